This is an optimization exercise on Yosys and OpenROAD, whose aim is small area, not a production implementation. Where RTL was checked, it was by simulation tests only, not by an equivalence proof against the original. The runs stand in the order in which they began. Some may have run side by side, so a run need not build on the results above it, and the first need not be the original design. Some runs may be left out. An edit can pass the tests and still lose a function that they never use. Only the layout flow was run in runs 4 to 8, 18, 19, 29, 31 and 32; the RTL was not checked for function there. The flow treats the clock pin as an ideal source, which a real chip does not have.

**flow/design.v**
```verilog
module mwf1_crc32 (
    input  wire [31:0] s,
    input  wire [7:0]  b,
    output reg  [31:0] o
);
    integer i;
    reg [31:0] t;
    always @* begin
        t = s ^ {24'd0, b};
        for (i = 0; i < 8; i = i + 1) begin
            if (t[0])
                t = (t >> 1) ^ 32'hEDB88320;
            else
                t = t >> 1;
        end
        o = t;
    end
endmodule
module mwf1_rx (
    input  wire        clk,
    input  wire        rst,
    input  wire        rx_valid,
    input  wire [7:0]  rx_data,
    output wire        rx_ready,
    output wire        tx_valid,
    output wire [7:0]  tx_data,
    input  wire        tx_ready,
    output wire        pay_we,
    output wire [14:0] pay_addr,
    output wire [7:0]  pay_wdata,
    output wire        frm_valid,
    output wire [14:0] frm_len,
    input  wire        frm_ready,
    output wire [1:0]  st_phase,
    output wire [1:0]  st_rx_state
);
    localparam [31:0] FB     = 32'd26928;
    localparam [31:0] MAXLEN = FB + 32'd9;
    localparam [15:0] T_MAGIC = 16'd48;
    localparam [15:0] T_LEN   = 16'd32;
    localparam [15:0] T_PAY   = 16'd40000;
    localparam [15:0] T_CRC   = 16'd32;
    localparam [1:0] PH_RECEIVE  = 2'd1;
    localparam [1:0] PH_DISPATCH = 2'd2;
    localparam [1:0] PH_ACK      = 2'd3;
    localparam [1:0] S_SEEK = 2'd0;
    localparam [1:0] S_LEN  = 2'd1;
    localparam [1:0] S_PAY  = 2'd2;
    localparam [1:0] S_CRC  = 2'd3;
    reg [1:0]  phase;
    reg [1:0]  rx_state;
    reg [7:0]  win [0:3];
    reg [2:0]  win_cnt;
    reg [31:0] fld_acc;
    reg [1:0]  fld_cnt;
    reg [31:0] frm_len_r;
    reg [14:0] pay_cnt;
    reg [31:0] crc;
    reg [15:0] tmr;
    reg [7:0]  ack_q [0:2];
    reg [1:0]  ack_cnt;
    wire rx_fire  = rx_valid && (phase == PH_RECEIVE);
    wire tx_fire  = tx_ready && (ack_cnt != 2'd0);
    wire frm_fire = frm_ready && (phase == PH_DISPATCH);
    wire [31:0] crc_next;
    mwf1_crc32 u_crc (.s(crc), .b(rx_data), .o(crc_next));
    wire [31:0] field = fld_acc | ({24'd0, rx_data} << {fld_cnt, 3'b000});
    wire        len_ok = (field >= 32'd9) && (field <= MAXLEN);
    wire        crc_ok = (field == ~crc);
    wire        pay_last = ({17'd0, pay_cnt} + 32'd1) == frm_len_r;
    reg [7:0] w0, w1, w2, w3;
    always @* begin
        w0 = win[0];
        w1 = win[1];
        w2 = win[2];
        w3 = win[3];
        case (win_cnt)
            3'd0: w0 = rx_data;
            3'd1: w1 = rx_data;
            3'd2: w2 = rx_data;
            default: w3 = rx_data;
        endcase
    end
    wire magic_hit = (win_cnt == 3'd3) &&
                     (w0 == 8'h4D) && (w1 == 8'h57) && (w2 == 8'h46) && (w3 == 8'h31);
    reg [15:0] t_bound;
    always @* begin
        case (rx_state)
            S_SEEK:  t_bound = T_MAGIC;
            S_LEN:   t_bound = T_LEN;
            S_PAY:   t_bound = T_PAY;
            default: t_bound = T_CRC;
        endcase
    end
    wire expire = (phase == PH_RECEIVE) && !rx_valid && (tmr >= t_bound) &&
                  ((rx_state != S_SEEK) || (win_cnt != 3'd0));
    wire [15:0] tmr_inc = (tmr == 16'hFFFF) ? tmr : tmr + 16'd1;
    always @(posedge clk) begin
        if (rst) begin
            phase     <= PH_RECEIVE;
            rx_state  <= S_SEEK;
            win_cnt   <= 3'd0;
            fld_acc   <= 32'd0;
            fld_cnt   <= 2'd0;
            frm_len_r <= 32'd0;
            pay_cnt   <= 15'd0;
            crc       <= 32'hFFFFFFFF;
            tmr       <= 16'd0;
            ack_cnt   <= 2'd0;
        end else begin
            case (phase)
                PH_RECEIVE: begin
                    if (rx_fire) begin
                        tmr <= tmr_inc;
                        case (rx_state)
                            S_SEEK: begin
                                tmr <= 16'd0;
                                if (win_cnt == 3'd3) begin
                                    if (magic_hit) begin
                                        win_cnt  <= 3'd0;
                                        fld_acc  <= 32'd0;
                                        fld_cnt  <= 2'd0;
                                        rx_state <= S_LEN;
                                    end else begin
                                        win[0] <= w1;
                                        win[1] <= w2;
                                        win[2] <= w3;
                                    end
                                end else begin
                                    win[0]  <= w0;
                                    win[1]  <= w1;
                                    win[2]  <= w2;
                                    win[3]  <= w3;
                                    win_cnt <= win_cnt + 3'd1;
                                end
                            end
                            S_LEN: begin
                                if (fld_cnt == 2'd3) begin
                                    fld_cnt <= 2'd0;
                                    if (len_ok) begin
                                        frm_len_r <= field;
                                        pay_cnt   <= 15'd0;
                                        crc       <= 32'hFFFFFFFF;
                                        rx_state  <= S_PAY;
                                        tmr       <= 16'd0;
                                    end else begin
                                        ack_q[0] <= 8'h45;
                                        ack_q[1] <= 8'h52;
                                        ack_q[2] <= 8'h4C;
                                        ack_cnt  <= 2'd3;
                                        phase    <= PH_ACK;
                                        rx_state <= S_SEEK;
                                        win_cnt  <= 3'd0;
                                        tmr      <= 16'd0;
                                    end
                                end else begin
                                    fld_acc <= field;
                                    fld_cnt <= fld_cnt + 2'd1;
                                end
                            end
                            S_PAY: begin
                                crc     <= crc_next;
                                pay_cnt <= pay_cnt + 15'd1;
                                if (pay_last) begin
                                    fld_acc  <= 32'd0;
                                    fld_cnt  <= 2'd0;
                                    rx_state <= S_CRC;
                                    tmr      <= 16'd0;
                                end
                            end
                            default: begin  
                                if (fld_cnt == 2'd3) begin
                                    fld_cnt  <= 2'd0;
                                    rx_state <= S_SEEK;
                                    win_cnt  <= 3'd0;
                                    tmr      <= 16'd0;
                                    if (crc_ok) begin
                                        phase <= PH_DISPATCH;
                                    end else begin
                                        ack_q[0] <= 8'h45;
                                        ack_q[1] <= 8'h52;
                                        ack_q[2] <= 8'h43;
                                        ack_cnt  <= 2'd3;
                                        phase    <= PH_ACK;
                                    end
                                end else begin
                                    fld_acc <= field;
                                    fld_cnt <= fld_cnt + 2'd1;
                                end
                            end
                        endcase
                    end else if (expire) begin
                        rx_state <= S_SEEK;
                        win_cnt  <= 3'd0;
                        fld_cnt  <= 2'd0;
                        tmr      <= 16'd0;
                    end else begin
                        tmr <= tmr_inc;
                    end
                end
                PH_DISPATCH: begin
                    if (frm_fire) begin
                        ack_q[0] <= 8'h4F;
                        ack_q[1] <= 8'h4B;
                        ack_cnt  <= 2'd2;
                        phase    <= PH_ACK;
                    end
                end
                default: begin  
                    if (tx_fire) begin
                        ack_q[0] <= ack_q[1];
                        ack_q[1] <= ack_q[2];
                        ack_cnt  <= ack_cnt - 2'd1;
                        if (ack_cnt == 2'd1)
                            phase <= PH_RECEIVE;
                    end
                end
            endcase
        end
    end
    assign rx_ready    = (phase == PH_RECEIVE);
    assign tx_valid    = (ack_cnt != 2'd0);
    assign tx_data     = ack_q[0];
    assign pay_we      = rx_fire && (rx_state == S_PAY);
    assign pay_addr    = pay_cnt;
    assign pay_wdata   = rx_data;
    assign frm_valid   = (phase == PH_DISPATCH);
    assign frm_len     = frm_len_r[14:0];
    assign st_phase    = phase;
    assign st_rx_state = rx_state;
endmodule
```
**flow/config.mk**
```make
export PLATFORM = sky130hd
export DESIGN_NAME = mwf1_rx
export DESIGN_NICKNAME = mwf1_rx
export VERILOG_FILES = /design/flow/design.v
export SDC_FILE = /design/flow/constraint.sdc
export NUM_CORES = 4
export LEC_CHECK = 0
export CAP_MARGIN = 20
export CORE_MARGIN = 2
export CORE_UTILIZATION = 40
export PLACE_DENSITY = 0.6
export SLEW_MARGIN = 20
```
**flow/run.sh**
```bash
#!/bin/bash
# synth_recipe.tcl (not shown) runs the flow's synth.tcl, then flattens the netlist and writes it again
# the make line also repeats each setting of config.mk as NAME=value (left out here)
make -C /OpenROAD-flow-scripts/flow DESIGN_CONFIG=/design/flow/config.mk WORK_HOME=/design/flow/orfs CLKGATE_MAP_FILE= SYNTH_SCRIPT=/design/flow/synth_recipe.tcl finish
```
**flow/constraint.sdc**
```tcl
create_clock -name core_clock -period 5.0 [get_ports {clk}]
set_input_delay 1.0000 -clock core_clock [delete_from_list [all_inputs] [get_ports {clk}]]
set_output_delay 1.0000 -clock core_clock [all_outputs]
set_load 0.01 [all_outputs]
```
==> flow_metrics.py, run 1 <==
metrics = {
    "floorplanning": {
        "die_area_um2": 27400,
        "die_y_um": 166,
        "die_w_um": 166,
        "start_util_pct": 40.4,
        "num_rows": 59,
        "ios": 67,
        "core-area_um2": 25800,
    },
    "synthesis": {
        "synth-compound-area-share_pct": 18.2,
        "ys.flop_type": "dfxtp_1",
        "async_flop_share_pct": 0,
        "ys_seq_area_share_pct": 39.1,
        "synth_comb_area_leader": "simple AND/OR/NAND/NOR gates",
        "syn_avg_cell_area_um2": 8.73,
        "synth-adder-area-share_pct": 2.28,
        "yosysWarnings": 4,
        "synth-xor-area-share_pct": 9.12,
        "synthTopCellsByArea": "dfxtp_1 (26%), edfxtp_1 (13%), xnor2_1 (6.6%)",
        "syn_area_um2": 10400,
        "synth_top_area_cell": "dfxtp_1",
        "yosys.area.top_type_share_pct": 26.4,
        "synth_mux_area_share_pct": 3.98,
        "synthCells": 1196,
        "synth-simple-area-share_pct": 20.6,
        "ys_seq_elements": 182,
        "synth_edf_count": 44,
        "synthDistinctLibCells": 76,
    },
    "detailed_routing": {
        "antenna_left": 0,
        "wl_mm": 30.0,
        "drtIter0Drc": 925,
        "detail_route.wl_per_cell_um": 19.2,
        "drcViolationCount": 0,
        "routed-via-count": 9092,
        "vias_per_cell": 5.83,
        "dr.pass1.iters": 7,
    },
    "critical_path": {
        "path_max_fanout": 24,
        "crit_path_end_kind": "flop",
        "critical-path-top-delay-family": "simple AND/OR/NAND/NOR gates",
        "required_ns": 5.30,
        "crit_top_cell": "nand4_1",
        "crit_type": "flop to flop",
        "cp-start-kind": "flop",
        "cp_num_buf_inv": 1,
        "slowest_delay_ns": 0.59,
        "cp_slowest_cell": "a2111oi_0",
        "worstPathArrival_ns": 4.21,
        "path_cells": "ha_1 > nand4_1 > or4_1 > xnor2_1 > a2111oi_0 > nand4_1 > a211o_1 > nand2_1 > buf_4 > o32ai_1",
    },
    "clock_network": {
        "cts_hold_buf": 0,
        "postCtsSetupBuffers": 0,
        "path_clk_slew_ns": 0.07,
        "cts_buffers": 17,
        "cts_tree": "built",
        "cts_max_path_buffers": 2,
        "cts-resized-gates": 0,
        "cts.sinks": 182,
        "insertion_delay_ns": 0.44,
        "h-tree-depth": 4,
        "cts_root_buf": "clkbuf_16",
    },
    "global_route": {
        "grt_first_pass_wirelength_mm": 47.4,
        "grt_util_all_layers_pct": 22.2,
        "antenna_found_initial": 0,
        "grt_pass1_vias": 8446,
        "grt_max_degree": 62,
        "grt.overflow.total": 0,
    },
    "place": {
        "place.gp.congestion": 0.888,
        "io_buffers": 63,
        "dp_hpwl_mm": 20.9,
    },
    "sta": {
        "slew_violations": 0,
        "worstMarginPinSlew_ns": 1.07,
        "hold_viol_final": 0,
        "fin_crit_sh_pct": 78.3,
        "clock_skew_ns": 0.0107,
        "slew-limit-headroom_pct": 28.4,
        "timing.fmax_ghz": 0.255,
        "finalCriticalPeriod_ns": 3.92,
        "finalSetupTns_ns": 0,
        "rsz0062_at_grt": "false",
        "setup_viol": 0,
    },
    "finish": {
        "regArea_um2": 4080,
        "drive_gt1_share_pct": 7.60,
        "antennaDiodeCount": 0,
        "fill_cells": 2548,
        "areaGrowthSynthToFinish_pct": 13.6,
        "layout.nets": 1243,
        "multi_input_area_um2": 5700,
    },
    "job": {
        "drv_cap": 0,
    },
    "min_path": {
        "hold_class": "flop to flop",
    },
    "status": {
        "outcome": "timing/DRC/antenna clean",
    },
}
Yosys cell counts, drive strengths merged (19+ instances only):
cell and n:
nand3 20, a21oi 57, o21ai 37, xnor2 79, nand4 21, o22ai 36, edfxtp 44, buf 53
xor2 27, a31oi 51, nand2 87, nor2 106, nor3 44, ha 19, dfxtp 138, nand2b 22
clkbuf 46, and2 24, mux2i 31, inv 49, nor4 26
cell type report:
type	instances	area share, %
clock inverters	12	1.13
multi-input cells	867	48.0
flip-flops and latches	182	34.4
inverters	49	1.55
well taps	335	3.53
clock buffers	20	4.03
repair buffers	94	7.34
final timing paths:
| path | startpoint | end | slack, ns | cells past startpoint |
|---|---|---|---|---|
| worst max-delay path | pay_cnt[0] | fld_acc[7] | 1.08 | 10 |
| worst min-delay path | frm_len_r[18] | frm_len_r[18] | 0.46 | 1 |
| worst max register to register | pay_cnt[0] | fld_acc[7] | 1.08 | 10 |
| worst min register to register | frm_len_r[18] | frm_len_r[18] | 0.46 | 1 |
state kept, by name, indices dropped and copies added (netlist names):
signal     flops
ack_cnt        2
ack_q         12
crc           32
fld_acc       32
fld_cnt        2
frm_len_r     32
pay_cnt       15
phase          2
rx_state       2
tmr           16
win           32
win_cnt        3
layout by cell type (no fill, tap or decap), types with 12 or more instances in the layout:
cell type / Yosys / final
a211oi_1: 18 / 18
a21o_1: 14 / 14
a21oi_1: 56 / 55
a22o_1: 12 / 12
a31oi_1: 50 / 50
and2_1: 24 / 24
buf_4: 28 / 30
clkbuf_16: 0 / 18
clkdlybuf4s50_1: 0 / 62
dfxtp_1: 138 / 138
edfxtp_1: 44 / 44
ha_1: 19 / 19
inv_1: 49 / 49
mux2i_1: 31 / 31
nand2_1: 87 / 87
nand2b_1: 22 / 22
nand3_1: 20 / 20
nand4_1: 21 / 21
nor2_1: 104 / 104
nor3_1: 44 / 43
nor4_1: 25 / 25
o21ai_0: 34 / 34
o22ai_1: 36 / 36
xnor2_1: 79 / 78
xor2_1: 27 / 27
worst register-to-register path, cell delays in order (launching register included):
cell and delay (ns):
dfxtp_1 0.52, ha_1 0.49, nand4_1 0.22, or4_1 0.58, xnor2_1 0.17, a2111oi_0 0.59
nand4_1 0.36, a211o_1 0.38, nand2_1 0.07, buf_4 0.27, o32ai_1 0.14
per-layer routing:
| metal | wire length (um) | global-route usage [%] | up-vias |
|---|---|---|---|
| met2 | 13600 | 34.7 | 299 |
| met4 | 495 | 6.74 | 0 |
| met5 | 0 | 0 | - |
| met1 | 14200 | 31.4 | 4391 |
| met3 | 1600 | 3.60 | 37 |
| li1 | - | - | 4365 |
cell families after synthesis:
family,after synthesis
flip-flops,182
adder cells (fa/ha/maj),19
other,2
XOR/XNOR,107
buffers and inverters,148
multiplexers,40
AO/OA/AOI/OAI,284
AND/OR/NAND/NOR,414
stage by stage:
step	hold WS, ns	instance area [um^2]	utilization [%]	instances	setup slack [ns]
floorplan	0.420	10400	-	1197	0.896
global placement	0.434	11200	43.5	1527	0.718
detailed placement	0.440	11300	43.5	1527	0.690
CTS	0.460	11900	45.9	1559	1.09
global route	0.473	11900	45.9	1559	0.604
finish	0.455	11900	45.9	1559	1.08
Power of run 1 is not shown: the default activity estimate is doubtful for this run.
==> inputs of run 2 (changes only) <==
==> flow/design.v (replaced) <==
module mwf1_crc32 (
    input  wire [31:0] s,
    input  wire [7:0]  b,
    output reg  [31:0] o
);
    integer i;
    reg [31:0] t;
    always @* begin
        t = s ^ {24'd0, b};
        for (i = 0; i < 8; i = i + 1) begin
            if (t[0])
                t = (t >> 1) ^ 32'hEDB88320;
            else
                t = t >> 1;
        end
        o = t;
    end
endmodule
module mwf1_rx (
    input  wire        clk,
    input  wire        rst,
    input  wire        rx_valid,
    input  wire [7:0]  rx_data,
    output wire        rx_ready,
    output wire        tx_valid,
    output wire [7:0]  tx_data,
    input  wire        tx_ready,
    output wire        pay_we,
    output wire [14:0] pay_addr,
    output wire [7:0]  pay_wdata,
    output wire        frm_valid,
    output wire [14:0] frm_len,
    input  wire        frm_ready,
    output wire [1:0]  st_phase,
    output wire [1:0]  st_rx_state
);
    localparam [14:0] MAXLEN = 15'd26937;
    localparam [1:0] PH_RECEIVE  = 2'd1;
    localparam [1:0] PH_DISPATCH = 2'd2;
    localparam [1:0] PH_ACK      = 2'd3;
    localparam [1:0] S_SEEK = 2'd0;
    localparam [1:0] S_LEN  = 2'd1;
    localparam [1:0] S_PAY  = 2'd2;
    localparam [1:0] S_CRC  = 2'd3;
    localparam [2:0] A_ERL0 = 3'd0, A_ERL1 = 3'd1, A_ERL2 = 3'd2;
    localparam [2:0] A_ERC0 = 3'd4, A_ERC1 = 3'd5, A_ERC2 = 3'd6;
    localparam [2:0] A_OK0  = 3'd3, A_OK1  = 3'd7;
    reg [1:0]  phase;
    reg [1:0]  rx_state;
    reg        win_ne;       
    reg [1:0]  mm;           
    reg [14:0] len_r;
    reg        len_ovf;      
    reg [14:0] pay_cnt;
    reg [31:0] crc;
    reg [15:0] tmr;
    reg        tmr_ge;       
    reg [2:0]  ack;
    wire recv   = (phase == PH_RECEIVE);
    wire rx_fire = rx_valid && recv;
    wire st_seek = (rx_state == S_SEEK);
    wire st_len  = (rx_state == S_LEN);
    wire st_pay  = (rx_state == S_PAY);
    wire st_crc  = (rx_state == S_CRC);
    wire [31:0] crc_next;
    mwf1_crc32 u_crc (.s(crc), .b(rx_data), .o(crc_next));
    wire crc_ok = (crc_next == 32'hDEBB20E3);
    wire [14:0] cnt_inc  = pay_cnt + 15'd1;
    wire        fld_last = (pay_cnt[1:0] == 2'd3);
    wire        pay_last = (cnt_inc == len_r);
    wire        len_ok   = !len_ovf && (rx_data == 8'd0) &&
                           (len_r >= 15'd9) && (len_r <= MAXLEN);
    wire b_m0 = (rx_data == 8'h4D);
    wire b_m1 = (rx_data == 8'h57);
    wire b_m2 = (rx_data == 8'h46);
    wire b_m3 = (rx_data == 8'h31);
    wire magic_hit = (mm == 2'd3) && b_m3;
    reg tmr_hit;
    always @* begin
        case (rx_state)
            S_SEEK:  tmr_hit = tmr[5] & tmr[4];                                
            S_PAY:   tmr_hit = tmr[15] & tmr[12] & tmr[11] & tmr[10] & tmr[6];  
            default: tmr_hit = tmr[5];                                         
        endcase
    end
    wire ge     = tmr_ge | tmr_hit;
    wire expire = recv && !rx_valid && ge && (!st_seek || win_ne);
    wire len_end = rx_fire && st_len && fld_last;
    wire pay_end = rx_fire && st_pay && pay_last;
    wire crc_end = rx_fire && st_crc && fld_last;
    wire tmr_clr = (rx_fire && (st_seek || fld_last && !st_pay || pay_end)) || expire;
    always @(posedge clk) begin
        if (tmr_clr) begin
            tmr    <= 16'd0;
            tmr_ge <= 1'b0;
        end else begin
            tmr    <= tmr + 16'd1;
            tmr_ge <= ge;
        end
        if (st_seek || len_end || pay_end)
            pay_cnt <= 15'd0;
        else if (rx_fire)
            pay_cnt <= cnt_inc;
        if (rx_fire && st_len) begin
            if (pay_cnt[1:0] == 2'd0) len_r[7:0] <= rx_data;
            if (pay_cnt[1:0] == 2'd1) begin
                len_r[14:8] <= rx_data[6:0];
                len_ovf     <= rx_data[7];
            end else begin
                len_ovf     <= len_ovf | (rx_data != 8'd0);
            end
        end
        if (!(st_pay || st_crc))
            crc <= 32'hFFFFFFFF;
        else if (rx_fire)
            crc <= crc_next;
        if (rst) begin
            phase    <= PH_RECEIVE;
            rx_state <= S_SEEK;
            win_ne   <= 1'b0;
            mm       <= 2'd0;
        end else begin
            if (!st_seek || expire) begin
                win_ne <= 1'b0;
                mm     <= 2'd0;
            end else if (rx_fire) begin
                win_ne <= !magic_hit;
                if (b_m0)                        mm <= 2'd1;
                else if (mm == 2'd1 && b_m1)     mm <= 2'd2;
                else if (mm == 2'd2 && b_m2)     mm <= 2'd3;
                else                             mm <= 2'd0;
            end
            case (phase)
                PH_RECEIVE: begin
                    if (rx_fire) begin
                        case (rx_state)
                            S_SEEK: if (magic_hit) rx_state <= S_LEN;
                            S_LEN: if (fld_last) begin
                                if (len_ok) begin
                                    rx_state <= S_PAY;
                                end else begin
                                    rx_state <= S_SEEK;
                                    phase    <= PH_ACK;
                                    ack      <= A_ERL0;
                                end
                            end
                            S_PAY: if (pay_last) rx_state <= S_CRC;
                            default: if (fld_last) begin
                                rx_state <= S_SEEK;
                                if (crc_ok) begin
                                    phase <= PH_DISPATCH;
                                end else begin
                                    phase <= PH_ACK;
                                    ack   <= A_ERC0;
                                end
                            end
                        endcase
                    end else if (expire) begin
                        rx_state <= S_SEEK;
                    end
                end
                PH_DISPATCH: begin
                    if (frm_ready) begin
                        phase <= PH_ACK;
                        ack   <= A_OK0;
                    end
                end
                default: begin
                    if (tx_ready) begin
                        case (ack)
                            A_ERL0: ack <= A_ERL1;
                            A_ERL1: ack <= A_ERL2;
                            A_ERC0: ack <= A_ERC1;
                            A_ERC1: ack <= A_ERC2;
                            A_OK0:  ack <= A_OK1;
                            default: phase <= PH_RECEIVE;
                        endcase
                    end
                end
            endcase
        end
    end
    reg [7:0] ack_byte;
    always @* begin
        case (ack)
            A_ERL0, A_ERC0: ack_byte = 8'h45;
            A_ERL1, A_ERC1: ack_byte = 8'h52;
            A_ERL2:         ack_byte = 8'h4C;
            A_ERC2:         ack_byte = 8'h43;
            A_OK0:          ack_byte = 8'h4F;
            default:        ack_byte = 8'h4B;
        endcase
    end
    assign rx_ready    = recv;
    assign tx_valid    = (phase == PH_ACK);
    assign tx_data     = ack_byte;
    assign pay_we      = rx_fire && st_pay;
    assign pay_addr    = pay_cnt;
    assign pay_wdata   = rx_data;
    assign frm_valid   = (phase == PH_DISPATCH);
    assign frm_len     = len_r;
    assign st_phase    = phase;
    assign st_rx_state = rx_state;
endmodule
==> flow_metrics.py, run 2 <==
metrics = {
    "sta": {
        "timing.fmax_ghz": 0.255,
        "worstMarginPinSlew_ns": 0.992,
        "hold_viol_final": 0,
        "layout_setup_ws_ns": 1.07,
        "slew_violations": 0,
        "clock_skew_ns": 0.00589,
        "rsz0062_at_grt": "false",
        "finalCriticalPeriod_ns": 3.93,
        "finalSetupTns_ns": 0,
        "slew-limit-headroom_pct": 33.9,
        "fin_crit_sh_pct": 78.6,
        "setup_viol": 0,
    },
    "finish": {
        "final_cells": 835,
        "antennaDiodeCount": 0,
        "largest_reg_flops": 32,
        "top_register": "crc",
        "final_cell_mix": "dfxtp_1 (71), nand2_1 (70), nor2_1 (64), clkdlybuf4s50_1 (63), xnor2_1 (61)",
        "layout.nets": 676,
        "final_util_pct": 48.4,
        "drive_gt1_share_pct": 5.77,
        "areaGrowthSynthToFinish_pct": 17.7,
        "top_regs": "crc: 32 flops, tmr: 16 flops",
        "final_common_cell": "dfxtp_1",
    },
    "floorplanning": {
        "start_util_pct": 41.1,
        "die_w_um": 121,
        "ios": 67,
        "core-area_um2": 13300,
        "die_area_um2": 14600,
        "num_rows": 42,
        "die_y_um": 121,
    },
    "critical_path": {
        "r2r_start": "pay_cnt[0]",
        "cp-start-kind": "primary input",
        "cp-startpoint": "rx_data[3]",
        "path_max_fanout": 7,
        "path_cells": "clkdlybuf4s50_1 > xnor2_2 > xor2_1 > xnor2_1 > nor3b_1 > o221ai_1 > or4_1 > o32ai_1 > a31oi_1",
        "slowest_delay_ns": 0.61,
        "crit_type": "primary input to flop",
        "crit_path_end_kind": "flop",
        "cp_slowest_cell": "xnor2_2",
        "worstPathArrival_ns": 4.15,
        "required_ns": 5.22,
    },
    "job": {
        "drv_cap": 0,
    },
    "detailed_routing": {
        "drtIter0Drc": 300,
        "antenna_left": 0,
        "met2_length_mm": 6.72,
        "detail_route.wl_per_cell_um": 15.9,
        "routed-via-count": 4381,
        "met1_length_mm": 5.80,
        "wl_mm": 13.3,
        "highest_layer": "met4",
        "wl_met3_um": 471,
        "vias_per_cell": 5.25,
        "dr.pass1.iters": 5,
        "drcViolationCount": 0,
    },
    "clock_network": {
        "insertion_delay_ns": 0.34,
        "cts_hold_buf": 0,
        "cts_root_buf": "clkbuf_16",
        "cts.sinks": 90,
        "cts_tree": "built",
        "path_clk_slew_ns": 0.06,
        "cts_max_path_buffers": 2,
        "postCtsSetupBuffers": 0,
        "cts_buffers": 9,
        "cts-resized-gates": 0,
        "h-tree-depth": 3,
    },
    "place": {
        "dp_slack_ns": 0.729,
        "place.gp.congestion": 0.923,
        "dp.cells": 820,
        "dp_hpwl_mm": 9.74,
        "io_buffers": 63,
    },
    "global_route": {
        "grt_util_all_layers_pct": 19.1,
        "grt_max_degree": 71,
        "grt_first_pass_wirelength_mm": 22.0,
        "grt.overflow.total": 0,
        "grt_pass1_vias": 4311,
        "antenna_found_initial": 0,
    },
    "synthesis": {
        "ys.flop_type": "dfxtp_1",
        "synth_top_area_cell": "dfxtp_1",
        "async_flop_share_pct": 0,
        "syn_area_um2": 5470,
        "ys_seq_elements": 90,
        "syn_avg_cell_area_um2": 8.93,
        "synth_commonest_cells": "dfxtp_1 (71), nand2_1 (71), nor2_1 (64)",
        "synth_edf_count": 19,
        "synthTopCellsByArea": "dfxtp_1 (26%), edfxtp_1 (10%), xnor2_1 (9.8%)",
        "synthCells": 612,
        "synthDistinctLibCells": 65,
        "yosysWarnings": 2,
        "yosys.area.top_type_share_pct": 26.0,
        "ys_seq_area_share_pct": 36.4,
    },
    "status": {
        "outcome": "timing/DRC/antenna clean",
    },
    "min_path": {
        "hold_class": "flop to flop",
        "hold_start": "tmr[0]",
    },
}
## run 2: cell count changes in the layout (fill, tap and decap cells not counted), sizes merged, moves of 25 or more
cell / delta
dfxtp: -67
a31oi: -48
a21oi: -43
nor2: -41
inv: -37
o22ai: -35
nor3: -30
buf: -29
mux2i: -27
edfxtp: -25
## run 2: cell families after synthesis
logic type / Yosys count / share of synthesized area [%]
muxes: 8 / 1.56
buffers and inverters: 51 / 4.35
adders and majority gates: 8 / 1.83
xor gates and xnor gates: 117 / 22.4
other: 2 / 0.137
AOI/OAI and AO/OA: 97 / 12.6
and+or+nand+nor: 239 / 20.8
DFF: 90 / 36.4
## run 2: worst max-delay path: cells and delay by family
family	cells	cell delay, ns
xor gates and xnor gates	3	1.16
and+or+nand+nor	2	0.82
buffers and inverters	1	0.57
AOI/OAI and AO/OA	3	0.61
## run 2: worst paths after layout
check / to / slack [ns] / cells past startpoint
min reg2reg: tmr[0] / 0.46 / 1
max: phase[0] / 1.07 / 9
min: tmr[0] / 0.46 / 1
max reg2reg: pay_cnt[10] / 1.34 / 9
## run 2: cell type report
type / instances / area, um^2
Clock buffer: 13 / 250
Clock inverter: 2 / 13.8
Fill cell: 1302 / 6860
Inverter: 16 / 60.1
Multi-Input combinational cell: 472 / 3240
Sequential cell: 90 / 1990
Tap cell: 176 / 220
Timing Repair Buffer: 66 / 653
## run 2: per-layer routing
layer  GRT usage (%)  vias up
met5               0        -
met4            6.83        0
met3            3.95       15
met2            32.5       70
met1            23.8     2093
li1                -     2203
## run 2: through the flow
step | hold WS (ns) | cell area (um^2)
2_1_floorplan | 0.426 | 5470
3_3_place_gp | 0.442 | 6170
3_5_place_dp | 0.448 | 6170
5_1_grt | 0.492 | 6430
4_1_cts | 0.463 | 6430
6_report | 0.460 | 6430
Power of run 2 is not shown: the default activity estimate is doubtful for this run.
==> inputs of run 3 (changes only) <==
--- a/flow/design.v
+++ b/flow/design.v
@@ -65,7 +65,7 @@
     wire [31:0] crc_next;
     mwf1_crc32 u_crc (.s(crc), .b(rx_data), .o(crc_next));
     wire crc_ok = (crc_next == 32'hDEBB20E3);
-    wire [14:0] cnt_inc  = pay_cnt + 15'd1;
+    wire [14:0] cnt_inc  = pay_cnt + {14'd0, rx_fire};
     wire        fld_last = (pay_cnt[1:0] == 2'd3);
     wire        pay_last = (cnt_inc == len_r);
     wire        len_ok   = !len_ovf && (rx_data == 8'd0) &&
@@ -78,9 +78,9 @@
     reg tmr_hit;
     always @* begin
         case (rx_state)
-            S_SEEK:  tmr_hit = tmr[5] & tmr[4];                                
-            S_PAY:   tmr_hit = tmr[15] & tmr[12] & tmr[11] & tmr[10] & tmr[6];  
-            default: tmr_hit = tmr[5];                                         
+            S_SEEK:  tmr_hit = ((tmr & 16'h0109) == 16'h0101);  
+            S_PAY:   tmr_hit = ((tmr & 16'h7FBE) == 16'h6320);  
+            default: tmr_hit = ((tmr & 16'h4040) == 16'h4040);  
         endcase
     end
     wire ge     = tmr_ge | tmr_hit;
@@ -94,12 +94,12 @@
             tmr    <= 16'd0;
             tmr_ge <= 1'b0;
         end else begin
-            tmr    <= tmr + 16'd1;
+            tmr    <= {tmr[14:0], ~(tmr[15] ^ tmr[12] ^ tmr[5] ^ tmr[3])};
             tmr_ge <= ge;
         end
         if (st_seek || len_end || pay_end)
             pay_cnt <= 15'd0;
-        else if (rx_fire)
+        else
             pay_cnt <= cnt_inc;
         if (rx_fire && st_len) begin
             if (pay_cnt[1:0] == 2'd0) len_r[7:0] <= rx_data;
==> flow_metrics.py, run 3 <==
metrics = {
    "finish": {
        "multi_input_area_um2": 2930,
        "final_common_cell": "dfxtp_1",
        "antennaDiodeCount": 0,
        "largest_reg_flops": 32,
        "drive_gt1_share_pct": 7.93,
        "top_register": "crc",
        "regArea_um2": 1990,
        "fill_cells": 1173,
        "areaGrowthSynthToFinish_pct": 20.3,
        "top_regs": "crc: 32 flops, tmr: 16 flops",
        "layout.nets": 607,
        "final_cell_mix": "dfxtp_1 (71), clkdlybuf4s50_1 (63), nand2_1 (51), xnor2_1 (46), nor2_1 (37)",
    },
    "synthesis": {
        "ys_seq_area_share_pct": 38.7,
        "ys.flop_type": "dfxtp_1",
        "yosysWarnings": 2,
        "async_flop_share_pct": 0,
        "syn_area_um2": 5140,
        "ys_seq_elements": 90,
        "synth_most_common_cell": "dfxtp_1",
        "synthDistinctLibCells": 65,
        "syn_avg_cell_area_um2": 9.59,
        "synthTopCellsByArea": "dfxtp_1 (28%), edfxtp_1 (11%), xnor2_1 (7.8%)",
        "synthCells": 536,
        "synth_top_area_cell": "dfxtp_1",
        "synth_commonest_cells": "dfxtp_1 (71), nand2_1 (52), xnor2_1 (46)",
        "synth_edf_count": 19,
        "yosys.area.top_type_share_pct": 27.6,
    },
    "sta": {
        "clock_skew_ns": 0.0120,
        "finalCriticalPeriod_ns": 4.13,
        "finalSetupTns_ns": 0,
        "slew_violations": 0,
        "timing.fmax_ghz": 0.242,
        "fin_crit_sh_pct": 82.5,
        "worstMarginPinSlew_ns": 0.989,
        "slew-limit-headroom_pct": 33.7,
        "setup_viol": 0,
        "hold_viol_final": 0,
        "whs_ns": 0.452,
        "rsz0062_at_grt": "false",
    },
    "clock_network": {
        "cts.sinks": 90,
        "cts_hold_buf": 0,
        "path_clk_slew_ns": 0.06,
        "postCtsSetupBuffers": 0,
        "cts_root_buf": "clkbuf_16",
        "h-tree-depth": 3,
        "insertion_delay_ns": 0.35,
        "cts_tree": "built",
        "cts-resized-gates": 0,
        "cts_buffers": 9,
        "cts_max_path_buffers": 2,
    },
    "detailed_routing": {
        "routed-via-count": 3940,
        "drcViolationCount": 0,
        "antenna_left": 0,
        "vias_per_cell": 5.15,
        "detail_route.wl_per_cell_um": 16.0,
        "dr.pass1.iters": 5,
        "wl_mm": 12.2,
        "drtIter0Drc": 251,
    },
    "global_route": {
        "grt_max_degree": 68,
        "grt_util_all_layers_pct": 18.2,
        "grt_pass1_vias": 3784,
        "antenna_found_initial": 0,
        "grt_first_pass_wirelength_mm": 19.9,
        "grt.overflow.total": 0,
    },
    "floorplanning": {
        "ios": 67,
        "core-area_um2": 12600,
        "num_rows": 41,
        "start_util_pct": 40.9,
        "die_y_um": 117,
        "die_area_um2": 13800,
        "die_w_um": 117,
    },
    "critical_path": {
        "path_cells": "clkdlybuf4s50_1 > nand2_2 > inv_1 > ha_1 > ha_1 > xnor2_1 > xor2_1 > nand4_1 > a2111oi_1 > nand4_1 > o41ai_2 > a31oi_1 > and2_1",
        "critical-path-top-delay-family": "compound AO/OA/AOI/OAI gates",
        "crit_path_end_kind": "flop",
        "crit_type": "primary input to flop",
        "cp_slowest_cell": "clkdlybuf4s50_1",
        "slowest_delay_ns": 0.48,
        "cp_num_buf_inv": 2,
        "path_max_fanout": 17,
        "cp-start-kind": "primary input",
        "worstPathArrival_ns": 4.36,
        "required_ns": 5.24,
    },
    "place": {
        "dp_hpwl_mm": 9.03,
        "io_buffers": 63,
        "place.gp.congestion": 0.881,
    },
    "job": {
        "drv_cap": 0,
    },
    "min_path": {
        "hold_class": "flop to flop",
    },
    "status": {
        "outcome": "timing/DRC/antenna clean",
    },
}
[run 3: changes by cell type in the layout (fill, tap and decap cells not counted), sizes merged, moves of 4 or more]
| cell | change |
|---|---|
| and3 | -9 |
| buf | +4 |
| clkbuf | -4 |
| nor2 | -28 |
| mux2 | -4 |
| and2 | +14 |
| nor2b | -5 |
| nor4 | +4 |
| nand2 | -19 |
| o21ai | -7 |
| nand2b | +6 |
| xnor2 | -16 |
| nand3 | -9 |
[run 3: worst register-to-register path, stage by stage (launching register included)]
cell	delay (ns)
dfxtp_1	0.40
inv_1	0.06
ha_1	0.34
nand2_2	0.15
inv_1	0.07
ha_1	0.22
ha_1	0.24
xnor2_1	0.28
xor2_1	0.18
nand4_1	0.10
a2111oi_1	0.36
nand4_1	0.20
o41ai_2	0.42
a31oi_1	0.41
and2_1	0.31
[run 3: stage by stage]
| step | setup WS (ns) | util (%) | std cells | cell area (um^2) |
|---|---|---|---|---|
| 2_1_floorplan | 1.20 | - | 537 | 5140 |
| 3_5_place_dp | 0.565 | 46.8 | 749 | 5880 |
| 5_1_grt | 0.562 | 49.2 | 765 | 6180 |
| 3_3_place_gp | 0.640 | 46.8 | 749 | 5880 |
| 4_1_cts | 0.888 | 49.2 | 765 | 6180 |
| 6_report | 0.874 | 49.2 | 765 | 6180 |
[run 3: layer usage]
metal  part of all wire (%)  global-route usage (%)
met2                     47                    29.0
met1                     46                    23.6
met3                    4.5                    4.47
met5                      0                       0
met4                    2.5                    7.53
[run 3: final timing paths]
| kind | from | end | slack, ns | cells after the start |
|---|---|---|---|---|
| worst max-delay path | rx_valid | tmr[3] | 0.87 | 13 |
| worst min-delay path | tmr[9] | tmr[10] | 0.45 | 1 |
| worst max register to register | phase[1] | tmr[3] | 1.16 | 14 |
| worst min register to register | tmr[9] | tmr[10] | 0.45 | 1 |
[run 3: logic make-up after synthesis]
kind of cell               Yosys count  share of synthesized area (%)
and+or+nand+nor                    197                           19.6
xor gates and xnor gates           101                           22.2
DFF                                 90                           38.7
AOI/OAI and AO/OA                   89                           12.5
buffers and inverters               46                           4.33
adders and majority gates            6                           1.46
muxes                                5                          0.974
other                                2                          0.146
[run 3: final cells by class]
| cell class | instances | area share (%) |
|---|---|---|
| Multi-Input combinational cell | 401 | 47.4 |
| Sequential cell | 90 | 32.2 |
| Timing Repair Buffer | 70 | 11.0 |
| Clock buffer | 9 | 3.64 |
| Tap cell | 172 | 3.48 |
| Clock inverter | 7 | 1.21 |
| Inverter | 16 | 0.971 |
Power of run 3 is not shown: the default activity estimate is doubtful for this run.
==> inputs of run 4 (changes only) <==
--- a/flow/design.v
+++ b/flow/design.v
@@ -1,20 +1,108 @@
 module mwf1_crc32 (
     input  wire [31:0] s,
     input  wire [7:0]  b,
-    output reg  [31:0] o
+    output wire [31:0] o
 );
-    integer i;
-    reg [31:0] t;
-    always @* begin
-        t = s ^ {24'd0, b};
-        for (i = 0; i < 8; i = i + 1) begin
-            if (t[0])
-                t = (t >> 1) ^ 32'hEDB88320;
-            else
-                t = t >> 1;
-        end
-        o = t;
-    end
+    wire n40 = s[0] ^ b[0];
+    wire n41 = s[1] ^ b[1];
+    wire n42 = s[6] ^ b[6];
+    wire n43 = s[3] ^ b[3];
+    wire n44 = s[4] ^ b[4];
+    wire n45 = s[2] ^ b[2];
+    wire n46 = s[7] ^ b[7];
+    wire n47 = s[5] ^ b[5];
+    wire n48 = n41 ^ n46;
+    wire n49 = n40 ^ n47;
+    wire n50 = n43 ^ n45;
+    wire n51 = n42 ^ n50;
+    wire n52 = n43 ^ n44;
+    wire n53 = n42 ^ n49;
+    wire n54 = n40 ^ n44;
+    wire n55 = n41 ^ n49;
+    wire n56 = n41 ^ n45;
+    wire n57 = n46 ^ n52;
+    wire n58 = n44 ^ n53;
+    wire n59 = n44 ^ n47;
+    wire n60 = n42 ^ n48;
+    wire n61 = n45 ^ n46;
+    wire n62 = n42 ^ n57;
+    wire n63 = n48 ^ n51;
+    wire n64 = n48 ^ n52;
+    wire n65 = s[8] ^ n45;
+    wire n66 = s[9] ^ n40;
+    wire n67 = n66 ^ n43;
+    wire n68 = s[10] ^ n41;
+    wire n69 = n68 ^ n54;
+    wire n70 = s[11] ^ n47;
+    wire n71 = n70 ^ n56;
+    wire n72 = s[12] ^ n40;
+    wire n73 = n72 ^ n51;
+    wire n74 = s[13] ^ n64;
+    wire n75 = s[14] ^ n59;
+    wire n76 = s[15] ^ n53;
+    wire n77 = s[16] ^ n60;
+    wire n78 = s[17] ^ n46;
+    wire n79 = s[18] ^ n45;
+    wire n80 = s[19] ^ n43;
+    wire n81 = s[20] ^ n54;
+    wire n82 = s[21] ^ n55;
+    wire n83 = s[22] ^ n42;
+    wire n84 = n83 ^ n56;
+    wire n85 = s[23] ^ n46;
+    wire n86 = n85 ^ n50;
+    wire n87 = s[24] ^ n50;
+    wire n88 = n87 ^ n54;
+    wire n89 = s[25] ^ n52;
+    wire n90 = n89 ^ n55;
+    wire n91 = s[26] ^ n56;
+    wire n92 = n91 ^ n58;
+    wire n93 = s[27] ^ n47;
+    wire n94 = n93 ^ n63;
+    wire n95 = s[28] ^ n62;
+    wire n96 = s[29] ^ n59;
+    wire n97 = n96 ^ n61;
+    wire n98 = s[30] ^ n47;
+    wire n99 = n98 ^ n51;
+    wire n100 = s[31] ^ n62;
+    wire n101 = n44 ^ n49;
+    wire n102 = n101 ^ n61;
+    wire n103 = n51 ^ n55;
+    wire n104 = n54 ^ n63;
+    wire n105 = n47 ^ n64;
+    wire n106 = n48 ^ n53;
+    wire n107 = n40 ^ n60;
+    assign o[0] = n65;
+    assign o[1] = n67;
+    assign o[2] = n69;
+    assign o[3] = n71;
+    assign o[4] = n73;
+    assign o[5] = n74;
+    assign o[6] = n75;
+    assign o[7] = n76;
+    assign o[8] = n77;
+    assign o[9] = n78;
+    assign o[10] = n79;
+    assign o[11] = n80;
+    assign o[12] = n81;
+    assign o[13] = n82;
+    assign o[14] = n84;
+    assign o[15] = n86;
+    assign o[16] = n88;
+    assign o[17] = n90;
+    assign o[18] = n92;
+    assign o[19] = n94;
+    assign o[20] = n95;
+    assign o[21] = n97;
+    assign o[22] = n99;
+    assign o[23] = n100;
+    assign o[24] = n102;
+    assign o[25] = n103;
+    assign o[26] = n104;
+    assign o[27] = n105;
+    assign o[28] = n58;
+    assign o[29] = n106;
+    assign o[30] = n107;
+    assign o[31] = n48;
 endmodule
 module mwf1_rx (
     input  wire        clk,
==> flow/flow/run.sh (new file) <==
#!/bin/bash
set -o pipefail
cp standard.sh standard_sh.txt
export BUFFER_PORTS_ARGS="-buffer_cell sky130_fd_sc_hd__buf_1"
bash standard.sh > standard.log 2>&1
==> flow/standard.sh (new file) <==
#!/bin/bash
# synth_recipe.tcl (not shown) runs the flow's synth.tcl, then flattens the netlist and writes it again
# the make line also repeats each setting of config.mk as NAME=value (left out here)
make -C /OpenROAD-flow-scripts/flow DESIGN_CONFIG=/design/flow/config.mk WORK_HOME=/design/flow/orfs CLKGATE_MAP_FILE= SYNTH_SCRIPT=/design/flow/synth_recipe.tcl "${@:-finish}"
removed: flow/run.sh
==> flow_metrics.py, run 4 <==
metrics = {
    "detailed_routing": {
        "wl_mm": 12.1,
        "detail_route.wl_per_cell_um": 15.8,
        "routed-via-count": 3963,
        "dr.pass1.iters": 4,
        "antenna_left": 0,
        "drcViolationCount": 0,
        "vias_per_cell": 5.16,
        "drtIter0Drc": 166,
    },
    "synthesis": {
        "yosysWarnings": 1,
        "async_flop_share_pct": 0,
        "synthTopCellsByArea": "dfxtp_1 (28%), edfxtp_1 (11%), xnor2_1 (8.4%)",
        "syn_avg_cell_area_um2": 9.34,
        "synth_top_area_cell": "dfxtp_1",
        "synthDistinctLibCells": 58,
        "ys_seq_elements": 90,
        "syn_area_um2": 5110,
        "ys_seq_area_share_pct": 39.0,
        "synth_commonest_cells": "nand2_1 (79), dfxtp_1 (71), nor2_1 (56)",
        "ys.flop_type": "dfxtp_1",
        "synth_edf_count": 19,
        "synth_most_common_cell": "nand2_1",
        "synthCells": 547,
        "yosys.area.top_type_share_pct": 27.8,
    },
    "place": {
        "io_buffers": 63,
        "placed_cell_area_um2": 5410,
        "place.gp.congestion": 0.849,
        "dp_hpwl_mm": 8.94,
    },
    "finish": {
        "drive_gt1_share_pct": 5.70,
        "antennaDiodeCount": 0,
        "layout.nets": 610,
        "largest_reg_flops": 32,
        "final_cell_mix": "nand2_1 (78), dfxtp_1 (71), buf_1 (63), nor2_1 (56), xnor2_1 (49)",
        "top_regs": "crc: 32 flops, tmr: 16 flops",
        "areaGrowthSynthToFinish_pct": 11.2,
        "top_register": "crc",
        "fill_cells": 1228,
        "postLayoutCellArea_um2": 5680,
        "final_common_cell": "nand2_1",
    },
    "clock_network": {
        "h-tree-depth": 3,
        "cts_hold_buf": 0,
        "cts_max_path_buffers": 2,
        "cts_root_buf": "clkbuf_16",
        "cts_tree": "built",
        "postCtsSetupBuffers": 0,
        "insertion_delay_ns": 0.35,
        "cts_buffers": 9,
        "cts-resized-gates": 0,
        "cts.sinks": 90,
        "path_clk_slew_ns": 0.07,
    },
    "floorplanning": {
        "start_util_pct": 40.7,
        "num_rows": 41,
        "die_y_um": 117,
        "ios": 67,
        "core-area_um2": 12600,
        "die_w_um": 117,
        "die_area_um2": 13700,
    },
    "critical_path": {
        "crit_type": "flop to flop",
        "required_ns": 5.21,
        "path_max_fanout": 20,
        "cp-start-kind": "flop",
        "crit_path_end_kind": "flop",
        "r2r_slack_ns": 1.13,
        "path_cells": "ha_1 > nand2_2 > inv_1 > buf_4 > ha_1 > nand2_1 > nor4_1 > nor3b_1 > o211ai_1 > nor4_1 > a22o_1 > nor2_1",
        "cp_slowest_cell": "a22o_1",
        "worstPathArrival_ns": 4.09,
        "slowest_delay_ns": 0.59,
    },
    "sta": {
        "finalCriticalPeriod_ns": 3.87,
        "worstMarginPinSlew_ns": 0.933,
        "slew-limit-headroom_pct": 37.3,
        "finalSetupTns_ns": 0,
        "clock_skew_ns": 0.00540,
        "hold_viol_final": 0,
        "rsz0062_at_grt": "false",
        "setup_viol": 0,
        "slew_violations": 0,
        "fin_crit_sh_pct": 77.5,
        "timing.fmax_ghz": 0.258,
    },
    "global_route": {
        "grt_pass1_vias": 3842,
        "antenna_found_initial": 0,
        "grt_util_all_layers_pct": 18.5,
        "grt_first_pass_wirelength_mm": 19.4,
        "grt.overflow.total": 0,
        "grt_max_degree": 60,
    },
    "job": {
        "drv_cap": 0,
    },
    "status": {
        "outcome": "timing/DRC/antenna clean",
    },
    "min_path": {
        "hold_class": "flop to flop",
    },
}
run 4: changes by cell type in the layout (fill, tap and decap cells not counted), sizes merged, moves of 4 or more:
cell           change
nand2             +27
clkdlybuf4s50     -63
a21oi              -4
xor2              -15
buf               +60
nor2              +19
and2              -18
xnor3              +7
o22ai              -4
xor3               +6
run 4: cells by family (layout without fill, tap and decap cells):
logic type                 after synthesis  in the layout  synth area share (%)
AOI/OAI and AO/OA                       68             68                  9.18
xor gates and xnor gates               100            100                  23.4
adders and majority gates                6              6                  1.47
buffers and inverters                   48             96                  4.60
DFF                                     90             90                  39.0
muxes                                    8              8                  1.59
other                                    2              3                 0.147
and+or+nand+nor                        225            225                  20.6
run 4: cell type report:
type,instances,area (um^2),area share (%)
clock buffer,9,225,3.96
clock inverter,7,43.8,0.771
inverter,13,48.8,0.859
multi-input combinational,410,2890,50.9
sequential,90,1990,35.1
tap,172,215,3.79
timing repair buffer,67,267,4.69
run 4: critical path, delay by kind of cell (launching register included):
| kind | cells | cell delay [ns] |
|---|---|---|
| buf+inv | 2 | 0.34 |
| flops | 1 | 0.42 |
| simple gates | 6 | 1.56 |
| compound gates | 2 | 0.71 |
| fa+ha+maj | 2 | 0.70 |
run 4: path summary, 6_finish.rpt:
check | startpoint | endpoint | depth (start not counted)
max | phase[0] | pay_cnt[11] | 12
min reg2reg | tmr[9] | tmr[10] | 2
min | tmr[9] | tmr[10] | 2
max reg2reg | phase[0] | pay_cnt[11] | 12
run 4: stage by stage:
stage | worst slack [ns] | hold WS [ns] | util (%) | std cells
finish | 1.13 | 0.429 | 45.2 | 768
CTS | 1.05 | 0.429 | 45.2 | 768
floorplan | 1.34 | 0.406 | - | 548
global route | 0.667 | 0.441 | 45.2 | 768
detailed placement | 0.780 | 0.420 | 43.1 | 752
global placement | 1.05 | 0.410 | 43.1 | 752
run 4: metal layers:
layer	part of all wire, %	global-route usage, %	wire length [um]	vias to the layer above
li1	-	-	-	1972
met1	46	22.5	5510	1896
met2	49	32.5	5970	75
met3	3.3	4.12	402	20
met4	1.7	6.20	208	0
met5	0	0	0	-
Power of run 4 is not shown: the default activity estimate is doubtful for this run.
==> inputs of run 5 (changes only) <==
==> flow/flow/run.sh (replaced) <==
#!/bin/bash
set -o pipefail
export BUFFER_PORTS_ARGS="-buffer_cell sky130_fd_sc_hd__buf_1"
export CTS_ARGS="-sink_clustering_enable -repair_clock_nets -buf_list sky130_fd_sc_hd__clkbuf_8 -sink_clustering_size 30 -dont_use_dummy_load"
bash standard.sh > standard.log 2>&1
==> flow_metrics.py, run 5 <==
metrics = {
    "clock_network": {
        "cts_root_buf": "clkbuf_8",
        "cts_buffers": 9,
        "cts.sinks": 90,
        "postCtsSetupBuffers": 0,
        "cts-resized-gates": 0,
        "path_clk_slew_ns": 0.08,
        "cts_max_path_buffers": 2,
        "cts_tree": "built",
        "insertion_delay_ns": 0.38,
        "cts_hold_buf": 0,
        "h-tree-depth": 3,
    },
    "synthesis": {
        "yosys.area.top_type_share_pct": 27.8,
        "async_flop_share_pct": 0,
        "synth_most_common_cell": "nand2_1",
        "synthCells": 547,
        "ys_seq_area_share_pct": 39.0,
        "yosysWarnings": 1,
        "ys_seq_elements": 90,
        "syn_avg_cell_area_um2": 9.34,
        "syn_area_um2": 5110,
        "synth_top_area_cell": "dfxtp_1",
        "synthTopCellsByArea": "dfxtp_1 (28%), edfxtp_1 (11%), xnor2_1 (8.4%)",
        "synthDistinctLibCells": 58,
        "synth_edf_count": 19,
        "ys.flop_type": "dfxtp_1",
        "synth_commonest_cells": "nand2_1 (79), dfxtp_1 (71), nor2_1 (56)",
    },
    "sta": {
        "slew-limit-headroom_pct": 38.2,
        "finalCriticalPeriod_ns": 3.86,
        "worstMarginPinSlew_ns": 0.919,
        "rsz0062_at_grt": "false",
        "slew_violations": 0,
        "clock_skew_ns": 0.0181,
        "hold_viol_final": 0,
        "timing.fmax_ghz": 0.259,
        "finalSetupTns_ns": 0,
        "setup_viol": 0,
        "fin_crit_sh_pct": 77.3,
    },
    "critical_path": {
        "worstPathArrival_ns": 4.10,
        "cp_slowest_cell": "a22o_1",
        "critical-path-top-delay-family": "simple AND/OR/NAND/NOR gates",
        "slowest_delay_ns": 0.58,
        "path_cells": "ha_1 > nand2_2 > inv_1 > buf_4 > ha_1 > nand2_1 > nor4_1 > nor3b_1 > o211ai_1 > nor4_1 > a22o_1 > nor2_1",
        "crit_path_end_kind": "flop",
        "path_max_fanout": 20,
        "required_ns": 5.24,
        "cp_num_buf_inv": 2,
        "crit_type": "flop to flop",
        "cp-start-kind": "flop",
    },
    "global_route": {
        "antenna_found_initial": 0,
        "grt_pass1_vias": 3801,
        "grt_first_pass_wirelength_mm": 19.4,
        "grt_max_degree": 60,
        "grt_util_all_layers_pct": 18.6,
        "grt.overflow.total": 0,
    },
    "detailed_routing": {
        "detail_route.wl_per_cell_um": 15.9,
        "drcViolationCount": 0,
        "antenna_left": 0,
        "dr.pass1.iters": 4,
        "wl_mm": 12.1,
        "drtIter0Drc": 206,
        "vias_per_cell": 5.18,
        "routed-via-count": 3939,
    },
    "floorplanning": {
        "ios": 67,
        "num_rows": 41,
        "die_y_um": 117,
        "core-area_um2": 12600,
        "die_w_um": 117,
        "die_area_um2": 13700,
        "start_util_pct": 40.7,
    },
    "finish": {
        "top_register": "crc",
        "areaGrowthSynthToFinish_pct": 8.32,
        "layout.nets": 610,
        "drive_gt1_share_pct": 4.92,
        "fill_cells": 1240,
        "largest_reg_flops": 32,
        "top_regs": "crc: 32 flops, tmr: 16 flops",
        "final_common_cell": "nand2_1",
        "antennaDiodeCount": 0,
        "final_cell_mix": "nand2_1 (78), dfxtp_1 (71), buf_1 (63), nor2_1 (56), xnor2_1 (49)",
    },
    "status": {
        "outcome": "timing/DRC/antenna clean",
    },
    "place": {
        "io_buffers": 63,
        "dp_hpwl_mm": 8.94,
        "place.gp.congestion": 0.849,
    },
    "min_path": {
        "hold_class": "flop to flop",
    },
    "job": {
        "drv_cap": 0,
    },
}
## run 5: kinds of logic after synthesis
group / count (synthesis) / synth area share (%)
buffers and inverters: 48 / 4.60
XOR/XNOR: 100 / 23.4
AND/OR/NAND/NOR: 225 / 20.6
multiplexers: 8 / 1.59
AO/OA/AOI/OAI: 68 / 9.18
other: 2 / 0.147
adder cells (fa/ha/maj): 6 / 1.47
flip-flops: 90 / 39.0
## run 5: layout make-up
| class | instances | area, um^2 | area share, % |
|---|---|---|---|
| inverters | 13 | 48.8 | 0.881 |
| flip-flops and latches | 90 | 1990 | 36.0 |
| multi-input cells | 410 | 2890 | 52.2 |
| well taps | 172 | 215 | 3.89 |
| clock buffers | 9 | 124 | 2.24 |
| repair buffers | 67 | 267 | 4.81 |
## run 5: stage by stage
stage          std cells  hold slack [ns]  utilization [%]  cell area [um^2]  setup slack [ns]
5_1_grt              761            0.444             44.1              5540             0.681
2_1_floorplan        548            0.406                -              5110              1.34
4_1_cts              761            0.432             44.1              5540              1.04
6_report             761            0.429             44.1              5540              1.14
3_5_place_dp         752            0.420             43.1              5410             0.780
3_3_place_gp         752            0.410             43.1              5410              1.05
## run 5: worst min-delay path, stage by stage, from the launching register on
cell and delay (ns):
dfxtp_1 0.31, nand2_1 0.05, nor2_1 0.03
## run 5: path summary, 6_finish.rpt
kind                            cells past startpoint  slack, ns      from     endpoint
worst max register to register                     12       1.14  phase[0]  pay_cnt[11]
worst min-delay path                                2       0.43    tmr[9]      tmr[10]
worst max-delay path                               12       1.14  phase[0]  pay_cnt[11]
worst min register to register                      2       0.43    tmr[9]      tmr[10]
## run 5: routing by layer
layer | vias up | GRT usage, % | share of wire [%] | wire length, um
li1 | 1964 | - | - | -
met1 | 1880 | 22.7 | 46 | 5520
met2 | 79 | 32.5 | 49 | 5960
met3 | 16 | 3.45 | 3.1 | 378
met4 | 0 | 7.22 | 1.7 | 204
met5 | - | 0 | 0 | 0
Power of run 5 is not shown: the default activity estimate is doubtful for this run.
==> inputs of run 6 (changes only) <==
==> flow/flow/run.sh (replaced) <==
#!/bin/bash
set -o pipefail
export BUFFER_PORTS_ARGS="-buffer_cell sky130_fd_sc_hd__buf_1"
export CTS_ARGS="-sink_clustering_enable -repair_clock_nets -buf_list {sky130_fd_sc_hd__clkbuf_4 sky130_fd_sc_hd__clkbuf_8} -sink_clustering_size 15 -dont_use_dummy_load"
bash standard.sh > standard.log 2>&1
==> flow_metrics.py, run 6 <==
metrics = {
    "floorplanning": {
        "core-area_um2": 12600,
        "die_y_um": 117,
        "num_rows": 41,
        "die_w_um": 117,
        "ios": 67,
        "start_util_pct": 40.7,
        "die_area_um2": 13700,
    },
    "critical_path": {
        "crit_type": "flop to flop",
        "cp_num_buf_inv": 2,
        "path_max_fanout": 20,
        "cp-start-kind": "flop",
        "r2r_slack_ns": 1.14,
        "slowest_delay_ns": 0.58,
        "path_cells": "ha_1 > nand2_2 > inv_1 > buf_4 > ha_1 > nand2_1 > nor4_1 > nor3b_1 > o211ai_1 > nor4_1 > a22o_1 > nor2_1",
        "crit_path_end_kind": "flop",
        "worstPathArrival_ns": 4.10,
        "worstReg2RegEnd": "pay_cnt[11]",
        "r2r_start": "phase[0]",
        "reg2reg_depth": 12,
        "required_ns": 5.24,
        "cp_slowest_cell": "a22o_1",
        "critical-path-top-delay-family": "simple AND/OR/NAND/NOR gates",
    },
    "detailed_routing": {
        "drtIter0Drc": 206,
        "drcViolationCount": 0,
        "antenna_left": 0,
        "wl_mm": 12.1,
        "detail_route.wl_per_cell_um": 15.9,
        "dr.pass1.iters": 4,
        "routed-via-count": 3939,
        "vias_per_cell": 5.18,
    },
    "job": {
        "drv_cap": 0,
    },
    "synthesis": {
        "ys_seq_area_share_pct": 39.0,
        "synth_most_common_cell": "nand2_1",
        "synth_edf_count": 19,
        "yosysWarnings": 1,
        "synth_top_area_cell": "dfxtp_1",
        "synth_mux_area_share_pct": 1.59,
        "synth-adder-area-share_pct": 1.47,
        "synthDistinctLibCells": 58,
        "synthCells": 547,
        "synth_commonest_cells": "nand2_1 (79), dfxtp_1 (71), nor2_1 (56)",
        "synthTopCellsByArea": "dfxtp_1 (28%), edfxtp_1 (11%), xnor2_1 (8.4%)",
        "async_flop_share_pct": 0,
        "synth-compound-area-share_pct": 9.18,
        "syn_avg_cell_area_um2": 9.34,
        "synth_comb_area_leader": "XOR/XNOR gates",
        "synth-xor-area-share_pct": 23.4,
        "syn_area_um2": 5110,
        "yosys.area.top_type_share_pct": 27.8,
        "synth-simple-area-share_pct": 20.6,
        "ys.flop_type": "dfxtp_1",
        "ys_seq_elements": 90,
    },
    "sta": {
        "worstMarginPinSlew_ns": 0.919,
        "setup_viol": 0,
        "clock_skew_ns": 0.0181,
        "hold_viol_final": 0,
        "slew_violations": 0,
        "rsz0062_at_grt": "false",
        "finalCriticalPeriod_ns": 3.86,
        "timing.fmax_ghz": 0.259,
        "fin_crit_sh_pct": 77.3,
        "layout_setup_ws_ns": 1.14,
        "finalSetupTns_ns": 0,
        "slew-limit-headroom_pct": 38.2,
    },
    "clock_network": {
        "cts.sinks": 90,
        "cts_buffers": 9,
        "h-tree-depth": 3,
        "path_clk_slew_ns": 0.08,
        "cts_tree": "built",
        "cts_root_buf": "clkbuf_8",
        "postCtsSetupBuffers": 0,
        "insertion_delay_ns": 0.38,
        "cts_max_path_buffers": 2,
        "cts_hold_buf": 0,
        "cts-resized-gates": 0,
    },
    "finish": {
        "postLayoutCellArea_um2": 5540,
        "final_cells": 761,
        "largest_reg_flops": 32,
        "final_cell_mix": "nand2_1 (78), dfxtp_1 (71), buf_1 (63), nor2_1 (56), xnor2_1 (49)",
        "antennaDiodeCount": 0,
        "regArea_um2": 1990,
        "top_register": "crc",
        "areaGrowthSynthToFinish_pct": 8.32,
        "fill_cells": 1240,
        "layout.nets": 610,
        "top_regs": "crc: 32 flops, tmr: 16 flops",
        "final_common_cell": "nand2_1",
        "drive_gt1_share_pct": 4.92,
        "multi_input_area_um2": 2890,
    },
    "min_path": {
        "hold_class": "flop to flop",
        "hold_path_end": "tmr[10]",
        "hold_start": "tmr[9]",
        "min_path_cells": 2,
    },
    "global_route": {
        "grt_util_all_layers_pct": 18.6,
        "antenna_found_initial": 0,
        "grt.overflow.total": 0,
        "grt_pass1_vias": 3801,
        "grt_max_degree": 60,
        "grt_first_pass_wirelength_mm": 19.4,
    },
    "place": {
        "placed_cell_area_um2": 5410,
        "dp_slack_ns": 0.780,
        "io_buffers": 63,
        "dp_hpwl_mm": 8.94,
        "dp.cells": 752,
        "place.gp.congestion": 0.849,
    },
    "status": {
        "outcome": "timing/DRC/antenna clean",
    },
}
-- run 6: cell counts in the layout (fill, tap and decap cells not counted) --
No cell type changed its count.
-- run 6: kinds of logic after synthesis --
| kind of cell | after synthesis |
|---|---|
| buffers and inverters | 48 |
| multiplexers | 8 |
| AND/OR/NAND/NOR | 225 |
| AO/OA/AOI/OAI | 68 |
| XOR/XNOR | 100 |
| flip-flops | 90 |
| other | 2 |
| adder cells (fa/ha/maj) | 6 |
-- run 6: cell type report --
| cell class | instances | area share [%] |
|---|---|---|
| well taps | 172 | 3.89 |
| flip-flops and latches | 90 | 36.0 |
| multi-input cells | 410 | 52.2 |
| clock buffers | 9 | 2.24 |
| inverters | 13 | 0.881 |
| repair buffers | 67 | 4.81 |
-- run 6: through the flow --
step / hold slack [ns] / util, %
2_1_floorplan: 0.406 / -
3_3_place_gp: 0.410 / 43.1
3_5_place_dp: 0.420 / 43.1
4_1_cts: 0.432 / 44.1
5_1_grt: 0.444 / 44.1
6_report: 0.429 / 44.1
-- run 6: how the worst max path moves through the flow --
stage	startpoint	endpoint	slack, ns	cells after the start
2_1_floorplan	rx_valid	tmr[0]	1.34	14
3_3_place_gp	rx_valid	tmr_ge	1.05	12
3_5_place_dp	rx_valid	pay_cnt[11]	0.78	12
4_1_cts	phase[0]	pay_cnt[11]	1.04	12
5_1_grt	phase[0]	tmr[3]	0.68	12
6_report	phase[0]	pay_cnt[11]	1.14	12
-- run 6: tightest hold or removal path, stage by stage, from the launching register on --
cell and delay [ns]:
dfxtp_1 0.31, nand2_1 0.05, nor2_1 0.03
-- run 6: routing by layer --
layer	GRT usage [%]	vias to the layer above	share of wire (%)
met3	3.45	16	3.1
met1	22.7	1880	46
li1	-	1964	-
met2	32.5	79	49
met4	7.22	0	1.7
met5	0	-	0
Power of run 6 is not shown: the default activity estimate is doubtful for this run.
==> inputs of run 7 (changes only) <==
==> flow/flow/run.sh (replaced) <==
#!/bin/bash
set -o pipefail
export BUFFER_PORTS_ARGS="-buffer_cell sky130_fd_sc_hd__buf_1"
export CTS_ARGS="-sink_clustering_enable -repair_clock_nets -buf_list sky130_fd_sc_hd__clkbuf_4 -root_buf sky130_fd_sc_hd__clkbuf_8 -sink_clustering_size 30 -dont_use_dummy_load"
bash standard.sh > standard.log 2>&1
==> flow_metrics.py, run 7 <==
metrics = {
    "status": {
        "outcome": "timing/DRC/antenna clean",
    },
    "floorplanning": {
        "ios": 67,
        "start_util_pct": 40.7,
        "num_rows": 41,
        "core-area_um2": 12600,
        "die_y_um": 117,
        "die_area_um2": 13700,
        "die_w_um": 117,
    },
    "finish": {
        "postLayoutCellArea_um2": 5540,
        "layout.nets": 610,
        "top_regs": "crc: 32 flops, tmr: 16 flops",
        "areaGrowthSynthToFinish_pct": 8.32,
        "top_register": "crc",
        "antennaDiodeCount": 0,
        "drive_gt1_share_pct": 4.92,
        "largest_reg_flops": 32,
        "final_cell_mix": "nand2_1 (78), dfxtp_1 (71), buf_1 (63), nor2_1 (56), xnor2_1 (49)",
        "fill_cells": 1240,
        "final_common_cell": "nand2_1",
    },
    "sta": {
        "slew_violations": 0,
        "timing.fmax_ghz": 0.259,
        "rsz0062_at_grt": "false",
        "setup_viol": 0,
        "whs_ns": 0.429,
        "finalCriticalPeriod_ns": 3.86,
        "finalSetupTns_ns": 0,
        "worstMarginPinSlew_ns": 0.919,
        "slew-limit-headroom_pct": 38.2,
        "hold_viol_final": 0,
        "fin_crit_sh_pct": 77.3,
        "clock_skew_ns": 0.0181,
    },
    "global_route": {
        "antenna_found_initial": 0,
        "grt_first_pass_wirelength_mm": 19.4,
        "grt_util_all_layers_pct": 18.6,
        "grt_pass1_vias": 3801,
        "grt_max_degree": 60,
        "grt.overflow.total": 0,
    },
    "synthesis": {
        "synth_edf_count": 19,
        "syn_area_um2": 5110,
        "async_flop_share_pct": 0,
        "synth_commonest_cells": "nand2_1 (79), dfxtp_1 (71), nor2_1 (56)",
        "synthTopCellsByArea": "dfxtp_1 (28%), edfxtp_1 (11%), xnor2_1 (8.4%)",
        "syn_avg_cell_area_um2": 9.34,
        "synth_most_common_cell": "nand2_1",
        "ys_seq_area_share_pct": 39.0,
        "synthDistinctLibCells": 58,
        "ys.flop_type": "dfxtp_1",
        "ys_seq_elements": 90,
        "yosys.area.top_type_share_pct": 27.8,
        "synthCells": 547,
        "yosysWarnings": 1,
        "synth_top_area_cell": "dfxtp_1",
    },
    "clock_network": {
        "cts_max_path_buffers": 2,
        "h-tree-depth": 3,
        "cts-resized-gates": 0,
        "cts.sinks": 90,
        "path_clk_slew_ns": 0.08,
        "cts_root_buf": "clkbuf_8",
        "cts_buffers": 9,
        "cts_tree": "built",
        "cts_hold_buf": 0,
        "postCtsSetupBuffers": 0,
        "insertion_delay_ns": 0.38,
    },
    "place": {
        "io_buffers": 63,
        "placed_cell_area_um2": 5410,
        "dp_hpwl_mm": 8.94,
        "place.gp.congestion": 0.849,
    },
    "critical_path": {
        "cp-start-kind": "flop",
        "worstPathArrival_ns": 4.10,
        "crit_path_end_kind": "flop",
        "required_ns": 5.24,
        "crit_type": "flop to flop",
        "path_max_fanout": 20,
    },
    "detailed_routing": {
        "dr.pass1.iters": 4,
        "detail_route.wl_per_cell_um": 15.9,
        "antenna_left": 0,
        "drtIter0Drc": 206,
        "vias_per_cell": 5.18,
        "drcViolationCount": 0,
        "routed-via-count": 3939,
        "wl_mm": 12.1,
    },
    "min_path": {
        "hold_class": "flop to flop",
    },
    "job": {
        "drv_cap": 0,
    },
}
==> run 7: cell counts after synthesis <==
Identical to the previous run, type by type.
==> run 7: area by class of cell <==
type                       count  area [um^2]  area share, %
sequential                    90         1990           36.0
clock buffer                   9          124           2.24
multi-input combinational    410         2890           52.2
tap                          172          215           3.89
inverter                      13         48.8          0.881
timing repair buffer          67          267           4.81
==> run 7: worst paths after layout <==
| kind | endpoint | from | cells past startpoint | slack [ns] |
|---|---|---|---|---|
| max reg2reg | pay_cnt[11] | phase[0] | 12 | 1.14 |
| min | tmr[10] | tmr[9] | 2 | 0.43 |
| min reg2reg | tmr[10] | tmr[9] | 2 | 0.43 |
| max | pay_cnt[11] | phase[0] | 12 | 1.14 |
==> run 7: kinds of logic (layout without fill, tap and decap cells) <==
group / Yosys count / count (layout) / share of synthesized area (%)
simple gates: 225 / 225 / 20.6
xor+xnor: 100 / 100 / 23.4
flops: 90 / 90 / 39.0
compound gates: 68 / 68 / 9.18
buf+inv: 48 / 89 / 4.60
mux: 8 / 8 / 1.59
fa+ha+maj: 6 / 6 / 1.47
other cells: 2 / 3 / 0.147
==> run 7: metrics by stage <==
stage          std cells  utilization (%)  worst slack (ns)
2_1_floorplan        548                -              1.34
5_1_grt              761             44.1             0.681
4_1_cts              761             44.1              1.04
6_report             761             44.1              1.14
3_3_place_gp         752             43.1              1.05
3_5_place_dp         752             43.1             0.780
==> run 7: layer usage <==
| metal | global-route usage, % | vias to the layer above | share of wire [%] |
|---|---|---|---|
| met5 | 0 | - | 0 |
| met4 | 7.22 | 0 | 1.7 |
| met3 | 3.45 | 16 | 3.1 |
| met2 | 32.5 | 79 | 49 |
| met1 | 22.7 | 1880 | 46 |
| li1 | - | 1964 | - |
==> run 7: critical path: stages, from the launching register on <==
cell,delay [ns]
dfxtp_1,0.42
ha_1,0.47
nand2_2,0.09
inv_1,0.10
buf_4,0.26
ha_1,0.23
nand2_1,0.15
nor4_1,0.44
nor3b_1,0.26
o211ai_1,0.12
nor4_1,0.51
a22o_1,0.58
nor2_1,0.12
Power of run 7 is not shown: the default activity estimate is doubtful for this run.
==> inputs of run 8 (changes only) <==
==> flow/flow/run.sh (replaced) <==
#!/bin/bash
set -o pipefail
export BUFFER_PORTS_ARGS="-buffer_cell sky130_fd_sc_hd__buf_1"
export CTS_ARGS="-sink_clustering_enable -repair_clock_nets -buf_list sky130_fd_sc_hd__clkbuf_2 -root_buf sky130_fd_sc_hd__clkbuf_8 -sink_clustering_size 10 -dont_use_dummy_load"
bash standard.sh > standard.log 2>&1
==> flow_metrics.py, run 8 <==
metrics = {
    "detailed_routing": {
        "drcViolationCount": 0,
        "wl_mm": 12.1,
        "drtIter0Drc": 206,
        "dr.pass1.iters": 4,
        "detail_route.wl_per_cell_um": 15.9,
        "vias_per_cell": 5.18,
        "routed-via-count": 3939,
        "antenna_left": 0,
    },
    "synthesis": {
        "ys_seq_area_share_pct": 39.0,
        "synthDistinctLibCells": 58,
        "async_flop_share_pct": 0,
        "synth_most_common_cell": "nand2_1",
        "synth_commonest_cells": "nand2_1 (79), dfxtp_1 (71), nor2_1 (56)",
        "synth_edf_count": 19,
        "yosys.area.top_type_share_pct": 27.8,
        "synth_top_area_cell": "dfxtp_1",
        "syn_avg_cell_area_um2": 9.34,
        "syn_area_um2": 5110,
        "synthTopCellsByArea": "dfxtp_1 (28%), edfxtp_1 (11%), xnor2_1 (8.4%)",
        "yosysWarnings": 1,
        "ys.flop_type": "dfxtp_1",
        "ys_seq_elements": 90,
        "synthCells": 547,
    },
    "critical_path": {
        "cp-start-kind": "flop",
        "required_ns": 5.24,
        "crit_path_end_kind": "flop",
        "path_max_fanout": 20,
        "crit_type": "flop to flop",
        "worstPathArrival_ns": 4.10,
    },
    "clock_network": {
        "cts_buffers": 9,
        "insertion_delay_ns": 0.38,
        "postCtsSetupBuffers": 0,
        "cts_tree": "built",
        "path_clk_slew_ns": 0.08,
        "cts_hold_buf": 0,
        "cts_root_buf": "clkbuf_8",
        "cts-resized-gates": 0,
        "cts.sinks": 90,
        "h-tree-depth": 3,
        "cts_max_path_buffers": 2,
    },
    "floorplanning": {
        "die_y_um": 117,
        "ios": 67,
        "die_area_um2": 13700,
        "num_rows": 41,
        "die_w_um": 117,
        "core-area_um2": 12600,
        "start_util_pct": 40.7,
    },
    "sta": {
        "whs_ns": 0.429,
        "layout_setup_ws_ns": 1.14,
        "clock_skew_ns": 0.0181,
        "finalCriticalPeriod_ns": 3.86,
        "timing.fmax_ghz": 0.259,
        "fin_crit_sh_pct": 77.3,
        "worstMarginPinSlew_ns": 0.919,
        "setup_viol": 0,
        "finalSetupTns_ns": 0,
        "slew_violations": 0,
        "hold_viol_final": 0,
        "slew-limit-headroom_pct": 38.2,
        "rsz0062_at_grt": "false",
    },
    "finish": {
        "top_regs": "crc: 32 flops, tmr: 16 flops",
        "layout.nets": 610,
        "top_register": "crc",
        "largest_reg_flops": 32,
        "final_common_cell": "nand2_1",
        "final_cell_mix": "nand2_1 (78), dfxtp_1 (71), buf_1 (63), nor2_1 (56), xnor2_1 (49)",
        "antennaDiodeCount": 0,
        "areaGrowthSynthToFinish_pct": 8.32,
        "drive_gt1_share_pct": 4.92,
    },
    "place": {
        "dp_slack_ns": 0.780,
        "io_buffers": 63,
        "place.gp.congestion": 0.849,
        "dp_hpwl_mm": 8.94,
    },
    "min_path": {
        "hold_class": "flop to flop",
    },
    "global_route": {
        "grt.overflow.total": 0,
        "antenna_found_initial": 0,
        "grt_max_degree": 60,
        "grt_util_all_layers_pct": 18.6,
        "grt_pass1_vias": 3801,
        "grt_first_pass_wirelength_mm": 19.4,
    },
    "status": {
        "outcome": "timing/DRC/antenna clean",
    },
    "job": {
        "drv_cap": 0,
    },
}
-- run 8: worst max-delay path, cell delays in order (launching register included) --
cell	delay, ns
dfxtp_1	0.42
ha_1	0.47
nand2_2	0.09
inv_1	0.10
buf_4	0.26
ha_1	0.23
nand2_1	0.15
nor4_1	0.44
nor3b_1	0.26
o211ai_1	0.12
nor4_1	0.51
a22o_1	0.58
nor2_1	0.12
-- run 8: per-layer routing --
metal	wire, um	GRT usage [%]	up-vias	share of wire [%]
met5	0	0	-	0
met4	204	7.22	0	1.7
met3	378	3.45	16	3.1
met2	5960	32.5	79	49
met1	5520	22.7	1880	46
li1	-	-	1964	-
-- run 8: cell families after synthesis --
family	synth area share (%)
AO/OA/AOI/OAI	9.18
XOR/XNOR	23.4
adder cells (fa/ha/maj)	1.47
buffers and inverters	4.60
flip-flops	39.0
multiplexers	1.59
other	0.147
AND/OR/NAND/NOR	20.6
-- run 8: layout make-up --
class / instances / area, um^2
clock buffer: 9 / 124
fill: 1240 / 7030
inverter: 13 / 48.8
multi-input combinational: 410 / 2890
sequential: 90 / 1990
tap: 172 / 215
timing repair buffer: 67 / 267
-- run 8: through the flow --
stage / cells / utilization (%) / area [um^2]
detailed placement: 752 / 43.1 / 5410
finish: 761 / 44.1 / 5540
global route: 761 / 44.1 / 5540
floorplan: 548 / - / 5110
global placement: 752 / 43.1 / 5410
CTS: 761 / 44.1 / 5540
-- run 8: worst paths after layout --
kind                  from     endpoint  slack [ns]  cells past startpoint
hold reg to reg     tmr[9]      tmr[10]        0.43                      2
hold / removal      tmr[9]      tmr[10]        0.43                      2
setup / recovery  phase[0]  pay_cnt[11]        1.14                     12
setup reg to reg  phase[0]  pay_cnt[11]        1.14                     12
Power of run 8 is not shown: the default activity estimate is doubtful for this run.
==> inputs of run 9 (changes only) <==
--- a/flow/design.v
+++ b/flow/design.v
@@ -152,7 +152,7 @@
     wire st_crc  = (rx_state == S_CRC);
     wire [31:0] crc_next;
     mwf1_crc32 u_crc (.s(crc), .b(rx_data), .o(crc_next));
-    wire crc_ok = (crc_next == 32'hDEBB20E3);
+    wire crc_ok = (crc[31:8] == 24'h00BE26) && ((crc[7:0] ^ rx_data) == 8'hED);
     wire [14:0] cnt_inc  = pay_cnt + {14'd0, rx_fire};
     wire        fld_last = (pay_cnt[1:0] == 2'd3);
     wire        pay_last = (cnt_inc == len_r);
==> flow/flow/run.sh (replaced) <==
#!/bin/bash
# The standard layout (standard.sh: the standard synthesis and ORFS flow),
# with two changes to how the layout is built:
#  - the input and output port buffers use the smallest buffer cell
#    (sky130_fd_sc_hd__buf_1) instead of the default choice;
#  - the clock tree uses clkbuf_8 buffers and no dummy loads.
# standard.sh's full output is written to standard.log in this folder.
set -o pipefail
export BUFFER_PORTS_ARGS="-buffer_cell sky130_fd_sc_hd__buf_1"
export CTS_ARGS="-sink_clustering_enable -repair_clock_nets -buf_list sky130_fd_sc_hd__clkbuf_8 -sink_clustering_size 30 -dont_use_dummy_load"
bash standard.sh > standard.log 2>&1
==> flow_metrics.py, run 9 <==
metrics = {
    "floorplanning": {
        "die_y_um": 116,
        "core-area_um2": 12100,
        "start_util_pct": 41.2,
        "die_area_um2": 13400,
        "num_rows": 40,
        "ios": 67,
        "die_w_um": 116,
    },
    "sta": {
        "worstMarginPinSlew_ns": 0.958,
        "setup_viol": 0,
        "clock_skew_ns": 0.0222,
        "slew-limit-headroom_pct": 35.7,
        "fin_crit_sh_pct": 80.4,
        "finalCriticalPeriod_ns": 4.02,
        "finalSetupTns_ns": 0,
        "timing.fmax_ghz": 0.249,
        "whs_ns": 0.475,
        "hold_viol_final": 0,
        "slew_violations": 0,
        "rsz0062_at_grt": "false",
    },
    "clock_network": {
        "cts_tree": "built",
        "h-tree-depth": 3,
        "cts-resized-gates": 0,
        "cts_root_buf": "clkbuf_8",
        "cts_hold_buf": 0,
        "cts_max_path_buffers": 2,
        "cts.sinks": 90,
        "cts_buffers": 9,
        "path_clk_slew_ns": 0.09,
        "insertion_delay_ns": 0.37,
        "postCtsSetupBuffers": 0,
    },
    "global_route": {
        "grt_pass1_vias": 3736,
        "grt.overflow.total": 0,
        "grt_util_all_layers_pct": 17.6,
        "grt_first_pass_wirelength_mm": 18.5,
        "antenna_found_initial": 0,
        "grt_max_degree": 74,
    },
    "synthesis": {
        "yosys.area.top_type_share_pct": 28.5,
        "synth_comb_area_leader": "simple AND/OR/NAND/NOR gates",
        "synth-simple-area-share_pct": 22.0,
        "synth_edf_count": 19,
        "synthTopCellsByArea": "dfxtp_1 (28%), xnor2_1 (12%), edfxtp_1 (11%)",
        "synth_mux_area_share_pct": 0.200,
        "synth_commonest_cells": "dfxtp_1 (71), nand2_1 (66), xnor2_1 (66)",
        "synthDistinctLibCells": 62,
        "ys_seq_area_share_pct": 39.9,
        "yosysWarnings": 1,
        "ys_seq_elements": 90,
        "async_flop_share_pct": 0,
        "synth-compound-area-share_pct": 12.0,
        "synth-xor-area-share_pct": 18.6,
        "syn_avg_cell_area_um2": 9.08,
        "ys.flop_type": "dfxtp_1",
        "synthCells": 550,
        "syn_area_um2": 4990,
        "synth-adder-area-share_pct": 1.75,
        "synth_top_area_cell": "dfxtp_1",
        "synth_most_common_cell": "dfxtp_1",
    },
    "critical_path": {
        "crit_type": "flop to flop",
        "r2r_start": "phase[0]",
        "slowest_delay_ns": 0.76,
        "cp-start-kind": "flop",
        "crit_path_end_kind": "flop",
        "path_max_fanout": 17,
        "required_ns": 5.23,
        "cp_slowest_cell": "and2_1",
        "worstPathArrival_ns": 4.25,
        "cp-startpoint": "phase[0]",
        "path_cells": "ha_1 > nand2_2 > clkinv_1 > ha_1 > nand4_1 > nor4_1 > xnor2_1 > o221ai_1 > nor4_1 > and2_1 > o21ai_0",
    },
    "finish": {
        "final_common_cell": "dfxtp_1",
        "areaGrowthSynthToFinish_pct": 8.52,
        "top_register": "crc",
        "top_regs": "crc: 32 flops, tmr: 16 flops",
        "final_cell_mix": "dfxtp_1 (71), xnor2_1 (66), nand2_1 (65), buf_1 (63), nand3_1 (42)",
        "antennaDiodeCount": 0,
        "drive_gt1_share_pct": 7.07,
        "final_cells": 762,
        "layout.nets": 616,
        "largest_reg_flops": 32,
    },
    "detailed_routing": {
        "wl_mm": 11.3,
        "routed-via-count": 4058,
        "vias_per_cell": 5.33,
        "dr.pass1.iters": 5,
        "antenna_left": 0,
        "highest_layer": "met4",
        "met2_length_mm": 5.20,
        "met1_length_mm": 5.36,
        "wl_met3_um": 532,
        "detail_route.wl_per_cell_um": 14.9,
        "drcViolationCount": 0,
        "drtIter0Drc": 307,
    },
    "place": {
        "dp.cells": 753,
        "place.gp.congestion": 0.907,
        "io_buffers": 63,
        "dp_hpwl_mm": 8.27,
    },
    "status": {
        "outcome": "timing/DRC/antenna clean",
    },
    "min_path": {
        "hold_start": "mm[0]",
        "hold_class": "flop to flop",
    },
    "job": {
        "drv_cap": 0,
    },
}
run 9: final cells by class:
class	instances	area, um^2
fillers	1207	6690
multi-input cells	412	2750
flip-flops and latches	90	1990
repair buffers	70	293
well taps	168	210
clock buffers	9	124
inverters	13	48.8
run 9: worst max-delay path, delay by kind of cell (launching register included):
kind | cells | cell delay, ns
compound gates | 2 | 0.33
xor+xnor | 1 | 0.19
buf+inv | 1 | 0.16
fa+ha+maj | 2 | 0.67
flops | 1 | 0.41
simple gates | 5 | 2.09
run 9: through the flow:
step                      setup WS (ns)  utilization [%]  cell area, um^2
after global routing              0.611             44.8             5420
after detailed placement          0.632             43.7             5290
final                             0.981             44.8             5420
after floorplan                    1.50                -             5000
after global placement            0.844             43.6             5280
after CTS                         0.971             44.7             5420
run 9: logic make-up (layout without fill, tap and decap cells):
kind of cell               after synthesis  in the layout
muxes                                    1              1
DFF                                     90             90
buffers and inverters                   49             92
other                                    2              3
adders and majority gates                7              7
xor gates and xnor gates               105            105
and+or+nand+nor                        213            213
AOI/OAI and AO/OA                       83             83
run 9: path summary, 6_finish.rpt:
path / end / slack, ns / cells past startpoint
hold reg to reg: mm[0] / 0.47 / 2
setup reg to reg: tmr[8] / 0.98 / 11
setup / recovery: tmr[8] / 0.98 / 11
hold / removal: mm[0] / 0.47 / 2
run 9: layer usage:
metal | global-route usage (%) | up-vias
met1 | 23.9 | 1918
li1 | - | 2017
met3 | 4.29 | 23
met4 | 6.43 | 0
met2 | 27.3 | 100
met5 | 0 | -
Power of run 9 is not shown: the default activity estimate is doubtful for this run.
==> inputs of run 10 (changes only) <==
--- a/flow/flow/run.sh
+++ b/flow/flow/run.sh
@@ -8,4 +8,5 @@
 set -o pipefail
 export BUFFER_PORTS_ARGS="-buffer_cell sky130_fd_sc_hd__buf_1"
 export CTS_ARGS="-sink_clustering_enable -repair_clock_nets -buf_list sky130_fd_sc_hd__clkbuf_8 -sink_clustering_size 30 -dont_use_dummy_load"
+export RECOVER_POWER=100
 bash standard.sh > standard.log 2>&1
==> flow_metrics.py, run 10 <==
metrics = {
    "synthesis": {
        "syn_avg_cell_area_um2": 9.08,
        "ys_seq_area_share_pct": 39.9,
        "synthCells": 550,
        "yosys.area.top_type_share_pct": 28.5,
        "ys_seq_elements": 90,
        "async_flop_share_pct": 0,
        "synthTopCellsByArea": "dfxtp_1 (28%), xnor2_1 (12%), edfxtp_1 (11%)",
        "yosysWarnings": 1,
        "synth_most_common_cell": "dfxtp_1",
        "syn_area_um2": 4990,
        "synth_top_area_cell": "dfxtp_1",
        "synth_edf_count": 19,
        "synthDistinctLibCells": 62,
        "ys.flop_type": "dfxtp_1",
        "synth_commonest_cells": "dfxtp_1 (71), nand2_1 (66), xnor2_1 (66)",
    },
    "floorplanning": {
        "num_rows": 40,
        "core-area_um2": 12100,
        "ios": 67,
        "die_area_um2": 13400,
        "die_w_um": 116,
        "die_y_um": 116,
        "start_util_pct": 41.2,
    },
    "critical_path": {
        "cp_num_buf_inv": 2,
        "critical-path-top-delay-family": "buffers and inverters",
        "slowest_delay_ns": 1.31,
        "crit_path_end_kind": "flop",
        "required_ns": 5.29,
        "cp-start-kind": "flop",
        "worstPathArrival_ns": 4.48,
        "cp_slowest_cell": "clkbuf_1",
        "path_cells": "clkbuf_1 > inv_1 > nand2_1 > a21oi_1 > o31ai_2 > or4b_1 > a211oi_1",
        "crit_type": "flop to flop",
        "path_max_fanout": 41,
    },
    "finish": {
        "final_cell_mix": "dfxtp_1 (71), xnor2_1 (66), nand2_1 (65), buf_1 (55), nand3_1 (42)",
        "top_regs": "crc: 32 flops, tmr: 16 flops",
        "antennaDiodeCount": 0,
        "drive_gt1_share_pct": 4.88,
        "top_register": "crc",
        "largest_reg_flops": 32,
        "final_common_cell": "dfxtp_1",
        "areaGrowthSynthToFinish_pct": 7.34,
        "layout.nets": 616,
        "fill_cells": 1221,
    },
    "sta": {
        "worstMarginPinSlew_ns": 1.83,
        "clock_skew_ns": 0.0208,
        "rsz0062_at_grt": "false",
        "finalCriticalPeriod_ns": 4.19,
        "fin_crit_sh_pct": 83.7,
        "hold_viol_final": 0,
        "setup_viol": 0,
        "finalSetupTns_ns": 0,
        "slew_violations": 42,
        "timing.fmax_ghz": 0.239,
        "slew-limit-headroom_pct": -21.9,
    },
    "detailed_routing": {
        "dr.pass1.iters": 5,
        "antenna_left": 0,
        "drcViolationCount": 0,
        "drtIter0Drc": 311,
        "routed-via-count": 4067,
        "detail_route.wl_per_cell_um": 15.0,
        "vias_per_cell": 5.34,
        "wl_mm": 11.4,
    },
    "global_route": {
        "grt_max_degree": 74,
        "grt_pass1_vias": 3736,
        "grt_first_pass_wirelength_mm": 18.5,
        "grt_util_all_layers_pct": 17.6,
        "antenna_found_initial": 0,
        "grt.overflow.total": 0,
    },
    "place": {
        "dp_hpwl_mm": 8.27,
        "place.gp.congestion": 0.907,
        "io_buffers": 63,
    },
    "clock_network": {
        "cts_hold_buf": 0,
        "cts.sinks": 90,
        "cts_buffers": 9,
        "postCtsSetupBuffers": 0,
        "cts_tree": "built",
        "insertion_delay_ns": 0.37,
        "cts_root_buf": "clkbuf_8",
        "cts_max_path_buffers": 2,
        "h-tree-depth": 3,
        "cts-resized-gates": 0,
        "path_clk_slew_ns": 0.08,
    },
    "status": {
        "outcome": "finished with violations",
        "failed_checks": "max-capacitance violations, max-slew violations",
    },
    "min_path": {
        "hold_class": "flop to flop",
    },
    "job": {
        "drv_cap": 1,
    },
}
run 10: cell counts after synthesis:
Identical to the previous run, type by type.
run 10: cell families after synthesis:
group / Yosys count / synth area share [%]
and+or+nand+nor: 213 / 22.0
xor gates and xnor gates: 105 / 18.6
DFF: 90 / 39.9
AOI/OAI and AO/OA: 83 / 12.0
buffers and inverters: 49 / 5.36
adders and majority gates: 7 / 1.75
other: 2 / 0.150
muxes: 1 / 0.200
run 10: per-layer routing:
metal	up-vias	global-route usage (%)	share of wire, %	wire length, um
met1	1928	23.9	48	5440
met4	0	6.43	2.0	233
met5	-	0	0	0
met2	104	27.3	46	5190
met3	23	4.29	4.6	530
li1	2012	-	-	-
run 10: worst register-to-register path, stage by stage, from the launching register on:
cell and delay, ns:
dfxtp_1 0.31, clkbuf_1 1.31, inv_1 0.38, nand2_1 0.15, a21oi_1 0.10, o31ai_2 1.07, or4b_1 0.57, a211oi_1 0.22
run 10: worst paths after layout:
path	start	end	slack [ns]	cells after the start
max	rx_state[1]	win_ne	0.81	7
min	mm[0]	mm[0]	0.48	2
max reg2reg	rx_state[1]	win_ne	0.81	7
min reg2reg	mm[0]	mm[0]	0.48	2
run 10: layout make-up:
type	count	area (um^2)	share of cell area (%)
multi-input cells	412	2700	50.4
flip-flops and latches	90	1990	37.2
repair buffers	70	285	5.32
well taps	168	210	3.92
clock buffers	9	124	2.31
inverters	13	48.8	0.910
run 10: per-stage QoR:
| stage | utilization (%) | hold WS [ns] | cells | setup WS, ns | instance area (um^2) |
|---|---|---|---|---|---|
| global route | 44.3 | 0.507 | 762 | 0.320 | 5360 |
| floorplan | - | 0.440 | 551 | 1.50 | 5000 |
| global placement | 43.6 | 0.461 | 752 | 0.844 | 5280 |
| detailed placement | 43.7 | 0.470 | 753 | 0.632 | 5290 |
| finish | 44.3 | 0.479 | 762 | 0.813 | 5360 |
| CTS | 44.7 | 0.479 | 762 | 0.971 | 5420 |
Power of run 10 is not shown: the default activity estimate is doubtful for this run.
==> inputs of run 11 (changes only) <==
--- a/flow/config.mk
+++ b/flow/config.mk
@@ -5,8 +5,8 @@
 export SDC_FILE = /design/flow/constraint.sdc
 export NUM_CORES = 4
 export LEC_CHECK = 0
-export CAP_MARGIN = 20
+export CAP_MARGIN = 0
 export CORE_MARGIN = 2
 export CORE_UTILIZATION = 40
 export PLACE_DENSITY = 0.6
-export SLEW_MARGIN = 20
+export SLEW_MARGIN = 0
==> flow_metrics.py, run 11 <==
metrics = {
    "finish": {
        "top_register": "crc",
        "final_cell_mix": "dfxtp_1 (71), xnor2_1 (66), nand2_1 (65), buf_1 (55), nand3_1 (42)",
        "antennaDiodeCount": 0,
        "areaGrowthSynthToFinish_pct": 7.16,
        "final_common_cell": "dfxtp_1",
        "postLayoutCellArea_um2": 5350,
        "fill_cells": 1208,
        "layout.nets": 615,
        "largest_reg_flops": 32,
        "top_regs": "crc: 32 flops, tmr: 16 flops",
        "drive_gt1_share_pct": 4.38,
    },
    "global_route": {
        "grt_util_all_layers_pct": 17.8,
        "antenna_found_initial": 0,
        "grt.overflow.total": 0,
        "grt_first_pass_wirelength_mm": 18.7,
        "grt_pass1_vias": 3730,
        "grt_max_degree": 74,
    },
    "critical_path": {
        "worstReg2RegEnd": "win_ne",
        "required_ns": 5.29,
        "cp-startpoint": "rx_state[1]",
        "r2r_slack_ns": 0.82,
        "cp_slowest_cell": "clkbuf_1",
        "crit_path_end_kind": "flop",
        "path_cells": "clkbuf_1 > inv_1 > nand2_1 > a21oi_1 > o31ai_4 > or4b_1 > a211oi_1",
        "crit_path_end": "win_ne",
        "slowest_delay_ns": 1.31,
        "worstPathArrival_ns": 4.47,
        "reg2reg_depth": 7,
        "path_max_fanout": 41,
        "crit_type": "flop to flop",
        "cp-start-kind": "flop",
        "r2r_start": "rx_state[1]",
    },
    "synthesis": {
        "synthTopCellsByArea": "dfxtp_1 (28%), xnor2_1 (12%), edfxtp_1 (11%)",
        "yosysWarnings": 1,
        "async_flop_share_pct": 0,
        "synthDistinctLibCells": 62,
        "syn_avg_cell_area_um2": 9.08,
        "synth_top_area_cell": "dfxtp_1",
        "synthCells": 550,
        "ys.flop_type": "dfxtp_1",
        "yosys.area.top_type_share_pct": 28.5,
        "synth_edf_count": 19,
        "synth_most_common_cell": "dfxtp_1",
        "ys_seq_elements": 90,
        "ys_seq_area_share_pct": 39.9,
        "syn_area_um2": 4990,
        "synth_commonest_cells": "dfxtp_1 (71), nand2_1 (66), xnor2_1 (66)",
    },
    "detailed_routing": {
        "antenna_left": 0,
        "vias_per_cell": 5.27,
        "wl_mm": 11.5,
        "met1_length_mm": 5.42,
        "highest_layer": "met4",
        "dr.pass1.iters": 5,
        "detail_route.wl_per_cell_um": 15.1,
        "drtIter0Drc": 300,
        "met2_length_mm": 5.39,
        "drcViolationCount": 0,
        "wl_met3_um": 518,
        "routed-via-count": 4008,
    },
    "clock_network": {
        "cts_max_path_buffers": 2,
        "cts_root_buf": "clkbuf_8",
        "cts.sinks": 90,
        "cts-resized-gates": 0,
        "path_clk_slew_ns": 0.08,
        "h-tree-depth": 3,
        "cts_buffers": 9,
        "cts_hold_buf": 0,
        "postCtsSetupBuffers": 0,
        "cts_tree": "built",
        "insertion_delay_ns": 0.37,
    },
    "sta": {
        "whs_ns": 0.479,
        "slew_violations": 42,
        "setup_viol": 0,
        "finalSetupTns_ns": 0,
        "finalCriticalPeriod_ns": 4.18,
        "timing.fmax_ghz": 0.239,
        "fin_crit_sh_pct": 83.5,
        "hold_viol_final": 0,
        "worstMarginPinSlew_ns": 1.84,
        "clock_skew_ns": 0.0120,
        "rsz0062_at_grt": "false",
        "slew-limit-headroom_pct": -22.5,
    },
    "place": {
        "io_buffers": 63,
        "placed_cell_area_um2": 5280,
        "place.gp.congestion": 0.907,
        "dp_hpwl_mm": 8.25,
    },
    "status": {
        "failed_checks": "max-capacitance violations, max-slew violations",
        "outcome": "finished with violations",
    },
    "floorplanning": {
        "start_util_pct": 41.2,
        "num_rows": 40,
        "core-area_um2": 12100,
        "die_area_um2": 13400,
        "die_w_um": 116,
        "die_y_um": 116,
        "ios": 67,
    },
    "job": {
        "drv_cap": 1,
    },
    "min_path": {
        "hold_class": "flop to flop",
    },
}
-- run 11: cell counts after synthesis --
Identical to the previous run, type by type.
-- run 11: cells by family (layout without fill, tap and decap cells) --
logic type               Yosys count  count (layout)  synth area share, %
AND/OR/NAND/NOR                  213             213                 22.0
XOR/XNOR                         105             105                 18.6
flip-flops                        90              90                 39.9
AO/OA/AOI/OAI                     83              83                 12.0
buffers and inverters             49              91                 5.36
adder cells (fa/ha/maj)            7               7                 1.75
other                              2               3                0.150
multiplexers                       1               1                0.200
-- run 11: worst max-delay path: cells and delay by family (launching register included) --
| family | cells | cell delay (ns) |
|---|---|---|
| flip-flops | 1 | 0.31 |
| AO/OA/AOI/OAI | 3 | 1.41 |
| AND/OR/NAND/NOR | 2 | 0.73 |
| buffers and inverters | 2 | 1.66 |
-- run 11: how the worst min path moves through the flow --
stage | from | to | slack (ns) | cells after the start
floorplan | mm[0] | mm[0] | 0.44 | 2
global placement | mm[0] | mm[0] | 0.46 | 2
detailed placement | mm[0] | mm[0] | 0.47 | 2
CTS | mm[0] | mm[0] | 0.48 | 2
global route | tmr[11] | tmr[12] | 0.51 | 2
finish | mm[0] | mm[0] | 0.48 | 2
-- run 11: cell type report --
type | count | area [um^2] | share of cell area (%)
tap | 168 | 210 | 3.93
sequential | 90 | 1990 | 37.2
timing repair buffer | 69 | 274 | 5.12
clock buffer | 9 | 124 | 2.31
inverter | 13 | 48.8 | 0.912
multi-input combinational | 412 | 2700 | 50.5
-- run 11: metrics by stage --
stage | setup WS, ns | util, % | instances
floorplan | 1.50 | - | 551
CTS | 0.962 | 44.6 | 761
detailed placement | 0.624 | 43.6 | 752
global route | 0.303 | 44.2 | 761
finish | 0.824 | 44.2 | 761
global placement | 0.844 | 43.6 | 752
-- run 11: metal layers --
| metal | track usage [%] | vias up |
|---|---|---|
| li1 | - | 2016 |
| met1 | 24.2 | 1887 |
| met4 | 8.17 | 0 |
| met2 | 28.0 | 91 |
| met3 | 2.93 | 14 |
| met5 | 0 | - |
Power of run 11 is not shown: the default activity estimate is doubtful for this run.
==> inputs of run 12 (changes only) <==
==> flow/flow/run.sh (replaced) <==
#!/bin/bash
# The standard layout (standard.sh: the standard synthesis and ORFS flow),
# with these changes to how the layout is built:
#  - the input and output port buffers use the smallest buffer cell
#    (sky130_fd_sc_hd__buf_1) instead of the default choice;
#  - the clock tree uses clkbuf_8 buffers and no dummy loads;
#  - after CTS, gates off the critical paths are downsized (flow/post_cts.tcl).
# standard.sh's full output is written to standard.log in this folder; ORFS
# keeps each step's log under orfs/logs/.
set -o pipefail
export BUFFER_PORTS_ARGS="-buffer_cell sky130_fd_sc_hd__buf_1"
export CTS_ARGS="-sink_clustering_enable -repair_clock_nets -buf_list sky130_fd_sc_hd__clkbuf_8 -sink_clustering_size 30 -dont_use_dummy_load"
export POST_CTS_TCL="$PWD/flow/post_cts.tcl"
bash standard.sh > standard.log 2>&1
==> flow/flow/post_cts.tcl (new file) <==
# Run after CTS (POST_CTS_TCL hook): downsize gates on paths with positive
# slack, then repair slew/capacitance again and legalize the placement.
estimate_parasitics -placement
repair_timing -recover_power 100 -verbose
repair_design -cap_margin 20 -slew_margin 20 -verbose
detailed_placement
check_placement -verbose
estimate_parasitics -placement
report_tns
report_wns
--- a/flow/config.mk
+++ b/flow/config.mk
@@ -5,8 +5,8 @@
 export SDC_FILE = /design/flow/constraint.sdc
 export NUM_CORES = 4
 export LEC_CHECK = 0
-export CAP_MARGIN = 0
+export CAP_MARGIN = 20
 export CORE_MARGIN = 2
 export CORE_UTILIZATION = 40
 export PLACE_DENSITY = 0.6
-export SLEW_MARGIN = 0
+export SLEW_MARGIN = 20
==> flow_metrics.py, run 12 <==
metrics = {
    "synthesis": {
        "ys.flop_type": "dfxtp_1",
        "ys_seq_area_share_pct": 39.9,
        "async_flop_share_pct": 0,
        "synth_top_area_cell": "dfxtp_1",
        "yosysWarnings": 1,
        "ys_seq_elements": 90,
        "yosys.area.top_type_share_pct": 28.5,
        "synthDistinctLibCells": 62,
        "synthCells": 550,
        "syn_avg_cell_area_um2": 9.08,
        "synth_commonest_cells": "dfxtp_1 (71), nand2_1 (66), xnor2_1 (66)",
        "synthTopCellsByArea": "dfxtp_1 (28%), xnor2_1 (12%), edfxtp_1 (11%)",
        "syn_area_um2": 4990,
        "synth_edf_count": 19,
        "synth_most_common_cell": "dfxtp_1",
    },
    "global_route": {
        "grt_pass1_vias": 3755,
        "grt.overflow.total": 0,
        "grt_max_degree": 74,
        "grt_first_pass_wirelength_mm": 18.6,
        "grt_util_all_layers_pct": 17.7,
        "antenna_found_initial": 0,
    },
    "finish": {
        "drive_gt1_share_pct": 6.71,
        "largest_reg_flops": 32,
        "areaGrowthSynthToFinish_pct": 8.77,
        "top_regs": "crc: 32 flops, tmr: 16 flops",
        "final_common_cell": "dfxtp_1",
        "final_util_pct": 44.9,
        "layout.nets": 618,
        "top_register": "crc",
        "antennaDiodeCount": 0,
        "final_cell_mix": "dfxtp_1 (71), xnor2_1 (66), nand2_1 (65), buf_1 (55), nand3_1 (42)",
        "fill_cells": 1206,
        "postLayoutCellArea_um2": 5430,
    },
    "detailed_routing": {
        "wl_met3_um": 554,
        "drcViolationCount": 0,
        "antenna_left": 0,
        "drtIter0Drc": 260,
        "highest_layer": "met4",
        "wl_mm": 11.4,
        "dr.pass1.iters": 4,
        "met2_length_mm": 5.25,
        "detail_route.wl_per_cell_um": 14.9,
        "met1_length_mm": 5.35,
        "vias_per_cell": 5.32,
        "routed-via-count": 4064,
    },
    "critical_path": {
        "worstPathArrival_ns": 4.23,
        "path_max_fanout": 9,
        "cp_slowest_cell": "and2_0",
        "slowest_delay_ns": 0.59,
        "crit_path_end_kind": "flop",
        "crit_type": "flop to flop",
        "cp-start-kind": "flop",
        "required_ns": 5.26,
        "path_cells": "ha_1 > nand2_2 > clkinv_1 > ha_1 > nand4_1 > nor4_1 > xnor2_1 > o221ai_1 > nor4_1 > and2_0 > buf_6 > o21ai_0",
    },
    "clock_network": {
        "insertion_delay_ns": 0.37,
        "cts_tree": "built",
        "cts.sinks": 90,
        "path_clk_slew_ns": 0.08,
    },
    "floorplanning": {
        "ios": 67,
        "start_util_pct": 41.2,
        "die_w_um": 116,
        "num_rows": 40,
        "core-area_um2": 12100,
        "die_area_um2": 13400,
        "die_y_um": 116,
    },
    "place": {
        "placed_cell_area_um2": 5290,
        "dp_slack_ns": 0.632,
        "io_buffers": 63,
        "dp_hpwl_mm": 8.27,
        "place.gp.congestion": 0.907,
    },
    "sta": {
        "worstMarginPinSlew_ns": 0.953,
        "clock_skew_ns": 0.0226,
        "hold_viol_final": 0,
        "finalCriticalPeriod_ns": 3.97,
        "timing.fmax_ghz": 0.252,
        "finalSetupTns_ns": 0,
        "rsz0062_at_grt": "false",
        "fin_crit_sh_pct": 79.4,
        "slew-limit-headroom_pct": 36.0,
        "setup_viol": 0,
        "layout_setup_ws_ns": 1.03,
        "slew_violations": 0,
    },
    "min_path": {
        "hold_class": "flop to flop",
    },
    "job": {
        "drv_cap": 0,
    },
    "status": {
        "outcome": "timing/DRC/antenna clean",
    },
}
[run 12: per-layer routing]
metal / track usage [%] / vias to the layer above
li1: - / 2021
met1: 24.2 / 1926
met2: 27.3 / 96
met3: 4.29 / 21
met4: 6.43 / 0
met5: 0 / -
[run 12: critical path: cells and delay by family, from the launching register on]
kind	cells	cell delay, ns
flops	1	0.41
xor+xnor	1	0.19
compound gates	2	0.22
fa+ha+maj	2	0.68
buf+inv	2	0.40
simple gates	5	1.95
[run 12: area by class of cell]
class | count | area (um^2) | share of cell area, %
Sequential cell | 90 | 1990 | 36.7
Inverter | 13 | 48.8 | 0.898
Multi-Input combinational cell | 412 | 2740 | 50.4
Clock buffer | 9 | 124 | 2.28
Timing Repair Buffer | 72 | 318 | 5.85
Tap cell | 168 | 210 | 3.87
[run 12: cell families (layout without fill, tap and decap cells)]
| group | count (synthesis) | after routing | share of synthesized area (%) |
|---|---|---|---|
| AND/OR/NAND/NOR | 213 | 213 | 22.0 |
| multiplexers | 1 | 1 | 0.200 |
| AO/OA/AOI/OAI | 83 | 83 | 12.0 |
| XOR/XNOR | 105 | 105 | 18.6 |
| buffers and inverters | 49 | 94 | 5.36 |
| other | 2 | 3 | 0.150 |
| flip-flops | 90 | 90 | 39.9 |
| adder cells (fa/ha/maj) | 7 | 7 | 1.75 |
[run 12: path summary, 6_finish.rpt]
kind,cells past startpoint,startpoint,endpoint,slack [ns]
setup reg to reg,12,phase[0],tmr[8],1.03
setup / recovery,12,phase[0],tmr[8],1.03
hold reg to reg,2,mm[0],mm[0],0.48
hold / removal,2,mm[0],mm[0],0.48
[run 12: through the flow]
stage,cells,hold WS [ns]
2_1_floorplan,551,0.440
3_3_place_gp,752,0.461
6_report,764,0.477
3_5_place_dp,753,0.470
5_1_grt,764,0.507
Power of run 12 is not shown: the default activity estimate is doubtful for this run.
==> inputs of run 13 (changes only) <==
==> flow/flow/run.sh (replaced) <==
#!/bin/bash
# The standard layout (standard.sh: the standard synthesis and ORFS flow),
# with two changes to how the layout is built:
#  - the input and output port buffers use the smallest buffer cell
#    (sky130_fd_sc_hd__buf_1) instead of the default choice;
#  - the clock tree uses clkbuf_8 buffers and no dummy loads.
# standard.sh's full output is written to standard.log in this folder.
set -o pipefail
export BUFFER_PORTS_ARGS="-buffer_cell sky130_fd_sc_hd__buf_1"
export CTS_ARGS="-repair_clock_nets -buf_list sky130_fd_sc_hd__clkbuf_8 -dont_use_dummy_load"
bash standard.sh > standard.log 2>&1
removed: flow/flow/post_cts.tcl
==> flow_metrics.py, run 13 <==
metrics = {
    "global_route": {
        "grt_pass1_vias": 3736,
        "grt_util_all_layers_pct": 17.6,
        "grt.overflow.total": 0,
        "antenna_found_initial": 0,
        "grt_first_pass_wirelength_mm": 18.5,
        "grt_max_degree": 74,
    },
    "place": {
        "dp_hpwl_mm": 8.27,
        "io_buffers": 63,
        "placed_cell_area_um2": 5290,
        "place.gp.congestion": 0.907,
        "dp.cells": 753,
    },
    "finish": {
        "antennaDiodeCount": 0,
        "largest_reg_flops": 32,
        "top_register": "crc",
        "layout.nets": 616,
        "top_regs": "crc: 32 flops, tmr: 16 flops",
        "final_common_cell": "dfxtp_1",
        "drive_gt1_share_pct": 7.07,
        "areaGrowthSynthToFinish_pct": 8.52,
        "final_cell_mix": "dfxtp_1 (71), xnor2_1 (66), nand2_1 (65), buf_1 (63), nand3_1 (42)",
        "final_cells": 762,
        "postLayoutCellArea_um2": 5420,
    },
    "critical_path": {
        "cp_num_buf_inv": 1,
        "required_ns": 5.23,
        "cp-start-kind": "flop",
        "r2r_start": "phase[0]",
        "critical-path-top-delay-family": "simple AND/OR/NAND/NOR gates",
        "worst-path-stages": 11,
        "reg2reg_depth": 11,
        "crit_path_end_kind": "flop",
        "r2r_slack_ns": 0.98,
        "worstReg2RegEnd": "tmr[8]",
        "worstPathArrival_ns": 4.25,
        "path_max_fanout": 17,
        "crit_type": "flop to flop",
        "crit_path_end": "tmr[8]",
        "cp_slowest_cell": "and2_1",
        "path_cells": "ha_1 > nand2_2 > clkinv_1 > ha_1 > nand4_1 > nor4_1 > xnor2_1 > o221ai_1 > nor4_1 > and2_1 > o21ai_0",
        "slowest_delay_ns": 0.76,
        "cp-startpoint": "phase[0]",
    },
    "detailed_routing": {
        "drcViolationCount": 0,
        "dr.pass1.iters": 5,
        "vias_per_cell": 5.33,
        "routed-via-count": 4058,
        "antenna_left": 0,
        "detail_route.wl_per_cell_um": 14.9,
        "wl_mm": 11.3,
        "drtIter0Drc": 307,
    },
    "job": {
        "drv_cap": 0,
    },
    "min_path": {
        "min_path_cells": 2,
        "hold_class": "flop to flop",
    },
    "synthesis": {
        "synth_commonest_cells": "dfxtp_1 (71), nand2_1 (66), xnor2_1 (66)",
        "ys_seq_elements": 90,
        "synth_top_area_cell": "dfxtp_1",
        "yosysWarnings": 1,
        "synth_most_common_cell": "dfxtp_1",
        "yosys.area.top_type_share_pct": 28.5,
        "synthDistinctLibCells": 62,
        "syn_avg_cell_area_um2": 9.08,
        "async_flop_share_pct": 0,
        "syn_area_um2": 4990,
        "ys_seq_area_share_pct": 39.9,
        "synthCells": 550,
        "synth_edf_count": 19,
        "synthTopCellsByArea": "dfxtp_1 (28%), xnor2_1 (12%), edfxtp_1 (11%)",
        "ys.flop_type": "dfxtp_1",
    },
    "sta": {
        "worstMarginPinSlew_ns": 0.958,
        "clock_skew_ns": 0.0222,
        "hold_viol_final": 0,
        "timing.fmax_ghz": 0.249,
        "whs_ns": 0.475,
        "slew_violations": 0,
        "finalCriticalPeriod_ns": 4.02,
        "slew-limit-headroom_pct": 35.7,
        "setup_viol": 0,
        "finalSetupTns_ns": 0,
        "fin_crit_sh_pct": 80.4,
        "rsz0062_at_grt": "false",
    },
    "clock_network": {
        "path_clk_slew_ns": 0.09,
        "postCtsSetupBuffers": 0,
        "cts_root_buf": "clkbuf_8",
        "cts-resized-gates": 0,
        "h-tree-depth": 3,
        "cts_tree": "built",
        "cts_buffers": 9,
        "insertion_delay_ns": 0.37,
        "cts_hold_buf": 0,
        "cts.sinks": 90,
        "cts_max_path_buffers": 2,
    },
    "floorplanning": {
        "core-area_um2": 12100,
        "ios": 67,
        "start_util_pct": 41.2,
        "die_w_um": 116,
        "die_area_um2": 13400,
        "num_rows": 40,
        "die_y_um": 116,
    },
    "status": {
        "outcome": "timing/DRC/antenna clean",
    },
}
-- run 13: layer usage --
layer / GRT usage (%) / vias up / part of all wire [%]
met1: 23.9 / 1918 / 47
li1: - / 2017 / -
met2: 27.3 / 100 / 46
met5: 0 / - / 0
met3: 4.29 / 23 / 4.7
met4: 6.43 / 0 / 2.1
-- run 13: area by class of cell --
class                           instances  area [um^2]
Multi-Input combinational cell        412         2750
Inverter                               13         48.8
Sequential cell                        90         1990
Fill cell                            1207         6690
Tap cell                              168          210
Timing Repair Buffer                   70          293
Clock buffer                            9          124
-- run 13: worst min-delay path by stage --
stage                      start  endpoint  slack [ns]
after global routing      tmr[6]    tmr[7]        0.51
after CTS                  mm[0]     mm[0]        0.48
final                      mm[0]     mm[0]        0.47
after global placement     mm[0]     mm[0]        0.46
after detailed placement   mm[0]     mm[0]        0.47
after floorplan            mm[0]     mm[0]        0.44
-- run 13: worst min-delay path, cell delays in order (launching register included) --
cell and delay (ns):
dfxtp_1 0.32, nand2_1 0.06, a21oi_1 0.05
-- run 13: logic make-up (layout without fill, tap and decap cells) --
logic type	count (synthesis)	after routing	share of synthesized area, %
simple gates	213	213	22.0
xor+xnor	105	105	18.6
flops	90	90	39.9
compound gates	83	83	12.0
buf+inv	49	92	5.36
fa+ha+maj	7	7	1.75
other cells	2	3	0.150
mux	1	1	0.200
-- run 13: metrics by stage --
step           util (%)  worst slack [ns]
2_1_floorplan         -              1.50
3_3_place_gp       43.6             0.844
3_5_place_dp       43.7             0.632
4_1_cts            44.7             0.971
5_1_grt            44.8             0.611
6_report           44.8             0.981
Power of run 13 is not shown: the default activity estimate is doubtful for this run.
==> inputs of run 14 (changes only) <==
--- a/flow/flow/run.sh
+++ b/flow/flow/run.sh
@@ -7,5 +7,5 @@
 # standard.sh's full output is written to standard.log in this folder.
 set -o pipefail
 export BUFFER_PORTS_ARGS="-buffer_cell sky130_fd_sc_hd__buf_1"
-export CTS_ARGS="-repair_clock_nets -buf_list sky130_fd_sc_hd__clkbuf_8 -dont_use_dummy_load"
+export CTS_ARGS="-sink_clustering_enable -repair_clock_nets -buf_list sky130_fd_sc_hd__clkbuf_16 -sink_clustering_size 45 -sink_clustering_max_diameter 300 -dont_use_dummy_load"
 bash standard.sh > standard.log 2>&1
==> flow_metrics.py, run 14 <==
metrics = {
    "synthesis": {
        "ys_seq_elements": 90,
        "yosys.area.top_type_share_pct": 28.5,
        "syn_area_um2": 4990,
        "yosysWarnings": 1,
        "ys.flop_type": "dfxtp_1",
        "synthDistinctLibCells": 62,
        "async_flop_share_pct": 0,
        "synth_most_common_cell": "dfxtp_1",
        "synthTopCellsByArea": "dfxtp_1 (28%), xnor2_1 (12%), edfxtp_1 (11%)",
        "synth_top_area_cell": "dfxtp_1",
        "synth_commonest_cells": "dfxtp_1 (71), nand2_1 (66), xnor2_1 (66)",
        "syn_avg_cell_area_um2": 9.08,
        "synth_edf_count": 19,
        "ys_seq_area_share_pct": 39.9,
        "synthCells": 550,
    },
    "critical_path": {
        "cp-startpoint": "phase[0]",
        "crit_path_end": "tmr[8]",
        "r2r_start": "phase[0]",
        "worstPathArrival_ns": 4.25,
        "reg2reg_depth": 11,
        "path_max_fanout": 17,
        "required_ns": 5.20,
        "crit_path_end_kind": "flop",
        "worstReg2RegEnd": "tmr[8]",
        "crit_type": "flop to flop",
        "cp-start-kind": "flop",
        "r2r_slack_ns": 0.95,
    },
    "sta": {
        "worstMarginPinSlew_ns": 0.965,
        "finalCriticalPeriod_ns": 4.05,
        "slew_violations": 0,
        "rsz0062_at_grt": "false",
        "setup_viol": 0,
        "slew-limit-headroom_pct": 35.2,
        "finalSetupTns_ns": 0,
        "fin_crit_sh_pct": 81.0,
        "timing.fmax_ghz": 0.247,
        "layout_setup_ws_ns": 0.949,
        "hold_viol_final": 0,
        "clock_skew_ns": 0.0146,
    },
    "finish": {
        "largest_reg_flops": 32,
        "antennaDiodeCount": 0,
        "areaGrowthSynthToFinish_pct": 10.5,
        "top_regs": "crc: 32 flops, tmr: 16 flops",
        "layout.nets": 616,
        "top_register": "crc",
        "drive_gt1_share_pct": 7.07,
        "final_cell_mix": "dfxtp_1 (71), xnor2_1 (66), nand2_1 (65), buf_1 (63), nand3_1 (42)",
        "final_common_cell": "dfxtp_1",
    },
    "detailed_routing": {
        "wl_mm": 11.4,
        "drcViolationCount": 0,
        "drtIter0Drc": 301,
        "routed-via-count": 4044,
        "dr.pass1.iters": 5,
        "detail_route.wl_per_cell_um": 14.9,
        "antenna_left": 0,
        "vias_per_cell": 5.31,
    },
    "clock_network": {
        "h-tree-depth": 3,
        "cts_root_buf": "clkbuf_16",
        "cts_tree": "built",
        "cts_hold_buf": 0,
        "cts_max_path_buffers": 2,
        "cts-resized-gates": 0,
        "cts_buffers": 9,
        "postCtsSetupBuffers": 0,
        "cts.sinks": 90,
        "path_clk_slew_ns": 0.06,
        "insertion_delay_ns": 0.35,
    },
    "place": {
        "dp_hpwl_mm": 8.27,
        "dp_slack_ns": 0.632,
        "place.gp.congestion": 0.907,
        "io_buffers": 63,
    },
    "global_route": {
        "grt_pass1_vias": 3743,
        "grt_first_pass_wirelength_mm": 18.6,
        "antenna_found_initial": 0,
        "grt_max_degree": 74,
        "grt.overflow.total": 0,
        "grt_util_all_layers_pct": 17.8,
    },
    "floorplanning": {
        "die_w_um": 116,
        "die_area_um2": 13400,
        "die_y_um": 116,
        "ios": 67,
        "start_util_pct": 41.2,
        "num_rows": 40,
        "core-area_um2": 12100,
    },
    "status": {
        "outcome": "timing/DRC/antenna clean",
    },
    "min_path": {
        "hold_class": "flop to flop",
    },
    "job": {
        "drv_cap": 0,
    },
}
## run 14: cell counts after synthesis
Identical to the previous run, type by type.
## run 14: per-stage QoR
step / utilization [%] / hold WS (ns) / area [um^2] / cells
after floorplan: - / 0.440 / 5000 / 551
after global placement: 43.6 / 0.461 / 5280 / 752
after detailed placement: 43.7 / 0.470 / 5290 / 753
after CTS: 45.6 / 0.477 / 5520 / 762
after global routing: 45.6 / 0.507 / 5520 / 762
final: 45.6 / 0.473 / 5520 / 762
## run 14: routing by layer
| metal | part of all wire, % | routed length [um] | vias up | global-route usage, % |
|---|---|---|---|---|
| met5 | 0 | 0 | - | 0 |
| met4 | 2.6 | 294 | 0 | 8.81 |
| met3 | 3.9 | 442 | 22 | 3.35 |
| met2 | 46 | 5240 | 102 | 27.6 |
| met1 | 47 | 5400 | 1899 | 23.7 |
| li1 | - | - | 2021 | - |
## run 14: how the worst min path moves through the flow
stage,endpoint,from,slack (ns),cells past startpoint
floorplan,mm[0],mm[0],0.44,2
global placement,mm[0],mm[0],0.46,2
detailed placement,mm[0],mm[0],0.47,2
CTS,mm[0],mm[0],0.48,2
global route,tmr[11],tmr[10],0.51,2
finish,mm[0],mm[0],0.47,2
## run 14: worst max-delay path: stages (launching register included)
cell and delay (ns):
dfxtp_1 0.40, ha_1 0.41, nand2_2 0.09, clkinv_1 0.17
ha_1 0.26, nand4_1 0.19, nor4_1 0.55, xnor2_1 0.20
o221ai_1 0.14, nor4_1 0.51, and2_1 0.77, o21ai_0 0.20
## run 14: final cells by class
class	instances	area, um^2
Tap cell	168	210
Clock buffer	9	225
Multi-Input combinational cell	412	2750
Inverter	13	48.8
Fill cell	1196	6590
Sequential cell	90	1990
Timing Repair Buffer	70	293
## run 14: kinds of logic after synthesis
group | Yosys count | synth area share (%)
XOR/XNOR | 105 | 18.6
AND/OR/NAND/NOR | 213 | 22.0
other | 2 | 0.150
flip-flops | 90 | 39.9
multiplexers | 1 | 0.200
buffers and inverters | 49 | 5.36
adder cells (fa/ha/maj) | 7 | 1.75
AO/OA/AOI/OAI | 83 | 12.0
Power of run 14 is not shown: the default activity estimate is doubtful for this run.
==> inputs of run 15 (changes only) <==
--- a/flow/design.v
+++ b/flow/design.v
@@ -153,11 +153,27 @@
     wire [31:0] crc_next;
     mwf1_crc32 u_crc (.s(crc), .b(rx_data), .o(crc_next));
     wire crc_ok = (crc[31:8] == 24'h00BE26) && ((crc[7:0] ^ rx_data) == 8'hED);
-    wire [14:0] cnt_inc  = pay_cnt + {14'd0, rx_fire};
+    reg  [14:0] cnt_inc;
+    reg         cnt_cy;
+    integer     k;
+    always @* begin
+        cnt_cy = rx_fire;
+        for (k = 0; k < 15; k = k + 1) begin
+            cnt_inc[k] = pay_cnt[k] ^ cnt_cy;
+            cnt_cy     = pay_cnt[k] & cnt_cy;
+        end
+    end
     wire        fld_last = (pay_cnt[1:0] == 2'd3);
     wire        pay_last = (cnt_inc == len_r);
-    wire        len_ok   = !len_ovf && (rx_data == 8'd0) &&
-                           (len_r >= 15'd9) && (len_r <= MAXLEN);
+    reg         len_le;
+    integer     j;
+    always @* begin
+        len_le = 1'b1;
+        for (j = 0; j < 15; j = j + 1)
+            len_le = MAXLEN[j] ? (!len_r[j] || len_le) : (!len_r[j] && len_le);
+    end
+    wire        len_ge9  = (|len_r[14:4]) || (len_r[3] && (|len_r[2:0]));
+    wire        len_ok   = !len_ovf && (rx_data == 8'd0) && len_ge9 && len_le;
     wire b_m0 = (rx_data == 8'h4D);
     wire b_m1 = (rx_data == 8'h57);
     wire b_m2 = (rx_data == 8'h46);
--- a/flow/flow/run.sh
+++ b/flow/flow/run.sh
@@ -7,5 +7,5 @@
 # standard.sh's full output is written to standard.log in this folder.
 set -o pipefail
 export BUFFER_PORTS_ARGS="-buffer_cell sky130_fd_sc_hd__buf_1"
-export CTS_ARGS="-sink_clustering_enable -repair_clock_nets -buf_list sky130_fd_sc_hd__clkbuf_16 -sink_clustering_size 45 -sink_clustering_max_diameter 300 -dont_use_dummy_load"
+export CTS_ARGS="-sink_clustering_enable -repair_clock_nets -buf_list sky130_fd_sc_hd__clkbuf_8 -sink_clustering_size 30 -dont_use_dummy_load"
 bash standard.sh > standard.log 2>&1
==> flow_metrics.py, run 15 <==
metrics = {
    "job": {
        "drv_cap": 0,
    },
    "synthesis": {
        "yosysWarnings": 1,
        "yosys.area.top_type_share_pct": 30.8,
        "syn_area_um2": 4620,
        "synth_most_common_cell": "dfxtp_1",
        "ys_seq_elements": 90,
        "async_flop_share_pct": 0,
        "ys.flop_type": "dfxtp_1",
        "synthDistinctLibCells": 58,
        "syn_avg_cell_area_um2": 9.86,
        "synthTopCellsByArea": "dfxtp_1 (31%), edfxtp_1 (12%), xnor2_1 (10%)",
        "synth_edf_count": 19,
        "synth_commonest_cells": "dfxtp_1 (71), nand2_1 (56), xnor2_1 (55)",
        "synthCells": 468,
        "synth_top_area_cell": "dfxtp_1",
        "ys_seq_area_share_pct": 43.2,
    },
    "clock_network": {
        "cts_hold_buf": 0,
        "cts_root_buf": "clkbuf_8",
        "insertion_delay_ns": 0.38,
        "cts_tree": "built",
        "cts.sinks": 90,
        "h-tree-depth": 3,
        "cts_max_path_buffers": 2,
        "path_clk_slew_ns": 0.10,
        "cts_buffers": 9,
    },
    "finish": {
        "largest_reg_flops": 32,
        "drive_gt1_share_pct": 8.21,
        "final_common_cell": "dfxtp_1",
        "layout.nets": 558,
        "antennaDiodeCount": 0,
        "final_cell_mix": "dfxtp_1 (70), buf_1 (63), nand2_1 (55), xnor2_1 (54), and2_1 (31)",
        "top_regs": "crc: 32 flops, tmr: 16 flops",
        "areaGrowthSynthToFinish_pct": 11.7,
        "top_register": "crc",
    },
    "place": {
        "io_buffers": 63,
        "dp_slack_ns": -0.334,
        "place.gp.congestion": 0.845,
        "dp_hpwl_mm": 7.70,
    },
    "critical_path": {
        "path_max_fanout": 2,
        "crit_path_end_kind": "flop",
        "slowest_delay_ns": 0.28,
        "cp-start-kind": "primary input",
        "reg2reg_depth": 25,
        "crit_type": "primary input to flop",
        "cp_slowest_cell": "o311a_1",
        "crit_top_cell": "ha_1",
        "worstPathArrival_ns": 5.07,
        "r2r_start": "phase[1]",
        "required_ns": 5.28,
        "r2r_slack_ns": 0.31,
        "worstReg2RegEnd": "rx_state[1]",
        "path_cells": "buf_1 > nand2_2 > clkinv_2 > ha_1 > ha_1 > ha_1 > ha_1 > ha_1 > ha_1 > ha_1 > ha_1 > ha_1 > ha_1 > ha_1 > ha_1 > ha_1 > ha_1 > xnor2_2 > xnor2_1 > nor3_2 > and2_1 > buf_4 > o311a_1 > o32ai_1",
    },
    "sta": {
        "clock_skew_ns": 0.0304,
        "timing.fmax_ghz": 0.209,
        "setup_viol": 0,
        "hold_viol_final": 0,
        "slew_violations": 0,
        "layout_setup_ws_ns": 0.209,
        "worstMarginPinSlew_ns": 0.870,
        "rsz0062_at_grt": "false",
        "finalCriticalPeriod_ns": 4.79,
        "fin_crit_sh_pct": 95.8,
        "slew-limit-headroom_pct": 41.5,
    },
    "detailed_routing": {
        "routed-via-count": 3488,
        "vias_per_cell": 5.23,
        "dr.pass1.iters": 5,
        "drcViolationCount": 0,
        "detail_route.wl_per_cell_um": 15.9,
        "antenna_left": 0,
        "drtIter0Drc": 239,
        "wl_mm": 10.6,
    },
    "min_path": {
        "hold_path_end": "tmr[10]",
        "hold_start": "tmr[9]",
        "min_path_cells": 1,
        "hold_class": "flop to flop",
    },
    "floorplanning": {
        "die_area_um2": 12400,
        "num_rows": 39,
        "die_w_um": 111,
        "ios": 67,
        "core-area_um2": 11300,
        "start_util_pct": 40.8,
        "die_y_um": 111,
    },
    "global_route": {
        "grt_max_degree": 65,
        "grt.overflow.total": 0,
        "antenna_found_initial": 0,
        "grt_util_all_layers_pct": 17.6,
        "grt_first_pass_wirelength_mm": 17.7,
        "grt_pass1_vias": 3389,
    },
    "status": {
        "outcome": "timing/DRC/antenna clean",
    },
}
-- run 15: critical path: cells and delay by family --
| family | cells | cell delay, ns |
|---|---|---|
| XOR/XNOR | 2 | 0.34 |
| buffers and inverters | 3 | 0.31 |
| AND/OR/NAND/NOR | 3 | 0.33 |
| AO/OA/AOI/OAI | 2 | 0.52 |
| adder cells (fa/ha/maj) | 14 | 2.58 |
-- run 15: layout make-up --
type / count / area, um^2
flip-flops and latches: 90 / 1990
clock buffers: 9 / 124
well taps: 143 / 179
repair buffers: 75 / 339
fillers: 1116 / 6160
multi-input cells: 339 / 2480
inverters: 11 / 42.5
-- run 15: logic make-up (layout without fill, tap and decap cells) --
group	count (synthesis)	count (layout)	share of synthesized area [%]
AO/OA/AOI/OAI	61	61	9.79
XOR/XNOR	86	86	17.9
adder cells (fa/ha/maj)	19	19	5.15
buffers and inverters	40	95	4.17
flip-flops	90	90	43.2
multiplexers	1	1	0.217
other	2	3	0.163
AND/OR/NAND/NOR	169	169	19.5
-- run 15: how the worst max path moves through the flow --
stage | from | to | slack (ns) | cells after the start
final | rx_valid | rx_state[1] | 0.21 | 24
after global routing | rx_valid | rx_state[0] | 0.008 | 25
after CTS | rx_valid | pay_cnt[9] | 0.02 | 23
after detailed placement | rx_valid | pay_cnt[9] | -0.33 | 23
after global placement | rx_valid | pay_cnt[1] | -0.30 | 23
after floorplan | rx_valid | pay_cnt[10] | 0.02 | 24
-- run 15: metal layers --
layer	up-vias	global-route usage (%)	part of all wire (%)
met4	0	4.86	1.2
li1	1728	-	-
met1	1665	23.3	45
met5	-	0	0
met3	9	4.79	4.6
met2	86	28.6	49
-- run 15: what timing repair did --
action / in CTS / in global routing
resized for setup: 0 / 4
setup endpoints to repair: 0 / 27
setup buffers: 0 / 1
-- run 15: through the flow --
stage          setup TNS (ns)  utilization [%]  hold slack, ns  cell area, um^2  cells
2_1_floorplan               0                -           0.422             4640    469
3_3_place_gp            -6.85             44.1           0.435             4990    657
3_5_place_dp            -7.83             44.1           0.440             4990    657
4_1_cts                     0             45.2           0.465             5110    666
5_1_grt                     0             45.5           0.495             5160    667
6_report                    0             45.5           0.465             5160    667
Power of run 15 is not shown: the default activity estimate is doubtful for this run.
==> inputs of run 16 (changes only) <==
==> flow/flow/run.sh (replaced) <==
#!/bin/bash
# The standard layout (standard.sh: the standard synthesis and ORFS flow),
# with these changes to how the layout is built:
#  - synthesis maps the logic with an area-oriented ABC script
#    (flow/abc_map.script, used in place of ORFS's abc_speed.script through a
#    copy of ORFS's scripts folder in ./orfs_scripts; nothing else in the
#    copy changes, so the registers are those of the standard synthesis);
#  - the input and output port buffers use the smallest buffer cell
#    (sky130_fd_sc_hd__buf_1);
#  - the clock tree uses clkbuf_8 buffers and no dummy loads.
# standard.sh's full output is written to standard.log in this folder; ORFS
# keeps each step's log under orfs/logs/.
set -o pipefail
rm -rf orfs_scripts
cp -r "$FLOW_HOME/scripts" orfs_scripts
cp flow/abc_map.script orfs_scripts/abc_speed.script
export SCRIPTS_DIR="$PWD/orfs_scripts"
export BUFFER_PORTS_ARGS="-buffer_cell sky130_fd_sc_hd__buf_1"
export CTS_ARGS="-sink_clustering_enable -repair_clock_nets -buf_list sky130_fd_sc_hd__clkbuf_8 -sink_clustering_size 30 -dont_use_dummy_load"
bash standard.sh > standard.log 2>&1
==> flow/flow/abc_map.script (new file) <==
strash
&get -n
&st
&dch -f
&nf -R 1000 -p
&put
strash
&get -n
&st
&syn2
&dch -f
&nf -R 1000 -p
&put
==> flow_metrics.py, run 16 <==
metrics = {
    "status": {
        "outcome": "timing/DRC/antenna clean",
    },
    "sta": {
        "setup_viol": 0,
        "rsz0062_at_grt": "false",
        "timing.fmax_ghz": 0.213,
        "finalSetupTns_ns": 0,
        "slew_violations": 0,
        "layout_setup_ws_ns": 0.303,
        "worstMarginPinSlew_ns": 0.957,
        "slew-limit-headroom_pct": 34.5,
        "fin_crit_sh_pct": 93.9,
        "hold_viol_final": 0,
        "whs_ns": 0.474,
        "clock_skew_ns": 0.0303,
        "finalCriticalPeriod_ns": 4.70,
    },
    "synthesis": {
        "syn_avg_cell_area_um2": 9.91,
        "syn_area_um2": 4350,
        "yosysWarnings": 1,
        "synth_edf_count": 19,
        "ys_seq_elements": 90,
        "synthCells": 439,
        "synth_top_area_cell": "dfxtp_1",
        "async_flop_share_pct": 0,
        "ys.flop_type": "dfxtp_1",
        "synth_commonest_cells": "dfxtp_1 (71), nand2_1 (50), xnor2_1 (46)",
        "synth_most_common_cell": "dfxtp_1",
        "synthDistinctLibCells": 40,
        "yosys.area.top_type_share_pct": 32.7,
        "ys_seq_area_share_pct": 45.8,
        "synthTopCellsByArea": "dfxtp_1 (33%), edfxtp_1 (13%), xnor2_1 (9.3%)",
    },
    "floorplanning": {
        "ios": 67,
        "die_area_um2": 11700,
        "die_w_um": 108,
        "core-area_um2": 10700,
        "die_y_um": 108,
        "start_util_pct": 40.5,
        "num_rows": 38,
    },
    "detailed_routing": {
        "detail_route.wl_per_cell_um": 14.3,
        "wl_mm": 9.35,
        "vias_per_cell": 5.07,
        "routed-via-count": 3304,
        "antenna_left": 0,
        "drtIter0Drc": 149,
        "drcViolationCount": 0,
        "dr.pass1.iters": 5,
    },
    "critical_path": {
        "worstPathArrival_ns": 4.94,
        "path_max_fanout": 3,
        "cp-start-kind": "primary input",
        "crit_path_end_kind": "flop",
        "crit_type": "primary input to flop",
        "required_ns": 5.25,
    },
    "clock_network": {
        "cts_buffers": 9,
        "insertion_delay_ns": 0.36,
        "path_clk_slew_ns": 0.09,
        "cts_root_buf": "clkbuf_8",
        "cts.sinks": 90,
        "cts_max_path_buffers": 2,
        "h-tree-depth": 3,
        "cts_tree": "built",
        "postCtsSetupBuffers": 0,
    },
    "finish": {
        "areaGrowthSynthToFinish_pct": 18.0,
        "top_regs": "crc: 32 flops, tmr: 16 flops",
        "layout.nets": 546,
        "largest_reg_flops": 32,
        "multi_input_area_um2": 2480,
        "drive_gt1_share_pct": 8.20,
        "regArea_um2": 1990,
        "fill_cells": 1074,
        "top_register": "crc",
        "final_cell_mix": "dfxtp_1 (70), buf_1 (63), nand2_1 (49), xnor2_1 (45), xor2_1 (38)",
        "final_common_cell": "dfxtp_1",
        "antennaDiodeCount": 0,
    },
    "place": {
        "dp_hpwl_mm": 6.98,
        "io_buffers": 63,
        "dp_slack_ns": -0.240,
        "place.gp.congestion": 0.852,
    },
    "global_route": {
        "grt_first_pass_wirelength_mm": 15.6,
        "grt_pass1_vias": 3216,
        "grt_util_all_layers_pct": 17.0,
        "grt.overflow.total": 0,
        "grt_max_degree": 69,
        "antenna_found_initial": 0,
    },
    "min_path": {
        "hold_class": "flop to flop",
    },
    "job": {
        "drv_cap": 0,
    },
}
==> run 16: layout make-up <==
| cell class | instances | area share, % |
|---|---|---|
| multi-input cells | 331 | 48.3 |
| repair buffers | 74 | 6.21 |
| inverters | 8 | 0.829 |
| flip-flops and latches | 90 | 38.8 |
| well taps | 140 | 3.41 |
| clock buffers | 9 | 2.41 |
==> run 16: worst max-delay path, cell delays in order <==
cell	delay, ns
buf_1	0.14
nand2_8	0.10
clkinv_8	0.05
ha_4	0.15
ha_4	0.15
ha_4	0.15
ha_4	0.15
ha_4	0.15
ha_4	0.15
ha_4	0.15
ha_4	0.15
ha_4	0.15
ha_4	0.15
ha_4	0.15
ha_4	0.16
ha_4	0.16
ha_4	0.23
xor2_1	0.16
nor4_2	0.13
nand3_1	0.16
nor4_4	0.19
nor3_1	0.10
a2111oi_2	0.26
buf_4	0.18
mux2i_1	0.17
nor2_1	0.06
==> run 16: kinds of logic after synthesis <==
| kind of cell | count (synthesis) | synth area share [%] |
|---|---|---|
| AOI/OAI and AO/OA | 69 | 11.0 |
| xor gates and xnor gates | 84 | 16.9 |
| adders and majority gates | 19 | 5.47 |
| buffers and inverters | 19 | 2.59 |
| DFF | 90 | 45.8 |
| muxes | 1 | 0.230 |
| other | 2 | 0.173 |
| and+or+nand+nor | 155 | 17.9 |
==> run 16: repair_timing <==
| item | in CTS | in global routing |
|---|---|---|
| hold buffers | 0 | 0 |
| gates resized for setup | 0 | 4 |
| endpoints found under the setup margin | 0 | 34 |
==> run 16: final timing paths <==
check	startpoint	endpoint	slack (ns)	depth (start not counted)
setup / recovery	rx_valid	rx_state[1]	0.30	26
hold / removal	tmr[13]	tmr[14]	0.47	1
setup reg to reg	phase[1]	rx_state[1]	0.36	27
hold reg to reg	tmr[13]	tmr[14]	0.47	1
==> run 16: stage by stage <==
stage	instances	instance area, um^2	utilization (%)
finish	652	5130	47.8
global route	652	5130	47.8
CTS	652	5100	47.5
detailed placement	643	4980	46.4
global placement	643	4980	46.4
floorplan	440	4570	-
==> run 16: per-layer routing <==
metal  vias up  global-route usage, %  share of wire (%)
li1       1680                      -                  -
met1      1549                   22.1                 49
met2        66                   28.5                 46
met3         9                   4.10                3.9
met4         0                   4.12                1.0
met5         -                      0                  0
Power of run 16 is not shown: the default activity estimate is doubtful for this run.
==> inputs of run 17 (changes only) <==
--- a/flow/config.mk
+++ b/flow/config.mk
@@ -5,8 +5,8 @@
 export SDC_FILE = /design/flow/constraint.sdc
 export NUM_CORES = 4
 export LEC_CHECK = 0
-export CAP_MARGIN = 20
+export CAP_MARGIN = 0
 export CORE_MARGIN = 2
 export CORE_UTILIZATION = 40
 export PLACE_DENSITY = 0.6
-export SLEW_MARGIN = 20
+export SLEW_MARGIN = 0
==> flow_metrics.py, run 17 <==
metrics = {
    "detailed_routing": {
        "drtIter0Drc": 149,
        "routed-via-count": 3308,
        "drcViolationCount": 0,
        "antenna_left": 0,
        "vias_per_cell": 5.07,
        "wl_mm": 9.33,
        "detail_route.wl_per_cell_um": 14.3,
        "dr.pass1.iters": 4,
    },
    "finish": {
        "areaGrowthSynthToFinish_pct": 17.9,
        "final_cell_mix": "dfxtp_1 (70), buf_1 (63), nand2_1 (49), xnor2_1 (45), xor2_1 (38)",
        "largest_reg_flops": 32,
        "drive_gt1_share_pct": 8.01,
        "top_register": "crc",
        "antennaDiodeCount": 0,
        "layout.nets": 546,
        "top_regs": "crc: 32 flops, tmr: 16 flops",
        "final_util_pct": 47.7,
        "final_common_cell": "dfxtp_1",
    },
    "critical_path": {
        "path_max_fanout": 3,
        "cp_slowest_cell": "a2111oi_2",
        "crit_path_end_kind": "flop",
        "critical-path-top-delay-family": "adder cells",
        "crit_type": "primary input to flop",
        "required_ns": 5.25,
        "cp_num_buf_inv": 3,
        "slowest_delay_ns": 0.26,
        "crit_top_cell": "ha_4",
        "cp-start-kind": "primary input",
        "worstPathArrival_ns": 4.95,
    },
    "sta": {
        "clock_skew_ns": 0.0303,
        "worstMarginPinSlew_ns": 0.955,
        "finalCriticalPeriod_ns": 4.70,
        "finalSetupTns_ns": 0,
        "fin_crit_sh_pct": 94.0,
        "setup_viol": 0,
        "timing.fmax_ghz": 0.213,
        "hold_viol_final": 0,
        "slew_violations": 0,
        "slew-limit-headroom_pct": 34.7,
        "rsz0062_at_grt": "false",
    },
    "synthesis": {
        "synthCells": 439,
        "ys_seq_elements": 90,
        "synthDistinctLibCells": 40,
        "ys.flop_type": "dfxtp_1",
        "synth_top_area_cell": "dfxtp_1",
        "synthTopCellsByArea": "dfxtp_1 (33%), edfxtp_1 (13%), xnor2_1 (9.3%)",
        "yosysWarnings": 1,
        "synth_edf_count": 19,
        "syn_avg_cell_area_um2": 9.91,
        "syn_area_um2": 4350,
        "synth_most_common_cell": "dfxtp_1",
        "async_flop_share_pct": 0,
        "ys_seq_area_share_pct": 45.8,
        "yosys.area.top_type_share_pct": 32.7,
        "synth_commonest_cells": "dfxtp_1 (71), nand2_1 (50), xnor2_1 (46)",
    },
    "floorplanning": {
        "start_util_pct": 40.5,
        "ios": 67,
        "die_area_um2": 11700,
        "core-area_um2": 10700,
        "die_y_um": 108,
        "num_rows": 38,
        "die_w_um": 108,
    },
    "clock_network": {
        "path_clk_slew_ns": 0.09,
        "h-tree-depth": 3,
        "cts_max_path_buffers": 2,
        "insertion_delay_ns": 0.36,
        "cts_tree": "built",
        "cts_buffers": 9,
        "cts.sinks": 90,
        "cts_root_buf": "clkbuf_8",
    },
    "place": {
        "io_buffers": 63,
        "dp_hpwl_mm": 6.98,
        "place.gp.congestion": 0.852,
    },
    "job": {
        "drv_cap": 0,
    },
    "global_route": {
        "grt_util_all_layers_pct": 17.0,
        "grt_first_pass_wirelength_mm": 15.6,
        "grt.overflow.total": 0,
        "grt_pass1_vias": 3216,
        "antenna_found_initial": 0,
        "grt_max_degree": 69,
    },
    "min_path": {
        "hold_class": "flop to flop",
    },
    "status": {
        "outcome": "timing/DRC/antenna clean",
    },
}
-- run 17: cell counts after synthesis --
No cell type changed its count.
-- run 17: final timing paths --
kind,from,endpoint,slack (ns),cells past startpoint
max,rx_valid,rx_state[1],0.30,26
min,tmr[13],tmr[14],0.47,1
max reg2reg,phase[1],rx_state[1],0.36,27
min reg2reg,tmr[13],tmr[14],0.47,1
-- run 17: area by class of cell --
type / instances / area [um^2]
repair buffers: 74 / 319
well taps: 140 / 175
inverters: 8 / 42.5
clock buffers: 9 / 124
multi-input cells: 331 / 2470
flip-flops and latches: 90 / 1990
fillers: 1074 / 5620
-- run 17: repair_timing --
action / in CTS / in global routing
endpoints found under the setup margin: 0 / 34
resized for setup: 0 / 4
hold buffers: 0 / 0
endpoints found under the hold margin: 0 / 0
setup buffers: 0 / 0
-- run 17: logic make-up after synthesis --
logic type	after synthesis	share of synthesized area (%)
AOI/OAI and AO/OA	69	11.0
xor gates and xnor gates	84	16.9
adders and majority gates	19	5.47
buffers and inverters	19	2.59
DFF	90	45.8
muxes	1	0.230
other	2	0.173
and+or+nand+nor	155	17.9
-- run 17: routing by layer --
metal,global-route usage (%),routed length (um),vias up
li1,-,-,1681
met1,22.1,4530,1554
met2,28.5,4340,64
met3,4.10,358,9
met4,4.12,98,0
met5,0,0,-
-- run 17: stage by stage --
step	setup WS, ns	cell area, um^2	instances	hold WS [ns]
2_1_floorplan	-0.0613	4570	440	0.431
3_3_place_gp	-0.138	4980	643	0.443
3_5_place_dp	-0.240	4980	643	0.448
4_1_cts	0.107	5100	652	0.476
5_1_grt	0.0661	5130	652	0.500
6_report	0.302	5130	652	0.474
Power of run 17 is not shown: the default activity estimate is doubtful for this run.
==> inputs of run 18 (changes only) <==
--- a/flow/design.v
+++ b/flow/design.v
@@ -130,9 +130,9 @@
     localparam [1:0] S_LEN  = 2'd1;
     localparam [1:0] S_PAY  = 2'd2;
     localparam [1:0] S_CRC  = 2'd3;
-    localparam [2:0] A_ERL0 = 3'd0, A_ERL1 = 3'd1, A_ERL2 = 3'd2;
-    localparam [2:0] A_ERC0 = 3'd4, A_ERC1 = 3'd5, A_ERC2 = 3'd6;
-    localparam [2:0] A_OK0  = 3'd3, A_OK1  = 3'd7;
+    localparam [2:0] A_ERL0 = 3'b111, A_ERL1 = 3'b000, A_ERL2 = 3'b011;
+    localparam [2:0] A_ERC0 = 3'b101, A_ERC1 = 3'b100, A_ERC2 = 3'b010;
+    localparam [2:0] A_OK0  = 3'b001, A_OK1  = 3'b110;
     reg [1:0]  phase;
     reg [1:0]  rx_state;
     reg        win_ne;       
@@ -192,7 +192,7 @@
     wire len_end = rx_fire && st_len && fld_last;
     wire pay_end = rx_fire && st_pay && pay_last;
     wire crc_end = rx_fire && st_crc && fld_last;
-    wire tmr_clr = (rx_fire && (st_seek || fld_last && !st_pay || pay_end)) || expire;
+    wire tmr_clr = rx_fire && (st_seek || (st_len && fld_last) || (st_pay && pay_last));
     always @(posedge clk) begin
         if (tmr_clr) begin
             tmr    <= 16'd0;
==> flow_metrics.py, run 18 <==
metrics = {
    "status": {
        "outcome": "timing/DRC/antenna clean",
    },
    "clock_network": {
        "h-tree-depth": 3,
        "cts_buffers": 9,
        "path_clk_slew_ns": 0.08,
        "cts_root_buf": "clkbuf_8",
        "insertion_delay_ns": 0.35,
        "cts_tree": "built",
        "cts.sinks": 90,
        "cts_max_path_buffers": 2,
    },
    "global_route": {
        "grt_first_pass_wirelength_mm": 16.0,
        "grt_max_degree": 65,
        "antenna_found_initial": 0,
        "grt.overflow.total": 0,
        "grt_pass1_vias": 3120,
        "grt_util_all_layers_pct": 17.8,
    },
    "synthesis": {
        "synthTopCellsByArea": "dfxtp_1 (33%), edfxtp_1 (13%), xor2_1 (8.3%)",
        "synth_most_common_cell": "dfxtp_1",
        "syn_area_um2": 4310,
        "ys.flop_type": "dfxtp_1",
        "ys_seq_area_share_pct": 46.2,
        "synth_top_area_cell": "dfxtp_1",
        "ys_seq_elements": 90,
        "yosys.area.top_type_share_pct": 33.0,
        "synth_commonest_cells": "dfxtp_1 (71), nand2_1 (49), xor2_1 (41)",
        "synthDistinctLibCells": 36,
        "syn_avg_cell_area_um2": 9.88,
        "yosysWarnings": 1,
        "synthCells": 436,
        "synth_edf_count": 19,
        "async_flop_share_pct": 0,
    },
    "place": {
        "placed_cell_area_um2": 4780,
        "dp_hpwl_mm": 7.39,
        "io_buffers": 63,
        "dp.cells": 632,
        "dp_slack_ns": -0.350,
        "place.gp.congestion": 0.844,
    },
    "detailed_routing": {
        "drtIter0Drc": 150,
        "wl_mm": 10.3,
        "routed-via-count": 3353,
        "antenna_left": 0,
        "vias_per_cell": 5.21,
        "detail_route.wl_per_cell_um": 16.0,
        "drcViolationCount": 0,
        "dr.pass1.iters": 4,
    },
    "critical_path": {
        "path_max_fanout": 8,
        "cp-start-kind": "primary input",
        "worstReg2RegEnd": "tmr[14]",
        "worstPathArrival_ns": 5.10,
        "crit_path_end_kind": "flop",
        "required_ns": 5.24,
        "reg2reg_depth": 25,
        "r2r_slack_ns": 0.23,
        "cp-startpoint": "rx_valid",
        "crit_type": "primary input to flop",
        "crit_path_end": "tmr[14]",
        "r2r_start": "phase[1]",
    },
    "floorplanning": {
        "die_y_um": 108,
        "ios": 67,
        "core-area_um2": 10400,
        "num_rows": 37,
        "die_area_um2": 11600,
        "die_w_um": 108,
        "start_util_pct": 41.6,
    },
    "finish": {
        "layout.nets": 541,
        "postLayoutCellArea_um2": 5040,
        "top_register": "crc",
        "areaGrowthSynthToFinish_pct": 16.9,
        "final_cells": 643,
        "top_regs": "crc: 32 flops, tmr: 16 flops",
        "largest_reg_flops": 32,
        "antennaDiodeCount": 0,
        "drive_gt1_share_pct": 9.66,
        "final_common_cell": "dfxtp_1",
        "final_cell_mix": "dfxtp_1 (70), buf_1 (62), nand2_1 (48), xor2_1 (41), xnor2_1 (38)",
    },
    "sta": {
        "timing.fmax_ghz": 0.206,
        "slew_violations": 0,
        "setup_viol": 0,
        "finalCriticalPeriod_ns": 4.86,
        "layout_setup_ws_ns": 0.140,
        "fin_crit_sh_pct": 97.2,
        "worstMarginPinSlew_ns": 0.993,
        "slew-limit-headroom_pct": 33.3,
        "clock_skew_ns": 0.0235,
        "whs_ns": 0.461,
        "hold_viol_final": 0,
    },
    "job": {
        "drv_cap": 0,
    },
    "min_path": {
        "hold_class": "flop to flop",
    },
}
run 18: changes by cell type in the layout (fill, tap and decap cells not counted), sizes merged, moves of 2 or more:
cell     change
nor3         +3
clkinv       -2
o211ai       -3
a31oi        +2
nand4        -2
o21ai        +8
buf          -3
a2111oi      -2
xor2         +3
nand2b       -3
a211oi       +3
xnor2        -6
run 18: repair_timing:
item	4_1_cts	5_1_grt
setup endpoints to repair	0	19
hold endpoints to repair	0	0
setup buffers	0	1
hold buffers	0	0
resized for setup	0	31
run 18: area by class of cell:
class / count / area, um^2
fill: 998 / 5330
multi-input combinational: 330 / 2400
sequential: 90 / 1990
timing repair buffer: 72 / 320
tap: 136 / 170
clock buffer: 9 / 124
inverter: 6 / 35.0
run 18: stage by stage:
| step | TNS, ns | utilization, % |
|---|---|---|
| detailed placement | -7.04 | 46.1 |
| finish | 0 | 48.6 |
| floorplan | 0 | - |
| global placement | -6.09 | 46.1 |
| global route | -0.117 | 48.6 |
| CTS | 0 | 47.3 |
run 18: cells by family (layout without fill, tap and decap cells):
family	Yosys count	after routing	share of synthesized area (%)
XOR/XNOR	81	81	16.5
other	2	3	0.174
buffers and inverters	18	87	2.53
flip-flops	90	90	46.2
AND/OR/NAND/NOR	153	154	17.9
AO/OA/AOI/OAI	73	73	11.2
adder cells (fa/ha/maj)	19	19	5.52
run 18: critical path, stage by stage:
cell and delay [ns]:
clkbuf_4 0.14, nand2_8 0.09, clkinv_8 0.05, ha_4 0.14
ha_1 0.17, ha_2 0.17, ha_2 0.16, ha_2 0.17
ha_2 0.17, ha_1 0.18, ha_1 0.18, ha_2 0.17
ha_2 0.16, ha_2 0.16, ha_2 0.16, ha_2 0.18
ha_4 0.17, xnor2_4 0.14, xnor2_2 0.16, nor4_4 0.31
nand3_2 0.20, o21ai_4 0.31, nand3_4 0.16, and2_4 0.19
run 18: worst min path at each step:
| stage | startpoint | end | depth (start not counted) |
|---|---|---|---|
| 4_1_cts | tmr[1] | tmr[2] | 1 |
| 6_report | tmr[1] | tmr[2] | 1 |
| 5_1_grt | tmr[1] | tmr[2] | 1 |
| 3_5_place_dp | tmr[1] | tmr[2] | 1 |
| 2_1_floorplan | tmr[8] | tmr[9] | 1 |
| 3_3_place_gp | tmr[1] | tmr[2] | 1 |
run 18: metal layers:
layer / vias to the layer above / track usage [%] / wire length [um]
met1: 1595 / 23.9 / 4850
met3: 12 / 3.39 / 460
li1: 1668 / - / -
met5: - / 0 / 0
met2: 78 / 28.6 / 4820
met4: 0 / 6.14 / 159
Power of run 18 is not shown: the default activity estimate is doubtful for this run.
==> inputs of run 19 (changes only) <==
--- a/flow/design.v
+++ b/flow/design.v
@@ -157,7 +157,7 @@
     reg         cnt_cy;
     integer     k;
     always @* begin
-        cnt_cy = rx_fire;
+        cnt_cy = 1'b1;
         for (k = 0; k < 15; k = k + 1) begin
             cnt_inc[k] = pay_cnt[k] ^ cnt_cy;
             cnt_cy     = pay_cnt[k] & cnt_cy;
@@ -203,7 +203,7 @@
         end
         if (st_seek || len_end || pay_end)
             pay_cnt <= 15'd0;
-        else
+        else if (rx_fire)
             pay_cnt <= cnt_inc;
         if (rx_fire && st_len) begin
             if (pay_cnt[1:0] == 2'd0) len_r[7:0] <= rx_data;
==> flow_metrics.py, run 19 <==
metrics = {
    "clock_network": {
        "insertion_delay_ns": 0.35,
        "path_clk_slew_ns": 0.08,
        "cts_buffers": 9,
        "cts_root_buf": "clkbuf_8",
        "cts_max_path_buffers": 2,
        "cts.sinks": 90,
        "cts_tree": "built",
        "postCtsSetupBuffers": 0,
        "h-tree-depth": 3,
    },
    "floorplanning": {
        "die_w_um": 109,
        "start_util_pct": 41.0,
        "ios": 67,
        "die_y_um": 109,
        "die_area_um2": 12000,
        "core-area_um2": 10800,
        "num_rows": 38,
    },
    "critical_path": {
        "crit_top_cell": "ha_1",
        "crit_path_end_kind": "flop",
        "worstPathArrival_ns": 4.87,
        "path_cells": "ha_1 > ha_1 > ha_1 > ha_1 > ha_1 > ha_1 > ha_1 > ha_1 > ha_1 > ha_1 > ha_1 > ha_1 > ha_1 > xor2_1 > nor4_1 > nand3_1 > nor4_4 > nor2b_1 > a211o_1 > o31ai_1 > buf_4 > a211oi_1",
        "cp_slowest_cell": "dfxtp_1",
        "cp_num_buf_inv": 1,
        "r2r_slack_ns": 0.36,
        "path_max_fanout": 15,
        "reg2reg_depth": 22,
        "r2r_start": "pay_cnt[1]",
        "critical-path-top-delay-family": "adder cells",
        "cp-startpoint": "pay_cnt[1]",
        "crit_type": "flop to flop",
        "required_ns": 5.24,
        "worstReg2RegEnd": "pay_cnt[14]",
        "cp-start-kind": "flop",
        "slowest_delay_ns": 0.34,
    },
    "synthesis": {
        "ys_seq_elements": 90,
        "synth_top_area_cell": "dfxtp_1",
        "syn_avg_cell_area_um2": 9.50,
        "synth_edf_count": 19,
        "synthCells": 468,
        "syn_area_um2": 4450,
        "synth_most_common_cell": "nand2_1",
        "async_flop_share_pct": 0,
        "synth_commonest_cells": "nand2_1 (75), dfxtp_1 (71), xnor2_1 (44)",
        "synthTopCellsByArea": "dfxtp_1 (32%), edfxtp_1 (13%), xnor2_1 (8.7%)",
        "yosysWarnings": 1,
        "ys_seq_area_share_pct": 44.8,
        "yosys.area.top_type_share_pct": 32.0,
        "synthDistinctLibCells": 39,
        "ys.flop_type": "dfxtp_1",
    },
    "finish": {
        "final_cell_mix": "nand2_1 (73), dfxtp_1 (71), buf_1 (63), xnor2_1 (44), xor2_1 (38)",
        "areaGrowthSynthToFinish_pct": 11.8,
        "postLayoutCellArea_um2": 4970,
        "drive_gt1_share_pct": 3.55,
        "final_common_cell": "nand2_1",
        "top_register": "crc",
        "final_util_pct": 45.9,
        "layout.nets": 570,
        "largest_reg_flops": 32,
        "antennaDiodeCount": 0,
        "top_regs": "crc: 32 flops, tmr: 16 flops",
    },
    "sta": {
        "slew_violations": 0,
        "timing.fmax_ghz": 0.216,
        "clock_skew_ns": 0.0132,
        "finalSetupTns_ns": 0,
        "slew-limit-headroom_pct": 47.1,
        "fin_crit_sh_pct": 92.7,
        "rsz0062_at_grt": "false",
        "finalCriticalPeriod_ns": 4.64,
        "setup_viol": 0,
        "worstMarginPinSlew_ns": 0.788,
        "hold_viol_final": 0,
    },
    "place": {
        "dp_hpwl_mm": 7.40,
        "io_buffers": 63,
        "placed_cell_area_um2": 4820,
        "place.gp.congestion": 0.861,
    },
    "detailed_routing": {
        "detail_route.wl_per_cell_um": 15.0,
        "wl_mm": 10.1,
        "drtIter0Drc": 284,
        "routed-via-count": 3513,
        "dr.pass1.iters": 4,
        "antenna_left": 0,
        "drcViolationCount": 0,
        "vias_per_cell": 5.20,
    },
    "min_path": {
        "hold_path_end": "tmr[5]",
        "hold_class": "flop to flop",
        "min_path_cells": 1,
        "hold_start": "tmr[4]",
    },
    "global_route": {
        "grt_pass1_vias": 3279,
        "grt.overflow.total": 0,
        "grt_first_pass_wirelength_mm": 16.5,
        "grt_util_all_layers_pct": 17.7,
        "grt_max_degree": 80,
        "antenna_found_initial": 0,
    },
    "job": {
        "drv_cap": 0,
    },
    "status": {
        "outcome": "timing/DRC/antenna clean",
    },
}
## run 19: area by class of cell
type                    instances  area (um^2)
well taps                     140          175
flip-flops and latches         90         1990
multi-input cells             358         2370
repair buffers                 69          282
clock buffers                   9          124
inverters                       9         33.8
fillers                      1064         5870
## run 19: repair_timing
item                       CTS  global route
setup endpoints to repair    0            30
gates resized for setup      0             4
hold buffers                 0             0
hold endpoints to repair     0             0
## run 19: logic make-up (layout without fill, tap and decap cells)
group	Yosys count	after routing	synth area share, %
adder cells (fa/ha/maj)	20	20	5.63
buffers and inverters	21	87	2.70
other	2	3	0.169
AO/OA/AOI/OAI	90	90	13.1
XOR/XNOR	82	82	16.1
flip-flops	90	90	44.8
AND/OR/NAND/NOR	163	163	17.5
## run 19: stage by stage
stage / instances / hold slack (ns) / worst slack (ns)
2_1_floorplan: 469 / 0.431 / 0.546
3_3_place_gp: 666 / 0.437 / 0.228
3_5_place_dp: 666 / 0.454 / 0.101
4_1_cts: 675 / 0.475 / 0.0694
5_1_grt: 675 / 0.488 / 0.0510
6_report: 675 / 0.471 / 0.365
## run 19: per-layer routing
metal / routed length, um / part of all wire (%) / track usage (%)
met1: 4720 / 47 / 22.7
met2: 4810 / 47 / 29.2
met3: 458 / 4.5 / 4.09
met4: 152 / 1.5 / 5.97
met5: 0 / 0 / 0
## run 19: worst max-delay path by stage
stage	end	slack, ns	cells past startpoint
finish	pay_cnt[14]	0.36	22
global placement	tmr[4]	0.23	21
global route	pay_cnt[14]	0.05	22
floorplan	pay_cnt[14]	0.55	21
CTS	tmr[10]	0.07	21
detailed placement	tmr[10]	0.10	21
Power of run 19 is not shown: the default activity estimate is doubtful for this run.
==> inputs of run 20 (changes only) <==
--- a/flow/design.v
+++ b/flow/design.v
@@ -130,20 +130,20 @@
     localparam [1:0] S_LEN  = 2'd1;
     localparam [1:0] S_PAY  = 2'd2;
     localparam [1:0] S_CRC  = 2'd3;
-    localparam [2:0] A_ERL0 = 3'b111, A_ERL1 = 3'b000, A_ERL2 = 3'b011;
-    localparam [2:0] A_ERC0 = 3'b101, A_ERC1 = 3'b100, A_ERC2 = 3'b010;
-    localparam [2:0] A_OK0  = 3'b001, A_OK1  = 3'b110;
+    localparam [2:0] A_ERL0 = 3'b100, A_ERL1 = 3'b111, A_ERL2 = 3'b010;
+    localparam [2:0] A_ERC0 = 3'b101, A_ERC1 = 3'b110, A_ERC2 = 3'b011;
+    localparam [2:0] A_OK0  = 3'b000, A_OK1  = 3'b001;
     reg [1:0]  phase;
     reg [1:0]  rx_state;
-    reg        win_ne;       
-    reg [1:0]  mm;           
+    reg        win_ne;
+    reg [1:0]  mm;
     reg [14:0] len_r;
     reg        len_ovf;      
     reg [14:0] pay_cnt;
     reg [31:0] crc;
     reg [15:0] tmr;
     reg        tmr_ge;       
-    reg [2:0]  ack;
+    wire [2:0] ack = {win_ne, mm};
     wire recv   = (phase == PH_RECEIVE);
     wire rx_fire = rx_valid && recv;
     wire st_seek = (rx_state == S_SEEK);
@@ -245,7 +245,7 @@
                                 end else begin
                                     rx_state <= S_SEEK;
                                     phase    <= PH_ACK;
-                                    ack      <= A_ERL0;
+                                    {win_ne, mm} <= A_ERL0;
                                 end
                             end
                             S_PAY: if (pay_last) rx_state <= S_CRC;
@@ -255,7 +255,7 @@
                                     phase <= PH_DISPATCH;
                                 end else begin
                                     phase <= PH_ACK;
-                                    ack   <= A_ERC0;
+                                    {win_ne, mm} <= A_ERC0;
                                 end
                             end
                         endcase
@@ -264,20 +264,20 @@
                     end
                 end
                 PH_DISPATCH: begin
-                    if (frm_ready) begin
-                        phase <= PH_ACK;
-                        ack   <= A_OK0;
-                    end
+                    if (frm_ready) phase <= PH_ACK;
                 end
                 default: begin
                     if (tx_ready) begin
                         case (ack)
-                            A_ERL0: ack <= A_ERL1;
-                            A_ERL1: ack <= A_ERL2;
-                            A_ERC0: ack <= A_ERC1;
-                            A_ERC1: ack <= A_ERC2;
-                            A_OK0:  ack <= A_OK1;
-                            default: phase <= PH_RECEIVE;
+                            A_ERL0: {win_ne, mm} <= A_ERL1;
+                            A_ERL1: {win_ne, mm} <= A_ERL2;
+                            A_ERC0: {win_ne, mm} <= A_ERC1;
+                            A_ERC1: {win_ne, mm} <= A_ERC2;
+                            A_OK0:  {win_ne, mm} <= A_OK1;
+                            default: begin
+                                {win_ne, mm} <= 3'b000;
+                                phase        <= PH_RECEIVE;
+                            end
                         endcase
                     end
                 end
==> flow_metrics.py, run 20 <==
metrics = {
    "synthesis": {
        "synthTopCellsByArea": "dfxtp_1 (33%), xnor2_1 (11%), edfxtp_1 (11%)",
        "synth_edf_count": 16,
        "syn_avg_cell_area_um2": 9.32,
        "synth_commonest_cells": "dfxtp_1 (71), a21oi_1 (56), xnor2_1 (55)",
        "ys_seq_area_share_pct": 43.6,
        "ys_seq_elements": 87,
        "synthCells": 468,
        "async_flop_share_pct": 0,
        "synth_top_area_cell": "dfxtp_1",
        "ys.flop_type": "dfxtp_1",
        "yosys.area.top_type_share_pct": 32.6,
        "synth_most_common_cell": "dfxtp_1",
        "syn_area_um2": 4360,
        "yosysWarnings": 1,
        "synthDistinctLibCells": 41,
    },
    "sta": {
        "finalSetupTns_ns": 0,
        "timing.fmax_ghz": 0.221,
        "fin_crit_sh_pct": 90.4,
        "finalCriticalPeriod_ns": 4.52,
        "slew_violations": 0,
        "clock_skew_ns": 0.0130,
        "slew-limit-headroom_pct": 48.6,
        "hold_viol_final": 0,
        "rsz0062_at_grt": "false",
        "worstMarginPinSlew_ns": 0.768,
        "setup_viol": 0,
    },
    "clock_network": {
        "cts_buffers": 9,
        "cts.sinks": 87,
        "postCtsSetupBuffers": 0,
        "cts_tree": "built",
        "h-tree-depth": 3,
        "cts_max_path_buffers": 2,
        "cts_root_buf": "clkbuf_8",
        "cts-resized-gates": 0,
        "path_clk_slew_ns": 0.08,
        "insertion_delay_ns": 0.35,
        "cts_hold_buf": 0,
    },
    "floorplanning": {
        "num_rows": 38,
        "start_util_pct": 40.6,
        "ios": 67,
        "die_area_um2": 11800,
        "die_w_um": 108,
        "die_y_um": 108,
        "core-area_um2": 10700,
    },
    "global_route": {
        "antenna_found_initial": 0,
        "grt_max_degree": 58,
        "grt_pass1_vias": 3292,
        "grt.overflow.total": 0,
        "grt_first_pass_wirelength_mm": 16.8,
        "grt_util_all_layers_pct": 18.6,
    },
    "critical_path": {
        "path_max_fanout": 5,
        "cp-start-kind": "flop",
        "required_ns": 5.23,
        "worstReg2RegEnd": "rx_state[0]",
        "crit_path_end_kind": "flop",
        "crit_type": "flop to flop",
        "reg2reg_depth": 21,
        "r2r_start": "pay_cnt[1]",
        "r2r_slack_ns": 0.48,
        "worstPathArrival_ns": 4.75,
    },
    "place": {
        "dp_hpwl_mm": 7.62,
        "dp.cells": 669,
        "io_buffers": 63,
        "place.gp.congestion": 0.875,
    },
    "detailed_routing": {
        "antenna_left": 0,
        "routed-via-count": 3567,
        "drcViolationCount": 0,
        "detail_route.wl_per_cell_um": 15.5,
        "wl_mm": 10.5,
        "vias_per_cell": 5.26,
        "drtIter0Drc": 267,
        "dr.pass1.iters": 4,
    },
    "finish": {
        "largest_reg_flops": 32,
        "drive_gt1_share_pct": 3.35,
        "final_cells": 678,
        "final_common_cell": "dfxtp_1",
        "antennaDiodeCount": 0,
        "top_register": "crc",
        "top_regs": "crc: 32 flops, tmr: 16 flops",
        "areaGrowthSynthToFinish_pct": 11.9,
        "layout.nets": 573,
        "final_util_pct": 45.4,
        "final_cell_mix": "dfxtp_1 (71), buf_1 (63), a21oi_1 (56), xnor2_1 (55), nand2_1 (42)",
    },
    "status": {
        "outcome": "timing/DRC/antenna clean",
    },
    "min_path": {
        "hold_path_end": "tmr[8]",
        "hold_class": "flop to flop",
        "hold_start": "tmr[7]",
        "min_path_cells": 1,
    },
    "job": {
        "drv_cap": 0,
    },
}
-- run 20: worst max-delay path, stage by stage (launching register included) --
cell and delay, ns:
dfxtp_1 0.34, ha_1 0.26, ha_1 0.21, ha_1 0.18, ha_1 0.17, ha_1 0.18, ha_1 0.18, ha_1 0.18
ha_1 0.18, ha_1 0.18, ha_1 0.18, ha_1 0.18, ha_1 0.18, ha_1 0.30, xnor2_1 0.15, nand4_1 0.11
nor3_1 0.21, nand4_1 0.20, a221oi_1 0.50, o21ai_0 0.15, o21ai_0 0.11, nor2_1 0.05
-- run 20: layer usage --
layer  up-vias  track usage [%]  wire length (um)
li1       1787                -                 -
met5         -                0                 0
met1      1671             26.6              5220
met3        14             2.89               493
met4         0             7.33               190
met2        95             27.9              4620
-- run 20: through the flow --
step,hold slack [ns],setup WS [ns],instance area (um^2)
6_report,0.456,0.481,4880
4_1_cts,0.464,0.503,4880
3_5_place_dp,0.447,0.546,4760
3_3_place_gp,0.436,0.598,4760
2_1_floorplan,0.431,0.0832,4360
5_1_grt,0.480,0.150,4880
-- run 20: area by class of cell --
cell class	instances	area (um^2)
fill	1073	5870
clock buffer	9	124
timing repair buffer	71	297
sequential	87	1900
tap	140	175
multi-input combinational	362	2350
inverter	9	33.8
-- run 20: worst max path at each step --
stage	start	depth (start not counted)	endpoint
floorplan	pay_cnt[0]	21	pay_cnt[1]
global placement	pay_cnt[0]	21	rx_state[0]
detailed placement	pay_cnt[1]	21	rx_state[1]
CTS	pay_cnt[1]	21	rx_state[1]
global route	pay_cnt[1]	21	rx_state[0]
finish	pay_cnt[1]	21	rx_state[0]
-- run 20: cell families after synthesis --
| logic type | synth area share [%] |
|---|---|
| AO/OA/AOI/OAI | 15.4 |
| AND/OR/NAND/NOR | 16.0 |
| adder cells (fa/ha/maj) | 5.74 |
| buffers and inverters | 2.67 |
| flip-flops | 43.6 |
| other | 0.172 |
| XOR/XNOR | 16.5 |
Power of run 20 is not shown: the default activity estimate is doubtful for this run.
==> inputs of run 21 (changes only) <==
--- a/flow/config.mk
+++ b/flow/config.mk
@@ -7,6 +7,6 @@
 export LEC_CHECK = 0
 export CAP_MARGIN = 0
 export CORE_MARGIN = 2
-export CORE_UTILIZATION = 40
-export PLACE_DENSITY = 0.6
+export CORE_UTILIZATION = 60
+export PLACE_DENSITY = 0.75
 export SLEW_MARGIN = 0
==> flow_metrics.py, run 21 <==
metrics = {
    "status": {
        "outcome": "timing/DRC/antenna clean",
    },
    "finish": {
        "top_register": "crc",
        "fill_cells": 614,
        "areaGrowthSynthToFinish_pct": 10.8,
        "largest_reg_flops": 32,
        "regArea_um2": 1900,
        "final_cells": 635,
        "multi_input_area_um2": 2370,
        "antennaDiodeCount": 0,
        "final_cell_mix": "dfxtp_1 (71), buf_1 (63), a21oi_1 (56), xnor2_1 (55), nand2_1 (42)",
        "postLayoutCellArea_um2": 4830,
        "drive_gt1_share_pct": 3.36,
        "layout.nets": 571,
        "final_common_cell": "dfxtp_1",
        "top_regs": "crc: 32 flops, tmr: 16 flops",
    },
    "sta": {
        "slew_violations": 0,
        "clock_skew_ns": 0.0246,
        "fin_crit_sh_pct": 93.5,
        "worstMarginPinSlew_ns": 0.827,
        "hold_viol_final": 0,
        "slew-limit-headroom_pct": 44.8,
        "rsz0062_at_grt": "false",
        "finalCriticalPeriod_ns": 4.68,
        "setup_viol": 0,
        "timing.fmax_ghz": 0.214,
    },
    "synthesis": {
        "synth_edf_count": 16,
        "yosys.area.top_type_share_pct": 32.6,
        "synth_most_common_cell": "dfxtp_1",
        "async_flop_share_pct": 0,
        "synthDistinctLibCells": 41,
        "syn_area_um2": 4360,
        "ys_seq_elements": 87,
        "synth_top_area_cell": "dfxtp_1",
        "ys.flop_type": "dfxtp_1",
        "synthCells": 468,
        "synth_commonest_cells": "dfxtp_1 (71), a21oi_1 (56), xnor2_1 (55)",
        "syn_avg_cell_area_um2": 9.32,
        "yosysWarnings": 1,
        "synthTopCellsByArea": "dfxtp_1 (33%), xnor2_1 (11%), edfxtp_1 (11%)",
        "ys_seq_area_share_pct": 43.6,
    },
    "min_path": {
        "hold_class": "flop to flop",
        "min_path_cells": 1,
    },
    "clock_network": {
        "cts_buffers": 9,
        "cts_hold_buf": 0,
        "h-tree-depth": 3,
        "insertion_delay_ns": 0.36,
        "path_clk_slew_ns": 0.09,
        "cts_tree": "built",
        "cts.sinks": 87,
        "cts_root_buf": "clkbuf_8",
        "cts_max_path_buffers": 2,
    },
    "global_route": {
        "antenna_found_initial": 0,
        "grt_max_degree": 76,
        "grt_util_all_layers_pct": 26.7,
        "grt.overflow.total": 0,
        "grt_pass1_vias": 3269,
        "grt_first_pass_wirelength_mm": 16.2,
    },
    "critical_path": {
        "required_ns": 5.22,
        "reg2reg_depth": 22,
        "path_max_fanout": 18,
        "r2r_start": "pay_cnt[1]",
        "crit_path_end": "pay_cnt[1]",
        "cp-startpoint": "pay_cnt[1]",
        "crit_path_end_kind": "flop",
        "cp-start-kind": "flop",
        "path_cells": "ha_1 > ha_1 > ha_1 > ha_1 > ha_1 > ha_1 > ha_1 > ha_1 > ha_1 > ha_1 > ha_1 > ha_1 > ha_1 > xnor2_1 > nand4_1 > nor3_1 > nand4_1 > a211oi_2 > a31oi_4 > o21ai_0 > buf_4 > a211oi_1",
        "worst-path-stages": 22,
        "worstPathArrival_ns": 4.89,
        "worstReg2RegEnd": "pay_cnt[1]",
        "r2r_slack_ns": 0.32,
        "critical-path-top-delay-family": "adder cells",
        "crit_type": "flop to flop",
        "cp_num_buf_inv": 1,
        "cp_slowest_cell": "a211oi_2",
        "slowest_delay_ns": 0.36,
        "crit_top_cell": "ha_1",
    },
    "floorplanning": {
        "die_w_um": 89.3,
        "start_util_pct": 61.1,
        "num_rows": 31,
        "die_area_um2": 7970,
        "die_y_um": 89.3,
        "core-area_um2": 7140,
        "ios": 67,
    },
    "detailed_routing": {
        "drcViolationCount": 0,
        "drtIter0Drc": 272,
        "wl_mm": 10.3,
        "routed-via-count": 3644,
        "vias_per_cell": 5.74,
        "dr.pass1.iters": 4,
        "antenna_left": 0,
        "detail_route.wl_per_cell_um": 16.2,
    },
    "job": {
        "drv_cap": 0,
    },
    "place": {
        "placed_cell_area_um2": 4690,
        "place.gp.congestion": 0.903,
        "io_buffers": 63,
        "dp_hpwl_mm": 7.42,
        "dp.cells": 626,
    },
}
run 21: cell counts after synthesis:
No cell type changed its count.
run 21: cell type report:
cell class / instances / share of cell area [%]
repair buffers: 69 / 5.82
multi-input cells: 362 / 49.0
inverters: 9 / 0.699
flip-flops and latches: 87 / 39.3
clock buffers: 9 / 2.56
well taps: 99 / 2.56
run 21: worst min path at each step:
stage / end / from / slack (ns)
2_1_floorplan: tmr[14] / tmr[13] / 0.43
4_1_cts: tmr[3] / tmr[2] / 0.46
5_1_grt: tmr[3] / tmr[2] / 0.46
6_report: tmr[3] / tmr[2] / 0.45
3_5_place_dp: tmr[11] / tmr[10] / 0.45
3_3_place_gp: tmr[11] / tmr[10] / 0.44
run 21: logic make-up after synthesis:
| family | after synthesis | share of synthesized area (%) |
|---|---|---|
| compound gates | 120 | 15.4 |
| simple gates | 137 | 16.0 |
| buf+inv | 20 | 2.67 |
| other cells | 2 | 0.172 |
| fa+ha+maj | 20 | 5.74 |
| xor+xnor | 82 | 16.5 |
| flops | 87 | 43.6 |
run 21: what timing repair did:
item	in CTS	in global routing
resized for setup	1	2
setup buffers	0	0
setup endpoints to repair	11	12
gates cloned	0	0
run 21: metal layers:
layer,GRT usage [%],wire length (um)
met5,0,0
met3,4.34,709
met2,41.4,4680
met1,38.0,4730
met4,9.50,168
run 21: through the flow:
step	worst slack, ns	hold slack, ns	setup TNS [ns]	util (%)
final	0.323	0.451	0	67.7
after global routing	0.0592	0.458	0	67.7
after CTS	0.183	0.456	0	67.5
after detailed placement	-0.0871	0.449	-0.169	65.7
after global placement	0.121	0.442	0	65.7
after floorplan	0.0832	0.431	0	-
run 21: worst reg2reg max path, cell delays in order (launching register included):
cell	delay, ns
dfxtp_1	0.34
ha_1	0.28
ha_1	0.22
ha_1	0.18
ha_1	0.18
ha_1	0.18
ha_1	0.18
ha_1	0.18
ha_1	0.18
ha_1	0.19
ha_1	0.19
ha_1	0.19
ha_1	0.18
ha_1	0.30
xnor2_1	0.16
nand4_1	0.10
nor3_1	0.16
nand4_1	0.22
a211oi_2	0.36
a31oi_4	0.13
o21ai_0	0.13
buf_4	0.23
a211oi_1	0.07
Power of run 21 is not shown: the default activity estimate is doubtful for this run.
==> inputs of run 22 (changes only) <==
--- a/flow/config.mk
+++ b/flow/config.mk
@@ -7,6 +7,6 @@
 export LEC_CHECK = 0
 export CAP_MARGIN = 0
 export CORE_MARGIN = 2
-export CORE_UTILIZATION = 60
-export PLACE_DENSITY = 0.75
+export CORE_UTILIZATION = 70
+export PLACE_DENSITY = 0.85
 export SLEW_MARGIN = 0
==> flow_metrics.py, run 22 <==
metrics = {
    "sta": {
        "slew-limit-headroom_pct": 40.9,
        "slew_violations": 0,
        "rsz0062_at_grt": "false",
        "hold_viol_final": 0,
        "fin_crit_sh_pct": 92.5,
        "clock_skew_ns": 0.0224,
        "finalSetupTns_ns": 0,
        "timing.fmax_ghz": 0.216,
        "setup_viol": 0,
        "worstMarginPinSlew_ns": 0.881,
        "layout_setup_ws_ns": 0.373,
        "finalCriticalPeriod_ns": 4.63,
    },
    "global_route": {
        "grt.overflow.total": 0,
        "grt_pass1_vias": 3475,
        "grt_first_pass_wirelength_mm": 16.9,
        "grt_max_degree": 60,
        "grt_util_all_layers_pct": 30.5,
        "antenna_found_initial": 0,
    },
    "finish": {
        "drive_gt1_share_pct": 3.17,
        "fill_cells": 418,
        "largest_reg_flops": 32,
        "top_register": "crc",
        "top_regs": "crc: 32 flops, tmr: 16 flops",
        "layout.nets": 572,
        "areaGrowthSynthToFinish_pct": 9.87,
        "antennaDiodeCount": 0,
        "final_cell_mix": "dfxtp_1 (71), buf_1 (63), a21oi_1 (56), xnor2_1 (55), nand2_1 (42)",
        "final_common_cell": "dfxtp_1",
    },
    "clock_network": {
        "cts_tree": "built",
        "cts.sinks": 87,
        "cts_max_path_buffers": 2,
        "cts-resized-gates": 0,
        "h-tree-depth": 3,
        "insertion_delay_ns": 0.36,
        "cts_hold_buf": 0,
        "cts_buffers": 9,
        "postCtsSetupBuffers": 0,
        "cts_root_buf": "clkbuf_8",
        "path_clk_slew_ns": 0.09,
    },
    "floorplanning": {
        "ios": 67,
        "start_util_pct": 73.2,
        "die_w_um": 82.9,
        "core-area_um2": 5960,
        "die_area_um2": 6880,
        "die_y_um": 82.9,
        "num_rows": 28,
    },
    "critical_path": {
        "r2r_start": "pay_cnt[0]",
        "cp-startpoint": "pay_cnt[0]",
        "r2r_slack_ns": 0.37,
        "worstReg2RegEnd": "rx_state[1]",
        "reg2reg_depth": 21,
        "path_max_fanout": 6,
        "required_ns": 5.25,
        "worstPathArrival_ns": 4.88,
        "crit_type": "flop to flop",
        "crit_path_end_kind": "flop",
        "crit_path_end": "rx_state[1]",
        "cp-start-kind": "flop",
    },
    "job": {
        "drv_cap": 0,
    },
    "detailed_routing": {
        "drcViolationCount": 0,
        "drtIter0Drc": 427,
        "vias_per_cell": 6.18,
        "routed-via-count": 3785,
        "antenna_left": 0,
        "wl_mm": 10.5,
        "dr.pass1.iters": 5,
        "detail_route.wl_per_cell_um": 17.2,
    },
    "synthesis": {
        "async_flop_share_pct": 0,
        "synth_most_common_cell": "dfxtp_1",
        "ys_seq_area_share_pct": 43.6,
        "yosys.area.top_type_share_pct": 32.6,
        "synth_top_area_cell": "dfxtp_1",
        "synthDistinctLibCells": 41,
        "syn_area_um2": 4360,
        "ys_seq_elements": 87,
        "syn_avg_cell_area_um2": 9.32,
        "synth_commonest_cells": "dfxtp_1 (71), a21oi_1 (56), xnor2_1 (55)",
        "ys.flop_type": "dfxtp_1",
        "synthTopCellsByArea": "dfxtp_1 (33%), xnor2_1 (11%), edfxtp_1 (11%)",
        "synth_edf_count": 16,
        "synthCells": 468,
        "yosysWarnings": 1,
    },
    "place": {
        "dp_slack_ns": 0.408,
        "dp_hpwl_mm": 7.64,
        "io_buffers": 63,
        "place.gp.congestion": 0.878,
    },
    "status": {
        "outcome": "timing/DRC/antenna clean",
    },
    "min_path": {
        "hold_class": "flop to flop",
        "min_path_cells": 1,
    },
}
==> run 22: cell types whose count changed in the layout (fill, tap and decap cells not counted) <==
cell,before,now
a211oi_1,5,6
a211oi_2,1,0
a31oi_1,0,1
a31oi_4,1,0
buf_4,6,7
==> run 22: critical path, stage by stage (launching register included) <==
cell	delay [ns]
dfxtp_1	0.39
ha_1	0.31
ha_1	0.21
ha_1	0.18
ha_1	0.18
ha_1	0.19
ha_1	0.18
ha_1	0.18
ha_1	0.17
ha_1	0.18
ha_1	0.18
ha_1	0.18
ha_1	0.19
ha_1	0.31
xnor2_1	0.16
nand4_1	0.10
nor3_1	0.17
nand4_1	0.21
a221oi_1	0.52
nor2_1	0.10
a22oi_1	0.18
nor2_1	0.06
==> run 22: routing by layer <==
metal | global-route usage [%] | up-vias | part of all wire, %
met5 | 0 | - | 0
met4 | 11.9 | 0 | 2.3
met3 | 6.96 | 28 | 8.6
met2 | 48.8 | 201 | 46
met1 | 40.3 | 1773 | 43
li1 | - | 1783 | -
==> run 22: worst min-delay path by stage <==
stage             from  slack, ns  endpoint
3_5_place_dp    tmr[4]       0.45    tmr[5]
3_3_place_gp    tmr[2]       0.44    tmr[3]
2_1_floorplan  tmr[13]       0.43   tmr[14]
6_report        tmr[6]       0.44    tmr[7]
5_1_grt         tmr[6]       0.47    tmr[7]
4_1_cts         tmr[4]       0.45    tmr[5]
==> run 22: cell families after synthesis <==
group / share of synthesized area, %
xor gates and xnor gates: 16.5
AOI/OAI and AO/OA: 15.4
buffers and inverters: 2.67
DFF: 43.6
other: 0.172
adders and majority gates: 5.74
and+or+nand+nor: 16.0
==> run 22: stage by stage <==
| step | instances | cell area, um^2 | hold WS (ns) | utilization (%) |
|---|---|---|---|---|
| floorplan | 469 | 4360 | 0.431 | - |
| global placement | 603 | 4670 | 0.438 | 78.4 |
| detailed placement | 603 | 4670 | 0.449 | 78.4 |
| CTS | 612 | 4790 | 0.455 | 80.4 |
| global route | 612 | 4790 | 0.466 | 80.4 |
| finish | 612 | 4790 | 0.444 | 80.4 |
==> run 22: final cells by class <==
class	instances	area, um^2	share of cell area (%)
flip-flops and latches	87	1900	39.7
multi-input cells	362	2350	49.0
well taps	75	93.8	1.96
inverters	9	33.8	0.705
repair buffers	70	289	6.03
clock buffers	9	124	2.59
Power of run 22 is not shown: the default activity estimate is doubtful for this run.
==> inputs of run 23 (changes only) <==
--- a/flow/config.mk
+++ b/flow/config.mk
@@ -7,6 +7,7 @@
 export LEC_CHECK = 0
 export CAP_MARGIN = 0
 export CORE_MARGIN = 2
-export CORE_UTILIZATION = 70
-export PLACE_DENSITY = 0.85
+export CORE_UTILIZATION = 40
+export GPL_TIMING_DRIVEN = 0
+export PLACE_DENSITY = 0.6
 export SLEW_MARGIN = 0
==> flow_metrics.py, run 23 <==
metrics = {
    "sta": {
        "fin_crit_sh_pct": 93.1,
        "rsz0062_at_grt": "false",
        "slew_violations": 0,
        "finalCriticalPeriod_ns": 4.66,
        "setup_viol": 0,
        "whs_ns": 0.463,
        "worstMarginPinSlew_ns": 0.931,
        "clock_skew_ns": 0.0165,
        "hold_viol_final": 0,
        "timing.fmax_ghz": 0.215,
        "slew-limit-headroom_pct": 37.6,
        "finalSetupTns_ns": 0,
    },
    "job": {
        "drv_cap": 0,
    },
    "clock_network": {
        "postCtsSetupBuffers": 0,
        "cts_tree": "built",
        "h-tree-depth": 3,
        "path_clk_slew_ns": 0.08,
        "cts.sinks": 87,
        "cts_max_path_buffers": 2,
        "cts_root_buf": "clkbuf_8",
        "cts_buffers": 9,
        "cts_hold_buf": 0,
        "insertion_delay_ns": 0.35,
    },
    "synthesis": {
        "ys.flop_type": "dfxtp_1",
        "syn_area_um2": 4360,
        "synthDistinctLibCells": 41,
        "ys_seq_elements": 87,
        "async_flop_share_pct": 0,
        "synthTopCellsByArea": "dfxtp_1 (33%), xnor2_1 (11%), edfxtp_1 (11%)",
        "yosys.area.top_type_share_pct": 32.6,
        "synth_most_common_cell": "dfxtp_1",
        "ys_seq_area_share_pct": 43.6,
        "synthCells": 468,
        "synth_commonest_cells": "dfxtp_1 (71), a21oi_1 (56), xnor2_1 (55)",
        "synth_edf_count": 16,
        "synth_top_area_cell": "dfxtp_1",
        "syn_avg_cell_area_um2": 9.32,
        "yosysWarnings": 1,
    },
    "place": {
        "dp_hpwl_mm": 7.78,
        "io_buffers": 63,
        "place.gp.congestion": 0.813,
        "dp.cells": 675,
    },
    "critical_path": {
        "crit_type": "flop to flop",
        "crit_path_end_kind": "flop",
        "r2r_slack_ns": 0.34,
        "worstPathArrival_ns": 4.92,
        "required_ns": 5.26,
        "path_max_fanout": 18,
        "cp-start-kind": "flop",
    },
    "finish": {
        "areaGrowthSynthToFinish_pct": 14.0,
        "layout.nets": 579,
        "top_register": "crc",
        "final_common_cell": "dfxtp_1",
        "drive_gt1_share_pct": 5.15,
        "antennaDiodeCount": 0,
        "top_regs": "crc: 32 flops, tmr: 16 flops",
        "final_cells": 684,
        "largest_reg_flops": 32,
        "final_cell_mix": "dfxtp_1 (71), buf_1 (63), a21oi_1 (56), xnor2_1 (55), nand2_1 (42)",
    },
    "global_route": {
        "grt_first_pass_wirelength_mm": 17.2,
        "grt_pass1_vias": 3442,
        "grt_max_degree": 62,
        "antenna_found_initial": 0,
        "grt_util_all_layers_pct": 19.1,
        "grt.overflow.total": 0,
    },
    "floorplanning": {
        "die_w_um": 108,
        "die_area_um2": 11800,
        "num_rows": 38,
        "core-area_um2": 10700,
        "die_y_um": 108,
        "ios": 67,
        "start_util_pct": 40.6,
    },
    "status": {
        "outcome": "timing/DRC/antenna clean",
    },
    "detailed_routing": {
        "detail_route.wl_per_cell_um": 15.3,
        "antenna_left": 0,
        "routed-via-count": 3527,
        "wl_mm": 10.4,
        "vias_per_cell": 5.16,
        "drcViolationCount": 0,
        "drtIter0Drc": 270,
        "dr.pass1.iters": 5,
    },
    "min_path": {
        "hold_class": "flop to flop",
    },
}
## run 23: final timing paths
check              from           to  depth (start not counted)
min reg2reg      tmr[8]       tmr[9]                          1
max reg2reg  pay_cnt[0]  pay_cnt[14]                         22
max          pay_cnt[0]  pay_cnt[14]                         22
min              tmr[8]       tmr[9]                          1
## run 23: cell type report
cell class                 count  area (um^2)
fill                        1091         5770
multi-input combinational    362         2370
sequential                    87         1900
timing repair buffer          66          279
tap                          140          175
clock buffer                   9          124
buffer                        11         82.6
inverter                       9         33.8
## run 23: through the flow
step / setup slack (ns) / util, % / area [um^2]
after global routing: 0.00431 / 46.3 / 4970
final: 0.343 / 46.3 / 4970
after CTS: 0.0250 / 46.2 / 4960
after global placement: -0.968 / 44.4 / 4780
after detailed placement: -0.286 / 44.9 / 4820
after floorplan: 0.0832 / - / 4360
## run 23: critical path: stages, from the launching register on
cell      delay, ns
dfxtp_1        0.39
ha_2           0.27
ha_1           0.19
ha_1           0.17
ha_1           0.18
ha_1           0.18
ha_1           0.17
ha_1           0.19
ha_1           0.19
ha_1           0.19
ha_1           0.19
ha_1           0.19
ha_1           0.18
ha_1           0.18
xnor2_1        0.22
xnor2_1        0.17
nor3_1         0.08
nand4_1        0.19
a211oi_2       0.12
a31oi_4        0.38
o21ai_2        0.11
buf_4          0.21
a211oi_1       0.20
## run 23: logic make-up after synthesis
family,Yosys count,synth area share [%]
simple gates,137,16.0
compound gates,120,15.4
flops,87,43.6
xor+xnor,82,16.5
buf+inv,20,2.67
fa+ha+maj,20,5.74
other cells,2,0.172
## run 23: repair_timing
item,CTS,global route
endpoints found under the setup margin,15,17
gates resized for setup,2,3
pin swaps,0,2
endpoints found under the hold margin,0,0
cloned,0,0
## run 23: routing by layer
layer  vias up  track usage, %  wire (um)
li1       1807               -          -
met1      1606            26.4       5060
met4         0            5.49        114
met5         -               0          0
met3        11            4.40        648
met2       103            29.7       4620
Power of run 23 is not shown: the default activity estimate is doubtful for this run.
==> inputs of run 24 (changes only) <==
--- a/flow/flow/run.sh
+++ b/flow/flow/run.sh
@@ -17,4 +17,5 @@
 export SCRIPTS_DIR="$PWD/orfs_scripts"
 export BUFFER_PORTS_ARGS="-buffer_cell sky130_fd_sc_hd__buf_1"
 export CTS_ARGS="-sink_clustering_enable -repair_clock_nets -buf_list sky130_fd_sc_hd__clkbuf_8 -sink_clustering_size 30 -dont_use_dummy_load"
+export PRE_GLOBAL_PLACE_TCL="$PWD/flow/pre_gp.tcl"
 bash standard.sh > standard.log 2>&1
==> flow/flow/pre_gp.tcl (new file) <==
# Run before global placement (PRE_GLOBAL_PLACE_TCL hook): remove the
# synthesis buffers, as ORFS does itself when placement is timing-driven.
remove_buffers
--- a/flow/config.mk
+++ b/flow/config.mk
@@ -7,7 +7,7 @@
 export LEC_CHECK = 0
 export CAP_MARGIN = 0
 export CORE_MARGIN = 2
-export CORE_UTILIZATION = 40
+export CORE_UTILIZATION = 70
 export GPL_TIMING_DRIVEN = 0
-export PLACE_DENSITY = 0.6
+export PLACE_DENSITY = 0.85
 export SLEW_MARGIN = 0
==> flow_metrics.py, run 24 <==
metrics = {
    "floorplanning": {
        "ios": 67,
        "die_w_um": 82.9,
        "num_rows": 28,
        "core-area_um2": 5960,
        "start_util_pct": 73.2,
        "die_area_um2": 6880,
        "die_y_um": 82.9,
    },
    "sta": {
        "fin_crit_sh_pct": 93.8,
        "rsz0062_at_grt": "false",
        "clock_skew_ns": 0.0232,
        "slew-limit-headroom_pct": 41.3,
        "setup_viol": 0,
        "slew_violations": 0,
        "worstMarginPinSlew_ns": 0.875,
        "finalCriticalPeriod_ns": 4.69,
        "timing.fmax_ghz": 0.213,
        "layout_setup_ws_ns": 0.312,
        "hold_viol_final": 0,
    },
    "clock_network": {
        "cts_root_buf": "clkbuf_8",
        "cts_tree": "built",
        "cts_hold_buf": 0,
        "insertion_delay_ns": 0.36,
        "cts_max_path_buffers": 2,
        "h-tree-depth": 3,
        "cts_buffers": 9,
        "path_clk_slew_ns": 0.09,
        "cts.sinks": 87,
        "postCtsSetupBuffers": 0,
    },
    "min_path": {
        "hold_start": "tmr[2]",
        "hold_path_end": "tmr[3]",
        "min_path_cells": 1,
        "hold_class": "flop to flop",
    },
    "synthesis": {
        "ys.flop_type": "dfxtp_1",
        "yosys.area.top_type_share_pct": 32.6,
        "async_flop_share_pct": 0,
        "syn_area_um2": 4360,
        "synth_top_area_cell": "dfxtp_1",
        "ys_seq_area_share_pct": 43.6,
        "synth_commonest_cells": "dfxtp_1 (71), a21oi_1 (56), xnor2_1 (55)",
        "synthCells": 468,
        "synth_most_common_cell": "dfxtp_1",
        "ys_seq_elements": 87,
        "synthDistinctLibCells": 41,
        "synthTopCellsByArea": "dfxtp_1 (33%), xnor2_1 (11%), edfxtp_1 (11%)",
        "synth_edf_count": 16,
        "syn_avg_cell_area_um2": 9.32,
        "yosysWarnings": 1,
    },
    "critical_path": {
        "r2r_start": "pay_cnt[0]",
        "cp-start-kind": "flop",
        "path_max_fanout": 18,
        "required_ns": 5.23,
        "reg2reg_depth": 22,
        "crit_path_end_kind": "flop",
        "r2r_slack_ns": 0.31,
        "worstPathArrival_ns": 4.92,
        "crit_type": "flop to flop",
        "worstReg2RegEnd": "pay_cnt[14]",
    },
    "finish": {
        "top_register": "crc",
        "final_common_cell": "dfxtp_1",
        "top_regs": "crc: 32 flops, tmr: 16 flops",
        "layout.nets": 568,
        "regArea_um2": 1900,
        "areaGrowthSynthToFinish_pct": 10.8,
        "drive_gt1_share_pct": 3.38,
        "antennaDiodeCount": 0,
        "fill_cells": 415,
        "largest_reg_flops": 32,
        "final_cell_mix": "dfxtp_1 (71), buf_1 (63), a21oi_1 (56), xnor2_1 (55), nand2_1 (42)",
        "multi_input_area_um2": 2380,
    },
    "place": {
        "dp_slack_ns": -0.254,
        "io_buffers": 63,
        "dp_hpwl_mm": 7.26,
        "place.gp.congestion": 0.900,
    },
    "global_route": {
        "grt_max_degree": 66,
        "grt.overflow.total": 0,
        "grt_first_pass_wirelength_mm": 16.4,
        "grt_pass1_vias": 3372,
        "antenna_found_initial": 0,
        "grt_util_all_layers_pct": 29.4,
    },
    "detailed_routing": {
        "wl_mm": 10.1,
        "detail_route.wl_per_cell_um": 16.6,
        "drtIter0Drc": 288,
        "dr.pass1.iters": 5,
        "routed-via-count": 3699,
        "drcViolationCount": 0,
        "antenna_left": 0,
        "vias_per_cell": 6.08,
    },
    "status": {
        "outcome": "timing/DRC/antenna clean",
    },
    "job": {
        "drv_cap": 0,
    },
}
[run 24: final cells by class]
class	instances	area share [%]
Clock buffer	9	2.56
Inverter	9	0.699
Multi-Input combinational cell	362	49.3
Sequential cell	87	39.4
Tap cell	75	1.94
Timing Repair Buffer	66	6.11
[run 24: timing repair]
action                     CTS  global route
setup endpoints to repair   15            18
pin swaps                    0             1
resized for setup            2             5
[run 24: metal layers]
layer	wire (um)	global-route usage, %	vias to the layer above
met3	681	6.66	24
met4	193	8.94	0
met5	0	0	-
met2	4770	47.4	155
li1	-	-	1779
met1	4430	39.7	1741
[run 24: cell families after synthesis]
| kind of cell | count (synthesis) | synth area share, % |
|---|---|---|
| compound gates | 120 | 15.4 |
| xor+xnor | 82 | 16.5 |
| fa+ha+maj | 20 | 5.74 |
| buf+inv | 20 | 2.67 |
| flops | 87 | 43.6 |
| other cells | 2 | 0.172 |
| simple gates | 137 | 16.0 |
[run 24: worst max-delay path: stages, from the launching register on]
cell and delay, ns:
dfxtp_1 0.40, ha_2 0.27, ha_1 0.20, ha_1 0.18, ha_1 0.18, ha_1 0.19, ha_1 0.18, ha_1 0.18
ha_1 0.18, ha_1 0.18, ha_1 0.18, ha_1 0.17, ha_1 0.18, ha_1 0.32, xnor2_1 0.16, nand4_1 0.11
nor3_1 0.20, nand4_1 0.23, a211oi_2 0.32, a31oi_4 0.13, o21ai_2 0.17, buf_6 0.19, a211oi_1 0.07
[run 24: worst max-delay path by stage]
| stage | startpoint | end | depth (start not counted) |
|---|---|---|---|
| finish | pay_cnt[0] | pay_cnt[14] | 22 |
| global route | pay_cnt[0] | pay_cnt[14] | 22 |
| CTS | pay_cnt[0] | pay_cnt[14] | 22 |
| detailed placement | pay_cnt[0] | pay_cnt[14] | 22 |
| global placement | pay_cnt[0] | pay_cnt[1] | 21 |
| floorplan | pay_cnt[0] | pay_cnt[1] | 21 |
[run 24: per-stage QoR]
step	instances	instance area (um^2)	setup TNS, ns	utilization, %	hold WS, ns
finish	608	4830	0	81.1	0.432
global route	608	4830	0	81.1	0.464
CTS	608	4810	0	80.7	0.441
detailed placement	599	4670	-1.93	78.4	0.442
global placement	596	4610	-11.53	77.4	0.436
floorplan	469	4360	0	-	0.431
Power of run 24 is not shown: the default activity estimate is doubtful for this run.
==> inputs of run 25 (changes only) <==
--- a/flow/flow/run.sh
+++ b/flow/flow/run.sh
@@ -16,6 +16,6 @@
 cp flow/abc_map.script orfs_scripts/abc_speed.script
 export SCRIPTS_DIR="$PWD/orfs_scripts"
 export BUFFER_PORTS_ARGS="-buffer_cell sky130_fd_sc_hd__buf_1"
-export CTS_ARGS="-sink_clustering_enable -repair_clock_nets -buf_list sky130_fd_sc_hd__clkbuf_8 -sink_clustering_size 30 -dont_use_dummy_load"
-export PRE_GLOBAL_PLACE_TCL="$PWD/flow/pre_gp.tcl"
+export CTS_ARGS="-sink_clustering_enable -repair_clock_nets -buf_list sky130_fd_sc_hd__clkbuf_4 -dont_use_dummy_load"
+export POST_CTS_TCL="$PWD/flow/post_cts.tcl"
 bash standard.sh > standard.log 2>&1
==> flow/flow/post_cts.tcl (new file) <==
estimate_parasitics -placement
foreach inst [get_cells -hierarchical clkbuf*] {
  if {[get_property $inst ref_name] != "sky130_fd_sc_hd__clkbuf_4"} { continue }
  set out [get_pins -of_objects $inst -filter "direction==output"]
  set worst 0
  foreach pin [get_pins -of_objects [get_nets -of_objects $out] -filter "direction==input"] {
    if {[get_property $pin name] != "CLK"} { continue }
    foreach e {rise fall} {
      set s [get_property $pin slew_max_$e]
      if {$s > $worst} { set worst $s }
    }
  }
  if {$worst > 0.112} {
    puts "upsizing [get_name $inst] to clkbuf_8 (clock pin slew $worst ns)"
    replace_cell $inst sky130_fd_sc_hd__clkbuf_8
  }
}
estimate_parasitics -placement
detailed_placement
check_placement -verbose
estimate_parasitics -placement
--- a/flow/config.mk
+++ b/flow/config.mk
@@ -8,6 +8,5 @@
 export CAP_MARGIN = 0
 export CORE_MARGIN = 2
 export CORE_UTILIZATION = 70
-export GPL_TIMING_DRIVEN = 0
 export PLACE_DENSITY = 0.85
 export SLEW_MARGIN = 0
removed: flow/flow/pre_gp.tcl
==> flow_metrics.py, run 25 <==
metrics = {
    "synthesis": {
        "synth_commonest_cells": "dfxtp_1 (71), a21oi_1 (56), xnor2_1 (55)",
        "synth_top_area_cell": "dfxtp_1",
        "synthDistinctLibCells": 41,
        "syn_avg_cell_area_um2": 9.32,
        "syn_area_um2": 4360,
        "yosys.area.top_type_share_pct": 32.6,
        "async_flop_share_pct": 0,
        "ys.flop_type": "dfxtp_1",
        "synth_edf_count": 16,
        "synth_most_common_cell": "dfxtp_1",
        "synthTopCellsByArea": "dfxtp_1 (33%), xnor2_1 (11%), edfxtp_1 (11%)",
        "yosysWarnings": 1,
        "ys_seq_elements": 87,
        "synthCells": 468,
        "ys_seq_area_share_pct": 43.6,
    },
    "sta": {
        "setup_viol": 0,
        "finalCriticalPeriod_ns": 4.70,
        "rsz0062_at_grt": "false",
        "slew-limit-headroom_pct": 40.7,
        "layout_setup_ws_ns": 0.300,
        "clock_skew_ns": 0.0196,
        "worstMarginPinSlew_ns": 0.884,
        "timing.fmax_ghz": 0.213,
        "finalSetupTns_ns": 0,
        "hold_viol_final": 0,
        "fin_crit_sh_pct": 94.0,
        "slew_violations": 0,
    },
    "finish": {
        "final_util_pct": 79.7,
        "top_register": "crc",
        "areaGrowthSynthToFinish_pct": 8.87,
        "drive_gt1_share_pct": 3.17,
        "largest_reg_flops": 32,
        "top_regs": "crc: 32 flops, tmr: 16 flops",
        "final_common_cell": "dfxtp_1",
        "antennaDiodeCount": 0,
        "layout.nets": 572,
        "final_cell_mix": "dfxtp_1 (71), buf_1 (63), a21oi_1 (56), xnor2_1 (55), nand2_1 (42)",
    },
    "clock_network": {
        "insertion_delay_ns": 0.43,
        "cts.sinks": 87,
        "cts_tree": "built",
        "path_clk_slew_ns": 0.10,
    },
    "detailed_routing": {
        "antenna_left": 0,
        "drcViolationCount": 0,
        "vias_per_cell": 6.18,
        "wl_mm": 10.4,
        "dr.pass1.iters": 5,
        "drtIter0Drc": 459,
        "detail_route.wl_per_cell_um": 17.0,
        "routed-via-count": 3781,
    },
    "place": {
        "dp_hpwl_mm": 7.64,
        "place.gp.congestion": 0.878,
        "dp_slack_ns": 0.408,
        "io_buffers": 63,
    },
    "floorplanning": {
        "num_rows": 28,
        "ios": 67,
        "start_util_pct": 73.2,
        "die_w_um": 82.9,
        "core-area_um2": 5960,
        "die_area_um2": 6880,
        "die_y_um": 82.9,
    },
    "job": {
        "drv_cap": 0,
    },
    "critical_path": {
        "cp-start-kind": "flop",
        "crit_path_end_kind": "flop",
        "crit_type": "flop to flop",
        "required_ns": 5.30,
        "path_max_fanout": 6,
        "worstPathArrival_ns": 5.00,
    },
    "min_path": {
        "hold_class": "flop to flop",
    },
    "global_route": {
        "grt_util_all_layers_pct": 30.6,
        "grt_max_degree": 60,
        "grt_first_pass_wirelength_mm": 16.9,
        "grt.overflow.total": 0,
        "grt_pass1_vias": 3448,
        "antenna_found_initial": 0,
    },
    "status": {
        "outcome": "timing/DRC/antenna clean",
    },
}
-- run 25: layer usage --
layer  wire length (um)  GRT usage, %  vias up
li1                   -             -     1795
met1               4400          40.9     1750
met2               4820          48.2      209
met3                935          5.77       27
met4                260          14.0        0
met5                  0             0        -
-- run 25: final cells by class --
class	count	area [um^2]
clock buffer	9	80.1
fill	427	1210
inverter	9	33.8
multi-input combinational	362	2350
sequential	87	1900
tap	75	93.8
timing repair buffer	70	289
-- run 25: per-stage QoR --
step | cell area (um^2) | cells | hold slack [ns]
detailed placement | 4670 | 603 | 0.449
global placement | 4670 | 603 | 0.438
finish | 4750 | 612 | 0.463
floorplan | 4360 | 469 | 0.431
global route | 4750 | 612 | 0.487
-- run 25: path summary, 6_finish.rpt --
check,cells past startpoint,slack [ns],to,start
max reg2reg,21,0.30,rx_state[0],pay_cnt[0]
max,21,0.30,rx_state[0],pay_cnt[0]
min,1,0.46,tmr[5],tmr[4]
min reg2reg,1,0.46,tmr[5],tmr[4]
-- run 25: critical path, stage by stage (launching register included) --
cell and delay, ns:
dfxtp_1 0.40, ha_1 0.31, ha_1 0.21, ha_1 0.18
ha_1 0.18, ha_1 0.18, ha_1 0.18, ha_1 0.18
ha_1 0.17, ha_1 0.18, ha_1 0.18, ha_1 0.18
ha_1 0.18, ha_1 0.31, xnor2_1 0.16, nand4_1 0.10
nor3_1 0.17, nand4_1 0.21, a221oi_1 0.52, o21ai_0 0.18
o21ai_0 0.12, nor2_1 0.05
-- run 25: kinds of logic (layout without fill, tap and decap cells) --
group	Yosys count	count (layout)	synth area share (%)
simple gates	137	137	16.0
compound gates	120	120	15.4
other cells	2	3	0.172
xor+xnor	82	82	16.5
buf+inv	20	88	2.67
fa+ha+maj	20	20	5.74
flops	87	87	43.6
Power of run 25 is not shown: the default activity estimate is doubtful for this run.
==> inputs of run 26 (changes only) <==
--- a/flow/flow/run.sh
+++ b/flow/flow/run.sh
@@ -7,7 +7,9 @@
 #    copy changes, so the registers are those of the standard synthesis);
 #  - the input and output port buffers use the smallest buffer cell
 #    (sky130_fd_sc_hd__buf_1);
-#  - the clock tree uses clkbuf_8 buffers and no dummy loads.
+#  - the clock tree is built from clkbuf_4 buffers without dummy loads, and
+#    after CTS each clock buffer whose flip-flops would see too slow a clock
+#    slew is upsized to clkbuf_8 (flow/post_cts.tcl).
 # standard.sh's full output is written to standard.log in this folder; ORFS
 # keeps each step's log under orfs/logs/.
 set -o pipefail
==> flow_metrics.py, run 26 <==
metrics = {
    "status": {
        "outcome": "timing/DRC/antenna clean",
    },
    "finish": {
        "areaGrowthSynthToFinish_pct": 8.87,
        "final_cell_mix": "dfxtp_1 (71), buf_1 (63), a21oi_1 (56), xnor2_1 (55), nand2_1 (42)",
        "layout.nets": 572,
        "top_regs": "crc: 32 flops, tmr: 16 flops",
        "drive_gt1_share_pct": 3.17,
        "postLayoutCellArea_um2": 4750,
        "fill_cells": 427,
        "antennaDiodeCount": 0,
        "top_register": "crc",
        "largest_reg_flops": 32,
        "final_common_cell": "dfxtp_1",
    },
    "critical_path": {
        "worstPathArrival_ns": 5.00,
        "crit_type": "flop to flop",
        "r2r_start": "pay_cnt[0]",
        "r2r_slack_ns": 0.30,
        "path_max_fanout": 6,
        "reg2reg_depth": 21,
        "crit_path_end_kind": "flop",
        "required_ns": 5.30,
        "cp-start-kind": "flop",
        "worstReg2RegEnd": "rx_state[0]",
    },
    "synthesis": {
        "ys.flop_type": "dfxtp_1",
        "synthTopCellsByArea": "dfxtp_1 (33%), xnor2_1 (11%), edfxtp_1 (11%)",
        "async_flop_share_pct": 0,
        "ys_seq_area_share_pct": 43.6,
        "synth_top_area_cell": "dfxtp_1",
        "syn_avg_cell_area_um2": 9.32,
        "ys_seq_elements": 87,
        "synthDistinctLibCells": 41,
        "yosys.area.top_type_share_pct": 32.6,
        "synth_edf_count": 16,
        "synth_most_common_cell": "dfxtp_1",
        "synth_commonest_cells": "dfxtp_1 (71), a21oi_1 (56), xnor2_1 (55)",
        "syn_area_um2": 4360,
        "yosysWarnings": 1,
        "synthCells": 468,
    },
    "global_route": {
        "grt.overflow.total": 0,
        "grt_max_degree": 60,
        "antenna_found_initial": 0,
        "grt_pass1_vias": 3448,
        "grt_first_pass_wirelength_mm": 16.9,
        "grt_util_all_layers_pct": 30.6,
    },
    "detailed_routing": {
        "dr.pass1.iters": 5,
        "antenna_left": 0,
        "drtIter0Drc": 459,
        "detail_route.wl_per_cell_um": 17.0,
        "vias_per_cell": 6.18,
        "routed-via-count": 3781,
        "drcViolationCount": 0,
        "wl_mm": 10.4,
    },
    "min_path": {
        "hold_path_end": "tmr[5]",
        "hold_start": "tmr[4]",
        "hold_class": "flop to flop",
        "min_path_cells": 1,
    },
    "sta": {
        "finalCriticalPeriod_ns": 4.70,
        "rsz0062_at_grt": "false",
        "finalSetupTns_ns": 0,
        "slew_violations": 0,
        "clock_skew_ns": 0.0196,
        "worstMarginPinSlew_ns": 0.884,
        "slew-limit-headroom_pct": 40.7,
        "timing.fmax_ghz": 0.213,
        "setup_viol": 0,
        "fin_crit_sh_pct": 94.0,
        "hold_viol_final": 0,
    },
    "clock_network": {
        "path_clk_slew_ns": 0.10,
        "cts_tree": "built",
        "cts.sinks": 87,
        "insertion_delay_ns": 0.43,
    },
    "job": {
        "drv_cap": 0,
    },
    "place": {
        "place.gp.congestion": 0.878,
        "io_buffers": 63,
        "placed_cell_area_um2": 4670,
        "dp_hpwl_mm": 7.64,
    },
    "floorplanning": {
        "die_w_um": 82.9,
        "die_area_um2": 6880,
        "start_util_pct": 73.2,
        "ios": 67,
        "num_rows": 28,
        "core-area_um2": 5960,
        "die_y_um": 82.9,
    },
}
==> run 26: cell counts in the layout (fill, tap and decap cells not counted) <==
No cell type changed its count.
==> run 26: per-stage QoR <==
step / hold slack, ns / util [%] / instances / setup slack, ns
finish: 0.463 / 79.7 / 612 / 0.300
floorplan: 0.431 / - / 469 / 0.0832
global placement: 0.438 / 78.4 / 603 / 0.607
global route: 0.487 / 79.7 / 612 / 0.0440
detailed placement: 0.449 / 78.4 / 603 / 0.408
==> run 26: critical path: stages, from the launching register on <==
cell	delay (ns)
dfxtp_1	0.40
ha_1	0.31
ha_1	0.21
ha_1	0.18
ha_1	0.18
ha_1	0.18
ha_1	0.18
ha_1	0.18
ha_1	0.17
ha_1	0.18
ha_1	0.18
ha_1	0.18
ha_1	0.18
ha_1	0.31
xnor2_1	0.16
nand4_1	0.10
nor3_1	0.17
nand4_1	0.21
a221oi_1	0.52
o21ai_0	0.18
o21ai_0	0.12
nor2_1	0.05
==> run 26: layout make-up <==
class | instances | area (um^2) | share of cell area [%]
multi-input combinational | 362 | 2350 | 49.5
sequential | 87 | 1900 | 40.1
timing repair buffer | 70 | 289 | 6.09
tap | 75 | 93.8 | 1.98
clock buffer | 9 | 80.1 | 1.69
inverter | 9 | 33.8 | 0.712
==> run 26: cell families after synthesis <==
kind of cell	after synthesis	synth area share, %
and+or+nand+nor	137	16.0
AOI/OAI and AO/OA	120	15.4
DFF	87	43.6
xor gates and xnor gates	82	16.5
buffers and inverters	20	2.67
adders and majority gates	20	5.74
other	2	0.172
==> run 26: layer usage <==
metal,track usage [%],routed length (um),up-vias
met5,0,0,-
met4,14.0,260,0
met3,5.77,935,27
met2,48.2,4820,209
met1,40.9,4400,1750
li1,-,-,1795
==> run 26: worst max-delay path by stage <==
stage / from / end / slack, ns / depth (start not counted)
floorplan: pay_cnt[0] / pay_cnt[1] / 0.08 / 21
global placement: pay_cnt[0] / rx_state[1] / 0.61 / 21
detailed placement: pay_cnt[0] / rx_state[1] / 0.41 / 21
global route: pay_cnt[0] / rx_state[1] / 0.04 / 21
finish: pay_cnt[0] / rx_state[0] / 0.30 / 21
Power of run 26 is not shown: the default activity estimate is doubtful for this run.
==> inputs of run 27 (changes only) <==
==> flow/flow/abc_map.script (replaced) <==
strash
&get -n
&st
&dch -f
&nf -R 1000 -p
&put
mfs2 -a
strash
&get -n
&st
&syn2
&dch -f
&nf -R 1000 -p
&put
==> flow_metrics.py, run 27 <==
metrics = {
    "sta": {
        "fin_crit_sh_pct": 90.6,
        "slew-limit-headroom_pct": 46.1,
        "clock_skew_ns": 0.0332,
        "rsz0062_at_grt": "false",
        "finalCriticalPeriod_ns": 4.53,
        "timing.fmax_ghz": 0.221,
        "finalSetupTns_ns": 0,
        "worstMarginPinSlew_ns": 0.802,
        "slew_violations": 0,
        "setup_viol": 0,
        "hold_viol_final": 0,
    },
    "min_path": {
        "hold_class": "flop to flop",
    },
    "detailed_routing": {
        "antenna_left": 0,
        "drcViolationCount": 0,
        "dr.pass1.iters": 5,
        "vias_per_cell": 6.12,
        "detail_route.wl_per_cell_um": 16.7,
        "routed-via-count": 3746,
        "drtIter0Drc": 390,
        "wl_mm": 10.2,
    },
    "global_route": {
        "antenna_found_initial": 0,
        "grt_pass1_vias": 3246,
        "grt_first_pass_wirelength_mm": 15.6,
        "grt_util_all_layers_pct": 30.4,
        "grt_max_degree": 81,
        "grt.overflow.total": 0,
    },
    "floorplanning": {
        "core-area_um2": 5960,
        "start_util_pct": 72.9,
        "ios": 67,
        "die_area_um2": 6850,
        "die_w_um": 82.7,
        "num_rows": 28,
        "die_y_um": 82.7,
    },
    "job": {
        "drv_cap": 0,
    },
    "place": {
        "place.gp.congestion": 0.925,
        "dp_hpwl_mm": 7.26,
        "io_buffers": 63,
        "dp.cells": 603,
    },
    "finish": {
        "areaGrowthSynthToFinish_pct": 8.88,
        "layout.nets": 572,
        "final_cell_mix": "dfxtp_1 (71), buf_1 (63), a21oi_1 (58), xnor2_1 (55)",
        "final_cells": 612,
        "final_common_cell": "dfxtp_1",
        "antennaDiodeCount": 0,
        "top_regs": "crc: 32 flops, tmr: 16 flops",
        "largest_reg_flops": 32,
        "top_register": "crc",
        "drive_gt1_share_pct": 2.98,
    },
    "clock_network": {
        "cts.sinks": 87,
        "path_clk_slew_ns": 0.09,
        "cts_tree": "built",
        "insertion_delay_ns": 0.43,
    },
    "synthesis": {
        "synthTopCellsByArea": "dfxtp_1 (33%), xnor2_1 (11%), edfxtp_1 (11%)",
        "synth_edf_count": 16,
        "synth_top_area_cell": "dfxtp_1",
        "ys.flop_type": "dfxtp_1",
        "ys_seq_elements": 87,
        "yosysWarnings": 1,
        "synthCells": 469,
        "synth_most_common_cell": "dfxtp_1",
        "synth_commonest_cells": "dfxtp_1 (71), a21oi_1 (58), xnor2_1 (55)",
        "yosys.area.top_type_share_pct": 32.7,
        "syn_avg_cell_area_um2": 9.25,
        "synthDistinctLibCells": 41,
        "ys_seq_area_share_pct": 43.8,
        "syn_area_um2": 4340,
        "async_flop_share_pct": 0,
    },
    "critical_path": {
        "cp-start-kind": "flop",
        "crit_path_end_kind": "flop",
        "required_ns": 5.31,
        "crit_type": "flop to flop",
        "slowest_delay_ns": 0.46,
        "cp_num_buf_inv": 0,
        "crit_top_cell": "ha_1",
        "critical-path-top-delay-family": "adder cells",
        "cp_slowest_cell": "a211oi_1",
        "path_cells": "ha_1 > ha_1 > ha_1 > ha_1 > ha_1 > ha_1 > ha_1 > ha_1 > ha_1 > ha_1 > ha_1 > ha_1 > ha_1 > xnor2_1 > xnor2_1 > nor3_1 > nand4_1 > a211oi_1 > o21ai_0 > o21ai_0 > nor2_1",
        "worstPathArrival_ns": 4.84,
        "path_max_fanout": 6,
    },
    "status": {
        "outcome": "timing/DRC/antenna clean",
    },
}
-- run 27: cell types whose count changed after synthesis, moves of 3 or more --
cell | previous run | this run
and2_0 | 20 | 2
nor2_1 | 22 | 26
nor2b_1 | 3 | 17
o211ai_1 | 6 | 3
-- run 27: routing by layer --
metal  GRT usage [%]  part of all wire [%]  up-vias
li1                -                     -     1783
met1            39.1                    41     1753
met2            51.9                    49      188
met3            5.65                   7.5       22
met4            9.34                   1.9        0
met5               0                     0        -
-- run 27: through the flow --
stage               utilization, %  area [um^2]  worst slack [ns]  hold WS (ns)
detailed placement            77.9         4640             0.550         0.456
global placement              77.9         4640             0.659         0.448
finish                        79.3         4730             0.470         0.471
floorplan                        -         4340             0.573         0.438
global route                  79.3         4730             0.173         0.484
-- run 27: final timing paths --
path                            startpoint  slack, ns  cells after the start           to
worst max register to register  pay_cnt[0]       0.47                     21  rx_state[0]
worst min register to register      tmr[4]       0.47                      1       tmr[5]
worst max-delay path            pay_cnt[0]       0.47                     21  rx_state[0]
worst min-delay path                tmr[4]       0.47                      1       tmr[5]
-- run 27: worst register-to-register path, cell delays in order, from the launching register on --
cell and delay [ns]:
dfxtp_1 0.38, ha_1 0.31, ha_1 0.21, ha_1 0.18, ha_1 0.18, ha_1 0.19, ha_1 0.18, ha_1 0.18
ha_1 0.18, ha_1 0.18, ha_1 0.19, ha_1 0.18, ha_1 0.18, ha_1 0.19, xnor2_1 0.24, xnor2_1 0.10
nor3_1 0.22, nand4_1 0.18, a211oi_1 0.46, o21ai_0 0.16, o21ai_0 0.12, nor2_1 0.06
-- run 27: cell type report --
type | count | area (um^2)
clock buffers | 9 | 86.3
fillers | 429 | 1230
inverters | 11 | 41.3
multi-input cells | 361 | 2320
flip-flops and latches | 87 | 1900
well taps | 75 | 93.8
repair buffers | 69 | 282
-- run 27: cells by family (layout without fill, tap and decap cells) --
family,count (synthesis),after routing,synth area share [%]
AND/OR/NAND/NOR,132,132,14.8
AO/OA/AOI/OAI,123,123,15.8
flip-flops,87,87,43.8
XOR/XNOR,83,83,16.7
buffers and inverters,22,89,2.85
adder cells (fa/ha/maj),20,20,5.77
other,2,3,0.173
Power of run 27 is not shown: the default activity estimate is doubtful for this run.
==> inputs of run 28 (changes only) <==
--- a/flow/flow/run.sh
+++ b/flow/flow/run.sh
@@ -1,7 +1,8 @@
 #!/bin/bash
 # The standard layout (standard.sh: the standard synthesis and ORFS flow),
 # with these changes to how the layout is built:
-#  - synthesis maps the logic with an area-oriented ABC script
+#  - synthesis maps the logic with an area-oriented ABC script (two rounds of
+#    mapping with relaxed delay, with a don't-care resynthesis between)
 #    (flow/abc_map.script, used in place of ORFS's abc_speed.script through a
 #    copy of ORFS's scripts folder in ./orfs_scripts; nothing else in the
 #    copy changes, so the registers are those of the standard synthesis);
==> flow_metrics.py, run 28 <==
metrics = {
    "min_path": {
        "min_path_cells": 1,
        "hold_class": "flop to flop",
    },
    "sta": {
        "rsz0062_at_grt": "false",
        "finalCriticalPeriod_ns": 4.53,
        "worstMarginPinSlew_ns": 0.802,
        "setup_viol": 0,
        "fin_crit_sh_pct": 90.6,
        "hold_viol_final": 0,
        "slew_violations": 0,
        "clock_skew_ns": 0.0332,
        "finalSetupTns_ns": 0,
        "slew-limit-headroom_pct": 46.1,
        "timing.fmax_ghz": 0.221,
    },
    "floorplanning": {
        "core-area_um2": 5960,
        "die_area_um2": 6850,
        "ios": 67,
        "num_rows": 28,
        "die_w_um": 82.7,
        "start_util_pct": 72.9,
        "die_y_um": 82.7,
    },
    "global_route": {
        "grt_max_degree": 81,
        "met3_usage_pct": 5.65,
        "globalRoute.busiestLayer": "met2",
        "grt_pass1_vias": 3246,
        "antenna_found_initial": 0,
        "grt_util_all_layers_pct": 30.4,
        "grt.overflow.total": 0,
        "grt_first_pass_wirelength_mm": 15.6,
        "gr-usage-met1_pct": 39.1,
        "use_met2_pct": 51.9,
    },
    "synthesis": {
        "syn_area_um2": 4340,
        "ys.flop_type": "dfxtp_1",
        "synthTopCellsByArea": "dfxtp_1 (33%), xnor2_1 (11%), edfxtp_1 (11%)",
        "ys_seq_elements": 87,
        "async_flop_share_pct": 0,
        "yosys.area.top_type_share_pct": 32.7,
        "synth_most_common_cell": "dfxtp_1",
        "synth_edf_count": 16,
        "synthCells": 469,
        "synthDistinctLibCells": 41,
        "synth_commonest_cells": "dfxtp_1 (71), a21oi_1 (58), xnor2_1 (55)",
        "yosysWarnings": 1,
        "ys_seq_area_share_pct": 43.8,
        "syn_avg_cell_area_um2": 9.25,
        "synth_top_area_cell": "dfxtp_1",
    },
    "critical_path": {
        "r2r_slack_ns": 0.47,
        "cp_slowest_cell": "a211oi_1",
        "reg2reg_depth": 21,
        "cp_num_buf_inv": 0,
        "cp-start-kind": "flop",
        "crit_top_cell": "ha_1",
        "worstPathArrival_ns": 4.84,
        "worst-path-stages": 21,
        "path_max_fanout": 6,
        "critical-path-top-delay-family": "adder cells",
        "required_ns": 5.31,
        "crit_type": "flop to flop",
        "path_cells": "ha_1 > ha_1 > ha_1 > ha_1 > ha_1 > ha_1 > ha_1 > ha_1 > ha_1 > ha_1 > ha_1 > ha_1 > ha_1 > xnor2_1 > xnor2_1 > nor3_1 > nand4_1 > a211oi_1 > o21ai_0 > o21ai_0 > nor2_1",
        "slowest_delay_ns": 0.46,
        "crit_path_end_kind": "flop",
    },
    "detailed_routing": {
        "antenna_left": 0,
        "drtIter0Drc": 390,
        "routed-via-count": 3746,
        "wl_mm": 10.2,
        "drcViolationCount": 0,
        "dr.pass1.iters": 5,
        "vias_per_cell": 6.12,
        "detail_route.wl_per_cell_um": 16.7,
    },
    "finish": {
        "final_cells": 612,
        "fill_cells": 429,
        "top_regs": "crc: 32 flops, tmr: 16 flops",
        "top_register": "crc",
        "final_cell_mix": "dfxtp_1 (71), buf_1 (63), a21oi_1 (58), xnor2_1 (55)",
        "largest_reg_flops": 32,
        "final_common_cell": "dfxtp_1",
        "drive_gt1_share_pct": 2.98,
        "layout.nets": 572,
        "final_util_pct": 79.3,
        "areaGrowthSynthToFinish_pct": 8.88,
        "antennaDiodeCount": 0,
    },
    "job": {
        "drv_cap": 0,
    },
    "place": {
        "dp.cells": 603,
        "io_buffers": 63,
        "dp_hpwl_mm": 7.26,
        "place.gp.congestion": 0.925,
    },
    "clock_network": {
        "insertion_delay_ns": 0.43,
        "path_clk_slew_ns": 0.09,
        "cts.sinks": 87,
        "cts_tree": "built",
    },
    "status": {
        "outcome": "timing/DRC/antenna clean",
    },
}
[run 28: layout make-up]
cell class / count / area (um^2) / share of cell area, %
multi-input combinational: 361 / 2320 / 49.1
inverter: 11 / 41.3 / 0.874
sequential: 87 / 1900 / 40.2
tap: 75 / 93.8 / 1.99
timing repair buffer: 69 / 282 / 5.96
clock buffer: 9 / 86.3 / 1.83
[run 28: cell families (layout without fill, tap and decap cells)]
family	count (synthesis)	count (layout)	share of synthesized area [%]
AOI/OAI and AO/OA	123	123	15.8
xor gates and xnor gates	83	83	16.7
adders and majority gates	20	20	5.77
buffers and inverters	22	89	2.85
DFF	87	87	43.8
other	2	3	0.173
and+or+nand+nor	132	132	14.8
[run 28: per-layer routing]
| metal | part of all wire [%] | vias up |
|---|---|---|
| li1 | - | 1783 |
| met1 | 41 | 1753 |
| met2 | 49 | 188 |
| met3 | 7.5 | 22 |
| met4 | 1.9 | 0 |
| met5 | 0 | - |
[run 28: path summary, 6_finish.rpt]
path                                 start           to
worst min register to register      tmr[4]       tmr[5]
worst max-delay path            pay_cnt[0]  rx_state[0]
worst min-delay path                tmr[4]       tmr[5]
worst max register to register  pay_cnt[0]  rx_state[0]
[run 28: through the flow]
step	cell area [um^2]	setup WS [ns]	hold WS, ns
floorplan	4340	0.573	0.438
global placement	4640	0.659	0.448
detailed placement	4640	0.550	0.456
global route	4730	0.173	0.484
finish	4730	0.470	0.471
Power of run 28 is not shown: the default activity estimate is doubtful for this run.
==> inputs of run 29 (changes only) <==
--- a/flow/design.v
+++ b/flow/design.v
@@ -133,7 +133,7 @@
     localparam [2:0] A_ERL0 = 3'b100, A_ERL1 = 3'b111, A_ERL2 = 3'b010;
     localparam [2:0] A_ERC0 = 3'b101, A_ERC1 = 3'b110, A_ERC2 = 3'b011;
     localparam [2:0] A_OK0  = 3'b000, A_OK1  = 3'b001;
-    reg [1:0]  phase;
+    reg        busy;
     reg [1:0]  rx_state;
     reg        win_ne;
     reg [1:0]  mm;
@@ -144,7 +144,7 @@
     reg [15:0] tmr;
     reg        tmr_ge;       
     wire [2:0] ack = {win_ne, mm};
-    wire recv   = (phase == PH_RECEIVE);
+    wire recv   = !busy;
     wire rx_fire = rx_valid && recv;
     wire st_seek = (rx_state == S_SEEK);
     wire st_len  = (rx_state == S_LEN);
@@ -219,7 +219,7 @@
         else if (rx_fire)
             crc <= crc_next;
         if (rst) begin
-            phase    <= PH_RECEIVE;
+            busy     <= 1'b0;
             rx_state <= S_SEEK;
             win_ne   <= 1'b0;
             mm       <= 2'd0;
@@ -234,8 +234,8 @@
                 else if (mm == 2'd2 && b_m2)     mm <= 2'd3;
                 else                             mm <= 2'd0;
             end
-            case (phase)
-                PH_RECEIVE: begin
+            if (!busy) begin
+                begin
                     if (rx_fire) begin
                         case (rx_state)
                             S_SEEK: if (magic_hit) rx_state <= S_LEN;
@@ -244,17 +244,15 @@
                                     rx_state <= S_PAY;
                                 end else begin
                                     rx_state <= S_SEEK;
-                                    phase    <= PH_ACK;
+                                    busy     <= 1'b1;
                                     {win_ne, mm} <= A_ERL0;
                                 end
                             end
                             S_PAY: if (pay_last) rx_state <= S_CRC;
                             default: if (fld_last) begin
-                                rx_state <= S_SEEK;
-                                if (crc_ok) begin
-                                    phase <= PH_DISPATCH;
-                                end else begin
-                                    phase <= PH_ACK;
+                                busy <= 1'b1;
+                                if (!crc_ok) begin
+                                    rx_state <= S_SEEK;
                                     {win_ne, mm} <= A_ERC0;
                                 end
                             end
@@ -263,10 +261,10 @@
                         rx_state <= S_SEEK;
                     end
                 end
-                PH_DISPATCH: begin
-                    if (frm_ready) phase <= PH_ACK;
-                end
-                default: begin
+            end else if (rx_state[0]) begin
+                if (frm_ready) rx_state <= S_SEEK;
+            end else begin
+                begin
                     if (tx_ready) begin
                         case (ack)
                             A_ERL0: {win_ne, mm} <= A_ERL1;
@@ -276,12 +274,12 @@
                             A_OK0:  {win_ne, mm} <= A_OK1;
                             default: begin
                                 {win_ne, mm} <= 3'b000;
-                                phase        <= PH_RECEIVE;
+                                busy         <= 1'b0;
                             end
                         endcase
                     end
                 end
-            endcase
+            end
         end
     end
     reg [7:0] ack_byte;
@@ -296,13 +294,13 @@
         endcase
     end
     assign rx_ready    = recv;
-    assign tx_valid    = (phase == PH_ACK);
+    assign tx_valid    = busy && !rx_state[0];
     assign tx_data     = ack_byte;
     assign pay_we      = rx_fire && st_pay;
     assign pay_addr    = pay_cnt;
     assign pay_wdata   = rx_data;
-    assign frm_valid   = (phase == PH_DISPATCH);
+    assign frm_valid   = busy && rx_state[0];
     assign frm_len     = len_r;
-    assign st_phase    = phase;
-    assign st_rx_state = rx_state;
+    assign st_phase    = {busy, !(busy && rx_state[0])};
+    assign st_rx_state = busy ? S_SEEK : rx_state;
 endmodule
==> flow_metrics.py, run 29 <==
metrics = {
    "min_path": {
        "hold_path_end": "tmr[3]",
        "min_path_cells": 1,
        "hold_class": "flop to flop",
        "hold_start": "tmr[2]",
    },
    "sta": {
        "clock_skew_ns": 0.0320,
        "slew-limit-headroom_pct": 45.1,
        "finalCriticalPeriod_ns": 4.44,
        "setup_viol": 0,
        "rsz0062_at_grt": "false",
        "layout_setup_ws_ns": 0.562,
        "fin_crit_sh_pct": 88.8,
        "finalSetupTns_ns": 0,
        "worstMarginPinSlew_ns": 0.821,
        "slew_violations": 0,
        "hold_viol_final": 0,
        "timing.fmax_ghz": 0.225,
    },
    "detailed_routing": {
        "vias_per_cell": 5.99,
        "routed-via-count": 3588,
        "drtIter0Drc": 259,
        "wl_mm": 9.76,
        "antenna_left": 0,
        "dr.pass1.iters": 5,
        "drcViolationCount": 0,
        "detail_route.wl_per_cell_um": 16.3,
    },
    "finish": {
        "antennaDiodeCount": 0,
        "drive_gt1_share_pct": 3.44,
        "final_common_cell": "dfxtp_1",
        "top_regs": "crc: 32 flops, tmr: 16 flops",
        "top_register": "crc",
        "largest_reg_flops": 32,
        "layout.nets": 556,
        "areaGrowthSynthToFinish_pct": 8.98,
        "fill_cells": 441,
        "final_cells": 599,
        "final_cell_mix": "dfxtp_1 (69), nand2_1 (67), buf_1 (63), xnor2_1 (45), xor2_1 (36)",
        "postLayoutCellArea_um2": 4650,
    },
    "clock_network": {
        "cts.sinks": 86,
        "cts_tree": "built",
        "insertion_delay_ns": 0.43,
        "path_clk_slew_ns": 0.09,
    },
    "critical_path": {
        "cp-start-kind": "flop",
        "cp_slowest_cell": "dfxtp_2",
        "required_ns": 5.32,
        "path_cells": "ha_2 > ha_1 > ha_1 > ha_1 > ha_1 > ha_1 > ha_1 > ha_1 > ha_1 > ha_1 > ha_1 > ha_1 > ha_1 > xnor2_1 > xnor2_1 > nor3_1 > nand4_1 > a21oi_1 > nand3_1 > nor3_1 > nor2_1 > a211oi_1",
        "worstReg2RegEnd": "rx_state[1]",
        "slowest_delay_ns": 0.36,
        "crit_top_cell": "ha_1",
        "crit_type": "flop to flop",
        "cp_num_buf_inv": 0,
        "r2r_start": "pay_cnt[0]",
        "reg2reg_depth": 22,
        "r2r_slack_ns": 0.56,
        "path_max_fanout": 6,
        "critical-path-top-delay-family": "adder cells",
        "crit_path_end_kind": "flop",
        "worstPathArrival_ns": 4.75,
    },
    "synthesis": {
        "syn_avg_cell_area_um2": 9.31,
        "synthDistinctLibCells": 34,
        "ys.flop_type": "dfxtp_1",
        "synthCells": 458,
        "synth_comb_area_leader": "simple AND/OR/NAND/NOR gates",
        "synth-adder-area-share_pct": 4.99,
        "synth_mux_area_share_pct": 0,
        "synth-xor-area-share_pct": 16.6,
        "synth_commonest_cells": "dfxtp_1 (70), nand2_1 (68), xnor2_1 (45)",
        "synthTopCellsByArea": "dfxtp_1 (33%), edfxtp_1 (11%), xnor2_1 (9.2%)",
        "async_flop_share_pct": 0,
        "ys_seq_elements": 86,
        "synth-compound-area-share_pct": 13.3,
        "yosysWarnings": 1,
        "yosys.area.top_type_share_pct": 32.9,
        "synth_top_area_cell": "dfxtp_1",
        "ys_seq_area_share_pct": 44.1,
        "synth_most_common_cell": "dfxtp_1",
        "synth_edf_count": 16,
        "syn_area_um2": 4260,
        "synth-simple-area-share_pct": 18.0,
    },
    "floorplanning": {
        "num_rows": 28,
        "start_util_pct": 72.0,
        "die_y_um": 82.1,
        "die_area_um2": 6730,
        "ios": 67,
        "core-area_um2": 5920,
        "die_w_um": 82.1,
    },
    "global_route": {
        "grt_util_all_layers_pct": 30.0,
        "grt.overflow.total": 0,
        "grt_max_degree": 81,
        "grt_first_pass_wirelength_mm": 15.2,
        "grt_pass1_vias": 3185,
        "antenna_found_initial": 0,
    },
    "status": {
        "outcome": "timing/DRC/antenna clean",
    },
    "job": {
        "drv_cap": 0,
    },
    "place": {
        "dp_hpwl_mm": 6.99,
        "dp.cells": 590,
        "dp_slack_ns": 0.620,
        "place.gp.congestion": 0.890,
        "io_buffers": 63,
        "placed_cell_area_um2": 4550,
    },
}
-- run 29: worst reg2reg max path: cells and delay by family (launching register included) --
family / cells / cell delay (ns)
xor+xnor: 2 / 0.35
fa+ha+maj: 13 / 2.43
simple gates: 5 / 0.78
compound gates: 2 / 0.43
flops: 1 / 0.36
-- run 29: worst max-delay path by stage --
stage,start,endpoint,cells after the start
global route,pay_cnt[0],rx_state[1],22
detailed placement,pay_cnt[0],rx_state[1],22
floorplan,pay_cnt[0],pay_cnt[1],20
global placement,pay_cnt[0],rx_state[1],22
finish,pay_cnt[0],rx_state[1],22
-- run 29: kinds of logic after synthesis --
kind of cell | after synthesis
other | 2
buffers and inverters | 19
adder cells (fa/ha/maj) | 17
XOR/XNOR | 81
flip-flops | 86
AND/OR/NAND/NOR | 163
AO/OA/AOI/OAI | 90
-- run 29: layout make-up --
cell class | instances | area [um^2] | share of cell area [%]
clock buffer | 9 | 92.6 | 1.99
multi-input combinational | 354 | 2280 | 49.0
inverter | 7 | 26.3 | 0.565
tap | 75 | 93.8 | 2.02
sequential | 86 | 1880 | 40.5
timing repair buffer | 68 | 274 | 5.90
-- run 29: routing by layer --
layer / global-route usage, % / routed length (um) / vias up
met5: 0 / 0 / -
met4: 9.00 / 144 / 0
met3: 5.60 / 514 / 18
met2: 51.5 / 4900 / 136
met1: 38.5 / 4200 / 1705
li1: - / - / 1729
-- run 29: metrics by stage --
stage	utilization (%)	hold WS, ns
floorplan	-	0.438
global placement	76.9	0.449
detailed placement	76.9	0.459
global route	78.5	0.469
finish	78.5	0.461
Power of run 29 is not shown: the default activity estimate is doubtful for this run.
==> inputs of run 30 (changes only) <==
--- a/flow/design.v
+++ b/flow/design.v
@@ -123,9 +123,6 @@
     output wire [1:0]  st_rx_state
 );
     localparam [14:0] MAXLEN = 15'd26937;
-    localparam [1:0] PH_RECEIVE  = 2'd1;
-    localparam [1:0] PH_DISPATCH = 2'd2;
-    localparam [1:0] PH_ACK      = 2'd3;
     localparam [1:0] S_SEEK = 2'd0;
     localparam [1:0] S_LEN  = 2'd1;
     localparam [1:0] S_PAY  = 2'd2;
==> flow_metrics.py, run 30 <==
metrics = {
    "synthesis": {
        "synth-simple-area-share_pct": 18.0,
        "synth_comb_area_leader": "simple AND/OR/NAND/NOR gates",
        "synth_commonest_cells": "dfxtp_1 (70), nand2_1 (68), xnor2_1 (45)",
        "yosysWarnings": 1,
        "synth-compound-area-share_pct": 13.3,
        "async_flop_share_pct": 0,
        "syn_area_um2": 4260,
        "synth-adder-area-share_pct": 4.99,
        "syn_avg_cell_area_um2": 9.31,
        "synth_top_area_cell": "dfxtp_1",
        "synth_edf_count": 16,
        "synthTopCellsByArea": "dfxtp_1 (33%), edfxtp_1 (11%), xnor2_1 (9.2%)",
        "ys_seq_area_share_pct": 44.1,
        "ys.flop_type": "dfxtp_1",
        "synth-xor-area-share_pct": 16.6,
        "synth_most_common_cell": "dfxtp_1",
        "synthDistinctLibCells": 34,
        "synth_mux_area_share_pct": 0,
        "yosys.area.top_type_share_pct": 32.9,
        "synthCells": 458,
        "ys_seq_elements": 86,
    },
    "min_path": {
        "min_path_cells": 1,
        "hold_path_end": "tmr[3]",
        "hold_start": "tmr[2]",
        "hold_class": "flop to flop",
    },
    "sta": {
        "finalSetupTns_ns": 0,
        "slew-limit-headroom_pct": 45.1,
        "slew_violations": 0,
        "hold_viol_final": 0,
        "setup_viol": 0,
        "finalCriticalPeriod_ns": 4.44,
        "fin_crit_sh_pct": 88.8,
        "rsz0062_at_grt": "false",
        "timing.fmax_ghz": 0.225,
        "clock_skew_ns": 0.0320,
        "worstMarginPinSlew_ns": 0.821,
    },
    "finish": {
        "fill_cells": 441,
        "final_common_cell": "dfxtp_1",
        "multi_input_area_um2": 2280,
        "drive_gt1_share_pct": 3.44,
        "largest_reg_flops": 32,
        "regArea_um2": 1880,
        "layout.nets": 556,
        "final_cell_mix": "dfxtp_1 (69), nand2_1 (67), buf_1 (63), xnor2_1 (45), xor2_1 (36)",
        "antennaDiodeCount": 0,
        "top_register": "crc",
        "top_regs": "crc: 32 flops, tmr: 16 flops",
        "areaGrowthSynthToFinish_pct": 8.98,
    },
    "global_route": {
        "grt_pass1_vias": 3185,
        "globalRoute.busiestLayer": "met2",
        "grt_util_all_layers_pct": 30.0,
        "grt.overflow.total": 0,
        "grt_first_pass_wirelength_mm": 15.2,
        "use_met2_pct": 51.5,
        "antenna_found_initial": 0,
        "gr-usage-met1_pct": 38.5,
        "grt_max_degree": 81,
        "met3_usage_pct": 5.60,
    },
    "detailed_routing": {
        "drcViolationCount": 0,
        "drtIter0Drc": 259,
        "dr.pass1.iters": 5,
        "detail_route.wl_per_cell_um": 16.3,
        "vias_per_cell": 5.99,
        "antenna_left": 0,
        "routed-via-count": 3588,
        "wl_mm": 9.76,
    },
    "place": {
        "place.gp.congestion": 0.890,
        "io_buffers": 63,
        "dp_hpwl_mm": 6.99,
    },
    "clock_network": {
        "cts_tree": "built",
        "path_clk_slew_ns": 0.09,
        "insertion_delay_ns": 0.43,
        "cts.sinks": 86,
    },
    "critical_path": {
        "r2r_start": "pay_cnt[0]",
        "worstPathArrival_ns": 4.75,
        "r2r_slack_ns": 0.56,
        "crit_type": "flop to flop",
        "path_max_fanout": 6,
        "cp-start-kind": "flop",
        "crit_path_end_kind": "flop",
        "required_ns": 5.32,
        "reg2reg_depth": 22,
        "worstReg2RegEnd": "rx_state[1]",
    },
    "floorplanning": {
        "die_y_um": 82.1,
        "core-area_um2": 5920,
        "die_w_um": 82.1,
        "die_area_um2": 6730,
        "num_rows": 28,
        "start_util_pct": 72.0,
        "ios": 67,
    },
    "job": {
        "drv_cap": 0,
    },
    "status": {
        "outcome": "timing/DRC/antenna clean",
    },
}
==> run 30: worst max-delay path, cell delays in order (launching register included) <==
cell,delay [ns]
dfxtp_2,0.36
ha_2,0.23
ha_1,0.19
ha_1,0.18
ha_1,0.18
ha_1,0.19
ha_1,0.18
ha_1,0.18
ha_1,0.19
ha_1,0.18
ha_1,0.18
ha_1,0.18
ha_1,0.18
ha_1,0.19
xnor2_1,0.24
xnor2_1,0.11
nor3_1,0.18
nand4_1,0.18
a21oi_1,0.19
nand3_1,0.12
nor3_1,0.24
nor2_1,0.06
a211oi_1,0.23
==> run 30: cell type report <==
class / count / area share [%]
clock buffer: 9 / 1.99
inverter: 7 / 0.565
multi-input combinational: 354 / 49.0
sequential: 86 / 40.5
tap: 75 / 2.02
timing repair buffer: 68 / 5.90
==> run 30: per-stage QoR <==
stage | instance area [um^2] | worst slack [ns] | utilization (%) | hold WS (ns) | cells
after floorplan | 4270 | 0.00373 | - | 0.438 | 459
after global placement | 4550 | 0.749 | 76.9 | 0.449 | 590
after detailed placement | 4550 | 0.620 | 76.9 | 0.459 | 590
after global routing | 4650 | 0.242 | 78.5 | 0.469 | 599
final | 4650 | 0.562 | 78.5 | 0.461 | 599
==> run 30: worst max path at each step <==
stage | to | slack, ns | start | depth (start not counted)
floorplan | pay_cnt[1] | 0.004 | pay_cnt[0] | 20
global placement | rx_state[1] | 0.75 | pay_cnt[0] | 22
detailed placement | rx_state[1] | 0.62 | pay_cnt[0] | 22
global route | rx_state[1] | 0.24 | pay_cnt[0] | 22
finish | rx_state[1] | 0.56 | pay_cnt[0] | 22
==> run 30: metal layers <==
layer / share of wire [%] / vias to the layer above
li1: - / 1729
met1: 43 / 1705
met2: 50 / 136
met3: 5.3 / 18
met4: 1.5 / 0
met5: 0 / -
==> run 30: cell families after synthesis <==
kind of cell               after synthesis
and+or+nand+nor                        163
AOI/OAI and AO/OA                       90
DFF                                     86
xor gates and xnor gates                81
buffers and inverters                   19
adders and majority gates               17
other                                    2
Power of run 30 is not shown: the default activity estimate is doubtful for this run.
==> inputs of run 31 (changes only) <==
--- a/flow/design.v
+++ b/flow/design.v
@@ -3,106 +3,70 @@
     input  wire [7:0]  b,
     output wire [31:0] o
 );
-    wire n40 = s[0] ^ b[0];
-    wire n41 = s[1] ^ b[1];
-    wire n42 = s[6] ^ b[6];
-    wire n43 = s[3] ^ b[3];
-    wire n44 = s[4] ^ b[4];
-    wire n45 = s[2] ^ b[2];
-    wire n46 = s[7] ^ b[7];
-    wire n47 = s[5] ^ b[5];
-    wire n48 = n41 ^ n46;
-    wire n49 = n40 ^ n47;
-    wire n50 = n43 ^ n45;
-    wire n51 = n42 ^ n50;
-    wire n52 = n43 ^ n44;
-    wire n53 = n42 ^ n49;
-    wire n54 = n40 ^ n44;
-    wire n55 = n41 ^ n49;
-    wire n56 = n41 ^ n45;
-    wire n57 = n46 ^ n52;
-    wire n58 = n44 ^ n53;
-    wire n59 = n44 ^ n47;
-    wire n60 = n42 ^ n48;
-    wire n61 = n45 ^ n46;
-    wire n62 = n42 ^ n57;
-    wire n63 = n48 ^ n51;
-    wire n64 = n48 ^ n52;
-    wire n65 = s[8] ^ n45;
-    wire n66 = s[9] ^ n40;
-    wire n67 = n66 ^ n43;
-    wire n68 = s[10] ^ n41;
-    wire n69 = n68 ^ n54;
-    wire n70 = s[11] ^ n47;
-    wire n71 = n70 ^ n56;
-    wire n72 = s[12] ^ n40;
-    wire n73 = n72 ^ n51;
-    wire n74 = s[13] ^ n64;
-    wire n75 = s[14] ^ n59;
-    wire n76 = s[15] ^ n53;
-    wire n77 = s[16] ^ n60;
-    wire n78 = s[17] ^ n46;
-    wire n79 = s[18] ^ n45;
-    wire n80 = s[19] ^ n43;
-    wire n81 = s[20] ^ n54;
-    wire n82 = s[21] ^ n55;
-    wire n83 = s[22] ^ n42;
-    wire n84 = n83 ^ n56;
-    wire n85 = s[23] ^ n46;
-    wire n86 = n85 ^ n50;
-    wire n87 = s[24] ^ n50;
-    wire n88 = n87 ^ n54;
-    wire n89 = s[25] ^ n52;
-    wire n90 = n89 ^ n55;
-    wire n91 = s[26] ^ n56;
-    wire n92 = n91 ^ n58;
-    wire n93 = s[27] ^ n47;
-    wire n94 = n93 ^ n63;
-    wire n95 = s[28] ^ n62;
-    wire n96 = s[29] ^ n59;
-    wire n97 = n96 ^ n61;
-    wire n98 = s[30] ^ n47;
-    wire n99 = n98 ^ n51;
-    wire n100 = s[31] ^ n62;
-    wire n101 = n44 ^ n49;
-    wire n102 = n101 ^ n61;
-    wire n103 = n51 ^ n55;
-    wire n104 = n54 ^ n63;
-    wire n105 = n47 ^ n64;
-    wire n106 = n48 ^ n53;
-    wire n107 = n40 ^ n60;
-    assign o[0] = n65;
-    assign o[1] = n67;
-    assign o[2] = n69;
-    assign o[3] = n71;
-    assign o[4] = n73;
-    assign o[5] = n74;
-    assign o[6] = n75;
-    assign o[7] = n76;
-    assign o[8] = n77;
-    assign o[9] = n78;
-    assign o[10] = n79;
-    assign o[11] = n80;
-    assign o[12] = n81;
-    assign o[13] = n82;
-    assign o[14] = n84;
-    assign o[15] = n86;
-    assign o[16] = n88;
-    assign o[17] = n90;
-    assign o[18] = n92;
-    assign o[19] = n94;
-    assign o[20] = n95;
-    assign o[21] = n97;
-    assign o[22] = n99;
-    assign o[23] = n100;
-    assign o[24] = n102;
-    assign o[25] = n103;
-    assign o[26] = n104;
-    assign o[27] = n105;
-    assign o[28] = n58;
-    assign o[29] = n106;
-    assign o[30] = n107;
-    assign o[31] = n48;
+    wire [7:0] x = s[7:0] ^ b;
+    wire t11 = x[0] ^ x[4];
+    wire t82 = x[1] ^ x[7];
+    wire t60 = x[5] ^ x[6];
+    wire t0c = x[2] ^ x[3];
+    wire tc2 = x[6] ^ t82;
+    wire t61 = x[0] ^ t60;
+    wire t22 = x[1] ^ x[5];
+    wire t26 = x[2] ^ t22;
+    wire t1d = t11 ^ t0c;
+    wire t92 = x[4] ^ t82;
+    wire t6c = t60 ^ t0c;
+    wire tb4 = t26 ^ t92;
+    wire tb5 = x[0] ^ tb4;
+    wire tdf = tc2 ^ t1d;
+    wire t9a = x[3] ^ t92;
+    wire t4d = t92 ^ tdf;
+    wire td8 = t6c ^ tb4;
+    wire t6f = t22 ^ t4d;
+    wire t71 = t11 ^ t60;
+    wire t77 = tc2 ^ tb5;
+    wire t13 = x[1] ^ t11;
+    wire tba = x[5] ^ t9a;
+    wire t8c = x[7] ^ t0c;
+    wire tc3 = tb4 ^ t77;
+    wire t3b = t26 ^ t1d;
+    wire te3 = td8 ^ t3b;
+    wire tee = t82 ^ t6c;
+    wire t09 = x[0] ^ x[3];
+    wire t30 = x[4] ^ x[5];
+    wire t23 = x[0] ^ t22;
+    wire t46 = t60 ^ t26;
+    assign o[0] = s[8] ^ x[2];
+    assign o[1] = s[9] ^ t09;
+    assign o[2] = s[10] ^ t13;
+    assign o[3] = s[11] ^ t26;
+    assign o[4] = s[12] ^ t4d;
+    assign o[5] = s[13] ^ t9a;
+    assign o[6] = s[14] ^ t30;
+    assign o[7] = s[15] ^ t61;
+    assign o[8] = s[16] ^ tc2;
+    assign o[9] = s[17] ^ x[7];
+    assign o[10] = s[18] ^ x[2];
+    assign o[11] = s[19] ^ x[3];
+    assign o[12] = s[20] ^ t11;
+    assign o[13] = s[21] ^ t23;
+    assign o[14] = s[22] ^ t46;
+    assign o[15] = s[23] ^ t8c;
+    assign o[16] = s[24] ^ t1d;
+    assign o[17] = s[25] ^ t3b;
+    assign o[18] = s[26] ^ t77;
+    assign o[19] = s[27] ^ tee;
+    assign o[20] = s[28] ^ td8;
+    assign o[21] = s[29] ^ tb4;
+    assign o[22] = s[30] ^ t6c;
+    assign o[23] = s[31] ^ td8;
+    assign o[24] = tb5;
+    assign o[25] = t6f;
+    assign o[26] = tdf;
+    assign o[27] = tba;
+    assign o[28] = t71;
+    assign o[29] = te3;
+    assign o[30] = tc3;
+    assign o[31] = t82;
 endmodule
 module mwf1_rx (
     input  wire        clk,
--- a/flow/config.mk
+++ b/flow/config.mk
@@ -7,6 +7,6 @@
 export LEC_CHECK = 0
 export CAP_MARGIN = 0
 export CORE_MARGIN = 2
-export CORE_UTILIZATION = 70
-export PLACE_DENSITY = 0.85
+export CORE_UTILIZATION = 80
+export PLACE_DENSITY = 0.9
 export SLEW_MARGIN = 0
==> flow_metrics.py, run 31 <==
metrics = {
    "status": {
        "outcome": "timing/DRC/antenna clean",
    },
    "synthesis": {
        "synth_top_area_cell": "dfxtp_1",
        "synth_most_common_cell": "nand2_1",
        "ys_seq_area_share_pct": 44.2,
        "synth_commonest_cells": "nand2_1 (72), dfxtp_1 (70), xnor2_1 (39), xor2_1 (39), a21oi_1 (31)",
        "yosysWarnings": 1,
        "synthTopCellsByArea": "dfxtp_1 (33%), edfxtp_1 (11%), xnor2_1 (8.0%)",
        "async_flop_share_pct": 0,
        "ys_seq_elements": 86,
        "synthCells": 455,
        "synthDistinctLibCells": 39,
        "yosys.area.top_type_share_pct": 32.9,
        "synth_edf_count": 16,
        "syn_area_um2": 4260,
        "ys.flop_type": "dfxtp_1",
        "syn_avg_cell_area_um2": 9.35,
    },
    "detailed_routing": {
        "drtIter0Drc": 460,
        "wl_mm": 10.6,
        "antenna_left": 0,
        "detail_route.wl_per_cell_um": 17.9,
        "routed-via-count": 3758,
        "vias_per_cell": 6.35,
        "dr.pass1.iters": 9,
        "drcViolationCount": 0,
    },
    "critical_path": {
        "worstPathArrival_ns": 5.20,
        "path_max_fanout": 6,
        "required_ns": 5.36,
        "r2r_start": "pay_cnt[0]",
        "cp-startpoint": "pay_cnt[0]",
        "cp-start-kind": "flop",
        "crit_path_end_kind": "flop",
        "reg2reg_depth": 22,
        "crit_type": "flop to flop",
        "r2r_slack_ns": 0.16,
        "worstReg2RegEnd": "rx_state[1]",
    },
    "sta": {
        "layout_setup_ws_ns": 0.157,
        "slew-limit-headroom_pct": 49.1,
        "worstMarginPinSlew_ns": 0.764,
        "hold_viol_final": 0,
        "fin_crit_sh_pct": 96.9,
        "finalSetupTns_ns": 0,
        "slew_violations": 0,
        "setup_viol": 0,
        "finalCriticalPeriod_ns": 4.84,
        "clock_skew_ns": 0.0360,
        "timing.fmax_ghz": 0.206,
    },
    "min_path": {
        "min_path_cells": 1,
        "hold_start": "tmr[0]",
        "hold_class": "flop to flop",
        "hold_path_end": "tmr[1]",
    },
    "global_route": {
        "antenna_found_initial": 0,
        "grt_first_pass_wirelength_mm": 17.3,
        "grt_pass1_vias": 3702,
        "grt_util_all_layers_pct": 36.9,
        "grt.overflow.total": 0,
        "grt_max_degree": 79,
    },
    "floorplanning": {
        "die_area_um2": 5920,
        "start_util_pct": 83.3,
        "ios": 67,
        "core-area_um2": 5110,
        "die_y_um": 76.9,
        "num_rows": 26,
        "die_w_um": 76.9,
    },
    "job": {
        "drv_cap": 0,
    },
    "finish": {
        "final_cell_mix": "nand2_1 (71), dfxtp_1 (70), buf_1 (63), xnor2_1 (39), xor2_1 (39)",
        "areaGrowthSynthToFinish_pct": 9.09,
        "top_regs": "crc: 32 flops, tmr: 16 flops",
        "final_util_pct": 90.9,
        "top_register": "crc",
        "fill_cells": 230,
        "final_common_cell": "nand2_1",
        "largest_reg_flops": 32,
        "layout.nets": 554,
        "antennaDiodeCount": 0,
        "drive_gt1_share_pct": 3.64,
    },
    "clock_network": {
        "cts_tree": "built",
        "path_clk_slew_ns": 0.10,
        "cts.sinks": 86,
        "insertion_delay_ns": 0.44,
    },
    "place": {
        "io_buffers": 63,
        "dp_hpwl_mm": 7.44,
        "place.gp.congestion": 0.893,
        "dp_slack_ns": 0.235,
    },
}
run 31: cell count changes in the layout (fill, tap and decap cells not counted), sizes merged, moves of 4 or more:
cell / change
xnor2: -6
and2: +16
nor2b: -16
o21ai: +5
nand2: +4
nor2: -7
run 31: critical path, cell delays in order, from the launching register on:
cell and delay (ns):
dfxtp_1 0.39, ha_1 0.29, ha_1 0.21, ha_1 0.18, ha_1 0.18, ha_1 0.18, ha_1 0.18, ha_1 0.17
ha_1 0.18, ha_1 0.18, ha_1 0.18, ha_1 0.18, ha_1 0.18, ha_1 0.31, xor2_1 0.18, nor4_2 0.35
nand4_1 0.23, a22o_1 0.29, a21oi_1 0.14, o21ai_1 0.14, a21oi_2 0.17, nor2_1 0.07, a211oi_2 0.21
run 31: worst max-delay path by stage:
stage                        endpoint
after detailed placement  rx_state[1]
after global routing      rx_state[1]
after floorplan            pay_cnt[1]
final                     rx_state[1]
after global placement    rx_state[1]
run 31: cell families (layout without fill, tap and decap cells):
kind of cell / Yosys count / count (layout) / synth area share, %
adders and majority gates: 17 / 17 / 5.00
muxes: 1 / 1 / 0.235
xor gates and xnor gates: 78 / 78 / 16.1
other: 2 / 3 / 0.176
AOI/OAI and AO/OA: 94 / 94 / 13.9
buffers and inverters: 21 / 87 / 2.91
DFF: 86 / 86 / 44.2
and+or+nand+nor: 156 / 156 / 17.5
run 31: layout make-up:
type | instances | area (um^2) | share of cell area, %
tap | 70 | 87.6 | 1.89
timing repair buffer | 69 | 282 | 6.06
inverter | 9 | 33.8 | 0.728
sequential | 86 | 1880 | 40.5
multi-input combinational | 349 | 2270 | 48.9
clock buffer | 9 | 86.3 | 1.86
run 31: metrics by stage:
step	hold slack, ns	cell area, um^2	cells
after global routing	0.481	4640	592
final	0.467	4640	592
after floorplan	0.431	4260	456
after global placement	0.437	4540	583
after detailed placement	0.463	4540	583
run 31: per-layer routing:
layer | vias up | global-route usage (%) | share of wire [%]
li1 | 1725 | - | -
met1 | 1750 | 40.2 | 37
met2 | 229 | 67.5 | 52
met3 | 54 | 10.2 | 7.1
met4 | 0 | 14.2 | 3.3
met5 | - | 0 | 0
Power of run 31 is not shown: the default activity estimate is doubtful for this run.
==> inputs of run 32 (changes only) <==
--- a/flow/design.v
+++ b/flow/design.v
@@ -3,70 +3,106 @@
     input  wire [7:0]  b,
     output wire [31:0] o
 );
-    wire [7:0] x = s[7:0] ^ b;
-    wire t11 = x[0] ^ x[4];
-    wire t82 = x[1] ^ x[7];
-    wire t60 = x[5] ^ x[6];
-    wire t0c = x[2] ^ x[3];
-    wire tc2 = x[6] ^ t82;
-    wire t61 = x[0] ^ t60;
-    wire t22 = x[1] ^ x[5];
-    wire t26 = x[2] ^ t22;
-    wire t1d = t11 ^ t0c;
-    wire t92 = x[4] ^ t82;
-    wire t6c = t60 ^ t0c;
-    wire tb4 = t26 ^ t92;
-    wire tb5 = x[0] ^ tb4;
-    wire tdf = tc2 ^ t1d;
-    wire t9a = x[3] ^ t92;
-    wire t4d = t92 ^ tdf;
-    wire td8 = t6c ^ tb4;
-    wire t6f = t22 ^ t4d;
-    wire t71 = t11 ^ t60;
-    wire t77 = tc2 ^ tb5;
-    wire t13 = x[1] ^ t11;
-    wire tba = x[5] ^ t9a;
-    wire t8c = x[7] ^ t0c;
-    wire tc3 = tb4 ^ t77;
-    wire t3b = t26 ^ t1d;
-    wire te3 = td8 ^ t3b;
-    wire tee = t82 ^ t6c;
-    wire t09 = x[0] ^ x[3];
-    wire t30 = x[4] ^ x[5];
-    wire t23 = x[0] ^ t22;
-    wire t46 = t60 ^ t26;
-    assign o[0] = s[8] ^ x[2];
-    assign o[1] = s[9] ^ t09;
-    assign o[2] = s[10] ^ t13;
-    assign o[3] = s[11] ^ t26;
-    assign o[4] = s[12] ^ t4d;
-    assign o[5] = s[13] ^ t9a;
-    assign o[6] = s[14] ^ t30;
-    assign o[7] = s[15] ^ t61;
-    assign o[8] = s[16] ^ tc2;
-    assign o[9] = s[17] ^ x[7];
-    assign o[10] = s[18] ^ x[2];
-    assign o[11] = s[19] ^ x[3];
-    assign o[12] = s[20] ^ t11;
-    assign o[13] = s[21] ^ t23;
-    assign o[14] = s[22] ^ t46;
-    assign o[15] = s[23] ^ t8c;
-    assign o[16] = s[24] ^ t1d;
-    assign o[17] = s[25] ^ t3b;
-    assign o[18] = s[26] ^ t77;
-    assign o[19] = s[27] ^ tee;
-    assign o[20] = s[28] ^ td8;
-    assign o[21] = s[29] ^ tb4;
-    assign o[22] = s[30] ^ t6c;
-    assign o[23] = s[31] ^ td8;
-    assign o[24] = tb5;
-    assign o[25] = t6f;
-    assign o[26] = tdf;
-    assign o[27] = tba;
-    assign o[28] = t71;
-    assign o[29] = te3;
-    assign o[30] = tc3;
-    assign o[31] = t82;
+    wire n40 = s[0] ^ b[0];
+    wire n41 = s[1] ^ b[1];
+    wire n42 = s[6] ^ b[6];
+    wire n43 = s[3] ^ b[3];
+    wire n44 = s[4] ^ b[4];
+    wire n45 = s[2] ^ b[2];
+    wire n46 = s[7] ^ b[7];
+    wire n47 = s[5] ^ b[5];
+    wire n48 = n41 ^ n46;
+    wire n49 = n40 ^ n47;
+    wire n50 = n43 ^ n45;
+    wire n51 = n42 ^ n50;
+    wire n52 = n43 ^ n44;
+    wire n53 = n42 ^ n49;
+    wire n54 = n40 ^ n44;
+    wire n55 = n41 ^ n49;
+    wire n56 = n41 ^ n45;
+    wire n57 = n46 ^ n52;
+    wire n58 = n44 ^ n53;
+    wire n59 = n44 ^ n47;
+    wire n60 = n42 ^ n48;
+    wire n61 = n45 ^ n46;
+    wire n62 = n42 ^ n57;
+    wire n63 = n48 ^ n51;
+    wire n64 = n48 ^ n52;
+    wire n65 = s[8] ^ n45;
+    wire n66 = s[9] ^ n40;
+    wire n67 = n66 ^ n43;
+    wire n68 = s[10] ^ n41;
+    wire n69 = n68 ^ n54;
+    wire n70 = s[11] ^ n47;
+    wire n71 = n70 ^ n56;
+    wire n72 = s[12] ^ n40;
+    wire n73 = n72 ^ n51;
+    wire n74 = s[13] ^ n64;
+    wire n75 = s[14] ^ n59;
+    wire n76 = s[15] ^ n53;
+    wire n77 = s[16] ^ n60;
+    wire n78 = s[17] ^ n46;
+    wire n79 = s[18] ^ n45;
+    wire n80 = s[19] ^ n43;
+    wire n81 = s[20] ^ n54;
+    wire n82 = s[21] ^ n55;
+    wire n83 = s[22] ^ n42;
+    wire n84 = n83 ^ n56;
+    wire n85 = s[23] ^ n46;
+    wire n86 = n85 ^ n50;
+    wire n87 = s[24] ^ n50;
+    wire n88 = n87 ^ n54;
+    wire n89 = s[25] ^ n52;
+    wire n90 = n89 ^ n55;
+    wire n91 = s[26] ^ n56;
+    wire n92 = n91 ^ n58;
+    wire n93 = s[27] ^ n47;
+    wire n94 = n93 ^ n63;
+    wire n95 = s[28] ^ n62;
+    wire n96 = s[29] ^ n59;
+    wire n97 = n96 ^ n61;
+    wire n98 = s[30] ^ n47;
+    wire n99 = n98 ^ n51;
+    wire n100 = s[31] ^ n62;
+    wire n101 = n44 ^ n49;
+    wire n102 = n101 ^ n61;
+    wire n103 = n51 ^ n55;
+    wire n104 = n54 ^ n63;
+    wire n105 = n47 ^ n64;
+    wire n106 = n48 ^ n53;
+    wire n107 = n40 ^ n60;
+    assign o[0] = n65;
+    assign o[1] = n67;
+    assign o[2] = n69;
+    assign o[3] = n71;
+    assign o[4] = n73;
+    assign o[5] = n74;
+    assign o[6] = n75;
+    assign o[7] = n76;
+    assign o[8] = n77;
+    assign o[9] = n78;
+    assign o[10] = n79;
+    assign o[11] = n80;
+    assign o[12] = n81;
+    assign o[13] = n82;
+    assign o[14] = n84;
+    assign o[15] = n86;
+    assign o[16] = n88;
+    assign o[17] = n90;
+    assign o[18] = n92;
+    assign o[19] = n94;
+    assign o[20] = n95;
+    assign o[21] = n97;
+    assign o[22] = n99;
+    assign o[23] = n100;
+    assign o[24] = n102;
+    assign o[25] = n103;
+    assign o[26] = n104;
+    assign o[27] = n105;
+    assign o[28] = n58;
+    assign o[29] = n106;
+    assign o[30] = n107;
+    assign o[31] = n48;
 endmodule
 module mwf1_rx (
     input  wire        clk,
@@ -118,7 +154,7 @@
     reg         cnt_cy;
     integer     k;
     always @* begin
-        cnt_cy = 1'b1;
+        cnt_cy = rx_fire;
         for (k = 0; k < 15; k = k + 1) begin
             cnt_inc[k] = pay_cnt[k] ^ cnt_cy;
             cnt_cy     = pay_cnt[k] & cnt_cy;
@@ -164,7 +200,7 @@
         end
         if (st_seek || len_end || pay_end)
             pay_cnt <= 15'd0;
-        else if (rx_fire)
+        else
             pay_cnt <= cnt_inc;
         if (rx_fire && st_len) begin
             if (pay_cnt[1:0] == 2'd0) len_r[7:0] <= rx_data;
--- a/flow/flow/post_cts.tcl
+++ b/flow/flow/post_cts.tcl
@@ -10,7 +10,7 @@
       if {$s > $worst} { set worst $s }
     }
   }
-  if {$worst > 0.112} {
+  if {$worst > 0.122} {
     puts "upsizing [get_name $inst] to clkbuf_8 (clock pin slew $worst ns)"
     replace_cell $inst sky130_fd_sc_hd__clkbuf_8
   }
==> flow_metrics.py, run 32 <==
metrics = {
    "status": {
        "outcome": "timing/DRC/antenna clean",
    },
    "sta": {
        "worstMarginPinSlew_ns": 1.11,
        "fin_crit_sh_pct": 97.1,
        "timing.fmax_ghz": 0.206,
        "hold_viol_final": 0,
        "finalCriticalPeriod_ns": 4.85,
        "clock_skew_ns": 0.0248,
        "slew_violations": 0,
        "slew-limit-headroom_pct": 25.3,
        "setup_viol": 0,
    },
    "floorplanning": {
        "die_w_um": 76.3,
        "core-area_um2": 5070,
        "num_rows": 26,
        "die_area_um2": 5820,
        "start_util_pct": 82.3,
        "die_y_um": 76.3,
        "ios": 67,
    },
    "finish": {
        "final_cells": 570,
        "antennaDiodeCount": 0,
        "top_regs": "crc: 32 flops, tmr: 16 flops",
        "drive_gt1_share_pct": 5.40,
        "largest_reg_flops": 32,
        "areaGrowthSynthToFinish_pct": 11.3,
        "top_register": "crc",
        "layout.nets": 531,
        "final_cell_mix": "dfxtp_1 (70), buf_1 (62), nand2_1 (46), xnor2_1 (42), xor2_1 (40)",
        "final_common_cell": "dfxtp_1",
    },
    "min_path": {
        "hold_class": "flop to flop",
    },
    "detailed_routing": {
        "drtIter0Drc": 427,
        "detail_route.wl_per_cell_um": 17.7,
        "vias_per_cell": 6.17,
        "drcViolationCount": 0,
        "dr.pass1.iters": 5,
        "antenna_left": 0,
        "routed-via-count": 3519,
        "wl_mm": 10.1,
    },
    "global_route": {
        "grt.overflow.total": 0,
        "grt_max_degree": 67,
        "grt_pass1_vias": 3288,
        "grt_util_all_layers_pct": 35.3,
        "antenna_found_initial": 0,
        "grt_first_pass_wirelength_mm": 16.2,
    },
    "critical_path": {
        "r2r_start": "busy",
        "worstReg2RegEnd": "rx_state[1]",
        "crit_path_end_kind": "flop",
        "r2r_slack_ns": 0.24,
        "cp-start-kind": "primary input",
        "crit_type": "primary input to flop",
        "cp-startpoint": "rx_valid",
        "required_ns": 5.32,
        "path_max_fanout": 3,
        "reg2reg_depth": 26,
        "worstPathArrival_ns": 5.17,
        "crit_path_end": "rx_state[1]",
    },
    "clock_network": {
        "cts.sinks": 86,
        "path_clk_slew_ns": 0.12,
        "cts_tree": "built",
        "insertion_delay_ns": 0.43,
    },
    "synthesis": {
        "synth_top_area_cell": "dfxtp_1",
        "ys_seq_area_share_pct": 45.0,
        "ys.flop_type": "dfxtp_1",
        "synthDistinctLibCells": 37,
        "syn_area_um2": 4180,
        "synthCells": 433,
        "ys_seq_elements": 86,
        "async_flop_share_pct": 0,
        "synth_most_common_cell": "dfxtp_1",
        "syn_avg_cell_area_um2": 9.65,
        "synth_commonest_cells": "dfxtp_1 (70), nand2_1 (47), xnor2_1 (42)",
        "yosysWarnings": 1,
        "yosys.area.top_type_share_pct": 33.5,
        "synthTopCellsByArea": "dfxtp_1 (34%), edfxtp_1 (11%), xnor2_1 (8.8%)",
        "synth_edf_count": 16,
    },
    "place": {
        "dp.cells": 561,
        "dp_hpwl_mm": 7.36,
        "place.gp.congestion": 0.920,
        "io_buffers": 63,
    },
    "job": {
        "drv_cap": 0,
    },
}
## run 32: cell count changes in the layout (fill, tap and decap cells not counted), sizes merged, moves of 3 or more
cell,before,now
nor2b,4,32
nand2,72,47
and2,19,1
a21oi,31,20
nor2,19,27
nand2b,0,5
o21ai,17,13
nand3,8,5
xnor2,39,42
## run 32: worst min-delay path by stage
stage	end	depth (start not counted)	start
2_1_floorplan	tmr[14]	1	tmr[13]
5_1_grt	tmr[8]	1	tmr[7]
6_report	tmr[2]	1	tmr[1]
3_5_place_dp	tmr[2]	1	tmr[1]
3_3_place_gp	tmr[7]	1	tmr[6]
## run 32: final cells by class
type	count	area, um^2
Inverter	7	38.8
Multi-Input combinational cell	329	2270
Tap cell	70	87.6
Timing Repair Buffer	69	308
Fill cell	200	423
Clock buffer	9	67.6
Sequential cell	86	1880
## run 32: kinds of logic after synthesis
kind of cell / synth area share, %
simple gates: 18.4
flops: 45.0
xor+xnor: 17.2
compound gates: 11.6
buf+inv: 2.78
fa+ha+maj: 4.79
other cells: 0.180
## run 32: critical path, stage by stage
cell and delay [ns]:
clkbuf_2 0.13, nand2_8 0.10, clkinv_8 0.05, ha_4 0.15
ha_1 0.17, ha_1 0.18, ha_1 0.19, ha_1 0.18
ha_1 0.19, ha_1 0.18, ha_1 0.18, ha_1 0.18
ha_1 0.18, ha_1 0.18, ha_1 0.18, ha_2 0.19
ha_4 0.22, xor2_1 0.15, nor4_1 0.21, nand2_1 0.10
nor3_2 0.24, nand2b_4 0.18, nand3_2 0.10, a21oi_2 0.17
nand2b_1 0.13, a21oi_1 0.06
## run 32: through the flow
step / hold WS (ns) / util (%) / worst slack (ns) / cell area [um^2] / TNS [ns]
finish: 0.474 / 91.7 / 0.146 / 4650 / 0
global route: 0.490 / 91.7 / -0.0539 / 4650 / -0.0539
global placement: 0.445 / 89.9 / -0.139 / 4560 / -2.53
detailed placement: 0.458 / 89.9 / -0.290 / 4560 / -5.61
floorplan: 0.438 / - / 0.000392 / 4260 / 0
## run 32: metal layers
layer  GRT usage (%)  wire, um  vias up
li1                -         -     1638
met1            42.0      3820     1644
met2            63.4      5210      201
met3            4.74       723       36
met4            16.2       331        0
met5               0         0        -
Power of run 32 is not shown: the default activity estimate is doubtful for this run.
==> inputs of run 33 (changes only) <==
--- a/flow/design.v
+++ b/flow/design.v
@@ -154,7 +154,7 @@
     reg         cnt_cy;
     integer     k;
     always @* begin
-        cnt_cy = rx_fire;
+        cnt_cy = 1'b1;
         for (k = 0; k < 15; k = k + 1) begin
             cnt_inc[k] = pay_cnt[k] ^ cnt_cy;
             cnt_cy     = pay_cnt[k] & cnt_cy;
@@ -200,7 +200,7 @@
         end
         if (st_seek || len_end || pay_end)
             pay_cnt <= 15'd0;
-        else
+        else if (rx_fire)
             pay_cnt <= cnt_inc;
         if (rx_fire && st_len) begin
             if (pay_cnt[1:0] == 2'd0) len_r[7:0] <= rx_data;
--- a/flow/flow/post_cts.tcl
+++ b/flow/flow/post_cts.tcl
@@ -10,7 +10,7 @@
       if {$s > $worst} { set worst $s }
     }
   }
-  if {$worst > 0.122} {
+  if {$worst > 0.112} {
     puts "upsizing [get_name $inst] to clkbuf_8 (clock pin slew $worst ns)"
     replace_cell $inst sky130_fd_sc_hd__clkbuf_8
   }
==> flow_metrics.py, run 33 <==
metrics = {
    "synthesis": {
        "synth_top_area_cell": "dfxtp_1",
        "synth_most_common_cell": "dfxtp_1",
        "yosysWarnings": 1,
        "synth-adder-area-share_pct": 4.99,
        "synth-compound-area-share_pct": 13.3,
        "synth-xor-area-share_pct": 16.6,
        "syn_avg_cell_area_um2": 9.31,
        "synth-simple-area-share_pct": 18.0,
        "yosys.area.top_type_share_pct": 32.9,
        "synth_mux_area_share_pct": 0,
        "synthDistinctLibCells": 34,
        "ys_seq_area_share_pct": 44.1,
        "ys.flop_type": "dfxtp_1",
        "synthTopCellsByArea": "dfxtp_1 (33%), edfxtp_1 (11%), xnor2_1 (9.2%)",
        "synthCells": 458,
        "ys_seq_elements": 86,
        "synth_edf_count": 16,
        "async_flop_share_pct": 0,
        "synth_commonest_cells": "dfxtp_1 (70), nand2_1 (68), xnor2_1 (45)",
        "syn_area_um2": 4260,
        "synth_comb_area_leader": "simple AND/OR/NAND/NOR gates",
    },
    "sta": {
        "fin_crit_sh_pct": 90.6,
        "rsz0062_at_grt": "false",
        "slew-limit-headroom_pct": 39.1,
        "setup_viol": 0,
        "finalSetupTns_ns": 0,
        "timing.fmax_ghz": 0.221,
        "slew_violations": 0,
        "layout_setup_ws_ns": 0.469,
        "clock_skew_ns": 0.0291,
        "hold_viol_final": 0,
        "whs_ns": 0.475,
        "worstMarginPinSlew_ns": 0.910,
        "finalCriticalPeriod_ns": 4.53,
    },
    "clock_network": {
        "path_clk_slew_ns": 0.10,
        "insertion_delay_ns": 0.44,
        "cts.sinks": 86,
        "cts_tree": "built",
    },
    "critical_path": {
        "cp-start-kind": "flop",
        "crit_path_end_kind": "flop",
        "worstPathArrival_ns": 4.81,
        "path_max_fanout": 15,
        "r2r_slack_ns": 0.47,
        "r2r_start": "pay_cnt[0]",
        "reg2reg_depth": 20,
        "crit_type": "flop to flop",
        "required_ns": 5.28,
        "worstReg2RegEnd": "pay_cnt[1]",
    },
    "finish": {
        "drive_gt1_share_pct": 3.25,
        "layout.nets": 555,
        "fill_cells": 238,
        "final_common_cell": "dfxtp_1",
        "top_register": "crc",
        "top_regs": "crc: 32 flops, tmr: 16 flops",
        "areaGrowthSynthToFinish_pct": 8.66,
        "largest_reg_flops": 32,
        "final_util_pct": 90.1,
        "antennaDiodeCount": 0,
        "final_cell_mix": "dfxtp_1 (69), nand2_1 (67), buf_1 (63), xnor2_1 (45), xor2_1 (36)",
    },
    "floorplanning": {
        "start_util_pct": 83.0,
        "ios": 67,
        "num_rows": 26,
        "core-area_um2": 5140,
        "die_w_um": 77.0,
        "die_y_um": 77.0,
        "die_area_um2": 5930,
    },
    "detailed_routing": {
        "vias_per_cell": 6.28,
        "wl_mm": 10.4,
        "routed-via-count": 3723,
        "detail_route.wl_per_cell_um": 17.6,
        "drtIter0Drc": 253,
        "drcViolationCount": 0,
        "antenna_left": 0,
        "dr.pass1.iters": 5,
    },
    "place": {
        "dp_slack_ns": 0.580,
        "io_buffers": 63,
        "dp_hpwl_mm": 7.34,
        "place.gp.congestion": 0.913,
    },
    "status": {
        "outcome": "timing/DRC/antenna clean",
    },
    "global_route": {
        "grt_first_pass_wirelength_mm": 17.2,
        "grt_util_all_layers_pct": 36.9,
        "grt_max_degree": 81,
        "grt.overflow.total": 0,
        "grt_pass1_vias": 3519,
        "antenna_found_initial": 0,
    },
    "min_path": {
        "hold_start": "tmr[11]",
        "min_path_cells": 1,
        "hold_class": "flop to flop",
        "hold_path_end": "tmr[12]",
    },
    "job": {
        "drv_cap": 0,
    },
}
[run 33: cells by family after synthesis]
| family | count (synthesis) |
|---|---|
| DFF | 86 |
| other | 2 |
| AOI/OAI and AO/OA | 90 |
| xor gates and xnor gates | 81 |
| and+or+nand+nor | 163 |
| buffers and inverters | 19 |
| adders and majority gates | 17 |
[run 33: worst max-delay path by stage]
stage / to / start / cells after the start
6_report: pay_cnt[1] / pay_cnt[0] / 20
3_5_place_dp: pay_cnt[1] / pay_cnt[0] / 20
5_1_grt: pay_cnt[1] / pay_cnt[0] / 20
3_3_place_gp: rx_state[1] / pay_cnt[0] / 22
2_1_floorplan: pay_cnt[1] / pay_cnt[0] / 20
[run 33: cell type report]
cell class | instances | area (um^2) | area share (%)
Tap cell | 70 | 87.6 | 1.89
Multi-Input combinational cell | 354 | 2280 | 49.1
Clock buffer | 9 | 92.6 | 2.00
Timing Repair Buffer | 67 | 267 | 5.75
Sequential cell | 86 | 1880 | 40.6
Inverter | 7 | 26.3 | 0.567
[run 33: per-stage QoR]
stage          cell area, um^2  std cells
2_1_floorplan             4270        459
3_3_place_gp              4540        584
5_1_grt                   4630        593
3_5_place_dp              4540        584
6_report                  4630        593
[run 33: metal layers]
metal,vias up,wire [um],global-route usage [%],share of wire [%]
met5,-,0,0,0
met2,221,5120,62.8,49
met3,42,926,9.06,8.9
met4,0,354,15.9,3.4
met1,1726,4040,44.5,39
li1,1734,-,-,-
[run 33: critical path, stage by stage (launching register included)]
cell and delay [ns]:
dfxtp_2 0.37, ha_2 0.22, ha_1 0.18, ha_1 0.18, ha_1 0.18, ha_1 0.19
ha_1 0.18, ha_1 0.19, ha_1 0.18, ha_1 0.18, ha_1 0.18, ha_1 0.18
ha_1 0.19, ha_1 0.20, xnor2_1 0.23, xnor2_1 0.10, nor3_1 0.19, nand4_1 0.19
a221oi_1 0.47, or2_4 0.32, a211oi_1 0.07
Power of run 33 is not shown: the default activity estimate is doubtful for this run.
==> inputs of run 34 (changes only) <==
--- a/flow/design.v
+++ b/flow/design.v
@@ -150,12 +150,17 @@
     wire [31:0] crc_next;
     mwf1_crc32 u_crc (.s(crc), .b(rx_data), .o(crc_next));
     wire crc_ok = (crc[31:8] == 24'h00BE26) && ((crc[7:0] ^ rx_data) == 8'hED);
+    wire [3:0]  cnt_blk_cy;
+    assign cnt_blk_cy[0] = rx_fire;
+    assign cnt_blk_cy[1] = rx_fire && (&pay_cnt[3:0]);
+    assign cnt_blk_cy[2] = rx_fire && (&pay_cnt[7:0]);
+    assign cnt_blk_cy[3] = rx_fire && (&pay_cnt[11:0]);
     reg  [14:0] cnt_inc;
     reg         cnt_cy;
     integer     k;
     always @* begin
-        cnt_cy = 1'b1;
         for (k = 0; k < 15; k = k + 1) begin
+            if (k % 4 == 0) cnt_cy = cnt_blk_cy[k / 4];
             cnt_inc[k] = pay_cnt[k] ^ cnt_cy;
             cnt_cy     = pay_cnt[k] & cnt_cy;
         end
@@ -200,7 +205,7 @@
         end
         if (st_seek || len_end || pay_end)
             pay_cnt <= 15'd0;
-        else if (rx_fire)
+        else
             pay_cnt <= cnt_inc;
         if (rx_fire && st_len) begin
             if (pay_cnt[1:0] == 2'd0) len_r[7:0] <= rx_data;
==> flow_metrics.py, run 34 <==
metrics = {
    "status": {
        "outcome": "timing/DRC/antenna clean",
    },
    "synthesis": {
        "synth_commonest_cells": "dfxtp_1 (70), nand2_1 (49), xnor2_1 (45)",
        "ys_seq_area_share_pct": 45.0,
        "yosysWarnings": 1,
        "syn_avg_cell_area_um2": 9.62,
        "async_flop_share_pct": 0,
        "synth_top_area_cell": "dfxtp_1",
        "ys.flop_type": "dfxtp_1",
        "synth_edf_count": 16,
        "ys_seq_elements": 86,
        "syn_area_um2": 4190,
        "synthCells": 435,
        "synth_most_common_cell": "dfxtp_1",
        "synthTopCellsByArea": "dfxtp_1 (33%), edfxtp_1 (11%), xnor2_1 (9.4%)",
        "yosys.area.top_type_share_pct": 33.5,
        "synthDistinctLibCells": 32,
    },
    "place": {
        "io_buffers": 63,
        "dp_hpwl_mm": 7.10,
        "place.gp.congestion": 0.924,
    },
    "critical_path": {
        "cp-start-kind": "flop",
        "crit_path_end_kind": "flop",
        "crit_type": "flop to flop",
        "path_max_fanout": 18,
        "crit_top_cell": "ha_1",
        "r2r_slack_ns": 1.25,
        "reg2reg_depth": 14,
        "worstPathArrival_ns": 4.09,
        "slowest_delay_ns": 0.50,
        "required_ns": 5.33,
        "cp_slowest_cell": "dfxtp_1",
        "path_cells": "clkinv_1 > nand2_2 > clkinv_1 > ha_1 > ha_1 > ha_1 > xor2_1 > nor4_1 > nand4_1 > nand2_1 > nand3_1 > o21ai_0 > buf_4 > nor2b_1",
        "worstReg2RegEnd": "pay_cnt[0]",
        "r2r_start": "busy",
    },
    "finish": {
        "top_register": "crc",
        "final_common_cell": "dfxtp_1",
        "drive_gt1_share_pct": 2.99,
        "antennaDiodeCount": 0,
        "final_cell_mix": "dfxtp_1 (70), buf_1 (63), nand2_1 (48), xnor2_1 (45), xor2_1 (39)",
        "top_regs": "crc: 32 flops, tmr: 16 flops",
        "layout.nets": 529,
        "areaGrowthSynthToFinish_pct": 8.85,
        "largest_reg_flops": 32,
    },
    "clock_network": {
        "path_clk_slew_ns": 0.10,
        "cts_tree": "built",
        "cts.sinks": 86,
        "insertion_delay_ns": 0.47,
    },
    "min_path": {
        "hold_class": "flop to flop",
        "hold_path_end": "tmr[3]",
        "hold_start": "tmr[2]",
        "min_path_cells": 1,
    },
    "floorplanning": {
        "ios": 67,
        "core-area_um2": 5070,
        "die_w_um": 76.3,
        "start_util_pct": 82.5,
        "die_y_um": 76.3,
        "die_area_um2": 5830,
        "num_rows": 26,
    },
    "detailed_routing": {
        "detail_route.wl_per_cell_um": 17.0,
        "drtIter0Drc": 293,
        "routed-via-count": 3542,
        "vias_per_cell": 6.20,
        "wl_mm": 9.69,
        "dr.pass1.iters": 5,
        "antenna_left": 0,
        "drcViolationCount": 0,
    },
    "sta": {
        "worstMarginPinSlew_ns": 0.968,
        "fin_crit_sh_pct": 75.0,
        "clock_skew_ns": 0.0314,
        "timing.fmax_ghz": 0.267,
        "rsz0062_at_grt": "false",
        "slew_violations": 0,
        "slew-limit-headroom_pct": 35.0,
        "finalSetupTns_ns": 0,
        "hold_viol_final": 0,
        "setup_viol": 0,
        "finalCriticalPeriod_ns": 3.75,
    },
    "global_route": {
        "grt_pass1_vias": 3507,
        "grt_max_degree": 63,
        "grt_first_pass_wirelength_mm": 16.5,
        "grt.overflow.total": 0,
        "antenna_found_initial": 0,
        "grt_util_all_layers_pct": 36.0,
    },
    "job": {
        "drv_cap": 0,
    },
}
run 34: cell count changes in the layout (fill, tap and decap cells not counted), moves of 4 or more:
cell | before | now
nand2_1 | 67 | 48
nor2_1 | 26 | 20
a21oi_1 | 32 | 20
and2_0 | 3 | 16
nor4_1 | 6 | 10
run 34: logic make-up after synthesis:
family | Yosys count | synth area share [%]
other | 2 | 0.179
multiplexers | 1 | 0.239
AO/OA/AOI/OAI | 76 | 11.7
AND/OR/NAND/NOR | 155 | 18.8
buffers and inverters | 18 | 2.69
XOR/XNOR | 84 | 17.6
flip-flops | 86 | 45.0
adder cells (fa/ha/maj) | 13 | 3.89
run 34: critical path, delay by kind of cell, from the launching register on:
kind	cells	cell delay, ns
simple gates	6	1.11
fa+ha+maj	3	0.85
buf+inv	3	0.83
flops	1	0.50
compound gates	1	0.19
xor+xnor	1	0.17
run 34: layout make-up:
| type | instances | area, um^2 |
|---|---|---|
| Clock buffer | 9 | 92.6 |
| Tap cell | 70 | 87.6 |
| Fill cell | 243 | 519 |
| Sequential cell | 86 | 1880 |
| Timing Repair Buffer | 68 | 274 |
| Multi-Input combinational cell | 332 | 2200 |
| Inverter | 6 | 22.5 |
run 34: stage by stage:
| stage | utilization [%] | hold slack (ns) | setup WS, ns | std cells | instance area [um^2] |
|---|---|---|---|---|---|
| final | 89.8 | 0.447 | 1.25 | 571 | 4560 |
| after global routing | 89.8 | 0.468 | 0.894 | 571 | 4560 |
| after detailed placement | 87.9 | 0.447 | 0.846 | 562 | 4460 |
| after global placement | 87.9 | 0.438 | 0.968 | 562 | 4460 |
| after floorplan | - | 0.431 | 0.556 | 436 | 4190 |
run 34: how the worst max path moves through the flow:
| stage | start | end | slack (ns) |
|---|---|---|---|
| floorplan | rx_valid | pay_cnt[0] | 0.56 |
| global route | busy | pay_cnt[0] | 0.89 |
| global placement | rx_valid | pay_cnt[10] | 0.97 |
| detailed placement | rx_valid | pay_cnt[4] | 0.85 |
| finish | busy | pay_cnt[0] | 1.25 |
run 34: metal layers:
metal  global-route usage (%)  vias up  part of all wire [%]
li1                         -     1666                     -
met1                     41.2     1661                    38
met2                     62.6      174                    51
met3                     8.29       41                   6.5
met4                     18.9        0                   3.7
met5                        0        -                     0
Power of run 34 is not shown: the default activity estimate is doubtful for this run.
==> inputs of run 35 (changes only) <==
--- a/flow/config.mk
+++ b/flow/config.mk
@@ -7,6 +7,6 @@
 export LEC_CHECK = 0
 export CAP_MARGIN = 0
 export CORE_MARGIN = 2
-export CORE_UTILIZATION = 80
-export PLACE_DENSITY = 0.9
+export CORE_UTILIZATION = 70
+export PLACE_DENSITY = 0.85
 export SLEW_MARGIN = 0
==> flow_metrics.py, run 35 <==
metrics = {
    "critical_path": {
        "required_ns": 5.31,
        "worstPathArrival_ns": 4.09,
        "crit_type": "primary input to flop",
        "cp-start-kind": "primary input",
        "crit_path_end_kind": "flop",
        "path_max_fanout": 16,
    },
    "global_route": {
        "grt_first_pass_wirelength_mm": 14.9,
        "grt.overflow.total": 0,
        "antenna_found_initial": 0,
        "grt_max_degree": 62,
        "grt_pass1_vias": 3185,
        "grt_util_all_layers_pct": 29.4,
    },
    "finish": {
        "top_register": "crc",
        "final_common_cell": "dfxtp_1",
        "fill_cells": 411,
        "final_cell_mix": "dfxtp_1 (70), buf_1 (63), nand2_1 (48), xnor2_1 (45), xor2_1 (39)",
        "areaGrowthSynthToFinish_pct": 9.03,
        "antennaDiodeCount": 0,
        "drive_gt1_share_pct": 3.19,
        "largest_reg_flops": 32,
        "layout.nets": 530,
        "top_regs": "crc: 32 flops, tmr: 16 flops",
    },
    "synthesis": {
        "synth_edf_count": 16,
        "synth_mux_area_share_pct": 0.239,
        "yosysWarnings": 1,
        "synthDistinctLibCells": 32,
        "synth_comb_area_leader": "simple AND/OR/NAND/NOR gates",
        "syn_area_um2": 4190,
        "ys_seq_area_share_pct": 45.0,
        "synth-xor-area-share_pct": 17.6,
        "async_flop_share_pct": 0,
        "yosys.area.top_type_share_pct": 33.5,
        "synth-adder-area-share_pct": 3.89,
        "synth-compound-area-share_pct": 11.7,
        "syn_avg_cell_area_um2": 9.62,
        "ys_seq_elements": 86,
        "synth_top_area_cell": "dfxtp_1",
        "synth_commonest_cells": "dfxtp_1 (70), nand2_1 (49), xnor2_1 (45)",
        "synth-simple-area-share_pct": 18.8,
        "synthTopCellsByArea": "dfxtp_1 (33%), edfxtp_1 (11%), xnor2_1 (9.4%)",
        "synthCells": 435,
        "ys.flop_type": "dfxtp_1",
        "synth_most_common_cell": "dfxtp_1",
    },
    "detailed_routing": {
        "drcViolationCount": 0,
        "antenna_left": 0,
        "drtIter0Drc": 226,
        "wl_mm": 9.24,
        "vias_per_cell": 5.89,
        "dr.pass1.iters": 5,
        "routed-via-count": 3399,
        "detail_route.wl_per_cell_um": 16.0,
    },
    "sta": {
        "finalCriticalPeriod_ns": 3.78,
        "worstMarginPinSlew_ns": 0.921,
        "hold_viol_final": 0,
        "timing.fmax_ghz": 0.264,
        "whs_ns": 0.472,
        "slew-limit-headroom_pct": 38.1,
        "clock_skew_ns": 0.0325,
        "setup_viol": 0,
        "finalSetupTns_ns": 0,
        "rsz0062_at_grt": "false",
        "fin_crit_sh_pct": 75.6,
        "slew_violations": 0,
    },
    "floorplanning": {
        "core-area_um2": 5850,
        "start_util_pct": 71.5,
        "die_y_um": 81.3,
        "ios": 67,
        "num_rows": 28,
        "die_w_um": 81.3,
        "die_area_um2": 6610,
    },
    "place": {
        "io_buffers": 63,
        "place.gp.congestion": 0.921,
        "dp_hpwl_mm": 6.78,
    },
    "clock_network": {
        "path_clk_slew_ns": 0.10,
        "cts_tree": "built",
        "insertion_delay_ns": 0.44,
        "cts.sinks": 86,
    },
    "status": {
        "outcome": "timing/DRC/antenna clean",
    },
    "job": {
        "drv_cap": 0,
    },
    "min_path": {
        "hold_class": "flop to flop",
    },
}
==> run 35: kinds of logic after synthesis <==
group	Yosys count
multiplexers	1
other	2
flip-flops	86
AND/OR/NAND/NOR	155
adder cells (fa/ha/maj)	13
buffers and inverters	18
XOR/XNOR	84
AO/OA/AOI/OAI	76
==> run 35: cell type report <==
class                           count  area (um^2)  share of cell area (%)
Clock buffer                        9         86.3                    1.89
Inverter                            6         22.5                   0.494
Multi-Input combinational cell    332         2200                    48.1
Sequential cell                    86         1880                    41.2
Tap cell                           75         93.8                    2.06
Timing Repair Buffer               69          282                    6.17
==> run 35: worst paths after layout <==
check	startpoint	end	slack, ns	cells past startpoint
worst min register to register	tmr[1]	tmr[2]	0.47	1
worst max register to register	busy	pay_cnt[13]	1.33	14
worst min-delay path	tmr[1]	tmr[2]	0.47	1
worst max-delay path	rx_valid	pay_cnt[13]	1.22	15
==> run 35: through the flow <==
stage / util (%) / area [um^2] / setup slack (ns) / cells
floorplan: - / 4190 / 0.556 / 436
global placement: 76.5 / 4480 / 0.959 / 568
detailed placement: 76.5 / 4480 / 0.821 / 568
global route: 78.0 / 4560 / 0.895 / 577
finish: 78.0 / 4560 / 1.22 / 577
==> run 35: critical path, stage by stage <==
cell and delay [ns]:
buf_1 0.14, nand2_2 0.12, nor4_1 0.42, ha_1 0.23, ha_1 0.14, ha_1 0.25
xnor2_1 0.17, nand4_1 0.14, nor4_1 0.36, nand4_1 0.19, nand2_1 0.14, nand3_1 0.32
o21ai_0 0.19, buf_4 0.22, nor2b_1 0.07
==> run 35: per-layer routing <==
metal	up-vias	routed length, um	track usage [%]
li1	1662	-	-
met2	92	4810	51.7
met4	0	171	14.7
met1	1630	3860	35.1
met5	-	0	0
met3	15	400	3.89
Power of run 35 is not shown: the default activity estimate is doubtful for this run.
==> inputs of run 36 (changes only) <==
--- a/flow/flow/run.sh
+++ b/flow/flow/run.sh
@@ -21,4 +21,5 @@
 export BUFFER_PORTS_ARGS="-buffer_cell sky130_fd_sc_hd__buf_1"
 export CTS_ARGS="-sink_clustering_enable -repair_clock_nets -buf_list sky130_fd_sc_hd__clkbuf_4 -dont_use_dummy_load"
 export POST_CTS_TCL="$PWD/flow/post_cts.tcl"
+export PRE_GLOBAL_PLACE_TCL="$PWD/flow/pre_gp.tcl"
 bash standard.sh > standard.log 2>&1
==> flow/flow/pre_gp.tcl (new file) <==
# Run before global placement (PRE_GLOBAL_PLACE_TCL hook): remove the
# synthesis buffers, as ORFS does itself when placement is timing-driven.
remove_buffers
--- a/flow/config.mk
+++ b/flow/config.mk
@@ -7,6 +7,7 @@
 export LEC_CHECK = 0
 export CAP_MARGIN = 0
 export CORE_MARGIN = 2
-export CORE_UTILIZATION = 70
-export PLACE_DENSITY = 0.85
+export CORE_UTILIZATION = 80
+export GPL_TIMING_DRIVEN = 0
+export PLACE_DENSITY = 0.9
 export SLEW_MARGIN = 0
==> flow_metrics.py, run 36 <==
metrics = {
    "finish": {
        "top_regs": "crc: 32 flops, tmr: 16 flops",
        "areaGrowthSynthToFinish_pct": 8.43,
        "antennaDiodeCount": 0,
        "fill_cells": 247,
        "layout.nets": 525,
        "final_cell_mix": "dfxtp_1 (69), buf_1 (63), nand2_1 (48), xnor2_1 (45), xor2_1 (39)",
        "final_common_cell": "dfxtp_1",
        "postLayoutCellArea_um2": 4540,
        "regArea_um2": 1880,
        "multi_input_area_um2": 2210,
        "largest_reg_flops": 32,
        "final_util_pct": 89.4,
        "top_register": "crc",
        "drive_gt1_share_pct": 2.62,
    },
    "global_route": {
        "grt_util_all_layers_pct": 34.5,
        "grt_first_pass_wirelength_mm": 15.9,
        "grt_max_degree": 66,
        "antenna_found_initial": 0,
        "grt_pass1_vias": 3438,
        "grt.overflow.total": 0,
    },
    "critical_path": {
        "slowest_delay_ns": 0.60,
        "crit_path_end_kind": "flop",
        "worstReg2RegEnd": "pay_cnt[3]",
        "path_max_fanout": 65,
        "reg2reg_depth": 14,
        "crit_type": "flop to flop",
        "path_cells": "clkinv_1 > nand2_4 > clkinv_1 > ha_1 > ha_1 > ha_1 > xor2_1 > nor4_1 > nand4_1 > nand2_1 > nand3_1 > o21ai_1 > buf_4 > nor2b_1",
        "critical-path-top-delay-family": "simple AND/OR/NAND/NOR gates",
        "r2r_start": "busy",
        "r2r_slack_ns": 0.56,
        "crit_top_cell": "ha_1",
        "cp_slowest_cell": "clkinv_1",
        "required_ns": 5.31,
        "cp_num_buf_inv": 3,
        "worstPathArrival_ns": 4.75,
        "cp-start-kind": "flop",
    },
    "floorplanning": {
        "die_area_um2": 5830,
        "die_y_um": 76.3,
        "num_rows": 26,
        "die_w_um": 76.3,
        "ios": 67,
        "core-area_um2": 5070,
        "start_util_pct": 82.5,
    },
    "sta": {
        "hold_viol_final": 0,
        "fin_crit_sh_pct": 88.8,
        "slew-limit-headroom_pct": 37.9,
        "finalSetupTns_ns": 0,
        "timing.fmax_ghz": 0.225,
        "finalCriticalPeriod_ns": 4.44,
        "clock_skew_ns": 0.0261,
        "rsz0062_at_grt": "false",
        "worstMarginPinSlew_ns": 0.931,
        "whs_ns": 0.460,
        "slew_violations": 0,
        "setup_viol": 0,
    },
    "synthesis": {
        "ys_seq_elements": 86,
        "syn_avg_cell_area_um2": 9.62,
        "synth_commonest_cells": "dfxtp_1 (70), nand2_1 (49), xnor2_1 (45)",
        "synth_edf_count": 16,
        "ys.flop_type": "dfxtp_1",
        "synthDistinctLibCells": 32,
        "yosysWarnings": 1,
        "synthCells": 435,
        "synthTopCellsByArea": "dfxtp_1 (33%), edfxtp_1 (11%), xnor2_1 (9.4%)",
        "async_flop_share_pct": 0,
        "ys_seq_area_share_pct": 45.0,
        "yosys.area.top_type_share_pct": 33.5,
        "synth_top_area_cell": "dfxtp_1",
        "syn_area_um2": 4190,
        "synth_most_common_cell": "dfxtp_1",
    },
    "status": {
        "outcome": "timing/DRC/antenna clean",
    },
    "min_path": {
        "hold_start": "tmr[7]",
        "min_path_cells": 1,
        "hold_path_end": "tmr[8]",
        "hold_class": "flop to flop",
    },
    "detailed_routing": {
        "antenna_left": 0,
        "detail_route.wl_per_cell_um": 16.9,
        "drcViolationCount": 0,
        "wl_mm": 9.59,
        "vias_per_cell": 6.13,
        "drtIter0Drc": 383,
        "routed-via-count": 3475,
        "dr.pass1.iters": 5,
    },
    "job": {
        "drv_cap": 0,
    },
    "place": {
        "place.gp.congestion": 0.863,
        "io_buffers": 63,
        "placed_cell_area_um2": 4430,
        "dp_hpwl_mm": 6.89,
    },
    "clock_network": {
        "cts.sinks": 86,
        "insertion_delay_ns": 0.44,
        "cts_tree": "built",
        "path_clk_slew_ns": 0.10,
    },
}
run 36: worst max path at each step:
| stage | from | cells past startpoint | to | slack, ns |
|---|---|---|---|---|
| 2_1_floorplan | rx_valid | 12 | pay_cnt[0] | 0.56 |
| 3_3_place_gp | rx_valid | 13 | pay_cnt[2] | -0.53 |
| 3_5_place_dp | rx_valid | 14 | pay_cnt[2] | -0.27 |
| 5_1_grt | busy | 14 | pay_cnt[2] | 0.17 |
| 6_report | busy | 14 | pay_cnt[3] | 0.56 |
run 36: logic make-up (layout without fill, tap and decap cells):
| logic type | count (synthesis) | count (layout) | synth area share, % |
|---|---|---|---|
| other cells | 2 | 3 | 0.179 |
| mux | 1 | 1 | 0.239 |
| buf+inv | 18 | 79 | 2.69 |
| simple gates | 155 | 155 | 18.8 |
| fa+ha+maj | 13 | 13 | 3.89 |
| xor+xnor | 84 | 84 | 17.6 |
| flops | 86 | 86 | 45.0 |
| compound gates | 76 | 76 | 11.7 |
run 36: metrics by stage:
stage / instances / worst slack [ns]
2_1_floorplan: 436 / 0.556
6_report: 567 / 0.560
5_1_grt: 567 / 0.169
3_3_place_gp: 557 / -0.532
3_5_place_dp: 558 / -0.270
run 36: layer usage:
metal | global-route usage (%) | wire length [um]
met1 | 37.8 | 3650
met2 | 62.2 | 5090
met3 | 9.36 | 574
met4 | 15.6 | 281
met5 | 0 | 0
run 36: final cells by class:
cell class | count | share of cell area (%)
Multi-Input combinational cell | 332 | 48.7
Sequential cell | 86 | 41.5
Timing Repair Buffer | 64 | 5.38
Clock buffer | 9 | 2.04
Tap cell | 70 | 1.93
Inverter | 6 | 0.496
Power of run 36 is not shown: the default activity estimate is doubtful for this run.
==> inputs of run 37 (changes only) <==
--- a/flow/flow/run.sh
+++ b/flow/flow/run.sh
@@ -10,9 +10,7 @@
 #    (sky130_fd_sc_hd__buf_1);
 #  - the clock tree is built from clkbuf_4 buffers without dummy loads, and
 #    after CTS each clock buffer whose flip-flops would see too slow a clock
-#    slew is upsized to clkbuf_8 (flow/post_cts.tcl).
-# standard.sh's full output is written to standard.log in this folder; ORFS
-# keeps each step's log under orfs/logs/.
+#    slew is upsized to clkbuf_8 (flow/post_cts.tcl);
 set -o pipefail
 rm -rf orfs_scripts
 cp -r "$FLOW_HOME/scripts" orfs_scripts
==> flow_metrics.py, run 37 <==
metrics = {
    "critical_path": {
        "crit_path_end_kind": "flop",
        "critical-path-top-delay-family": "simple AND/OR/NAND/NOR gates",
        "worstPathArrival_ns": 4.75,
        "path_max_fanout": 65,
        "slowest_delay_ns": 0.60,
        "cp_num_buf_inv": 3,
        "path_cells": "clkinv_1 > nand2_4 > clkinv_1 > ha_1 > ha_1 > ha_1 > xor2_1 > nor4_1 > nand4_1 > nand2_1 > nand3_1 > o21ai_1 > buf_4 > nor2b_1",
        "required_ns": 5.31,
        "crit_type": "flop to flop",
        "cp_slowest_cell": "clkinv_1",
        "crit_top_cell": "ha_1",
        "cp-start-kind": "flop",
    },
    "clock_network": {
        "cts_tree": "built",
        "cts.sinks": 86,
        "insertion_delay_ns": 0.44,
        "path_clk_slew_ns": 0.10,
    },
    "sta": {
        "fin_crit_sh_pct": 88.8,
        "timing.fmax_ghz": 0.225,
        "rsz0062_at_grt": "false",
        "slew-limit-headroom_pct": 37.9,
        "finalCriticalPeriod_ns": 4.44,
        "setup_viol": 0,
        "layout_setup_ws_ns": 0.560,
        "hold_viol_final": 0,
        "slew_violations": 0,
        "clock_skew_ns": 0.0261,
        "worstMarginPinSlew_ns": 0.931,
    },
    "detailed_routing": {
        "dr.pass1.iters": 5,
        "wl_mm": 9.59,
        "vias_per_cell": 6.13,
        "detail_route.wl_per_cell_um": 16.9,
        "drtIter0Drc": 383,
        "drcViolationCount": 0,
        "antenna_left": 0,
        "routed-via-count": 3475,
    },
    "synthesis": {
        "synth_top_area_cell": "dfxtp_1",
        "synth_edf_count": 16,
        "async_flop_share_pct": 0,
        "syn_area_um2": 4190,
        "yosys.area.top_type_share_pct": 33.5,
        "synthTopCellsByArea": "dfxtp_1 (33%), edfxtp_1 (11%), xnor2_1 (9.4%)",
        "ys_seq_elements": 86,
        "ys_seq_area_share_pct": 45.0,
        "synth_most_common_cell": "dfxtp_1",
        "synthCells": 435,
        "synth_commonest_cells": "dfxtp_1 (70), nand2_1 (49), xnor2_1 (45)",
        "ys.flop_type": "dfxtp_1",
        "syn_avg_cell_area_um2": 9.62,
        "yosysWarnings": 1,
        "synthDistinctLibCells": 32,
    },
    "status": {
        "outcome": "timing/DRC/antenna clean",
    },
    "min_path": {
        "hold_class": "flop to flop",
    },
    "global_route": {
        "grt.overflow.total": 0,
        "grt_first_pass_wirelength_mm": 15.9,
        "grt_pass1_vias": 3438,
        "antenna_found_initial": 0,
        "grt_max_degree": 66,
        "grt_util_all_layers_pct": 34.5,
    },
    "place": {
        "place.gp.congestion": 0.863,
        "dp_slack_ns": -0.270,
        "dp_hpwl_mm": 6.89,
        "io_buffers": 63,
    },
    "finish": {
        "final_util_pct": 89.4,
        "areaGrowthSynthToFinish_pct": 8.43,
        "final_cell_mix": "dfxtp_1 (69), buf_1 (63), nand2_1 (48), xnor2_1 (45), xor2_1 (39)",
        "drive_gt1_share_pct": 2.62,
        "final_common_cell": "dfxtp_1",
        "layout.nets": 525,
        "top_regs": "crc: 32 flops, tmr: 16 flops",
        "antennaDiodeCount": 0,
        "largest_reg_flops": 32,
        "top_register": "crc",
    },
    "floorplanning": {
        "start_util_pct": 82.5,
        "die_y_um": 76.3,
        "core-area_um2": 5070,
        "die_area_um2": 5830,
        "ios": 67,
        "die_w_um": 76.3,
        "num_rows": 26,
    },
    "job": {
        "drv_cap": 0,
    },
}
==> run 37: worst register-to-register path: stages, from the launching register on <==
cell and delay, ns:
dfxtp_1 0.50, clkinv_1 0.23, nand2_4 0.53, clkinv_1 0.60, ha_1 0.39, ha_1 0.19, ha_1 0.31, xor2_1 0.18
nor4_1 0.21, nand4_1 0.18, nand2_1 0.14, nand3_1 0.38, o21ai_1 0.20, buf_4 0.24, nor2b_1 0.07
==> run 37: routing by layer <==
layer	up-vias	GRT usage, %	share of wire (%)
met1	1624	37.8	38
met4	0	15.6	2.9
li1	1672	-	-
met2	150	62.2	53
met5	-	0	0
met3	29	9.36	6.0
==> run 37: final cells by class <==
class                   count  area [um^2]
clock buffers               9         92.6
fillers                   247          537
inverters                   6         22.5
multi-input cells         332         2210
flip-flops and latches     86         1880
well taps                  70         87.6
repair buffers             64          244
==> run 37: logic make-up after synthesis <==
kind of cell / share of synthesized area, %
xor+xnor: 17.6
simple gates: 18.8
fa+ha+maj: 3.89
compound gates: 11.7
flops: 45.0
mux: 0.239
buf+inv: 2.69
other cells: 0.179
==> run 37: final timing paths <==
kind          start  depth (start not counted)  slack (ns)    endpoint
max reg2reg    busy                         14        0.56  pay_cnt[3]
max            busy                         14        0.56  pay_cnt[3]
min reg2reg  tmr[7]                          1        0.46      tmr[8]
min          tmr[7]                          1        0.46      tmr[8]
==> run 37: per-stage QoR <==
stage | cell area (um^2) | TNS, ns | cells | hold WS (ns)
floorplan | 4190 | 0 | 436 | 0.431
global placement | 4430 | -7.82 | 557 | 0.439
detailed placement | 4430 | -4.80 | 558 | 0.450
global route | 4540 | 0 | 567 | 0.478
finish | 4540 | 0 | 567 | 0.460
Power of run 37 is not shown: the default activity estimate is doubtful for this run.

port drivers added, routing unchanged:
Ports are ideal in the flow. The routed layouts listed here were re-timed in OpenROAD.
Step 1 sets driving cells, clkbuf_16 on the clock port and buf_2 on the other inputs (assumed; they add their load-dependent delay and slew).
Step 2, shift: input delay + t, output delay - t, t = (earliest + latest rising clock arrival at the registers) / 2. This alone moves slack from input paths to output paths.
Three values: ideal ports, drivers, drivers and shift; two values: the first two.
run | shift t [ns] | setup slack, ns | worst data-port slew with drivers (ns)
run 1 | 0.479 | 1.083 / 1.083 / 0.654 | 0.03
run 2 | 0.379 | 1.072 / 1.089 / 0.710 | 0.04
run 3 | 0.384 | 0.874 / 0.885 / 0.501 | 0.04
run 4 | 0.379 | 1.126 / 1.126 / 0.842 | 0.04
run 5 | 0.405 | 1.136 / 1.136 / 0.823 | 0.04
run 6 | 0.405 | 1.136 / 1.136 / 0.823 | 0.04
run 7 | 0.405 | 1.136 / 1.136 / 0.823 | 0.04
run 8 | 0.405 | 1.136 / 1.136 / 0.823 | 0.04
run 9 | 0.391 | 0.981 / 0.981 / 0.649 | 0.04
run 10 | 0.391 | 0.813 / 0.813 / 0.738 | 0.04
run 11 | 0.396 | 0.824 / 0.824 / 0.824 | 0.04
run 12 | 0.390 | 1.029 / 1.029 / 0.687 | 0.04
run 13 | 0.391 | 0.981 / 0.981 / 0.649 | 0.04
run 14 | 0.374 | 0.949 / 0.949 / 0.603 | 0.04
run 15 | 0.393 | 0.209 / 0.217 / -0.176 | 0.03
run 16 | 0.371 | 0.303 / 0.308 / -0.063 | 0.03
run 17 | 0.372 | 0.302 / 0.307 / -0.065 | 0.03
run 18 | 0.371 | 0.140 / 0.147 / -0.224 | 0.05
run 19 | 0.379 | 0.365 / 0.365 / 0.365 | 0.05
run 20 | 0.379 | 0.481 / 0.481 / 0.481 | 0.05
run 21 | 0.378 | 0.323 / 0.323 / 0.323 | 0.03
run 22 | 0.379 | 0.373 / 0.373 / 0.373 | 0.03
run 23 | 0.378 | 0.343 / 0.343 / 0.343 | 0.05
run 24 | 0.377 | 0.312 / 0.312 / 0.312 | 0.04
run 25 | 0.449 | 0.300 / 0.300 / 0.300 | 0.03
run 26 | 0.449 | 0.300 / 0.300 / 0.300 | 0.03
run 27 | 0.444 | 0.470 / 0.470 / 0.470 | 0.04
run 28 | 0.444 | 0.470 / 0.470 / 0.470 | 0.04
run 29 | 0.440 | 0.562 / 0.562 / 0.562 | 0.05
run 30 | 0.440 | 0.562 / 0.562 / 0.562 | 0.05
run 31 | 0.456 | 0.157 / 0.157 / 0.157 | 0.04
run 32 | 0.443 | 0.146 / 0.154 / -0.288 | 0.03
run 33 | 0.455 | 0.469 / 0.469 / 0.469 | 0.06
run 34 | 0.479 | 1.249 / 1.249 / 0.777 | 0.04
run 35 | 0.449 | 1.219 / 1.221 / 0.773 | 0.03
run 36 | 0.454 | 0.560 / 0.560 / 0.169 | 0.04
run 37 | 0.454 | 0.560 / 0.560 / 0.169 | 0.04
Met with ideal ports but missed after step 2: setup timing in 5 of these runs. For run 34, which loses most, drivers alone change the setup slack by 0.000 ns; drivers and shift together by -0.472 ns.
